What follows belongs to an exercise in optimizing a design on an open flow for a short achievable clock period and few clock cycles; a production flow would make more cautious choices. At most, simulation tests tie the RTL to the original design; equivalence was not proved. Order is by start time. A run may have started before the one above it ended, and the first run may already hold edits. Some runs may be left out. An edit can pass the tests and still lose a function that they never use. No functional check of the RTL was part of runs 2, 3, 5, 6, 18 to 23, 26 to 31, 36 to 39 and 44 to 46.

$ cat design/flow/constraint.sdc
create_clock -name core_clock -period 6.0 [get_ports {clk}]
set_input_delay 1.2000 -clock core_clock [delete_from_list [all_inputs] [get_ports {clk}]]
set_output_delay 1.2000 -clock core_clock [all_outputs]
set_load 0.01 [all_outputs]
$ cat design/flow/config.mk
export PLATFORM = sky130hd
export DESIGN_NAME = crc32_engine
export DESIGN_NICKNAME = crc32_engine
export VERILOG_FILES = /design/flow/design.v
export SDC_FILE = /design/flow/constraint.sdc
export NUM_CORES = 4
export LEC_CHECK = 0
export CAP_MARGIN = 20
export CORE_MARGIN = 2
export CORE_UTILIZATION = 40
export SLEW_MARGIN = 20
export SYNTH_MEMORY_MAX_BITS = 65536
$ cat design/flow/run.sh
#!/bin/bash
# synth_recipe.tcl (not shown) runs the flow's synth.tcl, then flattens the netlist and writes it again
# the make line also repeats each setting of config.mk as NAME=value (left out here)
make -C /OpenROAD-flow-scripts/flow DESIGN_CONFIG=/design/flow/config.mk WORK_HOME=/design/flow/orfs CLKGATE_MAP_FILE= SYNTH_SCRIPT=/design/flow/synth_recipe.tcl finish
$ cat design/flow/design.v
module crc32_rom (
    input  wire [7:0]  idx,
    output reg  [31:0] data
);
    always @(*) begin
        case (idx)
            8'h00: data = 32'h00000000;
            8'h01: data = 32'h77073096;
            8'h02: data = 32'hEE0E612C;
            8'h03: data = 32'h990951BA;
            8'h04: data = 32'h076DC419;
            8'h05: data = 32'h706AF48F;
            8'h06: data = 32'hE963A535;
            8'h07: data = 32'h9E6495A3;
            8'h08: data = 32'h0EDB8832;
            8'h09: data = 32'h79DCB8A4;
            8'h0A: data = 32'hE0D5E91E;
            8'h0B: data = 32'h97D2D988;
            8'h0C: data = 32'h09B64C2B;
            8'h0D: data = 32'h7EB17CBD;
            8'h0E: data = 32'hE7B82D07;
            8'h0F: data = 32'h90BF1D91;
            8'h10: data = 32'h1DB71064;
            8'h11: data = 32'h6AB020F2;
            8'h12: data = 32'hF3B97148;
            8'h13: data = 32'h84BE41DE;
            8'h14: data = 32'h1ADAD47D;
            8'h15: data = 32'h6DDDE4EB;
            8'h16: data = 32'hF4D4B551;
            8'h17: data = 32'h83D385C7;
            8'h18: data = 32'h136C9856;
            8'h19: data = 32'h646BA8C0;
            8'h1A: data = 32'hFD62F97A;
            8'h1B: data = 32'h8A65C9EC;
            8'h1C: data = 32'h14015C4F;
            8'h1D: data = 32'h63066CD9;
            8'h1E: data = 32'hFA0F3D63;
            8'h1F: data = 32'h8D080DF5;
            8'h20: data = 32'h3B6E20C8;
            8'h21: data = 32'h4C69105E;
            8'h22: data = 32'hD56041E4;
            8'h23: data = 32'hA2677172;
            8'h24: data = 32'h3C03E4D1;
            8'h25: data = 32'h4B04D447;
            8'h26: data = 32'hD20D85FD;
            8'h27: data = 32'hA50AB56B;
            8'h28: data = 32'h35B5A8FA;
            8'h29: data = 32'h42B2986C;
            8'h2A: data = 32'hDBBBC9D6;
            8'h2B: data = 32'hACBCF940;
            8'h2C: data = 32'h32D86CE3;
            8'h2D: data = 32'h45DF5C75;
            8'h2E: data = 32'hDCD60DCF;
            8'h2F: data = 32'hABD13D59;
            8'h30: data = 32'h26D930AC;
            8'h31: data = 32'h51DE003A;
            8'h32: data = 32'hC8D75180;
            8'h33: data = 32'hBFD06116;
            8'h34: data = 32'h21B4F4B5;
            8'h35: data = 32'h56B3C423;
            8'h36: data = 32'hCFBA9599;
            8'h37: data = 32'hB8BDA50F;
            8'h38: data = 32'h2802B89E;
            8'h39: data = 32'h5F058808;
            8'h3A: data = 32'hC60CD9B2;
            8'h3B: data = 32'hB10BE924;
            8'h3C: data = 32'h2F6F7C87;
            8'h3D: data = 32'h58684C11;
            8'h3E: data = 32'hC1611DAB;
            8'h3F: data = 32'hB6662D3D;
            8'h40: data = 32'h76DC4190;
            8'h41: data = 32'h01DB7106;
            8'h42: data = 32'h98D220BC;
            8'h43: data = 32'hEFD5102A;
            8'h44: data = 32'h71B18589;
            8'h45: data = 32'h06B6B51F;
            8'h46: data = 32'h9FBFE4A5;
            8'h47: data = 32'hE8B8D433;
            8'h48: data = 32'h7807C9A2;
            8'h49: data = 32'h0F00F934;
            8'h4A: data = 32'h9609A88E;
            8'h4B: data = 32'hE10E9818;
            8'h4C: data = 32'h7F6A0DBB;
            8'h4D: data = 32'h086D3D2D;
            8'h4E: data = 32'h91646C97;
            8'h4F: data = 32'hE6635C01;
            8'h50: data = 32'h6B6B51F4;
            8'h51: data = 32'h1C6C6162;
            8'h52: data = 32'h856530D8;
            8'h53: data = 32'hF262004E;
            8'h54: data = 32'h6C0695ED;
            8'h55: data = 32'h1B01A57B;
            8'h56: data = 32'h8208F4C1;
            8'h57: data = 32'hF50FC457;
            8'h58: data = 32'h65B0D9C6;
            8'h59: data = 32'h12B7E950;
            8'h5A: data = 32'h8BBEB8EA;
            8'h5B: data = 32'hFCB9887C;
            8'h5C: data = 32'h62DD1DDF;
            8'h5D: data = 32'h15DA2D49;
            8'h5E: data = 32'h8CD37CF3;
            8'h5F: data = 32'hFBD44C65;
            8'h60: data = 32'h4DB26158;
            8'h61: data = 32'h3AB551CE;
            8'h62: data = 32'hA3BC0074;
            8'h63: data = 32'hD4BB30E2;
            8'h64: data = 32'h4ADFA541;
            8'h65: data = 32'h3DD895D7;
            8'h66: data = 32'hA4D1C46D;
            8'h67: data = 32'hD3D6F4FB;
            8'h68: data = 32'h4369E96A;
            8'h69: data = 32'h346ED9FC;
            8'h6A: data = 32'hAD678846;
            8'h6B: data = 32'hDA60B8D0;
            8'h6C: data = 32'h44042D73;
            8'h6D: data = 32'h33031DE5;
            8'h6E: data = 32'hAA0A4C5F;
            8'h6F: data = 32'hDD0D7CC9;
            8'h70: data = 32'h5005713C;
            8'h71: data = 32'h270241AA;
            8'h72: data = 32'hBE0B1010;
            8'h73: data = 32'hC90C2086;
            8'h74: data = 32'h5768B525;
            8'h75: data = 32'h206F85B3;
            8'h76: data = 32'hB966D409;
            8'h77: data = 32'hCE61E49F;
            8'h78: data = 32'h5EDEF90E;
            8'h79: data = 32'h29D9C998;
            8'h7A: data = 32'hB0D09822;
            8'h7B: data = 32'hC7D7A8B4;
            8'h7C: data = 32'h59B33D17;
            8'h7D: data = 32'h2EB40D81;
            8'h7E: data = 32'hB7BD5C3B;
            8'h7F: data = 32'hC0BA6CAD;
            8'h80: data = 32'hEDB88320;
            8'h81: data = 32'h9ABFB3B6;
            8'h82: data = 32'h03B6E20C;
            8'h83: data = 32'h74B1D29A;
            8'h84: data = 32'hEAD54739;
            8'h85: data = 32'h9DD277AF;
            8'h86: data = 32'h04DB2615;
            8'h87: data = 32'h73DC1683;
            8'h88: data = 32'hE3630B12;
            8'h89: data = 32'h94643B84;
            8'h8A: data = 32'h0D6D6A3E;
            8'h8B: data = 32'h7A6A5AA8;
            8'h8C: data = 32'hE40ECF0B;
            8'h8D: data = 32'h9309FF9D;
            8'h8E: data = 32'h0A00AE27;
            8'h8F: data = 32'h7D079EB1;
            8'h90: data = 32'hF00F9344;
            8'h91: data = 32'h8708A3D2;
            8'h92: data = 32'h1E01F268;
            8'h93: data = 32'h6906C2FE;
            8'h94: data = 32'hF762575D;
            8'h95: data = 32'h806567CB;
            8'h96: data = 32'h196C3671;
            8'h97: data = 32'h6E6B06E7;
            8'h98: data = 32'hFED41B76;
            8'h99: data = 32'h89D32BE0;
            8'h9A: data = 32'h10DA7A5A;
            8'h9B: data = 32'h67DD4ACC;
            8'h9C: data = 32'hF9B9DF6F;
            8'h9D: data = 32'h8EBEEFF9;
            8'h9E: data = 32'h17B7BE43;
            8'h9F: data = 32'h60B08ED5;
            8'hA0: data = 32'hD6D6A3E8;
            8'hA1: data = 32'hA1D1937E;
            8'hA2: data = 32'h38D8C2C4;
            8'hA3: data = 32'h4FDFF252;
            8'hA4: data = 32'hD1BB67F1;
            8'hA5: data = 32'hA6BC5767;
            8'hA6: data = 32'h3FB506DD;
            8'hA7: data = 32'h48B2364B;
            8'hA8: data = 32'hD80D2BDA;
            8'hA9: data = 32'hAF0A1B4C;
            8'hAA: data = 32'h36034AF6;
            8'hAB: data = 32'h41047A60;
            8'hAC: data = 32'hDF60EFC3;
            8'hAD: data = 32'hA867DF55;
            8'hAE: data = 32'h316E8EEF;
            8'hAF: data = 32'h4669BE79;
            8'hB0: data = 32'hCB61B38C;
            8'hB1: data = 32'hBC66831A;
            8'hB2: data = 32'h256FD2A0;
            8'hB3: data = 32'h5268E236;
            8'hB4: data = 32'hCC0C7795;
            8'hB5: data = 32'hBB0B4703;
            8'hB6: data = 32'h220216B9;
            8'hB7: data = 32'h5505262F;
            8'hB8: data = 32'hC5BA3BBE;
            8'hB9: data = 32'hB2BD0B28;
            8'hBA: data = 32'h2BB45A92;
            8'hBB: data = 32'h5CB36A04;
            8'hBC: data = 32'hC2D7FFA7;
            8'hBD: data = 32'hB5D0CF31;
            8'hBE: data = 32'h2CD99E8B;
            8'hBF: data = 32'h5BDEAE1D;
            8'hC0: data = 32'h9B64C2B0;
            8'hC1: data = 32'hEC63F226;
            8'hC2: data = 32'h756AA39C;
            8'hC3: data = 32'h026D930A;
            8'hC4: data = 32'h9C0906A9;
            8'hC5: data = 32'hEB0E363F;
            8'hC6: data = 32'h72076785;
            8'hC7: data = 32'h05005713;
            8'hC8: data = 32'h95BF4A82;
            8'hC9: data = 32'hE2B87A14;
            8'hCA: data = 32'h7BB12BAE;
            8'hCB: data = 32'h0CB61B38;
            8'hCC: data = 32'h92D28E9B;
            8'hCD: data = 32'hE5D5BE0D;
            8'hCE: data = 32'h7CDCEFB7;
            8'hCF: data = 32'h0BDBDF21;
            8'hD0: data = 32'h86D3D2D4;
            8'hD1: data = 32'hF1D4E242;
            8'hD2: data = 32'h68DDB3F8;
            8'hD3: data = 32'h1FDA836E;
            8'hD4: data = 32'h81BE16CD;
            8'hD5: data = 32'hF6B9265B;
            8'hD6: data = 32'h6FB077E1;
            8'hD7: data = 32'h18B74777;
            8'hD8: data = 32'h88085AE6;
            8'hD9: data = 32'hFF0F6A70;
            8'hDA: data = 32'h66063BCA;
            8'hDB: data = 32'h11010B5C;
            8'hDC: data = 32'h8F659EFF;
            8'hDD: data = 32'hF862AE69;
            8'hDE: data = 32'h616BFFD3;
            8'hDF: data = 32'h166CCF45;
            8'hE0: data = 32'hA00AE278;
            8'hE1: data = 32'hD70DD2EE;
            8'hE2: data = 32'h4E048354;
            8'hE3: data = 32'h3903B3C2;
            8'hE4: data = 32'hA7672661;
            8'hE5: data = 32'hD06016F7;
            8'hE6: data = 32'h4969474D;
            8'hE7: data = 32'h3E6E77DB;
            8'hE8: data = 32'hAED16A4A;
            8'hE9: data = 32'hD9D65ADC;
            8'hEA: data = 32'h40DF0B66;
            8'hEB: data = 32'h37D83BF0;
            8'hEC: data = 32'hA9BCAE53;
            8'hED: data = 32'hDEBB9EC5;
            8'hEE: data = 32'h47B2CF7F;
            8'hEF: data = 32'h30B5FFE9;
            8'hF0: data = 32'hBDBDF21C;
            8'hF1: data = 32'hCABAC28A;
            8'hF2: data = 32'h53B39330;
            8'hF3: data = 32'h24B4A3A6;
            8'hF4: data = 32'hBAD03605;
            8'hF5: data = 32'hCDD70693;
            8'hF6: data = 32'h54DE5729;
            8'hF7: data = 32'h23D967BF;
            8'hF8: data = 32'hB3667A2E;
            8'hF9: data = 32'hC4614AB8;
            8'hFA: data = 32'h5D681B02;
            8'hFB: data = 32'h2A6F2B94;
            8'hFC: data = 32'hB40BBE37;
            8'hFD: data = 32'hC30C8EA1;
            8'hFE: data = 32'h5A05DF1B;
            8'hFF: data = 32'h2D02EF8D;
            default: data = 32'h00000000;
        endcase
    end
endmodule
module crc32_engine (
    input  wire        clk,
    input  wire        rst,
    input  wire        cmd_valid,
    output wire        cmd_ready,
    input  wire [7:0]  cmd,
    input  wire [31:0] din,
    output wire [31:0] dout,
    output wire        err
);
    localparam [31:0] CRC_INIT   = 32'hFFFFFFFF;
    localparam [31:0] CRC_XOROUT = 32'hFFFFFFFF;
    localparam [3:0] OP_NOP     = 4'h0;
    localparam [3:0] OP_INIT    = 4'h1;
    localparam [3:0] OP_LOAD    = 4'h2;
    localparam [3:0] OP_UPDATE  = 4'h3;
    localparam [3:0] OP_RDSTATE = 4'h4;
    localparam [3:0] OP_FINAL   = 4'h5;
    localparam [3:0] OP_RDTAB   = 4'h6;
    reg [31:0] s_q;       
    reg [31:0] dout_q;    
    reg        err_q;     
    reg        ready_q;   
    wire [3:0] op  = cmd[7:4];
    wire [1:0] rsv = cmd[3:2];
    wire [1:0] n   = cmd[1:0];
    wire legal = (op <= OP_RDTAB) && (rsv == 2'b00) &&
                 ((op == OP_UPDATE) || (n == 2'b00));
    wire accept = cmd_valid && ready_q;
    wire [31:0] t0, t1, t2, t3;
    wire [31:0] s1, s2, s3, s4;
    crc32_rom u_rom0 (.idx(s_q[7:0] ^ din[7:0]),   .data(t0));
    assign s1 = {8'h00, s_q[31:8]} ^ t0;
    crc32_rom u_rom1 (.idx(s1[7:0] ^ din[15:8]),   .data(t1));
    assign s2 = {8'h00, s1[31:8]} ^ t1;
    crc32_rom u_rom2 (.idx(s2[7:0] ^ din[23:16]),  .data(t2));
    assign s3 = {8'h00, s2[31:8]} ^ t2;
    crc32_rom u_rom3 (.idx(s3[7:0] ^ din[31:24]),  .data(t3));
    assign s4 = {8'h00, s3[31:8]} ^ t3;
    reg [31:0] s_upd;
    always @(*) begin
        case (n)
            2'd0:    s_upd = s1;
            2'd1:    s_upd = s2;
            2'd2:    s_upd = s3;
            default: s_upd = s4;
        endcase
    end
    wire [31:0] t_rd;
    crc32_rom u_rom_rd (.idx(din[7:0]), .data(t_rd));
    always @(posedge clk) begin
        if (rst) begin
            s_q     <= CRC_INIT;
            dout_q  <= 32'h00000000;
            err_q   <= 1'b0;
            ready_q <= 1'b0;
        end else begin
            ready_q <= 1'b1;
            if (accept) begin
                if (!legal) begin
                    err_q <= 1'b1;
                end else begin
                    case (op)
                        OP_INIT:    s_q    <= CRC_INIT;
                        OP_LOAD:    s_q    <= din;
                        OP_UPDATE:  s_q    <= s_upd;
                        OP_RDSTATE: dout_q <= s_q;
                        OP_FINAL:   dout_q <= s_q ^ CRC_XOROUT;
                        OP_RDTAB:   dout_q <= t_rd;
                        default:    ;   
                    endcase
                end
            end
        end
    end
    assign cmd_ready = ready_q;
    assign dout      = dout_q;
    assign err       = err_q;
endmodule
==> results.yml, run 1 <==
critical_path:
  worstSetupStartpoint: "din[0]"
  setup.worst_path.end: "s_q[3]"
  rr_endpoint: "s_q[12]"
  critPathArrivalTime_ns: 5.94
  cp-end-kind: "flop"
  worst-path-max-fanout: 7
  reg2reg_from: "s_q[5]"
  cp-start-kind: "primary input"
  reg2reg_depth: 14
  worstPathRequired_ns: 6.29
  rrSetupSlack_ns: 1.21
  crit_type: "in2reg"
synth:
  netlist_instances: 927
  synth_area_leaders: "xnor2_1 19%, dfxtp_1 16%, xnor3_1 12%, xor2_1 7.2%, nor2_1 5.6%"
  async_flop_share_pct: 0
  netlist-cell-type-count: 53
  yosysSeqAreaShare_pct: 15.8
  synth_largest_area_cell: "xnor2_1"
  yosysWarnings: 2
  ys_ff_latch: 66
  avgSynthCellArea_um2: 9.00
  synth_edf_count: 0
  ys.flop_type: "dfxtp_1"
  syn-cell-area_um2: 8350
  yosys.area.top_type_share_pct: 19.0
route:
  vias: 7518
  routed_via_density: 5.76
  avgRoutedWirePerCell_um: 24.9
  drtAntennaViolNets: 0
  detail_route.iter0.violations: 768
  drt_first_pass_iters: 5
  drc: 0
  wirelength_um: 32500
final_layout:
  final_util_pct: 49.7
  area_delta_synth_final_pct: 21.2
  nFillCells: 1992
  nets: 1082
  final_cell_mix: "181 x xnor2_1, 125 x nor2_1, 85 x a21oi_1, 83 x buf_4, 75 x clkdlybuf4s50_1"
  drive_gt1_share_pct: 13.5
  layout_commonest_cell: "xnor2_1"
  antennaDiodeCount: 0
clock_network:
  clock_path_buffers: 2
  ctsHoldBuffers: 0
  postCtsSetupBuffers: 0
  ctsResizeCount: 0
  cts_buffers: 9
  h-tree-depth: 3
  insertion_delay_ns: 0.35
  cts.sinks: 66
  tritoncts: "built"
  clk_pin_slew_ns: 0.06
  clockRootBuffer: "clkbuf_16"
sta:
  drv_slew: 0
  max-slew-margin-rel_pct: 37.4
  fmaxAchievable_ghz: 0.177
  finalCriticalPeriod_ns: 5.65
  worst_pin_slew_ns: 0.938
  setup_tns_ns: 0
  fin_worst_skew_ns: 0.0154
  setup_viol: 0
  hold_viol: 0
  finalCritPeriodShare_pct: 94.2
  grt_setup_unrepaired: "false"
global_route:
  gr-usage-all-layers_pct: 29.9
  antenna_found_initial: 0
  gr-total-overflow: 0
  first_global_vias: 7199
  grt_max_degree: 67
  grt_pass1_wl_um: 47900
floorplanning:
  die_h_um: 148
  core_area_um2: 20400
  num_io_pins: 77
  row_count: 52
  fp.dieW_um: 148
  fp.dieArea_um2: 22000
  start_util_pct: 41.0
placed_design:
  dp_hpwl_um: 25700
  place_congestion: 1.00
  portBuffers: 76
run_status:
  outcome: "timing/DRC/antenna clean"
hold_path:
  min_path_type: "reg2reg"
flow_run:
  maxCapViolations: 0
[layer usage]
layer	vias up	track usage, %	routed length [µm]
met5	-	0	0
met4	0	12.5	1380
met3	91	5.67	2970
met2	459	48.2	14900
met1	3528	39.4	13200
li1	3440	-	-
[metrics by stage]
step | cells | instance area (µm²) | setup WS, ns | hold WS (ns)
CTS | 1306 | 10100 | 0.375 | 0.479
floorplan | 927 | 8350 | 0.686 | 0.475
global placement | 1290 | 9780 | 0.147 | 0.462
finish | 1306 | 10100 | 0.351 | 0.474
detailed placement | 1290 | 9790 | 0.0289 | 0.465
global route | 1306 | 10100 | 0.180 | 0.487
[logic make-up (layout without fill, tap and decap cells)]
group / Yosys count / count (layout) / share of synthesized area (%)
xor+xnor: 339 / 339 / 50.0
buf+inv: 79 / 188 / 3.99
fa+ha+maj: 8 / 8 / 1.20
flops: 66 / 66 / 15.8
compound gates: 233 / 233 / 17.4
simple gates: 185 / 185 / 9.01
mux: 17 / 17 / 2.49
[Yosys cell counts, types with 4 or more instances]
library cell,number
xor2_1,69
a21oi_1,85
xnor3_2,8
o22ai_1,22
xnor3_1,45
clkbuf_1,51
nand2_1,32
a31oi_1,4
nor2_1,125
xnor2_1,181
ha_1,8
nand3_1,8
buf_2,11
dfxtp_1,66
a211oi_1,37
inv_1,13
xnor2_2,11
a221oi_1,23
xor3_1,12
o21ai_0,40
mux2i_1,14
xnor2_4,6
nor3_1,7
[worst max-delay path: stages]
cell	delay, ns
clkdlybuf4s50_1	0.60
xnor2_2	0.34
xnor3_2	0.58
xnor3_1	0.41
xnor3_1	0.49
xnor3_1	0.46
xnor2_1	0.49
ha_1	0.37
mux2i_1	0.35
xor2_1	0.11
a211oi_1	0.31
o22a_1	0.20
[registers in the layout (all words and copies together) (netlist names)]
register / count
dout_q: 32
s_q: 32
err_q: 1
ready_q: 1
[worst min path at each step]
| stage | from | to | cells past startpoint |
|---|---|---|---|
| floorplan | s_q[30] | s_q[30] | 2 |
| global placement | err_q | err_q | 2 |
| detailed placement | err_q | err_q | 2 |
| CTS | err_q | err_q | 2 |
| global route | err_q | err_q | 2 |
| finish | err_q | err_q | 2 |
[layout make-up]
cell class              instances  area, µm²  share of cell area [%]
multi-input cells             782       6700                    66.3
repair buffers                159       1380                    13.6
flip-flops and latches         66       1320                    13.1
well taps                     270        338                    3.34
clock buffers                  10        239                    2.36
clock inverters                 6       88.8                   0.878
inverters                      13       48.8                   0.482
Testbench counts, summed over its fixed seeds: cycles 5,925.
Power of run 1 is not shown: default switching activity piles up to over one toggle a cycle in this logic, so the estimate is an artifact.
==> inputs of run 2 (changes only) <==
==> design/flow/design.v (replaced) <==
module crc32_rom (
    input  wire [7:0]  idx,
    output wire [31:0] data
);
    assign data[0] = idx[2];
    assign data[1] = idx[0] ^ idx[3];
    assign data[2] = idx[0] ^ idx[1] ^ idx[4];
    assign data[3] = idx[1] ^ idx[2] ^ idx[5];
    assign data[4] = idx[0] ^ idx[2] ^ idx[3] ^ idx[6];
    assign data[5] = idx[1] ^ idx[3] ^ idx[4] ^ idx[7];
    assign data[6] = idx[4] ^ idx[5];
    assign data[7] = idx[0] ^ idx[5] ^ idx[6];
    assign data[8] = idx[1] ^ idx[6] ^ idx[7];
    assign data[9] = idx[7];
    assign data[10] = idx[2];
    assign data[11] = idx[3];
    assign data[12] = idx[0] ^ idx[4];
    assign data[13] = idx[0] ^ idx[1] ^ idx[5];
    assign data[14] = idx[1] ^ idx[2] ^ idx[6];
    assign data[15] = idx[2] ^ idx[3] ^ idx[7];
    assign data[16] = idx[0] ^ idx[2] ^ idx[3] ^ idx[4];
    assign data[17] = idx[0] ^ idx[1] ^ idx[3] ^ idx[4] ^ idx[5];
    assign data[18] = idx[0] ^ idx[1] ^ idx[2] ^ idx[4] ^ idx[5] ^ idx[6];
    assign data[19] = idx[1] ^ idx[2] ^ idx[3] ^ idx[5] ^ idx[6] ^ idx[7];
    assign data[20] = idx[3] ^ idx[4] ^ idx[6] ^ idx[7];
    assign data[21] = idx[2] ^ idx[4] ^ idx[5] ^ idx[7];
    assign data[22] = idx[2] ^ idx[3] ^ idx[5] ^ idx[6];
    assign data[23] = idx[3] ^ idx[4] ^ idx[6] ^ idx[7];
    assign data[24] = idx[0] ^ idx[2] ^ idx[4] ^ idx[5] ^ idx[7];
    assign data[25] = idx[0] ^ idx[1] ^ idx[2] ^ idx[3] ^ idx[5] ^ idx[6];
    assign data[26] = idx[0] ^ idx[1] ^ idx[2] ^ idx[3] ^ idx[4] ^ idx[6] ^ idx[7];
    assign data[27] = idx[1] ^ idx[3] ^ idx[4] ^ idx[5] ^ idx[7];
    assign data[28] = idx[0] ^ idx[4] ^ idx[5] ^ idx[6];
    assign data[29] = idx[0] ^ idx[1] ^ idx[5] ^ idx[6] ^ idx[7];
    assign data[30] = idx[0] ^ idx[1] ^ idx[6] ^ idx[7];
    assign data[31] = idx[1] ^ idx[7];
endmodule
module crc32_engine (
    input  wire        clk,
    input  wire        rst,
    input  wire        cmd_valid,
    output wire        cmd_ready,
    input  wire [7:0]  cmd,
    input  wire [31:0] din,
    output wire [31:0] dout,
    output wire        err
);
    reg [31:0] x_q;       
    reg [4:0]  mode_q;    
    reg [31:0] dout_q;    
    reg        err_q;     
    reg        ready_q;   
    reg        rt_q;      
    reg [7:0]  idx_q;     
    wire is_nop  = (cmd == 8'h00);
    wire is_init = (cmd == 8'h10);
    wire is_load = (cmd == 8'h20);
    wire is_upd  = (cmd[7:2] == 6'b001100);
    wire is_rds  = (cmd == 8'h40);
    wire is_fin  = (cmd == 8'h50);
    wire is_rdt  = (cmd == 8'h60);
    wire legal   = is_nop | is_init | is_load | is_upd | is_rds | is_fin | is_rdt;
    wire accept = cmd_valid & ready_q;
    wire [31:0] g1, g2, g3, g4;
    assign g1[0] = x_q[2] ^ x_q[8];
    assign g1[1] = x_q[0] ^ x_q[3] ^ x_q[9];
    assign g1[2] = x_q[0] ^ x_q[1] ^ x_q[4] ^ x_q[10];
    assign g1[3] = x_q[1] ^ x_q[2] ^ x_q[5] ^ x_q[11];
    assign g1[4] = x_q[0] ^ x_q[2] ^ x_q[3] ^ x_q[6] ^ x_q[12];
    assign g1[5] = x_q[1] ^ x_q[3] ^ x_q[4] ^ x_q[7] ^ x_q[13];
    assign g1[6] = x_q[4] ^ x_q[5] ^ x_q[14];
    assign g1[7] = x_q[0] ^ x_q[5] ^ x_q[6] ^ x_q[15];
    assign g1[8] = x_q[1] ^ x_q[6] ^ x_q[7] ^ x_q[16];
    assign g1[9] = x_q[7] ^ x_q[17];
    assign g1[10] = x_q[2] ^ x_q[18];
    assign g1[11] = x_q[3] ^ x_q[19];
    assign g1[12] = x_q[0] ^ x_q[4] ^ x_q[20];
    assign g1[13] = x_q[0] ^ x_q[1] ^ x_q[5] ^ x_q[21];
    assign g1[14] = x_q[1] ^ x_q[2] ^ x_q[6] ^ x_q[22];
    assign g1[15] = x_q[2] ^ x_q[3] ^ x_q[7] ^ x_q[23];
    assign g1[16] = x_q[0] ^ x_q[2] ^ x_q[3] ^ x_q[4] ^ x_q[24];
    assign g1[17] = x_q[0] ^ x_q[1] ^ x_q[3] ^ x_q[4] ^ x_q[5] ^ x_q[25];
    assign g1[18] = x_q[0] ^ x_q[1] ^ x_q[2] ^ x_q[4] ^ x_q[5] ^ x_q[6] ^ x_q[26];
    assign g1[19] = x_q[1] ^ x_q[2] ^ x_q[3] ^ x_q[5] ^ x_q[6] ^ x_q[7] ^ x_q[27];
    assign g1[20] = x_q[3] ^ x_q[4] ^ x_q[6] ^ x_q[7] ^ x_q[28];
    assign g1[21] = x_q[2] ^ x_q[4] ^ x_q[5] ^ x_q[7] ^ x_q[29];
    assign g1[22] = x_q[2] ^ x_q[3] ^ x_q[5] ^ x_q[6] ^ x_q[30];
    assign g1[23] = x_q[3] ^ x_q[4] ^ x_q[6] ^ x_q[7] ^ x_q[31];
    assign g1[24] = x_q[0] ^ x_q[2] ^ x_q[4] ^ x_q[5] ^ x_q[7];
    assign g1[25] = x_q[0] ^ x_q[1] ^ x_q[2] ^ x_q[3] ^ x_q[5] ^ x_q[6];
    assign g1[26] = x_q[0] ^ x_q[1] ^ x_q[2] ^ x_q[3] ^ x_q[4] ^ x_q[6] ^ x_q[7];
    assign g1[27] = x_q[1] ^ x_q[3] ^ x_q[4] ^ x_q[5] ^ x_q[7];
    assign g1[28] = x_q[0] ^ x_q[4] ^ x_q[5] ^ x_q[6];
    assign g1[29] = x_q[0] ^ x_q[1] ^ x_q[5] ^ x_q[6] ^ x_q[7];
    assign g1[30] = x_q[0] ^ x_q[1] ^ x_q[6] ^ x_q[7];
    assign g1[31] = x_q[1] ^ x_q[7];
    assign g2[0] = x_q[0] ^ x_q[4] ^ x_q[6] ^ x_q[7] ^ x_q[10] ^ x_q[16];
    assign g2[1] = x_q[1] ^ x_q[5] ^ x_q[7] ^ x_q[8] ^ x_q[11] ^ x_q[17];
    assign g2[2] = x_q[2] ^ x_q[6] ^ x_q[8] ^ x_q[9] ^ x_q[12] ^ x_q[18];
    assign g2[3] = x_q[3] ^ x_q[7] ^ x_q[9] ^ x_q[10] ^ x_q[13] ^ x_q[19];
    assign g2[4] = x_q[4] ^ x_q[8] ^ x_q[10] ^ x_q[11] ^ x_q[14] ^ x_q[20];
    assign g2[5] = x_q[5] ^ x_q[9] ^ x_q[11] ^ x_q[12] ^ x_q[15] ^ x_q[21];
    assign g2[6] = x_q[0] ^ x_q[4] ^ x_q[7] ^ x_q[12] ^ x_q[13] ^ x_q[22];
    assign g2[7] = x_q[1] ^ x_q[5] ^ x_q[8] ^ x_q[13] ^ x_q[14] ^ x_q[23];
    assign g2[8] = x_q[0] ^ x_q[2] ^ x_q[6] ^ x_q[9] ^ x_q[14] ^ x_q[15] ^ x_q[24];
    assign g2[9] = x_q[1] ^ x_q[3] ^ x_q[4] ^ x_q[6] ^ x_q[15] ^ x_q[25];
    assign g2[10] = x_q[2] ^ x_q[5] ^ x_q[6] ^ x_q[10] ^ x_q[26];
    assign g2[11] = x_q[3] ^ x_q[6] ^ x_q[7] ^ x_q[11] ^ x_q[27];
    assign g2[12] = x_q[0] ^ x_q[4] ^ x_q[7] ^ x_q[8] ^ x_q[12] ^ x_q[28];
    assign g2[13] = x_q[0] ^ x_q[1] ^ x_q[5] ^ x_q[8] ^ x_q[9] ^ x_q[13] ^ x_q[29];
    assign g2[14] = x_q[1] ^ x_q[2] ^ x_q[6] ^ x_q[9] ^ x_q[10] ^ x_q[14] ^ x_q[30];
    assign g2[15] = x_q[2] ^ x_q[3] ^ x_q[7] ^ x_q[10] ^ x_q[11] ^ x_q[15] ^ x_q[31];
    assign g2[16] = x_q[0] ^ x_q[3] ^ x_q[6] ^ x_q[7] ^ x_q[8] ^ x_q[10] ^ x_q[11] ^ x_q[12];
    assign g2[17] = x_q[0] ^ x_q[1] ^ x_q[4] ^ x_q[7] ^ x_q[8] ^ x_q[9] ^ x_q[11] ^ x_q[12] ^ x_q[13];
    assign g2[18] = x_q[1] ^ x_q[2] ^ x_q[5] ^ x_q[8] ^ x_q[9] ^ x_q[10] ^ x_q[12] ^ x_q[13] ^ x_q[14];
    assign g2[19] = x_q[0] ^ x_q[2] ^ x_q[3] ^ x_q[6] ^ x_q[9] ^ x_q[10] ^ x_q[11] ^ x_q[13] ^ x_q[14] ^ x_q[15];
    assign g2[20] = x_q[0] ^ x_q[1] ^ x_q[3] ^ x_q[6] ^ x_q[11] ^ x_q[12] ^ x_q[14] ^ x_q[15];
    assign g2[21] = x_q[1] ^ x_q[2] ^ x_q[6] ^ x_q[10] ^ x_q[12] ^ x_q[13] ^ x_q[15];
    assign g2[22] = x_q[2] ^ x_q[3] ^ x_q[4] ^ x_q[6] ^ x_q[10] ^ x_q[11] ^ x_q[13] ^ x_q[14];
    assign g2[23] = x_q[3] ^ x_q[4] ^ x_q[5] ^ x_q[7] ^ x_q[11] ^ x_q[12] ^ x_q[14] ^ x_q[15];
    assign g2[24] = x_q[0] ^ x_q[5] ^ x_q[7] ^ x_q[8] ^ x_q[10] ^ x_q[12] ^ x_q[13] ^ x_q[15];
    assign g2[25] = x_q[1] ^ x_q[4] ^ x_q[7] ^ x_q[8] ^ x_q[9] ^ x_q[10] ^ x_q[11] ^ x_q[13] ^ x_q[14];
    assign g2[26] = x_q[2] ^ x_q[5] ^ x_q[8] ^ x_q[9] ^ x_q[10] ^ x_q[11] ^ x_q[12] ^ x_q[14] ^ x_q[15];
    assign g2[27] = x_q[0] ^ x_q[3] ^ x_q[4] ^ x_q[7] ^ x_q[9] ^ x_q[11] ^ x_q[12] ^ x_q[13] ^ x_q[15];
    assign g2[28] = x_q[0] ^ x_q[1] ^ x_q[5] ^ x_q[6] ^ x_q[7] ^ x_q[8] ^ x_q[12] ^ x_q[13] ^ x_q[14];
    assign g2[29] = x_q[1] ^ x_q[2] ^ x_q[6] ^ x_q[7] ^ x_q[8] ^ x_q[9] ^ x_q[13] ^ x_q[14] ^ x_q[15];
    assign g2[30] = x_q[2] ^ x_q[3] ^ x_q[4] ^ x_q[6] ^ x_q[8] ^ x_q[9] ^ x_q[14] ^ x_q[15];
    assign g2[31] = x_q[3] ^ x_q[5] ^ x_q[6] ^ x_q[9] ^ x_q[15];
    assign g3[0] = x_q[0] ^ x_q[8] ^ x_q[12] ^ x_q[14] ^ x_q[15] ^ x_q[18] ^ x_q[24];
    assign g3[1] = x_q[0] ^ x_q[1] ^ x_q[9] ^ x_q[13] ^ x_q[15] ^ x_q[16] ^ x_q[19] ^ x_q[25];
    assign g3[2] = x_q[0] ^ x_q[1] ^ x_q[2] ^ x_q[10] ^ x_q[14] ^ x_q[16] ^ x_q[17] ^ x_q[20] ^ x_q[26];
    assign g3[3] = x_q[1] ^ x_q[2] ^ x_q[3] ^ x_q[11] ^ x_q[15] ^ x_q[17] ^ x_q[18] ^ x_q[21] ^ x_q[27];
    assign g3[4] = x_q[0] ^ x_q[2] ^ x_q[3] ^ x_q[4] ^ x_q[12] ^ x_q[16] ^ x_q[18] ^ x_q[19] ^ x_q[22] ^ x_q[28];
    assign g3[5] = x_q[0] ^ x_q[1] ^ x_q[3] ^ x_q[4] ^ x_q[5] ^ x_q[13] ^ x_q[17] ^ x_q[19] ^ x_q[20] ^ x_q[23] ^ x_q[29];
    assign g3[6] = x_q[1] ^ x_q[2] ^ x_q[4] ^ x_q[5] ^ x_q[6] ^ x_q[8] ^ x_q[12] ^ x_q[15] ^ x_q[20] ^ x_q[21] ^ x_q[30];
    assign g3[7] = x_q[2] ^ x_q[3] ^ x_q[5] ^ x_q[6] ^ x_q[7] ^ x_q[9] ^ x_q[13] ^ x_q[16] ^ x_q[21] ^ x_q[22] ^ x_q[31];
    assign g3[8] = x_q[3] ^ x_q[4] ^ x_q[6] ^ x_q[7] ^ x_q[8] ^ x_q[10] ^ x_q[14] ^ x_q[17] ^ x_q[22] ^ x_q[23];
    assign g3[9] = x_q[0] ^ x_q[4] ^ x_q[5] ^ x_q[7] ^ x_q[9] ^ x_q[11] ^ x_q[12] ^ x_q[14] ^ x_q[23];
    assign g3[10] = x_q[1] ^ x_q[5] ^ x_q[6] ^ x_q[10] ^ x_q[13] ^ x_q[14] ^ x_q[18];
    assign g3[11] = x_q[0] ^ x_q[2] ^ x_q[6] ^ x_q[7] ^ x_q[11] ^ x_q[14] ^ x_q[15] ^ x_q[19];
    assign g3[12] = x_q[1] ^ x_q[3] ^ x_q[7] ^ x_q[8] ^ x_q[12] ^ x_q[15] ^ x_q[16] ^ x_q[20];
    assign g3[13] = x_q[0] ^ x_q[2] ^ x_q[4] ^ x_q[8] ^ x_q[9] ^ x_q[13] ^ x_q[16] ^ x_q[17] ^ x_q[21];
    assign g3[14] = x_q[0] ^ x_q[1] ^ x_q[3] ^ x_q[5] ^ x_q[9] ^ x_q[10] ^ x_q[14] ^ x_q[17] ^ x_q[18] ^ x_q[22];
    assign g3[15] = x_q[1] ^ x_q[2] ^ x_q[4] ^ x_q[6] ^ x_q[10] ^ x_q[11] ^ x_q[15] ^ x_q[18] ^ x_q[19] ^ x_q[23];
    assign g3[16] = x_q[2] ^ x_q[3] ^ x_q[5] ^ x_q[7] ^ x_q[8] ^ x_q[11] ^ x_q[14] ^ x_q[15] ^ x_q[16] ^ x_q[18] ^ x_q[19] ^ x_q[20];
    assign g3[17] = x_q[0] ^ x_q[3] ^ x_q[4] ^ x_q[6] ^ x_q[8] ^ x_q[9] ^ x_q[12] ^ x_q[15] ^ x_q[16] ^ x_q[17] ^ x_q[19] ^ x_q[20] ^ x_q[21];
    assign g3[18] = x_q[1] ^ x_q[4] ^ x_q[5] ^ x_q[7] ^ x_q[9] ^ x_q[10] ^ x_q[13] ^ x_q[16] ^ x_q[17] ^ x_q[18] ^ x_q[20] ^ x_q[21] ^ x_q[22];
    assign g3[19] = x_q[2] ^ x_q[5] ^ x_q[6] ^ x_q[8] ^ x_q[10] ^ x_q[11] ^ x_q[14] ^ x_q[17] ^ x_q[18] ^ x_q[19] ^ x_q[21] ^ x_q[22] ^ x_q[23];
    assign g3[20] = x_q[3] ^ x_q[6] ^ x_q[7] ^ x_q[8] ^ x_q[9] ^ x_q[11] ^ x_q[14] ^ x_q[19] ^ x_q[20] ^ x_q[22] ^ x_q[23];
    assign g3[21] = x_q[4] ^ x_q[7] ^ x_q[9] ^ x_q[10] ^ x_q[14] ^ x_q[18] ^ x_q[20] ^ x_q[21] ^ x_q[23];
    assign g3[22] = x_q[0] ^ x_q[5] ^ x_q[10] ^ x_q[11] ^ x_q[12] ^ x_q[14] ^ x_q[18] ^ x_q[19] ^ x_q[21] ^ x_q[22];
    assign g3[23] = x_q[0] ^ x_q[1] ^ x_q[6] ^ x_q[11] ^ x_q[12] ^ x_q[13] ^ x_q[15] ^ x_q[19] ^ x_q[20] ^ x_q[22] ^ x_q[23];
    assign g3[24] = x_q[0] ^ x_q[1] ^ x_q[2] ^ x_q[7] ^ x_q[8] ^ x_q[13] ^ x_q[15] ^ x_q[16] ^ x_q[18] ^ x_q[20] ^ x_q[21] ^ x_q[23];
    assign g3[25] = x_q[1] ^ x_q[2] ^ x_q[3] ^ x_q[9] ^ x_q[12] ^ x_q[15] ^ x_q[16] ^ x_q[17] ^ x_q[18] ^ x_q[19] ^ x_q[21] ^ x_q[22];
    assign g3[26] = x_q[2] ^ x_q[3] ^ x_q[4] ^ x_q[10] ^ x_q[13] ^ x_q[16] ^ x_q[17] ^ x_q[18] ^ x_q[19] ^ x_q[20] ^ x_q[22] ^ x_q[23];
    assign g3[27] = x_q[3] ^ x_q[4] ^ x_q[5] ^ x_q[8] ^ x_q[11] ^ x_q[12] ^ x_q[15] ^ x_q[17] ^ x_q[19] ^ x_q[20] ^ x_q[21] ^ x_q[23];
    assign g3[28] = x_q[4] ^ x_q[5] ^ x_q[6] ^ x_q[8] ^ x_q[9] ^ x_q[13] ^ x_q[14] ^ x_q[15] ^ x_q[16] ^ x_q[20] ^ x_q[21] ^ x_q[22];
    assign g3[29] = x_q[5] ^ x_q[6] ^ x_q[7] ^ x_q[9] ^ x_q[10] ^ x_q[14] ^ x_q[15] ^ x_q[16] ^ x_q[17] ^ x_q[21] ^ x_q[22] ^ x_q[23];
    assign g3[30] = x_q[6] ^ x_q[7] ^ x_q[10] ^ x_q[11] ^ x_q[12] ^ x_q[14] ^ x_q[16] ^ x_q[17] ^ x_q[22] ^ x_q[23];
    assign g3[31] = x_q[7] ^ x_q[11] ^ x_q[13] ^ x_q[14] ^ x_q[17] ^ x_q[23];
    assign g4[0] = x_q[0] ^ x_q[1] ^ x_q[2] ^ x_q[3] ^ x_q[4] ^ x_q[6] ^ x_q[7] ^ x_q[8] ^ x_q[16] ^ x_q[20] ^ x_q[22] ^ x_q[23] ^ x_q[26];
    assign g4[1] = x_q[1] ^ x_q[2] ^ x_q[3] ^ x_q[4] ^ x_q[5] ^ x_q[7] ^ x_q[8] ^ x_q[9] ^ x_q[17] ^ x_q[21] ^ x_q[23] ^ x_q[24] ^ x_q[27];
    assign g4[2] = x_q[0] ^ x_q[2] ^ x_q[3] ^ x_q[4] ^ x_q[5] ^ x_q[6] ^ x_q[8] ^ x_q[9] ^ x_q[10] ^ x_q[18] ^ x_q[22] ^ x_q[24] ^ x_q[25] ^ x_q[28];
    assign g4[3] = x_q[1] ^ x_q[3] ^ x_q[4] ^ x_q[5] ^ x_q[6] ^ x_q[7] ^ x_q[9] ^ x_q[10] ^ x_q[11] ^ x_q[19] ^ x_q[23] ^ x_q[25] ^ x_q[26] ^ x_q[29];
    assign g4[4] = x_q[2] ^ x_q[4] ^ x_q[5] ^ x_q[6] ^ x_q[7] ^ x_q[8] ^ x_q[10] ^ x_q[11] ^ x_q[12] ^ x_q[20] ^ x_q[24] ^ x_q[26] ^ x_q[27] ^ x_q[30];
    assign g4[5] = x_q[0] ^ x_q[3] ^ x_q[5] ^ x_q[6] ^ x_q[7] ^ x_q[8] ^ x_q[9] ^ x_q[11] ^ x_q[12] ^ x_q[13] ^ x_q[21] ^ x_q[25] ^ x_q[27] ^ x_q[28] ^ x_q[31];
    assign g4[6] = x_q[0] ^ x_q[2] ^ x_q[3] ^ x_q[9] ^ x_q[10] ^ x_q[12] ^ x_q[13] ^ x_q[14] ^ x_q[16] ^ x_q[20] ^ x_q[23] ^ x_q[28] ^ x_q[29];
    assign g4[7] = x_q[1] ^ x_q[3] ^ x_q[4] ^ x_q[10] ^ x_q[11] ^ x_q[13] ^ x_q[14] ^ x_q[15] ^ x_q[17] ^ x_q[21] ^ x_q[24] ^ x_q[29] ^ x_q[30];
    assign g4[8] = x_q[0] ^ x_q[2] ^ x_q[4] ^ x_q[5] ^ x_q[11] ^ x_q[12] ^ x_q[14] ^ x_q[15] ^ x_q[16] ^ x_q[18] ^ x_q[22] ^ x_q[25] ^ x_q[30] ^ x_q[31];
    assign g4[9] = x_q[0] ^ x_q[2] ^ x_q[4] ^ x_q[5] ^ x_q[7] ^ x_q[8] ^ x_q[12] ^ x_q[13] ^ x_q[15] ^ x_q[17] ^ x_q[19] ^ x_q[20] ^ x_q[22] ^ x_q[31];
    assign g4[10] = x_q[0] ^ x_q[2] ^ x_q[4] ^ x_q[5] ^ x_q[7] ^ x_q[9] ^ x_q[13] ^ x_q[14] ^ x_q[18] ^ x_q[21] ^ x_q[22] ^ x_q[26];
    assign g4[11] = x_q[1] ^ x_q[3] ^ x_q[5] ^ x_q[6] ^ x_q[8] ^ x_q[10] ^ x_q[14] ^ x_q[15] ^ x_q[19] ^ x_q[22] ^ x_q[23] ^ x_q[27];
    assign g4[12] = x_q[2] ^ x_q[4] ^ x_q[6] ^ x_q[7] ^ x_q[9] ^ x_q[11] ^ x_q[15] ^ x_q[16] ^ x_q[20] ^ x_q[23] ^ x_q[24] ^ x_q[28];
    assign g4[13] = x_q[0] ^ x_q[3] ^ x_q[5] ^ x_q[7] ^ x_q[8] ^ x_q[10] ^ x_q[12] ^ x_q[16] ^ x_q[17] ^ x_q[21] ^ x_q[24] ^ x_q[25] ^ x_q[29];
    assign g4[14] = x_q[0] ^ x_q[1] ^ x_q[4] ^ x_q[6] ^ x_q[8] ^ x_q[9] ^ x_q[11] ^ x_q[13] ^ x_q[17] ^ x_q[18] ^ x_q[22] ^ x_q[25] ^ x_q[26] ^ x_q[30];
    assign g4[15] = x_q[1] ^ x_q[2] ^ x_q[5] ^ x_q[7] ^ x_q[9] ^ x_q[10] ^ x_q[12] ^ x_q[14] ^ x_q[18] ^ x_q[19] ^ x_q[23] ^ x_q[26] ^ x_q[27] ^ x_q[31];
    assign g4[16] = x_q[1] ^ x_q[4] ^ x_q[7] ^ x_q[10] ^ x_q[11] ^ x_q[13] ^ x_q[15] ^ x_q[16] ^ x_q[19] ^ x_q[22] ^ x_q[23] ^ x_q[24] ^ x_q[26] ^ x_q[27] ^ x_q[28];
    assign g4[17] = x_q[2] ^ x_q[5] ^ x_q[8] ^ x_q[11] ^ x_q[12] ^ x_q[14] ^ x_q[16] ^ x_q[17] ^ x_q[20] ^ x_q[23] ^ x_q[24] ^ x_q[25] ^ x_q[27] ^ x_q[28] ^ x_q[29];
    assign g4[18] = x_q[0] ^ x_q[3] ^ x_q[6] ^ x_q[9] ^ x_q[12] ^ x_q[13] ^ x_q[15] ^ x_q[17] ^ x_q[18] ^ x_q[21] ^ x_q[24] ^ x_q[25] ^ x_q[26] ^ x_q[28] ^ x_q[29] ^ x_q[30];
    assign g4[19] = x_q[0] ^ x_q[1] ^ x_q[4] ^ x_q[7] ^ x_q[10] ^ x_q[13] ^ x_q[14] ^ x_q[16] ^ x_q[18] ^ x_q[19] ^ x_q[22] ^ x_q[25] ^ x_q[26] ^ x_q[27] ^ x_q[29] ^ x_q[30] ^ x_q[31];
    assign g4[20] = x_q[0] ^ x_q[3] ^ x_q[4] ^ x_q[5] ^ x_q[6] ^ x_q[7] ^ x_q[11] ^ x_q[14] ^ x_q[15] ^ x_q[16] ^ x_q[17] ^ x_q[19] ^ x_q[22] ^ x_q[27] ^ x_q[28] ^ x_q[30] ^ x_q[31];
    assign g4[21] = x_q[0] ^ x_q[2] ^ x_q[3] ^ x_q[5] ^ x_q[12] ^ x_q[15] ^ x_q[17] ^ x_q[18] ^ x_q[22] ^ x_q[26] ^ x_q[28] ^ x_q[29] ^ x_q[31];
    assign g4[22] = x_q[2] ^ x_q[7] ^ x_q[8] ^ x_q[13] ^ x_q[18] ^ x_q[19] ^ x_q[20] ^ x_q[22] ^ x_q[26] ^ x_q[27] ^ x_q[29] ^ x_q[30];
    assign g4[23] = x_q[0] ^ x_q[3] ^ x_q[8] ^ x_q[9] ^ x_q[14] ^ x_q[19] ^ x_q[20] ^ x_q[21] ^ x_q[23] ^ x_q[27] ^ x_q[28] ^ x_q[30] ^ x_q[31];
    assign g4[24] = x_q[2] ^ x_q[3] ^ x_q[6] ^ x_q[7] ^ x_q[8] ^ x_q[9] ^ x_q[10] ^ x_q[15] ^ x_q[16] ^ x_q[21] ^ x_q[23] ^ x_q[24] ^ x_q[26] ^ x_q[28] ^ x_q[29] ^ x_q[31];
    assign g4[25] = x_q[1] ^ x_q[2] ^ x_q[6] ^ x_q[9] ^ x_q[10] ^ x_q[11] ^ x_q[17] ^ x_q[20] ^ x_q[23] ^ x_q[24] ^ x_q[25] ^ x_q[26] ^ x_q[27] ^ x_q[29] ^ x_q[30];
    assign g4[26] = x_q[2] ^ x_q[3] ^ x_q[7] ^ x_q[10] ^ x_q[11] ^ x_q[12] ^ x_q[18] ^ x_q[21] ^ x_q[24] ^ x_q[25] ^ x_q[26] ^ x_q[27] ^ x_q[28] ^ x_q[30] ^ x_q[31];
    assign g4[27] = x_q[0] ^ x_q[1] ^ x_q[2] ^ x_q[6] ^ x_q[7] ^ x_q[11] ^ x_q[12] ^ x_q[13] ^ x_q[16] ^ x_q[19] ^ x_q[20] ^ x_q[23] ^ x_q[25] ^ x_q[27] ^ x_q[28] ^ x_q[29] ^ x_q[31];
    assign g4[28] = x_q[0] ^ x_q[4] ^ x_q[6] ^ x_q[12] ^ x_q[13] ^ x_q[14] ^ x_q[16] ^ x_q[17] ^ x_q[21] ^ x_q[22] ^ x_q[23] ^ x_q[24] ^ x_q[28] ^ x_q[29] ^ x_q[30];
    assign g4[29] = x_q[0] ^ x_q[1] ^ x_q[5] ^ x_q[7] ^ x_q[13] ^ x_q[14] ^ x_q[15] ^ x_q[17] ^ x_q[18] ^ x_q[22] ^ x_q[23] ^ x_q[24] ^ x_q[25] ^ x_q[29] ^ x_q[30] ^ x_q[31];
    assign g4[30] = x_q[3] ^ x_q[4] ^ x_q[7] ^ x_q[14] ^ x_q[15] ^ x_q[18] ^ x_q[19] ^ x_q[20] ^ x_q[22] ^ x_q[24] ^ x_q[25] ^ x_q[30] ^ x_q[31];
    assign g4[31] = x_q[0] ^ x_q[1] ^ x_q[2] ^ x_q[3] ^ x_q[5] ^ x_q[6] ^ x_q[7] ^ x_q[15] ^ x_q[19] ^ x_q[21] ^ x_q[22] ^ x_q[25] ^ x_q[31];
    wire [31:0] s_cur = ({32{mode_q[0]}} & x_q) |
                        ({32{mode_q[1]}} & g1)  |
                        ({32{mode_q[2]}} & g2)  |
                        ({32{mode_q[3]}} & g3)  |
                        ({32{mode_q[4]}} & g4);
    wire [31:0] dmask = din & {{8{cmd[1] & cmd[0]}}, {8{cmd[1]}},
                               {8{cmd[1] | cmd[0]}}, 8'hFF};
    wire [4:0] upd_mode = {cmd[1:0] == 2'd3, cmd[1:0] == 2'd2,
                           cmd[1:0] == 2'd1, cmd[1:0] == 2'd0, 1'b0};
    wire [31:0] t_rd;
    crc32_rom u_rom (.idx(idx_q), .data(t_rd));
    always @(posedge clk) begin
        idx_q <= din[7:0];
        if (rst) begin
            x_q     <= 32'hFFFFFFFF;
            mode_q  <= 5'b00001;
            dout_q  <= 32'h00000000;
            err_q   <= 1'b0;
            ready_q <= 1'b0;
            rt_q    <= 1'b0;
        end else begin
            ready_q <= ~(accept & is_rdt);
            rt_q    <= accept & is_rdt;
            if (accept & ~legal)
                err_q <= 1'b1;
            if (accept & is_init) begin
                x_q    <= 32'hFFFFFFFF;
                mode_q <= 5'b00001;
            end else if (accept & is_load) begin
                x_q    <= din;
                mode_q <= 5'b00001;
            end else if (accept & is_upd) begin
                x_q    <= s_cur ^ dmask;
                mode_q <= upd_mode;
            end
            if (accept & is_rds)
                dout_q <= s_cur;
            else if (accept & is_fin)
                dout_q <= ~s_cur;
            else if (rt_q)
                dout_q <= t_rd;
        end
    end
    assign cmd_ready = ready_q;
    assign dout      = dout_q;
    assign err       = err_q;
endmodule
==> results.yml, run 2 <==
clock_network:
  clk_pin_slew_ns: 0.07
  insertion_delay_ns: 0.34
  ctsHoldBuffers: 0
  cts.sinks: 80
  h-tree-depth: 3
  clockRootBuffer: "clkbuf_16"
  clock_path_buffers: 2
  cts_buffers: 9
  tritoncts: "built"
  postCtsSetupBuffers: 0
  ctsResizeCount: 0
sta:
  drv_slew: 0
  hold_viol: 0
  finalCriticalPeriod_ns: 4.38
  fmaxAchievable_ghz: 0.228
  grt_setup_unrepaired: "false"
  setup_viol: 0
  fin_worst_skew_ns: 0.0120
  finalCritPeriodShare_pct: 73.1
  setup_tns_ns: 0
  max-slew-margin-rel_pct: 22.2
  worst_pin_slew_ns: 1.16
global_route:
  antenna_found_initial: 0
  gr-total-overflow: 0
  gr-usage-all-layers_pct: 29.2
  grt_pass1_wl_um: 61000
  grt_max_degree: 38
  first_global_vias: 8752
synth:
  synth_edf_count: 0
  yosys-top-cells-count: "333 x xnor2_1, 128 x xor2_1, 80 x dfxtp_1, 76 x nor2_1, 60 x a21oi_1"
  yosysWarnings: 1
  async_flop_share_pct: 0
  ys_ff_latch: 80
  avgSynthCellArea_um2: 9.37
  syn-cell-area_um2: 11000
  synth_largest_area_cell: "xnor2_1"
  synth_area_leaders: "xnor2_1 27%, dfxtp_1 15%, xnor3_1 11%, xor2_1 10%, xnor2_4 3.0%"
  synth.most_common_cell: "xnor2_1"
  yosys.area.top_type_share_pct: 26.5
  netlist-cell-type-count: 66
  yosysSeqAreaShare_pct: 14.6
  netlist_instances: 1173
  ys.flop_type: "dfxtp_1"
critical_path:
  cp-end-kind: "flop"
  worstPathRequired_ns: 6.24
  crit_type: "in2reg"
  cp-start-kind: "primary input"
  critPathArrivalTime_ns: 4.62
  worst-path-max-fanout: 17
flow_run:
  maxCapViolations: 0
floorplanning:
  start_util_pct: 40.8
  fp.dieW_um: 170
  num_io_pins: 77
  fp.dieArea_um2: 28800
  die_h_um: 170
  core_area_um2: 27000
  row_count: 60
final_layout:
  multi_input_area_um2: 8780
  reg_top3: "dout_q x32, x_q x32, idx_q x8"
  drive_gt1_share_pct: 9.58
  final_util_pct: 45.0
  area_delta_synth_final_pct: 10.4
  nets: 1228
  register_area_um2: 1610
  antennaDiodeCount: 0
  nFillCells: 2552
  layout_commonest_cell: "xnor2_1"
  final_cell_mix: "333 x xnor2_1, 128 x xor2_1, 77 x dfxtp_1, 76 x nor2_1, 75 x clkdlybuf4s50_1"
route:
  avgRoutedWirePerCell_um: 27.3
  drtAntennaViolNets: 0
  routed_via_density: 5.97
  drt_first_pass_iters: 6
  wirelength_um: 41900
  detail_route.iter0.violations: 1213
  drc: 0
  vias: 9135
hold_path:
  min_path_type: "reg2reg"
placed_design:
  portBuffers: 76
  place_congestion: 0.980
  dp_hpwl_um: 31100
run_status:
  outcome: "timing/DRC/antenna clean"
## run 2: cell types whose count changed after synthesis, moves of 25 or more
cell / delta
xnor2_1: +152
xor2_1: +59
nor2_1: -49
a21oi_1: -25
a211oi_1: -26
## run 2: layer usage
metal | global-route usage, % | wire length (µm) | vias up
met5 | 0 | 0 | -
met1 | 41.3 | 17800 | 4445
met3 | 5.76 | 4130 | 120
met2 | 43.1 | 17600 | 547
li1 | - | - | 4023
met4 | 13.0 | 2280 | 0
## run 2: through the flow
stage               cell area [µm²]  setup slack, ns  hold WS (ns)  cells
floorplan                     11000             3.01         0.505   1173
global placement              11800             1.44         0.462   1515
detailed placement            11800             1.30         0.468   1515
CTS                           12100             1.65         0.484   1531
global route                  12100             1.32         0.529   1531
finish                        12100             1.62         0.475   1531
## run 2: path summary, 6_finish.rpt
path                            cells past startpoint    from          to  slack [ns]
worst max-delay path                                8  cmd[1]     x_q[10]        1.62
worst min-delay path                                2   err_q       err_q        0.47
worst max register to register                      7  x_q[2]  dout_q[15]        2.37
worst min register to register                      2   err_q       err_q        0.47
## run 2: critical path: stages
cell,delay (ns)
clkdlybuf4s50_1,0.73
nor2_1,0.57
nand2_1,0.23
nor3b_2,0.62
nand2_1,0.54
nand2_1,0.30
nor2_1,0.09
o41ai_1,0.33
## run 2: cells by family (layout without fill, tap and decap cells)
kind of cell | after synthesis | after routing | share of synthesized area (%)
xor+xnor | 558 | 558 | 56.2
compound gates | 224 | 224 | 14.7
simple gates | 184 | 184 | 7.47
buf+inv | 112 | 129 | 5.72
flops | 80 | 80 | 14.6
mux | 15 | 15 | 1.41
## run 2: cell type report
cell class | instances | share of cell area [%]
clock buffer | 11 | 2.08
timing repair buffer | 108 | 8.22
tap | 341 | 3.52
clock inverter | 5 | 0.320
inverter | 5 | 0.155
sequential | 80 | 13.2
multi-input combinational | 981 | 72.5
Power of run 2 is not shown: the default activity estimate is doubtful for this run.
==> inputs of run 3 (changes only) <==
--- a/design/flow/config.mk
+++ b/design/flow/config.mk
@@ -7,2 +7,3 @@
 export LEC_CHECK = 0
+export ABC_CLOCK_PERIOD_IN_PS = 1500
 export CAP_MARGIN = 20
@@ -10,3 +11,3 @@
 export CORE_UTILIZATION = 40
+export SETUP_SLACK_MARGIN = 4.0
 export SLEW_MARGIN = 20
-export SYNTH_MEMORY_MAX_BITS = 65536
==> results.yml, run 3 <==
run_status:
  outcome: "timing/DRC/antenna clean"
synth:
  yosys.area.top_type_share_pct: 26.5
  netlist-cell-type-count: 66
  async_flop_share_pct: 0
  syn-cell-area_um2: 11000
  yosysWarnings: 1
  avgSynthCellArea_um2: 9.37
  synth_edf_count: 0
  synth.most_common_cell: "xnor2_1"
  yosysSeqAreaShare_pct: 14.6
  synth_largest_area_cell: "xnor2_1"
  synth_area_leaders: "xnor2_1 27%, dfxtp_1 15%, xnor3_1 11%, xor2_1 10%, xnor2_4 3.0%"
  yosys-top-cells-count: "333 x xnor2_1, 128 x xor2_1, 80 x dfxtp_1, 76 x nor2_1, 60 x a21oi_1"
  netlist_instances: 1173
  ys_ff_latch: 80
  ys.flop_type: "dfxtp_1"
global_route:
  antenna_found_initial: 0
  use_met3_pct: 11.1
  gr-usage-all-layers_pct: 34.9
  grt_pass1_wl_um: 72300
  met2_usage_pct: 51.9
  grtUsageMet1_pct: 43.9
  grt-busiest-layer: "met2"
  first_global_vias: 10700
  gr-total-overflow: 0
  grt_max_degree: 31
final_layout:
  final_cell_mix: "233 x xnor2_1, 208 x buf_4, 102 x xor2_1, 100 x buf_6, 65 x xnor2_2"
  drive_gt1_share_pct: 49.9
  stdcell_count: 1849
  area_delta_synth_final_pct: 65.6
  layout_commonest_cell: "xnor2_1"
  antennaDiodeCount: 0
  nets: 1546
  reg_top3: "dout_q x32, x_q x32, idx_q x8"
clock_network:
  tritoncts: "built"
  clock_path_buffers: 2
  clockRootBuffer: "clkbuf_16"
  insertion_delay_ns: 0.36
  ctsHoldBuffers: 0
  cts.sinks: 80
  cts_buffers: 9
  h-tree-depth: 3
  clk_pin_slew_ns: 0.07
critical_path:
  crit_chain: "buf_12 -> buf_4 -> xnor2_4 -> xnor2_1 -> xnor2_1 -> xnor2_1 -> o221ai_2 -> a21oi_1 -> nor4_1 -> a211o_1"
  cp-start-kind: "flop"
  slowest_delay_ns: 0.47
  cpMostUsedCell: "xnor2_1"
  critPathArrivalTime_ns: 3.35
  cp_num_buf_inv: 2
  crit_type: "reg2reg"
  slowest_stage: "o221ai_2"
  worst-path-max-fanout: 5
  cpLargestDelayFamily: "XOR/XNOR gates"
  worstPathRequired_ns: 6.30
  cp-end-kind: "flop"
route:
  drc: 0
  avgRoutedWirePerCell_um: 30.5
  vias: 11800
  drtAntennaViolNets: 0
  detail_route.iter0.violations: 2001
  routed_via_density: 6.36
  wirelength_um: 56400
  drt_first_pass_iters: 8
floorplanning:
  start_util_pct: 40.8
  num_io_pins: 77
  fp.dieArea_um2: 28800
  fp.dieW_um: 170
  core_area_um2: 27000
  die_h_um: 170
  row_count: 60
flow_run:
  maxCapViolations: 0
placed_design:
  place_inst: 1524
  dp_hpwl_um: 32000
  portBuffers: 76
  place_congestion: 1.02
sta:
  fmaxAchievable_ghz: 0.328
  setup_viol: 0
  max-slew-margin-rel_pct: 26.1
  finalCritPeriodShare_pct: 50.9
  drv_slew: 0
  finalCriticalPeriod_ns: 3.05
  fin_worst_skew_ns: 0.0107
  worst_pin_slew_ns: 1.11
  hold_viol: 0
  setup_tns_ns: 0
  grt_setup_unrepaired: "true"
hold_path:
  min_path_type: "reg2reg"
## run 3: path summary, 6_finish.rpt
path                            slack (ns)   start  endpoint  cells after the start
worst max register to register        2.95  x_q[4]   x_q[14]                     10
worst min-delay path                  0.48   err_q     err_q                      2
worst min register to register        0.48   err_q     err_q                      2
worst max-delay path                  2.95  x_q[4]   x_q[14]                     10
## run 3: stage by stage
stage          cell area, µm²  hold WS [ns]  util (%)  setup WS [ns]
2_1_floorplan           11400         0.505         -           3.27
3_3_place_gp            12200         0.462      45.2           1.95
3_5_place_dp            12200         0.468      45.3           1.87
4_1_cts                 16400         0.473      60.8           3.26
5_1_grt                 18200         0.532      67.5           2.94
6_report                18200         0.483      67.5           2.95
## run 3: layer usage
| layer | up-vias | wire, µm | share of wire (%) |
|---|---|---|---|
| li1 | 4670 | - | - |
| met1 | 5626 | 19500 | 35 |
| met4 | 0 | 5140 | 9.1 |
| met3 | 363 | 7740 | 14 |
| met2 | 1105 | 24000 | 43 |
| met5 | - | 0 | 0 |
## run 3: area by class of cell
class	instances	area, µm²
Tap cell	341	427
Sequential cell	80	1720
Clock inverter	5	40.0
Inverter	5	18.8
Fill cell	1736	8760
Timing Repair Buffer	424	4640
Clock buffer	11	243
Multi-Input combinational cell	983	11100
## run 3: cell families after synthesis
kind of cell / Yosys count / share of synthesized area (%)
flops: 80 / 14.6
xor+xnor: 558 / 56.2
simple gates: 184 / 7.47
compound gates: 224 / 14.7
buf+inv: 112 / 5.72
mux: 15 / 1.41
## run 3: timing repair
| item | in CTS | in global routing |
|---|---|---|
| gates cloned | 10 | 3 |
| resized for setup | 611 | 152 |
| setup buffers | 202 | 94 |
| pin swaps | 138 | 146 |
| endpoints found under the setup margin | 106 | 98 |
## run 3: worst reg2reg max path, stage by stage (launching register included)
cell and delay (ns):
dfxtp_4 0.38, buf_12 0.16, buf_4 0.17, xnor2_4 0.30
xnor2_1 0.15, xnor2_1 0.42, xnor2_1 0.15, o221ai_2 0.47
a21oi_1 0.18, nor4_1 0.46, a211o_1 0.17
Power of run 3 is not shown: the default activity estimate is doubtful for this run.
==> run 4: too many edits to list; what changed since run 3 <==
design/flow/design.v: 239 -> 248 lines; modules unchanged: 1
  crc32_engine: edited, 202 -> 211 lines, shown in part
==> module crc32_engine as of run 4, first 34 of 211 lines <==
module crc32_engine (
    input  wire        clk,
    input  wire        rst,
    input  wire        cmd_valid,
    output wire        cmd_ready,
    input  wire [7:0]  cmd,
    input  wire [31:0] din,
    output wire [31:0] dout,
    output wire        err
);
    reg [31:0] x_q;       
    reg [31:0] y_q;       
    reg [2:0]  fold_q;    
    reg [31:0] dout_q;    
    reg        err_q;     
    reg        ready_q;   
    reg        rt_q;      
    reg [7:0]  idx_q;     
    wire is_nop  = (cmd == 8'h00);
    wire is_init = (cmd == 8'h10);
    wire is_load = (cmd == 8'h20);
    wire is_upd  = (cmd[7:2] == 6'b001100);
    wire is_rds  = (cmd == 8'h40);
    wire is_fin  = (cmd == 8'h50);
    wire is_rdt  = (cmd == 8'h60);
    wire legal   = is_nop | is_init | is_load | is_upd | is_rds | is_fin | is_rdt;
    wire accept  = cmd_valid & ready_q;
    wire full    = cmd[1] & cmd[0];
    wire [31:0] t4, c1, c2, c3;
    assign t4[0] = x_q[0] ^ x_q[1] ^ x_q[2] ^ x_q[3] ^ x_q[4] ^ x_q[6] ^ x_q[7] ^ x_q[8] ^ x_q[16] ^ x_q[20] ^ x_q[22] ^ x_q[23] ^ x_q[26];
    assign t4[1] = x_q[1] ^ x_q[2] ^ x_q[3] ^ x_q[4] ^ x_q[5] ^ x_q[7] ^ x_q[8] ^ x_q[9] ^ x_q[17] ^ x_q[21] ^ x_q[23] ^ x_q[24] ^ x_q[27];
    assign t4[2] = x_q[0] ^ x_q[2] ^ x_q[3] ^ x_q[4] ^ x_q[5] ^ x_q[6] ^ x_q[8] ^ x_q[9] ^ x_q[10] ^ x_q[18] ^ x_q[22] ^ x_q[24] ^ x_q[25] ^ x_q[28];
    assign t4[3] = x_q[1] ^ x_q[3] ^ x_q[4] ^ x_q[5] ^ x_q[6] ^ x_q[7] ^ x_q[9] ^ x_q[10] ^ x_q[11] ^ x_q[19] ^ x_q[23] ^ x_q[25] ^ x_q[26] ^ x_q[29];
    assign t4[4] = x_q[2] ^ x_q[4] ^ x_q[5] ^ x_q[6] ^ x_q[7] ^ x_q[8] ^ x_q[10] ^ x_q[11] ^ x_q[12] ^ x_q[20] ^ x_q[24] ^ x_q[26] ^ x_q[27] ^ x_q[30];
==> results.yml, run 4 <==
run_status:
  outcome: "timing/DRC/antenna clean"
global_route:
  gr-usage-all-layers_pct: 32.2
  first_global_vias: 11300
  gr-total-overflow: 0
  grt_pass1_wl_um: 77500
  grt_max_degree: 56
  antenna_found_initial: 0
final_layout:
  reg_top3: "dout_q x32, x_q x32, y_q x32"
  area_delta_synth_final_pct: 37.6
  antennaDiodeCount: 0
  layout_commonest_cell: "xnor2_1"
  nets: 1581
  stdcell_count: 1939
  final_area_um2: 17000
  drive_gt1_share_pct: 37.1
  final_cell_mix: "383 x xnor2_1, 118 x xor2_1, 112 x buf_4, 98 x nand2_1, 80 x buf_6"
route:
  wirelength_um: 54700
  avgRoutedWirePerCell_um: 28.2
  detail_route.iter0.violations: 1528
  drt_first_pass_iters: 6
  drtAntennaViolNets: 0
  drc: 0
  vias: 11600
  routed_via_density: 6.00
sta:
  hold_viol: 0
  drv_slew: 0
  setup_viol: 0
  fin_worst_skew_ns: 0.0177
  grt_setup_unrepaired: "true"
  finalCriticalPeriod_ns: 2.75
  worst_pin_slew_ns: 1.04
  max-slew-margin-rel_pct: 30.7
  finalCritPeriodShare_pct: 45.8
  fmaxAchievable_ghz: 0.364
  setup_tns_ns: 0
clock_network:
  clockRootBuffer: "clkbuf_16"
  clock_path_buffers: 2
  h-tree-depth: 3
  clk_pin_slew_ns: 0.09
  ctsHoldBuffers: 0
  insertion_delay_ns: 0.37
  cts.sinks: 110
  cts_buffers: 9
  tritoncts: "built"
placed_design:
  place_inst: 1754
  dpl_cell_area_um2: 13300
  portBuffers: 76
  dp_hpwl_um: 36300
  place_congestion: 0.953
floorplanning:
  row_count: 64
  num_io_pins: 77
  start_util_pct: 40.4
  die_h_um: 180
  fp.dieArea_um2: 32300
  fp.dieW_um: 180
  core_area_um2: 30500
synth:
  synth_area_leaders: "xnor2_1 31%, dfxtp_1 18%, xor2_1 8.9%, xnor3_1 7.5%, xnor2_2 3.3%"
  netlist_instances: 1387
  ys.flop_type: "dfxtp_1"
  ys_ff_latch: 110
  synth_edf_count: 0
  yosys-top-cells-count: "430 x xnor2_1, 126 x xor2_1, 110 x dfxtp_1, 108 x nand2_1, 77 x a21oi_1"
  yosysWarnings: 1
  syn-cell-area_um2: 12300
  yosys.area.top_type_share_pct: 30.5
  async_flop_share_pct: 0
  avgSynthCellArea_um2: 8.90
  yosysSeqAreaShare_pct: 17.8
  synth_largest_area_cell: "xnor2_1"
  synth.most_common_cell: "xnor2_1"
  netlist-cell-type-count: 65
critical_path:
  cp-end-kind: "flop"
  worst-path-max-fanout: 21
  crit_type: "in2reg"
  worstPathRequired_ns: 6.29
  critPathArrivalTime_ns: 3.04
  cp-start-kind: "primary input"
flow_run:
  maxCapViolations: 0
hold_path:
  min_path_type: "reg2reg"
==> run 4: worst max-delay path, stage by stage <==
cell and delay (ns):
buf_6 0.22, nor4b_4 0.29, buf_4 0.19, nand3_4 0.14, and3_4 0.24, nor2_4 0.21
buf_12 0.15, buf_6 0.09, buf_6 0.11, o21ai_2 0.05, o21ai_1 0.13
==> run 4: area by class of cell <==
class	count	area [µm²]
Clock inverter	6	62.6
Multi-Input combinational cell	1149	11100
Timing Repair Buffer	260	2780
Sequential cell	110	2320
Tap cell	396	495
Clock buffer	10	229
Fill cell	2595	13500
Inverter	8	30.0
==> run 4: path summary, 6_finish.rpt <==
kind	from	end	slack (ns)	cells past startpoint
hold / removal	err_q	err_q	0.48	2
hold reg to reg	err_q	err_q	0.48	2
setup reg to reg	x_q[8]	y_q[0]	3.34	7
setup / recovery	cmd[5]	y_q[21]	3.25	11
==> run 4: what timing repair did <==
item,4_1_cts,5_1_grt
endpoints found under the setup margin,136,136
setup buffers,124,29
gates resized for setup,536,93
cloned,16,0
pin swaps,96,60
==> run 4: cell families after synthesis <==
group	count (synthesis)	synth area share [%]
DFF	110	17.8
muxes	17	1.38
buffers and inverters	137	5.37
xor gates and xnor gates	641	53.7
and+or+nand+nor	216	7.40
AOI/OAI and AO/OA	266	14.3
==> run 4: through the flow <==
stage	util, %	hold WS [ns]	worst slack, ns
floorplan	-	0.502	3.16
global placement	43.8	0.457	1.43
detailed placement	43.8	0.460	1.31
CTS	53.4	0.482	3.36
global route	55.6	0.520	3.16
finish	55.6	0.484	3.25
==> run 4: layer usage <==
layer  vias up  global-route usage (%)  routed length, µm
met5         -                       0                  0
met2       821                    50.2              24400
met1      5623                    41.0              20600
li1       4919                       -                  -
met3       277                    6.00               5440
met4         0                    20.3               4230
Testbench counts for the RTL of run 4, summed over its fixed seeds: cycles 6,042.
Power of run 4 is not shown: the default activity estimate is doubtful for this run.
==> run 5: too many edits to list; what changed since run 4 <==
design/flow/design.v: 248 -> 246 lines; modules unchanged: 1
  crc32_engine: edited, 211 -> 209 lines, shown in part
==> module crc32_engine, changes in run 5, first 35 of 248 lines <==
@@ -12,2 +12,3 @@
     reg [31:0] y_q;       
+    reg [31:0] w_q;       
     reg [2:0]  fold_q;    
@@ -28,2 +29,6 @@
     wire full    = cmd[1] & cmd[0];
+    wire fold    = |fold_q;
+    wire upd     = accept & is_upd;
+    wire short   = upd & ~full;
+    wire x_keep  = ~(upd | (accept & (is_init | is_load)) | fold);
     wire [31:0] t4, c1, c2, c3;
@@ -61,98 +66,98 @@
     assign t4[31] = x_q[0] ^ x_q[1] ^ x_q[2] ^ x_q[3] ^ x_q[5] ^ x_q[6] ^ x_q[7] ^ x_q[15] ^ x_q[19] ^ x_q[21] ^ x_q[22] ^ x_q[25] ^ x_q[31];
-    assign c1[0] = y_q[2] ^ y_q[8];
-    assign c1[1] = y_q[0] ^ y_q[3] ^ y_q[9];
-    assign c1[2] = y_q[0] ^ y_q[1] ^ y_q[4] ^ y_q[10];
-    assign c1[3] = y_q[1] ^ y_q[2] ^ y_q[5] ^ y_q[11];
-    assign c1[4] = y_q[0] ^ y_q[2] ^ y_q[3] ^ y_q[6] ^ y_q[12];
-    assign c1[5] = y_q[1] ^ y_q[3] ^ y_q[4] ^ y_q[7] ^ y_q[13];
-    assign c1[6] = y_q[4] ^ y_q[5] ^ y_q[14];
-    assign c1[7] = y_q[0] ^ y_q[5] ^ y_q[6] ^ y_q[15];
-    assign c1[8] = y_q[1] ^ y_q[6] ^ y_q[7] ^ y_q[16];
-    assign c1[9] = y_q[7] ^ y_q[17];
-    assign c1[10] = y_q[2] ^ y_q[18];
-    assign c1[11] = y_q[3] ^ y_q[19];
-    assign c1[12] = y_q[0] ^ y_q[4] ^ y_q[20];
-    assign c1[13] = y_q[0] ^ y_q[1] ^ y_q[5] ^ y_q[21];
-    assign c1[14] = y_q[1] ^ y_q[2] ^ y_q[6] ^ y_q[22];
-    assign c1[15] = y_q[2] ^ y_q[3] ^ y_q[7] ^ y_q[23];
-    assign c1[16] = y_q[0] ^ y_q[2] ^ y_q[3] ^ y_q[4] ^ y_q[24];
-    assign c1[17] = y_q[0] ^ y_q[1] ^ y_q[3] ^ y_q[4] ^ y_q[5] ^ y_q[25];
-    assign c1[18] = y_q[0] ^ y_q[1] ^ y_q[2] ^ y_q[4] ^ y_q[5] ^ y_q[6] ^ y_q[26];
-    assign c1[19] = y_q[1] ^ y_q[2] ^ y_q[3] ^ y_q[5] ^ y_q[6] ^ y_q[7] ^ y_q[27];
-    assign c1[20] = y_q[3] ^ y_q[4] ^ y_q[6] ^ y_q[7] ^ y_q[28];
-    assign c1[21] = y_q[2] ^ y_q[4] ^ y_q[5] ^ y_q[7] ^ y_q[29];
--- a/design/flow/config.mk
+++ b/design/flow/config.mk
@@ -7,3 +7,3 @@
 export LEC_CHECK = 0
-export ABC_CLOCK_PERIOD_IN_PS = 1500
+export ABC_CLOCK_PERIOD_IN_PS = 500
 export CAP_MARGIN = 20
@@ -11,3 +11,4 @@
 export CORE_UTILIZATION = 40
-export SETUP_SLACK_MARGIN = 4.0
+export SETUP_SLACK_MARGIN = 4.5
 export SLEW_MARGIN = 20
+export TNS_END_PERCENT = 100
==> results.yml, run 5 <==
run_status:
  outcome: "timing/DRC/antenna clean"
floorplanning:
  die_h_um: 181
  core_area_um2: 30700
  fp.dieW_um: 181
  row_count: 64
  num_io_pins: 77
  fp.dieArea_um2: 32800
  start_util_pct: 40.8
synth:
  synth_largest_area_cell: "xnor2_1"
  yosysWarnings: 1
  yosys.area.top_type_share_pct: 23.9
  yosysSeqAreaShare_pct: 25.2
  netlist-cell-type-count: 51
  netlist_instances: 1200
  yosys-top-cells-count: "342 x xnor2_1, 121 x xor2_1, 110 x dfxtp_1, 81 x xnor3_1, 76 x clkbuf_1"
  ys.flop_type: "dfxtp_1"
  synth_area_leaders: "xnor2_1 24%, dfxtp_1 18%, xnor3_1 15%, xor2_1 8.4%, edfxtp_1 7.7%"
  avgSynthCellArea_um2: 10.5
  synth_edf_count: 32
  async_flop_share_pct: 0
  ys_ff_latch: 142
  syn-cell-area_um2: 12500
  synth.most_common_cell: "xnor2_1"
sta:
  grt_setup_unrepaired: "true"
  setup_viol: 0
  fin_worst_skew_ns: 0.0197
  drv_slew: 0
  hold_viol: 0
  finalCriticalPeriod_ns: 2.90
  worst_pin_slew_ns: 1.07
  final.setup.worst_slack_ns: 3.10
  finalCritPeriodShare_pct: 48.4
  setup_tns_ns: 0
  fmaxAchievable_ghz: 0.344
  max-slew-margin-rel_pct: 29.0
global_route:
  first_global_vias: 11200
  gr-usage-all-layers_pct: 33.7
  grt_pass1_wl_um: 79500
  grt_max_degree: 47
  gr-total-overflow: 0
  antenna_found_initial: 1
clock_network:
  clock_path_buffers: 2
  insertion_delay_ns: 0.45
  ctsHoldBuffers: 0
  cts_buffers: 17
  clockRootBuffer: "clkbuf_16"
  h-tree-depth: 4
  tritoncts: "built"
  clk_pin_slew_ns: 0.07
  cts.sinks: 142
route:
  avgRoutedWirePerCell_um: 31.1
  detail_route.iter0.violations: 1419
  vias: 11800
  drt_first_pass_iters: 6
  wl_met3_um: 6990
  drc: 0
  drtAntennaViolNets: 0
  routed_via_density: 6.10
  wirelength_um: 60000
  top_layer: "met5"
  wl_met1_um: 21400
  wl_met2_um: 26500
final_layout:
  multi_input_area_um2: 12000
  area_delta_synth_final_pct: 65.3
  register_area_um2: 3330
  layout_commonest_cell: "xnor2_1"
  drive_gt1_share_pct: 53.1
  final_area_um2: 20700
  final_cell_mix: "206 x xnor2_1, 204 x buf_4, 101 x buf_6, 87 x xnor2_2, 80 x xor2_1"
  antennaDiodeCount: 0
  nets: 1561
  nFillCells: 2034
critical_path:
  cpLargestDelayFamily: "compound AO/OA/AOI/OAI gates"
  slowest_stage: "a222oi_1"
  worst-path-max-fanout: 7
  crit_type: "reg2reg"
  rrSetupSlack_ns: 3.10
  worstPathRequired_ns: 6.33
  rr_endpoint: "y_q[28]"
  cp-end-kind: "flop"
  cp-start-kind: "flop"
  reg2reg_depth: 7
  cp_num_buf_inv: 1
  critPathArrivalTime_ns: 3.23
  reg2reg_from: "w_q[13]"
  crit_chain: "buf_12 -> xor3_2 -> xnor3_1 -> xor2_1 -> a222oi_1 -> a21oi_1 -> a221o_1"
  slowest_delay_ns: 0.71
placed_design:
  pre_cts_slack_ns: 1.64
  dpl_cell_area_um2: 14100
  portBuffers: 76
  dp_hpwl_um: 34900
  place_congestion: 0.925
hold_path:
  min_path_type: "reg2reg"
  whs_path_depth: 2
  whs_endpoint: "y_q[14]"
  min_from: "y_q[14]"
flow_run:
  maxCapViolations: 0
-- run 5: final cells by class --
type | count | area share, %
clock buffer | 18 | 2.17
clock inverter | 14 | 0.917
inverter | 2 | 0.0362
multi-input combinational | 956 | 58.1
sequential | 142 | 16.0
tap | 396 | 2.39
timing repair buffer | 399 | 20.4
-- run 5: worst max path at each step --
stage / start / endpoint / cells after the start
floorplan: cmd[3] / w_q[0] / 5
global placement: cmd[1] / y_q[22] / 7
detailed placement: cmd[1] / y_q[22] / 7
CTS: cmd[7] / x_q[31] / 10
global route: w_q[13] / y_q[28] / 7
finish: w_q[13] / y_q[28] / 7
-- run 5: worst reg2reg max path: stages (launching register included) --
cell	delay [ns]
edfxtp_1	0.43
buf_12	0.18
xor3_2	0.43
xnor3_1	0.37
xor2_1	0.17
a222oi_1	0.71
a21oi_1	0.20
a221o_1	0.32
-- run 5: kinds of logic (layout without fill, tap and decap cells) --
family,after synthesis,count (layout),synth area share (%)
AO/OA/AOI/OAI,193,193,11.4
XOR/XNOR,569,569,51.2
buffers and inverters,111,433,3.77
flip-flops,142,142,25.2
multiplexers,41,41,3.27
AND/OR/NAND/NOR,144,153,5.12
-- run 5: metal layers --
layer / global-route usage [%] / up-vias
met5: 0 / -
met2: 52.9 / 956
li1: - / 4783
met1: 42.9 / 5712
met3: 8.35 / 301
met4: 17.9 / 2
-- run 5: repair_timing --
action                     CTS  global route
cloned                      17             4
setup endpoints to repair  201           204
setup buffers              198            98
pin swaps                  145           160
hold endpoints to repair     0             0
resized for setup          584           181
-- run 5: metrics by stage --
stage                     cells  hold slack, ns  utilization, %
final                      1927           0.524            67.5
after global routing       1927           0.539            67.5
after CTS                  1825           0.513            61.2
after detailed placement   1578           0.465            45.9
after global placement     1578           0.461            45.9
after floorplan            1200           0.441               -
Power of run 5 is not shown: the default activity estimate is doubtful for this run.
==> inputs of run 6 (changes only) <==
--- a/design/flow/config.mk
+++ b/design/flow/config.mk
@@ -7,3 +7,3 @@
 export LEC_CHECK = 0
-export ABC_CLOCK_PERIOD_IN_PS = 500
+export ABC_CLOCK_PERIOD_IN_PS = 1000
 export CAP_MARGIN = 20
@@ -11,3 +11,3 @@
 export CORE_UTILIZATION = 40
-export SETUP_SLACK_MARGIN = 4.5
+export SETUP_SLACK_MARGIN = 4.3
 export SLEW_MARGIN = 20
==> results.yml, run 6 <==
final_layout:
  drive_gt1_share_pct: 52.9
  nets: 1544
  final_cell_mix: "218 x xnor2_1, 200 x buf_4, 90 x buf_6, 79 x xor2_1, 75 x xnor2_2"
  area_delta_synth_final_pct: 62.9
  layout_commonest_cell: "xnor2_1"
synth:
  async_flop_share_pct: 0
  yosys-top-cells-count: "342 x xnor2_1, 121 x xor2_1, 110 x dfxtp_1, 81 x xnor3_1, 76 x clkbuf_1"
  ys_ff_latch: 142
  avgSynthCellArea_um2: 10.5
  yosys.area.top_type_share_pct: 23.9
  synth_largest_area_cell: "xnor2_1"
  ys.flop_type: "dfxtp_1"
  netlist-cell-type-count: 51
  syn-cell-area_um2: 12500
  yosysSeqAreaShare_pct: 25.2
  yosysWarnings: 1
  synth_area_leaders: "xnor2_1 24%, dfxtp_1 18%, xnor3_1 15%, xor2_1 8.4%, edfxtp_1 7.7%"
  netlist_instances: 1200
  synth_edf_count: 32
  synth.most_common_cell: "xnor2_1"
hold_path:
  whs_path_depth: 2
  min_path_type: "reg2reg"
  min_from: "dout_q[20]"
  whs_endpoint: "dout_q[20]"
global_route:
  grt_pass1_wl_um: 78300
  grt_max_degree: 47
  antenna_found_initial: 2
  gr-usage-all-layers_pct: 33.1
  first_global_vias: 11200
  gr-total-overflow: 0
sta:
  grt_setup_unrepaired: "true"
  worst_pin_slew_ns: 1.07
  fin_worst_skew_ns: 0.0189
  finalCriticalPeriod_ns: 2.84
  fmaxAchievable_ghz: 0.352
  drv_slew: 0
  setup_tns_ns: 0
  max-slew-margin-rel_pct: 28.9
  finalCritPeriodShare_pct: 47.4
  hold_viol: 0
  setup_viol: 0
critical_path:
  critPathArrivalTime_ns: 3.17
  slowest_stage: "a222oi_1"
  cpLargestDelayFamily: "compound AO/OA/AOI/OAI gates"
  crit_chain: "xnor3_2 -> xor2_2 -> xnor2_1 -> a222oi_1 -> a211oi_1 -> a211o_1"
  worst-path-max-fanout: 3
  reg2reg_depth: 6
  rrSetupSlack_ns: 3.16
  crit_type: "reg2reg"
  worstPathRequired_ns: 6.33
  cp-end-kind: "flop"
  rr_endpoint: "y_q[7]"
  cp-start-kind: "flop"
  slowest_delay_ns: 0.73
  reg2reg_from: "w_q[22]"
  worstSetupStartpoint: "w_q[22]"
  cp_num_buf_inv: 0
floorplanning:
  num_io_pins: 77
  die_h_um: 181
  fp.dieArea_um2: 32800
  start_util_pct: 40.8
  fp.dieW_um: 181
  row_count: 64
  core_area_um2: 30700
clock_network:
  tritoncts: "built"
  clockRootBuffer: "clkbuf_16"
  clock_path_buffers: 2
  cts.sinks: 142
  insertion_delay_ns: 0.44
  cts_buffers: 17
  ctsHoldBuffers: 0
  clk_pin_slew_ns: 0.07
  h-tree-depth: 4
route:
  drtAntennaViolNets: 0
  routed_via_density: 6.11
  drt_first_pass_iters: 8
  avgRoutedWirePerCell_um: 31.5
  drc: 0
  vias: 11700
  detail_route.iter0.violations: 1546
  wirelength_um: 60300
flow_run:
  maxCapViolations: 0
placed_design:
  portBuffers: 76
  dp_hpwl_um: 34700
  place_congestion: 0.934
run_status:
  outcome: "timing/DRC/antenna clean"
[run 6: area by class of cell]
class / instances / area (µm²)
multi-input combinational: 956 / 12000
clock buffer: 18 / 439
timing repair buffer: 382 / 4040
inverter: 2 / 7.51
fill: 2100 / 10300
clock inverter: 14 / 120
sequential: 142 / 3330
tap: 396 / 495
antenna: 3 / 7.51
[run 6: metal layers]
layer	share of wire (%)	GRT usage [%]	up-vias
met5	0.015	0	-
met4	8.3	18.7	2
met3	11	8.26	294
met2	44	51.4	938
met1	36	42.1	5727
li1	-	-	4727
[run 6: worst max-delay path by stage]
stage | to | slack, ns | cells after the start
floorplan | w_q[0] | 2.73 | 5
global placement | y_q[22] | 1.73 | 7
detailed placement | y_q[22] | 1.59 | 7
CTS | x_q[23] | 3.31 | 10
global route | y_q[6] | 3.12 | 8
finish | y_q[7] | 3.16 | 6
[run 6: cell families (layout without fill, tap and decap cells)]
logic type             Yosys count  after routing  share of synthesized area, %
AND/OR/NAND/NOR                144            153                          5.12
multiplexers                    41             41                          3.27
flip-flops                     142            142                          25.2
XOR/XNOR                       569            569                          51.2
buffers and inverters          111            416                          3.77
AO/OA/AOI/OAI                  193            193                          11.4
other                            0              3                             0
[run 6: metrics by stage]
stage          hold WS (ns)  utilization [%]  instance area, µm²  setup WS, ns  std cells
2_1_floorplan         0.441                -               13500          2.73       1200
3_5_place_dp          0.486             45.7               14000          1.59       1576
3_3_place_gp          0.489             45.7               14000          1.73       1576
5_1_grt               0.539             66.5               20400          3.12       1910
4_1_cts               0.507             60.4               18600          3.31       1821
6_report              0.509             66.5               20400          3.16       1913
[run 6: worst register-to-register path: stages, from the launching register on]
cell and delay, ns:
edfxtp_1 0.55, xnor3_2 0.56, xor2_2 0.27, xnor2_1 0.12, a222oi_1 0.73, a211oi_1 0.20
a211o_1 0.30
[run 6: what timing repair did]
item	in CTS	in global routing
gates cloned	14	5
pin swaps	131	136
gates resized for setup	590	203
setup buffers	199	84
setup endpoints to repair	200	200
Power of run 6 is not shown: the default activity estimate is doubtful for this run.
==> inputs of run 7 (changes only) <==
==> design/flow/design.v: back to that of run 4 <==
==> results.yml, run 7 <==
run_status:
  outcome: "timing/DRC/antenna clean"
synth:
  synth_largest_area_cell: "xnor2_1"
  synth_xor_xnor_area_share_pct: 53.7
  synth_comb_area_leader: "XOR/XNOR gates"
  ys.flop_type: "dfxtp_1"
  yosys-top-cells-count: "430 x xnor2_1, 126 x xor2_1, 110 x dfxtp_1, 108 x nand2_1, 77 x a21oi_1"
  synth_area_leaders: "xnor2_1 31%, dfxtp_1 18%, xor2_1 8.9%, xnor3_1 7.5%, xnor2_2 3.3%"
  avgSynthCellArea_um2: 8.90
  yosys.area.top_type_share_pct: 30.5
  netlist_instances: 1387
  yosysWarnings: 1
  async_flop_share_pct: 0
  synthMuxAreaShare_pct: 1.38
  synth_simple_gate_area_share_pct: 7.40
  ys_ff_latch: 110
  yosys.area_share.adder_pct: 0
  syn-cell-area_um2: 12300
  synth_edf_count: 0
  yosysSeqAreaShare_pct: 17.8
  synth-compound-area-share_pct: 14.3
  netlist-cell-type-count: 65
  synth.most_common_cell: "xnor2_1"
sta:
  drv_slew: 0
  max-slew-margin-rel_pct: 52.9
  setup_viol: 0
  finalCritPeriodShare_pct: 42.6
  fin_worst_skew_ns: 0.0159
  grt_setup_unrepaired: "true"
  worst_pin_slew_ns: 0.706
  whs_ns: 0.486
  hold_viol: 0
  fmaxAchievable_ghz: 0.391
  finalCriticalPeriod_ns: 2.55
  setup_tns_ns: 0
hold_path:
  min_path_type: "reg2reg"
critical_path:
  slowest_stage: "dfxtp_2"
  cp-start-kind: "flop"
  worst-path-max-fanout: 8
  cp-end-kind: "flop"
  crit_chain: "xnor3_1 -> xnor2_1 -> xnor3_1 -> xnor2_1 -> o21ai_1 -> a41oi_1 -> a211o_1"
  worstPathRequired_ns: 6.26
  slowest_delay_ns: 0.54
  critPathArrivalTime_ns: 2.82
  crit_type: "reg2reg"
floorplanning:
  die_h_um: 180
  start_util_pct: 40.4
  fp.dieW_um: 180
  num_io_pins: 77
  row_count: 64
  fp.dieArea_um2: 32300
  core_area_um2: 30500
final_layout:
  reg_top3: "dout_q x32, x_q x32, y_q x32"
  drive_gt1_share_pct: 35.5
  area_delta_synth_final_pct: 33.7
  final_util_pct: 54.1
  final_cell_mix: "379 x xnor2_1, 110 x xor2_1, 93 x nand2_1, 85 x buf_4, 64 x xnor2_2"
  nets: 1532
  antennaDiodeCount: 0
  final_area_um2: 16500
  layout_commonest_cell: "xnor2_1"
placed_design:
  place_congestion: 0.993
  dpl_cell_area_um2: 13300
  dp_hpwl_um: 36100
  portBuffers: 76
clock_network:
  tritoncts: "built"
  cts.sinks: 110
  clockRootBuffer: "clkbuf_16"
  h-tree-depth: 3
  clk_pin_slew_ns: 0.09
  clock_path_buffers: 2
  insertion_delay_ns: 0.37
  cts_buffers: 9
route:
  wl_met3_um: 4710
  top_layer: "met4"
  detail_route.iter0.violations: 1273
  vias: 10900
  routed_via_density: 5.77
  drt_first_pass_iters: 6
  wl_met1_um: 20000
  wl_met2_um: 23400
  wirelength_um: 51200
  drtAntennaViolNets: 0
  avgRoutedWirePerCell_um: 27.1
  drc: 0
flow_run:
  maxCapViolations: 0
global_route:
  gr-usage-all-layers_pct: 30.6
  antenna_found_initial: 0
  grt_pass1_wl_um: 73300
  first_global_vias: 10500
  gr-total-overflow: 0
  grt_max_degree: 56
==> run 7: cell type report <==
class / instances / area, µm²
sequential: 110 / 2340
clock buffer: 9 / 225
tap: 396 / 495
timing repair buffer: 209 / 2230
clock inverter: 7 / 85.1
multi-input combinational: 1151 / 11100
inverter: 8 / 33.8
fill: 2643 / 14000
==> run 7: per-layer routing <==
layer / track usage (%) / vias to the layer above
li1: - / 4812
met1: 40.5 / 5292
met2: 49.5 / 640
met3: 3.59 / 166
met4: 14.8 / 0
met5: 0 / -
==> run 7: kinds of logic after synthesis <==
logic type | after synthesis
compound gates | 266
xor+xnor | 641
buf+inv | 137
flops | 110
mux | 17
simple gates | 216
==> run 7: final timing paths <==
check,slack [ns],from,depth (start not counted),endpoint
max,3.45,x_q[8],7,y_q[22]
min,0.49,err_q,2,err_q
max reg2reg,3.45,x_q[8],7,y_q[22]
min reg2reg,0.49,err_q,2,err_q
==> run 7: stage by stage <==
step                setup slack, ns  instances
finish                         3.45       1890
global route                   3.39       1890
CTS                            3.43       1867
detailed placement             1.43       1753
global placement               1.51       1753
floorplan                      3.17       1387
==> run 7: what timing repair did <==
item / CTS / global route
cloned: 13 / 0
hold buffers: 0 / 0
setup buffers: 85 / 23
resized for setup: 527 / 96
endpoints found under the setup margin: 137 / 136
pin swaps: 76 / 53
endpoints found under the hold margin: 0 / 0
==> run 7: critical path: cells and delay by family, from the launching register on <==
family | cells | cell delay (ns)
compound gates | 3 | 0.49
xor+xnor | 4 | 1.42
flops | 1 | 0.54
Testbench counts for the RTL of run 7, summed over its fixed seeds: cycles 6,042.
Power of run 7 is not shown: the default activity estimate is doubtful for this run.
## Run 8: large edit since run 7, in outline
design/flow/design.v: 248 -> 233 lines; modules unchanged: 1
  crc32_engine: edited, 211 -> 196 lines, shown in part
==> module crc32_engine, changes in run 8, first 13 of 295 lines <==
@@ -10,5 +10,9 @@
 );
+    localparam [31:0] X_INIT = 32'h9226F562;
     reg [31:0] x_q;       
     reg [31:0] y_q;       
+    reg [31:0] w_q;       
     reg [2:0]  fold_q;    
+    reg        rst_q;     
+    reg        keep_q;    
     reg [31:0] dout_q;    
@@ -18,12 +22,21 @@
     reg [7:0]  idx_q;     
-    wire is_nop  = (cmd == 8'h00);
new, not shown: design/flow/flow/extra_dont_use.txt
removed: design/flow/run.sh
==> design/flow/flow/run.sh (new file) <==
#!/bin/bash
# Standard layout (standard.sh, which runs the standard synthesis
# script), with more slow cells kept out of synthesis and repair: three-input
# XORs, high-stack OR/NOR/AND-OR cells and the like. Registers are untouched
# (flip-flops are mapped before ABC and none of them is in the list).
set -euo pipefail
PL=$(cat flow/platform_dont_use.txt)
EXTRA=$(cat flow/extra_dont_use.txt)
bash standard.sh "DONT_USE_CELLS=$PL $EXTRA" finish > standard.log 2>&1
==> design/flow/flow/platform_dont_use.txt (new file) <==
sky130_fd_sc_hd__lpflow_bleeder_1 sky130_fd_sc_hd__lpflow_clkbufkapwr_1 sky130_fd_sc_hd__lpflow_clkbufkapwr_16 sky130_fd_sc_hd__lpflow_clkbufkapwr_2 sky130_fd_sc_hd__lpflow_clkbufkapwr_4 sky130_fd_sc_hd__lpflow_clkbufkapwr_8 sky130_fd_sc_hd__lpflow_clkinvkapwr_1 sky130_fd_sc_hd__lpflow_clkinvkapwr_16 sky130_fd_sc_hd__lpflow_clkinvkapwr_2 sky130_fd_sc_hd__lpflow_clkinvkapwr_4 sky130_fd_sc_hd__lpflow_clkinvkapwr_8 sky130_fd_sc_hd__lpflow_decapkapwr_12 sky130_fd_sc_hd__lpflow_decapkapwr_3 sky130_fd_sc_hd__lpflow_decapkapwr_4 sky130_fd_sc_hd__lpflow_decapkapwr_6 sky130_fd_sc_hd__lpflow_decapkapwr_8 sky130_fd_sc_hd__lpflow_inputiso0n_1 sky130_fd_sc_hd__lpflow_inputiso0p_1 sky130_fd_sc_hd__lpflow_inputiso1n_1 sky130_fd_sc_hd__lpflow_inputiso1p_1 sky130_fd_sc_hd__lpflow_inputisolatch_1 sky130_fd_sc_hd__lpflow_isobufsrc_1 sky130_fd_sc_hd__lpflow_isobufsrc_16 sky130_fd_sc_hd__lpflow_isobufsrc_2 sky130_fd_sc_hd__lpflow_isobufsrc_4 sky130_fd_sc_hd__lpflow_isobufsrc_8 sky130_fd_sc_hd__lpflow_isobufsrckapwr_16 sky130_fd_sc_hd__lpflow_lsbuf_lh_hl_isowell_tap_1 sky130_fd_sc_hd__lpflow_lsbuf_lh_hl_isowell_tap_2 sky130_fd_sc_hd__lpflow_lsbuf_lh_hl_isowell_tap_4 sky130_fd_sc_hd__lpflow_lsbuf_lh_isowell_4 sky130_fd_sc_hd__lpflow_lsbuf_lh_isowell_tap_1 sky130_fd_sc_hd__lpflow_lsbuf_lh_isowell_tap_2 sky130_fd_sc_hd__lpflow_lsbuf_lh_isowell_tap_4 sky130_fd_sc_hd__probe_p_8 sky130_fd_sc_hd__probec_p_8 
==> design/flow/standard.sh (new file) <==
#!/bin/bash
# synth_recipe.tcl (not shown) runs the flow's synth.tcl, then flattens the netlist and writes it again
# the make line also repeats each setting of config.mk as NAME=value (left out here)
make -C /OpenROAD-flow-scripts/flow DESIGN_CONFIG=/design/flow/config.mk WORK_HOME=/design/flow/orfs CLKGATE_MAP_FILE= SYNTH_SCRIPT=/design/flow/synth_recipe.tcl "${@:-finish}"
==> results.yml, run 8 <==
critical_path:
  worstPathRequired_ns: 6.32
  critPathArrivalTime_ns: 2.74
  slowest_delay_ns: 0.30
  slowest_stage: "a22o_1"
  crit_type: "in2reg"
  crit_chain: "buf_6 -> and3b_1 -> and3b_2 -> nand2_2 -> and2_4 -> buf_4 -> clkbuf_16 -> a22o_1"
  cp-end-kind: "flop"
  reg2reg_from: "x_q[29]"
  rr_endpoint: "dout_q[22]"
  reg2reg_depth: 8
  worst-path-max-fanout: 7
  rrSetupSlack_ns: 3.67
  cp-start-kind: "primary input"
synth:
  synth_area_leaders: "xnor2_1 41%, dfxtp_1 25%, xor2_1 9.6%, a22oi_1 3.9%, nand2_1 3.2%"
  netlist_instances: 1295
  ys_ff_latch: 144
  netlist-cell-type-count: 36
  yosysSeqAreaShare_pct: 24.7
  synth_largest_area_cell: "xnor2_1"
  syn-cell-area_um2: 11700
  async_flop_share_pct: 0
  synth-compound-area-share_pct: 10.0
  yosys.area.top_type_share_pct: 40.5
  avgSynthCellArea_um2: 9.03
  yosysWarnings: 1
  ys.flop_type: "dfxtp_1"
  yosys-top-cells-count: "541 x xnor2_1, 144 x dfxtp_1, 128 x xor2_1, 101 x nand2_1, 61 x a22oi_1"
  synth_comb_area_leader: "XOR/XNOR gates"
  synth_simple_gate_area_share_pct: 6.35
  synth_edf_count: 0
  yosys.area_share.adder_pct: 0.0856
  synthMuxAreaShare_pct: 0.0856
  synth_xor_xnor_area_share_pct: 54.4
  synth.most_common_cell: "xnor2_1"
hold_path:
  min_from: "dout_q[17]"
  whs_endpoint: "dout_q[17]"
  whs_path_depth: 2
  min_path_type: "reg2reg"
clock_network:
  tritoncts: "built"
  h-tree-depth: 4
  clk_pin_slew_ns: 0.07
  cts_buffers: 17
  clockRootBuffer: "clkbuf_16"
  insertion_delay_ns: 0.46
  clock_path_buffers: 2
  cts.sinks: 144
floorplanning:
  die_h_um: 175
  row_count: 62
  core_area_um2: 28700
  fp.dieArea_um2: 30600
  fp.dieW_um: 175
  num_io_pins: 77
  start_util_pct: 40.7
placed_design:
  dp_hpwl_um: 31800
  pre_cts_slack_ns: 1.81
  dpl_cell_area_um2: 12900
  place_congestion: 0.960
  portBuffers: 76
global_route:
  antenna_found_initial: 1
  first_global_vias: 10900
  gr-total-overflow: 0
  gr-usage-all-layers_pct: 33.9
  grt_max_degree: 33
  grt_pass1_wl_um: 75000
run_status:
  outcome: "timing/DRC/antenna clean"
sta:
  fmaxAchievable_ghz: 0.412
  fin_worst_skew_ns: 0.0126
  max-slew-margin-rel_pct: 48.7
  setup_tns_ns: 0
  worst_pin_slew_ns: 0.764
  final.setup.worst_slack_ns: 3.57
  finalCritPeriodShare_pct: 40.4
  hold_viol: 0
  finalCriticalPeriod_ns: 2.43
  grt_setup_unrepaired: "true"
  setup_viol: 0
  drv_slew: 0
  whs_ns: 0.503
final_layout:
  final_area_um2: 19800
  nFillCells: 1863
  area_delta_synth_final_pct: 69.0
  nets: 1618
  layout_commonest_cell: "xnor2_1"
  drive_gt1_share_pct: 54.3
  final_cell_mix: "349 x xnor2_1, 186 x buf_4, 144 x xnor2_2, 96 x xor2_1, 91 x buf_6"
  antennaDiodeCount: 0
route:
  vias: 11400
  avgRoutedWirePerCell_um: 30.1
  drt_first_pass_iters: 6
  detail_route.iter0.violations: 1316
  wirelength_um: 59400
  drc: 0
  drtAntennaViolNets: 0
  routed_via_density: 5.80
flow_run:
  maxCapViolations: 0
## run 8: changes by cell type after synthesis, moves of 15 or more
| cell | previous run | this run |
|---|---|---|
| a211oi_1 | 27 | 0 |
| a21oi_1 | 77 | 42 |
| a22oi_1 | 3 | 61 |
| dfxtp_1 | 110 | 144 |
| mux2i_1 | 17 | 1 |
| nand3_1 | 9 | 27 |
| nor2_1 | 66 | 20 |
| o211ai_1 | 15 | 0 |
| o21ai_0 | 44 | 23 |
| xnor2_1 | 430 | 541 |
| xnor3_1 | 41 | 0 |
## run 8: routing by layer
layer  wire (µm)  vias to the layer above  GRT usage (%)
li1            -                     4713              -
met1       21400                     5599           40.1
met2       27600                      827           56.3
met3        5080                      293           6.03
met4        5270                        0           22.6
met5           0                        -              0
## run 8: layout make-up
class / count / area [µm²] / area share, %
multi-input combinational: 1048 / 11800 / 59.7
clock buffer: 18 / 429 / 2.17
sequential: 144 / 3090 / 15.6
clock inverter: 13 / 163 / 0.823
tap: 384 / 480 / 2.43
inverter: 2 / 7.51 / 0.0380
timing repair buffer: 362 / 3800 / 19.2
## run 8: worst max-delay path: cells and delay by family
kind | cells | cell delay [ns]
and+or+nand+nor | 4 | 0.75
buffers and inverters | 3 | 0.46
AOI/OAI and AO/OA | 1 | 0.30
## run 8: per-stage QoR
stage,cells,utilization [%]
global route,1971,68.8
finish,1971,68.8
detailed placement,1665,45.0
CTS,1884,62.6
global placement,1665,45.0
floorplan,1295,-
## run 8: cells by family (layout without fill, tap and decap cells)
family | after synthesis | after routing
AOI/OAI and AO/OA | 175 | 176
xor gates and xnor gates | 696 | 696
adders and majority gates | 1 | 1
buffers and inverters | 108 | 395
DFF | 144 | 144
muxes | 1 | 1
and+or+nand+nor | 170 | 174
## run 8: repair_timing
item | CTS | global route
hold buffers | 0 | 0
setup buffers | 173 | 84
resized for setup | 725 | 172
setup endpoints to repair | 169 | 169
pin swaps | 156 | 134
cloned | 15 | 3
## run 8: how the worst max path moves through the flow
stage                start         end
floorplan           cmd[1]  dout_q[30]
global placement    cmd[1]      y_q[8]
detailed placement  cmd[1]      y_q[8]
CTS                 cmd[6]     y_q[25]
global route        cmd[6]     x_q[20]
finish              cmd[6]     x_q[20]
Testbench counts for the RTL of run 8, summed over its fixed seeds: cycles 6,042.
Power of run 8 is not shown: the default activity estimate is doubtful for this run.
==> inputs of run 9 (changes only) <==
--- a/design/flow/config.mk
+++ b/design/flow/config.mk
@@ -11,2 +11,4 @@
 export CORE_UTILIZATION = 40
+export CTS_CLUSTER_DIAMETER = 60
+export CTS_CLUSTER_SIZE = 30
 export SETUP_SLACK_MARGIN = 4.3
==> results.yml, run 9 <==
run_status:
  outcome: "timing/DRC/antenna clean"
synth:
  synth_largest_area_cell: "xnor2_1"
  ys_ff_latch: 144
  netlist_instances: 1295
  yosysSeqAreaShare_pct: 24.7
  yosysWarnings: 1
  syn-cell-area_um2: 11700
  netlist-cell-type-count: 36
  avgSynthCellArea_um2: 9.03
  async_flop_share_pct: 0
  yosys-top-cells-count: "541 x xnor2_1, 144 x dfxtp_1, 128 x xor2_1, 101 x nand2_1, 61 x a22oi_1"
  yosys.area.top_type_share_pct: 40.5
  ys.flop_type: "dfxtp_1"
  synth_edf_count: 0
  synth_area_leaders: "xnor2_1 41%, dfxtp_1 25%, xor2_1 9.6%, a22oi_1 3.9%, nand2_1 3.2%"
  synth.most_common_cell: "xnor2_1"
critical_path:
  cp_num_buf_inv: 3
  worst-path-max-fanout: 7
  slowest_stage: "a22o_1"
  cp-start-kind: "primary input"
  cpLargestDelayFamily: "simple AND/OR/NAND/NOR gates"
  worstPathRequired_ns: 6.32
  cp-end-kind: "flop"
  slowest_delay_ns: 0.30
  crit_chain: "buf_6 -> and3b_1 -> and3b_2 -> nand2_2 -> and2_4 -> buf_4 -> clkbuf_16 -> a22o_1"
  critPathArrivalTime_ns: 2.74
  crit_type: "in2reg"
hold_path:
  min_path_type: "reg2reg"
sta:
  finalCritPeriodShare_pct: 40.4
  fin_worst_skew_ns: 0.0126
  setup_tns_ns: 0
  finalCriticalPeriod_ns: 2.43
  fmaxAchievable_ghz: 0.412
  grt_setup_unrepaired: "true"
  setup_viol: 0
  worst_pin_slew_ns: 0.764
  hold_viol: 0
  drv_slew: 0
  max-slew-margin-rel_pct: 48.7
floorplanning:
  start_util_pct: 40.7
  die_h_um: 175
  fp.dieArea_um2: 30600
  row_count: 62
  core_area_um2: 28700
  fp.dieW_um: 175
  num_io_pins: 77
global_route:
  first_global_vias: 10900
  grt_max_degree: 33
  gr-usage-all-layers_pct: 33.9
  grtUsageMet1_pct: 40.1
  grt_pass1_wl_um: 75000
  antenna_found_initial: 1
  grt-busiest-layer: "met2"
  met2_usage_pct: 56.3
  use_met3_pct: 6.03
  gr-total-overflow: 0
placed_design:
  place_congestion: 0.960
  place_inst: 1665
  dp_hpwl_um: 31800
  portBuffers: 76
final_layout:
  layout_commonest_cell: "xnor2_1"
  nets: 1618
  antennaDiodeCount: 0
  final_cell_mix: "349 x xnor2_1, 186 x buf_4, 144 x xnor2_2, 96 x xor2_1, 91 x buf_6"
  nFillCells: 1863
  drive_gt1_share_pct: 54.3
  multi_input_area_um2: 11800
  area_delta_synth_final_pct: 69.0
  stdcell_count: 1971
  register_area_um2: 3090
route:
  drtAntennaViolNets: 0
  routed_via_density: 5.80
  avgRoutedWirePerCell_um: 30.1
  vias: 11400
  wirelength_um: 59400
  detail_route.iter0.violations: 1316
  drc: 0
  drt_first_pass_iters: 6
clock_network:
  h-tree-depth: 4
  ctsHoldBuffers: 0
  clk_pin_slew_ns: 0.07
  clock_path_buffers: 2
  clockRootBuffer: "clkbuf_16"
  tritoncts: "built"
  insertion_delay_ns: 0.46
  cts.sinks: 144
  cts_buffers: 17
flow_run:
  maxCapViolations: 0
==> run 9: cell counts in the layout (fill, tap and decap cells not counted) <==
Identical to the previous run, type by type.
==> run 9: layout make-up <==
class | count | area share [%]
Clock inverter | 13 | 0.823
Tap cell | 384 | 2.43
Multi-Input combinational cell | 1048 | 59.7
Timing Repair Buffer | 362 | 19.2
Clock buffer | 18 | 2.17
Sequential cell | 144 | 15.6
Inverter | 2 | 0.0380
==> run 9: worst min-delay path: cells and delay by family, from the launching register on <==
family	cells	cell delay (ns)
AO/OA/AOI/OAI	2	0.14
flip-flops	1	0.34
==> run 9: worst paths after layout <==
| kind | start | slack (ns) | depth (start not counted) | endpoint |
|---|---|---|---|---|
| max | cmd[6] | 3.57 | 8 | x_q[20] |
| min | dout_q[17] | 0.50 | 2 | dout_q[17] |
| max reg2reg | x_q[29] | 3.67 | 8 | dout_q[22] |
| min reg2reg | dout_q[17] | 0.50 | 2 | dout_q[17] |
==> run 9: per-stage QoR <==
step | util [%] | hold slack (ns) | cell area, µm² | setup WS [ns]
after floorplan | - | 0.443 | 12300 | 3.47
after global placement | 45.0 | 0.458 | 12900 | 1.85
after detailed placement | 45.0 | 0.464 | 12900 | 1.81
after CTS | 62.6 | 0.478 | 18000 | 3.73
after global routing | 68.8 | 0.524 | 19800 | 3.58
final | 68.8 | 0.503 | 19800 | 3.57
==> run 9: cell families (layout without fill, tap and decap cells) <==
family | count (synthesis) | in the layout | synth area share [%]
AOI/OAI and AO/OA | 175 | 176 | 10.0
buffers and inverters | 108 | 395 | 4.45
DFF | 144 | 144 | 24.7
muxes | 1 | 1 | 0.0856
xor gates and xnor gates | 696 | 696 | 54.4
adders and majority gates | 1 | 1 | 0.0856
and+or+nand+nor | 170 | 174 | 6.35
==> run 9: what timing repair did <==
action                     4_1_cts  5_1_grt
gates cloned                    15        3
setup buffers                  173       84
setup endpoints to repair      169      169
pin swaps                      156      134
resized for setup              725      172
==> run 9: metal layers <==
metal  vias to the layer above  wire [µm]
met1                      5599      21400
li1                       4713          -
met2                       827      27600
met5                         -          0
met4                         0       5270
met3                       293       5080
Power of run 9 is not shown: the default activity estimate is doubtful for this run.
==> inputs of run 10 (changes only) <==
--- a/design/flow/config.mk
+++ b/design/flow/config.mk
@@ -10,5 +10,3 @@
 export CORE_MARGIN = 2
-export CORE_UTILIZATION = 40
-export CTS_CLUSTER_DIAMETER = 60
-export CTS_CLUSTER_SIZE = 30
+export CORE_UTILIZATION = 50
 export SETUP_SLACK_MARGIN = 4.3
==> results.yml, run 10 <==
floorplanning:
  num_io_pins: 77
  die_h_um: 157
  fp.dieArea_um2: 24600
  start_util_pct: 51.3
  core_area_um2: 22800
  row_count: 55
  fp.dieW_um: 157
placed_design:
  dp_hpwl_um: 32900
  place_congestion: 0.952
  portBuffers: 76
route:
  drt_first_pass_iters: 6
  vias: 11400
  drtAntennaViolNets: 0
  detail_route.iter0.violations: 1248
  drc: 0
  wirelength_um: 61400
  routed_via_density: 6.15
  avgRoutedWirePerCell_um: 33.2
sta:
  setup_tns_ns: 0
  hold_viol: 0
  fmaxAchievable_ghz: 0.328
  worst_pin_slew_ns: 1.41
  finalCritPeriodShare_pct: 50.8
  drv_slew: 0
  finalCriticalPeriod_ns: 3.05
  setup_viol: 0
  fin_worst_skew_ns: 0.0218
  grt_setup_unrepaired: "true"
  max-slew-margin-rel_pct: 5.52
synth:
  yosysSeqAreaShare_pct: 24.7
  synth_comb_area_leader: "XOR/XNOR gates"
  ys_ff_latch: 144
  async_flop_share_pct: 0
  synth_simple_gate_area_share_pct: 6.35
  yosys-top-cells-count: "541 x xnor2_1, 144 x dfxtp_1, 128 x xor2_1, 101 x nand2_1, 61 x a22oi_1"
  synthMuxAreaShare_pct: 0.0856
  synth_xor_xnor_area_share_pct: 54.4
  synth_area_leaders: "xnor2_1 41%, dfxtp_1 25%, xor2_1 9.6%, a22oi_1 3.9%, nand2_1 3.2%"
  ys.flop_type: "dfxtp_1"
  synth.most_common_cell: "xnor2_1"
  netlist-cell-type-count: 36
  synth-compound-area-share_pct: 10.0
  avgSynthCellArea_um2: 9.03
  yosys.area.top_type_share_pct: 40.5
  syn-cell-area_um2: 11700
  synth_edf_count: 0
  yosysWarnings: 1
  netlist_instances: 1295
  synth_largest_area_cell: "xnor2_1"
  yosys.area_share.adder_pct: 0.0856
flow_run:
  maxCapViolations: 0
clock_network:
  cts.sinks: 144
  cts_buffers: 17
  clockRootBuffer: "clkbuf_16"
  clk_pin_slew_ns: 0.07
  h-tree-depth: 4
  clock_path_buffers: 2
  insertion_delay_ns: 0.44
  tritoncts: "built"
final_layout:
  area_delta_synth_final_pct: 57.5
  final_cell_mix: "371 x xnor2_1, 173 x buf_4, 135 x xnor2_2, 105 x xor2_1, 69 x buf_6"
  drive_gt1_share_pct: 49.9
  nFillCells: 1239
  layout_commonest_cell: "xnor2_1"
  nets: 1564
global_route:
  grt_pass1_wl_um: 73100
  grt_max_degree: 33
  antenna_found_initial: 1
  first_global_vias: 10600
  gr-total-overflow: 0
  gr-usage-all-layers_pct: 41.8
critical_path:
  critPathArrivalTime_ns: 3.36
  crit_type: "reg2reg"
  rrSetupSlack_ns: 2.95
  reg2reg_depth: 8
  worstSetupStartpoint: "x_q[29]"
  cp-end-kind: "flop"
  reg2reg_from: "x_q[29]"
  worst-path-max-fanout: 5
  worstPathRequired_ns: 6.31
  cp-start-kind: "flop"
run_status:
  outcome: "timing/DRC/antenna clean"
hold_path:
  whs_path_depth: 2
  min_path_type: "reg2reg"
  min_from: "y_q[14]"
run 10: critical path, stage by stage, from the launching register on:
cell and delay (ns):
dfxtp_4 0.39, buf_6 0.14, xnor2_4 0.13, xnor2_1 1.09
xnor2_4 0.31, buf_6 0.24, xnor2_4 0.29, xnor2_2 0.19
o22ai_1 0.12
run 10: metrics by stage:
stage / utilization [%] / hold slack (ns) / instances / setup WS (ns) / instance area, µm²
3_5_place_dp: 56.4 / 0.464 / 1594 / 2.28 / 12900
6_report: 80.8 / 0.514 / 1849 / 2.95 / 18400
3_3_place_gp: 56.4 / 0.460 / 1594 / 2.33 / 12900
5_1_grt: 80.8 / 0.536 / 1847 / 3.02 / 18400
2_1_floorplan: - / 0.443 / 1295 / 3.47 / 12300
4_1_cts: 75.1 / 0.499 / 1786 / 3.71 / 17100
run 10: repair_timing:
| item | in CTS | in global routing |
|---|---|---|
| gates resized for setup | 665 | 131 |
| setup buffers | 147 | 61 |
| hold endpoints to repair | 0 | 0 |
| hold buffers | 0 | 0 |
| pin swaps | 126 | 91 |
| endpoints found under the setup margin | 170 | 169 |
| cloned | 13 | 0 |
run 10: worst paths after layout:
check | to
worst min register to register | y_q[14]
worst max-delay path | dout_q[28]
worst min-delay path | y_q[14]
worst max register to register | dout_q[28]
run 10: area by class of cell:
class                   instances  area (µm²)  area share [%]
diodes                          2        5.00          0.0272
clock buffers                  18         439            2.39
clock inverters                14         141           0.768
inverters                       2        7.51          0.0408
multi-input cells            1049       11300            61.6
flip-flops and latches        144        3070            16.7
well taps                     313         392            2.13
repair buffers                307        3020            16.4
run 10: kinds of logic after synthesis:
kind of cell	Yosys count
xor+xnor	696
compound gates	175
simple gates	170
flops	144
buf+inv	108
mux	1
fa+ha+maj	1
run 10: routing by layer:
| metal | part of all wire [%] | GRT usage, % |
|---|---|---|
| met2 | 43 | 66.2 |
| met3 | 12 | 7.93 |
| met4 | 11 | 29.9 |
| met1 | 34 | 51.0 |
| met5 | 0.013 | 0 |
Power of run 10 is not shown: the default activity estimate is doubtful for this run.
==> inputs of run 11 (changes only) <==
--- a/design/flow/config.mk
+++ b/design/flow/config.mk
@@ -10,3 +10,4 @@
 export CORE_MARGIN = 2
-export CORE_UTILIZATION = 50
+export CORE_UTILIZATION = 40
+export PLACE_DENSITY = 0.7
 export SETUP_SLACK_MARGIN = 4.3
==> results.yml, run 11 <==
sta:
  worst_pin_slew_ns: 0.946
  final.setup.worst_slack_ns: 3.64
  fin_worst_skew_ns: 0.0207
  grt_setup_unrepaired: "true"
  finalCriticalPeriod_ns: 2.36
  finalCritPeriodShare_pct: 39.4
  max-slew-margin-rel_pct: 36.5
  setup_tns_ns: 0
  hold_viol: 0
  drv_slew: 0
  setup_viol: 0
  fmaxAchievable_ghz: 0.423
floorplanning:
  fp.dieW_um: 175
  row_count: 62
  num_io_pins: 77
  core_area_um2: 28700
  die_h_um: 175
  start_util_pct: 40.7
  fp.dieArea_um2: 30600
critical_path:
  rr_endpoint: "x_q[28]"
  rrSetupSlack_ns: 3.71
  critPathArrivalTime_ns: 2.70
  reg2reg_from: "x_q[24]"
  reg2reg_depth: 10
  cp-start-kind: "primary input"
  worst-path-max-fanout: 8
  cpLargestDelayFamily: "compound AO/OA/AOI/OAI gates"
  cpMostUsedCell: "buf_6"
  slowest_delay_ns: 0.29
  worstPathRequired_ns: 6.33
  crit_chain: "buf_6 -> and3b_1 -> and3b_2 -> buf_4 -> buf_6 -> a31o_4 -> a21oi_2 -> a21bo_1"
  slowest_stage: "a31o_4"
  worstSetupStartpoint: "cmd_valid"
  cp-end-kind: "flop"
  cp_num_buf_inv: 3
  crit_type: "in2reg"
synth:
  ys_ff_latch: 144
  ys.flop_type: "dfxtp_1"
  avgSynthCellArea_um2: 9.03
  yosys.area.top_type_share_pct: 40.5
  async_flop_share_pct: 0
  synth_area_leaders: "xnor2_1 41%, dfxtp_1 25%, xor2_1 9.6%, a22oi_1 3.9%, nand2_1 3.2%"
  yosysSeqAreaShare_pct: 24.7
  yosys-top-cells-count: "541 x xnor2_1, 144 x dfxtp_1, 128 x xor2_1, 101 x nand2_1, 61 x a22oi_1"
  synth.most_common_cell: "xnor2_1"
  yosysWarnings: 1
  netlist_instances: 1295
  syn-cell-area_um2: 11700
  synth_largest_area_cell: "xnor2_1"
  synth_edf_count: 0
  netlist-cell-type-count: 36
clock_network:
  clockRootBuffer: "clkbuf_16"
  clock_path_buffers: 2
  insertion_delay_ns: 0.44
  clk_pin_slew_ns: 0.07
  h-tree-depth: 4
  cts.sinks: 144
  tritoncts: "built"
  cts_buffers: 17
placed_design:
  dp_hpwl_um: 31300
  portBuffers: 76
  pre_cts_slack_ns: 2.08
  place_inst: 1667
  place_congestion: 0.986
run_status:
  outcome: "timing/DRC/antenna clean"
final_layout:
  final_cell_mix: "377 x xnor2_1, 152 x buf_4, 135 x xnor2_2, 103 x xor2_1, 86 x buf_6"
  stdcell_count: 1916
  layout_commonest_cell: "xnor2_1"
  drive_gt1_share_pct: 49.0
  antennaDiodeCount: 0
  nFillCells: 2016
  area_delta_synth_final_pct: 56.9
  nets: 1562
global_route:
  gr-total-overflow: 0
  first_global_vias: 10600
  grt_max_degree: 33
  gr-usage-all-layers_pct: 31.6
  grt_pass1_wl_um: 70800
  antenna_found_initial: 0
route:
  routed_via_density: 5.69
  wirelength_um: 53000
  vias: 10900
  drtAntennaViolNets: 0
  drt_first_pass_iters: 5
  avgRoutedWirePerCell_um: 27.7
  drc: 0
  detail_route.iter0.violations: 1088
flow_run:
  maxCapViolations: 0
hold_path:
  whs_endpoint: "y_q[29]"
  min_path_type: "reg2reg"
  whs_path_depth: 2
  min_from: "y_q[29]"
run 11: worst min-delay path, cell delays in order, from the launching register on:
cell	delay (ns)
dfxtp_1	0.33
nand2_1	0.06
nand3_1	0.06
run 11: what timing repair did:
action                     in CTS  in global routing
cloned                         13                  1
gates resized for setup       633                149
hold buffers                    0                  0
pin swaps                     123                128
setup endpoints to repair     169                169
setup buffers                 141                 62
run 11: cell families (layout without fill, tap and decap cells):
group	after synthesis	after routing	share of synthesized area, %
compound gates	175	176	10.0
flops	144	144	24.7
fa+ha+maj	1	1	0.0856
buf+inv	108	340	4.45
xor+xnor	696	696	54.4
mux	1	1	0.0856
simple gates	170	174	6.35
run 11: cell type report:
type,instances,area [µm²],area share [%]
Multi-Input combinational cell,1048,11100,60.3
Sequential cell,144,3080,16.8
Tap cell,384,480,2.62
Inverter,2,7.51,0.0409
Clock inverter,14,120,0.655
Timing Repair Buffer,306,3150,17.2
Clock buffer,18,439,2.39
run 11: layer usage:
layer  vias up  routed length, µm  track usage [%]
met5         -                  0                0
met4         0               5280             21.0
met3       288               4480             4.22
met2       774              24300             52.2
met1      5233              19000             38.6
li1       4609                  -                -
run 11: stage by stage:
| step | utilization (%) | instance area [µm²] | hold WS, ns |
|---|---|---|---|
| after floorplan | - | 12300 | 0.443 |
| after global placement | 45.1 | 12900 | 0.460 |
| after detailed placement | 45.1 | 12900 | 0.469 |
| after CTS | 58.8 | 16900 | 0.503 |
| after global routing | 63.9 | 18300 | 0.526 |
| final | 63.9 | 18300 | 0.497 |
run 11: worst max path at each step:
stage,endpoint,slack (ns),cells past startpoint
after global routing,x_q[28],3.62,9
after detailed placement,x_q[28],2.08,9
after global placement,x_q[28],2.09,9
after floorplan,dout_q[30],3.47,9
after CTS,y_q[9],3.74,10
final,x_q[13],3.64,8
Power of run 11 is not shown: the default activity estimate is doubtful for this run.
==> inputs of run 12 (changes only) <==
--- a/design/flow/config.mk
+++ b/design/flow/config.mk
@@ -11,4 +11,3 @@
 export CORE_UTILIZATION = 40
-export PLACE_DENSITY = 0.7
-export SETUP_SLACK_MARGIN = 4.3
+export SETUP_SLACK_MARGIN = 4.6
 export SLEW_MARGIN = 20
==> results.yml, run 12 <==
run_status:
  outcome: "timing/DRC/antenna clean"
synth:
  yosysSeqAreaShare_pct: 24.7
  ys.flop_type: "dfxtp_1"
  yosys.area.top_type_share_pct: 40.5
  synth_area_leaders: "xnor2_1 41%, dfxtp_1 25%, xor2_1 9.6%, a22oi_1 3.9%, nand2_1 3.2%"
  avgSynthCellArea_um2: 9.03
  netlist_instances: 1295
  async_flop_share_pct: 0
  netlist-cell-type-count: 36
  ys_ff_latch: 144
  synth_edf_count: 0
  synth.most_common_cell: "xnor2_1"
  yosysWarnings: 1
  synth_largest_area_cell: "xnor2_1"
  yosys-top-cells-count: "541 x xnor2_1, 144 x dfxtp_1, 128 x xor2_1, 101 x nand2_1, 61 x a22oi_1"
  syn-cell-area_um2: 11700
floorplanning:
  fp.dieArea_um2: 30600
  core_area_um2: 28700
  die_h_um: 175
  fp.dieW_um: 175
  num_io_pins: 77
  start_util_pct: 40.7
  row_count: 62
critical_path:
  critPathArrivalTime_ns: 2.66
  rrSetupSlack_ns: 3.76
  worst-path-max-fanout: 6
  cp-start-kind: "primary input"
  slowest_stage: "and3b_2"
  cp-end-kind: "flop"
  crit_type: "in2reg"
  worstPathRequired_ns: 6.34
  crit_chain: "buf_6 -> and3b_1 -> and3b_2 -> nand2_2 -> and2_4 -> buf_4 -> a22o_1 -> a21oi_2 -> nand3_1"
  slowest_delay_ns: 0.27
sta:
  worst_pin_slew_ns: 0.775
  setup_viol: 0
  fin_worst_skew_ns: 0.0134
  setup_tns_ns: 0
  hold_viol: 0
  finalCritPeriodShare_pct: 38.6
  finalCriticalPeriod_ns: 2.32
  max-slew-margin-rel_pct: 48.0
  drv_slew: 0
  fmaxAchievable_ghz: 0.431
  grt_setup_unrepaired: "true"
final_layout:
  area_delta_synth_final_pct: 61.0
  nets: 1575
  final_cell_mix: "380 x xnor2_1, 153 x buf_4, 120 x xnor2_2, 101 x xor2_1, 91 x buf_6"
  drive_gt1_share_pct: 50.7
  layout_commonest_cell: "xnor2_1"
  antennaDiodeCount: 0
global_route:
  antenna_found_initial: 1
  gr-usage-all-layers_pct: 31.3
  grt_pass1_wl_um: 69500
  first_global_vias: 10200
  grt_max_degree: 33
  gr-total-overflow: 0
clock_network:
  clock_path_buffers: 2
  clockRootBuffer: "clkbuf_16"
  cts_buffers: 17
  insertion_delay_ns: 0.46
  cts.sinks: 144
  tritoncts: "built"
  h-tree-depth: 4
  clk_pin_slew_ns: 0.07
route:
  drtAntennaViolNets: 0
  drc: 0
  routed_via_density: 5.59
  detail_route.iter0.violations: 1096
  avgRoutedWirePerCell_um: 28.1
  vias: 10800
  drt_first_pass_iters: 5
  wirelength_um: 54200
placed_design:
  portBuffers: 76
  place_congestion: 0.986
  dp_hpwl_um: 32100
hold_path:
  min_path_type: "reg2reg"
flow_run:
  maxCapViolations: 0
-- run 12: worst max-delay path, delay by kind of cell --
kind                   cells  cell delay, ns
AOI/OAI and AO/OA          2            0.35
buffers and inverters      2            0.25
and+or+nand+nor            5            0.84
-- run 12: cell type report --
class,instances,area [µm²]
multi-input cells,1049,11400
fillers,2014,9890
repair buffers,318,3290
flip-flops and latches,144,3090
well taps,384,480
clock buffers,18,429
clock inverters,14,124
inverters,2,7.51
-- run 12: worst paths after layout --
path / endpoint / start / cells after the start
worst max-delay path: y_q[25] / cmd[6] / 9
worst min-delay path: y_q[19] / y_q[19] / 2
worst max register to register: x_q[30] / x_q[3] / 9
worst min register to register: y_q[19] / y_q[19] / 2
-- run 12: through the flow --
step	utilization [%]	cell area [µm²]	setup slack [ns]	std cells	hold slack, ns
after global routing	65.5	18800	3.63	1929	0.518
after CTS	59.5	17100	3.76	1841	0.484
after global placement	45.8	13100	2.23	1664	0.445
final	65.5	18800	3.68	1929	0.513
after floorplan	-	12600	3.47	1295	0.443
after detailed placement	45.8	13100	2.19	1664	0.454
-- run 12: what timing repair did --
item                       4_1_cts  5_1_grt
pin swaps                      143      101
setup endpoints to repair      178      170
hold buffers                     0        0
setup buffers                  135       85
resized for setup              628      157
cloned                          10        3
-- run 12: kinds of logic after synthesis --
family          count (synthesis)  synth area share, %
xor+xnor                      696                 54.4
buf+inv                       108                 4.45
compound gates                175                 10.0
mux                             1               0.0856
simple gates                  170                 6.35
fa+ha+maj                       1               0.0856
flops                         144                 24.7
-- run 12: layer usage --
metal	share of wire (%)	vias to the layer above	GRT usage, %
met5	0	-	0
met4	7.4	0	18.8
met3	7.9	236	5.24
met2	47	670	51.4
met1	37	5240	38.6
li1	-	4646	-
Power of run 12 is not shown: the default activity estimate is doubtful for this run.
==> inputs of run 13 (changes only) <==
--- a/design/flow/config.mk
+++ b/design/flow/config.mk
@@ -11,2 +11,3 @@
 export CORE_UTILIZATION = 40
+export PLACE_DENSITY = 0.7
 export SETUP_SLACK_MARGIN = 4.6
==> results.yml, run 13 <==
run_status:
  outcome: "timing/DRC/antenna clean"
critical_path:
  worstPathRequired_ns: 6.30
  critPathArrivalTime_ns: 2.68
  slowest_delay_ns: 0.42
  cp_num_buf_inv: 2
  cp-end-kind: "flop"
  reg2reg_from: "x_q[24]"
  cpMostUsedCell: "xnor2_4"
  cp-start-kind: "flop"
  reg2reg_depth: 9
  cpLargestDelayFamily: "XOR/XNOR gates"
  rrSetupSlack_ns: 3.63
  worst-path-max-fanout: 2
  crit_chain: "xnor2_4 -> xnor2_4 -> xnor2_4 -> buf_12 -> xnor2_4 -> buf_12 -> xor2_4 -> xnor2_1 -> o22ai_1"
  slowest_stage: "dfxtp_4"
  rr_endpoint: "dout_q[18]"
  crit_type: "reg2reg"
final_layout:
  nets: 1606
  drive_gt1_share_pct: 53.5
  nFillCells: 1860
  layout_commonest_cell: "xnor2_1"
  final_util_pct: 68.5
  area_delta_synth_final_pct: 68.1
  final_cell_mix: "344 x xnor2_1, 169 x buf_4, 140 x xnor2_2, 96 x xor2_1, 96 x buf_6"
synth:
  ys.flop_type: "dfxtp_1"
  synth.most_common_cell: "xnor2_1"
  ys_ff_latch: 144
  synth_edf_count: 0
  yosysSeqAreaShare_pct: 24.7
  netlist_instances: 1295
  avgSynthCellArea_um2: 9.03
  yosys.area_share.adder_pct: 0.0856
  synth_simple_gate_area_share_pct: 6.35
  async_flop_share_pct: 0
  synth_largest_area_cell: "xnor2_1"
  yosysWarnings: 1
  syn-cell-area_um2: 11700
  synth_area_leaders: "xnor2_1 41%, dfxtp_1 25%, xor2_1 9.6%, a22oi_1 3.9%, nand2_1 3.2%"
  netlist-cell-type-count: 36
  synth-compound-area-share_pct: 10.0
  synth_xor_xnor_area_share_pct: 54.4
  synth_comb_area_leader: "XOR/XNOR gates"
  yosys-top-cells-count: "541 x xnor2_1, 144 x dfxtp_1, 128 x xor2_1, 101 x nand2_1, 61 x a22oi_1"
  yosys.area.top_type_share_pct: 40.5
  synthMuxAreaShare_pct: 0.0856
sta:
  grt_setup_unrepaired: "true"
  finalCritPeriodShare_pct: 39.5
  setup_viol: 0
  fmaxAchievable_ghz: 0.422
  drv_slew: 0
  fin_worst_skew_ns: 0.0160
  worst_pin_slew_ns: 0.843
  setup_tns_ns: 0
  hold_viol: 0
  max-slew-margin-rel_pct: 43.4
  finalCriticalPeriod_ns: 2.37
route:
  wirelength_um: 59800
  routed_via_density: 5.81
  drtAntennaViolNets: 0
  avgRoutedWirePerCell_um: 30.5
  drc: 0
  drt_first_pass_iters: 5
  detail_route.iter0.violations: 1160
  vias: 11400
hold_path:
  min_from: "y_q[19]"
  min_path_type: "reg2reg"
  whs_path_depth: 2
  whs_endpoint: "y_q[19]"
clock_network:
  clock_path_buffers: 2
  insertion_delay_ns: 0.47
  clockRootBuffer: "clkbuf_16"
  cts_buffers: 17
  ctsHoldBuffers: 0
  clk_pin_slew_ns: 0.07
  h-tree-depth: 4
  cts.sinks: 144
  tritoncts: "built"
floorplanning:
  fp.dieW_um: 175
  num_io_pins: 77
  start_util_pct: 40.7
  core_area_um2: 28700
  die_h_um: 175
  fp.dieArea_um2: 30600
  row_count: 62
global_route:
  gr-usage-all-layers_pct: 33.3
  antenna_found_initial: 0
  grt_max_degree: 33
  gr-total-overflow: 0
  grt_pass1_wl_um: 73800
  first_global_vias: 10700
placed_design:
  portBuffers: 76
  dp_hpwl_um: 32400
  place_congestion: 0.982
flow_run:
  maxCapViolations: 0
==> run 13: cell counts after synthesis <==
No cell type changed its count.
==> run 13: what timing repair did <==
action / CTS / global route
setup buffers: 163 / 83
pin swaps: 150 / 132
gates cloned: 17 / 2
gates resized for setup: 660 / 181
setup endpoints to repair: 178 / 169
==> run 13: routing by layer <==
metal	share of wire (%)	track usage (%)
met1	35	39.6
met2	46	55.2
met3	8.7	4.79
met4	10	23.7
met5	0	0
==> run 13: stage by stage <==
stage / setup slack, ns / std cells / hold slack, ns / area, µm²
finish: 3.63 / 1961 / 0.513 / 19600
CTS: 3.75 / 1875 / 0.491 / 17700
floorplan: 3.47 / 1295 / 0.443 / 12600
global placement: 1.84 / 1663 / 0.443 / 13100
detailed placement: 1.82 / 1663 / 0.453 / 13100
global route: 3.45 / 1960 / 0.545 / 19600
==> run 13: cell type report <==
| cell class | instances | area [µm²] | area share, % |
|---|---|---|---|
| diodes | 1 | 2.50 | 0.0127 |
| clock buffers | 20 | 467 | 2.38 |
| clock inverters | 12 | 97.6 | 0.497 |
| inverters | 2 | 7.51 | 0.0382 |
| multi-input cells | 1053 | 11900 | 60.3 |
| flip-flops and latches | 144 | 3080 | 15.7 |
| well taps | 384 | 480 | 2.45 |
| repair buffers | 345 | 3660 | 18.6 |
==> run 13: kinds of logic (layout without fill, tap and decap cells) <==
| group | after synthesis | in the layout |
|---|---|---|
| and+or+nand+nor | 170 | 179 |
| other | 0 | 1 |
| DFF | 144 | 144 |
| AOI/OAI and AO/OA | 175 | 176 |
| adders and majority gates | 1 | 1 |
| muxes | 1 | 1 |
| buffers and inverters | 108 | 379 |
| xor gates and xnor gates | 696 | 696 |
==> run 13: how the worst max path moves through the flow <==
stage	cells past startpoint	startpoint	endpoint
finish	9	x_q[24]	dout_q[18]
global route	8	x_q[29]	dout_q[18]
CTS	9	cmd_valid	y_q[29]
detailed placement	8	cmd[1]	x_q[28]
global placement	8	cmd[1]	x_q[21]
floorplan	9	cmd[1]	dout_q[30]
==> run 13: worst min-delay path, cell delays in order (launching register included) <==
cell	delay (ns)
dfxtp_1	0.34
nand2_1	0.06
nand3_1	0.06
Power of run 13 is not shown: the default activity estimate is doubtful for this run.
==> inputs of run 14 (changes only) <==
--- a/design/flow/config.mk
+++ b/design/flow/config.mk
@@ -11,4 +11,3 @@
 export CORE_UTILIZATION = 40
-export PLACE_DENSITY = 0.7
-export SETUP_SLACK_MARGIN = 4.6
+export SETUP_SLACK_MARGIN = 5.0
 export SLEW_MARGIN = 20
==> results.yml, run 14 <==
critical_path:
  cp-end-kind: "flop"
  worst-path-max-fanout: 4
  cp-start-kind: "flop"
  critPathArrivalTime_ns: 2.64
  crit_type: "reg2reg"
  worstPathRequired_ns: 6.31
clock_network:
  ctsHoldBuffers: 0
  h-tree-depth: 4
  insertion_delay_ns: 0.45
  cts_buffers: 17
  clock_path_buffers: 2
  clk_pin_slew_ns: 0.07
  clockRootBuffer: "clkbuf_16"
  cts.sinks: 144
  tritoncts: "built"
synth:
  synth.most_common_cell: "xnor2_1"
  synth_edf_count: 0
  async_flop_share_pct: 0
  yosys.area.top_type_share_pct: 40.5
  yosys-top-cells-count: "541 x xnor2_1, 144 x dfxtp_1, 128 x xor2_1, 101 x nand2_1, 61 x a22oi_1"
  syn-cell-area_um2: 11700
  netlist-cell-type-count: 36
  synth_area_leaders: "xnor2_1 41%, dfxtp_1 25%, xor2_1 9.6%, a22oi_1 3.9%, nand2_1 3.2%"
  yosysWarnings: 1
  ys.flop_type: "dfxtp_1"
  yosysSeqAreaShare_pct: 24.7
  avgSynthCellArea_um2: 9.03
  netlist_instances: 1295
  synth_largest_area_cell: "xnor2_1"
  ys_ff_latch: 144
sta:
  finalCritPeriodShare_pct: 38.9
  fin_worst_skew_ns: 0.0170
  final.setup.worst_slack_ns: 3.67
  max-slew-margin-rel_pct: 49.2
  setup_viol: 0
  grt_setup_unrepaired: "true"
  setup_tns_ns: 0
  finalCriticalPeriod_ns: 2.33
  fmaxAchievable_ghz: 0.429
  worst_pin_slew_ns: 0.757
  drv_slew: 0
  hold_viol: 0
placed_design:
  dp_hpwl_um: 32100
  place_inst: 1664
  portBuffers: 76
  dpl_cell_area_um2: 13100
  pre_cts_slack_ns: 2.19
  place_congestion: 0.986
final_layout:
  final_area_um2: 18500
  final_cell_mix: "375 x xnor2_1, 151 x buf_4, 127 x xnor2_2, 104 x xor2_1, 93 x buf_6"
  nets: 1563
  stdcell_count: 1917
  drive_gt1_share_pct: 49.8
  area_delta_synth_final_pct: 58.6
  antennaDiodeCount: 0
  layout_commonest_cell: "xnor2_1"
floorplanning:
  start_util_pct: 40.7
  fp.dieW_um: 175
  row_count: 62
  num_io_pins: 77
  die_h_um: 175
  fp.dieArea_um2: 30600
  core_area_um2: 28700
route:
  avgRoutedWirePerCell_um: 27.8
  routed_via_density: 5.54
  drt_first_pass_iters: 5
  drc: 0
  drtAntennaViolNets: 0
  wirelength_um: 53200
  vias: 10600
  detail_route.iter0.violations: 1164
global_route:
  grt_pass1_wl_um: 69600
  gr-usage-all-layers_pct: 31.3
  gr-total-overflow: 0
  grt_max_degree: 33
  antenna_found_initial: 1
  first_global_vias: 10300
hold_path:
  min_path_type: "reg2reg"
run_status:
  outcome: "timing/DRC/antenna clean"
flow_run:
  maxCapViolations: 0
## run 14: cell counts after synthesis
Identical to the previous run, type by type.
## run 14: stage by stage
| stage | hold slack, ns | util, % |
|---|---|---|
| after global placement | 0.445 | 45.8 |
| after detailed placement | 0.454 | 45.8 |
| after global routing | 0.523 | 64.6 |
| after CTS | 0.484 | 59.6 |
| final | 0.500 | 64.6 |
| after floorplan | 0.443 | - |
## run 14: critical path: stages, from the launching register on
cell     delay (ns)
dfxtp_4        0.40
buf_4          0.16
xnor2_1        0.15
xnor2_1        0.56
xnor2_2        0.20
xnor2_2        0.25
xor2_1         0.32
o22ai_1        0.14
## run 14: what timing repair did
item / 4_1_cts / 5_1_grt
pin swaps: 143 / 96
endpoints found under the hold margin: 0 / 0
cloned: 10 / 0
setup buffers: 135 / 76
resized for setup: 678 / 116
endpoints found under the setup margin: 178 / 169
## run 14: cell families (layout without fill, tap and decap cells)
logic type,count (synthesis),in the layout,synth area share [%]
DFF,144,144,24.7
buffers and inverters,108,343,4.45
and+or+nand+nor,170,173,6.35
xor gates and xnor gates,696,696,54.4
muxes,1,1,0.0856
adders and majority gates,1,1,0.0856
AOI/OAI and AO/OA,175,175,10.0
## run 14: final timing paths
kind | start | end | slack [ns] | depth (start not counted)
max reg2reg | x_q[9] | dout_q[3] | 3.67 | 7
max | x_q[9] | dout_q[3] | 3.67 | 7
min reg2reg | y_q[19] | y_q[19] | 0.50 | 2
min | y_q[19] | y_q[19] | 0.50 | 2
## run 14: final cells by class
cell class              instances  area, µm²
inverters                       2       7.51
clock inverters                14        124
flip-flops and latches        144       3080
well taps                     384        480
fillers                      2063      10200
repair buffers                309       3200
clock buffers                  18        429
multi-input cells            1046      11200
## run 14: per-layer routing
layer / global-route usage (%) / share of wire [%] / up-vias
li1: - / - / 4613
met1: 38.6 / 37 / 5171
met2: 51.4 / 47 / 615
met3: 5.03 / 8.0 / 216
met4: 19.3 / 8.0 / 0
met5: 0 / 0 / -
Power of run 14 is not shown: the default activity estimate is doubtful for this run.
==> inputs of run 15 (changes only) <==
--- a/design/flow/design.v
+++ b/design/flow/design.v
@@ -51,2 +51,4 @@
     reg [31:0] w_q;       
+    reg [31:0] s_sv_q;    
+    reg [31:0] d_sv_q;    
     reg [2:0]  fold_q;    
@@ -54,2 +56,4 @@
     reg        keep_q;    
+    reg        sres_q;    
+    reg        dres_q;    
     reg [31:0] dout_q;    
@@ -65,3 +69,2 @@
     wire op_load = zhi & ~cmd[6] &  cmd[5] & ~cmd[4] & zlo;
-    wire op_xy   = zhi & ~cmd[6] & (cmd[5] | cmd[4]) & ((cmd[5] & cmd[4]) | zlo);
     wire op_rds  = zhi &  cmd[6] & ~cmd[5] & ~cmd[4] & zlo;
@@ -70,10 +73,17 @@
     wire op_nop  = zhi & ~cmd[6] & ~cmd[5] & ~cmd[4] & zlo;
-    wire legal   = op_xy | op_rds | op_fin | op_rdt | op_nop;
+    wire op_short = op_upd & ~full;
+    wire fast    = (op_upd & full) | op_init | op_load | op_rds | op_fin | op_nop;
+    wire legal   = fast | op_short | op_rdt;
     wire acc     = cmd_valid & ready_q;
-    wire upd     = acc & op_upd;
-    wire x_set   = (acc & op_init) | rst_q;
-    wire y_load  = acc & op_load;
-    wire xy_keep = keep_q & ~(acc & op_xy);
+    wire c_upd   =  cmd[5] &  cmd[4];               
+    wire c_load  =  cmd[5] & ~cmd[4];               
+    wire c_init  = ~cmd[6] & ~cmd[5] &  cmd[4];     
+    wire c_rds   =  cmd[6] & ~cmd[5] & ~cmd[4];     
+    wire c_fin   =  cmd[6] & ~cmd[5] &  cmd[4];     
+    wire upd     = acc & c_upd;
+    wire x_set   = (acc & c_init) | rst_q;
+    wire y_load  = acc & c_load;
+    wire xy_keep = keep_q & ~(acc & (cmd[5] | c_init));
     wire go      = acc & ~rst;
-    wire d_keep  = ~rst & ~rt_q & ~(go & (op_rds | op_fin));
+    wire d_keep  = ~rst & ~rt_q & ~dres_q & ~(acc & cmd[6] & ~cmd[5]);
     wire [31:0] t4, c1, c2, c3;
@@ -216,5 +226,9 @@
         w_q     <= s_in;
+        s_sv_q  <= s_cur;
+        d_sv_q  <= dout_q;
         rst_q   <= rst;
-        keep_q  <= ~rst & ~(acc & op_upd & ~full);
-        fold_q  <= {3{~rst & upd}} &
+        keep_q  <= ~rst & ~(acc & ~fast);
+        sres_q  <= go & ~(fast | op_short);
+        dres_q  <= go & ~legal;
+        fold_q  <= {3{go & op_short}} &
                    {cmd[1:0] == 2'd2, cmd[1:0] == 2'd1, cmd[1:0] == 2'd0};
@@ -222,7 +236,7 @@
         y_q     <= ({32{y_load}} & din) | ({32{fold_q[0]}} & c1) | ({32{fold_q[1]}} & c2) |
-                   ({32{fold_q[2]}} & c3) | ({32{xy_keep}} & y_q);
-        dout_q  <= ({32{go & op_rds}} & s_cur) | ({32{go & op_fin}} & ~s_cur) |
-                   ({32{~rst & rt_q}} & t_rd) | ({32{d_keep}} & dout_q);
+                   ({32{fold_q[2]}} & c3) | ({32{sres_q}} & s_sv_q) | ({32{xy_keep}} & y_q);
+        dout_q  <= {32{~rst}} & (({32{acc & c_rds}} & s_cur) | ({32{acc & c_fin}} & ~s_cur) |
+                   ({32{rt_q}} & t_rd) | ({32{dres_q}} & d_sv_q) | ({32{d_keep}} & dout_q));
         err_q   <= ~rst & (err_q | (go & ~legal));
-        ready_q <= ~rst & ~(go & ((op_upd & ~full) | op_rdt));
+        ready_q <= ~rst & ~(go & ~fast);
         rt_q    <= go & op_rdt;
--- a/design/flow/config.mk
+++ b/design/flow/config.mk
@@ -11,3 +11,3 @@
 export CORE_UTILIZATION = 40
-export SETUP_SLACK_MARGIN = 5.0
+export SETUP_SLACK_MARGIN = 4.6
 export SLEW_MARGIN = 20
==> results.yml, run 15 <==
route:
  detail_route.iter0.violations: 1354
  drtAntennaViolNets: 0
  wirelength_um: 66100
  drc: 0
  drt_first_pass_iters: 5
  vias: 12800
  avgRoutedWirePerCell_um: 29.9
  routed_via_density: 5.77
final_layout:
  nFillCells: 2323
  layout_commonest_cell: "xnor2_1"
  final_util_pct: 67.4
  nets: 1791
  final_cell_mix: "310 x xnor2_1, 159 x buf_4, 148 x xnor2_2, 144 x buf_6, 122 x dfxtp_1"
  area_delta_synth_final_pct: 65.4
  drive_gt1_share_pct: 52.5
  final_area_um2: 22700
synth:
  synth.most_common_cell: "xnor2_1"
  synth_area_leaders: "xnor2_1 31%, dfxtp_1 31%, xor2_1 7.4%, xnor2_2 4.7%, a22o_1 3.1%"
  ys.flop_type: "dfxtp_1"
  synth_largest_area_cell: "xnor2_1"
  netlist_instances: 1422
  syn-cell-area_um2: 13700
  yosysWarnings: 1
  async_flop_share_pct: 0
  yosys.area.top_type_share_pct: 31.4
  synth_edf_count: 0
  netlist-cell-type-count: 37
  avgSynthCellArea_um2: 9.66
  ys_ff_latch: 210
  yosysSeqAreaShare_pct: 30.6
  yosys-top-cells-count: "492 x xnor2_1, 210 x dfxtp_1, 116 x xor2_1, 93 x nand2_1, 75 x a21oi_1"
hold_path:
  min_path_type: "reg2reg"
critical_path:
  cp-start-kind: "flop"
  cp_num_buf_inv: 1
  cp-end-kind: "flop"
  crit_type: "reg2reg"
  cpMostUsedCell: "xnor2_4"
  slowest_stage: "dfxtp_4"
  worstPathRequired_ns: 6.45
  worst-path-max-fanout: 5
  critPathArrivalTime_ns: 2.74
  crit_chain: "xnor2_4 -> buf_12 -> xnor2_4 -> xnor2_4 -> xnor2_2 -> xnor2_2 -> xnor2_1 -> a21bo_2"
  cpLargestDelayFamily: "XOR/XNOR gates"
  slowest_delay_ns: 0.41
sta:
  setup_tns_ns: 0
  fmaxAchievable_ghz: 0.436
  hold_viol: 0
  setup_viol: 0
  final.setup.worst_slack_ns: 3.71
  finalCritPeriodShare_pct: 38.2
  finalCriticalPeriod_ns: 2.29
  grt_setup_unrepaired: "true"
  drv_slew: 0
  worst_pin_slew_ns: 0.813
  fin_worst_skew_ns: 0.0364
  max-slew-margin-rel_pct: 45.4
placed_design:
  dp_hpwl_um: 36900
  portBuffers: 76
  place_congestion: 0.919
  pre_cts_slack_ns: 2.30
  dpl_cell_area_um2: 15300
floorplanning:
  num_io_pins: 77
  fp.dieW_um: 189
  row_count: 67
  fp.dieArea_um2: 35800
  core_area_um2: 33700
  die_h_um: 189
  start_util_pct: 40.7
global_route:
  first_global_vias: 12400
  gr-usage-all-layers_pct: 33.3
  antenna_found_initial: 2
  gr-total-overflow: 0
  grt_max_degree: 34
  grt_pass1_wl_um: 86300
clock_network:
  tritoncts: "built"
  clk_pin_slew_ns: 0.07
  clock_path_buffers: 3
  insertion_delay_ns: 0.57
  clockRootBuffer: "clkbuf_16"
  ctsHoldBuffers: 0
  h-tree-depth: 1
  cts_buffers: 24
  cts.sinks: 210
run_status:
  outcome: "timing/DRC/antenna clean"
flow_run:
  maxCapViolations: 0
run 15: path summary, 6_finish.rpt:
kind	slack [ns]	end	depth (start not counted)	startpoint
setup / recovery	3.71	x_q[25]	8	x_q[6]
hold / removal	0.38	d_sv_q[29]	0	dout_q[29]
setup reg to reg	3.71	x_q[25]	8	x_q[6]
hold reg to reg	0.38	d_sv_q[29]	0	dout_q[29]
run 15: what timing repair did:
item                                    in CTS  in global routing
gates cloned                                18                  2
pin swaps                                  192                165
endpoints found under the setup margin     204                207
gates resized for setup                    662                172
setup buffers                              219                 84
run 15: area by class of cell:
type                       instances  area [µm²]  share of cell area, %
clock buffer                      32         671                   2.95
antenna                            1        2.50                 0.0110
clock inverter                    12         160                  0.705
sequential                       210        4420                   19.5
inverter                          13        61.3                  0.270
multi-input combinational       1096       12300                   54.3
timing repair buffer             403        4490                   19.8
tap                              448         561                   2.47
run 15: cells by family after synthesis:
logic type | after synthesis | synth area share [%]
flip-flops | 210 | 30.6
AND/OR/NAND/NOR | 149 | 4.75
buffers and inverters | 128 | 4.84
AO/OA/AOI/OAI | 255 | 12.2
XOR/XNOR | 664 | 46.4
multiplexers | 16 | 1.17
run 15: per-stage QoR:
step / hold slack, ns / cells
final: 0.383 / 2215
after global routing: 0.383 / 2214
after CTS: 0.381 / 2128
after detailed placement: 0.349 / 1847
after global placement: 0.345 / 1847
after floorplan: 0.375 / 1422
run 15: metal layers:
metal | global-route usage, % | wire length [µm] | vias to the layer above
met5 | 0 | 0 | -
met4 | 19.4 | 5830 | 0
met3 | 6.71 | 7050 | 331
met2 | 54.5 | 30100 | 968
met1 | 40.7 | 23100 | 6194
li1 | - | - | 5279
Testbench counts for the RTL of run 15, summed over its fixed seeds: cycles 6,042.
Power of run 15 is not shown: default switching activity piles up to over one toggle a cycle in this logic, so the estimate is an artifact.
==> inputs of run 16 (changes only) <==
--- a/design/flow/config.mk
+++ b/design/flow/config.mk
@@ -11,3 +11,3 @@
 export CORE_UTILIZATION = 40
-export SETUP_SLACK_MARGIN = 4.6
+export SETUP_SLACK_MARGIN = 5.0
 export SLEW_MARGIN = 20
==> results.yml, run 16 <==
floorplanning:
  fp.dieW_um: 189
  die_h_um: 189
  num_io_pins: 77
  core_area_um2: 33700
  start_util_pct: 40.7
  row_count: 67
  fp.dieArea_um2: 35800
critical_path:
  cp-start-kind: "flop"
  critPathArrivalTime_ns: 2.67
  slowest_delay_ns: 0.36
  cpLargestDelayFamily: "XOR/XNOR gates"
  cp-end-kind: "flop"
  slowest_stage: "dfxtp_4"
  cp_num_buf_inv: 3
  worst-path-max-fanout: 4
  crit_chain: "buf_12 -> xor2_4 -> xnor2_4 -> buf_12 -> xnor2_4 -> xnor2_2 -> xnor2_2 -> buf_6 -> xnor2_4 -> a22o_1"
  worstPathRequired_ns: 6.43
  crit_type: "reg2reg"
  cpMostUsedCell: "xnor2_4"
sta:
  setup_tns_ns: 0
  fin_worst_skew_ns: 0.0242
  hold_viol: 0
  drv_slew: 0
  finalCriticalPeriod_ns: 2.24
  max-slew-margin-rel_pct: 42.2
  fmaxAchievable_ghz: 0.446
  worst_pin_slew_ns: 0.860
  setup_viol: 0
  grt_setup_unrepaired: "true"
  finalCritPeriodShare_pct: 37.4
global_route:
  antenna_found_initial: 1
  grt_pass1_wl_um: 81900
  first_global_vias: 11900
  grt_max_degree: 33
  gr-total-overflow: 0
  gr-usage-all-layers_pct: 31.4
synth:
  yosys.area.top_type_share_pct: 31.4
  synth.most_common_cell: "xnor2_1"
  yosysSeqAreaShare_pct: 30.6
  ys.flop_type: "dfxtp_1"
  synth_area_leaders: "xnor2_1 31%, dfxtp_1 31%, xor2_1 7.4%, xnor2_2 4.7%, a22o_1 3.1%"
  netlist_instances: 1422
  synth_edf_count: 0
  avgSynthCellArea_um2: 9.66
  ys_ff_latch: 210
  netlist-cell-type-count: 37
  async_flop_share_pct: 0
  synth_largest_area_cell: "xnor2_1"
  yosysWarnings: 1
  yosys-top-cells-count: "492 x xnor2_1, 210 x dfxtp_1, 116 x xor2_1, 93 x nand2_1, 75 x a21oi_1"
  syn-cell-area_um2: 13700
placed_design:
  dpl_cell_area_um2: 15400
  dp_hpwl_um: 37100
  portBuffers: 76
  place_congestion: 0.950
route:
  detail_route.iter0.violations: 1297
  drt_first_pass_iters: 7
  routed_via_density: 5.64
  avgRoutedWirePerCell_um: 28.0
  drtAntennaViolNets: 0
  vias: 12200
  drc: 0
  wirelength_um: 60500
final_layout:
  layout_commonest_cell: "xnor2_1"
  nets: 1740
  area_delta_synth_final_pct: 61.6
  final_cell_mix: "307 x xnor2_1, 138 x buf_4, 135 x xnor2_2, 120 x dfxtp_1, 113 x buf_6"
  register_area_um2: 4430
  multi_input_area_um2: 12300
  antennaDiodeCount: 0
  nFillCells: 2387
  final_area_um2: 22200
  drive_gt1_share_pct: 50.6
  final_util_pct: 65.8
clock_network:
  tritoncts: "built"
  insertion_delay_ns: 0.55
  cts_buffers: 24
  clock_path_buffers: 3
  clockRootBuffer: "clkbuf_16"
  clk_pin_slew_ns: 0.06
  cts.sinks: 210
  ctsHoldBuffers: 0
  h-tree-depth: 1
run_status:
  outcome: "timing/DRC/antenna clean"
hold_path:
  min_path_type: "reg2reg"
flow_run:
  maxCapViolations: 0
==> run 16: cell counts after synthesis <==
No cell type changed its count.
==> run 16: through the flow <==
step           instances  setup slack, ns  hold slack, ns
3_5_place_dp        1845             2.18           0.349
5_1_grt             2161             3.70           0.388
6_report            2161             3.76           0.379
2_1_floorplan       1422             3.59           0.375
4_1_cts             2089             3.78           0.377
3_3_place_gp        1845             2.21           0.344
==> run 16: worst register-to-register path: cells and delay by family, from the launching register on <==
| kind | cells | cell delay [ns] |
|---|---|---|
| compound gates | 1 | 0.19 |
| flops | 1 | 0.36 |
| buf+inv | 3 | 0.47 |
| xor+xnor | 6 | 1.09 |
==> run 16: final timing paths <==
check | cells past startpoint | to | slack (ns) | start
worst max register to register | 10 | x_q[30] | 3.76 | x_q[3]
worst max-delay path | 10 | x_q[30] | 3.76 | x_q[3]
worst min register to register | 0 | d_sv_q[15] | 0.38 | dout_q[15]
worst min-delay path | 0 | d_sv_q[15] | 0.38 | dout_q[15]
==> run 16: final cells by class <==
cell class / count / area share [%]
multi-input combinational: 1090 / 55.4
sequential: 210 / 20.0
timing repair buffer: 358 / 18.3
clock buffer: 30 / 2.94
tap: 448 / 2.53
clock inverter: 12 / 0.592
inverter: 13 / 0.276
==> run 16: kinds of logic after synthesis <==
logic type	share of synthesized area [%]
AND/OR/NAND/NOR	4.75
multiplexers	1.17
XOR/XNOR	46.4
AO/OA/AOI/OAI	12.2
buffers and inverters	4.84
flip-flops	30.6
==> run 16: metal layers <==
layer / GRT usage (%) / share of wire, %
met4: 16.2 / 7.9
met2: 51.2 / 46
met5: 0 / 0.013
met1: 40.2 / 37
met3: 4.91 / 8.9
==> run 16: repair_timing <==
item	4_1_cts	5_1_grt
endpoints found under the hold margin	0	0
setup buffers	189	71
gates resized for setup	672	140
pin swaps	168	146
gates cloned	13	1
setup endpoints to repair	212	204
Power of run 16 is left out for the same reason.
==> inputs of run 17 (changes only) <==
--- a/design/flow/config.mk
+++ b/design/flow/config.mk
@@ -11,2 +11,3 @@
 export CORE_UTILIZATION = 40
+export PLACE_DENSITY = 0.75
 export SETUP_SLACK_MARGIN = 5.0
==> results.yml, run 17 <==
critical_path:
  crit_type: "reg2reg"
  critPathArrivalTime_ns: 3.05
  worst-path-max-fanout: 4
  worstPathRequired_ns: 6.45
  cp-end-kind: "flop"
  cp-start-kind: "flop"
sta:
  grt_setup_unrepaired: "true"
  setup_tns_ns: 0
  hold_viol: 0
  finalCritPeriodShare_pct: 43.3
  drv_slew: 0
  fin_worst_skew_ns: 0.0263
  finalCriticalPeriod_ns: 2.60
  setup_viol: 0
  worst_pin_slew_ns: 0.920
  max-slew-margin-rel_pct: 38.2
  fmaxAchievable_ghz: 0.385
synth:
  synth_largest_area_cell: "xnor2_1"
  netlist-cell-type-count: 37
  ys.flop_type: "dfxtp_1"
  syn-cell-area_um2: 13700
  synth_edf_count: 0
  synth.most_common_cell: "xnor2_1"
  ys_ff_latch: 210
  synth_area_leaders: "xnor2_1 31%, dfxtp_1 31%, xor2_1 7.4%, xnor2_2 4.7%, a22o_1 3.1%"
  avgSynthCellArea_um2: 9.66
  yosys-top-cells-count: "492 x xnor2_1, 210 x dfxtp_1, 116 x xor2_1, 93 x nand2_1, 75 x a21oi_1"
  async_flop_share_pct: 0
  netlist_instances: 1422
  yosysWarnings: 1
  yosys.area.top_type_share_pct: 31.4
  yosysSeqAreaShare_pct: 30.6
final_layout:
  layout_commonest_cell: "xnor2_1"
  nets: 1799
  drive_gt1_share_pct: 53.8
  antennaDiodeCount: 0
  area_delta_synth_final_pct: 67.0
  final_cell_mix: "296 x xnor2_1, 178 x buf_4, 147 x xnor2_2, 143 x buf_6, 118 x dfxtp_1"
route:
  drt_first_pass_iters: 6
  vias: 13500
  drtAntennaViolNets: 0
  wirelength_um: 73500
  routed_via_density: 6.09
  drc: 0
  detail_route.iter0.violations: 1653
  avgRoutedWirePerCell_um: 33.1
clock_network:
  cts_buffers: 23
  tritoncts: "built"
  clk_pin_slew_ns: 0.08
  insertion_delay_ns: 0.57
  clock_path_buffers: 3
  ctsHoldBuffers: 0
  clockRootBuffer: "clkbuf_16"
  h-tree-depth: 1
  cts.sinks: 210
global_route:
  first_global_vias: 13100
  antenna_found_initial: 2
  grt_pass1_wl_um: 91000
  gr-usage-all-layers_pct: 35.4
  gr-total-overflow: 0
  grt_max_degree: 34
floorplanning:
  die_h_um: 189
  fp.dieArea_um2: 35800
  num_io_pins: 77
  row_count: 67
  core_area_um2: 33700
  start_util_pct: 40.7
  fp.dieW_um: 189
hold_path:
  min_path_type: "reg2reg"
run_status:
  outcome: "timing/DRC/antenna clean"
placed_design:
  portBuffers: 76
  place_congestion: 0.983
  dp_hpwl_um: 36300
flow_run:
  maxCapViolations: 0
-- run 17: cell counts after synthesis --
No cell type changed its count.
-- run 17: cells by family after synthesis --
kind of cell / share of synthesized area, %
xor gates and xnor gates: 46.4
muxes: 1.17
DFF: 30.6
buffers and inverters: 4.84
and+or+nand+nor: 4.75
AOI/OAI and AO/OA: 12.2
-- run 17: what timing repair did --
item	in CTS	in global routing
gates cloned	12	0
resized for setup	742	143
pin swaps	221	117
setup endpoints to repair	212	204
setup buffers	247	72
-- run 17: stage by stage --
step / utilization [%] / setup WS (ns) / hold slack, ns / instance area [µm²] / instances
final: 68.0 / 3.40 / 0.378 / 22900 / 2221
after global routing: 68.0 / 3.42 / 0.386 / 22900 / 2221
after CTS: 63.8 / 3.77 / 0.371 / 21500 / 2149
after detailed placement: 45.8 / 1.93 / 0.345 / 15400 / 1848
after global placement: 45.8 / 1.95 / 0.344 / 15400 / 1848
after floorplan: - / 3.59 / 0.375 / 14900 / 1422
-- run 17: worst paths after layout --
kind	from	end	slack, ns	cells past startpoint
worst min register to register	dout_q[7]	d_sv_q[7]	0.38	0
worst min-delay path	dout_q[7]	d_sv_q[7]	0.38	0
worst max-delay path	x_q[27]	x_q[22]	3.40	9
worst max register to register	x_q[27]	x_q[22]	3.40	9
-- run 17: cell type report --
cell class	count	area, µm²
clock buffer	26	607
clock inverter	16	224
fill	2110	10800
inverter	13	61.3
multi-input combinational	1089	12500
sequential	210	4430
tap	448	561
timing repair buffer	419	4560
-- run 17: worst max-delay path, cell delays in order (launching register included) --
cell	delay [ns]
dfxtp_4	0.39
buf_6	0.14
buf_12	0.13
xor2_2	0.61
xnor2_2	0.20
xnor2_2	0.21
xnor2_2	0.27
buf_4	0.20
xnor2_4	0.07
a22o_1	0.26
-- run 17: routing by layer --
metal,share of wire [%],track usage (%),up-vias
met4,12,26.6,6
met2,43,56.3,1212
met5,0.10,0,-
li1,-,-,5279
met3,13,10.5,568
met1,32,40.3,6450
Power of run 17 is left out for the same reason.
==> run 18: too many edits to list; what changed since run 17 <==
design/flow/design.v: 247 -> 372 lines; modules unchanged: 1
  crc32_t4: new, 37 lines, not shown
  crc32_fold: new, 107 lines, not shown
  crc32_vin: new, 8 lines
  crc32_xnext: new, 14 lines, not shown
  crc32_ynext: new, 10 lines
  crc32_dsrc: new, 9 lines
  crc32_dnext: new, 14 lines
  crc32_sel: new, 30 lines, not shown
  crc32_ctl: new, 37 lines, not shown
  crc32_engine: edited, 210 -> 69 lines, not shown
==> module crc32_vin as of run 18 <==
module crc32_vin (
    input  wire [31:0] din,
    input  wire [1:0]  n,
    input  wire [31:0] y,
    output wire [31:0] v
);
    assign v = y ^ (din & {{8{n[1] & n[0]}}, {8{n[1]}}, {8{n[1] | n[0]}}, 8'hFF});
endmodule
==> module crc32_ynext as of run 18 <==
module crc32_ynext (
    input  wire [31:0] din,
    input  wire [31:0] r,
    input  wire [31:0] y,
    input  wire        load,
    input  wire        keep,
    output wire [31:0] y_d
);
    assign y_d = ({32{load}} & din) | r | ({32{keep}} & y);
endmodule
==> module crc32_dsrc as of run 18 <==
module crc32_dsrc (
    input  wire [31:0] t_rd,
    input  wire [31:0] d_sv,
    input  wire        rt,
    input  wire        dres,
    output wire [31:0] r
);
    assign r = ({32{rt}} & t_rd) | ({32{dres}} & d_sv);
endmodule
==> module crc32_dnext as of run 18 <==
module crc32_dnext (
    input  wire [31:0] t,
    input  wire [31:0] y,
    input  wire [31:0] r,
    input  wire [31:0] dout,
    input  wire        rds,
    input  wire        fin,
    input  wire        keep,
    output wire [31:0] s_cur,
    output wire [31:0] d_d
);
    assign s_cur = t ^ y;
    assign d_d = ({32{rds}} & s_cur) | ({32{fin}} & ~s_cur) | r | ({32{keep}} & dout);
endmodule
--- a/design/flow/config.mk
+++ b/design/flow/config.mk
@@ -11,5 +11,5 @@
 export CORE_UTILIZATION = 40
-export PLACE_DENSITY = 0.75
 export SETUP_SLACK_MARGIN = 5.0
 export SLEW_MARGIN = 20
+export SYNTH_HIERARCHICAL = 1
 export TNS_END_PERCENT = 100
==> results.yml, run 18 <==
run_status:
  outcome: "timing/DRC/antenna clean"
critical_path:
  critPathArrivalTime_ns: 3.00
  crit_chain: "xor2_4 -> buf_6 -> xnor2_4 -> xnor2_4 -> xnor2_2 -> xnor2_2 -> xor2_2 -> buf_6 -> mux2_2"
  cp_num_cells: 9
  slowest_stage: "dfxtp_4"
  cp-end-kind: "flop"
  rr_endpoint: "dout_q[18]"
  rrSetupSlack_ns: 3.43
  worst-path-max-fanout: 4
  cpLargestDelayFamily: "XOR/XNOR gates"
  reg2reg_from: "x_q[30]"
  cp-start-kind: "flop"
  slowest_delay_ns: 0.46
  reg2reg_depth: 9
  worstPathRequired_ns: 6.43
  crit_type: "reg2reg"
  cp_num_buf_inv: 2
route:
  drc: 0
  wirelength_um: 84100
  avgRoutedWirePerCell_um: 34.8
  drt_first_pass_iters: 7
  detail_route.iter0.violations: 1724
  drtAntennaViolNets: 0
  routed_via_density: 6.11
  vias: 14800
sta:
  drv_slew: 0
  fmaxAchievable_ghz: 0.389
  fin_worst_skew_ns: 0.0254
  whs_ns: 0.392
  finalCriticalPeriod_ns: 2.57
  setup_viol: 0
  worst_pin_slew_ns: 0.644
  max-slew-margin-rel_pct: 57.0
  grt_setup_unrepaired: "true"
  setup_tns_ns: 0
  finalCritPeriodShare_pct: 42.9
  hold_viol: 0
global_route:
  grt_pass1_wl_um: 98400
  antenna_found_initial: 6
  gr-usage-all-layers_pct: 36.0
  first_global_vias: 14000
  grt_max_degree: 33
  gr-total-overflow: 0
synth:
  yosysSeqAreaShare_pct: 29.3
  synth.most_common_cell: "xnor2_1"
  ys.flop_type: "dfxtp_1"
  synth_edf_count: 0
  yosys.area.top_type_share_pct: 29.3
  yosysWarnings: 7
  yosys-top-cells-count: "458 x xnor2_1, 210 x dfxtp_1, 174 x xor2_1, 104 x nand2_1, 82 x a21oi_1"
  netlist_instances: 1463
  syn-cell-area_um2: 14400
  avgSynthCellArea_um2: 9.82
  netlist-cell-type-count: 41
  async_flop_share_pct: 0
  synth_largest_area_cell: "dfxtp_1"
  synth_area_leaders: "dfxtp_1 29%, xnor2_1 28%, xor2_1 11%, a211o_1 3.9%, xnor2_2 3.7%"
  ys_ff_latch: 210
clock_network:
  cts.sinks: 210
  clockRootBuffer: "clkbuf_16"
  insertion_delay_ns: 0.56
  clk_pin_slew_ns: 0.07
  h-tree-depth: 1
  cts_buffers: 25
  tritoncts: "built"
  clock_path_buffers: 3
floorplanning:
  num_io_pins: 77
  fp.dieW_um: 194
  die_h_um: 194
  start_util_pct: 40.5
  core_area_um2: 35500
  fp.dieArea_um2: 37400
  row_count: 69
final_layout:
  drive_gt1_share_pct: 63.9
  nFillCells: 1771
  layout_commonest_cell: "buf_4"
  final_cell_mix: "227 x buf_4, 190 x xnor2_1, 187 x buf_6, 177 x xnor2_2, 132 x xnor2_4"
  area_delta_synth_final_pct: 87.8
  nets: 1979
placed_design:
  dp_hpwl_um: 38100
  portBuffers: 76
  place_congestion: 0.941
flow_run:
  maxCapViolations: 0
hold_path:
  whs_path_depth: 0
  min_path_type: "reg2reg"
  min_from: "dout_q[20]"
  whs_endpoint: "d_sv_q[20]"
==> run 18: cell families after synthesis <==
| kind of cell | count (synthesis) | synth area share [%] |
|---|---|---|
| buffers and inverters | 109 | 5.15 |
| and+or+nand+nor | 139 | 4.23 |
| muxes | 32 | 2.51 |
| AOI/OAI and AO/OA | 291 | 13.9 |
| xor gates and xnor gates | 682 | 45.0 |
| DFF | 210 | 29.3 |
==> run 18: what timing repair did <==
| item | 4_1_cts | 5_1_grt |
|---|---|---|
| resized for setup | 998 | 258 |
| endpoints found under the setup margin | 212 | 203 |
| setup buffers | 323 | 117 |
| hold buffers | 0 | 0 |
| pin swaps | 279 | 221 |
| gates cloned | 21 | 1 |
==> run 18: layer usage <==
layer | GRT usage [%] | vias up | routed length, µm
li1 | - | 5726 | -
met1 | 41.7 | 7222 | 27700
met2 | 58.5 | 1250 | 37600
met3 | 7.64 | 577 | 9070
met4 | 26.9 | 6 | 9620
met5 | 0 | - | 34
==> run 18: worst max path at each step <==
stage                   start         end  slack, ns
floorplan           cmd_valid   dout_q[0]       3.59
global placement       cmd[4]     x_q[31]       2.68
detailed placement     cmd[4]      x_q[8]       2.67
CTS                   x_q[30]   dout_q[7]       3.67
global route          x_q[30]  dout_q[18]       3.45
finish                x_q[30]  dout_q[18]       3.43
==> run 18: final cells by class <==
| cell class | instances | area [µm²] | share of cell area, % |
|---|---|---|---|
| Timing Repair inverter | 2 | 15.0 | 0.0557 |
| Inverter | 4 | 26.3 | 0.0974 |
| Tap cell | 461 | 577 | 2.14 |
| Clock buffer | 34 | 699 | 2.59 |
| Sequential cell | 210 | 4470 | 16.6 |
| Antenna cell | 3 | 7.51 | 0.0278 |
| Multi-Input combinational cell | 1149 | 15000 | 55.4 |
| Timing Repair Buffer | 544 | 6070 | 22.5 |
| Clock inverter | 11 | 148 | 0.547 |
==> run 18: worst register-to-register path, delay by kind of cell, from the launching register on <==
| kind | cells | cell delay (ns) |
|---|---|---|
| XOR/XNOR | 6 | 1.32 |
| flip-flops | 1 | 0.46 |
| buffers and inverters | 2 | 0.35 |
| multiplexers | 1 | 0.33 |
==> run 18: stage by stage <==
step	cells	setup slack (ns)	utilization, %	instance area, µm²
3_3_place_gp	1908	2.68	44.9	15900
3_5_place_dp	1908	2.67	44.9	15900
2_1_floorplan	1463	3.59	-	15500
5_1_grt	2415	3.45	76.0	27000
4_1_cts	2297	3.67	68.4	24300
6_report	2418	3.43	76.0	27000
==> run 18: per-module statistics from Yosys (local to each module, per instance), a selection <==
module	flip-flops and latches	cell area, µm²
crc32_engine	210	4200
crc32_t4	0	2190
crc32_dnext	0	1300
crc32_xnext	0	711
crc32_rom	0	460
crc32_dsrc	0	350
crc32_ctl	0	156
crc32_sel	0	115
Power of run 18 is left out for the same reason.
==> inputs of run 19 (changes only) <==
--- a/design/flow/config.mk
+++ b/design/flow/config.mk
@@ -11,3 +11,3 @@
 export CORE_UTILIZATION = 40
-export SETUP_SLACK_MARGIN = 5.0
+export SETUP_SLACK_MARGIN = 4.6
 export SLEW_MARGIN = 20
==> results.yml, run 19 <==
synth:
  yosysSeqAreaShare_pct: 29.3
  ys.flop_type: "dfxtp_1"
  yosysWarnings: 7
  async_flop_share_pct: 0
  synth.most_common_cell: "xnor2_1"
  synth_edf_count: 0
  avgSynthCellArea_um2: 9.82
  synth_area_leaders: "dfxtp_1 29%, xnor2_1 28%, xor2_1 11%, a211o_1 3.9%, xnor2_2 3.7%"
  ys_ff_latch: 210
  yosys-top-cells-count: "458 x xnor2_1, 210 x dfxtp_1, 174 x xor2_1, 104 x nand2_1, 82 x a21oi_1"
  yosys.area.top_type_share_pct: 29.3
  netlist-cell-type-count: 41
  netlist_instances: 1463
  synth_largest_area_cell: "dfxtp_1"
  syn-cell-area_um2: 14400
placed_design:
  portBuffers: 76
  dp_hpwl_um: 38100
  place_congestion: 0.941
clock_network:
  cts.sinks: 210
  h-tree-depth: 1
  clk_pin_slew_ns: 0.07
  clockRootBuffer: "clkbuf_16"
  insertion_delay_ns: 0.56
  tritoncts: "built"
  clock_path_buffers: 3
  ctsHoldBuffers: 0
  cts_buffers: 25
sta:
  setup_viol: 0
  fmaxAchievable_ghz: 0.367
  drv_slew: 0
  finalCritPeriodShare_pct: 45.4
  grt_setup_unrepaired: "true"
  worst_pin_slew_ns: 0.649
  finalCriticalPeriod_ns: 2.72
  fin_worst_skew_ns: 0.0293
  max-slew-margin-rel_pct: 56.5
  setup_tns_ns: 0
  hold_viol: 0
route:
  avgRoutedWirePerCell_um: 34.4
  wl_met1_um: 27000
  vias: 14700
  wl_met3_um: 9070
  detail_route.iter0.violations: 1628
  drtAntennaViolNets: 0
  wl_met2_um: 37700
  drc: 0
  routed_via_density: 6.07
  wirelength_um: 83100
  drt_first_pass_iters: 7
  top_layer: "met5"
critical_path:
  cpLargestDelayFamily: "XOR/XNOR gates"
  slowest_delay_ns: 0.43
  cp_num_buf_inv: 1
  crit_chain: "xor2_4 -> xnor2_2 -> xnor2_2 -> xnor2_2 -> xnor2_2 -> buf_6 -> xor2_4 -> mux2_4"
  cp-end-kind: "flop"
  cp-start-kind: "flop"
  critPathArrivalTime_ns: 3.15
  cpMostUsedCell: "xnor2_2"
  slowest_stage: "dfxtp_4"
  worst-path-max-fanout: 4
  worstPathRequired_ns: 6.42
  crit_type: "reg2reg"
final_layout:
  area_delta_synth_final_pct: 87.9
  nFillCells: 1784
  nets: 1978
  final_cell_mix: "228 x buf_4, 190 x xnor2_1, 184 x buf_6, 177 x xnor2_2, 132 x xnor2_4"
  layout_commonest_cell: "buf_4"
  drive_gt1_share_pct: 63.5
floorplanning:
  row_count: 69
  core_area_um2: 35500
  start_util_pct: 40.5
  fp.dieW_um: 194
  die_h_um: 194
  num_io_pins: 77
  fp.dieArea_um2: 37400
global_route:
  first_global_vias: 14000
  grt_pass1_wl_um: 98300
  grt_max_degree: 33
  gr-total-overflow: 0
  gr-usage-all-layers_pct: 36.0
  antenna_found_initial: 2
flow_run:
  maxCapViolations: 0
hold_path:
  min_path_type: "reg2reg"
run_status:
  outcome: "timing/DRC/antenna clean"
run 19: cell counts after synthesis:
No cell type changed its count.
run 19: stage by stage:
step / utilization, % / area (µm²) / worst slack (ns) / std cells / hold WS [ns]
after floorplan: - / 15500 / 3.59 / 1463 / 0.386
after global placement: 44.9 / 15900 / 2.68 / 1908 / 0.372
after detailed placement: 44.9 / 15900 / 2.67 / 1908 / 0.374
after CTS: 68.5 / 24300 / 3.67 / 2297 / 0.383
after global routing: 76.1 / 27000 / 3.29 / 2414 / 0.399
final: 76.1 / 27000 / 3.28 / 2415 / 0.393
run 19: final cells by class:
type	instances	area, µm²	area share (%)
antenna	1	2.50	0.00927
inverter	4	26.3	0.0973
timing repair inverter	2	15.0	0.0556
clock buffer	34	699	2.59
timing repair buffer	543	6100	22.6
tap	461	577	2.14
clock inverter	11	148	0.547
multi-input combinational	1149	15000	55.4
sequential	210	4470	16.6
run 19: cells by family (layout without fill, tap and decap cells):
logic type	after synthesis	in the layout	synth area share [%]
xor gates and xnor gates	682	682	45.0
DFF	210	210	29.3
buffers and inverters	109	594	5.15
muxes	32	32	2.51
and+or+nand+nor	139	144	4.23
AOI/OAI and AO/OA	291	291	13.9
other	0	1	0
run 19: layer usage:
layer,GRT usage [%],vias to the layer above
met5,0,-
met4,26.9,2
met3,7.64,526
met2,58.5,1228
met1,41.7,7195
li1,-,5719
run 19: Yosys stat by module (local to each module, per instance):
module	area, µm²	cells inside	copies in the design	flops+latches
crc32_fold	4010	481	1	0
crc32_engine	4200	210	1	210
crc32_ynext	449	102	1	0
crc32_t4	2190	250	1	0
crc32_xnext	711	86	1	0
crc32_dsrc	350	38	1	0
crc32_vin	413	59	1	0
crc32_rom	460	51	1	0
crc32_dnext	1300	141	1	0
crc32_ctl	156	27	1	0
crc32_sel	115	18	1	0
run 19: worst reg2reg max path, stage by stage, from the launching register on:
cell	delay [ns]
dfxtp_4	0.43
xor2_4	0.36
xnor2_2	0.16
xnor2_2	0.18
xnor2_2	0.43
xnor2_2	0.21
buf_6	0.17
xor2_4	0.31
mux2_4	0.33
run 19: timing repair:
| action | 4_1_cts | 5_1_grt |
|---|---|---|
| setup endpoints to repair | 204 | 203 |
| setup buffers | 323 | 116 |
| pin swaps | 279 | 219 |
| gates cloned | 21 | 1 |
| gates resized for setup | 971 | 255 |
run 19: final timing paths:
path | startpoint | to | slack [ns] | depth (start not counted)
worst max-delay path | x_q[3] | dout_q[20] | 3.28 | 8
worst min-delay path | dout_q[20] | d_sv_q[20] | 0.39 | 0
worst max register to register | x_q[3] | dout_q[20] | 3.28 | 8
worst min register to register | dout_q[20] | d_sv_q[20] | 0.39 | 0
Power of run 19 is left out for the same reason.
==> inputs of run 20 (changes only) <==
--- a/design/flow/design.v
+++ b/design/flow/design.v
@@ -37,6 +37,22 @@
 endmodule
-module crc32_t4 (
+module crc32_core (
     input  wire [31:0] x,
-    output wire [31:0] t
+    input  wire [31:0] y,
+    input  wire [31:0] din,
+    input  wire [1:0]  n,
+    input  wire        upd,
+    input  wire        set,
+    input  wire        keep,
+    input  wire [31:0] r,
+    input  wire [31:0] dout,
+    input  wire        rds,
+    input  wire        fin,
+    input  wire        d_keep,
+    output wire [31:0] s_in,
+    output wire [31:0] s_cur,
+    output wire [31:0] x_d,
+    output wire [31:0] d_d
 );
+    localparam [31:0] X_INIT = 32'h9226F562;   
+    wire [31:0] t;
     assign t[0] = x[0] ^ x[1] ^ x[2] ^ x[3] ^ x[4] ^ x[6] ^ x[7] ^ x[8] ^ x[16] ^ x[20] ^ x[22] ^ x[23] ^ x[26];
@@ -73,2 +89,7 @@
     assign t[31] = x[0] ^ x[1] ^ x[2] ^ x[3] ^ x[5] ^ x[6] ^ x[7] ^ x[15] ^ x[19] ^ x[21] ^ x[22] ^ x[25] ^ x[31];
+    wire [31:0] dmask = {{8{n[1] & n[0]}}, {8{n[1]}}, {8{n[1] | n[0]}}, 8'hFF};
+    assign s_cur = t ^ y;
+    assign s_in  = t ^ (y ^ (din & dmask));
+    assign x_d   = ({32{upd}} & s_in) | ({32{set}} & X_INIT) | ({32{keep}} & x);
+    assign d_d   = ({32{rds}} & s_cur) | ({32{fin}} & ~s_cur) | r | ({32{d_keep}} & dout);
 endmodule
@@ -181,24 +202,2 @@
 endmodule
-module crc32_vin (
-    input  wire [31:0] din,
-    input  wire [1:0]  n,
-    input  wire [31:0] y,
-    output wire [31:0] v
-);
-    assign v = y ^ (din & {{8{n[1] & n[0]}}, {8{n[1]}}, {8{n[1] | n[0]}}, 8'hFF});
-endmodule
-module crc32_xnext (
-    input  wire [31:0] t,
-    input  wire [31:0] v,
-    input  wire [31:0] x,
-    input  wire        upd,
-    input  wire        set,
-    input  wire        keep,
-    output wire [31:0] s_in,
-    output wire [31:0] x_d
-);
-    localparam [31:0] X_INIT = 32'h9226F562;   
-    assign s_in = t ^ v;
-    assign x_d  = ({32{upd}} & s_in) | ({32{set}} & X_INIT) | ({32{keep}} & x);
-endmodule
 module crc32_ynext (
@@ -222,16 +221,2 @@
 endmodule
-module crc32_dnext (
-    input  wire [31:0] t,
-    input  wire [31:0] y,
-    input  wire [31:0] r,
-    input  wire [31:0] dout,
-    input  wire        rds,
-    input  wire        fin,
-    input  wire        keep,
-    output wire [31:0] s_cur,
-    output wire [31:0] d_d
-);
-    assign s_cur = t ^ y;
-    assign d_d = ({32{rds}} & s_cur) | ({32{fin}} & ~s_cur) | r | ({32{keep}} & dout);
-endmodule
 module crc32_sel (
@@ -340,7 +325,6 @@
         .err_d(err_d), .ready_d(ready_d), .rt_d(rt_d));
-    wire [31:0] t4, v, s_in, x_d, r_y, y_d, t_rd, r_d, s_cur, d_d;
-    crc32_t4    u_t4   (.x(x_q), .t(t4));
-    crc32_vin   u_vin  (.din(din), .n(cmd[1:0]), .y(y_q), .v(v));
-    crc32_xnext u_xn   (.t(t4), .v(v), .x(x_q), .upd(upd), .set(x_set), .keep(xy_keep),
-                        .s_in(s_in), .x_d(x_d));
+    wire [31:0] s_in, x_d, r_y, y_d, t_rd, r_d, s_cur, d_d;
+    crc32_core  u_core (.x(x_q), .y(y_q), .din(din), .n(cmd[1:0]), .upd(upd), .set(x_set),
+                        .keep(xy_keep), .r(r_d), .dout(dout_q), .rds(d_rds), .fin(d_fin),
+                        .d_keep(d_keep), .s_in(s_in), .s_cur(s_cur), .x_d(x_d), .d_d(d_d));
     crc32_fold  u_fold (.w(w_q), .f(fold_q), .s_sv(s_sv_q), .sres(sres_q), .r(r_y));
@@ -349,4 +333,2 @@
     crc32_dsrc  u_ds   (.t_rd(t_rd), .d_sv(d_sv_q), .rt(d_rt), .dres(d_res), .r(r_d));
-    crc32_dnext u_dn   (.t(t4), .y(y_q), .r(r_d), .dout(dout_q), .rds(d_rds), .fin(d_fin),
-                        .keep(d_keep), .s_cur(s_cur), .d_d(d_d));
     always @(posedge clk) begin
==> results.yml, run 20 <==
hold_path:
  whs_path_depth: 0
  min_from: "dout_q[13]"
  whs_endpoint: "d_sv_q[13]"
  min_path_type: "reg2reg"
synth:
  synth_edf_count: 0
  synth_xor_xnor_area_share_pct: 45.6
  yosysSeqAreaShare_pct: 30.4
  synth_largest_area_cell: "dfxtp_1"
  yosys.area_share.adder_pct: 0
  synth_comb_area_leader: "XOR/XNOR gates"
  ys_ff_latch: 210
  synth-compound-area-share_pct: 11.6
  netlist-cell-type-count: 42
  synthMuxAreaShare_pct: 1.52
  syn-cell-area_um2: 13800
  synth_simple_gate_area_share_pct: 5.86
  ys.flop_type: "dfxtp_1"
  yosysWarnings: 7
  yosys.area.top_type_share_pct: 30.4
  yosys-top-cells-count: "477 x xnor2_1, 210 x dfxtp_1, 153 x nand2_1, 114 x a21oi_1, 108 x xor2_1"
  synth_area_leaders: "dfxtp_1 30%, xnor2_1 30%, xor2_1 6.8%, xnor2_2 5.5%, nand2_1 4.1%"
  synth.most_common_cell: "xnor2_1"
  avgSynthCellArea_um2: 9.54
  netlist_instances: 1451
  async_flop_share_pct: 0
critical_path:
  worstPathRequired_ns: 6.43
  crit_type: "reg2reg"
  slowest_delay_ns: 0.40
  cp_num_buf_inv: 4
  rrSetupSlack_ns: 3.61
  slowest_stage: "xnor2_2"
  rr_endpoint: "x_q[23]"
  reg2reg_depth: 10
  crit_chain: "buf_6 -> buf_6 -> buf_8 -> xor2_4 -> xnor2_2 -> xnor2_2 -> xnor2_4 -> buf_6 -> xnor2_4 -> a22o_1"
  cp-end-kind: "flop"
  cpMostUsedCell: "buf_6"
  reg2reg_from: "x_q[0]"
  worst-path-max-fanout: 3
  cp-start-kind: "flop"
  cpLargestDelayFamily: "XOR/XNOR gates"
  critPathArrivalTime_ns: 2.82
route:
  avgRoutedWirePerCell_um: 32.4
  detail_route.iter0.violations: 1514
  drc: 0
  drt_first_pass_iters: 8
  vias: 14000
  wirelength_um: 78200
  routed_via_density: 5.81
  drtAntennaViolNets: 0
sta:
  finalCriticalPeriod_ns: 2.39
  worst_pin_slew_ns: 0.604
  finalCritPeriodShare_pct: 39.8
  max-slew-margin-rel_pct: 59.6
  grt_setup_unrepaired: "true"
  fin_worst_skew_ns: 0.0209
  fmaxAchievable_ghz: 0.419
  setup_viol: 0
  hold_viol: 0
  setup_tns_ns: 0
  drv_slew: 0
clock_network:
  ctsHoldBuffers: 0
  clock_path_buffers: 3
  tritoncts: "built"
  cts_buffers: 24
  h-tree-depth: 1
  clockRootBuffer: "clkbuf_16"
  insertion_delay_ns: 0.55
  clk_pin_slew_ns: 0.06
  cts.sinks: 210
placed_design:
  place_congestion: 0.979
  portBuffers: 76
  dp_hpwl_um: 36700
floorplanning:
  num_io_pins: 77
  fp.dieArea_um2: 36100
  core_area_um2: 34300
  row_count: 68
  start_util_pct: 40.4
  fp.dieW_um: 190
  die_h_um: 190
global_route:
  antenna_found_initial: 4
  first_global_vias: 12900
  grt_max_degree: 33
  grt_pass1_wl_um: 91300
  gr-total-overflow: 0
  gr-usage-all-layers_pct: 35.5
flow_run:
  maxCapViolations: 0
final_layout:
  nets: 1984
  area_delta_synth_final_pct: 90.9
  drive_gt1_share_pct: 63.0
  layout_commonest_cell: "buf_6"
  final_cell_mix: "216 x buf_6, 206 x buf_4, 186 x xnor2_1, 182 x xnor2_2, 167 x xnor2_4"
run_status:
  outcome: "timing/DRC/antenna clean"
[run 20: cell count changes after synthesis, moves of 21 or more]
cell	delta
a211o_1	-59
a21oi_1	+32
mux2i_1	+21
xor2_1	-66
mux2_2	-32
nand2_1	+49
[run 20: through the flow]
step                hold slack, ns  instances  instance area [µm²]  util [%]  setup WS [ns]
finish                       0.383       2414                26400      77.1           3.61
global route                 0.387       2413                26400      77.0           3.64
CTS                          0.378       2265                23000      67.2           3.78
detailed placement           0.348       1899                15500      45.3           2.55
global placement             0.346       1899                15500      45.3           2.59
floorplan                    0.376       1451                15000         -           3.76
[run 20: final cells by class]
| class | instances | area (µm²) |
|---|---|---|
| fill | 1766 | 7870 |
| inverter | 15 | 82.6 |
| timing repair buffer | 558 | 6320 |
| multi-input combinational | 1129 | 14200 |
| clock buffer | 34 | 709 |
| clock inverter | 9 | 92.6 |
| tap | 455 | 569 |
| timing repair inverter | 3 | 23.8 |
| antenna | 1 | 2.50 |
| sequential | 210 | 4450 |
[run 20: worst max path at each step]
stage	endpoint	slack [ns]	start	cells after the start
5_1_grt	x_q[23]	3.64	x_q[0]	10
3_3_place_gp	x_q[15]	2.59	cmd[1]	5
2_1_floorplan	x_q[14]	3.76	cmd_valid	6
6_report	x_q[23]	3.61	x_q[0]	10
4_1_cts	dout[10]	3.78	dout_q[10]	1
3_5_place_dp	x_q[15]	2.55	cmd[1]	5
[run 20: logic make-up after synthesis]
family	after synthesis
buffers and inverters	118
AND/OR/NAND/NOR	194
multiplexers	21
flip-flops	210
XOR/XNOR	650
AO/OA/AOI/OAI	258
[run 20: what timing repair did]
item / 4_1_cts / 5_1_grt
pin swaps: 315 / 250
gates resized for setup: 904 / 316
setup endpoints to repair: 204 / 207
gates cloned: 15 / 1
setup buffers: 308 / 147
[run 20: per-layer routing]
| layer | track usage (%) | vias to the layer above | routed length, µm |
|---|---|---|---|
| met4 | 25.6 | 6 | 9220 |
| met2 | 56.9 | 1075 | 34900 |
| li1 | - | 5641 | - |
| met5 | 0 | - | 87 |
| met1 | 42.1 | 6770 | 25600 |
| met3 | 7.97 | 525 | 8390 |
[run 20: modules after synthesis (local to each module, per instance)]
module	cells	flip-flops and latches	copies in the design
crc32_engine	210	210	1
crc32_rom	51	0	1
crc32_core	524	0	1
crc32_sel	18	0	1
crc32_fold	481	0	1
crc32_ctl	27	0	1
crc32_ynext	102	0	1
crc32_dsrc	38	0	1
Power of run 20 is left out for the same reason.
==> inputs of run 21 (changes only) <==
--- a/design/flow/config.mk
+++ b/design/flow/config.mk
@@ -11,3 +11,3 @@
 export CORE_UTILIZATION = 40
-export SETUP_SLACK_MARGIN = 4.6
+export SETUP_SLACK_MARGIN = 5.0
 export SLEW_MARGIN = 20
==> results.yml, run 21 <==
run_status:
  outcome: "timing/DRC/antenna clean"
synth:
  synth_edf_count: 0
  synth_largest_area_cell: "dfxtp_1"
  netlist_instances: 1451
  yosysWarnings: 7
  async_flop_share_pct: 0
  ys.flop_type: "dfxtp_1"
  syn-cell-area_um2: 13800
  avgSynthCellArea_um2: 9.54
  netlist-cell-type-count: 42
  yosysSeqAreaShare_pct: 30.4
  synth_area_leaders: "dfxtp_1 30%, xnor2_1 30%, xor2_1 6.8%, xnor2_2 5.5%, nand2_1 4.1%"
  synth.most_common_cell: "xnor2_1"
  yosys-top-cells-count: "477 x xnor2_1, 210 x dfxtp_1, 153 x nand2_1, 114 x a21oi_1, 108 x xor2_1"
  ys_ff_latch: 210
  yosys.area.top_type_share_pct: 30.4
placed_design:
  dp_hpwl_um: 36100
  dpl_cell_area_um2: 15600
  portBuffers: 76
  place_congestion: 0.935
clock_network:
  clockRootBuffer: "clkbuf_16"
  insertion_delay_ns: 0.54
  cts.sinks: 210
  clk_pin_slew_ns: 0.06
  tritoncts: "built"
  h-tree-depth: 1
  clock_path_buffers: 3
  cts_buffers: 24
floorplanning:
  row_count: 68
  die_h_um: 190
  core_area_um2: 34300
  fp.dieW_um: 190
  num_io_pins: 77
  fp.dieArea_um2: 36100
  start_util_pct: 40.4
hold_path:
  min_path_type: "reg2reg"
  whs_path_depth: 0
  whs_endpoint: "d_sv_q[19]"
  min_from: "dout_q[19]"
sta:
  worst_pin_slew_ns: 0.915
  max-slew-margin-rel_pct: 38.6
  fin_worst_skew_ns: 0.0189
  setup_tns_ns: 0
  finalCritPeriodShare_pct: 41.1
  hold_viol: 0
  whs_ns: 0.377
  fmaxAchievable_ghz: 0.406
  drv_slew: 0
  grt_setup_unrepaired: "true"
  setup_viol: 0
  finalCriticalPeriod_ns: 2.47
final_layout:
  nets: 1957
  drive_gt1_share_pct: 61.8
  antennaDiodeCount: 0
  final_cell_mix: "230 x buf_4, 207 x xnor2_1, 179 x xnor2_2, 172 x buf_6, 149 x xnor2_4"
  layout_commonest_cell: "buf_4"
  final_area_um2: 25500
  area_delta_synth_final_pct: 83.9
  nFillCells: 1805
route:
  avgRoutedWirePerCell_um: 31.6
  drt_first_pass_iters: 7
  vias: 14000
  routed_via_density: 5.87
  drtAntennaViolNets: 0
  detail_route.iter0.violations: 1526
  wirelength_um: 75400
  drc: 0
global_route:
  use_met3_pct: 8.54
  antenna_found_initial: 1
  gr-total-overflow: 0
  grt-busiest-layer: "met2"
  first_global_vias: 13300
  met2_usage_pct: 57.7
  grt_max_degree: 33
  gr-usage-all-layers_pct: 35.8
  grtUsageMet1_pct: 41.7
  grt_pass1_wl_um: 92600
critical_path:
  critPathArrivalTime_ns: 2.87
  reg2reg_depth: 7
  cp-start-kind: "flop"
  cp-end-kind: "flop"
  reg2reg_from: "w_q[20]"
  rrSetupSlack_ns: 3.53
  crit_type: "reg2reg"
  rr_endpoint: "y_q[27]"
  worstPathRequired_ns: 6.41
  worst-path-max-fanout: 6
flow_run:
  maxCapViolations: 0
[run 21: cell counts after synthesis]
No cell type changed its count.
[run 21: cells by family after synthesis]
kind of cell	synth area share, %
flip-flops	30.4
AND/OR/NAND/NOR	5.86
XOR/XNOR	45.6
AO/OA/AOI/OAI	11.6
buffers and inverters	5.05
multiplexers	1.52
[run 21: area by class of cell]
class / instances / area, µm² / area share, %
clock inverter: 9 / 109 / 0.428
clock buffer: 33 / 707 / 2.78
inverter: 15 / 85.1 / 0.334
sequential: 210 / 4450 / 17.5
tap: 455 / 569 / 2.24
timing repair buffer: 529 / 5790 / 22.8
multi-input combinational: 1131 / 13700 / 53.9
timing repair inverter: 3 / 23.8 / 0.0934
[run 21: per-layer routing]
metal	up-vias	wire [µm]	part of all wire, %
met5	-	0	0
met4	0	8220	11
met3	471	8010	11
met1	6792	25100	33
li1	5595	-	-
met2	1144	34100	45
[run 21: repair_timing]
| item | CTS | global route |
|---|---|---|
| gates resized for setup | 895 | 245 |
| hold buffers | 0 | 0 |
| gates cloned | 18 | 1 |
| pin swaps | 265 | 192 |
| setup buffers | 314 | 110 |
| setup endpoints to repair | 212 | 204 |
[run 21: worst max-delay path by stage]
| stage | from | depth (start not counted) | end | slack [ns] |
|---|---|---|---|---|
| final | w_q[20] | 7 | y_q[27] | 3.53 |
| after global routing | w_q[20] | 7 | y_q[27] | 3.49 |
| after CTS | dout_q[10] | 1 | dout[10] | 3.78 |
| after detailed placement | cmd[4] | 6 | x_q[25] | 2.77 |
| after global placement | cmd_valid | 8 | dout_q[30] | 2.43 |
| after floorplan | cmd_valid | 6 | x_q[14] | 3.76 |
[run 21: critical path, cell delays in order, from the launching register on]
cell	delay (ns)
dfxtp_2	0.52
xor2_2	0.26
xor2_2	0.17
xnor2_1	0.77
xnor2_2	0.22
o21ai_2	0.13
a21oi_2	0.17
nand2_1	0.10
[run 21: modules after synthesis, one instance, submodules excluded]
| module | copies in the design | flip-flops and latches | cells inside |
|---|---|---|---|
| crc32_dsrc | 1 | 0 | 38 |
| crc32_engine | 1 | 210 | 210 |
| crc32_core | 1 | 0 | 524 |
| crc32_fold | 1 | 0 | 481 |
| crc32_sel | 1 | 0 | 18 |
| crc32_ynext | 1 | 0 | 102 |
| crc32_ctl | 1 | 0 | 27 |
| crc32_rom | 1 | 0 | 51 |
[run 21: per-stage QoR]
step	setup WS, ns	utilization [%]	std cells
finish	3.53	74.2	2385
detailed placement	2.77	45.4	1900
global route	3.49	74.2	2385
global placement	2.43	45.4	1900
floorplan	3.76	-	1451
CTS	3.78	67.2	2274
Power of run 21 is left out for the same reason.
--- run 22: outline of the changes from run 21 ---
design/flow/design.v: 354 -> 250 lines; modules unchanged: 1
  crc32_engine: edited, 66 -> 213 lines, shown in part
  removed: crc32_core, crc32_fold, crc32_ynext, crc32_dsrc, crc32_sel, crc32_ctl
==> module crc32_engine, changes in run 22, first 32 of 216 lines <==
@@ -10,3 +10,5 @@
 );
+    localparam [31:0] X_INIT = 32'h9226F562;
     reg [31:0] x_q;       
+    reg [31:0] xb_q;      
     reg [31:0] y_q;       
@@ -25,22 +27,163 @@
     reg [7:0]  idx_q;     
-    wire upd, x_set, y_load, xy_keep, d_rds, d_fin, d_rt, d_res, d_keep;
-    crc32_sel u_sel (
-        .cmd_valid(cmd_valid), .ready(ready_q), .op(cmd[6:4]), .rst(rst),
-        .rst_q(rst_q), .keep_q(keep_q), .rt_q(rt_q), .dres_q(dres_q),
-        .upd(upd), .x_set(x_set), .y_load(y_load), .xy_keep(xy_keep),
-        .d_rds(d_rds), .d_fin(d_fin), .d_rt(d_rt), .d_res(d_res), .d_keep(d_keep));
-    wire keep_d, sres_d, dres_d, err_d, ready_d, rt_d;
-    wire [2:0] fold_d;
-    crc32_ctl u_ctl (
-        .cmd_valid(cmd_valid), .ready(ready_q), .cmd(cmd), .rst(rst), .err_q(err_q),
-        .keep_d(keep_d), .sres_d(sres_d), .dres_d(dres_d), .fold_d(fold_d),
-        .err_d(err_d), .ready_d(ready_d), .rt_d(rt_d));
-    wire [31:0] s_in, x_d, r_y, y_d, t_rd, r_d, s_cur, d_d;
-    crc32_core  u_core (.x(x_q), .y(y_q), .din(din), .n(cmd[1:0]), .upd(upd), .set(x_set),
-                        .keep(xy_keep), .r(r_d), .dout(dout_q), .rds(d_rds), .fin(d_fin),
-                        .d_keep(d_keep), .s_in(s_in), .s_cur(s_cur), .x_d(x_d), .d_d(d_d));
-    crc32_fold  u_fold (.w(w_q), .f(fold_q), .s_sv(s_sv_q), .sres(sres_q), .r(r_y));
-    crc32_ynext u_yn   (.din(din), .r(r_y), .y(y_q), .load(y_load), .keep(xy_keep), .y_d(y_d));
-    crc32_rom   u_rom  (.idx(idx_q), .data(t_rd));
-    crc32_dsrc  u_ds   (.t_rd(t_rd), .d_sv(d_sv_q), .rt(d_rt), .dres(d_res), .r(r_d));
+    wire zhi     = ~cmd[7] & ~cmd[3] & ~cmd[2];
+    wire zlo     = ~cmd[1] & ~cmd[0];
+    wire full    = cmd[1] & cmd[0];
+    wire op_upd  = zhi & ~cmd[6] &  cmd[5] &  cmd[4];
--- a/design/flow/config.mk
+++ b/design/flow/config.mk
@@ -13,3 +13,2 @@
 export SLEW_MARGIN = 20
-export SYNTH_HIERARCHICAL = 1
 export TNS_END_PERCENT = 100
==> results.yml, run 22 <==
floorplanning:
  fp.dieW_um: 195
  row_count: 69
  die_h_um: 195
  num_io_pins: 77
  core_area_um2: 35700
  fp.dieArea_um2: 37900
  start_util_pct: 40.8
sta:
  grt_setup_unrepaired: "true"
  drv_slew: 0
  setup_tns_ns: 0
  fin_worst_skew_ns: 0.0249
  max-slew-margin-rel_pct: 40.8
  worst_pin_slew_ns: 0.887
  setup_viol: 0
  fmaxAchievable_ghz: 0.404
  finalCriticalPeriod_ns: 2.48
  finalCritPeriodShare_pct: 41.3
  hold_viol: 0
hold_path:
  min_from: "dout_q[29]"
  min_path_type: "reg2reg"
  whs_endpoint: "d_sv_q[29]"
  whs_path_depth: 0
synth:
  synth.most_common_cell: "xnor2_1"
  synth_edf_count: 0
  ys.flop_type: "dfxtp_1"
  yosysWarnings: 1
  avgSynthCellArea_um2: 9.61
  yosys-top-cells-count: "518 x xnor2_1, 242 x dfxtp_1, 121 x xor2_1, 97 x nand2_1, 74 x a21oi_1"
  yosysSeqAreaShare_pct: 33.3
  yosys.area.top_type_share_pct: 33.3
  netlist_instances: 1514
  async_flop_share_pct: 0
  netlist-cell-type-count: 34
  syn-cell-area_um2: 14500
  synth_largest_area_cell: "dfxtp_1"
  ys_ff_latch: 242
  synth_area_leaders: "dfxtp_1 33%, xnor2_1 31%, xor2_1 7.3%, xnor2_2 4.7%, a22o_1 3.2%"
critical_path:
  cpMostUsedCell: "xnor2_4"
  slowest_stage: "a21oi_1"
  slowest_delay_ns: 0.72
  worst-path-max-fanout: 5
  crit_type: "reg2reg"
  worstPathRequired_ns: 6.42
  crit_chain: "xnor2_4 -> buf_12 -> xnor2_4 -> xnor2_2 -> xnor2_1 -> a21oi_1 -> nand3_1"
  critPathArrivalTime_ns: 2.89
  rrSetupSlack_ns: 3.52
  cp-end-kind: "flop"
  cp-start-kind: "flop"
  reg2reg_from: "w_q[7]"
  reg2reg_depth: 7
  rr_endpoint: "y_q[8]"
clock_network:
  cts.sinks: 242
  clock_path_buffers: 3
  tritoncts: "built"
  cts_buffers: 28
  clk_pin_slew_ns: 0.07
  insertion_delay_ns: 0.59
  clockRootBuffer: "clkbuf_16"
  h-tree-depth: 1
global_route:
  grt_max_degree: 34
  met2_usage_pct: 56.3
  grt_pass1_wl_um: 95900
  grtUsageMet1_pct: 43.5
  gr-total-overflow: 0
  use_met3_pct: 7.70
  gr-usage-all-layers_pct: 35.1
  antenna_found_initial: 0
  first_global_vias: 13400
  grt-busiest-layer: "met2"
final_layout:
  layout_commonest_cell: "xnor2_1"
  area_delta_synth_final_pct: 72.9
  drive_gt1_share_pct: 55.0
  final_area_um2: 25200
  nets: 1897
  final_cell_mix: "292 x xnor2_1, 158 x buf_6, 150 x buf_4, 139 x xnor2_4, 133 x xnor2_2"
  nFillCells: 2274
route:
  routed_via_density: 5.79
  wirelength_um: 73200
  detail_route.iter0.violations: 1379
  vias: 13500
  avgRoutedWirePerCell_um: 31.3
  drtAntennaViolNets: 0
  drc: 0
  drt_first_pass_iters: 5
run_status:
  outcome: "timing/DRC/antenna clean"
placed_design:
  place_congestion: 0.927
  portBuffers: 76
  dpl_cell_area_um2: 16800
  dp_hpwl_um: 40300
flow_run:
  maxCapViolations: 0
run 22: cell types whose count changed after synthesis, sizes merged, moves of 32 or more:
cell | previous run | this run
nand2 | 153 | 97
a22oi | 1 | 53
clkbuf | 28 | 76
buf | 75 | 34
a21oi | 114 | 74
dfxtp | 210 | 242
run 22: what timing repair did:
item | in CTS | in global routing
hold buffers | 0 | 0
cloned | 18 | 1
pin swaps | 220 | 164
setup buffers | 240 | 69
setup endpoints to repair | 244 | 235
resized for setup | 834 | 175
run 22: layout make-up:
class / instances / area [µm²] / area share (%)
timing repair buffer: 410 / 4610 / 18.3
clock inverter: 11 / 186 / 0.741
clock buffer: 39 / 805 / 3.20
antenna: 1 / 2.50 / 0.00995
multi-input combinational: 1150 / 13700 / 54.6
tap: 461 / 577 / 2.29
sequential: 242 / 5160 / 20.5
inverter: 22 / 82.6 / 0.328
run 22: cell families (layout without fill, tap and decap cells):
family	after synthesis	count (layout)	synth area share (%)
and+or+nand+nor	167	177	5.13
DFF	242	242	33.3
muxes	23	23	1.58
buffers and inverters	132	482	3.84
xor gates and xnor gates	689	689	44.4
AOI/OAI and AO/OA	261	261	11.8
other	0	1	0
run 22: metal layers:
metal / vias to the layer above / share of wire, % / wire [µm]
met5: - / 0 / 0
li1: 5620 / - / -
met1: 6594 / 36 / 26300
met4: 0 / 9.3 / 6820
met2: 946 / 45 / 32700
met3: 377 / 10 / 7340
run 22: worst max-delay path, delay by kind of cell (launching register included):
kind	cells	cell delay, ns
XOR/XNOR	4	0.76
AO/OA/AOI/OAI	1	0.72
flip-flops	1	0.42
AND/OR/NAND/NOR	1	0.21
buffers and inverters	1	0.16
run 22: how the worst max path moves through the flow:
stage	start	endpoint	slack (ns)
floorplan	cmd_valid	dout_q[20]	3.47
detailed placement	cmd[4]	xb_q[12]	2.09
global placement	cmd[4]	xb_q[12]	2.18
global route	w_q[7]	y_q[8]	3.53
CTS	dout_q[31]	dout[31]	3.72
finish	w_q[7]	y_q[8]	3.52
run 22: through the flow:
stage	hold slack [ns]	util (%)	setup WS [ns]	std cells
after floorplan	0.375	-	3.47	1514
after global placement	0.347	47.1	2.18	1956
after detailed placement	0.349	47.1	2.09	1957
after CTS	0.378	65.8	3.72	2265
after global routing	0.383	70.6	3.53	2335
final	0.379	70.6	3.52	2336
Power of run 22 is left out for the same reason.
==> inputs of run 23 (changes only) <==
--- a/design/flow/config.mk
+++ b/design/flow/config.mk
@@ -11,3 +11,3 @@
 export CORE_UTILIZATION = 40
-export SETUP_SLACK_MARGIN = 5.0
+export SETUP_SLACK_MARGIN = 4.6
 export SLEW_MARGIN = 20
==> results.yml, run 23 <==
placed_design:
  place_inst: 1956
  portBuffers: 76
  pre_cts_slack_ns: 2.13
  place_congestion: 0.938
  dp_hpwl_um: 40200
route:
  routed_via_density: 5.63
  avgRoutedWirePerCell_um: 29.4
  vias: 13100
  drtAntennaViolNets: 0
  drc: 0
  wirelength_um: 68300
  detail_route.iter0.violations: 1370
  drt_first_pass_iters: 5
sta:
  hold_viol: 0
  final.setup.worst_slack_ns: 3.70
  worst_pin_slew_ns: 0.611
  fin_worst_skew_ns: 0.0419
  finalCriticalPeriod_ns: 2.30
  finalCritPeriodShare_pct: 38.3
  max-slew-margin-rel_pct: 59.0
  fmaxAchievable_ghz: 0.435
  setup_tns_ns: 0
  grt_setup_unrepaired: "true"
  setup_viol: 0
  drv_slew: 0
clock_network:
  cts.sinks: 242
  tritoncts: "built"
  insertion_delay_ns: 0.58
  cts_buffers: 28
  h-tree-depth: 1
  clock_path_buffers: 3
  clockRootBuffer: "clkbuf_16"
  clk_pin_slew_ns: 0.06
floorplanning:
  fp.dieArea_um2: 37900
  row_count: 69
  fp.dieW_um: 195
  num_io_pins: 77
  start_util_pct: 40.8
  die_h_um: 195
  core_area_um2: 35700
critical_path:
  crit_type: "reg2reg"
  critPathArrivalTime_ns: 2.74
  cp-end-kind: "flop"
  cp-start-kind: "flop"
  worstPathRequired_ns: 6.44
  worst-path-max-fanout: 3
final_layout:
  stdcell_count: 2322
  final_util_pct: 69.5
  layout_commonest_cell: "xnor2_1"
  final_cell_mix: "293 x xnor2_1, 162 x xnor2_2, 147 x buf_4, 140 x buf_6, 119 x dfxtp_1"
  antennaDiodeCount: 0
  drive_gt1_share_pct: 54.6
  area_delta_synth_final_pct: 70.4
  nets: 1883
global_route:
  grt_pass1_wl_um: 91300
  antenna_found_initial: 0
  first_global_vias: 12900
  grt_max_degree: 34
  gr-usage-all-layers_pct: 33.4
  gr-total-overflow: 0
synth:
  syn-cell-area_um2: 14500
  synth.most_common_cell: "xnor2_1"
  netlist-cell-type-count: 34
  yosys.area.top_type_share_pct: 33.3
  ys_ff_latch: 242
  yosys-top-cells-count: "518 x xnor2_1, 242 x dfxtp_1, 121 x xor2_1, 97 x nand2_1, 74 x a21oi_1"
  yosysWarnings: 1
  yosysSeqAreaShare_pct: 33.3
  synth_area_leaders: "dfxtp_1 33%, xnor2_1 31%, xor2_1 7.3%, xnor2_2 4.7%, a22o_1 3.2%"
  ys.flop_type: "dfxtp_1"
  async_flop_share_pct: 0
  avgSynthCellArea_um2: 9.61
  synth_largest_area_cell: "dfxtp_1"
  synth_edf_count: 0
  netlist_instances: 1514
hold_path:
  min_path_type: "reg2reg"
flow_run:
  maxCapViolations: 0
run_status:
  outcome: "timing/DRC/antenna clean"
==> run 23: cell counts after synthesis <==
No cell type changed its count.
==> run 23: layout make-up <==
| type | instances | area [µm²] |
|---|---|---|
| repair buffers | 394 | 4540 |
| flip-flops and latches | 242 | 5150 |
| clock inverters | 9 | 83.8 |
| fillers | 2295 | 10900 |
| clock buffers | 42 | 823 |
| well taps | 461 | 577 |
| multi-input cells | 1152 | 13500 |
| inverters | 22 | 82.6 |
==> run 23: logic make-up (layout without fill, tap and decap cells) <==
kind of cell / Yosys count / count (layout) / synth area share (%)
AND/OR/NAND/NOR: 167 / 179 / 5.13
buffers and inverters: 132 / 467 / 3.84
XOR/XNOR: 689 / 689 / 44.4
flip-flops: 242 / 242 / 33.3
multiplexers: 23 / 23 / 1.58
AO/OA/AOI/OAI: 261 / 261 / 11.8
==> run 23: through the flow <==
stage | area, µm² | hold WS, ns
CTS | 22900 | 0.379
global placement | 16600 | 0.346
finish | 24800 | 0.380
detailed placement | 16600 | 0.349
floorplan | 16000 | 0.375
global route | 24800 | 0.387
==> run 23: worst paths after layout <==
check,endpoint,cells past startpoint,startpoint,slack [ns]
setup / recovery,x_q[27],8,y_q[27],3.70
setup reg to reg,x_q[27],8,y_q[27],3.70
hold / removal,d_sv_q[17],0,dout_q[17],0.38
hold reg to reg,d_sv_q[17],0,dout_q[17],0.38
==> run 23: critical path, cell delays in order, from the launching register on <==
cell	delay (ns)
dfxtp_2	0.36
xnor2_2	0.37
xnor2_2	0.16
xnor2_2	0.34
xnor2_2	0.15
xnor2_2	0.29
buf_6	0.19
xnor2_4	0.13
a22o_1	0.20
==> run 23: per-layer routing <==
layer	share of wire [%]	GRT usage, %
met1	38	42.8
met2	45	53.0
met3	8.8	6.44
met4	7.9	18.1
met5	0	0
==> run 23: repair_timing <==
| action | in CTS | in global routing |
|---|---|---|
| gates cloned | 24 | 0 |
| hold buffers | 0 | 0 |
| setup endpoints to repair | 236 | 237 |
| setup buffers | 213 | 78 |
| gates resized for setup | 796 | 202 |
| pin swaps | 193 | 197 |
Power of run 23 is left out for the same reason.
==> inputs of run 24 (changes only) <==
==> design/flow/design.v: back to that of run 15 <==
--- a/design/flow/config.mk
+++ b/design/flow/config.mk
@@ -11,3 +11,5 @@
 export CORE_UTILIZATION = 40
-export SETUP_SLACK_MARGIN = 4.6
+export CTS_CLUSTER_DIAMETER = 120
+export CTS_CLUSTER_SIZE = 25
+export SETUP_SLACK_MARGIN = 5.0
 export SLEW_MARGIN = 20
==> results.yml, run 24 <==
flow_run:
  maxCapViolations: 0
synth:
  ys_ff_latch: 210
  netlist_instances: 1422
  yosysSeqAreaShare_pct: 30.6
  syn-cell-area_um2: 13700
  yosysWarnings: 1
  synth_area_leaders: "xnor2_1 31%, dfxtp_1 31%, xor2_1 7.4%, xnor2_2 4.7%, a22o_1 3.1%"
  synth.most_common_cell: "xnor2_1"
  netlist-cell-type-count: 37
  async_flop_share_pct: 0
  synth_edf_count: 0
  avgSynthCellArea_um2: 9.66
  yosys-top-cells-count: "492 x xnor2_1, 210 x dfxtp_1, 116 x xor2_1, 93 x nand2_1, 75 x a21oi_1"
  synth_largest_area_cell: "xnor2_1"
  ys.flop_type: "dfxtp_1"
  yosys.area.top_type_share_pct: 31.4
final_layout:
  area_delta_synth_final_pct: 68.1
  layout_commonest_cell: "xnor2_1"
  final_cell_mix: "282 x xnor2_1, 164 x buf_4, 144 x buf_6, 143 x xnor2_2, 120 x dfxtp_1"
  drive_gt1_share_pct: 54.1
  nFillCells: 2209
  nets: 1797
global_route:
  first_global_vias: 12300
  gr-usage-all-layers_pct: 33.0
  grt_pass1_wl_um: 85500
  antenna_found_initial: 2
  gr-total-overflow: 0
  grt_max_degree: 33
hold_path:
  min_path_type: "reg2reg"
  min_from: "dout_q[15]"
route:
  vias: 12800
  detail_route.iter0.violations: 1405
  routed_via_density: 5.80
  avgRoutedWirePerCell_um: 30.1
  drc: 0
  drtAntennaViolNets: 0
  drt_first_pass_iters: 6
  wirelength_um: 66400
critical_path:
  worstPathRequired_ns: 6.41
  crit_type: "reg2reg"
  critPathArrivalTime_ns: 2.86
  cp-end-kind: "flop"
  reg2reg_from: "x_q[16]"
  worstSetupStartpoint: "x_q[16]"
  cp-start-kind: "flop"
  worst-path-max-fanout: 5
placed_design:
  portBuffers: 76
  dp_hpwl_um: 37100
  place_congestion: 0.950
floorplanning:
  num_io_pins: 77
  die_h_um: 189
  row_count: 67
  fp.dieW_um: 189
  core_area_um2: 33700
  start_util_pct: 40.7
  fp.dieArea_um2: 35800
sta:
  finalCriticalPeriod_ns: 2.45
  fin_worst_skew_ns: 0.0296
  finalCritPeriodShare_pct: 40.8
  setup_viol: 0
  grt_setup_unrepaired: "true"
  setup_tns_ns: 0
  drv_slew: 0
  hold_viol: 0
  worst_pin_slew_ns: 0.817
  fmaxAchievable_ghz: 0.408
  max-slew-margin-rel_pct: 45.2
clock_network:
  insertion_delay_ns: 0.51
  clk_pin_slew_ns: 0.12
  cts_buffers: 12
  clockRootBuffer: "clkbuf_16"
  cts.sinks: 210
  h-tree-depth: 1
  clock_path_buffers: 3
  tritoncts: "built"
  ctsHoldBuffers: 0
run_status:
  outcome: "timing/DRC/antenna clean"
==> run 24: changes by cell type in the layout (fill, tap and decap cells not counted), moves of 14 or more <==
| cell | delta |
|---|---|
| xor2_1 | -14 |
| dfxtp_2 | -23 |
| buf_4 | +17 |
| a21oi_4 | -15 |
| a21oi_1 | +18 |
| clkbuf_16 | -14 |
| xnor2_2 | -19 |
==> run 24: logic make-up (layout without fill, tap and decap cells) <==
| kind of cell | after synthesis | count (layout) | synth area share (%) |
|---|---|---|---|
| flops | 210 | 210 | 30.6 |
| other cells | 0 | 1 | 0 |
| simple gates | 149 | 155 | 4.75 |
| mux | 16 | 16 | 1.17 |
| compound gates | 255 | 257 | 12.2 |
| xor+xnor | 664 | 664 | 46.4 |
| buf+inv | 128 | 453 | 4.84 |
==> run 24: per-stage QoR <==
| stage | setup slack, ns | instances | utilization [%] | cell area [µm²] | hold slack (ns) |
|---|---|---|---|---|---|
| 2_1_floorplan | 3.59 | 1422 | - | 14900 | 0.375 |
| 3_3_place_gp | 2.21 | 1845 | 45.7 | 15400 | 0.344 |
| 3_5_place_dp | 2.18 | 1845 | 45.7 | 15400 | 0.349 |
| 4_1_cts | 3.81 | 2124 | 63.0 | 21200 | 0.383 |
| 5_1_grt | 3.59 | 2204 | 68.5 | 23100 | 0.390 |
| 6_report | 3.55 | 2204 | 68.5 | 23100 | 0.381 |
==> run 24: final timing paths <==
path         cells after the start  slack [ns]    endpoint
max                              7        3.55  dout_q[20]
max reg2reg                      7        3.55  dout_q[20]
min reg2reg                      0        0.38  d_sv_q[15]
min                              0        0.38  d_sv_q[15]
==> run 24: final cells by class <==
class / count / area, µm² / area share [%]
inverter: 13 / 61.3 / 0.266
multi-input combinational: 1092 / 12800 / 55.5
timing repair buffer: 425 / 4850 / 21.0
antenna: 1 / 2.50 / 0.0108
clock buffer: 13 / 325 / 1.41
tap: 448 / 561 / 2.43
clock inverter: 2 / 17.5 / 0.0759
sequential: 210 / 4440 / 19.3
==> run 24: critical path: stages (launching register included) <==
cell     delay (ns)
dfxtp_4        0.45
xnor2_2        0.49
xnor2_4        0.22
xor2_4         0.24
xnor2_4        0.19
xnor2_4        0.38
nor2_1         0.12
a211o_1        0.24
==> run 24: what timing repair did <==
action                                  CTS  global route
pin swaps                               192           134
gates cloned                             18             2
gates resized for setup                 745           169
setup buffers                           246            77
endpoints found under the setup margin  212           204
==> run 24: layer usage <==
layer  share of wire [%]  track usage (%)  vias to the layer above
li1                    -                -                     5279
met1                  35             40.7                     6221
met2                  45             53.8                      922
met3                  11             6.51                      350
met4                 8.9             19.0                        2
met5               0.020                0                        -
Testbench counts for the RTL of run 24, summed over its fixed seeds: cycles 6,042.
Power of run 24 is left out for the same reason.
==> inputs of run 25 (changes only) <==
--- a/design/flow/config.mk
+++ b/design/flow/config.mk
@@ -11,4 +11,3 @@
 export CORE_UTILIZATION = 40
-export CTS_CLUSTER_DIAMETER = 120
-export CTS_CLUSTER_SIZE = 25
+export CTS_BUF_LIST = sky130_fd_sc_hd__clkbuf_8
 export SETUP_SLACK_MARGIN = 5.0
==> results.yml, run 25 <==
clock_network:
  insertion_delay_ns: 0.58
  ctsHoldBuffers: 0
  cts_buffers: 38
  tritoncts: "built"
  clockRootBuffer: "clkbuf_8"
  clk_pin_slew_ns: 0.07
  h-tree-depth: 2
  cts.sinks: 210
  clock_path_buffers: 3
hold_path:
  min_from: "dout_q[17]"
  min_path_type: "reg2reg"
  whs_path_depth: 0
  whs_endpoint: "d_sv_q[17]"
global_route:
  gr-total-overflow: 0
  antenna_found_initial: 2
  grt_pass1_wl_um: 83900
  gr-usage-all-layers_pct: 32.4
  first_global_vias: 12400
  grt_max_degree: 33
route:
  wl_met2_um: 29000
  drtAntennaViolNets: 0
  avgRoutedWirePerCell_um: 29.0
  drc: 0
  wirelength_um: 63800
  wl_met3_um: 6190
  top_layer: "met5"
  vias: 12400
  wl_met1_um: 22900
  routed_via_density: 5.64
  drt_first_pass_iters: 7
  detail_route.iter0.violations: 1254
floorplanning:
  num_io_pins: 77
  core_area_um2: 33700
  die_h_um: 189
  fp.dieW_um: 189
  row_count: 67
  fp.dieArea_um2: 35800
  start_util_pct: 40.7
critical_path:
  cp_num_buf_inv: 3
  reg2reg_from: "x_q[0]"
  crit_type: "in2reg"
  crit_chain: "buf_8 -> and2_4 -> and3b_2 -> buf_12 -> buf_12 -> a22o_1 -> a21oi_1 -> o21ai_1 -> a21oi_1 -> o21ai_1"
  slowest_stage: "and3b_2"
  cp-start-kind: "primary input"
  critPathArrivalTime_ns: 2.67
  worstPathRequired_ns: 6.43
  reg2reg_depth: 9
  rrSetupSlack_ns: 3.78
  rr_endpoint: "x_q[9]"
  worst-path-max-fanout: 7
  cpLargestDelayFamily: "compound AO/OA/AOI/OAI gates"
  cp-end-kind: "flop"
  slowest_delay_ns: 0.26
synth:
  synth_largest_area_cell: "xnor2_1"
  async_flop_share_pct: 0
  avgSynthCellArea_um2: 9.66
  yosys.area.top_type_share_pct: 31.4
  synth_simple_gate_area_share_pct: 4.75
  synthMuxAreaShare_pct: 1.17
  synth_area_leaders: "xnor2_1 31%, dfxtp_1 31%, xor2_1 7.4%, xnor2_2 4.7%, a22o_1 3.1%"
  syn-cell-area_um2: 13700
  yosys.area_share.adder_pct: 0
  yosysWarnings: 1
  yosysSeqAreaShare_pct: 30.6
  synth.most_common_cell: "xnor2_1"
  netlist_instances: 1422
  synth_comb_area_leader: "XOR/XNOR gates"
  synth-compound-area-share_pct: 12.2
  synth_edf_count: 0
  ys_ff_latch: 210
  yosys-top-cells-count: "492 x xnor2_1, 210 x dfxtp_1, 116 x xor2_1, 93 x nand2_1, 75 x a21oi_1"
  synth_xor_xnor_area_share_pct: 46.4
  ys.flop_type: "dfxtp_1"
  netlist-cell-type-count: 37
final_layout:
  final_cell_mix: "299 x xnor2_1, 140 x buf_4, 138 x xnor2_2, 131 x buf_6, 120 x dfxtp_1"
  layout_commonest_cell: "xnor2_1"
  nFillCells: 2297
  antennaDiodeCount: 0
  drive_gt1_share_pct: 51.9
  area_delta_synth_final_pct: 64.3
  final_util_pct: 66.9
  multi_input_area_um2: 12400
  nets: 1773
  stdcell_count: 2202
  register_area_um2: 4440
sta:
  finalCritPeriodShare_pct: 37.3
  fmaxAchievable_ghz: 0.446
  fin_worst_skew_ns: 0.0321
  drv_slew: 0
  setup_tns_ns: 0
  max-slew-margin-rel_pct: 44.1
  final.setup.worst_slack_ns: 3.76
  setup_viol: 0
  hold_viol: 0
  grt_setup_unrepaired: "true"
  worst_pin_slew_ns: 0.832
  finalCriticalPeriod_ns: 2.24
placed_design:
  place_inst: 1845
  pre_cts_slack_ns: 2.18
  place_congestion: 0.950
  dp_hpwl_um: 37100
  portBuffers: 76
flow_run:
  maxCapViolations: 0
run_status:
  outcome: "timing/DRC/antenna clean"
-- run 25: cell counts after synthesis --
No cell type changed its count.
-- run 25: kinds of logic (layout without fill, tap and decap cells) --
| family | count (synthesis) | after routing |
|---|---|---|
| multiplexers | 16 | 16 |
| XOR/XNOR | 664 | 664 |
| AND/OR/NAND/NOR | 149 | 153 |
| AO/OA/AOI/OAI | 255 | 256 |
| buffers and inverters | 128 | 455 |
| flip-flops | 210 | 210 |
-- run 25: metrics by stage --
step	area, µm²	hold slack (ns)
after floorplan	14900	0.375
after global placement	15400	0.344
after detailed placement	15400	0.349
after CTS	20900	0.376
after global routing	22600	0.384
final	22600	0.375
-- run 25: cell type report --
| class | instances | area share [%] |
|---|---|---|
| multi-input combinational | 1089 | 55.2 |
| inverter | 13 | 0.272 |
| clock inverter | 17 | 0.521 |
| clock buffer | 47 | 2.87 |
| tap | 448 | 2.48 |
| sequential | 210 | 19.7 |
| timing repair buffer | 378 | 19.0 |
-- run 25: worst register-to-register path: stages, from the launching register on --
cell     delay [ns]
dfxtp_4        0.42
xnor2_4        0.33
xor2_4         0.28
buf_12         0.15
xnor2_4        0.10
buf_12         0.15
xnor2_4        0.27
buf_12         0.16
xnor2_4        0.07
a22o_1         0.18
-- run 25: worst max path at each step --
stage,start,to,depth (start not counted)
after floorplan,cmd_valid,y_q[22],9
after global placement,cmd[4],y_q[5],8
after detailed placement,cmd[4],y_q[5],8
after CTS,dout_q[2],dout[2],1
after global routing,x_q[9],dout_q[10],8
final,cmd_valid,y_q[4],10
-- run 25: layer usage --
metal	vias to the layer above	global-route usage [%]
li1	5248	-
met1	6027	39.2
met2	825	52.6
met3	319	7.71
met4	2	19.0
met5	-	0
-- run 25: timing repair --
action                     CTS  global route
cloned                      14             0
setup endpoints to repair  212           205
setup buffers              200            79
pin swaps                  176           154
resized for setup          707           137
Power of run 25 is left out for the same reason.
--- run 26: outline of the changes from run 25 ---
design/flow/design.v: 247 -> 357 lines; modules unchanged: 1
  crc32_core: new, 59 lines, not shown
  crc32_fold: new, 107 lines, not shown
  crc32_ynext: new, 10 lines
  crc32_dsrc: new, 9 lines
  crc32_sel: new, 30 lines, not shown
  crc32_ctl: new, 37 lines, not shown
  crc32_engine: edited, 210 -> 68 lines, not shown
==> module crc32_ynext as of run 26 <==
module crc32_ynext (
    input  wire [31:0] din,
    input  wire [31:0] r,
    input  wire [31:0] y,
    input  wire        load,
    input  wire        keep,
    output wire [31:0] y_d
);
    assign y_d = ({32{load}} & din) | r | ({32{keep}} & y);
endmodule
==> module crc32_dsrc as of run 26 <==
module crc32_dsrc (
    input  wire [31:0] t_rd,
    input  wire [31:0] d_sv,
    input  wire        rt,
    input  wire        dres,
    output wire [31:0] r
);
    assign r = ({32{rt}} & t_rd) | ({32{dres}} & d_sv);
endmodule
--- a/design/flow/config.mk
+++ b/design/flow/config.mk
@@ -11,5 +11,5 @@
 export CORE_UTILIZATION = 40
-export CTS_BUF_LIST = sky130_fd_sc_hd__clkbuf_8
-export SETUP_SLACK_MARGIN = 5.0
+export SETUP_SLACK_MARGIN = 4.6
 export SLEW_MARGIN = 20
+export SYNTH_HIERARCHICAL = 1
 export TNS_END_PERCENT = 100
==> results.yml, run 26 <==
final_layout:
  final_cell_mix: "228 x buf_4, 202 x xnor2_1, 189 x xnor2_4, 183 x buf_6, 178 x xnor2_2"
  layout_commonest_cell: "buf_4"
  area_delta_synth_final_pct: 84.5
  nets: 2305
  drive_gt1_share_pct: 60.4
route:
  vias: 16500
  detail_route.iter0.violations: 1927
  routed_via_density: 5.89
  drtAntennaViolNets: 0
  wirelength_um: 87700
  drt_first_pass_iters: 5
  drc: 0
  avgRoutedWirePerCell_um: 31.2
synth:
  synth_area_leaders: "dfxtp_1 30%, xnor2_1 25%, xnor2_2 8.7%, xor2_1 6.0%, nand2_1 3.7%"
  synth_largest_area_cell: "dfxtp_1"
  yosysSeqAreaShare_pct: 29.7
  synth.most_common_cell: "xnor2_1"
  yosys.area.top_type_share_pct: 29.7
  syn-cell-area_um2: 16300
  yosys-top-cells-count: "473 x xnor2_1, 242 x dfxtp_1, 159 x nand2_1, 111 x xor2_1, 105 x nor2_1"
  yosysWarnings: 7
  ys.flop_type: "dfxtp_1"
  avgSynthCellArea_um2: 9.32
  netlist_instances: 1749
  async_flop_share_pct: 0
  synth_edf_count: 0
  ys_ff_latch: 242
  netlist-cell-type-count: 44
global_route:
  gr-total-overflow: 0
  grt_max_degree: 33
  antenna_found_initial: 2
  first_global_vias: 16000
  grt_pass1_wl_um: 110000
  gr-usage-all-layers_pct: 36.6
placed_design:
  portBuffers: 76
  place_congestion: 0.956
  dp_hpwl_um: 45000
sta:
  finalCritPeriodShare_pct: 38.1
  fin_worst_skew_ns: 0.0148
  setup_viol: 0
  setup_tns_ns: 0
  finalCriticalPeriod_ns: 2.28
  worst_pin_slew_ns: 0.922
  max-slew-margin-rel_pct: 38.5
  hold_viol: 0
  grt_setup_unrepaired: "true"
  drv_slew: 0
  fmaxAchievable_ghz: 0.438
clock_network:
  tritoncts: "built"
  cts.sinks: 242
  clockRootBuffer: "clkbuf_16"
  ctsHoldBuffers: 0
  clk_pin_slew_ns: 0.06
  clock_path_buffers: 3
  h-tree-depth: 1
  cts_buffers: 29
  insertion_delay_ns: 0.58
critical_path:
  cp-start-kind: "primary input"
  worstSetupStartpoint: "cmd_valid"
  rr_endpoint: "y_q[26]"
  worstPathRequired_ns: 6.46
  critPathArrivalTime_ns: 2.74
  reg2reg_depth: 11
  rrSetupSlack_ns: 3.73
  reg2reg_from: "w_q[7]"
  worst-path-max-fanout: 5
  crit_type: "in2reg"
  cp-end-kind: "flop"
floorplanning:
  fp.dieW_um: 206
  start_util_pct: 40.8
  row_count: 73
  num_io_pins: 77
  fp.dieArea_um2: 42400
  core_area_um2: 40000
  die_h_um: 206
hold_path:
  min_path_type: "reg2reg"
  whs_endpoint: "d_sv_q[24]"
  whs_path_depth: 0
  min_from: "dout_q[24]"
flow_run:
  maxCapViolations: 0
run_status:
  outcome: "timing/DRC/antenna clean"
## run 26: kinds of logic after synthesis
| logic type | after synthesis | share of synthesized area [%] |
|---|---|---|
| and+or+nand+nor | 363 | 9.68 |
| muxes | 68 | 4.24 |
| DFF | 242 | 29.7 |
| xor gates and xnor gates | 689 | 42.6 |
| AOI/OAI and AO/OA | 242 | 9.06 |
| buffers and inverters | 145 | 4.69 |
## run 26: critical path: stages
cell and delay, ns:
buf_6 0.07, and2_4 0.16, and3_4 0.24, clkinvlp_4 0.22, buf_4 0.21, nor2_4 0.11
nand2b_1 0.08, mux2i_1 0.18, a211o_1 0.19, inv_1 0.08
## run 26: how the worst max path moves through the flow
stage	cells past startpoint	slack (ns)	to
after floorplan	8	3.65	xb_q[19]
after global placement	8	2.28	xb_q[13]
after detailed placement	8	2.23	xb_q[13]
after CTS	1	3.73	dout[1]
after global routing	11	3.69	y_q[26]
final	10	3.72	xb_q[9]
## run 26: per-stage QoR
stage | setup WS (ns) | cells | instance area [µm²] | hold WS, ns | utilization (%)
6_report | 3.72 | 2808 | 30100 | 0.379 | 75.2
5_1_grt | 3.69 | 2808 | 30100 | 0.387 | 75.2
4_1_cts | 3.73 | 2689 | 27500 | 0.380 | 68.8
3_5_place_dp | 2.23 | 2269 | 18600 | 0.350 | 46.4
3_3_place_gp | 2.28 | 2269 | 18600 | 0.344 | 46.4
2_1_floorplan | 3.65 | 1749 | 18000 | 0.376 | -
## run 26: routing by layer
| layer | wire [µm] | vias up | share of wire (%) | global-route usage [%] |
|---|---|---|---|---|
| li1 | - | 6669 | - | - |
| met2 | 39500 | 1267 | 45 | 57.5 |
| met5 | 34 | - | 0.039 | 0 |
| met1 | 30000 | 8079 | 34 | 43.7 |
| met3 | 8580 | 511 | 9.8 | 7.68 |
| met4 | 9650 | 2 | 11 | 28.3 |
## run 26: repair_timing
item | CTS | global route
setup buffers | 351 | 115
endpoints found under the setup margin | 241 | 236
resized for setup | 974 | 275
cloned | 18 | 3
pin swaps | 342 | 208
## run 26: final cells by class
type | instances | area [µm²]
flip-flops and latches | 242 | 5180
clock inverters | 17 | 204
fillers | 2161 | 9930
clock buffers | 34 | 807
inverters | 50 | 203
repair buffers | 560 | 6330
multi-input cells | 1377 | 16700
well taps | 525 | 657
diodes | 1 | 2.50
repair inverters | 2 | 15.0
## run 26: Yosys stat by module (local to each module, per instance), a selection
module,cells inside,cell area [µm²],copies in the design
crc32_engine,274,4960,1
crc32_fold,481,4010,1
crc32_ynext,102,449,1
crc32_sel,18,115,1
crc32_rom,51,460,1
crc32_dsrc,38,350,1
Power of run 26 is left out for the same reason.
==> inputs of run 27 (changes only) <==
--- a/design/flow/config.mk
+++ b/design/flow/config.mk
@@ -11,3 +11,3 @@
 export CORE_UTILIZATION = 40
-export SETUP_SLACK_MARGIN = 4.6
+export SETUP_SLACK_MARGIN = 5.0
 export SLEW_MARGIN = 20
==> results.yml, run 27 <==
run_status:
  outcome: "timing/DRC/antenna clean"
sta:
  fmaxAchievable_ghz: 0.427
  worst_pin_slew_ns: 0.677
  setup_viol: 0
  finalCritPeriodShare_pct: 39.1
  grt_setup_unrepaired: "true"
  setup_tns_ns: 0
  finalCriticalPeriod_ns: 2.34
  hold_viol: 0
  fin_worst_skew_ns: 0.0300
  max-slew-margin-rel_pct: 54.7
  drv_slew: 0
route:
  detail_route.iter0.violations: 1831
  vias: 16900
  drc: 0
  drt_first_pass_iters: 5
  drtAntennaViolNets: 0
  avgRoutedWirePerCell_um: 33.2
  routed_via_density: 5.98
  wirelength_um: 93400
placed_design:
  portBuffers: 76
  dp_hpwl_um: 44700
  place_congestion: 0.954
global_route:
  grt_max_degree: 33
  first_global_vias: 15900
  antenna_found_initial: 2
  gr-total-overflow: 0
  gr-usage-all-layers_pct: 37.2
  grt_pass1_wl_um: 112000
clock_network:
  insertion_delay_ns: 0.61
  clock_path_buffers: 3
  h-tree-depth: 1
  clk_pin_slew_ns: 0.06
  cts.sinks: 242
  clockRootBuffer: "clkbuf_16"
  cts_buffers: 28
  ctsHoldBuffers: 0
  tritoncts: "built"
final_layout:
  nets: 2314
  area_delta_synth_final_pct: 90.4
  layout_commonest_cell: "buf_4"
  final_cell_mix: "228 x buf_4, 209 x xnor2_4, 190 x xnor2_1, 170 x xnor2_2, 166 x buf_6"
  drive_gt1_share_pct: 63.1
floorplanning:
  fp.dieArea_um2: 42400
  fp.dieW_um: 206
  core_area_um2: 40000
  row_count: 73
  die_h_um: 206
  num_io_pins: 77
  start_util_pct: 40.8
critical_path:
  slowest_delay_ns: 0.43
  worstPathRequired_ns: 6.47
  rrSetupSlack_ns: 3.66
  cp-end-kind: "flop"
  reg2reg_depth: 8
  slowest_stage: "dfxtp_4"
  rr_endpoint: "y_q[18]"
  critPathArrivalTime_ns: 2.82
  cp_num_buf_inv: 0
  crit_type: "reg2reg"
  crit_chain: "xnor2_1 -> xnor2_1 -> xnor2_2 -> xor2_1 -> a21oi_1 -> o21ai_0 -> a21oi_1 -> nand2_1"
  cpLargestDelayFamily: "XOR/XNOR gates"
  cp-start-kind: "flop"
  worst-path-max-fanout: 6
  reg2reg_from: "w_q[17]"
  cp_num_cells: 8
hold_path:
  whs_path_depth: 0
  min_path_type: "reg2reg"
  whs_endpoint: "d_sv_q[23]"
  min_from: "dout_q[23]"
synth:
  synth.most_common_cell: "xnor2_1"
  yosysWarnings: 7
  ys_ff_latch: 242
  yosys-top-cells-count: "473 x xnor2_1, 242 x dfxtp_1, 159 x nand2_1, 111 x xor2_1, 105 x nor2_1"
  netlist_instances: 1749
  synth_largest_area_cell: "dfxtp_1"
  yosysSeqAreaShare_pct: 29.7
  avgSynthCellArea_um2: 9.32
  ys.flop_type: "dfxtp_1"
  netlist-cell-type-count: 44
  syn-cell-area_um2: 16300
  yosys.area.top_type_share_pct: 29.7
  async_flop_share_pct: 0
  synth_area_leaders: "dfxtp_1 30%, xnor2_1 25%, xnor2_2 8.7%, xor2_1 6.0%, nand2_1 3.7%"
  synth_edf_count: 0
flow_run:
  maxCapViolations: 0
[run 27: kinds of logic (layout without fill, tap and decap cells)]
kind of cell	count (synthesis)	count (layout)	synth area share, %
xor+xnor	689	689	42.6
compound gates	242	245	9.06
mux	68	68	4.24
other cells	0	2	0
flops	242	242	29.7
simple gates	363	377	9.68
buf+inv	145	669	4.69
[run 27: area by class of cell]
type                            count  area (µm²)
Fill cell                        2034        8970
Multi-Input combinational cell   1379       17400
Inverter                           50         203
Timing Repair inverter              2        15.0
Clock buffer                       42         877
Tap cell                          525         657
Antenna cell                        2        5.00
Clock inverter                      7        95.1
Sequential cell                   242        5190
Timing Repair Buffer              568        6640
[run 27: worst max-delay path by stage]
| stage | start | endpoint | slack (ns) |
|---|---|---|---|
| finish | w_q[17] | y_q[18] | 3.66 |
| global route | xb_q[13] | xb_q[22] | 3.70 |
| CTS | dout_q[21] | dout[21] | 3.74 |
| detailed placement | cmd[4] | xb_q[10] | 2.25 |
| global placement | cmd[4] | xb_q[13] | 2.27 |
| floorplan | cmd_valid | xb_q[19] | 3.65 |
[run 27: worst register-to-register path: cells and delay by family (launching register included)]
kind            cells  cell delay, ns
compound gates      3            0.75
simple gates        1            0.07
flops               1            0.43
xor+xnor            4            0.98
[run 27: repair_timing]
| action | CTS | global route |
|---|---|---|
| endpoints found under the setup margin | 244 | 235 |
| gates resized for setup | 996 | 366 |
| gates cloned | 26 | 2 |
| setup buffers | 346 | 123 |
| pin swaps | 314 | 278 |
[run 27: modules after synthesis (local to each module, per instance)]
module	cell area [µm²]	flops+latches	cells	copies in the design
crc32_core	5790	0	758	1
crc32_ynext	449	0	102	1
crc32_engine	4960	242	274	1
crc32_ctl	156	0	27	1
crc32_rom	460	0	51	1
crc32_sel	115	0	18	1
crc32_dsrc	350	0	38	1
crc32_fold	4010	0	481	1
[run 27: per-stage QoR]
stage               area, µm²  hold WS, ns  worst slack (ns)  instances  util, %
global placement        18700        0.346              2.27       2269     46.7
global route            31000        0.382              3.70       2817     77.6
CTS                     27700        0.378              3.74       2690     69.4
floorplan               18100        0.376              3.65       1749        -
detailed placement      18700        0.346              2.25       2269     46.7
finish                  31000        0.381              3.66       2817     77.6
[run 27: metal layers]
layer / up-vias / track usage, % / part of all wire, %
li1: 6688 / - / -
met1: 8177 / 45.1 / 34
met2: 1340 / 59.4 / 44
met3: 647 / 7.22 / 10
met4: 0 / 26.2 / 12
met5: - / 0 / 0
Power of run 27 is left out for the same reason.
## Run 28: large edit since run 27, in outline
design/flow/design.v: 357 -> 239 lines; modules unchanged: 1
  crc32_engine: edited, 68 -> 202 lines, shown in part
  removed: crc32_core, crc32_fold, crc32_ynext, crc32_dsrc, crc32_sel, crc32_ctl
==> module crc32_engine as of run 28, first 46 of 202 lines <==
module crc32_engine (
    input  wire        clk,
    input  wire        rst,
    input  wire        cmd_valid,
    output wire        cmd_ready,
    input  wire [7:0]  cmd,
    input  wire [31:0] din,
    output wire [31:0] dout,
    output wire        err
);
    localparam [31:0] X_INIT = 32'h9226F562;
    reg [31:0] x_q;       
    reg [31:0] y_q;       
    reg [31:0] w_q;       
    reg [31:0] s_sv_q;    
    reg [2:0]  fold_q;    
    reg        rst_q;     
    reg        keep_q;    
    reg        sres_q;    
    reg [31:0] dout_q;    
    reg        err_q;     
    reg        ready_q;   
    reg        rt_q;      
    wire zhi     = ~cmd[7] & ~cmd[3] & ~cmd[2];
    wire zlo     = ~cmd[1] & ~cmd[0];
    wire full    = cmd[1] & cmd[0];
    wire op_upd  = zhi & ~cmd[6] &  cmd[5] &  cmd[4];
    wire op_init = zhi & ~cmd[6] & ~cmd[5] &  cmd[4] & zlo;
    wire op_load = zhi & ~cmd[6] &  cmd[5] & ~cmd[4] & zlo;
    wire op_rds  = zhi &  cmd[6] & ~cmd[5] & ~cmd[4] & zlo;
    wire op_fin  = zhi &  cmd[6] & ~cmd[5] &  cmd[4] & zlo;
    wire op_rdt  = zhi &  cmd[6] &  cmd[5] & ~cmd[4] & zlo;
    wire op_nop  = zhi & ~cmd[6] & ~cmd[5] & ~cmd[4] & zlo;
    wire op_short = op_upd & ~full;
    wire fast    = (op_upd & full) | op_init | op_load | op_rds | op_fin | op_nop;
    wire legal   = fast | op_short | op_rdt;
    wire acc     = cmd_valid & ready_q;
    wire c_upd   =  cmd[5] &  cmd[4];               
    wire c_load  =  cmd[5] & ~cmd[4];               
    wire c_init  = ~cmd[6] & ~cmd[5] &  cmd[4];     
    wire upd     = acc & c_upd;
    wire x_set   = (acc & c_init) | rst_q;
    wire y_load  = acc & c_load;
    wire xy_keep = keep_q & ~(acc & (cmd[5] | c_init));
    wire go      = acc & ~rst;
    wire d_keep  = ~rst & ~rt_q & ~(go & (op_rds | op_fin));
--- a/design/flow/config.mk
+++ b/design/flow/config.mk
@@ -13,3 +13,2 @@
 export SLEW_MARGIN = 20
-export SYNTH_HIERARCHICAL = 1
 export TNS_END_PERCENT = 100
==> results.yml, run 28 <==
sta:
  hold_viol: 0
  grt_setup_unrepaired: "true"
  fin_worst_skew_ns: 0.0189
  setup_tns_ns: 0
  setup_viol: 0
  max-slew-margin-rel_pct: 54.5
  worst_pin_slew_ns: 0.679
  fmaxAchievable_ghz: 0.405
  finalCriticalPeriod_ns: 2.47
  finalCritPeriodShare_pct: 41.2
  drv_slew: 0
critical_path:
  cp-start-kind: "flop"
  cp-end-kind: "flop"
  critPathArrivalTime_ns: 2.81
  cp_num_buf_inv: 3
  worst-path-max-fanout: 4
  cpLargestDelayFamily: "XOR/XNOR gates"
  rr_endpoint: "x_q[30]"
  rrSetupSlack_ns: 3.53
  slowest_delay_ns: 0.43
  crit_chain: "xnor2_4 -> buf_4 -> buf_4 -> xnor2_4 -> xnor2_2 -> xnor2_2 -> buf_4 -> xnor2_2 -> a22o_1"
  worstPathRequired_ns: 6.34
  reg2reg_from: "x_q[14]"
  crit_type: "reg2reg"
  reg2reg_depth: 9
  slowest_stage: "xnor2_2"
final_layout:
  final_cell_mix: "289 x xnor2_1, 169 x xnor2_2, 151 x buf_4, 109 x buf_6, 97 x xnor2_4"
  layout_commonest_cell: "xnor2_1"
  drive_gt1_share_pct: 58.0
  antennaDiodeCount: 0
  nets: 1646
  area_delta_synth_final_pct: 70.1
synth:
  netlist_instances: 1313
  yosysWarnings: 1
  synth_largest_area_cell: "xnor2_1"
  async_flop_share_pct: 0
  synth_area_leaders: "xnor2_1 35%, dfxtp_1 27%, xor2_1 8.6%, xnor2_2 5.7%, a22oi_1 4.1%"
  avgSynthCellArea_um2: 9.56
  netlist-cell-type-count: 36
  yosys-top-cells-count: "501 x xnor2_1, 169 x dfxtp_1, 123 x xor2_1, 77 x nand2_1, 68 x a22oi_1"
  synth.most_common_cell: "xnor2_1"
  yosysSeqAreaShare_pct: 26.9
  syn-cell-area_um2: 12600
  yosys.area.top_type_share_pct: 35.0
  ys.flop_type: "dfxtp_1"
  synth_edf_count: 0
  ys_ff_latch: 169
hold_path:
  min_path_type: "reg2reg"
  whs_endpoint: "err_q"
  min_from: "err_q"
  whs_path_depth: 2
clock_network:
  ctsHoldBuffers: 0
  h-tree-depth: 4
  cts_buffers: 17
  tritoncts: "built"
  cts.sinks: 169
  clk_pin_slew_ns: 0.09
  clockRootBuffer: "clkbuf_16"
  clock_path_buffers: 2
  insertion_delay_ns: 0.46
flow_run:
  maxCapViolations: 0
floorplanning:
  fp.dieW_um: 181
  fp.dieArea_um2: 32800
  row_count: 64
  core_area_um2: 30700
  die_h_um: 181
  start_util_pct: 40.8
  num_io_pins: 77
global_route:
  antenna_found_initial: 1
  first_global_vias: 10900
  grt_max_degree: 33
  gr-usage-all-layers_pct: 32.1
  grt_pass1_wl_um: 75900
  gr-total-overflow: 0
placed_design:
  portBuffers: 76
  dp_hpwl_um: 34000
  place_congestion: 0.946
route:
  drt_first_pass_iters: 7
  routed_via_density: 5.67
  avgRoutedWirePerCell_um: 29.0
  wirelength_um: 58300
  vias: 11400
  detail_route.iter0.violations: 1246
  drtAntennaViolNets: 0
  drc: 0
run_status:
  outcome: "timing/DRC/antenna clean"
[run 28: changes by cell type in the layout (fill, tap and decap cells not counted), moves of 30 or more]
cell     previous run  this run
a21oi_1            45         9
a22oi_2             0        41
buf_12            113        52
buf_4             228       151
buf_6             166       109
dfxtp_1           117        81
dfxtp_4            77        47
mux2i_1            51         0
nand2_1           121        46
nor2_1             50         7
nor2_2             33         3
xnor2_1           190       289
xnor2_4           209        97
[run 28: timing repair]
action | CTS | global route
gates resized for setup | 647 | 205
setup endpoints to repair | 203 | 203
cloned | 16 | 0
pin swaps | 165 | 153
setup buffers | 178 | 85
[run 28: worst reg2reg max path, delay by kind of cell (launching register included)]
kind | cells | cell delay (ns)
buf+inv | 3 | 0.49
compound gates | 1 | 0.21
flops | 1 | 0.40
xor+xnor | 5 | 1.27
[run 28: kinds of logic (layout without fill, tap and decap cells)]
family / after synthesis / in the layout / synth area share, %
buffers and inverters: 114 / 412 / 4.71
AOI/OAI and AO/OA: 213 / 213 / 11.6
xor gates and xnor gates: 681 / 681 / 52.0
DFF: 169 / 169 / 26.9
and+or+nand+nor: 136 / 141 / 4.78
[run 28: how the worst max path moves through the flow]
stage	startpoint	endpoint	slack [ns]	cells past startpoint
3_3_place_gp	cmd[1]	dout_q[0]	2.01	6
2_1_floorplan	cmd[7]	dout_q[12]	3.43	9
4_1_cts	cmd[2]	dout_q[8]	3.86	9
5_1_grt	x_q[25]	x_q[30]	3.50	9
3_5_place_dp	cmd[1]	dout_q[10]	1.95	6
6_report	x_q[14]	x_q[30]	3.53	9
[run 28: area by class of cell]
class / instances / area (µm²)
Clock buffer: 17 / 425
Sequential cell: 169 / 3610
Clock inverter: 15 / 181
Multi-Input combinational cell: 1035 / 12400
Tap cell: 396 / 495
Timing Repair Buffer: 367 / 4200
Inverter: 13 / 48.8
Fill cell: 2014 / 9400
[run 28: stage by stage]
step	utilization, %	worst slack, ns	hold WS [ns]	area [µm²]	instances
3_5_place_dp	46.4	1.95	0.447	14300	1701
2_1_floorplan	-	3.43	0.453	13800	1313
3_3_place_gp	46.4	2.01	0.440	14300	1701
6_report	69.4	3.53	0.510	21400	2012
5_1_grt	69.4	3.50	0.545	21400	2012
4_1_cts	62.2	3.86	0.503	19100	1927
[run 28: routing by layer]
layer	track usage (%)	part of all wire [%]	vias up
met4	18.6	7.8	0
met3	5.38	8.7	234
li1	-	-	4834
met2	51.9	46	725
met1	40.5	37	5610
met5	0	0	-
Power of run 28 is left out for the same reason.
==> inputs of run 29 (changes only) <==
--- a/design/flow/config.mk
+++ b/design/flow/config.mk
@@ -11,3 +11,3 @@
 export CORE_UTILIZATION = 40
-export SETUP_SLACK_MARGIN = 5.0
+export SETUP_SLACK_MARGIN = 4.6
 export SLEW_MARGIN = 20
==> results.yml, run 29 <==
run_status:
  outcome: "timing/DRC/antenna clean"
synth:
  netlist_instances: 1313
  ys_ff_latch: 169
  synth_area_leaders: "xnor2_1 35%, dfxtp_1 27%, xor2_1 8.6%, xnor2_2 5.7%, a22oi_1 4.1%"
  netlist-cell-type-count: 36
  syn-cell-area_um2: 12600
  synth.most_common_cell: "xnor2_1"
  synth_edf_count: 0
  ys.flop_type: "dfxtp_1"
  yosys-top-cells-count: "501 x xnor2_1, 169 x dfxtp_1, 123 x xor2_1, 77 x nand2_1, 68 x a22oi_1"
  yosysSeqAreaShare_pct: 26.9
  avgSynthCellArea_um2: 9.56
  yosysWarnings: 1
  synth_largest_area_cell: "xnor2_1"
  async_flop_share_pct: 0
  yosys.area.top_type_share_pct: 35.0
clock_network:
  cts_buffers: 17
  clk_pin_slew_ns: 0.09
  ctsHoldBuffers: 0
  insertion_delay_ns: 0.45
  cts.sinks: 169
  clockRootBuffer: "clkbuf_16"
  h-tree-depth: 4
  tritoncts: "built"
  clock_path_buffers: 2
sta:
  worst_pin_slew_ns: 0.632
  grt_setup_unrepaired: "true"
  fmaxAchievable_ghz: 0.435
  whs_ns: 0.509
  hold_viol: 0
  setup_tns_ns: 0
  finalCriticalPeriod_ns: 2.30
  setup_viol: 0
  drv_slew: 0
  fin_worst_skew_ns: 0.0199
  max-slew-margin-rel_pct: 57.5
  finalCritPeriodShare_pct: 38.3
route:
  drt_first_pass_iters: 7
  vias: 11600
  drtAntennaViolNets: 0
  routed_via_density: 5.78
  avgRoutedWirePerCell_um: 29.7
  detail_route.iter0.violations: 1291
  wirelength_um: 59600
  drc: 0
critical_path:
  worstPathRequired_ns: 6.39
  cp-end-kind: "flop"
  rr_endpoint: "x_q[6]"
  cp-start-kind: "flop"
  reg2reg_from: "x_q[23]"
  crit_type: "reg2reg"
  worst-path-max-fanout: 4
  critPathArrivalTime_ns: 2.69
  reg2reg_depth: 10
  rrSetupSlack_ns: 3.70
hold_path:
  min_from: "y_q[17]"
  min_path_type: "reg2reg"
  whs_endpoint: "y_q[17]"
  whs_path_depth: 2
floorplanning:
  start_util_pct: 40.8
  fp.dieArea_um2: 32800
  fp.dieW_um: 181
  die_h_um: 181
  core_area_um2: 30700
  num_io_pins: 77
  row_count: 64
placed_design:
  portBuffers: 76
  dpl_cell_area_um2: 14200
  place_inst: 1703
  place_congestion: 0.938
  dp_hpwl_um: 34000
global_route:
  gr-total-overflow: 0
  gr-usage-all-layers_pct: 32.1
  grt_pass1_wl_um: 76100
  grt_max_degree: 33
  antenna_found_initial: 3
  first_global_vias: 11000
final_layout:
  drive_gt1_share_pct: 58.3
  final_area_um2: 21200
  stdcell_count: 2009
  layout_commonest_cell: "xnor2_1"
  nets: 1642
  nFillCells: 2039
  final_cell_mix: "281 x xnor2_1, 171 x xnor2_2, 163 x buf_4, 111 x buf_6, 103 x xnor2_4"
  area_delta_synth_final_pct: 68.8
flow_run:
  maxCapViolations: 0
[run 29: cell counts after synthesis]
Identical to the previous run, type by type.
[run 29: kinds of logic after synthesis]
logic type / Yosys count / synth area share, %
xor gates and xnor gates: 681 / 52.0
buffers and inverters: 114 / 4.71
AOI/OAI and AO/OA: 213 / 11.6
DFF: 169 / 26.9
and+or+nand+nor: 136 / 4.78
[run 29: worst max-delay path by stage]
stage,depth (start not counted),start,end
after floorplan,9,cmd[7],dout_q[12]
after global placement,6,cmd[1],dout_q[10]
after detailed placement,7,cmd[1],dout_q[28]
after CTS,1,dout_q[13],dout[13]
after global routing,8,x_q[2],x_q[2]
final,10,x_q[23],x_q[6]
[run 29: layout make-up]
| cell class | count | area, µm² | area share, % |
|---|---|---|---|
| diodes | 1 | 2.50 | 0.0118 |
| clock buffers | 17 | 425 | 2.01 |
| inverters | 13 | 48.8 | 0.230 |
| clock inverters | 15 | 209 | 0.986 |
| multi-input cells | 1036 | 12500 | 58.9 |
| repair buffers | 362 | 3940 | 18.6 |
| well taps | 396 | 495 | 2.34 |
| flip-flops and latches | 169 | 3600 | 17.0 |
[run 29: layer usage]
layer	wire, µm	track usage (%)	vias up	share of wire (%)
li1	-	-	4840	-
met5	24	0	-	0.040
met1	21300	41.0	5624	36
met3	6120	5.16	300	10
met4	5350	17.6	4	9.0
met2	26800	52.0	847	45
[run 29: repair_timing]
| item | CTS | global route |
|---|---|---|
| endpoints found under the hold margin | 0 | 0 |
| setup buffers | 165 | 88 |
| endpoints found under the setup margin | 203 | 202 |
| gates cloned | 17 | 3 |
| gates resized for setup | 682 | 184 |
| pin swaps | 178 | 142 |
[run 29: critical path, stage by stage (launching register included)]
cell and delay, ns:
dfxtp_4 0.41, xnor2_4 0.26, xor2_4 0.11, buf_12 0.15, buf_6 0.12, buf_6 0.12
xnor2_4 0.18, xnor2_2 0.36, xor2_2 0.30, nand2_1 0.14, nand2_1 0.09
[run 29: per-stage QoR]
| stage | utilization [%] | setup slack (ns) |
|---|---|---|
| 2_1_floorplan | - | 3.43 |
| 3_3_place_gp | 46.2 | 1.98 |
| 3_5_place_dp | 46.2 | 1.99 |
| 4_1_cts | 62.3 | 3.89 |
| 5_1_grt | 68.9 | 3.74 |
| 6_report | 68.9 | 3.70 |
Power of run 29 is left out for the same reason.
==> inputs of run 30 (changes only) <==
--- a/design/flow/design.v
+++ b/design/flow/design.v
@@ -52,3 +52,7 @@
     reg [31:0] s_sv_q;    
+    reg [31:0] d_sv_q;    
     reg [2:0]  fold_q;    
+    reg        corf_q;    
+    reg        cors_q;    
+    reg [2:0]  k2_q;      
     reg        rst_q;     
@@ -56,2 +60,3 @@
     reg        sres_q;    
+    reg        dres_q;    
     reg [31:0] dout_q;    
@@ -60,2 +65,3 @@
     reg        rt_q;      
+    reg [7:0]  idx_q;     
     wire zhi     = ~cmd[7] & ~cmd[3] & ~cmd[2];
@@ -70,5 +76,6 @@
     wire op_nop  = zhi & ~cmd[6] & ~cmd[5] & ~cmd[4] & zlo;
-    wire op_short = op_upd & ~full;
-    wire fast    = (op_upd & full) | op_init | op_load | op_rds | op_fin | op_nop;
-    wire legal   = fast | op_short | op_rdt;
+    wire fast    = op_upd | op_init | op_load | op_rds | op_fin | op_nop;
+    wire legal   = fast | op_rdt;
+    wire [2:0] k1h = {cmd[1] & ~cmd[0], ~cmd[1] & cmd[0], zlo};
+    wire pend    = |fold_q;
     wire acc     = cmd_valid & ready_q;
@@ -77,8 +84,14 @@
     wire c_init  = ~cmd[6] & ~cmd[5] &  cmd[4];     
-    wire upd     = acc & c_upd;
+    wire c_rds   =  cmd[6] & ~cmd[5] & ~cmd[4];     
+    wire c_fin   =  cmd[6] & ~cmd[5] &  cmd[4];     
+    wire upd4    = acc & c_upd & cmd[1] & cmd[0];
     wire x_set   = (acc & c_init) | rst_q;
     wire y_load  = acc & c_load;
+    wire f_keep  = ~(acc & (c_load | c_init));
     wire xy_keep = keep_q & ~(acc & (cmd[5] | c_init));
     wire go      = acc & ~rst;
-    wire d_keep  = ~rst & ~rt_q & ~(go & (op_rds | op_fin));
+    wire d_keep  = ~rst & ~rt_q & ~dres_q & ~(acc & cmd[6] & ~cmd[5]);
+    wire d_rds   = acc & c_rds;
+    wire d_fin_s = acc & c_fin & ~pend;
+    wire d_fin_f = acc & c_fin & pend;
     wire [31:0] t4, c1, c2, c3;
@@ -212,3 +225,3 @@
     assign c3[31] = w_q[7] ^ w_q[11] ^ w_q[13] ^ w_q[14] ^ w_q[17] ^ w_q[23];
-    wire [31:0] s_cur = t4 ^ y_q;
+    wire [31:0] s_cur = t4 ^ y_q;             
     wire [31:0] dmask = din & {{8{cmd[1] & cmd[0]}}, {8{cmd[1]}},
@@ -216,19 +229,28 @@
     wire [31:0] s_in  = t4 ^ (y_q ^ dmask);
+    wire [31:0] c_sel = ({32{fold_q[0]}} & c1) | ({32{fold_q[1]}} & c2) |
+                        ({32{fold_q[2]}} & c3);   
     wire [31:0] t_rd;
-    crc32_rom u_rom (.idx(w_q[7:0] ^ s_sv_q[7:0]), .data(t_rd));
+    crc32_rom u_rom (.idx(idx_q), .data(t_rd));
     always @(posedge clk) begin
-        w_q     <= s_in;
-        s_sv_q  <= s_cur;
+        idx_q   <= din[7:0];
+        w_q     <= cors_q ? (w_q ^ y_q) : s_in;
+        s_sv_q  <= s_cur | c_sel;
+        d_sv_q  <= dout_q;
         rst_q   <= rst;
-        keep_q  <= ~rst & ~(acc & ~fast);
-        sres_q  <= go & ~(fast | op_short);
-        fold_q  <= {3{go & op_short}} &
-                   {cmd[1:0] == 2'd2, cmd[1:0] == 2'd1, cmd[1:0] == 2'd0};
-        x_q     <= ({32{upd}} & s_in) | ({32{x_set}} & X_INIT) | ({32{xy_keep}} & x_q);
-        y_q     <= ({32{y_load}} & din) | ({32{fold_q[0]}} & c1) | ({32{fold_q[1]}} & c2) |
-                   ({32{fold_q[2]}} & c3) | ({32{sres_q}} & s_sv_q) | ({32{xy_keep}} & y_q);
-        dout_q  <= ({32{go & op_rds}} & s_cur) | ({32{go & op_fin}} & ~s_cur) |
-                   ({32{~rst & rt_q}} & t_rd) | ({32{d_keep}} & dout_q);
+        keep_q  <= ~rst & ~(acc & ~fast) & ~(acc & op_upd & pend);
+        sres_q  <= go & ~fast;
+        dres_q  <= go & ~legal;
+        fold_q  <= {3{~rst}} & (({3{go & op_upd & ~full & ~pend}} & k1h) | ({3{cors_q}} & k2_q));
+        corf_q  <= go & op_upd & full & pend;
+        cors_q  <= go & op_upd & ~full & pend;
+        k2_q    <= k1h;
+        x_q     <= ({32{upd4}} & s_in) | ({32{x_set}} & X_INIT) |
+                   ({32{corf_q}} & (x_q ^ y_q)) | ({32{xy_keep}} & x_q);
+        y_q     <= ({32{y_load}} & din) | ({32{f_keep}} & c_sel) |
+                   ({32{sres_q}} & s_sv_q) | ({32{xy_keep}} & y_q);
+        dout_q  <= {32{~rst}} & (({32{d_rds}} & (s_cur | c_sel)) |
+                   ({32{d_fin_s}} & ~s_cur) | ({32{d_fin_f}} & ~c_sel) |
+                   ({32{rt_q}} & t_rd) | ({32{dres_q}} & d_sv_q) | ({32{d_keep}} & dout_q));
         err_q   <= ~rst & (err_q | (go & ~legal));
-        ready_q <= ~rst & ~(go & ~fast);
+        ready_q <= ~rst & ~(go & ~fast) & ~(go & op_upd & pend);
         rt_q    <= go & op_rdt;
--- a/design/flow/config.mk
+++ b/design/flow/config.mk
@@ -11,3 +11,3 @@
 export CORE_UTILIZATION = 40
-export SETUP_SLACK_MARGIN = 4.6
+export SETUP_SLACK_MARGIN = 5.0
 export SLEW_MARGIN = 20
==> results.yml, run 30 <==
run_status:
  outcome: "timing/DRC/antenna clean"
final_layout:
  area_delta_synth_final_pct: 88.6
  nets: 2237
  layout_commonest_cell: "buf_4"
  drive_gt1_share_pct: 59.0
  nFillCells: 1982
  final_cell_mix: "244 x buf_4, 187 x xnor2_2, 185 x buf_6, 181 x xnor2_1, 157 x xnor2_4"
route:
  top_layer: "met5"
  vias: 17000
  wirelength_um: 88800
  drtAntennaViolNets: 0
  drt_first_pass_iters: 7
  wl_met1_um: 29500
  detail_route.iter0.violations: 2389
  drc: 0
  wl_met2_um: 38600
  routed_via_density: 6.23
  wl_met3_um: 11100
  avgRoutedWirePerCell_um: 32.6
synth:
  netlist_instances: 1724
  yosysWarnings: 1
  netlist-cell-type-count: 42
  synth.most_common_cell: "xnor2_1"
  async_flop_share_pct: 0
  syn-cell-area_um2: 15200
  yosys-top-cells-count: "489 x xnor2_1, 215 x dfxtp_1, 137 x xor2_1, 128 x nand2_1, 127 x a21oi_1"
  yosysSeqAreaShare_pct: 28.3
  synthMuxAreaShare_pct: 0.857
  synth_xor_xnor_area_share_pct: 40.9
  synth_simple_gate_area_share_pct: 8.73
  avgSynthCellArea_um2: 8.81
  synth_comb_area_leader: "XOR/XNOR gates"
  yosys.area.top_type_share_pct: 28.3
  synth-compound-area-share_pct: 16.8
  synth_area_leaders: "dfxtp_1 28%, xnor2_1 28%, xor2_1 7.9%, a21oi_1 4.2%, nand2_1 3.2%"
  synth_edf_count: 0
  ys_ff_latch: 215
  ys.flop_type: "dfxtp_1"
  synth_largest_area_cell: "dfxtp_1"
  yosys.area_share.adder_pct: 0
global_route:
  grt_max_degree: 65
  antenna_found_initial: 4
  first_global_vias: 15700
  grt_pass1_wl_um: 107000
  gr-total-overflow: 0
  gr-usage-all-layers_pct: 37.5
floorplanning:
  row_count: 71
  core_area_um2: 37500
  fp.dieW_um: 199
  die_h_um: 199
  num_io_pins: 77
  fp.dieArea_um2: 39500
  start_util_pct: 40.5
sta:
  fin_worst_skew_ns: 0.0403
  fmaxAchievable_ghz: 0.398
  finalCritPeriodShare_pct: 41.9
  drv_slew: 0
  finalCriticalPeriod_ns: 2.51
  hold_viol: 0
  setup_viol: 0
  setup_tns_ns: 0
  final.setup.worst_slack_ns: 3.49
  worst_pin_slew_ns: 0.787
  grt_setup_unrepaired: "true"
  max-slew-margin-rel_pct: 47.5
critical_path:
  cp-start-kind: "flop"
  worstPathRequired_ns: 6.45
  cp-end-kind: "flop"
  worst-path-max-fanout: 8
  crit_type: "reg2reg"
  critPathArrivalTime_ns: 2.96
placed_design:
  pre_cts_slack_ns: 2.21
  portBuffers: 76
  place_congestion: 0.970
  dp_hpwl_um: 44500
clock_network:
  cts_buffers: 25
  clockRootBuffer: "clkbuf_16"
  ctsHoldBuffers: 0
  tritoncts: "built"
  h-tree-depth: 1
  clk_pin_slew_ns: 0.06
  clock_path_buffers: 3
  insertion_delay_ns: 0.59
  cts.sinks: 215
flow_run:
  maxCapViolations: 0
hold_path:
  min_path_type: "reg2reg"
run 30: cell types whose count changed in the layout (fill, tap and decap cells not counted), moves of 36 or more:
cell     change
buf_6       +74
a21oi_1     +86
xnor2_4     +54
buf_12      +53
dfxtp_1     +36
buf_4       +81
xnor2_1    -100
run 30: worst max-delay path, cell delays in order (launching register included):
cell and delay (ns):
dfxtp_4 0.35, buf_12 0.22, buf_8 0.17, xor2_4 0.28, xnor2_1 0.18, xnor2_2 0.24
o22ai_2 0.14, a21oi_4 0.37, a21oi_1 0.12, o31a_1 0.28
run 30: repair_timing:
action,CTS,global route
pin swaps,285,225
setup endpoints to repair,217,209
gates resized for setup,918,279
gates cloned,10,2
setup buffers,350,111
run 30: kinds of logic (layout without fill, tap and decap cells):
kind of cell | after synthesis | after routing
buffers and inverters | 138 | 624
multiplexers | 13 | 13
other | 0 | 1
AND/OR/NAND/NOR | 280 | 281
AO/OA/AOI/OAI | 413 | 413
XOR/XNOR | 665 | 665
flip-flops | 215 | 215
run 30: layout make-up:
cell class	count	area [µm²]	area share [%]
Tap cell	511	639	2.23
Sequential cell	215	4560	15.9
Multi-Input combinational cell	1372	16200	56.5
Clock inverter	6	62.6	0.219
Clock buffer	38	724	2.53
Antenna cell	1	2.50	0.00874
Inverter	8	41.3	0.144
Timing Repair Buffer	572	6420	22.4
run 30: final timing paths:
kind | slack (ns) | end | cells after the start | startpoint
setup / recovery | 3.49 | dout_q[16] | 9 | w_q[3]
hold / removal | 0.38 | d_sv_q[30] | 0 | dout_q[30]
setup reg to reg | 3.49 | dout_q[16] | 9 | w_q[3]
hold reg to reg | 0.38 | d_sv_q[30] | 0 | dout_q[30]
run 30: through the flow:
step           utilization, %  cells  hold WS, ns  cell area, µm²
6_report                 76.4   2723        0.382           28600
5_1_grt                  76.4   2722        0.389           28600
4_1_cts                  68.9   2609        0.378           25800
3_5_place_dp             47.6   2205        0.349           17800
3_3_place_gp             47.6   2205        0.346           17800
2_1_floorplan               -   1724        0.375           17300
run 30: layer usage:
| layer | GRT usage [%] | vias to the layer above |
|---|---|---|
| met5 | 0 | - |
| met4 | 25.7 | 4 |
| met3 | 6.04 | 559 |
| met2 | 60.2 | 1501 |
| met1 | 46.3 | 8241 |
| li1 | - | 6670 |
Power of run 30 is left out for the same reason.
==> inputs of run 31 (changes only) <==
--- a/design/flow/config.mk
+++ b/design/flow/config.mk
@@ -11,3 +11,3 @@
 export CORE_UTILIZATION = 40
-export SETUP_SLACK_MARGIN = 5.0
+export SETUP_SLACK_MARGIN = 4.6
 export SLEW_MARGIN = 20
==> results.yml, run 31 <==
run_status:
  outcome: "timing/DRC/antenna clean"
critical_path:
  cp-end-kind: "flop"
  slowest_stage: "xnor2_4"
  crit_chain: "buf_12 -> buf_8 -> xnor2_4 -> xnor2_2 -> xnor2_1 -> xnor2_1 -> a22oi_2 -> and2_4 -> o21ai_2"
  reg2reg_depth: 9
  cpMostUsedCell: "xnor2_1"
  cp-start-kind: "flop"
  critPathArrivalTime_ns: 3.08
  slowest_delay_ns: 0.37
  worst-path-max-fanout: 8
  crit_type: "reg2reg"
  cp_num_cells: 9
  worstPathRequired_ns: 6.44
  cp_num_buf_inv: 2
  cpLargestDelayFamily: "XOR/XNOR gates"
clock_network:
  h-tree-depth: 1
  clock_path_buffers: 3
  insertion_delay_ns: 0.56
  tritoncts: "built"
  clk_pin_slew_ns: 0.07
  cts.sinks: 215
  cts_buffers: 25
  ctsHoldBuffers: 0
  clockRootBuffer: "clkbuf_16"
sta:
  setup_tns_ns: 0
  finalCritPeriodShare_pct: 44.0
  fin_worst_skew_ns: 0.0404
  fmaxAchievable_ghz: 0.379
  final.setup.worst_slack_ns: 3.36
  hold_viol: 0
  setup_viol: 0
  finalCriticalPeriod_ns: 2.64
  max-slew-margin-rel_pct: 47.0
  worst_pin_slew_ns: 0.795
  drv_slew: 0
  grt_setup_unrepaired: "true"
route:
  wl_met3_um: 11800
  wl_met1_um: 30000
  routed_via_density: 6.38
  wirelength_um: 91700
  drt_first_pass_iters: 6
  avgRoutedWirePerCell_um: 33.6
  drc: 0
  top_layer: "met4"
  drtAntennaViolNets: 0
  detail_route.iter0.violations: 2287
  vias: 17400
  wl_met2_um: 39500
global_route:
  grt_pass1_wl_um: 107000
  gr-total-overflow: 0
  first_global_vias: 15600
  antenna_found_initial: 1
  gr-usage-all-layers_pct: 37.4
  grt_max_degree: 65
placed_design:
  dp_hpwl_um: 44500
  pre_cts_slack_ns: 2.21
  place_congestion: 0.970
  portBuffers: 76
  place_inst: 2205
final_layout:
  nets: 2247
  stdcell_count: 2732
  drive_gt1_share_pct: 59.3
  layout_commonest_cell: "buf_4"
  antennaDiodeCount: 0
  final_cell_mix: "245 x buf_4, 188 x buf_6, 184 x xnor2_2, 177 x xnor2_1, 164 x xnor2_4"
  area_delta_synth_final_pct: 90.7
  final_util_pct: 77.3
hold_path:
  min_path_type: "reg2reg"
  whs_path_depth: 0
synth:
  ys.flop_type: "dfxtp_1"
  synth.most_common_cell: "xnor2_1"
  yosys-top-cells-count: "489 x xnor2_1, 215 x dfxtp_1, 137 x xor2_1, 128 x nand2_1, 127 x a21oi_1"
  yosysSeqAreaShare_pct: 28.3
  ys_ff_latch: 215
  yosysWarnings: 1
  async_flop_share_pct: 0
  synth_largest_area_cell: "dfxtp_1"
  synth_edf_count: 0
  yosys.area.top_type_share_pct: 28.3
  avgSynthCellArea_um2: 8.81
  synth_area_leaders: "dfxtp_1 28%, xnor2_1 28%, xor2_1 7.9%, a21oi_1 4.2%, nand2_1 3.2%"
  netlist-cell-type-count: 42
  netlist_instances: 1724
  syn-cell-area_um2: 15200
floorplanning:
  core_area_um2: 37500
  num_io_pins: 77
  start_util_pct: 40.5
  row_count: 71
  die_h_um: 199
  fp.dieW_um: 199
  fp.dieArea_um2: 39500
flow_run:
  maxCapViolations: 0
run 31: final timing paths:
path | start | slack (ns) | end
min reg2reg | dout_q[30] | 0.39 | d_sv_q[30]
max | w_q[3] | 3.36 | y_q[27]
min | dout_q[30] | 0.39 | d_sv_q[30]
max reg2reg | w_q[3] | 3.36 | y_q[27]
run 31: worst register-to-register path: cells and delay by family, from the launching register on:
kind / cells / cell delay, ns
AO/OA/AOI/OAI: 2 / 0.41
buffers and inverters: 2 / 0.30
AND/OR/NAND/NOR: 1 / 0.27
XOR/XNOR: 4 / 1.19
flip-flops: 1 / 0.34
run 31: logic make-up (layout without fill, tap and decap cells):
group	after synthesis	in the layout	share of synthesized area, %
AO/OA/AOI/OAI	413	413	16.8
XOR/XNOR	665	665	40.9
buffers and inverters	138	633	4.42
AND/OR/NAND/NOR	280	282	8.73
flip-flops	215	215	28.3
multiplexers	13	13	0.857
run 31: metal layers:
metal  GRT usage (%)  vias to the layer above
li1                -                     6662
met1            46.4                     8363
met2            59.7                     1701
met3            6.14                      716
met4            25.7                        0
met5               0                        -
run 31: cell type report:
| class | instances | area (µm²) |
|---|---|---|
| multi-input cells | 1373 | 16300 |
| fillers | 1921 | 8530 |
| repair buffers | 581 | 6580 |
| flip-flops and latches | 215 | 4570 |
| clock buffers | 38 | 724 |
| well taps | 511 | 639 |
| clock inverters | 6 | 62.6 |
| inverters | 8 | 41.3 |
run 31: stage by stage:
step                      instance area [µm²]  hold WS (ns)
after floorplan                         17300         0.375
after global placement                  17800         0.346
after detailed placement                17800         0.349
after CTS                               25800         0.378
after global routing                    29000         0.398
final                                   29000         0.390
run 31: repair_timing:
action	in CTS	in global routing
endpoints found under the hold margin	0	0
pin swaps	285	255
setup buffers	349	122
resized for setup	878	309
gates cloned	9	3
endpoints found under the setup margin	210	207
Power of run 31 is left out for the same reason.
==> inputs of run 32 (changes only) <==
==> design/flow/design.v: back to that of run 15 <==
--- a/design/flow/config.mk
+++ b/design/flow/config.mk
@@ -7,3 +7,3 @@
 export LEC_CHECK = 0
-export ABC_CLOCK_PERIOD_IN_PS = 1000
+export ABC_CLOCK_PERIOD_IN_PS = 1500
 export CAP_MARGIN = 20
@@ -11,3 +11,3 @@
 export CORE_UTILIZATION = 40
-export SETUP_SLACK_MARGIN = 4.6
+export SETUP_SLACK_MARGIN = 5.0
 export SLEW_MARGIN = 20
==> results.yml, run 32 <==
critical_path:
  cpMostUsedCell: "xnor2_4"
  cp-end-kind: "flop"
  slowest_stage: "dfxtp_4"
  slowest_delay_ns: 0.36
  critPathArrivalTime_ns: 2.67
  crit_chain: "buf_12 -> xor2_4 -> xnor2_4 -> buf_12 -> xnor2_4 -> xnor2_2 -> xnor2_2 -> buf_6 -> xnor2_4 -> a22o_1"
  worst-path-max-fanout: 4
  crit_type: "reg2reg"
  cp_num_buf_inv: 3
  cp-start-kind: "flop"
  cpLargestDelayFamily: "XOR/XNOR gates"
  worstPathRequired_ns: 6.43
route:
  vias: 12200
  detail_route.iter0.violations: 1297
  avgRoutedWirePerCell_um: 28.0
  drt_first_pass_iters: 7
  drc: 0
  drtAntennaViolNets: 0
  wirelength_um: 60500
  routed_via_density: 5.64
clock_network:
  cts_buffers: 24
  insertion_delay_ns: 0.55
  h-tree-depth: 1
  clk_pin_slew_ns: 0.06
  cts.sinks: 210
  clockRootBuffer: "clkbuf_16"
  tritoncts: "built"
  clock_path_buffers: 3
placed_design:
  dp_hpwl_um: 37100
  place_congestion: 0.950
  portBuffers: 76
  pre_cts_slack_ns: 2.18
synth:
  synth.most_common_cell: "xnor2_1"
  yosysWarnings: 1
  netlist_instances: 1422
  yosys.area.top_type_share_pct: 31.4
  ys.flop_type: "dfxtp_1"
  async_flop_share_pct: 0
  synth_edf_count: 0
  syn-cell-area_um2: 13700
  netlist-cell-type-count: 37
  yosysSeqAreaShare_pct: 30.6
  ys_ff_latch: 210
  yosys-top-cells-count: "492 x xnor2_1, 210 x dfxtp_1, 116 x xor2_1, 93 x nand2_1, 75 x a21oi_1"
  avgSynthCellArea_um2: 9.66
  synth_area_leaders: "xnor2_1 31%, dfxtp_1 31%, xor2_1 7.4%, xnor2_2 4.7%, a22o_1 3.1%"
  synth_largest_area_cell: "xnor2_1"
final_layout:
  layout_commonest_cell: "xnor2_1"
  final_util_pct: 65.8
  drive_gt1_share_pct: 50.6
  area_delta_synth_final_pct: 61.6
  final_cell_mix: "307 x xnor2_1, 138 x buf_4, 135 x xnor2_2, 120 x dfxtp_1, 113 x buf_6"
  antennaDiodeCount: 0
  nets: 1740
sta:
  fin_worst_skew_ns: 0.0242
  hold_viol: 0
  setup_viol: 0
  setup_tns_ns: 0
  final.setup.worst_slack_ns: 3.76
  worst_pin_slew_ns: 0.860
  finalCritPeriodShare_pct: 37.4
  finalCriticalPeriod_ns: 2.24
  fmaxAchievable_ghz: 0.446
  whs_ns: 0.379
  grt_setup_unrepaired: "true"
  drv_slew: 0
  max-slew-margin-rel_pct: 42.2
global_route:
  grt_max_degree: 33
  gr-usage-all-layers_pct: 31.4
  gr-total-overflow: 0
  antenna_found_initial: 1
  grtUsageMet1_pct: 40.2
  use_met3_pct: 4.91
  grt_pass1_wl_um: 81900
  first_global_vias: 11900
  met2_usage_pct: 51.2
  grt-busiest-layer: "met2"
run_status:
  outcome: "timing/DRC/antenna clean"
floorplanning:
  start_util_pct: 40.7
  fp.dieW_um: 189
  fp.dieArea_um2: 35800
  core_area_um2: 33700
  num_io_pins: 77
  row_count: 67
  die_h_um: 189
flow_run:
  maxCapViolations: 0
hold_path:
  min_path_type: "reg2reg"
==> run 32: cell count changes in the layout (fill, tap and decap cells not counted), moves of 28 or more <==
| cell | previous run | this run |
|---|---|---|
| xnor2_2 | 184 | 135 |
| xnor2_1 | 177 | 307 |
| o21ai_2 | 29 | 1 |
| a21oi_1 | 91 | 47 |
| buf_6 | 188 | 113 |
| buf_12 | 88 | 56 |
| nand2b_1 | 35 | 2 |
| xnor2_4 | 164 | 101 |
| buf_4 | 245 | 138 |
==> run 32: area by class of cell <==
class / instances / area (µm²)
Timing Repair Buffer: 358 / 4060
Inverter: 13 / 61.3
Tap cell: 448 / 561
Fill cell: 2387 / 11500
Multi-Input combinational cell: 1090 / 12300
Clock inverter: 12 / 131
Clock buffer: 30 / 653
Sequential cell: 210 / 4430
==> run 32: path summary, 6_finish.rpt <==
check / start / end / slack, ns / depth (start not counted)
max: x_q[3] / x_q[30] / 3.76 / 10
min: dout_q[15] / d_sv_q[15] / 0.38 / 0
max reg2reg: x_q[3] / x_q[30] / 3.76 / 10
min reg2reg: dout_q[15] / d_sv_q[15] / 0.38 / 0
==> run 32: what timing repair did <==
item	CTS	global route
setup buffers	189	71
hold buffers	0	0
gates resized for setup	672	140
gates cloned	13	1
pin swaps	168	146
setup endpoints to repair	212	204
==> run 32: per-stage QoR <==
| step | cell area [µm²] | instances |
|---|---|---|
| after CTS | 20600 | 2089 |
| after global placement | 15400 | 1845 |
| after global routing | 22200 | 2161 |
| after floorplan | 14900 | 1422 |
| after detailed placement | 15400 | 1845 |
| final | 22200 | 2161 |
==> run 32: kinds of logic after synthesis <==
group	count (synthesis)	synth area share, %
compound gates	255	12.2
flops	210	30.6
buf+inv	128	4.84
mux	16	1.17
simple gates	149	4.75
xor+xnor	664	46.4
==> run 32: layer usage <==
metal | up-vias | wire length, µm
met3 | 274 | 5370
met2 | 807 | 27800
met1 | 5923 | 22500
met4 | 2 | 4800
li1 | 5181 | -
met5 | - | 8
Testbench counts for the RTL of run 32, summed over its fixed seeds: cycles 6,042.
Power of run 32 is left out for the same reason.
==> inputs of run 33 (changes only) <==
--- a/design/flow/flow/run.sh
+++ b/design/flow/flow/run.sh
@@ -8,2 +8,2 @@
 EXTRA=$(cat flow/extra_dont_use.txt)
-bash standard.sh "DONT_USE_CELLS=$PL $EXTRA" finish > standard.log 2>&1
+bash standard.sh "DONT_USE_CELLS=$PL $EXTRA" REMOVE_ABC_BUFFERS=1 finish > standard.log 2>&1
--- a/design/flow/config.mk
+++ b/design/flow/config.mk
@@ -7,3 +7,3 @@
 export LEC_CHECK = 0
-export ABC_CLOCK_PERIOD_IN_PS = 1500
+export ABC_CLOCK_PERIOD_IN_PS = 1000
 export CAP_MARGIN = 20
==> results.yml, run 33 <==
critical_path:
  crit_type: "reg2reg"
  worst-path-max-fanout: 4
  critPathArrivalTime_ns: 3.20
  setup.worst_path.end: "dout_q[9]"
  slowest_delay_ns: 0.73
  crit_chain: "buf_4 -> xnor2_1 -> xnor2_2 -> xnor2_2 -> xnor2_4 -> xor2_1 -> nand2_1 -> a31oi_1"
  reg2reg_from: "x_q[19]"
  rrSetupSlack_ns: 3.24
  cp-start-kind: "flop"
  cpMostUsedCell: "xnor2_2"
  worstSetupStartpoint: "x_q[19]"
  worstPathRequired_ns: 6.44
  slowest_stage: "xnor2_1"
  rr_endpoint: "dout_q[9]"
  reg2reg_depth: 8
  cp-end-kind: "flop"
final_layout:
  area_delta_synth_final_pct: 65.3
  layout_commonest_cell: "xnor2_1"
  antennaDiodeCount: 0
  nets: 1789
  final_cell_mix: "296 x xnor2_1, 158 x buf_6, 152 x buf_4, 150 x xnor2_2, 120 x dfxtp_1"
  nFillCells: 2095
  drive_gt1_share_pct: 52.4
placed_design:
  dp_hpwl_um: 34000
  portBuffers: 76
  place_congestion: 0.940
sta:
  whs_ns: 0.385
  drv_slew: 0
  finalCritPeriodShare_pct: 46.0
  fin_worst_skew_ns: 0.0258
  finalCriticalPeriod_ns: 2.76
  setup_viol: 0
  worst_pin_slew_ns: 0.938
  grt_setup_unrepaired: "true"
  setup_tns_ns: 0
  max-slew-margin-rel_pct: 37.0
  hold_viol: 0
  fmaxAchievable_ghz: 0.362
synth:
  ys.flop_type: "dfxtp_1"
  netlist_instances: 1422
  synth_edf_count: 0
  yosys.area.top_type_share_pct: 31.4
  yosysWarnings: 1
  avgSynthCellArea_um2: 9.66
  ys_ff_latch: 210
  syn-cell-area_um2: 13700
  synth_largest_area_cell: "xnor2_1"
  yosys-top-cells-count: "492 x xnor2_1, 210 x dfxtp_1, 116 x xor2_1, 93 x nand2_1, 75 x a21oi_1"
  synth.most_common_cell: "xnor2_1"
  netlist-cell-type-count: 37
  async_flop_share_pct: 0
  yosysSeqAreaShare_pct: 30.6
  synth_area_leaders: "xnor2_1 31%, dfxtp_1 31%, xor2_1 7.4%, xnor2_2 4.7%, a22o_1 3.1%"
clock_network:
  cts.sinks: 210
  tritoncts: "built"
  clk_pin_slew_ns: 0.06
  h-tree-depth: 1
  clockRootBuffer: "clkbuf_16"
  insertion_delay_ns: 0.54
  cts_buffers: 25
  ctsHoldBuffers: 0
  clock_path_buffers: 3
floorplanning:
  fp.dieW_um: 189
  start_util_pct: 40.7
  row_count: 67
  die_h_um: 189
  num_io_pins: 77
  fp.dieArea_um2: 35800
  core_area_um2: 33700
route:
  drc: 0
  avgRoutedWirePerCell_um: 32.1
  detail_route.iter0.violations: 2002
  drtAntennaViolNets: 0
  wirelength_um: 71000
  routed_via_density: 6.08
  vias: 13400
  drt_first_pass_iters: 5
global_route:
  antenna_found_initial: 0
  grt_pass1_wl_um: 87200
  grt_max_degree: 34
  first_global_vias: 12700
  gr-usage-all-layers_pct: 33.4
  gr-total-overflow: 0
run_status:
  outcome: "timing/DRC/antenna clean"
hold_path:
  min_path_type: "reg2reg"
flow_run:
  maxCapViolations: 0
==> run 33: cell counts after synthesis <==
Identical to the previous run, type by type.
==> run 33: logic make-up after synthesis <==
| kind of cell | after synthesis | share of synthesized area, % |
|---|---|---|
| XOR/XNOR | 664 | 46.4 |
| buffers and inverters | 128 | 4.84 |
| flip-flops | 210 | 30.6 |
| AO/OA/AOI/OAI | 255 | 12.2 |
| AND/OR/NAND/NOR | 149 | 4.75 |
| multiplexers | 16 | 1.17 |
==> run 33: layout make-up <==
class / instances / area (µm²) / area share [%]
multi-input cells: 1090 / 12300 / 54.3
repair buffers: 406 / 4510 / 19.9
flip-flops and latches: 210 / 4430 / 19.5
clock buffers: 33 / 696 / 3.06
well taps: 448 / 561 / 2.47
clock inverters: 10 / 135 / 0.595
inverters: 13 / 48.8 / 0.215
==> run 33: how the worst min path moves through the flow <==
stage,start,end,slack [ns],depth (start not counted)
final,dout_q[26],d_sv_q[26],0.38,0
after detailed placement,dout_q[0],d_sv_q[0],0.36,0
after CTS,dout_q[11],d_sv_q[11],0.38,0
after floorplan,dout_q[17],d_sv_q[17],0.39,0
after global routing,dout_q[26],d_sv_q[26],0.38,0
after global placement,dout_q[17],d_sv_q[17],0.36,0
==> run 33: repair_timing <==
action	4_1_cts	5_1_grt
setup endpoints to repair	212	204
setup buffers	209	93
gates cloned	20	2
pin swaps	224	161
resized for setup	879	178
==> run 33: per-stage QoR <==
step	utilization, %	worst slack, ns	cell area (µm²)	cells
after floorplan	-	2.68	13100	1307
after global placement	43.2	2.54	14500	1843
after detailed placement	43.2	2.49	14500	1843
after CTS	61.8	3.80	20800	2115
after global routing	67.4	3.12	22700	2210
final	67.4	3.24	22700	2210
==> run 33: metal layers <==
layer | share of wire, % | track usage [%] | routed length (µm)
met1 | 35 | 42.6 | 24500
met2 | 44 | 52.8 | 31000
met3 | 12 | 6.36 | 8280
met4 | 10 | 19.8 | 7230
met5 | 0 | 0 | 0
==> run 33: worst max-delay path, delay by kind of cell (launching register included) <==
family	cells	cell delay (ns)
flops	1	0.41
xor+xnor	5	1.81
buf+inv	1	0.19
compound gates	1	0.16
simple gates	1	0.10
Power of run 33 is left out for the same reason.
==> inputs of run 34 (changes only) <==
--- a/design/flow/flow/run.sh
+++ b/design/flow/flow/run.sh
@@ -8,2 +8,2 @@
 EXTRA=$(cat flow/extra_dont_use.txt)
-bash standard.sh "DONT_USE_CELLS=$PL $EXTRA" REMOVE_ABC_BUFFERS=1 finish > standard.log 2>&1
+bash standard.sh "DONT_USE_CELLS=$PL $EXTRA" finish > standard.log 2>&1
--- a/design/flow/config.mk
+++ b/design/flow/config.mk
@@ -9,2 +9,4 @@
 export CAP_MARGIN = 20
+export CELL_PAD_IN_SITES_DETAIL_PLACEMENT = 0
+export CELL_PAD_IN_SITES_GLOBAL_PLACEMENT = 1
 export CORE_MARGIN = 2
==> results.yml, run 34 <==
synth:
  yosys.area.top_type_share_pct: 31.4
  netlist_instances: 1422
  ys.flop_type: "dfxtp_1"
  ys_ff_latch: 210
  syn-cell-area_um2: 13700
  synth.most_common_cell: "xnor2_1"
  yosysSeqAreaShare_pct: 30.6
  yosysWarnings: 1
  synth_edf_count: 0
  synth_largest_area_cell: "xnor2_1"
  avgSynthCellArea_um2: 9.66
  synth_area_leaders: "xnor2_1 31%, dfxtp_1 31%, xor2_1 7.4%, xnor2_2 4.7%, a22o_1 3.1%"
  yosys-top-cells-count: "492 x xnor2_1, 210 x dfxtp_1, 116 x xor2_1, 93 x nand2_1, 75 x a21oi_1"
  netlist-cell-type-count: 37
  async_flop_share_pct: 0
global_route:
  gr-usage-all-layers_pct: 33.5
  first_global_vias: 11800
  grt_max_degree: 34
  antenna_found_initial: 0
  grt_pass1_wl_um: 85200
  gr-total-overflow: 0
sta:
  worst_pin_slew_ns: 0.785
  final.setup.worst_slack_ns: 3.69
  setup_viol: 0
  hold_viol: 0
  whs_ns: 0.382
  max-slew-margin-rel_pct: 47.3
  grt_setup_unrepaired: "true"
  setup_tns_ns: 0
  drv_slew: 0
  finalCritPeriodShare_pct: 38.5
  finalCriticalPeriod_ns: 2.31
  fmaxAchievable_ghz: 0.432
  fin_worst_skew_ns: 0.0165
floorplanning:
  die_h_um: 189
  core_area_um2: 33700
  row_count: 67
  num_io_pins: 77
  fp.dieArea_um2: 35800
  start_util_pct: 40.7
  fp.dieW_um: 189
critical_path:
  slowest_delay_ns: 0.25
  cp-start-kind: "primary input"
  crit_type: "in2reg"
  cp_num_buf_inv: 3
  cp-end-kind: "flop"
  worstPathRequired_ns: 6.40
  slowest_stage: "and3b_2"
  critPathArrivalTime_ns: 2.72
  worst-path-max-fanout: 7
  crit_chain: "buf_8 -> and2_4 -> and3b_2 -> buf_12 -> buf_12 -> a22o_1 -> a21oi_1 -> o21ai_1 -> a21oi_1 -> o21ai_1"
  cpLargestDelayFamily: "compound AO/OA/AOI/OAI gates"
route:
  drc: 0
  avgRoutedWirePerCell_um: 28.1
  wirelength_um: 61400
  drt_first_pass_iters: 5
  routed_via_density: 5.30
  detail_route.iter0.violations: 962
  drtAntennaViolNets: 0
  vias: 11600
final_layout:
  drive_gt1_share_pct: 52.0
  final_area_um2: 22900
  final_cell_mix: "297 x xnor2_1, 145 x buf_4, 137 x xnor2_2, 123 x dfxtp_1, 122 x buf_6"
  layout_commonest_cell: "xnor2_1"
  area_delta_synth_final_pct: 66.6
  antennaDiodeCount: 0
  register_area_um2: 4430
  nets: 1766
  nFillCells: 2444
  multi_input_area_um2: 12600
clock_network:
  cts_buffers: 25
  h-tree-depth: 1
  clock_path_buffers: 3
  clockRootBuffer: "clkbuf_16"
  insertion_delay_ns: 0.55
  cts.sinks: 210
  clk_pin_slew_ns: 0.06
  tritoncts: "built"
placed_design:
  place_congestion: 0.929
  dp_hpwl_um: 39300
  portBuffers: 76
  dpl_cell_area_um2: 15500
  pre_cts_slack_ns: 2.31
flow_run:
  maxCapViolations: 0
run_status:
  outcome: "timing/DRC/antenna clean"
hold_path:
  min_path_type: "reg2reg"
-- run 34: final timing paths --
check / endpoint / cells after the start / slack [ns] / start
worst max-delay path: y_q[5] / 10 / 3.69 / cmd_valid
worst max register to register: x_q[19] / 11 / 3.77 / x_q[0]
worst min register to register: d_sv_q[30] / 0 / 0.38 / dout_q[30]
worst min-delay path: d_sv_q[30] / 0 / 0.38 / dout_q[30]
-- run 34: per-layer routing --
metal	up-vias	part of all wire, %	GRT usage (%)
met2	443	49	57.8
met5	-	0	0
li1	5239	-	-
met1	5765	40	42.3
met3	135	5.7	3.99
met4	0	5.3	14.5
-- run 34: layout make-up --
| class | count | area share (%) |
|---|---|---|
| clock buffers | 39 | 3.18 |
| clock inverters | 4 | 0.279 |
| inverters | 13 | 0.268 |
| multi-input cells | 1089 | 55.1 |
| flip-flops and latches | 210 | 19.3 |
| well taps | 448 | 2.45 |
| repair buffers | 384 | 19.4 |
-- run 34: logic make-up after synthesis --
| logic type | Yosys count | share of synthesized area [%] |
|---|---|---|
| XOR/XNOR | 664 | 46.4 |
| AO/OA/AOI/OAI | 255 | 12.2 |
| flip-flops | 210 | 30.6 |
| AND/OR/NAND/NOR | 149 | 4.75 |
| buffers and inverters | 128 | 4.84 |
| multiplexers | 16 | 1.17 |
-- run 34: what timing repair did --
item                       CTS  global route
cloned                      14             1
pin swaps                  215           134
resized for setup          758           106
hold buffers                 0             0
hold endpoints to repair     0             0
setup buffers              230            48
setup endpoints to repair  212           204
-- run 34: metrics by stage --
stage,std cells,utilization [%]
final,2187,67.9
after global routing,2187,67.9
after CTS,2138,64.4
after detailed placement,1851,45.9
after global placement,1851,45.9
after floorplan,1422,-
-- run 34: worst reg2reg max path, delay by kind of cell (launching register included) --
kind                      cells  cell delay, ns
AOI/OAI and AO/OA             1            0.20
buffers and inverters         4            0.56
xor gates and xnor gates      6            0.99
DFF                           1            0.38
Power of run 34 is left out for the same reason.
==> inputs of run 35 (changes only) <==
--- a/design/flow/config.mk
+++ b/design/flow/config.mk
@@ -9,6 +9,5 @@
 export CAP_MARGIN = 20
-export CELL_PAD_IN_SITES_DETAIL_PLACEMENT = 0
-export CELL_PAD_IN_SITES_GLOBAL_PLACEMENT = 1
 export CORE_MARGIN = 2
 export CORE_UTILIZATION = 40
+export GPL_ROUTABILITY_DRIVEN = 0
 export SETUP_SLACK_MARGIN = 5.0
==> results.yml, run 35 <==
synth:
  ys.flop_type: "dfxtp_1"
  netlist_instances: 1422
  synth_edf_count: 0
  ys_ff_latch: 210
  yosysSeqAreaShare_pct: 30.6
  netlist-cell-type-count: 37
  synth_largest_area_cell: "xnor2_1"
  syn-cell-area_um2: 13700
  synth.most_common_cell: "xnor2_1"
  avgSynthCellArea_um2: 9.66
  synth_area_leaders: "xnor2_1 31%, dfxtp_1 31%, xor2_1 7.4%, xnor2_2 4.7%, a22o_1 3.1%"
  yosys-top-cells-count: "492 x xnor2_1, 210 x dfxtp_1, 116 x xor2_1, 93 x nand2_1, 75 x a21oi_1"
  async_flop_share_pct: 0
  yosysWarnings: 1
  yosys.area.top_type_share_pct: 31.4
run_status:
  outcome: "timing/DRC/antenna clean"
final_layout:
  antennaDiodeCount: 0
  drive_gt1_share_pct: 51.8
  area_delta_synth_final_pct: 64.9
  final_area_um2: 22600
  layout_commonest_cell: "xnor2_1"
  nets: 1761
  final_cell_mix: "301 x xnor2_1, 140 x buf_4, 138 x xnor2_2, 132 x buf_6, 119 x dfxtp_1"
  stdcell_count: 2181
global_route:
  grt_pass1_wl_um: 83600
  gr-total-overflow: 0
  antenna_found_initial: 1
  first_global_vias: 12200
  grt_max_degree: 33
  gr-usage-all-layers_pct: 32.2
critical_path:
  worst-path-max-fanout: 5
  cp-start-kind: "flop"
  crit_type: "reg2reg"
  worstPathRequired_ns: 6.43
  cp-end-kind: "flop"
  critPathArrivalTime_ns: 2.71
route:
  drt_first_pass_iters: 5
  vias: 12300
  routed_via_density: 5.63
  avgRoutedWirePerCell_um: 28.0
  drtAntennaViolNets: 0
  detail_route.iter0.violations: 1267
  wirelength_um: 61200
  drc: 0
clock_network:
  h-tree-depth: 1
  clk_pin_slew_ns: 0.06
  cts.sinks: 210
  clockRootBuffer: "clkbuf_16"
  tritoncts: "built"
  cts_buffers: 23
  clock_path_buffers: 3
  insertion_delay_ns: 0.54
floorplanning:
  row_count: 67
  num_io_pins: 77
  core_area_um2: 33700
  start_util_pct: 40.7
  fp.dieArea_um2: 35800
  fp.dieW_um: 189
  die_h_um: 189
sta:
  setup_viol: 0
  worst_pin_slew_ns: 0.801
  hold_viol: 0
  drv_slew: 0
  fmaxAchievable_ghz: 0.438
  grt_setup_unrepaired: "true"
  setup_tns_ns: 0
  fin_worst_skew_ns: 0.0172
  finalCritPeriodShare_pct: 38.0
  finalCriticalPeriod_ns: 2.28
  max-slew-margin-rel_pct: 46.2
hold_path:
  min_path_type: "reg2reg"
placed_design:
  place_inst: 1848
  portBuffers: 76
  dp_hpwl_um: 36800
  dpl_cell_area_um2: 15400
flow_run:
  maxCapViolations: 0
run 35: changes by cell type in the layout (fill, tap and decap cells not counted), moves of 6 or more:
cell	previous run	this run
xor2_2	12	18
buf_6	122	132
a22oi_2	21	14
a22oi_1	27	34
buf_12	63	57
clkbuf_1	9	2
run 35: final timing paths:
path / end / from / cells after the start / slack, ns
setup / recovery: x_q[19] / x_q[14] / 10 / 3.72
hold / removal: d_sv_q[15] / dout_q[15] / 0 / 0.37
setup reg to reg: x_q[19] / x_q[14] / 10 / 3.72
hold reg to reg: d_sv_q[15] / dout_q[15] / 0 / 0.37
run 35: logic make-up after synthesis:
kind of cell / count (synthesis) / synth area share (%)
simple gates: 149 / 4.75
compound gates: 255 / 12.2
flops: 210 / 30.6
buf+inv: 128 / 4.84
xor+xnor: 664 / 46.4
mux: 16 / 1.17
run 35: routing by layer:
metal / GRT usage [%] / share of wire (%) / wire length (µm)
met5: 0 / 0.015 / 9
met1: 40.6 / 37 / 22700
met4: 16.8 / 7.7 / 4730
met3: 6.73 / 9.5 / 5840
met2: 51.8 / 46 / 27800
run 35: per-stage QoR:
step	hold slack [ns]	util, %	setup slack (ns)
after floorplan	0.375	-	3.59
after global placement	0.344	45.8	2.18
after detailed placement	0.348	45.8	2.16
after CTS	0.376	62.7	3.79
after global routing	0.382	67.2	3.68
final	0.375	67.2	3.72
run 35: worst max-delay path, cell delays in order (launching register included):
cell     delay, ns
dfxtp_4       0.40
buf_4         0.15
xnor2_1       0.22
xnor2_1       0.19
xnor2_1       0.13
xnor2_1       0.34
xnor2_2       0.14
buf_6         0.16
buf_12        0.12
xnor2_4       0.14
a22o_1        0.18
run 35: what timing repair did:
item                                    CTS  global route
pin swaps                               201           116
setup buffers                           213            64
hold buffers                              0             0
endpoints found under the setup margin  212           204
resized for setup                       721           133
cloned                                   16             0
run 35: final cells by class:
cell class                      count  area, µm²
Clock inverter                      9        119
Multi-Input combinational cell   1091      12500
Clock buffer                       31        677
Timing Repair Buffer              379       4320
Fill cell                        2302      11100
Inverter                           13       61.3
Sequential cell                   210       4430
Tap cell                          448        561
Power of run 35 is left out for the same reason.
==> inputs of run 36 (changes only) <==
--- a/design/flow/design.v
+++ b/design/flow/design.v
@@ -56,2 +56,3 @@
     reg        keep_q;    
+    reg        yf_q;      
     reg        sres_q;    
@@ -237,3 +238,5 @@
                    ({32{fold_q[2]}} & c3) | ({32{sres_q}} & s_sv_q) | ({32{xy_keep}} & y_q);
-        dout_q  <= {32{~rst}} & (({32{acc & c_rds}} & s_cur) | ({32{acc & c_fin}} & ~s_cur) |
+        yf_q    <= y_load | (|fold_q) | sres_q | (yf_q & xy_keep);
+        dout_q  <= {32{~rst}} & (({32{acc & c_rds & ~yf_q}} & t4) | ({32{acc & c_fin & ~yf_q}} & ~t4) |
+                   ({32{acc & c_rds & yf_q}} & y_q) | ({32{acc & c_fin & yf_q}} & ~y_q) |
                    ({32{rt_q}} & t_rd) | ({32{dres_q}} & d_sv_q) | ({32{d_keep}} & dout_q));
--- a/design/flow/config.mk
+++ b/design/flow/config.mk
@@ -11,3 +11,2 @@
 export CORE_UTILIZATION = 40
-export GPL_ROUTABILITY_DRIVEN = 0
 export SETUP_SLACK_MARGIN = 5.0
==> results.yml, run 36 <==
route:
  drtAntennaViolNets: 0
  wirelength_um: 72300
  drc: 0
  drt_first_pass_iters: 6
  detail_route.iter0.violations: 1559
  routed_via_density: 5.92
  vias: 14200
  avgRoutedWirePerCell_um: 30.2
floorplanning:
  start_util_pct: 40.4
  fp.dieArea_um2: 37300
  die_h_um: 193
  fp.dieW_um: 193
  num_io_pins: 77
  row_count: 69
  core_area_um2: 35400
sta:
  worst_pin_slew_ns: 0.759
  max-slew-margin-rel_pct: 49.4
  fin_worst_skew_ns: 0.0418
  hold_viol: 0
  finalCritPeriodShare_pct: 39.3
  finalCriticalPeriod_ns: 2.36
  drv_slew: 0
  setup_viol: 0
  fmaxAchievable_ghz: 0.424
  setup_tns_ns: 0
  grt_setup_unrepaired: "true"
synth:
  synth.most_common_cell: "xnor2_1"
  async_flop_share_pct: 0
  avgSynthCellArea_um2: 9.24
  netlist_instances: 1548
  syn-cell-area_um2: 14300
  yosys-top-cells-count: "523 x xnor2_1, 211 x dfxtp_1, 169 x xor2_1, 92 x nand2_1, 80 x a21oi_1"
  synth_edf_count: 0
  yosys.area.top_type_share_pct: 32.0
  synth_largest_area_cell: "xnor2_1"
  ys_ff_latch: 211
  yosysSeqAreaShare_pct: 29.5
  yosysWarnings: 1
  netlist-cell-type-count: 35
  ys.flop_type: "dfxtp_1"
  synth_area_leaders: "xnor2_1 32%, dfxtp_1 30%, xor2_1 10%, xnor2_2 3.2%, a21oi_1 2.8%"
placed_design:
  dpl_cell_area_um2: 16200
  dp_hpwl_um: 39000
  portBuffers: 76
  place_congestion: 0.925
critical_path:
  slowest_stage: "dfxtp_4"
  cpMostUsedCell: "xnor2_2"
  worst-path-max-fanout: 7
  reg2reg_depth: 9
  crit_chain: "buf_12 -> xnor2_4 -> buf_6 -> xnor2_4 -> xnor2_2 -> xnor2_2 -> xor2_2 -> xnor2_2 -> a22o_1"
  crit_type: "reg2reg"
  critPathArrivalTime_ns: 2.79
  cpLargestDelayFamily: "XOR/XNOR gates"
  cp-end-kind: "flop"
  cp_num_cells: 9
  worstPathRequired_ns: 6.44
  slowest_delay_ns: 0.41
  cp-start-kind: "flop"
  cp_num_buf_inv: 2
final_layout:
  area_delta_synth_final_pct: 74.4
  nets: 1958
  final_area_um2: 24900
  final_cell_mix: "285 x xnor2_1, 181 x buf_6, 172 x buf_4, 140 x xnor2_2, 133 x xnor2_4"
  register_area_um2: 4440
  antennaDiodeCount: 0
  nFillCells: 2196
  drive_gt1_share_pct: 53.0
  layout_commonest_cell: "xnor2_1"
  multi_input_area_um2: 13900
clock_network:
  insertion_delay_ns: 0.55
  cts_buffers: 24
  h-tree-depth: 1
  clockRootBuffer: "clkbuf_16"
  tritoncts: "built"
  cts.sinks: 211
  clk_pin_slew_ns: 0.07
  clock_path_buffers: 3
global_route:
  gr-total-overflow: 0
  gr-usage-all-layers_pct: 35.5
  grt_max_degree: 36
  first_global_vias: 14000
  grt_pass1_wl_um: 95300
  antenna_found_initial: 3
flow_run:
  maxCapViolations: 0
hold_path:
  min_path_type: "reg2reg"
  whs_path_depth: 0
run_status:
  outcome: "timing/DRC/antenna clean"
-- run 36: changes by cell type after synthesis, moves of 12 or more --
cell and delta:
a22o_1 -13, a31oi_1 +16, and3_1 +16, nand3_1 +47, xnor2_1 +31, xnor2_2 -12
xor2_1 +53
-- run 36: metrics by stage --
| stage | instances | util (%) | hold WS (ns) | setup slack (ns) |
|---|---|---|---|---|
| global route | 2394 | 70.5 | 0.387 | 3.64 |
| finish | 2394 | 70.5 | 0.379 | 3.64 |
| CTS | 2324 | 65.7 | 0.383 | 3.82 |
| global placement | 1986 | 45.7 | 0.348 | 2.46 |
| detailed placement | 1986 | 45.7 | 0.347 | 2.39 |
| floorplan | 1548 | - | 0.375 | 3.59 |
-- run 36: cells by family after synthesis --
group                  Yosys count  synth area share, %
AND/OR/NAND/NOR                209                 6.78
XOR/XNOR                       728                 47.0
buffers and inverters          131                 4.24
multiplexers                    13                0.910
flip-flops                     211                 29.5
AO/OA/AOI/OAI                  256                 11.5
-- run 36: final timing paths --
path	slack, ns	from	end
max reg2reg	3.64	x_q[2]	x_q[22]
min	0.38	dout_q[16]	d_sv_q[16]
min reg2reg	0.38	dout_q[16]	d_sv_q[16]
max	3.64	x_q[2]	x_q[22]
-- run 36: per-layer routing --
layer	vias to the layer above	wire length [µm]	GRT usage [%]	part of all wire, %
met5	-	43	0	0.060
met4	6	6730	20.3	9.3
met3	417	7340	7.64	10
met2	1062	32100	57.3	44
met1	6905	26100	43.9	36
li1	5775	-	-	-
-- run 36: cell type report --
class / count / area share [%]
Multi-Input combinational cell: 1213 / 55.9
Timing Repair Buffer: 457 / 20.5
Sequential cell: 211 / 17.8
Clock buffer: 31 / 2.63
Tap cell: 461 / 2.31
Clock inverter: 13 / 0.752
Inverter: 8 / 0.120
-- run 36: timing repair --
item	CTS	global route
pin swaps	262	146
hold buffers	0	0
resized for setup	860	162
cloned	23	0
setup buffers	271	70
endpoints found under the setup margin	213	204
-- run 36: worst reg2reg max path: cells and delay by family, from the launching register on --
kind | cells | cell delay, ns
AO/OA/AOI/OAI | 1 | 0.23
XOR/XNOR | 6 | 1.30
buffers and inverters | 2 | 0.31
flip-flops | 1 | 0.41
Power of run 36 is left out for the same reason.
==> inputs of run 37 (changes only) <==
--- a/design/flow/config.mk
+++ b/design/flow/config.mk
@@ -11,3 +11,3 @@
 export CORE_UTILIZATION = 40
-export SETUP_SLACK_MARGIN = 5.0
+export SETUP_SLACK_MARGIN = 4.6
 export SLEW_MARGIN = 20
==> results.yml, run 37 <==
sta:
  finalCriticalPeriod_ns: 2.36
  finalCritPeriodShare_pct: 39.3
  drv_slew: 0
  fmaxAchievable_ghz: 0.424
  fin_worst_skew_ns: 0.0400
  grt_setup_unrepaired: "true"
  max-slew-margin-rel_pct: 48.2
  hold_viol: 0
  worst_pin_slew_ns: 0.775
  setup_tns_ns: 0
  setup_viol: 0
floorplanning:
  fp.dieW_um: 193
  row_count: 69
  num_io_pins: 77
  core_area_um2: 35400
  start_util_pct: 40.4
  die_h_um: 193
  fp.dieArea_um2: 37300
final_layout:
  final_cell_mix: "287 x xnor2_1, 181 x buf_6, 166 x buf_4, 140 x xnor2_2, 131 x xnor2_4"
  area_delta_synth_final_pct: 73.7
  antennaDiodeCount: 0
  layout_commonest_cell: "xnor2_1"
  nets: 1951
  drive_gt1_share_pct: 52.4
  stdcell_count: 2387
clock_network:
  tritoncts: "built"
  cts_buffers: 24
  clk_pin_slew_ns: 0.06
  cts.sinks: 211
  h-tree-depth: 1
  clock_path_buffers: 3
  ctsHoldBuffers: 0
  clockRootBuffer: "clkbuf_16"
  insertion_delay_ns: 0.55
synth:
  yosysWarnings: 1
  avgSynthCellArea_um2: 9.24
  ys_ff_latch: 211
  ys.flop_type: "dfxtp_1"
  synth.most_common_cell: "xnor2_1"
  netlist-cell-type-count: 35
  synth_largest_area_cell: "xnor2_1"
  synth_edf_count: 0
  synth_area_leaders: "xnor2_1 32%, dfxtp_1 30%, xor2_1 10%, xnor2_2 3.2%, a21oi_1 2.8%"
  yosys-top-cells-count: "523 x xnor2_1, 211 x dfxtp_1, 169 x xor2_1, 92 x nand2_1, 80 x a21oi_1"
  yosysSeqAreaShare_pct: 29.5
  yosys.area.top_type_share_pct: 32.0
  netlist_instances: 1548
  async_flop_share_pct: 0
  syn-cell-area_um2: 14300
global_route:
  first_global_vias: 14000
  gr-total-overflow: 0
  antenna_found_initial: 3
  grt_pass1_wl_um: 95600
  gr-usage-all-layers_pct: 35.6
  grt_max_degree: 36
placed_design:
  dp_hpwl_um: 39000
  portBuffers: 76
  place_inst: 1986
  place_congestion: 0.925
route:
  drt_first_pass_iters: 7
  detail_route.iter0.violations: 1629
  drtAntennaViolNets: 0
  routed_via_density: 5.86
  vias: 14000
  drc: 0
  avgRoutedWirePerCell_um: 29.9
  wirelength_um: 71400
flow_run:
  maxCapViolations: 0
hold_path:
  min_path_type: "reg2reg"
critical_path:
  crit_type: "reg2reg"
  cp-start-kind: "flop"
  critPathArrivalTime_ns: 2.79
  worst-path-max-fanout: 5
  worstPathRequired_ns: 6.43
  cp-end-kind: "flop"
run_status:
  outcome: "timing/DRC/antenna clean"
[run 37: layout make-up]
class                           instances  area [µm²]
Timing Repair Buffer                  450        5070
Clock buffer                           31         657
Clock inverter                         13         188
Fill cell                            2192       10600
Tap cell                              461         577
Multi-Input combinational cell       1213       13900
Inverter                                8        30.0
Sequential cell                       211        4440
[run 37: cell families (layout without fill, tap and decap cells)]
kind of cell | count (synthesis) | count (layout) | share of synthesized area (%)
XOR/XNOR | 728 | 728 | 47.0
AO/OA/AOI/OAI | 256 | 256 | 11.5
flip-flops | 211 | 211 | 29.5
AND/OR/NAND/NOR | 209 | 216 | 6.78
buffers and inverters | 131 | 502 | 4.24
multiplexers | 13 | 13 | 0.910
[run 37: per-layer routing]
metal / routed length, µm / global-route usage [%] / vias to the layer above
met5: 29 / 0 / -
met4: 5750 / 20.3 / 4
met3: 7310 / 7.40 / 364
met2: 32500 / 57.6 / 1040
met1: 25800 / 44.2 / 6806
li1: - / - / 5765
[run 37: path summary, 6_finish.rpt]
check | endpoint | cells after the start | slack (ns) | from
worst min-delay path | d_sv_q[16] | 0 | 0.38 | dout_q[16]
worst min register to register | d_sv_q[16] | 0 | 0.38 | dout_q[16]
worst max-delay path | x_q[27] | 9 | 3.64 | x_q[19]
worst max register to register | x_q[27] | 9 | 3.64 | x_q[19]
[run 37: through the flow]
| step | utilization [%] | hold slack, ns | setup WS [ns] | area [µm²] |
|---|---|---|---|---|
| 3_3_place_gp | 45.7 | 0.348 | 2.46 | 16200 |
| 4_1_cts | 65.8 | 0.383 | 3.82 | 23300 |
| 6_report | 70.2 | 0.380 | 3.64 | 24800 |
| 3_5_place_dp | 45.7 | 0.347 | 2.39 | 16200 |
| 2_1_floorplan | - | 0.375 | 3.59 | 15600 |
| 5_1_grt | 70.2 | 0.387 | 3.65 | 24800 |
[run 37: critical path, stage by stage, from the launching register on]
cell and delay [ns]:
dfxtp_4 0.39, xnor2_4 0.18, buf_4 0.16, xnor2_2 0.39
xnor2_4 0.16, xnor2_2 0.18, buf_6 0.15, xnor2_4 0.25
xnor2_4 0.14, a22o_1 0.21
[run 37: timing repair]
item / 4_1_cts / 5_1_grt
pin swaps: 262 / 143
endpoints found under the setup margin: 210 / 206
resized for setup: 826 / 161
setup buffers: 271 / 63
cloned: 23 / 0
hold endpoints to repair: 0 / 0
Power of run 37 is left out for the same reason.
==> inputs of run 38 (changes only) <==
--- a/design/flow/design.v
+++ b/design/flow/design.v
@@ -37,2 +37,45 @@
 endmodule
+module crc32_sel (
+    input  wire       cmd_valid,
+    input  wire       ready,
+    input  wire [2:0] op,         
+    input  wire       rst,
+    input  wire       rst_q,
+    input  wire       keep_q,
+    input  wire       yf_q,
+    input  wire       rt_q,
+    input  wire       dres_q,
+    output wire       upd,
+    output wire       x_set,
+    output wire       y_load,
+    output wire       xy_keep,
+    output wire       d_rds_x,
+    output wire       d_fin_x,
+    output wire       d_rds_y,
+    output wire       d_fin_y,
+    output wire       d_keep
+);
+    wire acc = cmd_valid & ready;
+    wire rds = ~rst & acc & op[2] & ~op[1] & ~op[0];           
+    wire fin = ~rst & acc & op[2] & ~op[1] &  op[0];           
+    assign upd     = acc & op[1] & op[0];                      
+    assign x_set   = (acc & ~op[2] & ~op[1] & op[0]) | rst_q;   
+    assign y_load  = acc & op[1] & ~op[0];                     
+    assign xy_keep = keep_q & ~(acc & (op[1] | (~op[2] & op[0])));
+    assign d_rds_x = rds & ~yf_q;
+    assign d_fin_x = fin & ~yf_q;
+    assign d_rds_y = rds & yf_q;
+    assign d_fin_y = fin & yf_q;
+    assign d_keep  = ~rst & ~rt_q & ~dres_q & ~(acc & op[2] & ~op[1]);
+endmodule
+module crc32_ynext (
+    input  wire [31:0] din,
+    input  wire [31:0] r,
+    input  wire [31:0] y,
+    input  wire        load,
+    input  wire        keep,
+    output wire [31:0] y_d
+);
+    assign y_d = ({32{load}} & din) | r | ({32{keep}} & y);
+endmodule
 module crc32_engine (
@@ -78,13 +121,10 @@
     wire acc     = cmd_valid & ready_q;
-    wire c_upd   =  cmd[5] &  cmd[4];               
-    wire c_load  =  cmd[5] & ~cmd[4];               
-    wire c_init  = ~cmd[6] & ~cmd[5] &  cmd[4];     
-    wire c_rds   =  cmd[6] & ~cmd[5] & ~cmd[4];     
-    wire c_fin   =  cmd[6] & ~cmd[5] &  cmd[4];     
-    wire upd     = acc & c_upd;
-    wire x_set   = (acc & c_init) | rst_q;
-    wire y_load  = acc & c_load;
-    wire xy_keep = keep_q & ~(acc & (cmd[5] | c_init));
     wire go      = acc & ~rst;
-    wire d_keep  = ~rst & ~rt_q & ~dres_q & ~(acc & cmd[6] & ~cmd[5]);
+    wire upd, x_set, y_load, xy_keep, d_rds_x, d_fin_x, d_rds_y, d_fin_y, d_keep;
+    crc32_sel u_sel (
+        .cmd_valid(cmd_valid), .ready(ready_q), .op(cmd[6:4]), .rst(rst),
+        .rst_q(rst_q), .keep_q(keep_q), .yf_q(yf_q), .rt_q(rt_q), .dres_q(dres_q),
+        .upd(upd), .x_set(x_set), .y_load(y_load), .xy_keep(xy_keep),
+        .d_rds_x(d_rds_x), .d_fin_x(d_fin_x), .d_rds_y(d_rds_y), .d_fin_y(d_fin_y),
+        .d_keep(d_keep));
     wire [31:0] t4, c1, c2, c3;
@@ -222,2 +262,6 @@
     wire [31:0] s_in  = t4 ^ (y_q ^ dmask);
+    wire [31:0] y_r = ({32{fold_q[0]}} & c1) | ({32{fold_q[1]}} & c2) |
+                      ({32{fold_q[2]}} & c3) | ({32{sres_q}} & s_sv_q);
+    wire [31:0] y_d;
+    crc32_ynext u_yn (.din(din), .r(y_r), .y(y_q), .load(y_load), .keep(xy_keep), .y_d(y_d));
     wire [31:0] t_rd;
@@ -236,8 +280,7 @@
         x_q     <= ({32{upd}} & s_in) | ({32{x_set}} & X_INIT) | ({32{xy_keep}} & x_q);
-        y_q     <= ({32{y_load}} & din) | ({32{fold_q[0]}} & c1) | ({32{fold_q[1]}} & c2) |
-                   ({32{fold_q[2]}} & c3) | ({32{sres_q}} & s_sv_q) | ({32{xy_keep}} & y_q);
+        y_q     <= y_d;
         yf_q    <= y_load | (|fold_q) | sres_q | (yf_q & xy_keep);
-        dout_q  <= {32{~rst}} & (({32{acc & c_rds & ~yf_q}} & t4) | ({32{acc & c_fin & ~yf_q}} & ~t4) |
-                   ({32{acc & c_rds & yf_q}} & y_q) | ({32{acc & c_fin & yf_q}} & ~y_q) |
-                   ({32{rt_q}} & t_rd) | ({32{dres_q}} & d_sv_q) | ({32{d_keep}} & dout_q));
+        dout_q  <= ({32{d_rds_x}} & t4) | ({32{d_fin_x}} & ~t4) |
+                   ({32{d_rds_y}} & y_q) | ({32{d_fin_y}} & ~y_q) |
+                   ({32{~rst & rt_q}} & t_rd) | ({32{~rst & dres_q}} & d_sv_q) | ({32{d_keep}} & dout_q);
         err_q   <= ~rst & (err_q | (go & ~legal));
--- a/design/flow/config.mk
+++ b/design/flow/config.mk
@@ -11,4 +11,5 @@
 export CORE_UTILIZATION = 40
-export SETUP_SLACK_MARGIN = 4.6
+export SETUP_SLACK_MARGIN = 5.0
 export SLEW_MARGIN = 20
+export SYNTH_HIERARCHICAL = 1
 export TNS_END_PERCENT = 100
==> results.yml, run 38 <==
sta:
  fmaxAchievable_ghz: 0.388
  worst_pin_slew_ns: 0.968
  finalCritPeriodShare_pct: 42.9
  grt_setup_unrepaired: "true"
  hold_viol: 0
  max-slew-margin-rel_pct: 35.4
  fin_worst_skew_ns: 0.0440
  setup_tns_ns: 0
  setup_viol: 0
  final.setup.worst_slack_ns: 3.42
  finalCriticalPeriod_ns: 2.58
  drv_slew: 0
final_layout:
  final_cell_mix: "231 x buf_4, 206 x xnor2_2, 192 x buf_6, 179 x xnor2_4, 177 x xnor2_1"
  layout_commonest_cell: "buf_4"
  drive_gt1_share_pct: 64.1
  area_delta_synth_final_pct: 92.5
  final_util_pct: 78.4
  stdcell_count: 2468
  nets: 2038
clock_network:
  clockRootBuffer: "clkbuf_16"
  h-tree-depth: 1
  cts_buffers: 25
  clk_pin_slew_ns: 0.07
  tritoncts: "built"
  insertion_delay_ns: 0.56
  ctsHoldBuffers: 0
  clock_path_buffers: 3
  cts.sinks: 211
global_route:
  antenna_found_initial: 3
  met2_usage_pct: 59.6
  use_met3_pct: 7.80
  grt-busiest-layer: "met2"
  grt_pass1_wl_um: 97800
  first_global_vias: 14400
  gr-usage-all-layers_pct: 37.0
  gr-total-overflow: 0
  grtUsageMet1_pct: 44.3
  grt_max_degree: 34
synth:
  yosys.area.top_type_share_pct: 32.1
  yosysWarnings: 7
  yosysSeqAreaShare_pct: 29.9
  netlist_instances: 1528
  avgSynthCellArea_um2: 9.23
  synth_edf_count: 0
  netlist-cell-type-count: 42
  ys.flop_type: "dfxtp_1"
  yosys-top-cells-count: "517 x xnor2_1, 211 x dfxtp_1, 149 x nand2_1, 115 x a21oi_1, 104 x xor2_1"
  synth_largest_area_cell: "xnor2_1"
  synth.most_common_cell: "xnor2_1"
  async_flop_share_pct: 0
  ys_ff_latch: 211
  syn-cell-area_um2: 14100
  synth_area_leaders: "xnor2_1 32%, dfxtp_1 30%, xor2_1 6.5%, xnor2_2 4.5%, a21oi_1 4.1%"
critical_path:
  worst-path-max-fanout: 6
  critPathArrivalTime_ns: 3.07
  crit_type: "reg2reg"
  cp_num_buf_inv: 1
  cpLargestDelayFamily: "XOR/XNOR gates"
  cp-start-kind: "flop"
  slowest_delay_ns: 0.47
  cpMostUsedCell: "xnor2_2"
  crit_chain: "buf_12 -> xnor2_4 -> xnor2_4 -> xor2_2 -> xnor2_2 -> xnor2_2 -> xnor2_2 -> xnor2_2 -> a22o_1"
  worstPathRequired_ns: 6.49
  cp-end-kind: "flop"
  slowest_stage: "xnor2_2"
floorplanning:
  start_util_pct: 40.7
  row_count: 68
  fp.dieW_um: 192
  fp.dieArea_um2: 36800
  num_io_pins: 77
  core_area_um2: 34600
  die_h_um: 192
placed_design:
  portBuffers: 76
  place_congestion: 0.936
  dp_hpwl_um: 38200
  pre_cts_slack_ns: 2.22
  place_inst: 1950
route:
  detail_route.iter0.violations: 2413
  avgRoutedWirePerCell_um: 35.7
  routed_via_density: 6.37
  drtAntennaViolNets: 0
  vias: 15700
  drt_first_pass_iters: 12
  wirelength_um: 88000
  drc: 0
flow_run:
  maxCapViolations: 0
run_status:
  outcome: "timing/DRC/antenna clean"
hold_path:
  min_path_type: "reg2reg"
[run 38: changes by cell type after synthesis, moves of 11 or more]
cell / previous run / this run
nand3_1: 68 / 36
and3_1: 17 / 4
a22o_1: 36 / 21
a31oi_1: 29 / 1
nand2_1: 92 / 149
a21oi_1: 80 / 115
xor2_1: 169 / 104
mux2i_1: 13 / 33
mux2_2: 0 / 32
xnor2_2: 28 / 39
[run 38: logic make-up after synthesis]
group                     count (synthesis)  share of synthesized area (%)
buffers and inverters                   125                           4.11
muxes                                    65                           4.90
AOI/OAI and AO/OA                       239                           9.97
and+or+nand+nor                         220                           6.64
DFF                                     211                           29.9
xor gates and xnor gates                668                           44.4
[run 38: metal layers]
metal	share of wire, %	routed length, µm
met4	12	10600
met3	13	11500
met5	0.015	13
met1	32	28500
met2	42	37400
[run 38: path summary, 6_finish.rpt]
path                            startpoint         end  slack, ns  cells after the start
worst min register to register  dout_q[27]  d_sv_q[27]       0.37                      0
worst min-delay path            dout_q[27]  d_sv_q[27]       0.37                      0
worst max-delay path                x_q[7]     x_q[16]       3.42                      9
worst max register to register      x_q[7]     x_q[16]       3.42                      9
[run 38: worst register-to-register path, stage by stage, from the launching register on]
cell,delay (ns)
dfxtp_4,0.41
buf_12,0.15
xnor2_4,0.16
xnor2_4,0.31
xor2_2,0.22
xnor2_2,0.10
xnor2_2,0.28
xnor2_2,0.18
xnor2_2,0.48
a22o_1,0.23
[run 38: Yosys stat by module (local to each module, per instance)]
module,cells inside,copies in the design,area [µm²],flip-flops and latches
crc32_sel,19,1,125,0
crc32_engine,1356,1,13100,211
crc32_ynext,102,1,449,0
crc32_rom,51,1,460,0
[run 38: area by class of cell]
class	instances	area (µm²)
Tap cell	455	569
Sequential cell	211	4470
Timing Repair Buffer	547	5910
Fill cell	1612	7470
Clock inverter	9	80.1
Antenna cell	1	2.50
Clock buffer	35	723
Timing Repair inverter	2	15.0
Multi-Input combinational cell	1202	15300
Inverter	6	41.3
[run 38: what timing repair did]
action	in CTS	in global routing
endpoints found under the setup margin	213	204
hold endpoints to repair	0	0
gates resized for setup	954	259
pin swaps	292	231
cloned	14	1
setup buffers	330	128
[run 38: through the flow]
step                cell area, µm²  hold slack (ns)
floorplan                    15800            0.376
global placement             16400            0.345
detailed placement           16400            0.349
CTS                          24300            0.376
global route                 27200            0.381
finish                       27200            0.374
Power of run 38 is left out for the same reason.
==> inputs of run 39 (changes only) <==
--- a/design/flow/config.mk
+++ b/design/flow/config.mk
@@ -11,3 +11,3 @@
 export CORE_UTILIZATION = 40
-export SETUP_SLACK_MARGIN = 5.0
+export SETUP_SLACK_MARGIN = 4.6
 export SLEW_MARGIN = 20
==> results.yml, run 39 <==
run_status:
  outcome: "timing/DRC/antenna clean"
global_route:
  gr-total-overflow: 0
  antenna_found_initial: 0
  grt_max_degree: 34
  gr-usage-all-layers_pct: 37.0
  first_global_vias: 14400
  grt_pass1_wl_um: 97800
sta:
  worst_pin_slew_ns: 0.872
  grt_setup_unrepaired: "true"
  finalCriticalPeriod_ns: 2.67
  whs_ns: 0.375
  setup_viol: 0
  finalCritPeriodShare_pct: 44.5
  fmaxAchievable_ghz: 0.375
  drv_slew: 0
  max-slew-margin-rel_pct: 41.6
  hold_viol: 0
  fin_worst_skew_ns: 0.0494
  setup_tns_ns: 0
critical_path:
  cp_num_buf_inv: 3
  critPathArrivalTime_ns: 3.08
  cpLargestDelayFamily: "XOR/XNOR gates"
  cp-start-kind: "flop"
  crit_type: "reg2reg"
  worstPathRequired_ns: 6.41
  cp-end-kind: "flop"
  worst-path-max-fanout: 3
  crit_chain: "buf_12 -> xnor2_4 -> buf_4 -> buf_4 -> xor2_1 -> xnor2_2 -> xnor2_4 -> o21ai_2 -> a21oi_2 -> nand2_1"
  slowest_stage: "xnor2_2"
  slowest_delay_ns: 0.70
synth:
  yosys.area.top_type_share_pct: 32.1
  ys_ff_latch: 211
  netlist_instances: 1528
  yosysWarnings: 7
  yosys-top-cells-count: "517 x xnor2_1, 211 x dfxtp_1, 149 x nand2_1, 115 x a21oi_1, 104 x xor2_1"
  synth_area_leaders: "xnor2_1 32%, dfxtp_1 30%, xor2_1 6.5%, xnor2_2 4.5%, a21oi_1 4.1%"
  synth.most_common_cell: "xnor2_1"
  avgSynthCellArea_um2: 9.23
  ys.flop_type: "dfxtp_1"
  async_flop_share_pct: 0
  synth_edf_count: 0
  yosysSeqAreaShare_pct: 29.9
  syn-cell-area_um2: 14100
  synth_largest_area_cell: "xnor2_1"
  netlist-cell-type-count: 42
final_layout:
  final_area_um2: 27300
  final_cell_mix: "228 x buf_4, 209 x xnor2_2, 196 x buf_6, 181 x xnor2_4, 172 x xnor2_1"
  nets: 2038
  stdcell_count: 2469
  nFillCells: 1557
  register_area_um2: 4470
  drive_gt1_share_pct: 64.3
  area_delta_synth_final_pct: 93.4
  layout_commonest_cell: "buf_4"
  multi_input_area_um2: 15400
floorplanning:
  fp.dieArea_um2: 36800
  fp.dieW_um: 192
  start_util_pct: 40.7
  die_h_um: 192
  num_io_pins: 77
  core_area_um2: 34600
  row_count: 68
placed_design:
  place_congestion: 0.936
  portBuffers: 76
  place_inst: 1950
  dp_hpwl_um: 38200
  dpl_cell_area_um2: 16400
route:
  drc: 0
  drtAntennaViolNets: 0
  routed_via_density: 6.38
  wirelength_um: 87400
  vias: 15800
  avgRoutedWirePerCell_um: 35.4
  drt_first_pass_iters: 8
  detail_route.iter0.violations: 2440
clock_network:
  ctsHoldBuffers: 0
  clock_path_buffers: 3
  clockRootBuffer: "clkbuf_16"
  clk_pin_slew_ns: 0.06
  insertion_delay_ns: 0.57
  cts.sinks: 211
  h-tree-depth: 1
  cts_buffers: 25
  tritoncts: "built"
flow_run:
  maxCapViolations: 0
hold_path:
  min_path_type: "reg2reg"
[run 39: final cells by class]
class	instances	area share, %
Sequential cell	211	16.4
Clock inverter	9	0.293
Antenna cell	2	0.0183
Clock buffer	35	2.65
Tap cell	455	2.09
Multi-Input combinational cell	1202	56.5
Timing Repair Buffer	547	21.8
Inverter	6	0.151
Timing Repair inverter	2	0.0550
[run 39: cells by family after synthesis]
| group | Yosys count | synth area share, % |
|---|---|---|
| flip-flops | 211 | 29.9 |
| AND/OR/NAND/NOR | 220 | 6.64 |
| XOR/XNOR | 668 | 44.4 |
| AO/OA/AOI/OAI | 239 | 9.97 |
| multiplexers | 65 | 4.90 |
| buffers and inverters | 125 | 4.11 |
[run 39: worst paths after layout]
kind / start / end / slack (ns) / cells past startpoint
max reg2reg: w_q[9] / y_q[20] / 3.33 / 10
max: w_q[9] / y_q[20] / 3.33 / 10
min: dout_q[27] / d_sv_q[27] / 0.37 / 0
min reg2reg: dout_q[27] / d_sv_q[27] / 0.37 / 0
[run 39: layer usage]
metal | vias up | part of all wire (%) | track usage, %
met3 | 705 | 13 | 7.78
met2 | 1547 | 43 | 59.7
met4 | 4 | 12 | 25.2
met1 | 7591 | 33 | 44.3
li1 | 5906 | - | -
met5 | - | 0.17 | 0
[run 39: per-module statistics from Yosys (local to each module, per instance)]
module / flip-flops and latches / copies in the design / cells
crc32_engine: 211 / 1 / 1356
crc32_rom: 0 / 1 / 51
crc32_ynext: 0 / 1 / 102
crc32_sel: 0 / 1 / 19
[run 39: stage by stage]
stage | setup WS [ns] | util [%]
floorplan | 3.72 | -
global placement | 2.25 | 47.2
detailed placement | 2.22 | 47.2
CTS | 3.79 | 70.2
global route | 3.38 | 78.8
finish | 3.33 | 78.8
[run 39: timing repair]
action                                  CTS  global route
cloned                                   14             1
resized for setup                       921           276
setup buffers                           330           128
pin swaps                               292           232
endpoints found under the setup margin  210           205
Power of run 39 is left out for the same reason.
==> inputs of run 40 (changes only) <==
==> design/flow/design.v: back to that of run 15 <==
--- a/design/flow/config.mk
+++ b/design/flow/config.mk
@@ -8,8 +8,7 @@
 export ABC_CLOCK_PERIOD_IN_PS = 1000
-export CAP_MARGIN = 20
+export CAP_MARGIN = 10
 export CORE_MARGIN = 2
 export CORE_UTILIZATION = 40
-export SETUP_SLACK_MARGIN = 4.6
-export SLEW_MARGIN = 20
-export SYNTH_HIERARCHICAL = 1
+export SETUP_SLACK_MARGIN = 5.0
+export SLEW_MARGIN = 10
 export TNS_END_PERCENT = 100
==> results.yml, run 40 <==
sta:
  setup_viol: 0
  setup_tns_ns: 0
  hold_viol: 0
  fmaxAchievable_ghz: 0.446
  grt_setup_unrepaired: "true"
  final.setup.worst_slack_ns: 3.76
  drv_slew: 0
  finalCriticalPeriod_ns: 2.24
  worst_pin_slew_ns: 0.860
  max-slew-margin-rel_pct: 42.2
  fin_worst_skew_ns: 0.0242
  finalCritPeriodShare_pct: 37.4
clock_network:
  clk_pin_slew_ns: 0.06
  tritoncts: "built"
  ctsHoldBuffers: 0
  cts.sinks: 210
  clockRootBuffer: "clkbuf_16"
  cts_buffers: 24
  insertion_delay_ns: 0.55
  h-tree-depth: 1
  clock_path_buffers: 3
final_layout:
  nets: 1740
  stdcell_count: 2161
  area_delta_synth_final_pct: 61.6
  final_cell_mix: "307 x xnor2_1, 138 x buf_4, 135 x xnor2_2, 120 x dfxtp_1, 113 x buf_6"
  final_util_pct: 65.8
  layout_commonest_cell: "xnor2_1"
  drive_gt1_share_pct: 50.6
  antennaDiodeCount: 0
floorplanning:
  start_util_pct: 40.7
  row_count: 67
  num_io_pins: 77
  die_h_um: 189
  fp.dieArea_um2: 35800
  core_area_um2: 33700
  fp.dieW_um: 189
global_route:
  gr-usage-all-layers_pct: 31.4
  grt_max_degree: 33
  grt_pass1_wl_um: 81900
  gr-total-overflow: 0
  antenna_found_initial: 1
  first_global_vias: 11900
placed_design:
  place_congestion: 0.950
  portBuffers: 76
  pre_cts_slack_ns: 2.18
  place_inst: 1845
  dp_hpwl_um: 37100
synth:
  synth_simple_gate_area_share_pct: 4.75
  synth-compound-area-share_pct: 12.2
  synth_largest_area_cell: "xnor2_1"
  async_flop_share_pct: 0
  yosys.area_share.adder_pct: 0
  synth_area_leaders: "xnor2_1 31%, dfxtp_1 31%, xor2_1 7.4%, xnor2_2 4.7%, a22o_1 3.1%"
  yosys.area.top_type_share_pct: 31.4
  synth.most_common_cell: "xnor2_1"
  yosysSeqAreaShare_pct: 30.6
  synthMuxAreaShare_pct: 1.17
  ys.flop_type: "dfxtp_1"
  synth_xor_xnor_area_share_pct: 46.4
  ys_ff_latch: 210
  synth_comb_area_leader: "XOR/XNOR gates"
  yosysWarnings: 1
  syn-cell-area_um2: 13700
  netlist-cell-type-count: 37
  yosys-top-cells-count: "492 x xnor2_1, 210 x dfxtp_1, 116 x xor2_1, 93 x nand2_1, 75 x a21oi_1"
  netlist_instances: 1422
  synth_edf_count: 0
  avgSynthCellArea_um2: 9.66
route:
  drc: 0
  detail_route.iter0.violations: 1297
  drt_first_pass_iters: 7
  wirelength_um: 60500
  routed_via_density: 5.64
  vias: 12200
  drtAntennaViolNets: 0
  avgRoutedWirePerCell_um: 28.0
critical_path:
  crit_type: "reg2reg"
  worstPathRequired_ns: 6.43
  critPathArrivalTime_ns: 2.67
  worst-path-max-fanout: 4
  cp-start-kind: "flop"
  cp-end-kind: "flop"
hold_path:
  min_path_type: "reg2reg"
flow_run:
  maxCapViolations: 0
run_status:
  outcome: "timing/DRC/antenna clean"
-- run 40: logic make-up after synthesis --
family	Yosys count
muxes	16
and+or+nand+nor	149
buffers and inverters	128
xor gates and xnor gates	664
DFF	210
AOI/OAI and AO/OA	255
-- run 40: area by class of cell --
cell class / count / area (µm²)
clock inverter: 12 / 131
sequential: 210 / 4430
multi-input combinational: 1090 / 12300
tap: 448 / 561
clock buffer: 30 / 653
fill: 2387 / 11500
inverter: 13 / 61.3
timing repair buffer: 358 / 4060
-- run 40: worst paths after layout --
check,slack (ns),to,from,cells after the start
worst max-delay path,3.76,x_q[30],x_q[3],10
worst min-delay path,0.38,d_sv_q[15],dout_q[15],0
worst max register to register,3.76,x_q[30],x_q[3],10
worst min register to register,0.38,d_sv_q[15],dout_q[15],0
-- run 40: per-layer routing --
layer / global-route usage (%) / routed length (µm)
met3: 4.91 / 5370
met1: 40.2 / 22500
met5: 0 / 8
met4: 16.2 / 4800
met2: 51.2 / 27800
-- run 40: through the flow --
step                hold slack [ns]  area, µm²
finish                        0.379      22200
global route                  0.388      22200
CTS                           0.377      20600
detailed placement            0.349      15400
global placement              0.344      15400
floorplan                     0.375      14900
-- run 40: critical path, cell delays in order, from the launching register on --
cell and delay (ns):
dfxtp_4 0.36, buf_12 0.15, xor2_4 0.21, xnor2_4 0.16
buf_12 0.15, xnor2_4 0.15, xnor2_2 0.31, xnor2_2 0.17
buf_6 0.17, xnor2_4 0.08, a22o_1 0.19
-- run 40: timing repair --
item | in CTS | in global routing
resized for setup | 672 | 140
endpoints found under the setup margin | 212 | 204
cloned | 13 | 1
setup buffers | 189 | 71
hold endpoints to repair | 0 | 0
pin swaps | 168 | 146
Testbench counts for the RTL of run 40, summed over its fixed seeds: cycles 6,042.
Power of run 40 is left out for the same reason.
==> inputs of run 41 (changes only) <==
--- a/design/flow/config.mk
+++ b/design/flow/config.mk
@@ -8,7 +8,7 @@
 export ABC_CLOCK_PERIOD_IN_PS = 1000
-export CAP_MARGIN = 10
+export CAP_MARGIN = 20
 export CORE_MARGIN = 2
-export CORE_UTILIZATION = 40
+export CORE_UTILIZATION = 30
 export SETUP_SLACK_MARGIN = 5.0
-export SLEW_MARGIN = 10
+export SLEW_MARGIN = 20
 export TNS_END_PERCENT = 100
==> results.yml, run 41 <==
run_status:
  outcome: "timing/DRC/antenna clean"
floorplanning:
  fp.dieW_um: 218
  num_io_pins: 77
  fp.dieArea_um2: 47500
  start_util_pct: 30.3
  row_count: 78
  core_area_um2: 45300
  die_h_um: 218
clock_network:
  cts.sinks: 210
  insertion_delay_ns: 0.56
  ctsHoldBuffers: 0
  clk_pin_slew_ns: 0.06
  clockRootBuffer: "clkbuf_16"
  tritoncts: "built"
  h-tree-depth: 1
  clock_path_buffers: 3
  cts_buffers: 25
critical_path:
  cp-start-kind: "flop"
  worstPathRequired_ns: 6.48
  crit_type: "reg2reg"
  critPathArrivalTime_ns: 2.88
  worst-path-max-fanout: 3
  reg2reg_depth: 9
  cp-end-kind: "flop"
synth:
  synth_xor_xnor_area_share_pct: 46.4
  yosysWarnings: 1
  yosys.area_share.adder_pct: 0
  yosys-top-cells-count: "492 x xnor2_1, 210 x dfxtp_1, 116 x xor2_1, 93 x nand2_1, 75 x a21oi_1"
  async_flop_share_pct: 0
  synth_largest_area_cell: "xnor2_1"
  synth-compound-area-share_pct: 12.2
  yosysSeqAreaShare_pct: 30.6
  syn-cell-area_um2: 13700
  synth_edf_count: 0
  synthMuxAreaShare_pct: 1.17
  ys.flop_type: "dfxtp_1"
  yosys.area.top_type_share_pct: 31.4
  synth_comb_area_leader: "XOR/XNOR gates"
  netlist_instances: 1422
  avgSynthCellArea_um2: 9.66
  synth_area_leaders: "xnor2_1 31%, dfxtp_1 31%, xor2_1 7.4%, xnor2_2 4.7%, a22o_1 3.1%"
  synth.most_common_cell: "xnor2_1"
  synth_simple_gate_area_share_pct: 4.75
  netlist-cell-type-count: 37
  ys_ff_latch: 210
sta:
  setup_viol: 0
  worst_pin_slew_ns: 0.750
  drv_slew: 0
  finalCriticalPeriod_ns: 2.40
  finalCritPeriodShare_pct: 40.0
  max-slew-margin-rel_pct: 49.9
  hold_viol: 0
  grt_setup_unrepaired: "true"
  fin_worst_skew_ns: 0.0136
  setup_tns_ns: 0
  fmaxAchievable_ghz: 0.417
global_route:
  grt_max_degree: 34
  antenna_found_initial: 2
  grt_pass1_wl_um: 87500
  gr-usage-all-layers_pct: 25.4
  gr-total-overflow: 0
  first_global_vias: 12600
placed_design:
  portBuffers: 76
  dp_hpwl_um: 37600
  place_congestion: 0.953
flow_run:
  maxCapViolations: 0
route:
  routed_via_density: 5.37
  wirelength_um: 67100
  drc: 0
  avgRoutedWirePerCell_um: 28.2
  vias: 12800
  drtAntennaViolNets: 0
  detail_route.iter0.violations: 1430
  drt_first_pass_iters: 6
hold_path:
  whs_path_depth: 0
  min_path_type: "reg2reg"
final_layout:
  layout_commonest_cell: "xnor2_1"
  drive_gt1_share_pct: 55.4
  final_cell_mix: "278 x xnor2_1, 182 x buf_4, 163 x xnor2_2, 133 x buf_6, 121 x dfxtp_1"
  nets: 1805
  area_delta_synth_final_pct: 71.4
==> run 41: repair_timing <==
item	in CTS	in global routing
setup buffers	235	82
cloned	16	3
pin swaps	200	135
resized for setup	755	162
endpoints found under the setup margin	212	204
==> run 41: path summary, 6_finish.rpt <==
check	from	slack [ns]	end
worst max register to register	x_q[29]	3.60	dout_q[22]
worst max-delay path	x_q[29]	3.60	dout_q[22]
worst min register to register	dout_q[11]	0.38	d_sv_q[11]
worst min-delay path	dout_q[11]	0.38	d_sv_q[11]
==> run 41: layout make-up <==
cell class | count | area [µm²]
timing repair buffer | 423 | 4700
antenna | 1 | 2.50
multi-input combinational | 1089 | 12700
fill | 3593 | 21800
tap | 600 | 751
sequential | 210 | 4450
clock buffer | 31 | 688
inverter | 13 | 61.3
clock inverter | 10 | 174
==> run 41: cell families (layout without fill, tap and decap cells) <==
group	Yosys count	count (layout)
buffers and inverters	128	477
other	0	1
xor gates and xnor gates	664	664
and+or+nand+nor	149	154
muxes	16	16
AOI/OAI and AO/OA	255	255
DFF	210	210
==> run 41: per-layer routing <==
| metal | global-route usage [%] | vias to the layer above | part of all wire (%) |
|---|---|---|---|
| met2 | 39.8 | 894 | 45 |
| met1 | 31.8 | 6192 | 36 |
| li1 | - | 5307 | - |
| met4 | 15.8 | 2 | 8.6 |
| met3 | 5.50 | 360 | 10 |
| met5 | 0 | - | 0.016 |
==> run 41: critical path, cell delays in order (launching register included) <==
cell     delay, ns
dfxtp_4       0.38
buf_12        0.14
xnor2_4       0.28
xor2_2        0.47
xnor2_2       0.20
xnor2_2       0.29
buf_6         0.16
xor2_2        0.17
nand2_1       0.09
a31oi_1       0.12
==> run 41: per-stage QoR <==
step                hold slack (ns)  cell area, µm²  utilization (%)  setup WS [ns]  instances
detailed placement            0.350           15600             34.5           2.31       1999
global route                  0.387           23500             52.0           3.58       2376
global placement              0.347           15600             34.5           2.37       1999
finish                        0.380           23500             52.0           3.60       2377
floorplan                     0.375           14900                -           3.59       1422
CTS                           0.373           21800             48.1           3.76       2291
Power of run 41 is left out for the same reason.
==> inputs of run 42 (changes only) <==
--- a/design/flow/config.mk
+++ b/design/flow/config.mk
@@ -10,3 +10,4 @@
 export CORE_MARGIN = 2
-export CORE_UTILIZATION = 30
+export CORE_UTILIZATION = 35
+export PLACE_DENSITY = 0.5
 export SETUP_SLACK_MARGIN = 5.0
==> results.yml, run 42 <==
run_status:
  outcome: "timing/DRC/antenna clean"
sta:
  hold_viol: 0
  setup_viol: 0
  finalCritPeriodShare_pct: 39.7
  worst_pin_slew_ns: 0.811
  drv_slew: 0
  setup_tns_ns: 0
  fin_worst_skew_ns: 0.0178
  final.setup.worst_slack_ns: 3.62
  finalCriticalPeriod_ns: 2.38
  max-slew-margin-rel_pct: 45.6
  fmaxAchievable_ghz: 0.420
  grt_setup_unrepaired: "true"
final_layout:
  antennaDiodeCount: 0
  nets: 1773
  stdcell_count: 2264
  layout_commonest_cell: "xnor2_1"
  final_util_pct: 59.2
  area_delta_synth_final_pct: 66.6
  final_cell_mix: "291 x xnor2_1, 169 x buf_4, 143 x xnor2_2, 123 x buf_6, 122 x dfxtp_1"
  drive_gt1_share_pct: 52.8
clock_network:
  h-tree-depth: 1
  clock_path_buffers: 3
  ctsHoldBuffers: 0
  insertion_delay_ns: 0.55
  tritoncts: "built"
  clockRootBuffer: "clkbuf_16"
  cts_buffers: 24
  clk_pin_slew_ns: 0.07
  cts.sinks: 210
placed_design:
  portBuffers: 76
  dp_hpwl_um: 39000
  pre_cts_slack_ns: 2.04
  place_inst: 1920
  place_congestion: 0.906
critical_path:
  reg2reg_depth: 10
  crit_chain: "buf_12 -> buf_12 -> xnor2_4 -> xnor2_2 -> xnor2_1 -> xnor2_1 -> xnor2_2 -> buf_6 -> mux2i_2 -> o21ai_1"
  worst-path-max-fanout: 4
  cpLargestDelayFamily: "XOR/XNOR gates"
  cp_num_cells: 10
  cp-start-kind: "flop"
  slowest_delay_ns: 0.36
  crit_type: "reg2reg"
  critPathArrivalTime_ns: 2.80
  cp-end-kind: "flop"
  rrSetupSlack_ns: 3.62
  worstPathRequired_ns: 6.42
  slowest_stage: "xnor2_1"
  cp_num_buf_inv: 3
floorplanning:
  fp.dieArea_um2: 40800
  start_util_pct: 35.5
  core_area_um2: 38600
  row_count: 72
  num_io_pins: 77
  fp.dieW_um: 202
  die_h_um: 202
synth:
  yosys.area.top_type_share_pct: 31.4
  netlist-cell-type-count: 37
  syn-cell-area_um2: 13700
  synth-compound-area-share_pct: 12.2
  synth_simple_gate_area_share_pct: 4.75
  ys_ff_latch: 210
  synth_area_leaders: "xnor2_1 31%, dfxtp_1 31%, xor2_1 7.4%, xnor2_2 4.7%, a22o_1 3.1%"
  synth_edf_count: 0
  async_flop_share_pct: 0
  yosys.area_share.adder_pct: 0
  synth_largest_area_cell: "xnor2_1"
  netlist_instances: 1422
  synthMuxAreaShare_pct: 1.17
  avgSynthCellArea_um2: 9.66
  synth_xor_xnor_area_share_pct: 46.4
  ys.flop_type: "dfxtp_1"
  synth.most_common_cell: "xnor2_1"
  yosys-top-cells-count: "492 x xnor2_1, 210 x dfxtp_1, 116 x xor2_1, 93 x nand2_1, 75 x a21oi_1"
  synth_comb_area_leader: "XOR/XNOR gates"
  yosysWarnings: 1
  yosysSeqAreaShare_pct: 30.6
route:
  drtAntennaViolNets: 0
  drc: 0
  avgRoutedWirePerCell_um: 26.0
  routed_via_density: 5.10
  drt_first_pass_iters: 5
  detail_route.iter0.violations: 884
  wirelength_um: 58800
  vias: 11500
global_route:
  first_global_vias: 11800
  grt_pass1_wl_um: 83700
  antenna_found_initial: 2
  gr-usage-all-layers_pct: 28.3
  gr-total-overflow: 0
  grt_max_degree: 34
hold_path:
  whs_path_depth: 0
  min_path_type: "reg2reg"
flow_run:
  maxCapViolations: 0
==> run 42: logic make-up (layout without fill, tap and decap cells) <==
kind of cell / Yosys count / after routing
xor gates and xnor gates: 664 / 664
muxes: 16 / 16
buffers and inverters: 128 / 448
DFF: 210 / 210
and+or+nand+nor: 149 / 151
AOI/OAI and AO/OA: 255 / 257
==> run 42: area by class of cell <==
type	count	area, µm²
Tap cell	518	648
Sequential cell	210	4430
Clock buffer	31	698
Timing Repair Buffer	393	4300
Inverter	13	61.3
Clock inverter	11	124
Fill cell	3058	15800
Multi-Input combinational cell	1088	12600
==> run 42: metal layers <==
layer  track usage [%]  wire length (µm)  part of all wire, %
met5                 0                 0                    0
met4              12.9              3230                  5.5
met3              4.11              3730                  6.3
met2              46.3             27800                   47
met1              37.1             24000                   41
==> run 42: repair_timing <==
item	CTS	global route
cloned	12	0
pin swaps	171	119
setup buffers	229	61
setup endpoints to repair	212	204
resized for setup	739	113
==> run 42: path summary, 6_finish.rpt <==
path / end / from
min: d_sv_q[5] / dout_q[5]
max: dout_q[16] / x_q[7]
max reg2reg: dout_q[16] / x_q[7]
min reg2reg: d_sv_q[5] / dout_q[5]
==> run 42: through the flow <==
step           area [µm²]  hold slack (ns)
2_1_floorplan       14900            0.375
3_3_place_gp        15500            0.344
3_5_place_dp        15500            0.349
4_1_cts             21600            0.375
5_1_grt             22900            0.385
6_report            22900            0.374
Power of run 42 is left out for the same reason.
==> inputs of run 43 (changes only) <==
--- a/design/flow/config.mk
+++ b/design/flow/config.mk
@@ -11,3 +11,2 @@
 export CORE_UTILIZATION = 35
-export PLACE_DENSITY = 0.5
 export SETUP_SLACK_MARGIN = 5.0
==> results.yml, run 43 <==
run_status:
  outcome: "timing/DRC/antenna clean"
hold_path:
  min_path_type: "reg2reg"
placed_design:
  place_congestion: 0.931
  portBuffers: 76
  dp_hpwl_um: 36900
synth:
  async_flop_share_pct: 0
  netlist_instances: 1422
  synth_largest_area_cell: "xnor2_1"
  netlist-cell-type-count: 37
  ys_ff_latch: 210
  synth.most_common_cell: "xnor2_1"
  synth_area_leaders: "xnor2_1 31%, dfxtp_1 31%, xor2_1 7.4%, xnor2_2 4.7%, a22o_1 3.1%"
  yosysSeqAreaShare_pct: 30.6
  yosys.area.top_type_share_pct: 31.4
  syn-cell-area_um2: 13700
  ys.flop_type: "dfxtp_1"
  yosys-top-cells-count: "492 x xnor2_1, 210 x dfxtp_1, 116 x xor2_1, 93 x nand2_1, 75 x a21oi_1"
  avgSynthCellArea_um2: 9.66
  yosysWarnings: 1
  synth_edf_count: 0
clock_network:
  clock_path_buffers: 3
  clk_pin_slew_ns: 0.07
  insertion_delay_ns: 0.54
  tritoncts: "built"
  h-tree-depth: 1
  cts_buffers: 24
  cts.sinks: 210
  clockRootBuffer: "clkbuf_16"
  ctsHoldBuffers: 0
final_layout:
  final_cell_mix: "292 x xnor2_1, 160 x buf_4, 144 x xnor2_2, 125 x buf_6, 120 x dfxtp_1"
  antennaDiodeCount: 0
  nets: 1766
  drive_gt1_share_pct: 52.2
  area_delta_synth_final_pct: 65.9
  nFillCells: 2873
  layout_commonest_cell: "xnor2_1"
floorplanning:
  fp.dieArea_um2: 40800
  fp.dieW_um: 202
  die_h_um: 202
  start_util_pct: 35.5
  num_io_pins: 77
  row_count: 72
  core_area_um2: 38600
global_route:
  gr-usage-all-layers_pct: 28.1
  first_global_vias: 12100
  gr-total-overflow: 0
  grt_pass1_wl_um: 83300
  antenna_found_initial: 0
  grt_max_degree: 33
critical_path:
  critPathArrivalTime_ns: 2.65
  crit_type: "reg2reg"
  worstPathRequired_ns: 6.43
  cp-start-kind: "flop"
  slowest_delay_ns: 0.33
  slowest_stage: "dfxtp_2"
  crit_chain: "buf_12 -> buf_8 -> xnor2_4 -> xnor2_2 -> xnor2_2 -> xnor2_2 -> xnor2_2 -> buf_4 -> mux2i_2 -> o21ai_1"
  cp_num_buf_inv: 3
  cpLargestDelayFamily: "XOR/XNOR gates"
  worst-path-max-fanout: 5
  cp-end-kind: "flop"
  cpMostUsedCell: "xnor2_2"
route:
  vias: 12100
  drtAntennaViolNets: 0
  wirelength_um: 61700
  detail_route.iter0.violations: 1206
  routed_via_density: 5.38
  drt_first_pass_iters: 5
  avgRoutedWirePerCell_um: 27.3
  drc: 0
sta:
  drv_slew: 0
  fin_worst_skew_ns: 0.0178
  whs_ns: 0.375
  hold_viol: 0
  finalCritPeriodShare_pct: 37.0
  fmaxAchievable_ghz: 0.450
  max-slew-margin-rel_pct: 50.0
  worst_pin_slew_ns: 0.744
  finalCriticalPeriod_ns: 2.22
  setup_viol: 0
  grt_setup_unrepaired: "true"
  setup_tns_ns: 0
flow_run:
  maxCapViolations: 0
## run 43: worst register-to-register path: cells and delay by family (launching register included)
family	cells	cell delay, ns
xor gates and xnor gates	5	0.95
buffers and inverters	3	0.50
AOI/OAI and AO/OA	1	0.09
muxes	1	0.24
DFF	1	0.33
## run 43: logic make-up (layout without fill, tap and decap cells)
group / count (synthesis) / after routing / synth area share (%)
xor+xnor: 664 / 664 / 46.4
compound gates: 255 / 258 / 12.2
flops: 210 / 210 / 30.6
simple gates: 149 / 153 / 4.75
buf+inv: 128 / 438 / 4.84
mux: 16 / 16 / 1.17
## run 43: timing repair
| action | in CTS | in global routing |
|---|---|---|
| cloned | 15 | 0 |
| pin swaps | 195 | 124 |
| endpoints found under the setup margin | 212 | 204 |
| setup buffers | 208 | 73 |
| gates resized for setup | 729 | 153 |
## run 43: final cells by class
| class | instances | area [µm²] | share of cell area (%) |
|---|---|---|---|
| multi-input cells | 1091 | 12600 | 55.4 |
| clock inverters | 11 | 149 | 0.654 |
| inverters | 13 | 61.3 | 0.269 |
| repair buffers | 383 | 4200 | 18.4 |
| clock buffers | 31 | 657 | 2.88 |
| well taps | 518 | 648 | 2.85 |
| flip-flops and latches | 210 | 4430 | 19.5 |
## run 43: worst paths after layout
| kind | startpoint | to | slack (ns) | cells after the start |
|---|---|---|---|---|
| setup / recovery | x_q[7] | dout_q[29] | 3.78 | 10 |
| setup reg to reg | x_q[7] | dout_q[29] | 3.78 | 10 |
| hold reg to reg | dout_q[21] | d_sv_q[21] | 0.37 | 0 |
| hold / removal | dout_q[21] | d_sv_q[21] | 0.37 | 0 |
## run 43: metal layers
metal | GRT usage [%] | up-vias | part of all wire (%)
li1 | - | 5250 | -
met1 | 35.5 | 5867 | 37
met2 | 45.4 | 779 | 46
met3 | 6.01 | 245 | 9.5
met4 | 13.6 | 2 | 6.7
met5 | 0 | - | 0.097
## run 43: metrics by stage
stage / cells / instance area, µm² / utilization [%] / worst slack [ns]
detailed placement: 1919 / 15500 / 40.2 / 2.10
floorplan: 1422 / 14900 / - / 3.59
CTS: 2184 / 21100 / 54.7 / 3.78
global route: 2257 / 22800 / 58.9 / 3.76
finish: 2257 / 22800 / 58.9 / 3.78
global placement: 1918 / 15500 / 40.2 / 2.15
Power of run 43 is left out for the same reason.
==> inputs of run 44 (changes only) <==
--- a/design/flow/design.v
+++ b/design/flow/design.v
@@ -52,3 +52,2 @@
     reg [31:0] s_sv_q;    
-    reg [31:0] d_sv_q;    
     reg [2:0]  fold_q;    
@@ -57,3 +56,2 @@
     reg        sres_q;    
-    reg        dres_q;    
     reg [31:0] dout_q;    
@@ -62,3 +60,2 @@
     reg        rt_q;      
-    reg [7:0]  idx_q;     
     wire zhi     = ~cmd[7] & ~cmd[3] & ~cmd[2];
@@ -80,4 +77,2 @@
     wire c_init  = ~cmd[6] & ~cmd[5] &  cmd[4];     
-    wire c_rds   =  cmd[6] & ~cmd[5] & ~cmd[4];     
-    wire c_fin   =  cmd[6] & ~cmd[5] &  cmd[4];     
     wire upd     = acc & c_upd;
@@ -87,3 +82,3 @@
     wire go      = acc & ~rst;
-    wire d_keep  = ~rst & ~rt_q & ~dres_q & ~(acc & cmd[6] & ~cmd[5]);
+    wire d_keep  = ~rst & ~rt_q & ~(go & (op_rds | op_fin));
     wire [31:0] t4, c1, c2, c3;
@@ -222,8 +217,6 @@
     wire [31:0] t_rd;
-    crc32_rom u_rom (.idx(idx_q), .data(t_rd));
+    crc32_rom u_rom (.idx(w_q[7:0] ^ s_sv_q[7:0]), .data(t_rd));
     always @(posedge clk) begin
-        idx_q   <= din[7:0];
         w_q     <= s_in;
         s_sv_q  <= s_cur;
-        d_sv_q  <= dout_q;
         rst_q   <= rst;
@@ -231,3 +224,2 @@
         sres_q  <= go & ~(fast | op_short);
-        dres_q  <= go & ~legal;
         fold_q  <= {3{go & op_short}} &
@@ -237,4 +229,4 @@
                    ({32{fold_q[2]}} & c3) | ({32{sres_q}} & s_sv_q) | ({32{xy_keep}} & y_q);
-        dout_q  <= {32{~rst}} & (({32{acc & c_rds}} & s_cur) | ({32{acc & c_fin}} & ~s_cur) |
-                   ({32{rt_q}} & t_rd) | ({32{dres_q}} & d_sv_q) | ({32{d_keep}} & dout_q));
+        dout_q  <= ({32{go & op_rds}} & s_cur) | ({32{go & op_fin}} & ~s_cur) |
+                   ({32{~rst & rt_q}} & t_rd) | ({32{d_keep}} & dout_q);
         err_q   <= ~rst & (err_q | (go & ~legal));
==> results.yml, run 44 <==
floorplanning:
  row_count: 69
  fp.dieW_um: 193
  fp.dieArea_um2: 37400
  core_area_um2: 35500
  die_h_um: 193
  num_io_pins: 77
  start_util_pct: 35.4
global_route:
  gr-total-overflow: 0
  antenna_found_initial: 1
  grt_pass1_wl_um: 78800
  grt_max_degree: 33
  gr-usage-all-layers_pct: 29.1
  first_global_vias: 11200
sta:
  worst_pin_slew_ns: 0.619
  max-slew-margin-rel_pct: 58.5
  finalCriticalPeriod_ns: 2.24
  hold_viol: 0
  setup_tns_ns: 0
  finalCritPeriodShare_pct: 37.4
  drv_slew: 0
  grt_setup_unrepaired: "true"
  fmaxAchievable_ghz: 0.446
  fin_worst_skew_ns: 0.0174
  setup_viol: 0
synth:
  synth_area_leaders: "xnor2_1 35%, dfxtp_1 27%, xor2_1 8.6%, xnor2_2 5.7%, a22oi_1 4.1%"
  yosys-top-cells-count: "501 x xnor2_1, 169 x dfxtp_1, 123 x xor2_1, 77 x nand2_1, 68 x a22oi_1"
  netlist_instances: 1313
  avgSynthCellArea_um2: 9.56
  yosys.area.top_type_share_pct: 35.0
  synth_largest_area_cell: "xnor2_1"
  synth_edf_count: 0
  yosysSeqAreaShare_pct: 26.9
  synth.most_common_cell: "xnor2_1"
  ys.flop_type: "dfxtp_1"
  netlist-cell-type-count: 36
  ys_ff_latch: 169
  async_flop_share_pct: 0
  syn-cell-area_um2: 12600
  yosysWarnings: 1
clock_network:
  insertion_delay_ns: 0.46
  clock_path_buffers: 2
  h-tree-depth: 4
  ctsHoldBuffers: 0
  tritoncts: "built"
  clockRootBuffer: "clkbuf_16"
  cts_buffers: 17
  cts.sinks: 169
  clk_pin_slew_ns: 0.08
hold_path:
  whs_endpoint: "dout_q[0]"
  min_from: "dout_q[0]"
  min_path_type: "reg2reg"
  whs_path_depth: 2
critical_path:
  reg2reg_from: "x_q[23]"
  rrSetupSlack_ns: 3.76
  cp-start-kind: "flop"
  slowest_delay_ns: 0.43
  crit_type: "reg2reg"
  worstPathRequired_ns: 6.34
  reg2reg_depth: 8
  crit_chain: "xnor2_4 -> xnor2_2 -> xnor2_2 -> xnor2_4 -> xnor2_4 -> xor2_2 -> buf_6 -> a22o_1"
  cp-end-kind: "flop"
  rr_endpoint: "x_q[16]"
  slowest_stage: "dfxtp_4"
  critPathArrivalTime_ns: 2.59
  cpMostUsedCell: "xnor2_4"
  worst-path-max-fanout: 5
placed_design:
  portBuffers: 76
  place_congestion: 0.945
  dp_hpwl_um: 34600
flow_run:
  maxCapViolations: 0
final_layout:
  nets: 1660
  final_cell_mix: "285 x xnor2_1, 162 x buf_4, 151 x xnor2_2, 120 x buf_6, 119 x xnor2_4"
  nFillCells: 2564
  layout_commonest_cell: "xnor2_1"
  area_delta_synth_final_pct: 72.5
  final_util_pct: 61.0
  drive_gt1_share_pct: 57.9
route:
  routed_via_density: 5.49
  drtAntennaViolNets: 0
  wirelength_um: 60800
  detail_route.iter0.violations: 1123
  avgRoutedWirePerCell_um: 29.1
  drt_first_pass_iters: 8
  drc: 0
  vias: 11500
run_status:
  outcome: "timing/DRC/antenna clean"
run 44: cell types whose count changed after synthesis, sizes merged, moves of 12 or more:
cell | previous run | this run
dfxtp | 210 | 169
a21oi | 75 | 52
a22oi | 48 | 68
mux2i | 16 | 0
nand2 | 93 | 77
o21ai | 49 | 36
clkbuf | 58 | 46
xnor2 | 543 | 555
run 44: metal layers:
metal | track usage [%] | part of all wire [%]
met5 | 0 | 0
met4 | 15.8 | 8.0
met3 | 6.28 | 8.4
met2 | 47.5 | 46
met1 | 35.9 | 37
run 44: timing repair:
item	in CTS	in global routing
endpoints found under the setup margin	203	202
gates resized for setup	690	176
pin swaps	193	134
gates cloned	13	0
setup buffers	196	83
run 44: final cells by class:
cell class | instances | area, µm² | area share [%]
Antenna cell | 2 | 5.00 | 0.0231
Tap cell | 461 | 577 | 2.66
Sequential cell | 169 | 3600 | 16.6
Timing Repair Buffer | 381 | 4250 | 19.6
Multi-Input combinational cell | 1035 | 12600 | 58.0
Clock inverter | 13 | 166 | 0.769
Clock buffer | 19 | 453 | 2.09
Inverter | 13 | 48.8 | 0.225
run 44: through the flow:
stage	setup WS (ns)	cells	hold slack [ns]	instance area [µm²]
6_report	3.76	2093	0.483	21700
5_1_grt	3.75	2091	0.493	21600
3_5_place_dp	1.95	1767	0.450	14400
4_1_cts	3.88	2008	0.484	19700
2_1_floorplan	3.43	1313	0.453	13800
3_3_place_gp	1.95	1766	0.444	14400
run 44: cell families after synthesis:
family	Yosys count	share of synthesized area, %
compound gates	213	11.6
xor+xnor	681	52.0
buf+inv	114	4.71
flops	169	26.9
simple gates	136	4.78
run 44: worst max-delay path, delay by kind of cell, from the launching register on:
kind,cells,cell delay (ns)
flip-flops,1,0.43
buffers and inverters,1,0.14
AO/OA/AOI/OAI,1,0.17
XOR/XNOR,6,1.36
run 44: worst max-delay path by stage:
stage          startpoint          to  slack (ns)  cells after the start
3_5_place_dp       cmd[1]  dout_q[16]        1.95                      7
6_report          x_q[23]     x_q[16]        3.76                      8
3_3_place_gp       cmd[1]   dout_q[0]        1.95                      6
5_1_grt           x_q[23]     x_q[16]        3.75                      8
2_1_floorplan      cmd[7]  dout_q[12]        3.43                      9
4_1_cts        dout_q[13]    dout[13]        3.88                      1
Power of run 44 is left out for the same reason.
==> inputs of run 45 (changes only) <==
--- a/design/flow/design.v
+++ b/design/flow/design.v
@@ -52,2 +52,3 @@
     reg [31:0] s_sv_q;    
+    reg [31:0] d_sv_q;    
     reg [2:0]  fold_q;    
@@ -55,3 +56,5 @@
     reg        keep_q;    
+    reg        yf_q;      
     reg        sres_q;    
+    reg        dres_q;    
     reg [31:0] dout_q;    
@@ -60,2 +63,3 @@
     reg        rt_q;      
+    reg [7:0]  idx_q;     
     wire zhi     = ~cmd[7] & ~cmd[3] & ~cmd[2];
@@ -77,2 +81,4 @@
     wire c_init  = ~cmd[6] & ~cmd[5] &  cmd[4];     
+    wire c_rds   =  cmd[6] & ~cmd[5] & ~cmd[4];     
+    wire c_fin   =  cmd[6] & ~cmd[5] &  cmd[4];     
     wire upd     = acc & c_upd;
@@ -82,3 +88,3 @@
     wire go      = acc & ~rst;
-    wire d_keep  = ~rst & ~rt_q & ~(go & (op_rds | op_fin));
+    wire d_keep  = ~rst & ~rt_q & ~dres_q & ~(acc & cmd[6] & ~cmd[5]);
     wire [31:0] t4, c1, c2, c3;
@@ -217,6 +223,8 @@
     wire [31:0] t_rd;
-    crc32_rom u_rom (.idx(w_q[7:0] ^ s_sv_q[7:0]), .data(t_rd));
+    crc32_rom u_rom (.idx(idx_q), .data(t_rd));
     always @(posedge clk) begin
+        idx_q   <= din[7:0];
         w_q     <= s_in;
         s_sv_q  <= s_cur;
+        d_sv_q  <= dout_q;
         rst_q   <= rst;
@@ -224,2 +232,3 @@
         sres_q  <= go & ~(fast | op_short);
+        dres_q  <= go & ~legal;
         fold_q  <= {3{go & op_short}} &
@@ -229,4 +238,6 @@
                    ({32{fold_q[2]}} & c3) | ({32{sres_q}} & s_sv_q) | ({32{xy_keep}} & y_q);
-        dout_q  <= ({32{go & op_rds}} & s_cur) | ({32{go & op_fin}} & ~s_cur) |
-                   ({32{~rst & rt_q}} & t_rd) | ({32{d_keep}} & dout_q);
+        yf_q    <= y_load | (|fold_q) | sres_q | (yf_q & xy_keep);
+        dout_q  <= {32{~rst}} & (({32{acc & c_rds & ~yf_q}} & t4) | ({32{acc & c_fin & ~yf_q}} & ~t4) |
+                   ({32{acc & c_rds & yf_q}} & y_q) | ({32{acc & c_fin & yf_q}} & ~y_q) |
+                   ({32{rt_q}} & t_rd) | ({32{dres_q}} & d_sv_q) | ({32{d_keep}} & dout_q));
         err_q   <= ~rst & (err_q | (go & ~legal));
==> results.yml, run 45 <==
synth:
  synth_area_leaders: "xnor2_1 32%, dfxtp_1 30%, xor2_1 10%, xnor2_2 3.2%, a21oi_1 2.8%"
  synth.most_common_cell: "xnor2_1"
  synth_edf_count: 0
  synth_largest_area_cell: "xnor2_1"
  async_flop_share_pct: 0
  yosys-top-cells-count: "523 x xnor2_1, 211 x dfxtp_1, 169 x xor2_1, 92 x nand2_1, 80 x a21oi_1"
  netlist-cell-type-count: 35
  yosysWarnings: 1
  yosys.area.top_type_share_pct: 32.0
  yosysSeqAreaShare_pct: 29.5
  netlist_instances: 1548
  avgSynthCellArea_um2: 9.24
  syn-cell-area_um2: 14300
  ys.flop_type: "dfxtp_1"
  ys_ff_latch: 211
global_route:
  grt_pass1_wl_um: 92600
  grt_max_degree: 36
  antenna_found_initial: 0
  gr-total-overflow: 0
  gr-usage-all-layers_pct: 29.9
  first_global_vias: 13400
critical_path:
  reg2reg_from: "x_q[7]"
  worstSetupStartpoint: "x_q[7]"
  crit_chain: "buf_12 -> buf_6 -> buf_8 -> xnor2_4 -> xnor2_2 -> xnor2_2 -> xnor2_4 -> xnor2_4 -> xnor2_2 -> a21bo_1"
  slowest_stage: "xnor2_2"
  setup.worst_path.end: "x_q[15]"
  cp_num_buf_inv: 3
  cp-end-kind: "flop"
  critPathArrivalTime_ns: 2.79
  worstPathRequired_ns: 6.42
  rr_endpoint: "x_q[15]"
  crit_type: "reg2reg"
  reg2reg_depth: 10
  worst-path-max-fanout: 5
  cp-start-kind: "flop"
  rrSetupSlack_ns: 3.63
  cpLargestDelayFamily: "XOR/XNOR gates"
  cp_num_cells: 10
  slowest_delay_ns: 0.42
sta:
  finalCriticalPeriod_ns: 2.37
  setup_viol: 0
  max-slew-margin-rel_pct: 52.0
  fin_worst_skew_ns: 0.0174
  grt_setup_unrepaired: "true"
  finalCritPeriodShare_pct: 39.5
  hold_viol: 0
  fmaxAchievable_ghz: 0.422
  drv_slew: 0
  worst_pin_slew_ns: 0.720
  whs_ns: 0.376
  setup_tns_ns: 0
floorplanning:
  row_count: 74
  die_h_um: 206
  num_io_pins: 77
  fp.dieArea_um2: 42500
  core_area_um2: 40600
  start_util_pct: 35.3
  fp.dieW_um: 206
placed_design:
  portBuffers: 76
  place_congestion: 0.940
  dp_hpwl_um: 39700
  dpl_cell_area_um2: 16200
route:
  drtAntennaViolNets: 0
  drc: 0
  routed_via_density: 5.66
  detail_route.iter0.violations: 1572
  wirelength_um: 68400
  avgRoutedWirePerCell_um: 28.6
  drt_first_pass_iters: 7
  vias: 13500
final_layout:
  drive_gt1_share_pct: 47.8
  layout_commonest_cell: "xnor2_1"
  nets: 1889
  final_cell_mix: "303 x xnor2_1, 154 x buf_6, 145 x xnor2_2, 145 x buf_4, 126 x dfxtp_1"
  final_util_pct: 57.6
  nFillCells: 3049
  area_delta_synth_final_pct: 63.5
  final_area_um2: 23400
clock_network:
  ctsHoldBuffers: 0
  cts_buffers: 23
  clock_path_buffers: 3
  insertion_delay_ns: 0.53
  clk_pin_slew_ns: 0.06
  tritoncts: "built"
  clockRootBuffer: "clkbuf_16"
  h-tree-depth: 1
  cts.sinks: 211
run_status:
  outcome: "timing/DRC/antenna clean"
hold_path:
  min_path_type: "reg2reg"
flow_run:
  maxCapViolations: 0
[run 45: cell types whose count changed in the layout (fill, tap and decap cells not counted), sizes merged, moves of 15 or more]
cell / change
xor2: +44
dfxtp: +42
nand3: +39
a21oi: +28
a22oi: -27
a31oi: +27
clkbuf: +17
nand2: +16
and3: +15
[run 45: worst min path at each step]
| stage | from | endpoint | slack, ns | depth (start not counted) |
|---|---|---|---|---|
| floorplan | dout_q[13] | d_sv_q[13] | 0.38 | 0 |
| global placement | dout_q[0] | d_sv_q[0] | 0.35 | 0 |
| detailed placement | dout_q[25] | d_sv_q[25] | 0.35 | 0 |
| CTS | dout_q[25] | d_sv_q[25] | 0.38 | 0 |
| global route | dout_q[25] | d_sv_q[25] | 0.38 | 0 |
| finish | dout_q[25] | d_sv_q[25] | 0.38 | 0 |
[run 45: layout make-up]
cell class | count | area, µm² | area share, %
diodes | 1 | 2.50 | 0.0107
clock buffers | 37 | 689 | 2.95
clock inverters | 4 | 23.8 | 0.102
inverters | 8 | 30.0 | 0.128
multi-input cells | 1216 | 13400 | 57.2
flip-flops and latches | 211 | 4430 | 19.0
well taps | 532 | 666 | 2.85
repair buffers | 386 | 4170 | 17.8
[run 45: metrics by stage]
| step | cells | setup WS [ns] |
|---|---|---|
| after floorplan | 1548 | 3.59 |
| after global placement | 2051 | 2.34 |
| after detailed placement | 2052 | 2.28 |
| after CTS | 2339 | 3.76 |
| after global routing | 2394 | 3.60 |
| final | 2395 | 3.63 |
[run 45: repair_timing]
action | CTS | global route
gates resized for setup | 763 | 129
pin swaps | 221 | 128
setup buffers | 230 | 55
endpoints found under the setup margin | 213 | 204
cloned | 16 | 0
[run 45: cell families (layout without fill, tap and decap cells)]
logic type | Yosys count | after routing | share of synthesized area (%)
xor+xnor | 728 | 728 | 47.0
flops | 211 | 211 | 29.5
other cells | 0 | 1 | 0
compound gates | 256 | 256 | 11.5
buf+inv | 131 | 435 | 4.24
mux | 13 | 13 | 0.910
simple gates | 209 | 219 | 6.78
[run 45: layer usage]
metal / global-route usage (%) / share of wire (%) / vias to the layer above / wire length, µm
met5: 0 / 0 / - / 0
met4: 16.7 / 8.4 / 0 / 5760
met3: 5.01 / 10 / 321 / 6940
met2: 48.6 / 45 / 987 / 31000
met1: 37.7 / 36 / 6602 / 24800
li1: - / - / 5636 / -
Power of run 45 is left out for the same reason.
==> inputs of run 46 (changes only) <==
==> design/flow/design.v: back to that of run 22 <==
==> results.yml, run 46 <==
run_status:
  outcome: "timing/DRC/antenna clean"
final_layout:
  register_area_um2: 5200
  nets: 1923
  multi_input_area_um2: 14000
  final_cell_mix: "264 x xnor2_1, 180 x buf_6, 169 x xnor2_2, 156 x buf_4, 131 x xnor2_4"
  area_delta_synth_final_pct: 77.7
  nFillCells: 2787
  layout_commonest_cell: "xnor2_1"
  antennaDiodeCount: 0
  drive_gt1_share_pct: 58.5
global_route:
  antenna_found_initial: 0
  grt_max_degree: 34
  gr-usage-all-layers_pct: 29.0
  gr-total-overflow: 0
  grt_pass1_wl_um: 92100
  first_global_vias: 13300
synth:
  synth_edf_count: 0
  avgSynthCellArea_um2: 9.61
  synth_largest_area_cell: "dfxtp_1"
  yosys.area_share.adder_pct: 0
  synth_xor_xnor_area_share_pct: 44.4
  synth-compound-area-share_pct: 11.8
  ys_ff_latch: 242
  synth_comb_area_leader: "XOR/XNOR gates"
  ys.flop_type: "dfxtp_1"
  syn-cell-area_um2: 14500
  synth_area_leaders: "dfxtp_1 33%, xnor2_1 31%, xor2_1 7.3%, xnor2_2 4.7%, a22o_1 3.2%"
  yosys-top-cells-count: "518 x xnor2_1, 242 x dfxtp_1, 121 x xor2_1, 97 x nand2_1, 74 x a21oi_1"
  synth.most_common_cell: "xnor2_1"
  yosys.area.top_type_share_pct: 33.3
  synth_simple_gate_area_share_pct: 5.13
  yosysWarnings: 1
  yosysSeqAreaShare_pct: 33.3
  netlist_instances: 1514
  netlist-cell-type-count: 34
  synthMuxAreaShare_pct: 1.58
  async_flop_share_pct: 0
sta:
  finalCriticalPeriod_ns: 2.33
  drv_slew: 0
  fin_worst_skew_ns: 0.0348
  finalCritPeriodShare_pct: 38.9
  fmaxAchievable_ghz: 0.429
  hold_viol: 0
  grt_setup_unrepaired: "true"
  worst_pin_slew_ns: 0.692
  setup_tns_ns: 0
  setup_viol: 0
  max-slew-margin-rel_pct: 53.6
clock_network:
  tritoncts: "built"
  cts_buffers: 26
  insertion_delay_ns: 0.58
  cts.sinks: 242
  clk_pin_slew_ns: 0.07
  clockRootBuffer: "clkbuf_16"
  clock_path_buffers: 3
  h-tree-depth: 1
route:
  wirelength_um: 70400
  detail_route.iter0.violations: 1485
  drc: 0
  avgRoutedWirePerCell_um: 29.0
  vias: 13600
  drt_first_pass_iters: 6
  drtAntennaViolNets: 0
  routed_via_density: 5.58
floorplanning:
  core_area_um2: 40900
  die_h_um: 208
  row_count: 74
  fp.dieW_um: 208
  num_io_pins: 77
  start_util_pct: 35.6
  fp.dieArea_um2: 43200
placed_design:
  dp_hpwl_um: 40000
  place_congestion: 0.932
  portBuffers: 76
critical_path:
  cp-start-kind: "flop"
  reg2reg_depth: 8
  worst-path-max-fanout: 3
  worstPathRequired_ns: 6.44
  cp-end-kind: "flop"
  slowest_stage: "dfxtp_4"
  critPathArrivalTime_ns: 2.77
  crit_type: "reg2reg"
  crit_chain: "xor2_4 -> xor2_1 -> xnor2_1 -> xnor2_1 -> xnor2_2 -> buf_6 -> xor2_4 -> a21bo_2"
  slowest_delay_ns: 0.47
hold_path:
  min_path_type: "reg2reg"
  whs_path_depth: 0
flow_run:
  maxCapViolations: 0
-- run 46: cell types whose count changed after synthesis, moves of 7 or more --
| cell | previous run | this run |
|---|---|---|
| a22o_1 | 36 | 53 |
| a22oi_1 | 41 | 53 |
| a31oi_1 | 29 | 10 |
| and2_1 | 4 | 11 |
| and3_1 | 17 | 1 |
| buf_4 | 15 | 4 |
| clkbuf_2 | 0 | 7 |
| dfxtp_1 | 211 | 242 |
| inv_1 | 8 | 22 |
| mux2i_1 | 13 | 23 |
| nand3_1 | 68 | 27 |
| xnor2_2 | 28 | 42 |
| xor2_1 | 169 | 121 |
-- run 46: worst max-delay path, delay by kind of cell, from the launching register on --
kind / cells / cell delay (ns)
xor gates and xnor gates: 6 / 1.37
DFF: 1 / 0.47
buffers and inverters: 1 / 0.15
AOI/OAI and AO/OA: 1 / 0.21
-- run 46: metrics by stage --
stage          instances  utilization, %  hold WS, ns  setup WS, ns  instance area (µm²)
2_1_floorplan       1514               -        0.375          3.47                16200
3_3_place_gp        2027            41.2        0.348          1.94                16900
3_5_place_dp        2027            41.2        0.347          1.89                16900
4_1_cts             2348            58.9        0.379          3.74                24100
5_1_grt             2432            63.2        0.384          3.61                25900
6_report            2432            63.2        0.379          3.67                25900
-- run 46: repair_timing --
item,4_1_cts,5_1_grt
hold buffers,0,0
hold endpoints to repair,0,0
setup buffers,253,82
endpoints found under the setup margin,244,236
pin swaps,271,172
gates resized for setup,928,184
cloned,20,2
-- run 46: cell families (layout without fill, tap and decap cells) --
family / after synthesis / after routing
AO/OA/AOI/OAI: 261 / 261
multiplexers: 23 / 23
flip-flops: 242 / 242
XOR/XNOR: 689 / 689
AND/OR/NAND/NOR: 167 / 178
buffers and inverters: 132 / 507
-- run 46: worst paths after layout --
| path | start | end | slack (ns) |
|---|---|---|---|
| setup / recovery | xb_q[15] | x_q[8] | 3.67 |
| hold / removal | dout_q[7] | d_sv_q[7] | 0.38 |
| setup reg to reg | xb_q[15] | x_q[8] | 3.67 |
| hold reg to reg | dout_q[7] | d_sv_q[7] | 0.38 |
-- run 46: per-layer routing --
layer / GRT usage (%) / part of all wire (%)
met1: 36.8 / 37
met2: 46.4 / 45
met3: 6.93 / 9.9
met4: 13.5 / 8.5
met5: 0 / 0
-- run 46: final cells by class --
class / count / share of cell area [%]
clock buffer: 29 / 2.64
multi-input combinational: 1151 / 54.1
tap: 532 / 2.57
clock inverter: 19 / 1.24
sequential: 242 / 20.1
timing repair buffer: 437 / 19.0
inverter: 22 / 0.319
Power of run 46 is left out for the same reason.
==> inputs of run 47 (changes only) <==
==> design/flow/design.v: back to that of run 15 <==
--- a/design/flow/config.mk
+++ b/design/flow/config.mk
@@ -10,3 +10,3 @@
 export CORE_MARGIN = 2
-export CORE_UTILIZATION = 35
+export CORE_UTILIZATION = 38
 export SETUP_SLACK_MARGIN = 5.0
==> results.yml, run 47 <==
hold_path:
  whs_path_depth: 0
  min_path_type: "reg2reg"
  min_from: "dout_q[4]"
  whs_endpoint: "d_sv_q[4]"
critical_path:
  cpMostUsedCell: "xnor2_1"
  crit_type: "reg2reg"
  cpLargestDelayFamily: "XOR/XNOR gates"
  crit_chain: "buf_4 -> xnor2_1 -> xnor2_1 -> xnor2_1 -> xnor2_2 -> xnor2_2 -> buf_6 -> mux2i_2 -> o21ai_1"
  worstPathRequired_ns: 6.43
  cp-end-kind: "flop"
  cp_num_buf_inv: 2
  slowest_stage: "xnor2_2"
  rr_endpoint: "dout_q[19]"
  rrSetupSlack_ns: 3.55
  worst-path-max-fanout: 5
  critPathArrivalTime_ns: 2.88
  reg2reg_from: "x_q[27]"
  slowest_delay_ns: 0.48
  reg2reg_depth: 9
  cp-start-kind: "flop"
synth:
  yosys.area.top_type_share_pct: 31.4
  syn-cell-area_um2: 13700
  avgSynthCellArea_um2: 9.66
  netlist_instances: 1422
  ys.flop_type: "dfxtp_1"
  synth.most_common_cell: "xnor2_1"
  ys_ff_latch: 210
  netlist-cell-type-count: 37
  synth_edf_count: 0
  synth_area_leaders: "xnor2_1 31%, dfxtp_1 31%, xor2_1 7.4%, xnor2_2 4.7%, a22o_1 3.1%"
  synth_largest_area_cell: "xnor2_1"
  yosys-top-cells-count: "492 x xnor2_1, 210 x dfxtp_1, 116 x xor2_1, 93 x nand2_1, 75 x a21oi_1"
  yosysSeqAreaShare_pct: 30.6
  async_flop_share_pct: 0
  yosysWarnings: 1
clock_network:
  h-tree-depth: 1
  clock_path_buffers: 3
  ctsHoldBuffers: 0
  cts.sinks: 210
  insertion_delay_ns: 0.55
  cts_buffers: 23
  tritoncts: "built"
  clockRootBuffer: "clkbuf_16"
  clk_pin_slew_ns: 0.06
flow_run:
  maxCapViolations: 0
sta:
  finalCriticalPeriod_ns: 2.45
  max-slew-margin-rel_pct: 45.7
  fmaxAchievable_ghz: 0.408
  hold_viol: 0
  setup_viol: 0
  grt_setup_unrepaired: "true"
  finalCritPeriodShare_pct: 40.8
  fin_worst_skew_ns: 0.0340
  worst_pin_slew_ns: 0.809
  drv_slew: 0
  setup_tns_ns: 0
  final.setup.worst_slack_ns: 3.55
floorplanning:
  fp.dieW_um: 194
  start_util_pct: 38.6
  row_count: 69
  num_io_pins: 77
  die_h_um: 194
  core_area_um2: 35600
  fp.dieArea_um2: 37700
final_layout:
  stdcell_count: 2247
  drive_gt1_share_pct: 54.7
  layout_commonest_cell: "xnor2_1"
  final_util_pct: 65.3
  area_delta_synth_final_pct: 69.3
  nets: 1813
  final_cell_mix: "280 x xnor2_1, 178 x buf_4, 154 x xnor2_2, 148 x buf_6, 121 x dfxtp_1"
route:
  drt_first_pass_iters: 6
  drc: 0
  detail_route.iter0.violations: 1448
  vias: 12700
  drtAntennaViolNets: 0
  wirelength_um: 65200
  routed_via_density: 5.65
  avgRoutedWirePerCell_um: 29.0
run_status:
  outcome: "timing/DRC/antenna clean"
global_route:
  gr-usage-all-layers_pct: 30.8
  grt_pass1_wl_um: 85600
  gr-total-overflow: 0
  first_global_vias: 12400
  grt_max_degree: 34
  antenna_found_initial: 0
placed_design:
  place_inst: 1861
  portBuffers: 76
  place_congestion: 0.915
  pre_cts_slack_ns: 2.40
  dp_hpwl_um: 37000
[run 47: cell count changes in the layout (fill, tap and decap cells not counted), moves of 15 or more]
| cell | change |
|---|---|
| buf_6 | -32 |
| dfxtp_4 | -32 |
| a21oi_1 | +22 |
| buf_4 | +22 |
| xnor2_4 | -22 |
| xnor2_1 | +16 |
| xnor2_2 | -15 |
[run 47: area by class of cell]
type	count	area (µm²)
diodes	1	2.50
clock buffers	32	639
clock inverters	8	88.8
fillers	2431	12300
inverters	13	61.3
multi-input cells	1095	12800
flip-flops and latches	210	4440
well taps	461	577
repair buffers	427	4660
[run 47: logic make-up (layout without fill, tap and decap cells)]
family | Yosys count | after routing | synth area share, %
buffers and inverters | 128 | 480 | 4.84
xor gates and xnor gates | 664 | 664 | 46.4
muxes | 16 | 16 | 1.17
and+or+nand+nor | 149 | 155 | 4.75
DFF | 210 | 210 | 30.6
other | 0 | 1 | 0
AOI/OAI and AO/OA | 255 | 260 | 12.2
[run 47: worst register-to-register path, cell delays in order (launching register included)]
cell and delay (ns):
dfxtp_4 0.41, buf_4 0.17, xnor2_1 0.21, xnor2_1 0.20, xnor2_1 0.17, xnor2_2 0.49, xnor2_2 0.20, buf_6 0.17
mux2i_2 0.25, o21ai_1 0.09
[run 47: routing by layer]
| layer | track usage (%) | wire length, µm | part of all wire, % |
|---|---|---|---|
| met5 | 0 | 0 | 0 |
| met2 | 50.6 | 29600 | 45 |
| met1 | 38.4 | 23200 | 36 |
| met3 | 5.55 | 6380 | 9.8 |
| met4 | 16.2 | 6010 | 9.2 |
[run 47: worst max-delay path by stage]
| stage | slack, ns | cells past startpoint | from | endpoint |
|---|---|---|---|---|
| global route | 3.54 | 9 | x_q[14] | dout_q[19] |
| CTS | 3.78 | 1 | dout_q[30] | dout[30] |
| finish | 3.55 | 9 | x_q[27] | dout_q[19] |
| detailed placement | 2.40 | 7 | cmd[6] | dout_q[18] |
| global placement | 2.23 | 8 | cmd_valid | y_q[23] |
| floorplan | 3.59 | 9 | cmd_valid | y_q[22] |
[run 47: repair_timing]
action | 4_1_cts | 5_1_grt
resized for setup | 735 | 176
cloned | 20 | 0
setup buffers | 245 | 80
endpoints found under the setup margin | 212 | 204
pin swaps | 210 | 147
[run 47: stage by stage]
| stage | area, µm² | hold WS (ns) |
|---|---|---|
| after global placement | 15400 | 0.346 |
| after floorplan | 14900 | 0.375 |
| final | 23200 | 0.382 |
| after CTS | 21400 | 0.379 |
| after global routing | 23200 | 0.384 |
| after detailed placement | 15500 | 0.349 |
Testbench counts for the RTL of run 47, summed over its fixed seeds: cycles 6,042.
Power of run 47 is left out for the same reason.
==> inputs of run 48 (changes only) <==
--- a/design/flow/config.mk
+++ b/design/flow/config.mk
@@ -10,4 +10,4 @@
 export CORE_MARGIN = 2
-export CORE_UTILIZATION = 38
-export SETUP_SLACK_MARGIN = 5.0
+export CORE_UTILIZATION = 35
+export SETUP_SLACK_MARGIN = 4.6
 export SLEW_MARGIN = 20
==> results.yml, run 48 <==
final_layout:
  antennaDiodeCount: 0
  nets: 1798
  area_delta_synth_final_pct: 67.0
  layout_commonest_cell: "xnor2_1"
  final_util_pct: 59.3
  multi_input_area_um2: 12500
  drive_gt1_share_pct: 53.2
  register_area_um2: 4430
  final_area_um2: 22900
  nFillCells: 2849
  final_cell_mix: "290 x xnor2_1, 184 x buf_4, 157 x xnor2_2, 136 x buf_6, 119 x dfxtp_1"
synth:
  syn-cell-area_um2: 13700
  avgSynthCellArea_um2: 9.66
  ys.flop_type: "dfxtp_1"
  synth_edf_count: 0
  synth.most_common_cell: "xnor2_1"
  ys_ff_latch: 210
  synth_area_leaders: "xnor2_1 31%, dfxtp_1 31%, xor2_1 7.4%, xnor2_2 4.7%, a22o_1 3.1%"
  synth_xor_xnor_area_share_pct: 46.4
  yosysSeqAreaShare_pct: 30.6
  async_flop_share_pct: 0
  synth_simple_gate_area_share_pct: 4.75
  netlist_instances: 1422
  yosys.area_share.adder_pct: 0
  yosys-top-cells-count: "492 x xnor2_1, 210 x dfxtp_1, 116 x xor2_1, 93 x nand2_1, 75 x a21oi_1"
  yosysWarnings: 1
  synth_comb_area_leader: "XOR/XNOR gates"
  synth-compound-area-share_pct: 12.2
  netlist-cell-type-count: 37
  yosys.area.top_type_share_pct: 31.4
  synthMuxAreaShare_pct: 1.17
  synth_largest_area_cell: "xnor2_1"
sta:
  fmaxAchievable_ghz: 0.422
  setup_viol: 0
  hold_viol: 0
  final.setup.worst_slack_ns: 3.63
  grt_setup_unrepaired: "true"
  drv_slew: 0
  worst_pin_slew_ns: 0.754
  fin_worst_skew_ns: 0.0242
  finalCritPeriodShare_pct: 39.5
  finalCriticalPeriod_ns: 2.37
  setup_tns_ns: 0
  max-slew-margin-rel_pct: 49.4
critical_path:
  worstPathRequired_ns: 6.44
  worstSetupStartpoint: "x_q[0]"
  critPathArrivalTime_ns: 2.81
  crit_type: "reg2reg"
  worst-path-max-fanout: 5
  cp-start-kind: "flop"
  cp-end-kind: "flop"
  reg2reg_from: "x_q[0]"
route:
  vias: 12400
  drt_first_pass_iters: 5
  avgRoutedWirePerCell_um: 27.9
  drc: 0
  drtAntennaViolNets: 0
  detail_route.iter0.violations: 1394
  routed_via_density: 5.43
  wirelength_um: 63900
clock_network:
  clk_pin_slew_ns: 0.06
  clockRootBuffer: "clkbuf_16"
  cts_buffers: 24
  h-tree-depth: 1
  clock_path_buffers: 3
  cts.sinks: 210
  tritoncts: "built"
  insertion_delay_ns: 0.56
global_route:
  gr-total-overflow: 0
  first_global_vias: 12200
  antenna_found_initial: 0
  gr-usage-all-layers_pct: 28.1
  grt_pass1_wl_um: 84000
  grt_max_degree: 34
hold_path:
  min_path_type: "reg2reg"
  min_from: "dout_q[3]"
placed_design:
  portBuffers: 76
  place_congestion: 0.944
  pre_cts_slack_ns: 2.10
  dpl_cell_area_um2: 15400
  dp_hpwl_um: 36800
floorplanning:
  start_util_pct: 35.5
  row_count: 72
  num_io_pins: 77
  fp.dieArea_um2: 40800
  fp.dieW_um: 202
  core_area_um2: 38600
  die_h_um: 202
run_status:
  outcome: "timing/DRC/antenna clean"
flow_run:
  maxCapViolations: 0
-- run 48: cell counts after synthesis --
No cell type changed its count.
-- run 48: layout make-up --
cell class | instances | share of cell area, %
repair buffers | 416 | 19.6
well taps | 518 | 2.83
flip-flops and latches | 210 | 19.3
clock inverters | 4 | 0.355
inverters | 13 | 0.267
multi-input cells | 1090 | 54.6
clock buffers | 37 | 3.09
-- run 48: timing repair --
action	CTS	global route
hold buffers	0	0
setup buffers	235	84
gates resized for setup	666	178
endpoints found under the setup margin	204	207
pin swaps	187	133
cloned	12	1
-- run 48: logic make-up after synthesis --
family                    after synthesis
xor gates and xnor gates              664
AOI/OAI and AO/OA                     255
DFF                                   210
and+or+nand+nor                       149
buffers and inverters                 128
muxes                                  16
-- run 48: final timing paths --
path | end | slack [ns] | depth (start not counted)
setup / recovery | x_q[31] | 3.63 | 10
hold / removal | d_sv_q[3] | 0.39 | 0
setup reg to reg | x_q[31] | 3.63 | 10
hold reg to reg | d_sv_q[3] | 0.39 | 0
-- run 48: stage by stage --
step / cells / hold WS, ns
5_1_grt: 2288 / 0.392
2_1_floorplan: 1422 / 0.375
3_3_place_gp: 1915 / 0.345
4_1_cts: 2203 / 0.380
6_report: 2288 / 0.387
3_5_place_dp: 1915 / 0.347
-- run 48: worst max-delay path, stage by stage (launching register included) --
cell	delay, ns
dfxtp_4	0.39
buf_12	0.16
xnor2_4	0.35
xor2_4	0.15
buf_12	0.17
buf_12	0.12
xnor2_4	0.27
xnor2_4	0.16
buf_12	0.16
xnor2_4	0.08
a21bo_2	0.22
-- run 48: routing by layer --
metal,GRT usage (%),up-vias,routed length (µm)
met4,12.4,0,4470
met2,46.1,846,29500
met1,36.1,6024,23500
li1,-,5276,-
met5,0,-,0
met3,5.19,275,6470
Power of run 48 is left out for the same reason.

separate check: timing with driven ports:
The flow's constraints put no driver on any port. The routed layouts listed below were extracted and timed again, unchanged, in two steps. Step 1: set_driving_cell puts a clkbuf_16 on clk and a buf_2 on each other input, an assumption about the parent block. Step 2 moves the port delays by t, midway between the first and last clock arrival at a register: inputs arrive t later, outputs are due t later. That takes back most of the time a late clock gives input paths. a / b / c = no drivers / after step 1 / after step 2; a / b = the first two.
run	shift t [ns]	slack for setup (ns)	worst hold slack (ns)
run 1	0.393	0.351 / 0.365 / -0.028	0.474 / 0.474 / 0.474
run 2	0.384	1.616 / 1.638 / 1.254	0.475 / 0.475 / 0.475
run 3	0.397	2.947 / 2.947 / 2.919	0.483 / 0.483 / 0.483
run 4	0.409	3.249 / 3.249 / 2.840	0.484 / 0.484 / 0.484
run 5	0.493	3.096 / 3.096 / 2.735	0.524 / 0.524 / 0.524
run 6	0.484	3.158 / 3.158 / 2.708	0.509 / 0.509 / 0.509
run 7	0.411	3.445 / 3.434 / 3.023	0.486 / 0.486 / 0.486
run 8	0.505	3.573 / 3.589 / 3.084	0.503 / 0.503 / 0.503
run 9	0.505	3.573 / 3.589 / 3.084	0.503 / 0.503 / 0.503
run 10	0.475	2.955 / 2.955 / 2.955	0.514 / 0.514 / 0.514
run 11	0.481	3.636 / 3.633 / 3.152	0.497 / 0.497 / 0.497
run 12	0.512	3.682 / 3.701 / 3.189	0.513 / 0.513 / 0.513
run 13	0.507	3.629 / 3.629 / 3.164	0.513 / 0.513 / 0.513
run 14	0.499	3.668 / 3.668 / 3.232	0.500 / 0.500 / 0.500
run 15	0.601	3.705 / 3.705 / 3.118	0.383 / 0.383 / 0.383
run 16	0.581	3.756 / 3.734 / 3.195	0.379 / 0.379 / 0.379
run 17	0.619	3.402 / 3.402 / 3.068	0.378 / 0.378 / 0.378
run 18	0.597	3.426 / 3.426 / 3.034	0.392 / 0.392 / 0.392
run 19	0.599	3.278 / 3.278 / 3.055	0.393 / 0.393 / 0.393
run 20	0.592	3.612 / 3.612 / 3.257	0.383 / 0.383 / 0.383
run 21	0.587	3.535 / 3.535 / 3.386	0.377 / 0.377 / 0.377
run 22	0.629	3.525 / 3.525 / 3.283	0.379 / 0.379 / 0.379
run 23	0.612	3.701 / 3.676 / 3.222	0.380 / 0.380 / 0.380
run 24	0.552	3.549 / 3.549 / 3.189	0.381 / 0.381 / 0.381
run 25	0.607	3.759 / 3.725 / 3.136	0.375 / 0.375 / 0.375
run 26	0.633	3.716 / 3.683 / 3.101	0.379 / 0.379 / 0.379
run 27	0.654	3.656 / 3.656 / 3.134	0.381 / 0.381 / 0.381
run 28	0.502	3.530 / 3.530 / 3.353	0.510 / 0.510 / 0.510
run 29	0.494	3.703 / 3.703 / 3.389	0.509 / 0.509 / 0.509
run 30	0.633	3.489 / 3.489 / 3.215	0.382 / 0.382 / 0.382
run 31	0.604	3.361 / 3.361 / 3.008	0.390 / 0.390 / 0.390
run 32	0.581	3.756 / 3.734 / 3.195	0.379 / 0.379 / 0.379
run 33	0.577	3.240 / 3.240 / 3.000	0.385 / 0.385 / 0.385
run 34	0.597	3.687 / 3.704 / 3.107	0.382 / 0.382 / 0.382
run 35	0.574	3.719 / 3.719 / 3.174	0.375 / 0.375 / 0.375
run 36	0.581	3.643 / 3.643 / 3.181	0.379 / 0.379 / 0.379
run 37	0.581	3.644 / 3.644 / 3.222	0.380 / 0.380 / 0.380
run 38	0.595	3.423 / 3.423 / 3.180	0.374 / 0.374 / 0.374
run 39	0.594	3.332 / 3.332 / 3.244	0.375 / 0.375 / 0.375
run 40	0.581	3.756 / 3.734 / 3.195	0.379 / 0.379 / 0.379
run 41	0.615	3.601 / 3.601 / 3.221	0.380 / 0.380 / 0.380
run 42	0.590	3.621 / 3.621 / 3.247	0.374 / 0.374 / 0.374
run 43	0.589	3.780 / 3.728 / 3.247	0.375 / 0.375 / 0.375
run 44	0.504	3.756 / 3.756 / 3.308	0.483 / 0.483 / 0.483
run 45	0.564	3.631 / 3.545 / 2.981	0.376 / 0.376 / 0.376
run 46	0.615	3.669 / 3.669 / 3.285	0.379 / 0.379 / 0.379
run 47	0.585	3.550 / 3.550 / 3.252	0.382 / 0.382 / 0.382
run 48	0.594	3.628 / 3.628 / 3.049	0.387 / 0.387 / 0.387
With both steps, setup timing fails in run 1, where it was met with ideal ports. For run 45, which loses most, drivers alone change the setup slack by -0.086 ns; drivers and shift together by -0.650 ns.
